What follows belongs to an exercise in optimizing a design on an open flow for small area; a production flow would make more cautious choices. Function was checked by simulation only, so behaviour that the tests miss may differ from the original. The runs stand in the order in which they began. Some may have run side by side, so a run need not build on the results above it, and the first need not be the original design. Some runs may be left out. An edit can pass the tests and still lose a function that they never use. Power and IR drop assume default switching activity.

`run.sh`:
```
#!/bin/bash
# synth_recipe.tcl (not shown) runs the flow's synth.tcl, then flattens the netlist and writes it again
# the make line also repeats each setting of config.mk as NAME=value (left out here)
make -C /OpenROAD-flow-scripts/flow DESIGN_CONFIG=/design/flow/config.mk WORK_HOME=/design/flow/orfs CLKGATE_MAP_FILE= SYNTH_SCRIPT=/design/flow/synth_recipe.tcl finish
```
`constraint.sdc`:
```
create_clock -name core_clock -period 10.0 [get_ports {clk}]
set_input_delay 2.0000 -clock core_clock [delete_from_list [all_inputs] [get_ports {clk}]]
set_output_delay 2.0000 -clock core_clock [all_outputs]
set_load 0.01 [all_outputs]
```
`design.v`:
```
module ir_volume (
    input  wire       clk,
    input  wire       rst,         
    input  wire       ir_in,       
    input  wire       gtick,       
    input  wire       att_ack,     
    output wire       att_sel_n,
    output wire       att_valid,
    output reg  [7:0] att_byte,
    output wire       tens_we,
    output wire       ones_we,
    output reg  [7:0] seg_tens,
    output reg  [7:0] seg_ones
);
    localparam integer PULSE_CEIL   = 500;
    localparam integer GAP_CEIL     = 1023;
    localparam integer T_GAP        = 50;
    localparam integer T_REPEAT     = 250;
    localparam integer T_IDLE       = 75;
    localparam integer REPEAT_CAP   = 5;
    localparam [7:0]   ADDR         = 8'h07;
    localparam [7:0]   CMD_UP       = 8'h07;
    localparam [7:0]   CMD_DOWN     = 8'h0B;
    localparam [7:0]   CMD_MUTE     = 8'h0F;
    localparam [7:0]   WIPER_OPCODE = 8'h11;
    localparam [7:0]   SEG_BLANK    = 8'h00;
    localparam [3:0] S_IDLE     = 4'd0,
                     S_LEAD_LO  = 4'd1,
                     S_LEAD_HI  = 4'd2,
                     S_BIT_LO   = 4'd3,
                     S_BIT_HI   = 4'd4,
                     S_STOP_LO  = 4'd5,
                     S_OUT_SEL  = 4'd6,
                     S_OUT_OPC  = 4'd7,
                     S_OUT_DATA = 4'd8,
                     S_OUT_TENS = 4'd9,
                     S_OUT_ONES = 4'd10;
    localparam [1:0] C_NONE = 2'd0,
                     C_UP   = 2'd1,
                     C_DOWN = 2'd2,
                     C_MUTE = 2'd3;
    reg  [3:0]  st;
    reg         ir_q;
    reg  [8:0]  pcnt;
    reg  [8:0]  lead;
    reg  [31:0] frame;
    reg  [5:0]  nbits;
    reg  [1:0]  last;
    reg  [2:0]  rcount;
    reg  [9:0]  gap;
    reg  [6:0]  cur;
    reg  [3:0]  tens;
    reg  [3:0]  ones;
    reg  [6:0]  sav_cur;
    reg  [3:0]  sav_tens;
    reg  [3:0]  sav_ones;
    function [7:0] attenuation_for(input [6:0] v);
        case (v)
            7'd0: attenuation_for = 8'd0;
            7'd1: attenuation_for = 8'd1;
            7'd2: attenuation_for = 8'd1;
            7'd3: attenuation_for = 8'd1;
            7'd4: attenuation_for = 8'd1;
            7'd5: attenuation_for = 8'd1;
            7'd6: attenuation_for = 8'd1;
            7'd7: attenuation_for = 8'd2;
            7'd8: attenuation_for = 8'd2;
            7'd9: attenuation_for = 8'd3;
            7'd10: attenuation_for = 8'd3;
            7'd11: attenuation_for = 8'd4;
            7'd12: attenuation_for = 8'd4;
            7'd13: attenuation_for = 8'd5;
            7'd14: attenuation_for = 8'd6;
            7'd15: attenuation_for = 8'd6;
            7'd16: attenuation_for = 8'd7;
            7'd17: attenuation_for = 8'd8;
            7'd18: attenuation_for = 8'd9;
            7'd19: attenuation_for = 8'd10;
            7'd20: attenuation_for = 8'd11;
            7'd21: attenuation_for = 8'd12;
            7'd22: attenuation_for = 8'd13;
            7'd23: attenuation_for = 8'd14;
            7'd24: attenuation_for = 8'd15;
            7'd25: attenuation_for = 8'd17;
            7'd26: attenuation_for = 8'd18;
            7'd27: attenuation_for = 8'd19;
            7'd28: attenuation_for = 8'd21;
            7'd29: attenuation_for = 8'd22;
            7'd30: attenuation_for = 8'd24;
            7'd31: attenuation_for = 8'd26;
            7'd32: attenuation_for = 8'd27;
            7'd33: attenuation_for = 8'd29;
            7'd34: attenuation_for = 8'd31;
            7'd35: attenuation_for = 8'd32;
            7'd36: attenuation_for = 8'd34;
            7'd37: attenuation_for = 8'd36;
            7'd38: attenuation_for = 8'd38;
            7'd39: attenuation_for = 8'd40;
            7'd40: attenuation_for = 8'd42;
            7'd41: attenuation_for = 8'd44;
            7'd42: attenuation_for = 8'd46;
            7'd43: attenuation_for = 8'd49;
            7'd44: attenuation_for = 8'd51;
            7'd45: attenuation_for = 8'd53;
            7'd46: attenuation_for = 8'd56;
            7'd47: attenuation_for = 8'd58;
            7'd48: attenuation_for = 8'd60;
            7'd49: attenuation_for = 8'd63;
            7'd50: attenuation_for = 8'd66;
            7'd51: attenuation_for = 8'd68;
            7'd52: attenuation_for = 8'd71;
            7'd53: attenuation_for = 8'd74;
            7'd54: attenuation_for = 8'd76;
            7'd55: attenuation_for = 8'd79;
            7'd56: attenuation_for = 8'd82;
            7'd57: attenuation_for = 8'd85;
            7'd58: attenuation_for = 8'd88;
            7'd59: attenuation_for = 8'd91;
            7'd60: attenuation_for = 8'd94;
            7'd61: attenuation_for = 8'd97;
            7'd62: attenuation_for = 8'd101;
            7'd63: attenuation_for = 8'd104;
            7'd64: attenuation_for = 8'd107;
            7'd65: attenuation_for = 8'd110;
            7'd66: attenuation_for = 8'd114;
            7'd67: attenuation_for = 8'd117;
            7'd68: attenuation_for = 8'd121;
            7'd69: attenuation_for = 8'd124;
            7'd70: attenuation_for = 8'd128;
            7'd71: attenuation_for = 8'd132;
            7'd72: attenuation_for = 8'd135;
            7'd73: attenuation_for = 8'd139;
            7'd74: attenuation_for = 8'd143;
            7'd75: attenuation_for = 8'd147;
            7'd76: attenuation_for = 8'd151;
            7'd77: attenuation_for = 8'd155;
            7'd78: attenuation_for = 8'd159;
            7'd79: attenuation_for = 8'd163;
            7'd80: attenuation_for = 8'd167;
            7'd81: attenuation_for = 8'd171;
            7'd82: attenuation_for = 8'd175;
            7'd83: attenuation_for = 8'd180;
            7'd84: attenuation_for = 8'd184;
            7'd85: attenuation_for = 8'd188;
            7'd86: attenuation_for = 8'd193;
            7'd87: attenuation_for = 8'd197;
            7'd88: attenuation_for = 8'd202;
            7'd89: attenuation_for = 8'd207;
            7'd90: attenuation_for = 8'd211;
            7'd91: attenuation_for = 8'd216;
            7'd92: attenuation_for = 8'd221;
            7'd93: attenuation_for = 8'd226;
            7'd94: attenuation_for = 8'd230;
            7'd95: attenuation_for = 8'd235;
            7'd96: attenuation_for = 8'd240;
            7'd97: attenuation_for = 8'd245;
            7'd98: attenuation_for = 8'd250;
            7'd99: attenuation_for = 8'd255;
            default: attenuation_for = 8'd0;
        endcase
    endfunction
    function [7:0] seg_lut(input [3:0] d);
        case (d)
            4'd0: seg_lut = 8'h3F;
            4'd1: seg_lut = 8'h06;
            4'd2: seg_lut = 8'h5B;
            4'd3: seg_lut = 8'h4F;
            4'd4: seg_lut = 8'h66;
            4'd5: seg_lut = 8'h6D;
            4'd6: seg_lut = 8'h7D;
            4'd7: seg_lut = 8'h07;
            4'd8: seg_lut = 8'h7F;
            4'd9: seg_lut = 8'h6F;
            default: seg_lut = 8'h00;
        endcase
    endfunction
    reg level;
    always @(*) begin
        case (st)
            S_LEAD_HI, S_BIT_HI: level = 1'b1;
            default:             level = 1'b0;
        endcase
    end
    wire measuring = (st == S_LEAD_LO) || (st == S_LEAD_HI) || (st == S_BIT_LO) ||
                     (st == S_BIT_HI)  || (st == S_STOP_LO);
    wire phase_end = measuring && (ir_in != level);
    wire timeout   = measuring && (ir_in == level) && (pcnt + 9'd1 >= PULSE_CEIL);
    wire [8:0] thr     = ((lead >> 2) + (lead >> 3)) >> 1;
    wire       bit_val = (pcnt > thr);
    wire [7:0] f_addr0 = frame[7:0];
    wire [7:0] f_addr1 = frame[15:8];
    wire [7:0] f_cmd   = frame[23:16];
    wire [7:0] f_chk   = frame[31:24];
    reg [1:0] cmd;       
    always @(*) begin
        if (f_addr0 != ADDR || f_addr1 != ADDR || f_chk != ~f_cmd)
            cmd = C_NONE;
        else if (f_cmd == CMD_UP)
            cmd = C_UP;
        else if (f_cmd == CMD_DOWN)
            cmd = C_DOWN;
        else if (f_cmd == CMD_MUTE)
            cmd = C_MUTE;
        else
            cmd = C_NONE;
    end
    wire done = (st == S_STOP_LO) && (ir_in == 1'b1);
    reg       gate_accept;
    reg [1:0] gate_last;
    reg [2:0] gate_rcount;
    always @(*) begin
        gate_accept = 1'b0;
        gate_last   = last;
        gate_rcount = rcount;
        if (gap < T_GAP) begin
            gate_accept = 1'b0;
        end else if (cmd == last) begin
            if (gap >= T_REPEAT || (rcount == REPEAT_CAP && cmd != C_MUTE)) begin
                gate_accept = 1'b1;
                gate_rcount = (rcount == REPEAT_CAP) ? rcount : rcount + 3'd1;
            end
        end else begin
            gate_accept = 1'b1;
            gate_last   = cmd;
            gate_rcount = 3'd1;
        end
    end
    wire gate_used = done && (cmd != C_NONE);
    wire accept    = gate_used && gate_accept;
    assign att_sel_n = !((st == S_OUT_SEL) || (st == S_OUT_OPC) || (st == S_OUT_DATA));
    assign att_valid = (st == S_OUT_OPC) || (st == S_OUT_DATA);
    assign tens_we   = (st == S_OUT_TENS);
    assign ones_we   = (st == S_OUT_ONES);
    always @(*) begin
        case (st)
            S_OUT_OPC:  att_byte = WIPER_OPCODE;
            S_OUT_DATA: att_byte = attenuation_for(cur);
            default:    att_byte = 8'h00;
        endcase
    end
    always @(posedge clk) begin
        if (rst) begin
            st       <= S_OUT_SEL;
            ir_q     <= 1'b0;
            pcnt     <= 9'd0;
            lead     <= 9'd0;
            frame    <= 32'd0;
            nbits    <= 6'd0;
            last     <= C_NONE;
            rcount   <= 3'd0;
            gap      <= 10'd0;
            cur      <= 7'd0;
            tens     <= 4'd0;
            ones     <= 4'd0;
            sav_cur  <= 7'd0;
            sav_tens <= 4'd0;
            sav_ones <= 4'd0;
            seg_tens <= SEG_BLANK;
            seg_ones <= SEG_BLANK;
        end else begin
            ir_q <= ir_in;
            case (st)
                S_IDLE: begin
                    if (ir_q && !ir_in) begin
                        st   <= S_LEAD_LO;
                        pcnt <= 9'd1;
                    end
                end
                S_LEAD_LO, S_LEAD_HI, S_BIT_LO, S_BIT_HI, S_STOP_LO: begin
                    if (timeout) begin
                        st    <= S_IDLE;
                        pcnt  <= 9'd0;
                        lead  <= 9'd0;
                        frame <= 32'd0;
                        nbits <= 6'd0;
                    end else if (!phase_end) begin
                        pcnt <= pcnt + 9'd1;
                    end else begin
                        pcnt <= 9'd1;
                        case (st)
                            S_LEAD_LO: begin
                                lead <= pcnt;
                                st   <= S_LEAD_HI;
                            end
                            S_LEAD_HI: begin
                                nbits <= 6'd0;
                                frame <= 32'd0;
                                st    <= S_BIT_LO;
                            end
                            S_BIT_LO: begin
                                frame <= {bit_val, frame[31:1]};
                                nbits <= nbits + 6'd1;
                                st    <= S_BIT_HI;
                            end
                            S_BIT_HI: begin
                                st <= (nbits == 6'd32) ? S_STOP_LO : S_BIT_LO;
                            end
                            default: begin  
                                st    <= accept ? S_OUT_SEL : S_IDLE;
                                pcnt  <= 9'd0;
                                lead  <= 9'd0;
                                frame <= 32'd0;
                                nbits <= 6'd0;
                            end
                        endcase
                    end
                end
                S_OUT_SEL:  st <= S_OUT_OPC;
                S_OUT_OPC:  if (att_ack) st <= S_OUT_DATA;
                S_OUT_DATA: if (att_ack) st <= S_OUT_TENS;
                S_OUT_TENS: begin
                    seg_tens <= (tens == 4'd0) ? SEG_BLANK : seg_lut(tens);
                    st       <= S_OUT_ONES;
                end
                S_OUT_ONES: begin
                    seg_ones <= seg_lut(ones);
                    st       <= S_IDLE;
                end
                default: st <= S_IDLE;
            endcase
            if (gate_used) begin
                last   <= gate_last;
                rcount <= gate_rcount;
            end
            if (accept) begin
                case (cmd)
                    C_UP: begin
                        if (cur != 7'd99) begin
                            cur <= cur + 7'd1;
                            if (ones == 4'd9) begin
                                ones <= 4'd0;
                                tens <= tens + 4'd1;
                            end else begin
                                ones <= ones + 4'd1;
                            end
                        end
                    end
                    C_DOWN: begin
                        if (cur != 7'd0) begin
                            cur <= cur - 7'd1;
                            if (ones == 4'd0) begin
                                ones <= 4'd9;
                                tens <= tens - 4'd1;
                            end else begin
                                ones <= ones - 4'd1;
                            end
                        end
                    end
                    default: begin  
                        if (cur != 7'd0) begin
                            sav_cur  <= cur;
                            sav_tens <= tens;
                            sav_ones <= ones;
                            cur      <= 7'd0;
                            tens     <= 4'd0;
                            ones     <= 4'd0;
                        end else begin
                            cur      <= sav_cur;
                            tens     <= sav_tens;
                            ones     <= sav_ones;
                            sav_cur  <= 7'd0;
                            sav_tens <= 4'd0;
                            sav_ones <= 4'd0;
                        end
                    end
                endcase
            end
            if (st == S_IDLE && !accept && rcount == REPEAT_CAP && gap > T_IDLE) begin
                last   <= C_NONE;
                rcount <= 3'd0;
            end
            if (accept)
                gap <= 10'd0;
            else if (gtick && gap != GAP_CEIL)
                gap <= gap + 10'd1;
        end
    end
endmodule
```
`config.mk`:
```
export PLATFORM = sky130hd
export DESIGN_NAME = ir_volume
export DESIGN_NICKNAME = ir_volume
export VERILOG_FILES = /design/flow/design.v
export SDC_FILE = /design/flow/constraint.sdc
export NUM_CORES = 4
export LEC_CHECK = 0
export CAP_MARGIN = 20
export CORE_MARGIN = 2
export CORE_UTILIZATION = 40
export SLEW_MARGIN = 20
```
==> run notes, run 1 <==
status timing/DRC/antenna clean; antenna violations before repair 0; Clk pwr share 43.8%; busiest grt layer met2; CP Class in -> reg; CTS sink cnt 133; Max-Cap Viols 0; RSZ-0062 raised after global routing no; Reg clk slew, reported paths 60 ps; Synth Instances 1023; DIE WIDTH 149.2 microns; GR Layer Usage met2 30.02%; Pint 0.9611 mW; met3 usage 3.731%; total core area 20820 sq um; total number of vias 7314; routability cong. 0.8777; sw frac 29.44%; post-route clock period utilization 66.67%; FF+latch count, synth 133; Final Critical Period 6667 ps; peak supply drop 0.09601 mV; row count 53; post-route design area 9331 sq um; first-pass GRT wire length 34.29 mm; Max Freq 0.1500 GHz; Data required, critical path 10320 ps; initial DRC count 515; CP Data Arrival Time 6980 ps; # diodes 0; WL final 20.90 mm; Tightest Pin Transition 978.9 ps; mean post-synth cell area 8.241 sq um; Sw Pwr 0.4009 mW; Initial Util 40.49%; startpoint types input port; H-Tree Depth 4; combinational fraction of design power 14.5%; residual DRC count 0; HP Class reg -> reg; Mapped Area 8431 sq um; CTS Buffer Depth 2; clock latency (worst-skew pair) 430 ps; DP Cell Count 1265; TritonCTS Buffers 17; CTS Hold Bufs 0; TNS Setup 0 ps; number of post-CTS setup repair buffers 0; buffers added on ports 30; Cell variety after synth 91; Warnings, synthesis 1; Final Max Slew Viols 0; clk root buf clkbuf_16; Seq/Total Area, Yosys 31.58%; Fin. Hold Viols 0; crit-path max FO 27; nets 1077; pwr dens 146.0 nW/um^2; DR pass1 iterations 5; Die Ht 149.2 microns; CTS tree done; post-DR wirelength/cell 16.13 microns; Flop pwr share 41.8%; CP endpoint kind register; number of global-route vias before repair 6703; Fillers 2074; Layout Skew 8.431 ps; Synth async-reset ratio 0%; I/O pins 33; final setup fails 0; all-layer global routing usage 19.05%; largest net degree at the start of global routing 72; post-CTS sizing 0; total die area 22250 sq um; GR Util met1 25.96%; Congestion Overflow GR 0; DP Wirelength 14.17 mm; slew margin rel. 34.35%; Main synth FF type dfxtp_1; Pleak 3.542 nW; Final Power 1.362 mW; WHS 447.5 ps; post-route insts no fill 1296; P&R area growth vs syn 10.69%; Cell Area, Placed 8776 sq um; proportion of layout cells with a drive suffix above 1 7.835%; EDFF count, synth 0; Detail Route Antenna Nets 0; drt via density 5.644
## power by group through the flow
stage	combinational [mW]	clock [mW]	sequential (mW)
5_1_grt	0.219	0.630	0.572
2_1_floorplan	0.158	0	0.562
3_3_place_gp	0.197	0	0.580
4_1_cts	0.198	0.612	0.568
3_5_place_dp	0.197	0	0.580
6_report	0.197	0.596	0.569
## final timing paths
path	from	end	slack, ps	cells past startpoint
setup / recovery	ir_in	register	3330	12
hold reg to reg	sav_tens[2]$_SDFFE_PP0P_	sav_tens[2]$_SDFFE_PP0P_	450	2
setup reg to reg	frame[19]$_SDFFE_PP0P_	register	3980	16
hold / removal	sav_tens[2]$_SDFFE_PP0P_	sav_tens[2]$_SDFFE_PP0P_	450	2
## Yosys cell counts (3+ instances only)
| cell type | n | share of area [%] |
|---|---|---|
| nand3b_1 | 7 | 0.62 |
| clkbuf_1 | 45 | 2.0 |
| o21bai_1 | 3 | 0.27 |
| nand3_1 | 26 | 1.5 |
| and3_1 | 17 | 1.3 |
| buf_4 | 12 | 1.1 |
| nor3b_1 | 3 | 0.27 |
| a221oi_1 | 7 | 0.73 |
| nor2_1 | 130 | 5.8 |
| inv_1 | 33 | 1.5 |
| buf_2 | 8 | 0.47 |
| ha_1 | 60 | 8.9 |
| nor4_1 | 4 | 0.30 |
| mux2_2 | 4 | 0.53 |
| dfxtp_1 | 133 | 32 |
| a221o_1 | 3 | 0.36 |
| nand2b_1 | 12 | 0.89 |
| nand2_1 | 81 | 3.6 |
| xor2_1 | 19 | 2.0 |
| a2111oi_0 | 3 | 0.31 |
| or2_2 | 10 | 0.74 |
| nand4_1 | 8 | 0.59 |
| and2_1 | 14 | 1.0 |
| a21oi_1 | 58 | 3.4 |
| a21o_1 | 8 | 0.71 |
| nor2b_1 | 12 | 0.89 |
| and4_1 | 4 | 0.42 |
| inv_2 | 4 | 0.18 |
| o21ai_0 | 37 | 2.2 |
| a311oi_1 | 4 | 0.42 |
| a211o_1 | 5 | 0.52 |
| o22ai_1 | 13 | 0.96 |
| o211ai_1 | 7 | 0.62 |
| fa_1 | 3 | 0.71 |
| or3_1 | 9 | 0.67 |
| xnor2_1 | 19 | 2.0 |
| nor3_1 | 20 | 1.2 |
| a211oi_1 | 16 | 1.4 |
| nor4b_1 | 3 | 0.31 |
| a22oi_1 | 49 | 4.4 |
| a31oi_1 | 18 | 1.3 |
| mux2i_1 | 12 | 1.4 |
| o21a_1 | 8 | 0.71 |
| o31ai_1 | 4 | 0.36 |
| a41oi_1 | 3 | 0.31 |
## logic make-up after synthesis
family / Yosys count / synth area share (%)
AND/OR/NAND/NOR: 376 / 22.28
AO/OA/AOI/OAI: 287 / 24.34
adder cells (fa/ha/maj): 63 / 9.617
buffers and inverters: 107 / 5.699
flip-flops: 133 / 31.58
XOR/XNOR: 38 / 3.948
multiplexers: 18 / 2.493
other: 1 / 0.04448
## critical path, cell delays in order
cell,delay [ps]
clkdlybuf4s50_1,670
nand3b_2,200
a2111oi_4,570
o21a_1,370
and3_1,660
mux2i_4,800
inv_2,390
ha_1,340
nor3_1,200
nor3_1,60
or4_1,530
o311a_1,150
## area by class of cell
class | count | area [sq um] | share of cell area, %
Sequential cell | 133 | 2663 | 28.53
Clock inverter | 13 | 126.4 | 1.354
Tap cell | 275 | 344.1 | 3.687
Timing Repair Buffer | 35 | 332.8 | 3.567
Inverter | 38 | 142.6 | 1.529
Clock buffer | 18 | 429.2 | 4.599
Multi-Input combinational cell | 784 | 5294 | 56.73
## cells in the final DEF (no fill, tap or decap), types with 9 or more instances in the layout
| cell | count |
|---|---|
| a211oi_1 | 16 |
| a21oi_1 | 58 |
| a22oi_1 | 49 |
| a31oi_1 | 18 |
| and2_1 | 14 |
| and3_1 | 17 |
| clkbuf_16 | 17 |
| clkdlybuf4s50_1 | 29 |
| dfxtp_1 | 133 |
| ha_1 | 60 |
| inv_1 | 33 |
| mux2i_1 | 12 |
| nand2_1 | 81 |
| nand2b_1 | 12 |
| nand3_1 | 26 |
| nor2_1 | 129 |
| nor2b_1 | 12 |
| nor3_1 | 20 |
| o21ai_0 | 37 |
| o22ai_1 | 13 |
| or2_2 | 10 |
| or3_1 | 9 |
| xnor2_1 | 19 |
| xor2_1 | 19 |
## metal layers
metal	part of all wire, %	vias up
li1	-	3669
met2	45	180
met4	2.0	0
met5	0	-
met3	5.0	31
met1	48	3434
## stage by stage
step                utilization, %  setup WS [ps]
floorplan                        -           4511
global placement             42.15           3101
detailed placement           42.15           3029
CTS                          44.81           3466
global route                 44.81           3074
finish                       44.81           3333
==> run 2: changes to the inputs <==
==> design.v (replaced) <==
module ir_volume (
    input  wire       clk,
    input  wire       rst,         
    input  wire       ir_in,       
    input  wire       gtick,       
    input  wire       att_ack,     
    output wire       att_sel_n,
    output wire       att_valid,
    output reg  [7:0] att_byte,
    output wire       tens_we,
    output wire       ones_we,
    output wire [7:0] seg_tens,
    output wire [7:0] seg_ones
);
    localparam [3:0] S_IDLE     = 4'd0,
                     S_LEAD_LO  = 4'd1,
                     S_LEAD_HI  = 4'd2,
                     S_BIT_LO   = 4'd3,
                     S_BIT_HI   = 4'd4,
                     S_STOP_LO  = 4'd5,
                     S_OUT_SEL  = 4'd6,
                     S_OUT_OPC  = 4'd7,
                     S_OUT_DATA = 4'd8,
                     S_OUT_TENS = 4'd9,
                     S_OUT_ONES = 4'd10;
    localparam [1:0] C_NONE = 2'd0,
                     C_UP   = 2'd1,
                     C_DOWN = 2'd2,
                     C_MUTE = 2'd3;
    reg  [3:0] st;
    reg        ir_q;
    reg  [8:0] pcnt;
    reg  [6:0] thr;       
    reg  [4:0] nbits;     
    reg        fok;       
    reg  [1:0] fcmd;      
    reg  [1:0] last;
    reg  [2:0] rcount;
    reg  [7:0] gap;       
    reg  [3:0] tens;
    reg  [3:0] ones;
    reg  [3:0] sav_tens;
    reg  [3:0] sav_ones;
    reg        nochg;     
    function [7:0] attenuation_for(input [3:0] t, input [3:0] o);
        case ({t, o})
            8'h00: attenuation_for = 8'd0;
            8'h01: attenuation_for = 8'd1;
            8'h02: attenuation_for = 8'd1;
            8'h03: attenuation_for = 8'd1;
            8'h04: attenuation_for = 8'd1;
            8'h05: attenuation_for = 8'd1;
            8'h06: attenuation_for = 8'd1;
            8'h07: attenuation_for = 8'd2;
            8'h08: attenuation_for = 8'd2;
            8'h09: attenuation_for = 8'd3;
            8'h10: attenuation_for = 8'd3;
            8'h11: attenuation_for = 8'd4;
            8'h12: attenuation_for = 8'd4;
            8'h13: attenuation_for = 8'd5;
            8'h14: attenuation_for = 8'd6;
            8'h15: attenuation_for = 8'd6;
            8'h16: attenuation_for = 8'd7;
            8'h17: attenuation_for = 8'd8;
            8'h18: attenuation_for = 8'd9;
            8'h19: attenuation_for = 8'd10;
            8'h20: attenuation_for = 8'd11;
            8'h21: attenuation_for = 8'd12;
            8'h22: attenuation_for = 8'd13;
            8'h23: attenuation_for = 8'd14;
            8'h24: attenuation_for = 8'd15;
            8'h25: attenuation_for = 8'd17;
            8'h26: attenuation_for = 8'd18;
            8'h27: attenuation_for = 8'd19;
            8'h28: attenuation_for = 8'd21;
            8'h29: attenuation_for = 8'd22;
            8'h30: attenuation_for = 8'd24;
            8'h31: attenuation_for = 8'd26;
            8'h32: attenuation_for = 8'd27;
            8'h33: attenuation_for = 8'd29;
            8'h34: attenuation_for = 8'd31;
            8'h35: attenuation_for = 8'd32;
            8'h36: attenuation_for = 8'd34;
            8'h37: attenuation_for = 8'd36;
            8'h38: attenuation_for = 8'd38;
            8'h39: attenuation_for = 8'd40;
            8'h40: attenuation_for = 8'd42;
            8'h41: attenuation_for = 8'd44;
            8'h42: attenuation_for = 8'd46;
            8'h43: attenuation_for = 8'd49;
            8'h44: attenuation_for = 8'd51;
            8'h45: attenuation_for = 8'd53;
            8'h46: attenuation_for = 8'd56;
            8'h47: attenuation_for = 8'd58;
            8'h48: attenuation_for = 8'd60;
            8'h49: attenuation_for = 8'd63;
            8'h50: attenuation_for = 8'd66;
            8'h51: attenuation_for = 8'd68;
            8'h52: attenuation_for = 8'd71;
            8'h53: attenuation_for = 8'd74;
            8'h54: attenuation_for = 8'd76;
            8'h55: attenuation_for = 8'd79;
            8'h56: attenuation_for = 8'd82;
            8'h57: attenuation_for = 8'd85;
            8'h58: attenuation_for = 8'd88;
            8'h59: attenuation_for = 8'd91;
            8'h60: attenuation_for = 8'd94;
            8'h61: attenuation_for = 8'd97;
            8'h62: attenuation_for = 8'd101;
            8'h63: attenuation_for = 8'd104;
            8'h64: attenuation_for = 8'd107;
            8'h65: attenuation_for = 8'd110;
            8'h66: attenuation_for = 8'd114;
            8'h67: attenuation_for = 8'd117;
            8'h68: attenuation_for = 8'd121;
            8'h69: attenuation_for = 8'd124;
            8'h70: attenuation_for = 8'd128;
            8'h71: attenuation_for = 8'd132;
            8'h72: attenuation_for = 8'd135;
            8'h73: attenuation_for = 8'd139;
            8'h74: attenuation_for = 8'd143;
            8'h75: attenuation_for = 8'd147;
            8'h76: attenuation_for = 8'd151;
            8'h77: attenuation_for = 8'd155;
            8'h78: attenuation_for = 8'd159;
            8'h79: attenuation_for = 8'd163;
            8'h80: attenuation_for = 8'd167;
            8'h81: attenuation_for = 8'd171;
            8'h82: attenuation_for = 8'd175;
            8'h83: attenuation_for = 8'd180;
            8'h84: attenuation_for = 8'd184;
            8'h85: attenuation_for = 8'd188;
            8'h86: attenuation_for = 8'd193;
            8'h87: attenuation_for = 8'd197;
            8'h88: attenuation_for = 8'd202;
            8'h89: attenuation_for = 8'd207;
            8'h90: attenuation_for = 8'd211;
            8'h91: attenuation_for = 8'd216;
            8'h92: attenuation_for = 8'd221;
            8'h93: attenuation_for = 8'd226;
            8'h94: attenuation_for = 8'd230;
            8'h95: attenuation_for = 8'd235;
            8'h96: attenuation_for = 8'd240;
            8'h97: attenuation_for = 8'd245;
            8'h98: attenuation_for = 8'd250;
            8'h99: attenuation_for = 8'd255;
            default: attenuation_for = 8'd0;
        endcase
    endfunction
    function [7:0] seg_lut(input [3:0] d);
        case (d)
            4'd0: seg_lut = 8'h3F;
            4'd1: seg_lut = 8'h06;
            4'd2: seg_lut = 8'h5B;
            4'd3: seg_lut = 8'h4F;
            4'd4: seg_lut = 8'h66;
            4'd5: seg_lut = 8'h6D;
            4'd6: seg_lut = 8'h7D;
            4'd7: seg_lut = 8'h07;
            4'd8: seg_lut = 8'h7F;
            4'd9: seg_lut = 8'h6F;
            default: seg_lut = 8'h00;
        endcase
    endfunction
    wire is_lead_lo = (st == S_LEAD_LO);
    wire is_lead_hi = (st == S_LEAD_HI);
    wire is_bit_lo  = (st == S_BIT_LO);
    wire is_bit_hi  = (st == S_BIT_HI);
    wire is_stop    = (st == S_STOP_LO);
    wire level      = is_lead_hi | is_bit_hi;
    wire measuring  = is_lead_lo | is_lead_hi | is_bit_lo | is_bit_hi | is_stop;
    wire phase_end  = (ir_in != level);
    wire timeout    = (pcnt == 9'd499);
    wire bit_val    = (pcnt > {2'b00, thr});
    wire [7:0] lead_sum = {1'b0, pcnt[8:2]} + {2'b00, pcnt[8:3]};
    reg exp_bit;
    always @(*) begin
        case (nbits[4:3])
            2'd0, 2'd1: exp_bit = (nbits[2:0] < 3'd3);
            2'd2:       exp_bit = (nbits[2:0] < 3'd2);
            default:    exp_bit = (nbits[2:0] >= 3'd4);
        endcase
    end
    wire is_cbit = (nbits[4] == 1'b1) && (nbits[2:1] == 2'b01);
    wire cbit_ok = nbits[3] ? (bit_val != fcmd[nbits[0]]) : 1'b1;
    wire bit_ok  = is_cbit ? cbit_ok : (bit_val == exp_bit);
    wire done = is_stop && ir_in;
    wire [1:0] cmd = fok ? fcmd : C_NONE;
    wire gap_ok  = (gap >= 8'd50);
    wire gap_rep = (gap == 8'd250);
    wire rc5     = (rcount == 3'd5);
    wire same    = (cmd == last);
    wire accept  = done && (cmd != C_NONE) && gap_ok &&
                   (!same || gap_rep || (rc5 && cmd != C_MUTE));
    wire vol_max = (tens == 4'd9) && (ones == 4'd9);
    wire vol_zero = (tens == 4'd0) && (ones == 4'd0);
    wire [3:0] inc_ones = (ones == 4'd9) ? 4'd0 : ones + 4'd1;
    wire [3:0] inc_tens = (ones == 4'd9) ? tens + 4'd1 : tens;
    wire [3:0] dec_ones = (ones == 4'd0) ? 4'd9 : ones - 4'd1;
    wire [3:0] dec_tens = (ones == 4'd0) ? tens - 4'd1 : tens;
    wire out_pre = (st == S_OUT_SEL) || (st == S_OUT_OPC) || (st == S_OUT_DATA);
    assign att_sel_n = !out_pre;
    assign att_valid = (st == S_OUT_OPC) || (st == S_OUT_DATA);
    assign tens_we   = (st == S_OUT_TENS);
    assign ones_we   = (st == S_OUT_ONES);
    always @(*) begin
        case (st)
            S_OUT_OPC:  att_byte = 8'h11;
            S_OUT_DATA: att_byte = attenuation_for(tens, ones);
            default:    att_byte = 8'h00;
        endcase
    end
    reg [3:0] old_tens, old_ones;
    always @(*) begin
        if (nochg) begin
            old_tens = tens;
            old_ones = ones;
        end else begin
            case (last)
                C_NONE: begin old_tens = 4'd0;  old_ones = 4'hF;  end
                C_UP:   begin old_tens = dec_tens; old_ones = dec_ones; end
                C_DOWN: begin old_tens = inc_tens; old_ones = inc_ones; end
                default: begin
                    if (vol_zero) begin old_tens = sav_tens; old_ones = sav_ones; end
                    else          begin old_tens = 4'd0;     old_ones = 4'd0;     end
                end
            endcase
        end
    end
    wire [3:0] dt = (out_pre || tens_we) ? old_tens : tens;
    wire [3:0] d1 = (out_pre || tens_we || ones_we) ? old_ones : ones;
    assign seg_tens = (dt == 4'd0) ? 8'h00 : seg_lut(dt);
    assign seg_ones = seg_lut(d1);
    always @(posedge clk) begin
        ir_q <= ir_in;
        if (st == S_IDLE) begin
            pcnt <= 9'd1;
        end else if (measuring) begin
            pcnt <= phase_end ? 9'd1 : pcnt + 9'd1;
        end
        if (is_lead_lo)
            thr <= lead_sum[7:1];
        if (is_lead_hi) begin
            nbits <= 5'd0;
            fok   <= 1'b1;
        end
        if (is_bit_lo && phase_end) begin
            nbits <= nbits + 5'd1;
            if (!bit_ok) fok <= 1'b0;
            if (nbits == 5'd18) fcmd[0] <= bit_val;
            if (nbits == 5'd19) fcmd[1] <= bit_val;
        end
        if (rst) begin
            st     <= S_OUT_SEL;
            last   <= C_NONE;
            rcount <= 3'd0;
            gap    <= 8'd0;
            tens   <= 4'd0;
            ones   <= 4'd0;
            sav_tens <= 4'd0;
            sav_ones <= 4'd0;
            nochg  <= 1'b0;
        end else begin
            case (st)
                S_IDLE:
                    if (ir_q && !ir_in) st <= S_LEAD_LO;
                S_LEAD_LO, S_LEAD_HI, S_BIT_LO, S_BIT_HI, S_STOP_LO: begin
                    if (phase_end) begin
                        case (st)
                            S_LEAD_LO: st <= S_LEAD_HI;
                            S_LEAD_HI: st <= S_BIT_LO;
                            S_BIT_LO:  st <= S_BIT_HI;
                            S_BIT_HI:  st <= (nbits == 5'd0) ? S_STOP_LO : S_BIT_LO;
                            default:   st <= accept ? S_OUT_SEL : S_IDLE;
                        endcase
                    end else if (timeout) begin
                        st <= S_IDLE;
                    end
                end
                S_OUT_SEL:  st <= S_OUT_OPC;
                S_OUT_OPC:  if (att_ack) st <= S_OUT_DATA;
                S_OUT_DATA: if (att_ack) st <= S_OUT_TENS;
                S_OUT_TENS: st <= S_OUT_ONES;
                default:    st <= S_IDLE;
            endcase
            if (accept) begin
                if (!same) begin
                    last   <= cmd;
                    rcount <= 3'd1;
                end else if (!rc5) begin
                    rcount <= rcount + 3'd1;
                end
                nochg <= 1'b0;
                case (cmd)
                    C_UP: begin
                        if (vol_max) nochg <= 1'b1;
                        else begin tens <= inc_tens; ones <= inc_ones; end
                    end
                    C_DOWN: begin
                        if (vol_zero) nochg <= 1'b1;
                        else begin tens <= dec_tens; ones <= dec_ones; end
                    end
                    default: begin
                        if (!vol_zero) begin
                            sav_tens <= tens; sav_ones <= ones;
                            tens <= 4'd0;     ones <= 4'd0;
                        end else begin
                            tens <= sav_tens; ones <= sav_ones;
                            sav_tens <= 4'd0; sav_ones <= 4'd0;
                        end
                    end
                endcase
            end
            if (st == S_IDLE && rc5 && gap > 8'd75) begin
                last   <= C_NONE;
                rcount <= 3'd0;
            end
            if (accept)
                gap <= 8'd0;
            else if (gtick && !gap_rep)
                gap <= gap + 8'd1;
        end
    end
endmodule
==> run 2 against run 1 <==
  * Non-clock buffer count down 1
  * Sequential power is 39% lower
  * Still clean
  * Die area decreased by 24%
  * Register-to-register slack gained 820 ps
  * Utilization is 0.23 points lower
  * Largest power group is now combinational logic
  * Sequential share of layout area decreased by 7.4 points
==> run notes, run 2 <==
pwr dens 172.0 nW/um^2 (+18%); I/O pins 33 (unchanged); Synth area leaders dfxtp_1 (17%), ha_1 (10%), edfxtp_1 (6.6%), a21oi_1 (4.9%), nor2_1 (4.8%); CTS Hold Bufs 0 (unchanged); FF+latch count, synth 67 (-50%); WHS 458.5 ps (+10.99 ps); Data required, critical path 8000 ps (-2320 ps); Mapped Area 6384 sq um (-24%); synth cell count leaders nor2_1 (81), nand2_1 (76), a21oi_1 (63); status timing/DRC/antenna clean; DR pass1 iterations 5 (unchanged); H-Tree Depth 3 (-1); Detail Route Antenna Nets 0 (unchanged); total die area 16990 sq um (-24%); Fin. Hold Viols 0 (unchanged); Synth async-reset ratio 0% (unchanged); CTS Buffer Depth 2 (unchanged); max incr delay on CP 710 ps (-90 ps); post-DR wirelength/cell 16.85 microns (+4.5%); Seq/Total Area, Yosys 23.21% (-8.4 points); WL final 17.63 mm (-16%); EDFF count, synth 14 (+14); CTS sink cnt 67 (-50%); Max Freq 0.1546 GHz (+3.1%); drt via density 5.847 (+3.6%); first-pass GRT wire length 28.81 mm (-16%); TNS Setup 0 ps (unchanged); DIE WIDTH 130.3 microns (-13%); CTS tree done; mean post-synth cell area 7.663 sq um (-7.0%); CP Data Arrival Time 4470 ps (-2510 ps); most frequent cells in the layout nor2_1 (81), nand2_1 (76), a21oi_1 (63), dfxtp_1 (53), ha_1 (51); largest net degree at the start of global routing 31 (-57%); Reg clk slew, reported paths 60 ps (about the same); initial DRC count 622 (+21%); P&R area growth vs syn 9.741%; TritonCTS Buffers 9 (-8); Cell variety after synth 92 (+1.1%); Tightest Pin Transition 966.9 ps (-12.01 ps); Final Max Slew Viols 0 (unchanged); nets 882 (-18%); total core area 15710 sq um (-25%); RSZ-0062 raised after global routing no; total number of vias 6116 (-16%); post-synth top area share 16.62% (-15 points); routability cong. 0.9461 (+7.8%); startpoint types register; Slowest-stage cell, CP nor3b_2; row count 46 (-13%); Warnings, synthesis 1 (unchanged); buffers added on ports 30 (unchanged); CP Class reg -> out; most common cell after layout, fill and taps aside nor2_1; Final Critical Period 6469 ps (-197.9 ps); residual DRC count 0 (unchanged); count leader, synth nor2_1; CP endpoint kind output pin; Synth Instances 833 (-19%); clk root buf clkbuf_16; number of post-CTS setup repair buffers 0 (unchanged); proportion of layout cells with a drive suffix above 1 5.904% (-1.9 points); post-CTS sizing 0 (unchanged); critical-path cell list inv_1, ha_1, nor3b_2, and2_1, nand4_1, o21ai_0, a221o_1, inv_1, ha_1, nand2b_1, o22a_1, mux2i_1, clkdlybuf4s50_1; crit-path max FO 13 (-52%); antenna violations before repair 0 (unchanged); number of global-route vias before repair 5595 (-17%); DP Wirelength 12.84 mm (-9.4%); post-route clock period utilization 64.69% (-2.0 points); Congestion Overflow GR 0 (unchanged); Main synth FF type dfxtp_1; Die Ht 130.3 microns (-13%); HP Class reg -> reg; peak supply drop 0.1754 mV (+83%); Pleak 2.758 nW (-22%); # diodes 0 (unchanged); Initial Util 40.63% (+0.14 points); all-layer global routing usage 21.21% (+2.2 points); final setup fails 0 (unchanged); Layout Skew 7.569 ps (-0.8620 ps); slew margin rel. 34.70% (+0.35 points); clock latency (worst-skew pair) 350 ps (-80 ps); Max-Cap Viols 0 (unchanged); cell taking the most area after synthesis dfxtp_1
## run 2: cell count changes in the layout (fill, tap and decap cells not counted), sizes merged, moves of 11 or more
cell / change
nand3: +11
edfxtp: +14
and3: -11
a22oi: -47
dfxtp: -80
nor2: -49
## run 2: metal layers
| metal | share of wire, % | wire [microns] | GRT usage [%] | up-vias |
|---|---|---|---|---|
| met1 | 47 | 8234 | 29.00 | 2822 |
| li1 | - | - | - | 3026 |
| met4 | 2.2 | 388 | 7.822 | 0 |
| met5 | 0 | 0 | 0 | - |
| met2 | 45 | 7888 | 33.54 | 234 |
| met3 | 6.3 | 1115 | 3.813 | 34 |
## run 2: worst paths after layout
kind,from,endpoint,slack [ps],cells past startpoint
max,ones[0]$_SDFFE_PP0N_,seg_tens[4],3530,13
min,sav_tens[1]$_SDFFE_PP0P_,sav_tens[1]$_SDFFE_PP0P_,460,2
max reg2reg,ones[0]$_SDFFE_PP0N_,register,4800,12
min reg2reg,sav_tens[1]$_SDFFE_PP0P_,sav_tens[1]$_SDFFE_PP0P_,460,2
## run 2: cell families after synthesis
| group | Yosys count | synth area share, % |
|---|---|---|
| AOI/OAI and AO/OA | 249 | 27.15 |
| xor gates and xnor gates | 31 | 4.253 |
| adders and majority gates | 52 | 10.31 |
| buffers and inverters | 103 | 7.233 |
| DFF | 67 | 23.21 |
| muxes | 12 | 1.940 |
| other | 1 | 0.05874 |
| and+or+nand+nor | 318 | 25.85 |
## run 2: cell type report
class | count | area, sq um
Clock buffer | 10 | 239.0
Clock inverter | 6 | 48.80
Fill cell | 1590 | 8707
Inverter | 49 | 186.4
Multi-Input combinational cell | 664 | 4449
Sequential cell | 67 | 1481
Tap cell | 216 | 270.3
Timing Repair Buffer | 34 | 330.3
## run 2: through the flow
step,power (mW),utilization [%],setup slack (ps),instance area (sq um),std cells
detailed placement,0.8969,42.72,3975,6713,1030
global placement,0.8959,42.72,4017,6713,1030
CTS,1.214,44.55,3587,7000,1046
finish,1.205,44.59,3531,7005,1046
floorplan,0.7106,-,5061,6387,834
global route,1.297,44.59,3161,7005,1046
## run 2: report_power, final
group / switching (mW) / total, mW / leakage [nW] / internal, mW
logic: 0.303 / 0.543 / 2.06 / 0.240
registers: 0.0450 / 0.349 / 0.561 / 0.304
clock network: 0.135 / 0.313 / 0.139 / 0.177
## run 2: worst max-delay path, delay by kind of cell, from the launching register on
kind / cells / cell delay, ps
buffers and inverters: 3 / 820
DFF: 1 / 370
AOI/OAI and AO/OA: 3 / 580
and+or+nand+nor: 4 / 1600
muxes: 1 / 140
adders and majority gates: 2 / 610
==> run 3: changes to the inputs <==
==> design.v (replaced) <==
module ir_volume (
    input  wire       clk,
    input  wire       rst,         
    input  wire       ir_in,       
    input  wire       gtick,       
    input  wire       att_ack,     
    output wire       att_sel_n,
    output wire       att_valid,
    output reg  [7:0] att_byte,
    output wire       tens_we,
    output wire       ones_we,
    output wire [7:0] seg_tens,
    output wire [7:0] seg_ones
);
    localparam [3:0] S_IDLE     = 4'd0,
                     S_LEAD_LO  = 4'd1,
                     S_LEAD_HI  = 4'd2,
                     S_BIT_LO   = 4'd3,
                     S_BIT_HI   = 4'd4,
                     S_STOP_LO  = 4'd5,
                     S_OUT_SEL  = 4'd6,
                     S_OUT_OPC  = 4'd7,
                     S_OUT_DATA = 4'd8,
                     S_OUT_TENS = 4'd9,
                     S_OUT_ONES = 4'd10;
    localparam [1:0] C_NONE = 2'd0,
                     C_UP   = 2'd1,
                     C_DOWN = 2'd2,
                     C_MUTE = 2'd3;
    reg  [3:0] st;
    reg        ir_q;
    reg  [8:0] pcnt;
    reg  [6:0] thr;       
    reg  [4:0] nbits;     
    reg        fok;       
    reg  [1:0] fcmd;      
    reg  [1:0] last;
    reg  [2:0] rcount;
    reg  [7:0] gap;       
    reg  [7:0] vol;       
    reg  [7:0] sav;       
    reg  [3:0] dtens, dones;    
    function [7:0] atten(input [7:0] a);
        begin
            atten[0] =
                (a[7]&a[4]&a[2]&a[0]) | (~a[7]&~a[6]&~a[5]&a[2]&a[1]&~a[0]) | (a[7]&a[3]&a[0]) |
                (a[5]&a[2]&~a[1]&~a[0]) | (a[6]&a[4]&~a[2]&a[1]&~a[0]) | (a[6]&a[4]&a[2]&a[0]) |
                (a[6]&a[5]&~a[4]&~a[3]&~a[2]&~a[1]&a[0]) | (a[5]&~a[2]&a[1]&~a[0]) | (a[7]&~a[3]&~a[2]&~a[0]) |
                (~a[7]&~a[5]&~a[4]&a[2]&~a[1]) | (~a[6]&~a[5]&~a[4]&~a[2]&~a[1]&a[0]) | (a[6]&a[5]&a[4]&a[3]) |
                (a[5]&a[4]&~a[2]&a[1]) | (a[6]&~a[5]&a[3]&a[0]) | (a[7]&~a[4]&a[2]&a[1]) |
                (a[5]&~a[4]&a[3]&~a[0]) | (a[5]&~a[4]&a[2]&a[1]&a[0]) | (~a[7]&~a[6]&~a[5]&~a[2]&a[1]&a[0]) |
                (~a[7]&~a[6]&~a[5]&a[4]&~a[2]&~a[1]&~a[0]) | (a[6]&a[5]&a[4]&a[2]) | (~a[6]&a[5]&~a[4]&~a[1]&~a[0]) |
                (~a[6]&a[5]&~a[4]&a[2]&~a[1]) | (~a[6]&~a[4]&~a[2]&a[1]&~a[0]) | (a[6]&~a[5]&~a[4]&~a[2]&a[1]&a[0]);
            atten[1] =
                (a[7]&~a[4]&~a[2]&~a[1]) | (a[7]&~a[4]&~a[2]&~a[0]) | (~a[6]&~a[5]&~a[4]&a[3]) |
                (a[7]&a[4]&~a[2]&a[1]&a[0]) | (~a[5]&a[3]&a[0]) | (a[5]&~a[4]&~a[3]&~a[1]&~a[0]) |
                (~a[6]&a[5]&~a[4]&a[1]&a[0]) | (~a[6]&~a[4]&a[3]&a[0]) | (~a[6]&a[5]&a[4]&~a[3]&~a[2]&~a[1]&a[0]) |
                (a[5]&a[4]&a[1]&~a[0]) | (a[5]&a[4]&a[3]&~a[0]) | (a[6]&a[4]&~a[2]&a[1]) |
                (a[6]&a[5]&a[2]&~a[1]) | (a[5]&a[2]&~a[0]) | (~a[6]&~a[5]&a[4]&a[2]&~a[1]) |
                (a[6]&~a[5]&~a[3]&~a[2]&~a[0]) | (a[7]&a[4]&~a[1]&~a[0]) | (~a[7]&a[4]&a[2]&a[1]&~a[0]) |
                (~a[7]&~a[5]&~a[4]&a[2]&a[1]&a[0]) | (a[6]&a[5]&a[4]&a[3]) | (a[6]&a[5]&a[4]&a[2]) |
                (a[6]&a[4]&a[2]&~a[1]&a[0]) | (a[6]&~a[4]&a[2]&~a[1]&~a[0]) | (~a[6]&~a[5]&a[4]&~a[3]&~a[1]&~a[0]);
            atten[2] =
                (a[7]&~a[4]&~a[3]&~a[2]&~a[0]) | (a[7]&~a[4]&a[2]&a[0]) | (a[7]&a[3]&a[0]) |
                (a[4]&a[2]&~a[1]&~a[0]) | (a[7]&a[2]&a[1]&a[0]) | (~a[6]&a[5]&~a[4]&~a[2]&a[0]) |
                (~a[6]&a[5]&a[2]&~a[1]&~a[0]) | (~a[6]&a[5]&a[4]&a[1]&a[0]) | (a[6]&~a[2]&a[1]&~a[0]) |
                (a[6]&~a[5]&~a[4]&a[3]) | (a[6]&~a[5]&a[4]&a[2]&a[0]) | (a[6]&a[5]&~a[4]&~a[3]&~a[2]&~a[0]) |
                (a[6]&a[5]&~a[4]&a[2]&a[0]) | (a[6]&a[4]&~a[3]&~a[2]&~a[1]&a[0]) | (a[5]&a[4]&a[3]&~a[0]) |
                (~a[5]&a[4]&~a[2]&a[1]&~a[0]) | (a[6]&~a[5]&~a[4]&~a[1]&a[0]) | (~a[7]&~a[5]&a[4]&~a[3]&~a[1]&a[0]) |
                (a[6]&~a[4]&a[3]&a[0]) | (a[7]&~a[4]&~a[2]&a[1]) | (~a[6]&a[5]&~a[4]&a[3]) |
                (~a[6]&a[5]&~a[4]&~a[2]&a[1]) | (a[6]&a[5]&a[4]&a[2]&~a[0]) | (~a[7]&~a[6]&~a[5]&a[4]&a[2]&~a[0]) |
                (~a[7]&~a[6]&~a[5]&a[4]&~a[2]&a[1]);
            atten[3] =
                (a[7]&~a[1]&a[0]) | (a[7]&~a[2]&a[1]&~a[0]) | (a[7]&~a[4]&a[2]&~a[1]) |
                (a[7]&a[3]) | (~a[7]&~a[6]&~a[5]&a[4]&a[2]&a[1]&a[0]) | (~a[5]&a[4]&a[3]) |
                (~a[6]&a[5]&~a[3]&~a[2]) | (a[6]&~a[5]&~a[4]&~a[2]&~a[1]) | (a[6]&~a[5]&~a[4]&a[2]&a[1]) |
                (a[5]&~a[2]&a[1]&a[0]) | (a[6]&a[5]&~a[4]&a[2]&~a[1]) | (a[6]&~a[4]&a[3]) |
                (a[6]&a[4]&~a[2]&a[1]&a[0]) | (a[6]&~a[5]&a[4]&a[2]&~a[1]) | (a[6]&a[5]&a[4]&a[1]&a[0]) |
                (a[6]&a[3]&~a[0]) | (a[5]&a[2]&~a[1]&~a[0]) | (~a[6]&a[4]&a[3]&a[0]) |
                (a[6]&~a[4]&~a[2]&~a[1]&~a[0]) | (a[6]&~a[5]&~a[4]&a[1]&~a[0]);
            atten[4] =
                (a[7]&~a[4]&~a[2]&a[1]&a[0]) | (a[7]&~a[4]&a[2]&~a[1]) | (a[7]&a[4]&~a[2]&~a[1]) |
                (a[7]&a[4]&a[2]&a[1]) | (~a[6]&a[5]&~a[4]&a[2]&a[0]) | (a[5]&~a[4]&a[2]&a[1]) |
                (a[5]&~a[4]&a[3]) | (~a[6]&a[5]&a[4]&~a[3]&~a[2]) | (a[6]&a[5]&~a[4]&~a[2]&~a[1]&~a[0]) |
                (a[6]&~a[5]&~a[4]&a[1]&a[0]) | (a[6]&~a[5]&~a[4]&a[2]) | (a[6]&a[5]&a[4]&a[2]&a[0]) |
                (a[6]&a[2]&a[1]) | (a[6]&~a[5]&a[3]) | (a[6]&a[3]&~a[0]) |
                (a[7]&a[4]&~a[2]&~a[0]) | (~a[6]&a[5]&a[4]&a[2]&~a[1]&~a[0]);
            atten[5] =
                (a[7]&a[4]&a[2]) | (a[7]&a[4]&a[3]) | (~a[6]&a[5]&a[4]&a[2]&a[0]) |
                (~a[6]&a[5]&a[4]&a[2]&a[1]) | (~a[6]&a[5]&a[4]&a[3]) | (a[6]&~a[5]&~a[4]) |
                (a[6]&~a[4]&a[0]) | (a[6]&~a[4]&a[1]) | (a[6]&~a[4]&a[2]) |
                (a[6]&~a[4]&a[3]) | (a[7]&~a[4]&~a[3]&~a[2]) | (a[7]&a[2]&~a[1]) |
                (a[7]&a[4]&a[1]&a[0]) | (a[6]&a[5]&a[3]&a[0]);
            atten[6] =
                (a[7]&a[2]&a[1]) | (a[7]&a[3]) | (a[7]&a[4]) |
                (a[6]&~a[5]&a[4]) | (a[6]&a[5]&~a[4]);
            atten[7] =
                (a[7]) | (a[6]&a[5]&a[4]);
        end
    endfunction
    function [6:0] seg_t(input [3:0] a);
        begin
            seg_t[0] =
                (~a[3]&a[1]) | (a[3]&~a[2]) | (a[2]&~a[1]&a[0]);
            seg_t[1] =
                (~a[2]&a[0]) | (~a[2]&a[1]) | (a[2]&~a[1]&~a[0]) |
                (~a[3]&a[1]&a[0]) | (a[3]&~a[2]);
            seg_t[2] =
                (~a[3]&a[2]) | (~a[2]&a[0]) | (a[3]&~a[2]);
            seg_t[3] =
                (~a[2]&a[1]) | (a[2]&~a[1]&a[0]) | (a[1]&~a[0]) |
                (a[3]&~a[2]);
            seg_t[4] =
                (a[3]&~a[0]) | (a[1]&~a[0]);
            seg_t[5] =
                (a[2]&~a[1]) | (a[2]&~a[0]) | (a[3]&~a[2]);
            seg_t[6] =
                (~a[2]&a[1]) | (a[2]&~a[1]) | (a[3]&~a[2]) |
                (a[2]&~a[0]);
        end
    endfunction
    function [6:0] seg_o(input [3:0] a);
        begin
            seg_o[0] =
                (~a[2]&~a[0]) | (~a[3]&a[1]) | (a[3]&~a[2]) |
                (a[2]&~a[1]&a[0]);
            seg_o[1] =
                (~a[2]) | (~a[1]&~a[0]) | (~a[3]&a[1]&a[0]);
            seg_o[2] =
                (~a[1]) | (~a[3]&a[2]) | (~a[2]&a[0]);
            seg_o[3] =
                (~a[2]&~a[0]) | (~a[2]&a[1]) | (a[2]&~a[1]&a[0]) |
                (a[1]&~a[0]) | (a[3]&~a[2]);
            seg_o[4] =
                (~a[2]&~a[0]) | (a[1]&~a[0]);
            seg_o[5] =
                (~a[1]&~a[0]) | (a[2]&~a[1]) | (a[2]&~a[0]) |
                (a[3]&~a[2]);
            seg_o[6] =
                (~a[2]&a[1]) | (a[2]&~a[1]) | (a[3]&~a[2]) |
                (a[2]&~a[0]);
        end
    endfunction
    wire is_idle    = (st == S_IDLE);
    wire is_lead_lo = (st == S_LEAD_LO);
    wire is_lead_hi = (st == S_LEAD_HI);
    wire is_bit_lo  = (st == S_BIT_LO);
    wire is_bit_hi  = (st == S_BIT_HI);
    wire is_stop    = (st == S_STOP_LO);
    wire is_sel     = (st == S_OUT_SEL);
    wire is_opc     = (st == S_OUT_OPC);
    wire is_data    = (st == S_OUT_DATA);
    wire is_tens    = (st == S_OUT_TENS);
    wire is_ones    = (st == S_OUT_ONES);
    wire level      = is_lead_hi | is_bit_hi;
    wire measuring  = is_lead_lo | is_lead_hi | is_bit_lo | is_bit_hi | is_stop;
    wire phase_end  = (ir_in != level);
    wire timeout    = (pcnt == 9'd499);
    wire bit_val    = (pcnt > {2'b00, thr});
    reg exp_bit;
    always @(*) begin
        case (nbits[4:3])
            2'd0, 2'd1: exp_bit = (nbits[2:0] < 3'd3);
            2'd2:       exp_bit = (nbits[2:0] < 3'd2);
            default:    exp_bit = (nbits[2:0] >= 3'd4);
        endcase
    end
    wire is_cbit = nbits[4] && (nbits[2:1] == 2'b01);
    wire cbit_ok = !nbits[3] || (bit_val != fcmd[nbits[0]]);
    wire bit_ok  = is_cbit ? cbit_ok : (bit_val == exp_bit);
    wire done = is_stop && ir_in;
    wire [1:0] cmd = fok ? fcmd : C_NONE;
    wire gap_ok  = (gap >= 8'd50);
    wire gap_rep = (gap == 8'd250);
    wire rc5     = (rcount == 3'd5);
    wire same    = (cmd == last);
    wire accept  = done && (cmd != C_NONE) && gap_ok &&
                   (!same || gap_rep || (rc5 && cmd != C_MUTE));
    wire [3:0] tens = vol[7:4];
    wire [3:0] ones = vol[3:0];
    wire vol_max  = (vol == 8'h99);
    wire vol_zero = (vol == 8'h00);
    wire [7:0] vol_inc = (ones == 4'd9) ? {tens + 4'd1, 4'd0} : {tens, ones + 4'd1};
    wire [7:0] vol_dec = (ones == 4'd0) ? {tens - 4'd1, 4'd9} : {tens, ones - 4'd1};
    wire out_pre = is_sel | is_opc | is_data;
    assign att_sel_n = !out_pre;
    assign att_valid = is_opc | is_data;
    assign tens_we   = is_tens;
    assign ones_we   = is_ones;
    always @(*) begin
        if (is_opc)       att_byte = 8'h11;
        else if (is_data) att_byte = atten(vol);
        else              att_byte = 8'h00;
    end
    assign seg_tens = {1'b0, seg_t(dtens)};
    assign seg_ones = {1'b0, seg_o(dones)};
    wire [7:0] lead_sum = {1'b0, pcnt[8:2]} + {2'b00, pcnt[8:3]};
    always @(posedge clk) begin
        ir_q <= ir_in;
        if (is_idle)
            pcnt <= 9'd1;
        else if (measuring)
            pcnt <= phase_end ? 9'd1 : pcnt + 9'd1;
        if (is_lead_lo)
            thr <= lead_sum[7:1];
        if (is_lead_hi) begin
            nbits <= 5'd0;
            fok   <= 1'b1;
        end
        if (is_bit_lo && phase_end) begin
            nbits <= nbits + 5'd1;
            if (!bit_ok) fok <= 1'b0;
            if (nbits == 5'd18) fcmd[0] <= bit_val;
            if (nbits == 5'd19) fcmd[1] <= bit_val;
        end
        if (rst) begin
            st     <= S_OUT_SEL;
            last   <= C_NONE;
            rcount <= 3'd0;
            gap    <= 8'd0;
            vol    <= 0;
            sav    <= 0;
            dtens  <= 4'd0;
            dones  <= 4'hF;
        end else begin
            case (st)
                S_IDLE:
                    if (ir_q && !ir_in) st <= S_LEAD_LO;
                S_LEAD_LO, S_LEAD_HI, S_BIT_LO, S_BIT_HI, S_STOP_LO: begin
                    if (phase_end) begin
                        case (st)
                            S_LEAD_LO: st <= S_LEAD_HI;
                            S_LEAD_HI: st <= S_BIT_LO;
                            S_BIT_LO:  st <= S_BIT_HI;
                            S_BIT_HI:  st <= (nbits == 5'd0) ? S_STOP_LO : S_BIT_LO;
                            default:   st <= accept ? S_OUT_SEL : S_IDLE;
                        endcase
                    end else if (timeout) begin
                        st <= S_IDLE;
                    end
                end
                S_OUT_SEL:  st <= S_OUT_OPC;
                S_OUT_OPC:  if (att_ack) st <= S_OUT_DATA;
                S_OUT_DATA: if (att_ack) st <= S_OUT_TENS;
                S_OUT_TENS: begin dtens <= tens; st <= S_OUT_ONES; end
                default:    begin dones <= ones; st <= S_IDLE; end
            endcase
            if (accept) begin
                if (!same) begin
                    last   <= cmd;
                    rcount <= 3'd1;
                end else if (!rc5) begin
                    rcount <= rcount + 3'd1;
                end
                case (cmd)
                    C_UP:   if (!vol_max)  vol <= vol_inc;
                    C_DOWN: if (!vol_zero) vol <= vol_dec;
                    default: begin
                        if (!vol_zero) begin
                            sav <= vol;
                            vol <= 0;
                        end else begin
                            vol <= sav;
                            sav <= 0;
                        end
                    end
                endcase
            end
            if (is_idle && rc5 && gap > 8'd75) begin
                last   <= C_NONE;
                rcount <= 3'd0;
            end
            if (accept)
                gap <= 8'd0;
            else if (gtick && !gap_rep)
                gap <= gap + 8'd1;
        end
    end
endmodule
--- a/config.mk
+++ b/config.mk
@@ -7,2 +7,3 @@
 export LEC_CHECK = 0
+export ABC_AREA = 1
 export CAP_MARGIN = 20
==> run 3 against run 2 <==
  * Sequential share of layout area is 3.5 points higher
  * Critical endpoint is now att_byte[0]
  * Still clean
  * Highest routed layer unchanged
  * Global-route usage is 0.59 points higher
  * Fmax is 20% higher
  * Clock power is 7.7% lower
  * Total power is 19% lower
  * Count of clock-buffer cells in the layout is 5 higher
  * Flip-flop and latch count is 1 lower
==> run notes, run 3 <==
H-Tree Depth 3 (unchanged); WL final 15.04 mm (-15%); max FFs per register 9; buffers added on ports 30 (unchanged); drt via density 5.375 (-8.1%); total die area 14110 sq um (-17%); RSZ-0062 raised after global routing no; Data required, critical path 8000 ps (about the same); TritonCTS Buffers 9 (unchanged); Mapped Area 5270 sq um (-17%); Synth async-reset ratio 0% (unchanged); pwr dens 164.4 nW/um^2 (-4.4%); post-route insts no fill 989 (-5.4%); # diodes 0 (unchanged); crit-path max FO 17 (+4); Buf/Inv on CP 2 (-1); FF-to-FF path depth 11 (-1); DP Wirelength 11.54 mm (-10%); post-CTS sizing 0 (unchanged); critical-path cell list clkinv_1, nor2_2, nand2_1, o2111ai_1, nand2_1, nand3_1, nor2_1, nor2_1, clkdlybuf4s50_1; CP Data Arrival Time 3400 ps (-1070 ps); CTS sink cnt 66 (-1.5%); EDFF count, synth 14 (unchanged); post-route clock period utilization 53.98% (-11 points); number of post-CTS setup repair buffers 0 (unchanged); post-synth top area share 19.75% (+3.1 points); Cell variety after synth 51 (-45%); clock latency (worst-skew pair) 340 ps (about the same); residual DRC count 0 (unchanged); most frequent cells in the layout nand2_1 (166), inv_1 (97), nor2_1 (95), a21oi_1 (60), o21ai_0 (57); I/O pins 33 (unchanged); Synth Instances 792 (-4.9%); Crit path max-delay family buffers and inverters; Final Max Slew Viols 0 (unchanged); P&R area growth vs syn 12.70%; CP Class reg -> out; total number of vias 5316 (-13%); CTS tree done; Final Power 0.9763 mW (-19%); Initial Util 41.42% (+0.80 points); Synth area leaders dfxtp_1 (20%), nand2_1 (12%), ha_1 (9.5%), edfxtp_1 (8.0%), inv_1 (6.9%); reg2reg start vol[1]$_SDFFE_PP0P_; Max-Cap Viols 0 (unchanged); HP Class reg -> reg; Main synth FF type dfxtp_1; Slowest-stage cell, CP dfxtp_1; proportion of layout cells with a drive suffix above 1 6.487% (+0.58 points); worst setup margin 4602 ps (+1070 ps); CTS Buffer Depth 2 (unchanged); DIE WIDTH 118.8 microns (-8.9%); Final Critical Period 5398 ps (-1070 ps); Warnings, synthesis 1 (unchanged); Layout Skew 7.369 ps (-0.2004 ps); TNS Setup 0 ps (unchanged); Congestion Overflow GR 0 (unchanged); initial DRC count 364 (-41%); all-layer global routing usage 21.81% (+0.59 points); largest net degree at the start of global routing 20 (-35%); Reg clk slew, reported paths 50 ps (about the same); total core area 12720 sq um (-19%); final setup fails 0 (unchanged); synth cell count leaders nand2_1 (166), inv_1 (97), nor2_1 (95); DR pass1 iterations 9 (+4); dpl ws 4993 ps (+1018 ps); Critical Path Start vol[1]$_SDFFE_PP0P_; post-route design area 5939 sq um (-15%); cell taking the most area after synthesis dfxtp_1; FF+latch count, synth 66 (-1.5%); Max Freq 0.1852 GHz (+20%); post-layout util 46.69% (+2.1 points); post-DR wirelength/cell 15.20 microns (-9.8%); most common cell after layout, fill and taps aside nand2_1; first-pass GRT wire length 24.61 mm (-15%); slew margin rel. 39.27% (+4.6 points); Detail Route Antenna Nets 0 (unchanged); Fillers 1382 (-13%); CP endpoint kind output pin; Largest Register pcnt; DP Cell Count 974 (-5.4%); CTS Hold Bufs 0 (unchanged); Multi-input gate area 3276 sq um (-26%); Pleak 2.700 nW (-2.1%); Storage cell area 1461 sq um (-1.4%); Cell Area, Placed 5672 sq um (-16%); row count 41 (-11%); max incr delay on CP 750 ps (+40 ps); WHS 448.4 ps (-10.09 ps); FF-to-FF setup slack 7210 ps (+2410 ps); mean post-synth cell area 6.654 sq um (-13%); capture point of the worst reg-to-reg path vol[5]$_SDFFE_PP0P_; startpoint types register; Crit path depth 9 (-4); antenna violations before repair 0 (unchanged); Seq/Total Area, Yosys 27.73% (+4.5 points); peak supply drop 0.1902 mV (+8.4%); routability cong. 0.9880 (+4.4%); number of global-route vias before repair 4999 (-11%); Die Ht 118.8 microns (-8.9%); Tightest Pin Transition 909.7 ps (-57.20 ps); clk root buf clkbuf_16; Fin. Hold Viols 0 (unchanged); crit path to att_byte[0]; Hold Path Origin sav[1]$_SDFFE_PP0P_; status timing/DRC/antenna clean; nets 859 (-2.6%); count leader, synth nand2_1
[run 3: changes by cell type after synthesis, sizes merged, moves of 11 or more]
cell	before	now
and2	16	0
nor2	83	102
nand3	37	53
clkbuf	24	6
nand2	77	176
inv	48	107
ha	51	40
o21ai	43	61
xnor2	16	5
o31ai	13	2
o21a	13	0
buf	30	15
nand2b	14	0
[run 3: worst register-to-register path: stages, from the launching register on]
cell      delay (ps)
dfxtp_1          750
clkinv_1         530
ha_1             350
nand4_1          160
inv_1            120
nand4_2          120
nand2_2          120
nor2_1           190
nand2_4          100
clkinv_2         100
nand2_1           70
a21oi_2          110
[run 3: logic make-up after synthesis]
logic type                 after synthesis  share of synthesized area [%]
buffers and inverters                  131                          10.19
xor gates and xnor gates                20                          3.324
other                                    1                        0.07116
DFF                                     66                          27.73
and+or+nand+nor                        371                          31.32
adders and majority gates               41                          9.877
AOI/OAI and AO/OA                      161                          17.31
muxes                                    1                         0.1899
[run 3: area by class of cell]
type                    instances  share of cell area, %
clock buffers                  15                  4.508
inverters                     110                  7.057
multi-input cells             596                  55.15
flip-flops and latches         66                  24.60
well taps                     172                  3.623
repair buffers                 30                  5.056
[run 3: where the power goes]
part	internal (mW)	switching, mW	leakage [nW]
Clock	0.180	0.109	0.130
Sequential	0.304	0.0323	0.544
Combinational	0.136	0.215	2.03
[run 3: worst min-delay path by stage]
stage	end	depth (start not counted)
6_report	sav[1]$_SDFFE_PP0P_	2
5_1_grt	sav[1]$_SDFFE_PP0P_	2
4_1_cts	sav[1]$_SDFFE_PP0P_	2
3_5_place_dp	sav[1]$_SDFFE_PP0P_	2
3_3_place_gp	sav[1]$_SDFFE_PP0P_	2
2_1_floorplan	sav[1]$_SDFFE_PP0P_	2
[run 3: metal layers]
layer  GRT usage [%]  vias up  wire length (microns)
li1                -     2663                      -
met4           6.994        0                    310
met1           29.37     2434                   7107
met3           5.936       26                   1002
met5               0        -                      0
met2           33.73      193                   6616
==> run 4: changes to the inputs <==
==> design.v (replaced) <==
module ir_volume(clk, rst, ir_in, gtick, att_ack, att_sel_n, att_valid, att_byte, tens_we, ones_we, seg_tens, seg_ones);
  input clk;
  wire clk;
  input rst;
  wire rst;
  input ir_in;
  wire ir_in;
  input gtick;
  wire gtick;
  input att_ack;
  wire att_ack;
  output att_sel_n;
  wire att_sel_n;
  output att_valid;
  wire att_valid;
  output [7:0] att_byte;
  wire [7:0] att_byte;
  output tens_we;
  wire tens_we;
  output ones_we;
  wire ones_we;
  output [7:0] seg_tens;
  wire [7:0] seg_tens;
  output [7:0] seg_ones;
  wire [7:0] seg_ones;
  wire _0000_;
  wire _0001_;
  wire _0002_;
  wire _0003_;
  wire _0004_;
  wire _0005_;
  wire _0006_;
  wire _0007_;
  wire _0008_;
  wire _0009_;
  wire _0010_;
  wire _0011_;
  wire _0012_;
  wire _0013_;
  wire _0014_;
  wire _0015_;
  wire _0016_;
  wire _0017_;
  wire _0018_;
  wire _0019_;
  wire _0020_;
  wire _0021_;
  wire _0022_;
  wire _0023_;
  wire _0024_;
  wire _0025_;
  wire _0026_;
  wire _0027_;
  wire _0028_;
  wire _0029_;
  wire _0030_;
  wire _0031_;
  wire _0032_;
  wire _0033_;
  wire _0034_;
  wire _0035_;
  wire _0036_;
  wire _0037_;
  wire _0038_;
  wire _0039_;
  wire _0040_;
  wire _0041_;
  wire _0042_;
  wire _0043_;
  wire _0044_;
  wire _0045_;
  wire _0046_;
  wire _0047_;
  wire _0048_;
  wire _0049_;
  wire _0050_;
  wire _0051_;
  wire _0052_;
  wire _0053_;
  wire _0054_;
  wire _0055_;
  wire _0056_;
  wire _0057_;
  wire _0058_;
  wire _0059_;
  wire _0060_;
  wire _0061_;
  wire _0062_;
  wire _0063_;
  wire _0064_;
  wire _0065_;
  wire _0066_;
  wire _0067_;
  wire _0068_;
  wire _0069_;
  wire _0070_;
  wire _0071_;
  wire _0072_;
  wire _0073_;
  wire _0074_;
  wire _0075_;
  wire _0076_;
  wire _0077_;
  wire _0078_;
  wire _0079_;
  wire _0080_;
  wire _0081_;
  wire _0082_;
  wire _0083_;
  wire _0084_;
  wire _0085_;
  wire _0086_;
  wire _0087_;
  wire _0088_;
  wire _0089_;
  wire _0090_;
  wire _0091_;
  wire _0092_;
  wire _0093_;
  wire _0094_;
  wire _0095_;
  wire _0096_;
  wire _0097_;
  wire _0098_;
  wire _0099_;
  wire _0100_;
  wire _0101_;
  wire _0102_;
  wire _0103_;
  wire _0104_;
  wire _0105_;
  wire _0106_;
  wire _0107_;
  wire _0108_;
  wire _0109_;
  wire _0110_;
  wire _0111_;
  wire _0112_;
  wire _0113_;
  wire _0114_;
  wire _0115_;
  wire _0116_;
  wire _0117_;
  wire _0118_;
  wire _0119_;
  wire _0120_;
  wire _0121_;
  wire _0122_;
  wire _0123_;
  wire _0124_;
  wire _0125_;
  wire _0126_;
  wire _0127_;
  wire _0128_;
  wire _0129_;
  wire _0130_;
  wire _0131_;
  wire _0132_;
  wire _0133_;
  wire _0134_;
  wire _0135_;
  wire _0136_;
  wire _0137_;
  wire _0138_;
  wire _0139_;
  wire _0140_;
  wire _0141_;
  wire _0142_;
  wire _0143_;
  wire _0144_;
  wire _0145_;
  wire _0146_;
  wire _0147_;
  wire _0148_;
  wire _0149_;
  wire _0150_;
  wire _0151_;
  wire _0152_;
  wire _0153_;
  wire _0154_;
  wire _0155_;
  wire _0156_;
  wire _0157_;
  wire _0158_;
  wire _0159_;
  wire _0160_;
  wire _0161_;
  wire _0162_;
  wire _0163_;
  wire _0164_;
  wire _0165_;
  wire _0166_;
  wire _0167_;
  wire _0168_;
  wire _0169_;
  wire _0170_;
  wire _0171_;
  wire _0172_;
  wire _0173_;
  wire _0174_;
  wire _0175_;
  wire _0176_;
  wire _0177_;
  wire _0178_;
  wire _0179_;
  wire _0180_;
  wire _0181_;
  wire _0182_;
  wire _0183_;
  wire _0184_;
  wire _0185_;
  wire _0186_;
  wire _0187_;
  wire _0188_;
  wire _0189_;
  wire _0190_;
  wire _0191_;
  wire _0192_;
  wire _0193_;
  wire _0194_;
  wire _0195_;
  wire _0196_;
  wire _0197_;
  wire _0198_;
  wire _0199_;
  wire _0200_;
  wire _0201_;
  wire _0202_;
  wire _0203_;
  wire _0204_;
  wire _0205_;
  wire _0206_;
  wire _0207_;
  wire _0208_;
  wire _0209_;
  wire _0210_;
  wire _0211_;
  wire _0212_;
  wire _0213_;
  wire _0214_;
  wire _0215_;
  wire _0216_;
  wire _0217_;
  wire _0218_;
  wire _0219_;
  wire _0220_;
  wire _0221_;
  wire _0222_;
  wire _0223_;
  wire _0224_;
  wire _0225_;
  wire _0226_;
  wire _0227_;
  wire _0228_;
  wire _0229_;
  wire _0230_;
  wire _0231_;
  wire _0232_;
  wire _0233_;
  wire _0234_;
  wire _0235_;
  wire _0236_;
  wire _0237_;
  wire _0238_;
  wire _0239_;
  wire _0240_;
  wire _0241_;
  wire _0242_;
  wire _0243_;
  wire _0244_;
  wire _0245_;
  wire _0246_;
  wire _0247_;
  wire _0248_;
  wire _0249_;
  wire _0250_;
  wire _0251_;
  wire _0252_;
  wire _0253_;
  wire _0254_;
  wire _0255_;
  wire _0256_;
  wire _0257_;
  wire _0258_;
  wire _0259_;
  wire _0260_;
  wire _0261_;
  wire _0262_;
  wire _0263_;
  wire _0264_;
  wire _0265_;
  wire _0266_;
  wire _0267_;
  wire _0268_;
  wire _0269_;
  wire _0270_;
  wire _0271_;
  wire _0272_;
  wire _0273_;
  wire _0274_;
  wire _0275_;
  wire _0276_;
  wire _0277_;
  wire _0278_;
  wire _0279_;
  wire _0280_;
  wire _0281_;
  wire _0282_;
  wire _0283_;
  wire _0284_;
  wire _0285_;
  wire _0286_;
  wire _0287_;
  wire _0288_;
  wire _0289_;
  wire _0290_;
  wire _0291_;
  wire _0292_;
  wire _0293_;
  wire _0294_;
  wire _0295_;
  wire _0296_;
  wire _0297_;
  wire _0298_;
  wire _0299_;
  wire _0300_;
  wire _0301_;
  wire _0302_;
  wire _0303_;
  wire _0304_;
  wire _0305_;
  wire _0306_;
  wire _0307_;
  wire _0308_;
  wire _0309_;
  wire _0310_;
  wire _0311_;
  wire _0312_;
  wire _0313_;
  wire _0314_;
  wire _0315_;
  wire _0316_;
  wire _0317_;
  wire _0318_;
  wire _0319_;
  wire _0320_;
  wire _0321_;
  wire _0322_;
  wire _0323_;
  wire _0324_;
  wire _0325_;
  wire _0326_;
  wire _0327_;
  wire _0328_;
  wire _0329_;
  wire _0330_;
  wire _0331_;
  wire _0332_;
  wire _0333_;
  wire _0334_;
  wire _0335_;
  wire _0336_;
  wire _0337_;
  wire _0338_;
  wire _0339_;
  wire _0340_;
  wire _0341_;
  wire _0342_;
  wire _0343_;
  wire _0344_;
  wire _0345_;
  wire _0346_;
  wire _0347_;
  wire _0348_;
  wire _0349_;
  wire _0350_;
  wire _0351_;
  wire _0352_;
  wire _0353_;
  wire _0354_;
  wire _0355_;
  wire _0356_;
  wire _0357_;
  wire _0358_;
  wire _0359_;
  wire _0360_;
  wire _0361_;
  wire _0362_;
  wire _0363_;
  wire _0364_;
  wire _0365_;
  wire _0366_;
  wire _0367_;
  wire _0368_;
  wire _0369_;
  wire _0370_;
  wire _0371_;
  wire _0372_;
  wire _0373_;
  wire _0374_;
  wire _0375_;
  wire _0376_;
  wire _0377_;
  wire _0378_;
  wire _0379_;
  wire _0380_;
  wire _0381_;
  wire _0382_;
  wire _0383_;
  wire _0384_;
  wire _0385_;
  wire _0386_;
  wire _0387_;
  wire _0388_;
  wire _0389_;
  wire _0390_;
  wire _0391_;
  wire _0392_;
  wire _0393_;
  wire _0394_;
  wire _0395_;
  wire _0396_;
  wire _0397_;
  wire _0398_;
  wire _0399_;
  wire _0400_;
  wire _0401_;
  wire _0402_;
  wire _0403_;
  wire _0404_;
  wire _0405_;
  wire _0406_;
  wire _0407_;
  wire _0408_;
  wire _0409_;
  wire _0410_;
  wire _0411_;
  wire _0412_;
  wire _0413_;
  wire _0414_;
  wire _0415_;
  wire _0416_;
  wire _0417_;
  wire _0418_;
  wire _0419_;
  wire _0420_;
  wire _0421_;
  wire _0422_;
  wire _0423_;
  wire _0424_;
  wire _0425_;
  wire _0426_;
  wire _0427_;
  wire _0428_;
  wire _0429_;
  wire _0430_;
  wire _0431_;
  wire _0432_;
  wire _0433_;
  wire _0434_;
  wire _0435_;
  wire _0436_;
  wire _0437_;
  wire _0438_;
  wire _0439_;
  wire _0440_;
  wire _0441_;
  wire _0442_;
  wire _0443_;
  wire _0444_;
  wire _0445_;
  wire _0446_;
  wire _0447_;
  wire _0448_;
  wire _0449_;
  wire _0450_;
  wire _0451_;
  wire _0452_;
  wire _0453_;
  wire _0454_;
  wire _0455_;
  wire _0456_;
  wire _0457_;
  wire _0458_;
  wire _0459_;
  wire _0460_;
  wire _0461_;
  wire _0462_;
  wire _0463_;
  wire _0464_;
  wire _0465_;
  wire _0466_;
  wire _0467_;
  wire _0468_;
  wire _0469_;
  wire _0470_;
  wire _0471_;
  wire _0472_;
  wire _0473_;
  wire _0474_;
  wire _0475_;
  wire _0476_;
  wire _0477_;
  wire _0478_;
  wire _0479_;
  wire _0480_;
  wire _0481_;
  wire _0482_;
  wire _0483_;
  wire _0484_;
  wire _0485_;
  wire _0486_;
  wire _0487_;
  wire _0488_;
  wire _0489_;
  wire _0490_;
  wire _0491_;
  wire _0492_;
  wire _0493_;
  wire _0494_;
  wire _0495_;
  wire _0496_;
  wire _0497_;
  wire _0498_;
  wire _0499_;
  wire _0500_;
  wire _0501_;
  wire _0502_;
  wire _0503_;
  wire _0504_;
  wire _0505_;
  wire _0506_;
  wire _0507_;
  wire _0508_;
  wire _0509_;
  wire _0510_;
  wire _0511_;
  wire _0512_;
  wire _0513_;
  wire _0514_;
  wire _0515_;
  wire _0516_;
  wire _0517_;
  wire _0518_;
  wire _0519_;
  wire _0520_;
  wire _0521_;
  wire _0522_;
  wire _0523_;
  wire _0524_;
  wire _0525_;
  wire _0526_;
  wire _0527_;
  wire _0528_;
  wire _0529_;
  wire _0530_;
  wire _0531_;
  wire _0532_;
  wire _0533_;
  wire _0534_;
  wire _0535_;
  wire _0536_;
  wire _0537_;
  wire _0538_;
  wire _0539_;
  wire _0540_;
  wire _0541_;
  wire _0542_;
  wire _0543_;
  wire _0544_;
  wire _0545_;
  wire _0546_;
  wire _0547_;
  wire _0548_;
  wire _0549_;
  wire _0550_;
  wire _0551_;
  wire _0552_;
  wire _0553_;
  wire _0554_;
  wire _0555_;
  wire _0556_;
  wire _0557_;
  wire _0558_;
  wire _0559_;
  wire _0560_;
  wire _0561_;
  wire _0562_;
  wire _0563_;
  wire _0564_;
  wire _0565_;
  wire _0566_;
  wire _0567_;
  wire _0568_;
  wire _0569_;
  wire _0570_;
  wire _0571_;
  wire _0572_;
  wire _0573_;
  wire _0574_;
  wire _0575_;
  wire _0576_;
  wire _0577_;
  wire _0578_;
  wire _0579_;
  wire _0580_;
  wire _0581_;
  wire _0582_;
  wire _0583_;
  wire _0584_;
  wire _0585_;
  wire _0586_;
  wire _0587_;
  wire _0588_;
  wire _0589_;
  wire _0590_;
  wire _0591_;
  wire _0592_;
  wire _0593_;
  wire _0594_;
  wire _0595_;
  wire _0596_;
  wire _0597_;
  wire _0598_;
  wire _0599_;
  wire _0600_;
  wire _0601_;
  wire _0602_;
  wire _0603_;
  wire _0604_;
  wire _0605_;
  wire _0606_;
  wire _0607_;
  wire _0608_;
  wire _0609_;
  wire _0610_;
  wire _0611_;
  wire _0612_;
  wire _0613_;
  wire _0614_;
  wire _0615_;
  wire _0616_;
  wire _0617_;
  wire _0618_;
  wire _0619_;
  wire _0620_;
  wire _0621_;
  wire _0622_;
  wire _0623_;
  wire _0624_;
  wire _0625_;
  wire _0626_;
  wire _0627_;
  wire _0628_;
  wire _0629_;
  wire _0630_;
  wire _0631_;
  wire _0632_;
  wire _0633_;
  wire _0634_;
  wire _0635_;
  wire _0636_;
  wire _0637_;
  wire _0638_;
  wire _0639_;
  wire _0640_;
  wire _0641_;
  wire _0642_;
  wire _0643_;
  wire _0644_;
  wire _0645_;
  wire _0646_;
  wire _0647_;
  wire _0648_;
  wire _0649_;
  wire _0650_;
  wire _0651_;
  wire _0652_;
  wire _0653_;
  wire _0654_;
  wire _0655_;
  wire _0656_;
  wire _0657_;
  wire _0658_;
  wire _0659_;
  wire _0660_;
  wire _0661_;
  wire _0662_;
  wire _0663_;
  wire _0664_;
  wire _0665_;
  wire _0666_;
  wire _0667_;
  wire _0668_;
  wire _0669_;
  wire _0670_;
  wire _0671_;
  wire _0672_;
  reg [3:0] dones;
  reg [3:0] dtens;
  reg [1:0] fcmd;
  reg fok;
  reg [7:0] gap;
  reg ir_q;
  reg [1:0] last;
  reg [4:0] nbits;
  reg [3:0] ones;
  reg [8:0] pcnt;
  reg [2:0] rcount;
  reg [7:0] sav;
  reg [3:0] st;
  reg [3:0] tens;
  reg [6:0] thr;
  assign _0065_ = ~(st[2] | st[1]);
  assign _0066_ = ~(_0065_ & st[0]);
  assign tens_we = st[3] & ~(_0066_);
  assign _0067_ = ~(st[0] | st[3]);
  assign _0068_ = ~st[3];
  assign _0069_ = st[2] & st[1];
  assign _0070_ = ~_0069_;
  assign _0071_ = ~st[0];
  assign _0072_ = ~(_0065_ & _0071_);
  assign att_sel_n = _0068_ ? _0070_ : _0072_;
  assign att_valid = ~(att_sel_n | _0067_);
  assign _0073_ = st[3] & ~(st[0]);
  assign _0074_ = _0073_ & _0065_;
  assign _0075_ = tens[0] | ~(tens[1]);
  assign _0076_ = tens[0] & ~(tens[1]);
  assign _0077_ = _0075_ & ~(_0076_);
  assign _0078_ = tens[2] & ~(_0077_);
  assign _0079_ = ~ones[3];
  assign _0080_ = ones[1] & ones[2];
  assign _0081_ = _0079_ & ~(_0080_);
  assign _0082_ = tens[3] & ~(_0081_);
  assign _0083_ = tens[0] & tens[3];
  assign _0084_ = ~(_0083_ | _0082_);
  assign _0085_ = _0084_ & ~(_0078_);
  assign att_byte[6] = _0074_ & ~(_0085_);
  assign _0086_ = ~ones[1];
  assign _0087_ = ones[1] & ones[0];
  assign _0088_ = ones[2] ? _0086_ : _0087_;
  assign _0089_ = ~_0088_;
  assign _0090_ = ~tens[3];
  assign _0091_ = ones[2] & ~(ones[1]);
  assign _0092_ = ones[3] & ~(_0091_);
  assign _0093_ = _0092_ | _0090_;
  assign _0094_ = _0093_ | _0089_;
  assign _0095_ = ~(ones[2] | ones[3]);
  assign _0096_ = ~tens[2];
  assign _0097_ = ~(tens[1] & tens[0]);
  assign _0098_ = _0096_ & ~(_0097_);
  assign _0099_ = ~(ones[1] | ones[0]);
  assign _0100_ = _0099_ | ~(_0098_);
  assign _0101_ = _0083_ | ~(_0100_);
  assign _0102_ = _0101_ & ~(_0095_);
  assign _0103_ = tens[2] & ~(tens[0]);
  assign _0104_ = _0095_ & ~(ones[1]);
  assign _0105_ = tens[1] & ~(ones[0]);
  assign _0106_ = _0105_ & _0104_;
  assign _0107_ = _0103_ & ~(_0106_);
  assign _0108_ = tens[3] & ~(tens[0]);
  assign _0109_ = _0108_ & _0095_;
  assign _0110_ = ones[0] | ~(tens[2]);
  assign _0111_ = _0097_ | _0079_;
  assign _0112_ = _0110_ & ~(_0111_);
  assign _0113_ = _0112_ | _0109_;
  assign _0114_ = _0113_ | _0107_;
  assign _0115_ = _0114_ | _0102_;
  assign _0116_ = _0094_ & ~(_0115_);
  assign att_byte[5] = _0074_ & ~(_0116_);
  assign _0117_ = _0075_ | _0079_;
  assign _0118_ = ones[1] & ~(ones[2]);
  assign _0119_ = ~_0118_;
  assign _0120_ = tens[2] & ~(tens[1]);
  assign _0121_ = _0120_ & ~(tens[0]);
  assign _0122_ = _0076_ & ~(tens[2]);
  assign _0123_ = ~(_0122_ | _0121_);
  assign _0124_ = _0123_ & ~(_0119_);
  assign _0125_ = _0117_ & ~(_0124_);
  assign _0126_ = ~(tens[0] | ones[2]);
  assign _0127_ = tens[1] & ~(tens[2]);
  assign _0128_ = ~(_0120_ | _0127_);
  assign _0129_ = ~(_0128_ & _0126_);
  assign _0130_ = _0125_ & ~(_0129_);
  assign _0131_ = ~tens[0];
  assign _0132_ = tens[2] | tens[3];
  assign _0133_ = tens[1] ? _0131_ : _0132_;
  assign _0134_ = _0121_ | ~(_0133_);
  assign _0135_ = _0134_ & _0118_;
  assign _0136_ = _0080_ & ~(_0134_);
  assign _0137_ = ~ones[0];
  assign _0138_ = _0120_ | tens[3];
  assign _0139_ = tens[0] & ones[2];
  assign _0140_ = _0079_ & ~(_0139_);
  assign _0141_ = _0138_ & ~(_0140_);
  assign _0142_ = _0141_ | _0137_;
  assign _0143_ = _0142_ | _0136_;
  assign _0144_ = ~(_0143_ | _0135_);
  assign _0145_ = _0144_ & ~(_0130_);
  assign _0146_ = ~_0127_;
  assign _0147_ = tens[0] ? _0090_ : _0146_;
  assign _0148_ = _0095_ & ~(_0147_);
  assign _0149_ = ~tens[1];
  assign _0150_ = _0149_ & ~(_0132_);
  assign _0151_ = ~(ones[1] | ones[2]);
  assign _0152_ = ~(_0151_ | _0080_);
  assign _0153_ = _0152_ | _0126_;
  assign _0154_ = _0150_ & ~(_0153_);
  assign _0155_ = _0109_ | ones[0];
  assign _0156_ = _0155_ | _0154_;
  assign _0157_ = _0156_ | _0148_;
  assign _0158_ = _0125_ & ~(_0157_);
  assign _0159_ = _0158_ | _0145_;
  assign _0160_ = ~ones[2];
  assign _0161_ = ~_0108_;
  assign _0162_ = _0161_ & ~(_0078_);
  assign _0163_ = _0162_ | _0160_;
  assign _0164_ = _0163_ | _0127_;
  assign _0165_ = _0164_ & ~(_0139_);
  assign _0166_ = _0165_ & _0091_;
  assign _0167_ = tens[2] & ~(_0097_);
  assign _0168_ = _0167_ & ~(_0095_);
  assign _0169_ = _0108_ & _0080_;
  assign _0170_ = _0105_ & _0091_;
  assign _0171_ = _0170_ | st[2];
  assign _0172_ = _0171_ | _0169_;
  assign _0173_ = _0172_ | _0168_;
  assign _0174_ = _0173_ | _0166_;
  assign _0175_ = _0159_ & ~(_0174_);
  assign att_byte[0] = att_valid & ~(_0175_);
  assign _0176_ = _0119_ & ~(_0130_);
  assign _0177_ = _0176_ | _0096_;
  assign _0178_ = _0177_ & ~(_0168_);
  assign _0179_ = _0178_ | _0131_;
  assign _0180_ = _0126_ | _0149_;
  assign _0181_ = _0104_ ? _0077_ : _0180_;
  assign _0182_ = tens[3] ? _0086_ : _0080_;
  assign _0183_ = _0182_ & ~(_0131_);
  assign _0184_ = _0120_ & _0095_;
  assign _0185_ = _0184_ | _0183_;
  assign _0186_ = _0181_ & ~(_0185_);
  assign _0187_ = _0137_ & ~(_0186_);
  assign _0188_ = ones[0] & ~(tens[1]);
  assign _0189_ = _0188_ & ~(_0079_);
  assign _0190_ = _0188_ | _0096_;
  assign _0191_ = _0190_ ^ _0076_;
  assign _0192_ = _0091_ & ~(_0191_);
  assign _0193_ = _0192_ | _0189_;
  assign _0194_ = _0193_ | _0187_;
  assign _0195_ = _0179_ & ~(_0194_);
  assign _0196_ = ~(_0147_ & _0160_);
  assign _0197_ = ~(_0196_ & _0087_);
  assign _0198_ = _0165_ & ~(_0197_);
  assign _0199_ = tens[3] & ~(_0080_);
  assign _0200_ = _0088_ | _0083_;
  assign _0201_ = _0199_ & ~(_0200_);
  assign _0202_ = ones[3] & ~(tens[2]);
  assign _0203_ = _0105_ | tens[0];
  assign _0204_ = _0202_ & ~(_0203_);
  assign _0205_ = _0127_ & _0095_;
  assign _0206_ = ~(_0205_ | _0170_);
  assign _0207_ = _0098_ & ~(_0206_);
  assign _0208_ = ones[0] & ~(_0152_);
  assign _0209_ = _0208_ & _0207_;
  assign _0210_ = _0209_ | _0204_;
  assign _0211_ = _0210_ | _0201_;
  assign _0212_ = _0211_ | _0198_;
  assign _0213_ = _0195_ & ~(_0212_);
  assign att_byte[1] = _0074_ & ~(_0213_);
  assign _0214_ = _0076_ & ~(_0151_);
  assign _0215_ = _0214_ & ~(_0136_);
  assign _0216_ = _0127_ & _0091_;
  assign _0217_ = _0216_ | _0155_;
  assign _0218_ = _0217_ | _0215_;
  assign _0219_ = _0178_ & ~(_0218_);
  assign _0220_ = _0098_ & ~(_0086_);
  assign _0221_ = ones[3] | ~(tens[1]);
  assign _0222_ = ones[1] & ~(ones[3]);
  assign _0223_ = _0222_ | ~(_0103_);
  assign _0224_ = _0221_ & ~(_0223_);
  assign _0225_ = ~(ones[1] | ones[3]);
  assign _0226_ = ~(_0076_ & _0090_);
  assign _0227_ = _0225_ & ~(_0226_);
  assign _0228_ = _0227_ | _0224_;
  assign _0229_ = _0228_ | _0220_;
  assign _0230_ = tens[2] ? _0131_ : _0075_;
  assign _0231_ = _0104_ & ~(_0230_);
  assign _0232_ = _0082_ | _0137_;
  assign _0233_ = _0232_ | _0231_;
  assign _0234_ = _0233_ | _0229_;
  assign _0235_ = _0163_ & ~(_0234_);
  assign _0236_ = _0235_ | _0219_;
  assign _0237_ = ~(_0132_ | _0077_);
  assign _0238_ = _0161_ & ~(_0237_);
  assign _0239_ = _0118_ & ~(_0238_);
  assign _0240_ = _0105_ | _0131_;
  assign _0241_ = _0128_ | _0079_;
  assign _0242_ = _0240_ & ~(_0241_);
  assign _0243_ = _0242_ | _0239_;
  assign _0244_ = _0236_ & ~(_0243_);
  assign att_byte[2] = _0074_ & ~(_0244_);
  assign _0245_ = _0079_ & ~(_0130_);
  assign _0246_ = _0245_ | _0110_;
  assign _0247_ = ~(_0139_ & _0150_);
  assign _0248_ = tens[2] & tens[0];
  assign _0249_ = _0149_ & ~(_0248_);
  assign _0250_ = _0160_ & ~(_0249_);
  assign _0251_ = _0250_ | _0167_;
  assign _0252_ = _0247_ & ~(_0251_);
  assign _0253_ = _0087_ & ~(_0252_);
  assign _0254_ = _0091_ & ~(_0162_);
  assign _0255_ = _0099_ | _0087_;
  assign _0256_ = _0199_ & ~(_0255_);
  assign _0257_ = ~(ones[0] & tens[0]);
  assign _0258_ = _0257_ | ~(_0202_);
  assign _0259_ = ~(_0258_ & _0206_);
  assign _0260_ = _0259_ | _0256_;
  assign _0261_ = _0090_ & ~(_0076_);
  assign _0262_ = _0261_ & ~(_0103_);
  assign _0263_ = ones[3] & ~(_0262_);
  assign _0264_ = _0121_ & ~(_0088_);
  assign _0265_ = _0264_ | _0263_;
  assign _0266_ = _0265_ | _0260_;
  assign _0267_ = _0266_ | _0254_;
  assign _0268_ = _0267_ | _0253_;
  assign _0269_ = _0246_ & ~(_0268_);
  assign att_byte[3] = _0074_ & ~(_0269_);
  assign _0270_ = _0096_ ? _0075_ : _0097_;
  assign _0271_ = _0270_ | _0137_;
  assign _0272_ = tens[2] & ~(_0081_);
  assign _0273_ = _0271_ & ~(_0272_);
  assign _0274_ = ones[2] & ~(_0273_);
  assign _0275_ = _0121_ | _0108_;
  assign _0276_ = _0089_ ? _0083_ : _0275_;
  assign _0277_ = _0120_ | ~(_0075_);
  assign _0278_ = _0277_ & ~(_0081_);
  assign _0279_ = _0278_ | st[2];
  assign _0280_ = _0279_ | _0207_;
  assign _0281_ = _0280_ | _0276_;
  assign _0282_ = _0281_ | _0274_;
  assign _0283_ = _0246_ & ~(_0282_);
  assign att_byte[4] = att_valid & ~(_0283_);
  assign _0284_ = ~dones[3];
  assign _0285_ = ~dones[0];
  assign _0286_ = ~(dones[2] & dones[1]);
  assign _0287_ = _0286_ | _0285_;
  assign _0288_ = ~(dones[2] | dones[3]);
  assign _0289_ = _0288_ & ~(dones[1]);
  assign seg_ones[6] = _0287_ & ~(_0289_);
  assign _0290_ = _0284_ & ~(seg_ones[6]);
  assign _0291_ = ~(dones[1] | dones[0]);
  assign _0292_ = _0291_ | ~(dones[2]);
  assign seg_ones[1] = _0292_ | _0290_;
  assign _0293_ = _0286_ | _0284_;
  assign _0294_ = ~(dones[2] | dones[0]);
  assign _0295_ = ~(_0294_ | dones[1]);
  assign _0296_ = dones[0] & ~(_0288_);
  assign _0297_ = _0295_ & ~(_0296_);
  assign seg_ones[0] = _0293_ & ~(_0297_);
  assign _0298_ = dtens[2] & dtens[1];
  assign _0299_ = ~(_0298_ & dtens[0]);
  assign _0300_ = ~(dtens[2] | dtens[3]);
  assign _0301_ = _0300_ & ~(dtens[1]);
  assign seg_tens[6] = _0299_ & ~(_0301_);
  assign seg_tens[5] = _0299_ & ~(_0300_);
  assign _0302_ = st[2] | ~(st[1]);
  assign _0303_ = _0067_ & ~(_0302_);
  assign _0304_ = _0303_ | fok;
  assign _0305_ = pcnt[0] & ~(thr[0]);
  assign _0306_ = pcnt[1] & ~(thr[1]);
  assign _0307_ = _0306_ | _0305_;
  assign _0308_ = thr[2] & ~(pcnt[2]);
  assign _0309_ = thr[1] & ~(pcnt[1]);
  assign _0310_ = _0309_ | _0308_;
  assign _0311_ = _0307_ & ~(_0310_);
  assign _0312_ = pcnt[3] & ~(thr[3]);
  assign _0313_ = pcnt[2] & ~(thr[2]);
  assign _0314_ = _0313_ | _0312_;
  assign _0315_ = _0314_ | _0311_;
  assign _0316_ = thr[4] & ~(pcnt[4]);
  assign _0317_ = thr[3] & ~(pcnt[3]);
  assign _0318_ = _0317_ | _0316_;
  assign _0319_ = _0315_ & ~(_0318_);
  assign _0320_ = pcnt[4] & ~(thr[4]);
  assign _0321_ = pcnt[5] & ~(thr[5]);
  assign _0322_ = _0321_ | _0320_;
  assign _0323_ = _0322_ | _0319_;
  assign _0324_ = thr[6] & ~(pcnt[6]);
  assign _0325_ = thr[5] & ~(pcnt[5]);
  assign _0326_ = _0325_ | _0324_;
  assign _0327_ = _0323_ & ~(_0326_);
  assign _0328_ = pcnt[6] & ~(thr[6]);
  assign _0329_ = pcnt[8] | pcnt[7];
  assign _0330_ = _0329_ | _0328_;
  assign _0331_ = _0330_ | _0327_;
  assign _0332_ = fcmd[0] & ~(nbits[0]);
  assign _0333_ = ~nbits[1];
  assign _0334_ = fcmd[1] & nbits[0];
  assign _0335_ = _0334_ | _0333_;
  assign _0336_ = ~(_0335_ | _0332_);
  assign _0337_ = ~nbits[2];
  assign _0338_ = nbits[3] & nbits[4];
  assign _0339_ = ~(_0338_ & _0337_);
  assign _0340_ = ~(_0339_ | _0336_);
  assign _0341_ = nbits[2] & ~(_0338_);
  assign _0342_ = ~nbits[4];
  assign _0343_ = ~(nbits[1] & nbits[0]);
  assign _0344_ = _0342_ & ~(_0343_);
  assign _0345_ = _0344_ | _0341_;
  assign _0346_ = ~(_0345_ | _0340_);
  assign _0347_ = ~(nbits[2] | nbits[3]);
  assign _0348_ = ~(nbits[4] & nbits[1]);
  assign _0349_ = _0347_ & ~(_0348_);
  assign _0350_ = _0346_ & ~(_0349_);
  assign _0351_ = _0350_ | _0331_;
  assign _0352_ = _0068_ & ~(_0069_);
  assign _0353_ = _0352_ & ir_in;
  assign _0354_ = ~(_0353_ & st[0]);
  assign _0355_ = st[1] & ~(_0354_);
  assign _0356_ = ~_0355_;
  assign _0357_ = _0346_ & _0331_;
  assign _0358_ = _0357_ | _0356_;
  assign _0359_ = _0351_ & ~(_0358_);
  assign _0000_ = _0304_ & ~(_0359_);
  assign seg_ones[3] = _0287_ & ~(_0297_);
  assign _0360_ = ~dtens[0];
  assign _0361_ = ~(dtens[1] | dtens[3]);
  assign seg_tens[4] = _0360_ & ~(_0361_);
  assign _0362_ = dtens[1] | ~(dtens[2]);
  assign _0363_ = _0360_ & ~(_0362_);
  assign seg_tens[3] = seg_tens[6] & ~(_0363_);
  assign _0364_ = ~(_0300_ & _0360_);
  assign _0365_ = dtens[2] & dtens[3];
  assign seg_tens[2] = _0364_ & ~(_0365_);
  assign _0366_ = ~(_0301_ & _0360_);
  assign _0367_ = dtens[0] & ~(_0362_);
  assign _0368_ = dtens[0] & ~(dtens[3]);
  assign _0369_ = _0298_ & ~(_0368_);
  assign _0370_ = _0369_ | _0367_;
  assign seg_tens[1] = _0366_ & ~(_0370_);
  assign _0371_ = ~(_0365_ | _0361_);
  assign seg_tens[0] = _0371_ | _0367_;
  assign _0372_ = _0090_ & ~(_0167_);
  assign att_byte[7] = _0074_ & ~(_0372_);
  assign _0373_ = _0288_ & ~(_0291_);
  assign seg_ones[5] = _0287_ & ~(_0373_);
  assign _0374_ = _0294_ & dones[1];
  assign seg_ones[2] = _0293_ & ~(_0374_);
  assign seg_ones[4] = _0285_ & ~(_0295_);
  assign ones_we = _0073_ & ~(_0302_);
  assign _0375_ = _0068_ & ~(_0066_);
  assign _0376_ = ~_0375_;
  assign _0377_ = ~pcnt[5];
  assign _0378_ = pcnt[4] & pcnt[3];
  assign _0379_ = _0377_ & ~(_0378_);
  assign _0380_ = ~pcnt[4];
  assign _0381_ = pcnt[3] & pcnt[2];
  assign _0382_ = _0380_ & ~(_0381_);
  assign _0383_ = pcnt[5] & ~(_0382_);
  assign _0384_ = pcnt[6] ? _0379_ : _0383_;
  assign _0385_ = _0384_ ^ pcnt[7];
  assign _0001_ = _0376_ ? thr[3] : _0385_;
  assign _0386_ = _0377_ ? _0378_ : _0382_;
  assign _0387_ = _0386_ ^ pcnt[6];
  assign _0002_ = _0376_ ? thr[2] : _0387_;
  assign _0388_ = ~(_0382_ | _0378_);
  assign _0389_ = _0388_ ^ pcnt[5];
  assign _0003_ = _0375_ ? _0389_ : thr[1];
  assign _0390_ = ~rst;
  assign _0391_ = ~fcmd[0];
  assign _0392_ = _0151_ & ~(ones[0]);
  assign _0393_ = _0391_ & ~(_0392_);
  assign _0394_ = ~fcmd[1];
  assign _0395_ = _0394_ & ~(_0208_);
  assign _0396_ = ~(gap[7] | gap[6]);
  assign _0397_ = gap[5] & gap[4];
  assign _0398_ = ~gap[3];
  assign _0399_ = gap[2] | gap[1];
  assign _0400_ = _0398_ & ~(_0399_);
  assign _0401_ = _0397_ & ~(_0400_);
  assign _0402_ = _0396_ & ~(_0401_);
  assign _0403_ = ~(fcmd[1] | fcmd[0]);
  assign _0404_ = ~(fok & st[2]);
  assign _0405_ = _0404_ | _0403_;
  assign _0406_ = _0405_ | _0354_;
  assign _0407_ = ~(_0406_ | _0402_);
  assign _0408_ = gap[3] & ~(gap[2]);
  assign _0409_ = ~(gap[7] & gap[6]);
  assign _0410_ = _0408_ & ~(_0409_);
  assign _0411_ = gap[1] & ~(gap[0]);
  assign _0412_ = ~(_0411_ & _0397_);
  assign _0413_ = _0410_ & ~(_0412_);
  assign _0414_ = rcount[2] & ~(rcount[1]);
  assign _0415_ = _0414_ & rcount[0];
  assign _0416_ = fcmd[1] & fcmd[0];
  assign _0417_ = _0416_ | ~(_0415_);
  assign _0418_ = fcmd[1] ^ last[1];
  assign _0419_ = fcmd[0] ^ last[0];
  assign _0420_ = ~(_0419_ | _0418_);
  assign _0421_ = ~(_0420_ & _0417_);
  assign _0422_ = _0421_ | _0413_;
  assign _0423_ = ~(_0422_ & _0407_);
  assign _0424_ = _0150_ & ~(tens[0]);
  assign _0425_ = _0099_ & _0095_;
  assign _0426_ = _0425_ & ~(fcmd[0]);
  assign _0427_ = _0426_ & _0424_;
  assign _0428_ = ones[0] & ~(fcmd[1]);
  assign _0429_ = _0151_ & ~(_0079_);
  assign _0430_ = _0429_ & _0428_;
  assign _0431_ = _0430_ & ~(_0372_);
  assign _0432_ = _0431_ & _0122_;
  assign _0433_ = _0432_ | _0427_;
  assign _0434_ = _0433_ | _0423_;
  assign _0435_ = ~(_0434_ | _0395_);
  assign _0436_ = _0435_ & ~(_0393_);
  assign _0437_ = _0436_ | _0079_;
  assign _0438_ = _0425_ & ~(_0394_);
  assign _0439_ = ~(_0438_ & _0424_);
  assign _0440_ = _0439_ | ~(sav[3]);
  assign _0441_ = _0222_ & ~(fcmd[1]);
  assign _0442_ = _0441_ | _0426_;
  assign _0443_ = _0440_ & ~(_0442_);
  assign _0444_ = _0435_ & ~(_0443_);
  assign _0445_ = _0437_ & ~(_0444_);
  assign _0004_ = _0390_ & ~(_0445_);
  assign _0446_ = pcnt[3] & ~(pcnt[2]);
  assign _0447_ = _0446_ ^ pcnt[4];
  assign _0005_ = _0375_ ? _0447_ : thr[0];
  assign _0448_ = ~(pcnt[1] & pcnt[0]);
  assign _0449_ = _0448_ | ~(_0352_);
  assign _0450_ = _0449_ | ~(_0381_);
  assign _0451_ = pcnt[4] & ~(_0450_);
  assign _0452_ = _0451_ & ~(_0377_);
  assign _0453_ = ~(pcnt[7] & pcnt[6]);
  assign _0454_ = _0452_ & ~(_0453_);
  assign _0455_ = _0454_ | pcnt[8];
  assign _0456_ = _0453_ | ~(pcnt[8]);
  assign _0457_ = _0452_ & ~(_0456_);
  assign _0458_ = _0352_ & ~(ir_in);
  assign _0459_ = _0071_ ? _0353_ : _0458_;
  assign _0460_ = _0459_ & _0072_;
  assign _0461_ = _0352_ & ~(_0460_);
  assign _0462_ = ~_0461_;
  assign _0463_ = _0457_ | ~(_0462_);
  assign _0006_ = _0455_ & ~(_0463_);
  assign _0464_ = ~nbits[0];
  assign _0465_ = _0355_ & ~(_0464_);
  assign _0466_ = ~(_0465_ & _0349_);
  assign _0007_ = _0466_ ? fcmd[1] : _0331_;
  assign _0467_ = ~pcnt[7];
  assign _0468_ = ~pcnt[6];
  assign _0469_ = _0452_ & ~(_0468_);
  assign _0470_ = _0469_ ^ _0467_;
  assign _0008_ = _0462_ & ~(_0470_);
  assign _0471_ = _0452_ ^ _0468_;
  assign _0009_ = _0462_ & ~(_0471_);
  assign _0472_ = _0451_ ^ pcnt[5];
  assign _0010_ = _0472_ & ~(_0461_);
  assign _0473_ = _0450_ ^ _0380_;
  assign _0011_ = _0473_ & ~(_0461_);
  assign _0474_ = pcnt[2] & ~(_0449_);
  assign _0475_ = _0474_ ^ pcnt[3];
  assign _0012_ = _0475_ & ~(_0461_);
  assign _0476_ = ~(_0449_ ^ pcnt[2]);
  assign _0013_ = _0476_ & ~(_0461_);
  assign _0477_ = _0352_ & pcnt[0];
  assign _0478_ = _0477_ ^ pcnt[1];
  assign _0014_ = _0478_ & ~(_0461_);
  assign _0479_ = _0352_ ^ pcnt[0];
  assign _0015_ = _0479_ | _0461_;
  assign _0480_ = pcnt[6] & ~(_0379_);
  assign _0481_ = _0467_ & ~(_0480_);
  assign _0482_ = ~(_0375_ & pcnt[8]);
  assign _0483_ = ~(_0482_ | _0481_);
  assign _0484_ = thr[6] & ~(_0375_);
  assign _0016_ = _0484_ | _0483_;
  assign _0485_ = _0349_ & ~(nbits[0]);
  assign _0486_ = ~(_0485_ & _0355_);
  assign _0017_ = _0486_ ? fcmd[0] : _0331_;
  assign _0487_ = _0067_ & ~(_0353_);
  assign _0488_ = ~att_ack;
  assign _0489_ = ~(_0072_ | ir_q);
  assign _0490_ = att_valid ? _0488_ : _0489_;
  assign _0491_ = pcnt[3] | pcnt[2];
  assign _0492_ = _0491_ | _0448_;
  assign _0493_ = _0492_ | _0456_;
  assign _0494_ = _0383_ & ~(_0493_);
  assign _0495_ = _0459_ & ~(_0494_);
  assign _0496_ = _0495_ | _0490_;
  assign _0497_ = _0496_ | _0487_;
  assign _0498_ = ~(_0458_ & st[0]);
  assign _0499_ = nbits[0] | ~(st[2]);
  assign _0500_ = nbits[4] | nbits[1];
  assign _0501_ = _0500_ | _0499_;
  assign _0502_ = _0347_ & ~(_0501_);
  assign _0503_ = _0502_ | ~(_0498_);
  assign _0504_ = _0065_ ? st[0] : _0458_;
  assign _0505_ = _0504_ & ~(_0503_);
  assign _0506_ = _0505_ | ~(st[2]);
  assign _0507_ = _0497_ & ~(_0506_);
  assign _0508_ = _0423_ & ~(rst);
  assign _0509_ = ~(_0508_ & _0356_);
  assign _0018_ = _0509_ | _0507_;
  assign _0510_ = _0497_ & st[1];
  assign _0511_ = _0505_ | ~(_0508_);
  assign _0019_ = _0511_ | _0510_;
  assign _0512_ = _0497_ | _0074_;
  assign _0513_ = _0496_ & ~(st[0]);
  assign _0514_ = _0513_ | rst;
  assign _0020_ = _0512_ & ~(_0514_);
  assign _0515_ = ~(fcmd[1] ^ ones[0]);
  assign _0516_ = ~(_0515_ | _0434_);
  assign _0517_ = _0516_ ^ ones[1];
  assign _0518_ = sav[1] & ~(_0439_);
  assign _0519_ = fcmd[0] ? fcmd[1] : _0425_;
  assign _0520_ = ~(_0519_ | _0430_);
  assign _0521_ = ~(_0520_ | _0434_);
  assign _0522_ = _0521_ & ~(_0518_);
  assign _0523_ = _0522_ | rst;
  assign _0021_ = _0517_ & ~(_0523_);
  assign _0524_ = _0416_ & ~(_0423_);
  assign _0525_ = _0137_ & ~(_0524_);
  assign _0526_ = sav[0] & ~(_0439_);
  assign _0527_ = ~(_0526_ | _0525_);
  assign _0528_ = _0434_ | ~(_0527_);
  assign _0529_ = _0434_ & ~(_0527_);
  assign _0530_ = _0529_ | rst;
  assign _0022_ = _0528_ & ~(_0530_);
  assign _0531_ = st[3] & ~(_0065_);
  assign _0532_ = _0390_ & ~(_0531_);
  assign _0533_ = dones[2] | ~(_0532_);
  assign _0534_ = ~(_0531_ & _0390_);
  assign _0535_ = _0160_ & ~(_0534_);
  assign _0023_ = _0533_ & ~(_0535_);
  assign _0536_ = dones[1] | ~(_0532_);
  assign _0537_ = _0086_ & ~(_0534_);
  assign _0024_ = _0536_ & ~(_0537_);
  assign _0538_ = ~nbits[3];
  assign _0539_ = _0355_ & ~(_0343_);
  assign _0540_ = _0539_ & ~(_0337_);
  assign _0541_ = _0540_ & ~(_0538_);
  assign _0542_ = ~_0303_;
  assign _0543_ = _0542_ & ~(_0541_);
  assign _0025_ = _0342_ ? _0541_ : _0543_;
  assign _0544_ = ~(_0532_ & _0285_);
  assign _0545_ = _0137_ & ~(_0534_);
  assign _0026_ = _0544_ & ~(_0545_);
  assign _0546_ = _0407_ & ~(_0420_);
  assign _0547_ = gap[3] & gap[2];
  assign _0548_ = gap[5] | gap[4];
  assign _0549_ = _0548_ | gap[7];
  assign _0550_ = _0549_ | _0547_;
  assign _0551_ = _0396_ | st[3];
  assign _0552_ = ~(_0551_ | _0072_);
  assign _0553_ = ~(_0552_ & _0415_);
  assign _0554_ = _0550_ & ~(_0553_);
  assign _0555_ = _0554_ | rst;
  assign _0556_ = ~(_0555_ | _0546_);
  assign _0557_ = rcount[0] & ~(_0423_);
  assign _0558_ = _0557_ & rcount[1];
  assign _0559_ = ~(_0558_ ^ rcount[2]);
  assign _0027_ = _0556_ & ~(_0559_);
  assign _0560_ = tens_we | rst;
  assign _0561_ = dtens[2] & ~(_0560_);
  assign _0562_ = ~(tens_we & _0390_);
  assign _0563_ = tens[2] & ~(_0562_);
  assign _0028_ = _0563_ | _0561_;
  assign _0564_ = dtens[1] & ~(_0560_);
  assign _0565_ = tens[1] & ~(_0562_);
  assign _0029_ = _0565_ | _0564_;
  assign _0566_ = ~gap[1];
  assign _0567_ = gtick & gap[0];
  assign _0568_ = _0567_ & ~(_0566_);
  assign _0569_ = ~(_0568_ & _0547_);
  assign _0570_ = _0397_ & ~(_0569_);
  assign _0571_ = ~(_0570_ & gap[6]);
  assign _0572_ = _0571_ ^ gap[7];
  assign _0030_ = _0508_ & ~(_0572_);
  assign _0573_ = _0430_ & _0097_;
  assign _0574_ = _0521_ & ~(_0573_);
  assign _0575_ = _0574_ | tens[2];
  assign _0576_ = sav[6] & ~(_0439_);
  assign _0577_ = _0430_ & ~(_0167_);
  assign _0578_ = _0127_ | fcmd[0];
  assign _0579_ = _0123_ & ~(_0578_);
  assign _0580_ = _0579_ | _0577_;
  assign _0581_ = _0580_ | _0576_;
  assign _0582_ = _0521_ & ~(_0581_);
  assign _0583_ = _0582_ | rst;
  assign _0031_ = _0575_ & ~(_0583_);
  assign _0584_ = _0391_ & ~(_0195_);
  assign _0585_ = _0521_ & ~(_0584_);
  assign _0586_ = _0585_ | tens[3];
  assign _0587_ = _0167_ & ~(_0090_);
  assign _0588_ = _0431_ & ~(_0587_);
  assign _0589_ = sav[7] & ~(_0439_);
  assign _0590_ = _0589_ | _0588_;
  assign _0591_ = _0585_ & ~(_0590_);
  assign _0592_ = _0591_ | rst;
  assign _0032_ = _0586_ & ~(_0592_);
  assign _0593_ = _0439_ | ~(sav[5]);
  assign _0594_ = _0077_ ? _0391_ : _0430_;
  assign _0595_ = _0593_ & ~(_0594_);
  assign _0596_ = _0521_ ? _0595_ : _0149_;
  assign _0033_ = _0390_ & ~(_0596_);
  assign _0597_ = ~(_0521_ & tens[0]);
  assign _0598_ = _0524_ | rst;
  assign _0599_ = _0131_ & ~(_0521_);
  assign _0600_ = _0599_ | _0598_;
  assign _0601_ = _0597_ & ~(_0600_);
  assign _0602_ = rst | ~(sav[4]);
  assign _0603_ = _0602_ | _0439_;
  assign _0604_ = ~(_0603_ | _0434_);
  assign _0034_ = _0604_ | _0601_;
  assign _0605_ = tens[0] & ~(_0562_);
  assign _0606_ = dtens[0] & ~(_0560_);
  assign _0035_ = _0606_ | _0605_;
  assign _0607_ = ~(_0524_ & _0390_);
  assign _0608_ = tens[2] & ~(_0607_);
  assign _0609_ = sav[6] & ~(_0598_);
  assign _0036_ = _0609_ | _0608_;
  assign _0610_ = sav[7] & ~(_0598_);
  assign _0611_ = tens[3] & ~(_0607_);
  assign _0037_ = _0611_ | _0610_;
  assign _0612_ = _0407_ ? fcmd[0] : last[0];
  assign _0038_ = _0612_ & ~(_0555_);
  assign _0613_ = tens[1] & ~(_0607_);
  assign _0614_ = sav[5] & ~(_0598_);
  assign _0039_ = _0614_ | _0613_;
  assign _0615_ = tens[0] & ~(_0607_);
  assign _0616_ = sav[4] & ~(_0598_);
  assign _0040_ = _0616_ | _0615_;
  assign _0617_ = tens[3] & ~(_0562_);
  assign _0618_ = dtens[3] & ~(_0560_);
  assign _0041_ = _0618_ | _0617_;
  assign _0619_ = _0407_ ? fcmd[1] : last[1];
  assign _0042_ = _0619_ & ~(_0555_);
  assign _0620_ = sav[3] & ~(_0598_);
  assign _0621_ = ones[3] & ~(_0607_);
  assign _0043_ = _0621_ | _0620_;
  assign _0622_ = sav[2] & ~(_0598_);
  assign _0623_ = ones[2] & ~(_0607_);
  assign _0044_ = _0623_ | _0622_;
  assign _0624_ = ones[1] & ~(_0607_);
  assign _0625_ = sav[1] & ~(_0598_);
  assign _0045_ = _0625_ | _0624_;
  assign _0626_ = ~(_0570_ ^ gap[6]);
  assign _0046_ = _0508_ & ~(_0626_);
  assign _0627_ = _0569_ | ~(gap[4]);
  assign _0628_ = _0627_ ^ gap[5];
  assign _0047_ = _0508_ & ~(_0628_);
  assign _0629_ = _0569_ ^ gap[4];
  assign _0048_ = _0508_ & ~(_0629_);
  assign _0630_ = att_valid & ~(_0488_);
  assign _0631_ = _0068_ & ~(_0630_);
  assign _0049_ = _0532_ & ~(_0631_);
  assign _0632_ = ~gap[2];
  assign _0633_ = _0568_ & ~(_0632_);
  assign _0634_ = _0633_ ^ _0398_;
  assign _0050_ = _0508_ & ~(_0634_);
  assign _0635_ = _0568_ ^ _0632_;
  assign _0051_ = _0508_ & ~(_0635_);
  assign _0636_ = _0567_ ^ _0566_;
  assign _0052_ = _0508_ & ~(_0636_);
  assign _0637_ = ~(gtick ^ gap[0]);
  assign _0638_ = _0637_ | _0413_;
  assign _0053_ = _0508_ & ~(_0638_);
  assign _0639_ = _0557_ | rcount[1];
  assign _0640_ = _0414_ | ~(_0556_);
  assign _0641_ = _0640_ | _0558_;
  assign _0054_ = _0639_ & ~(_0641_);
  assign _0642_ = _0640_ | ~(_0557_);
  assign _0643_ = _0423_ & ~(rcount[0]);
  assign _0644_ = _0643_ | _0555_;
  assign _0055_ = _0642_ & ~(_0644_);
  assign _0645_ = ones[0] & ~(_0607_);
  assign _0646_ = sav[0] & ~(_0598_);
  assign _0056_ = _0646_ | _0645_;
  assign _0647_ = _0516_ & _0255_;
  assign _0648_ = _0647_ | ones[2];
  assign _0649_ = sav[2] & ~(_0439_);
  assign _0650_ = _0099_ & ~(_0429_);
  assign _0651_ = _0391_ & ~(_0650_);
  assign _0652_ = _0651_ | _0649_;
  assign _0653_ = _0435_ & ~(_0652_);
  assign _0654_ = _0653_ | rst;
  assign _0057_ = _0648_ & ~(_0654_);
  assign _0655_ = _0375_ & ~(pcnt[8]);
  assign _0656_ = _0468_ & ~(_0383_);
  assign _0657_ = pcnt[7] & ~(_0656_);
  assign _0658_ = _0657_ & _0655_;
  assign _0659_ = thr[5] & ~(_0375_);
  assign _0660_ = _0481_ & ~(_0482_);
  assign _0661_ = _0660_ | _0659_;
  assign _0058_ = _0661_ | _0658_;
  assign _0662_ = _0657_ | ~(_0483_);
  assign _0663_ = _0655_ & _0481_;
  assign _0664_ = ~(_0375_ | thr[4]);
  assign _0665_ = _0664_ | _0663_;
  assign _0666_ = _0665_ | _0658_;
  assign _0059_ = _0662_ & ~(_0666_);
  assign _0667_ = _0538_ & ~(_0540_);
  assign _0060_ = _0543_ & ~(_0667_);
  assign _0668_ = _0542_ & ~(_0539_);
  assign _0061_ = _0337_ ? _0539_ : _0668_;
  assign _0669_ = ~(_0532_ & _0284_);
  assign _0670_ = _0079_ & ~(_0534_);
  assign _0062_ = _0669_ & ~(_0670_);
  assign _0671_ = _0333_ & ~(_0465_);
  assign _0063_ = _0668_ & ~(_0671_);
  assign _0672_ = _0355_ ^ _0464_;
  assign _0064_ = _0542_ & ~(_0672_);
  always @(posedge clk)
    nbits[0] <= _0064_;
  always @(posedge clk)
    nbits[1] <= _0063_;
  always @(posedge clk)
    nbits[2] <= _0061_;
  always @(posedge clk)
    nbits[3] <= _0060_;
  always @(posedge clk)
    nbits[4] <= _0025_;
  always @(posedge clk)
    last[0] <= _0038_;
  always @(posedge clk)
    last[1] <= _0042_;
  always @(posedge clk)
    st[0] <= _0020_;
  always @(posedge clk)
    st[1] <= _0019_;
  always @(posedge clk)
    st[2] <= _0018_;
  always @(posedge clk)
    st[3] <= _0049_;
  always @(posedge clk)
    pcnt[0] <= _0015_;
  always @(posedge clk)
    pcnt[1] <= _0014_;
  always @(posedge clk)
    pcnt[2] <= _0013_;
  always @(posedge clk)
    pcnt[3] <= _0012_;
  always @(posedge clk)
    pcnt[4] <= _0011_;
  always @(posedge clk)
    pcnt[5] <= _0010_;
  always @(posedge clk)
    pcnt[6] <= _0009_;
  always @(posedge clk)
    pcnt[7] <= _0008_;
  always @(posedge clk)
    pcnt[8] <= _0006_;
  always @(posedge clk)
    thr[0] <= _0005_;
  always @(posedge clk)
    thr[1] <= _0003_;
  always @(posedge clk)
    thr[2] <= _0002_;
  always @(posedge clk)
    thr[3] <= _0001_;
  always @(posedge clk)
    thr[4] <= _0059_;
  always @(posedge clk)
    thr[5] <= _0058_;
  always @(posedge clk)
    thr[6] <= _0016_;
  always @(posedge clk)
    rcount[0] <= _0055_;
  always @(posedge clk)
    rcount[1] <= _0054_;
  always @(posedge clk)
    rcount[2] <= _0027_;
  always @(posedge clk)
    gap[0] <= _0053_;
  always @(posedge clk)
    gap[1] <= _0052_;
  always @(posedge clk)
    gap[2] <= _0051_;
  always @(posedge clk)
    gap[3] <= _0050_;
  always @(posedge clk)
    gap[4] <= _0048_;
  always @(posedge clk)
    gap[5] <= _0047_;
  always @(posedge clk)
    gap[6] <= _0046_;
  always @(posedge clk)
    gap[7] <= _0030_;
  always @(posedge clk)
    tens[0] <= _0034_;
  always @(posedge clk)
    tens[1] <= _0033_;
  always @(posedge clk)
    tens[2] <= _0031_;
  always @(posedge clk)
    tens[3] <= _0032_;
  always @(posedge clk)
    ones[0] <= _0022_;
  always @(posedge clk)
    ones[1] <= _0021_;
  always @(posedge clk)
    ones[2] <= _0057_;
  always @(posedge clk)
    ones[3] <= _0004_;
  always @(posedge clk)
    sav[0] <= _0056_;
  always @(posedge clk)
    sav[1] <= _0045_;
  always @(posedge clk)
    sav[2] <= _0044_;
  always @(posedge clk)
    sav[3] <= _0043_;
  always @(posedge clk)
    sav[4] <= _0040_;
  always @(posedge clk)
    sav[5] <= _0039_;
  always @(posedge clk)
    sav[6] <= _0036_;
  always @(posedge clk)
    sav[7] <= _0037_;
  always @(posedge clk)
    dtens[0] <= _0035_;
  always @(posedge clk)
    dtens[1] <= _0029_;
  always @(posedge clk)
    dtens[2] <= _0028_;
  always @(posedge clk)
    dtens[3] <= _0041_;
  always @(posedge clk)
    dones[0] <= _0026_;
  always @(posedge clk)
    dones[1] <= _0024_;
  always @(posedge clk)
    dones[2] <= _0023_;
  always @(posedge clk)
    dones[3] <= _0062_;
  always @(posedge clk)
    fcmd[1] <= _0007_;
  always @(posedge clk)
    fcmd[0] <= _0017_;
  always @(posedge clk)
    ir_q <= ir_in;
  always @(posedge clk)
    fok <= _0000_;
  assign seg_ones[7] = 1'h0;
  assign seg_tens[7] = 1'h0;
endmodule
==> run 4 against run 3 <==
  * Still clean on timing, DRC and antenna
  * Register-to-register slack gained 280 ps
  * Routed wire length down 15%
  * Global-route usage rose by 0.58 points
  * Area after synthesis is 15% lower
  * Clock skew increased by 1.9 ps
  * Utilization down 0.27 points
  * First-iteration DRC count decreased by 35%
  * Clock power down 24%
  * Sequential power shrank 2%
  * Critical path depth up 1
  * Worst hold slack improved by 30 ps
  * Critical path type unchanged
  * Highest routed layer unchanged
==> run notes, run 4 <==
number of global-route vias before repair 4210 (-16%); routability cong. 0.9513 (-3.7%); number of post-CTS setup repair buffers 0 (unchanged); post-synth top area share 26.87% (+7.1 points); Synth async-reset ratio 0% (unchanged); TNS Setup 0 ps (unchanged); total number of vias 4443 (-16%); CP Class reg -> out; Final Max Slew Viols 0 (unchanged); Mapped Area 4471 sq um (-15%); I/O pins 33 (unchanged); max FFs per register 9 (unchanged); Tightest Pin Transition 930.9 ps (+21.22 ps); buffers added on ports 30 (unchanged); WHS 478.8 ps (+30.46 ps); proportion of layout cells with a drive suffix above 1 8.369% (+1.9 points); count leader, synth nand2_1; Clk pwr share 27.1% (-2.5 points); combinational fraction of design power 32.3% (-3.6 points); EDFF count, synth 6 (-8); Detail Route Antenna Nets 0 (unchanged); Max Freq 0.1889 GHz (+2.0%); crit-path max FO 14 (-3); clock latency (worst-skew pair) 350 ps (about the same); Pleak 2.174 nW (-20%); drt via density 5.334 (-0.77%); H-Tree Depth 3 (unchanged); Max-Cap Viols 0 (unchanged); antenna violations before repair 0 (unchanged); most common cell after layout, fill and taps aside nand2_1; mean post-synth cell area 6.763 sq um (+1.6%); total core area 10890 sq um (-14%); post-CTS sizing 0 (unchanged); RSZ-0062 raised after global routing no; CTS tree done; sw frac 34.57% (-1.9 points); Flop pwr share 40.6% (+6.1 points); Synth Instances 661 (-17%); Data required, critical path 8000 ps (about the same); Main synth FF type dfxtp_1; DIE WIDTH 109.7 microns (-7.6%); final setup fails 0 (unchanged); DR pass1 iterations 5 (-4); TritonCTS Buffers 9 (unchanged); synth cell count leaders nand2_1 (125), inv_1 (109), nor2_1 (65); Sw Pwr 0.2810 mW (-21%); Fillers 1123 (-19%); Die Ht 109.7 microns (-7.6%); total die area 12040 sq um (-15%); Congestion Overflow GR 0 (unchanged); DP Wirelength 9.922 mm (-14%); HP Class reg -> reg; cell taking the most area after synthesis dfxtp_1; main combinational cell family by area after synthesis simple AND/OR/NAND/NOR gates; top flop regs pcnt: 9 flops, gap: 8 flops, sav: 8 flops; CTS Buffer Depth 2 (unchanged); post-route clock period utilization 52.95% (-1.0 points); startpoint types register; Layout Skew 9.306 ps (+1.937 ps); Pint 0.5318 mW (-14%); peak supply drop 0.06995 mV (-63%); dpl ws 5139 ps (+145.9 ps); pwr dens 160.8 nW/um^2 (-2.2%); compound-gate portion of the synthesized area 18.39% (+1.1 points); first-pass GRT wire length 20.60 mm (-16%); Cell variety after synth 52 (+2.0%); WL final 12.76 mm (-15%); most frequent cells in the layout nand2_1 (125), inv_1 (109), nor2_1 (65), dfxtp_1 (60), o21ai_0 (40); CTS sink cnt 66 (unchanged); clk root buf clkbuf_8; Fin. Hold Viols 0 (unchanged); initial DRC count 238 (-35%); row count 38 (-7.3%); status timing/DRC/antenna clean; largest net degree at the start of global routing 21 (+5.0%); slew margin rel. 37.28% (-2.0 points); Adder-Cell Fraction of Synth Area 6.437% (-3.4 points); Warnings, synthesis 1 (unchanged); FF+latch count, synth 66 (unchanged); worst setup margin 4705 ps (+103.3 ps); Reg clk slew, reported paths 80 ps (+30 ps); CTS Hold Bufs 0 (unchanged); CP Data Arrival Time 3300 ps (-100 ps); post-synthesis mux area share 0% (-0.19 points); Seq/Total Area, Yosys 30.90% (+3.2 points); # diodes 0 (unchanged); post-DR wirelength/cell 15.31 microns (+0.71%); nets 717 (-17%); post-synthesis xor/xnor area fraction 1.959% (-1.4 points); Synth area leaders dfxtp_1 (27%), nand2_1 (10%), inv_1 (9.2%), ha_1 (6.4%), nor2_1 (5.5%); residual DRC count 0 (unchanged); area share of and/or/nand/nor cells after synthesis 30.20% (-1.1 points); all-layer global routing usage 22.38% (+0.58 points); Final Critical Period 5295 ps (-103.3 ps); CP endpoint kind output pin; Initial Util 41.06% (-0.36 points); P&R area growth vs syn 13.04%; Largest Register pcnt
-- run 4: cell types whose count changed in the layout (fill, tap and decap cells not counted), sizes merged, moves of 12 or more --
cell   before  now
ha         40   23
o22ai       4   17
nor2      102   74
inv       107  119
a21oi      64   43
nand2     176  133
nand3      53   41
-- run 4: layout make-up --
type | count | area, sq um | share of cell area [%]
clock buffers | 12 | 145.1 | 2.872
clock inverters | 3 | 40.04 | 0.7923
inverters | 120 | 456.7 | 9.037
multi-input cells | 462 | 2555 | 50.56
flip-flops and latches | 66 | 1381 | 27.33
well taps | 140 | 175.2 | 3.466
repair buffers | 30 | 300.3 | 5.942
-- run 4: logic make-up (layout without fill, tap and decap cells) --
group           count (synthesis)  count (layout)
flops                          66              66
simple gates                  287             287
xor+xnor                       10              10
buf+inv                       134             165
fa+ha+maj                      23              23
compound gates                140             140
other cells                     1               2
-- run 4: path summary, 6_finish.rpt --
kind                    from               to  slack [ps]  depth (start not counted)
max          tens[0]$_DFF_P_      att_byte[0]        4700                         10
min          last[0]$_DFF_P_  last[0]$_DFF_P_         480                          2
max reg2reg  tens[0]$_DFF_P_  tens[3]$_DFF_P_        7490                         11
min reg2reg  last[0]$_DFF_P_  last[0]$_DFF_P_         480                          2
-- run 4: per-stage QoR --
stage,utilization [%],instance area (sq um),instances,power (mW)
6_report,46.41,5054,833,0.8127
5_1_grt,46.41,5054,833,0.8682
4_1_cts,46.41,5054,833,0.8206
3_5_place_dp,44.71,4868,818,0.5996
3_3_place_gp,44.71,4868,818,0.5962
2_1_floorplan,-,4474,662,0.5040
-- run 4: worst max-delay path: stages, from the launching register on --
cell and delay [ps]:
dfxtp_1 680, inv_1 340, ha_1 430, inv_1 80, nand2_1 110, nand2_1 90
nand2_1 80, o21ai_0 100, or2_2 290, a31oi_1 170, clkdlybuf4s50_1 560
-- run 4: power by group through the flow --
stage / logic (mW) / registers [mW] / clock network [mW]
2_1_floorplan: 0.181 / 0.323 / 0
3_3_place_gp: 0.262 / 0.334 / 0
3_5_place_dp: 0.265 / 0.335 / 0
4_1_cts: 0.266 / 0.329 / 0.225
5_1_grt: 0.297 / 0.335 / 0.236
6_report: 0.263 / 0.330 / 0.220
-- run 4: routing by layer --
| metal | global-route usage (%) | share of wire, % |
|---|---|---|
| met3 | 2.490 | 4.7 |
| met1 | 26.71 | 42 |
| met4 | 15.91 | 5.7 |
| met5 | 0 | 0 |
| met2 | 37.30 | 47 |
==> run 5: changes to the inputs <==
--- a/config.mk
+++ b/config.mk
@@ -11,2 +11,5 @@
 export CORE_UTILIZATION = 40
+export CTS_BUF_LIST = sky130_fd_sc_hd__clkbuf_4
+export CTS_CLUSTER_DIAMETER = 100
+export CTS_CLUSTER_SIZE = 30
 export SLEW_MARGIN = 20
==> run 5 against run 4 <==
  * Global-route usage fell by 0.062 points
  * Highest routed layer unchanged
  * Non-clock buffer count did not move
  * Worst hold slack improved by 4.8 ps
  * Sequential power barely moved
  * Routed wire length fell by 0.70%
  * Combinational power barely moved
  * Flip-flop and latch count did not move
  * Still clean
  * Fmax fell by 2.1%
  * Via count fell by 0.54%
  * Critical path type unchanged
  * Largest power group unchanged
==> run notes, run 5 <==
Critical Path Start tens[0]$_DFF_P_; HP Class reg -> reg; Hold Path Origin last[0]$_DFF_P_; nets 717 (unchanged); synth cell count leaders nand2_1 (125), inv_1 (109), nor2_1 (65); initial DRC count 276 (+16%); most frequent cells in the layout nand2_1 (125), inv_1 (109), nor2_1 (65), dfxtp_1 (60), o21ai_0 (40); DP Wirelength 9.922 mm (unchanged); post-DR wirelength/cell 15.21 microns (-0.70%); reg2reg start tens[0]$_DFF_P_; total core area 10890 sq um (unchanged); cell taking the most area after synthesis dfxtp_1; FF+latch count, synth 66 (unchanged); main combinational cell family by area after synthesis simple AND/OR/NAND/NOR gates; EDFF count, synth 6 (unchanged); Reg clk slew, reported paths 120 ps (+40 ps); Tightest Pin Transition 928.1 ps (-2.839 ps); clk root buf clkbuf_4; Max-Cap Viols 0 (unchanged); CTS Buffer Depth 2 (unchanged); startpoint types register; Largest Register pcnt; # diodes 0 (unchanged); CP endpoint kind output pin; first-pass GRT wire length 20.56 mm (-0.20%); Synth Instances 661 (unchanged); Seq/Total Area, Yosys 30.90% (unchanged); post-synthesis xor/xnor area fraction 1.959% (unchanged); Die Ht 109.7 microns (unchanged); post-synthesis mux area share 0% (unchanged); area share of and/or/nand/nor cells after synthesis 30.20% (unchanged); Warnings, synthesis 1 (unchanged); CTS tree done; most common cell after layout, fill and taps aside nand2_1; CTS Hold Bufs 0 (unchanged); mean post-synth cell area 6.763 sq um (unchanged); all-layer global routing usage 22.32% (-0.062 points); total number of vias 4419 (-0.54%); number of post-CTS setup repair buffers 0 (unchanged); Max Freq 0.1849 GHz (-2.1%); largest net degree at the start of global routing 21 (unchanged); H-Tree Depth 3 (unchanged); count leader, synth nand2_1; DP Cell Count 818 (unchanged); compound-gate portion of the synthesized area 18.39% (unchanged); TritonCTS Buffers 9 (unchanged); DIE WIDTH 109.7 microns (unchanged); Fin. Hold Viols 0 (unchanged); Layout Skew 18.34 ps (+9.031 ps); total die area 12040 sq um (unchanged); Congestion Overflow GR 0 (unchanged); I/O pins 33 (unchanged); buffers added on ports 30 (unchanged); post-route clock period utilization 54.08% (+1.1 points); proportion of layout cells with a drive suffix above 1 8.514% (+0.14 points); peak supply drop 0.1025 mV (+47%); top flop regs pcnt: 9 flops, gap: 8 flops, sav: 8 flops; max FFs per register 9 (unchanged); status timing/DRC/antenna clean; Pleak 2.152 nW (-1.0%); dpl ws 5139 ps (unchanged); Main synth FF type dfxtp_1; P&R area growth vs syn 11.73%; clock latency (worst-skew pair) 430 ps (+80 ps); Cell variety after synth 52 (unchanged); Synth area leaders dfxtp_1 (27%), nand2_1 (10%), inv_1 (9.2%), ha_1 (6.4%), nor2_1 (5.5%); drt via density 5.305 (-0.54%); row count 38 (unchanged); Mapped Area 4471 sq um (unchanged); CTS sink cnt 66 (unchanged); TNS Setup 0 ps (unchanged); RSZ-0062 raised after global routing no; Final Power 0.7661 mW (-5.7%); slew margin rel. 37.48% (+0.19 points); Final Critical Period 5408 ps (+112.9 ps); post-CTS sizing 0 (unchanged); post-route insts no fill 833 (unchanged); number of global-route vias before repair 4193 (-0.40%); crit-path max FO 14 (unchanged); CP Class reg -> out; WL final 12.67 mm (-0.70%); Detail Route Antenna Nets 0 (unchanged); antenna violations before repair 0 (unchanged); Initial Util 41.06% (unchanged); post-layout util 45.87% (-0.54 points); residual DRC count 0 (unchanged); DR pass1 iterations 5 (unchanged); routability cong. 0.9513 (unchanged); Data required, critical path 8000 ps (about the same); Final Max Slew Viols 0 (unchanged); Adder-Cell Fraction of Synth Area 6.437% (unchanged); CP Data Arrival Time 3410 ps (+110 ps); final setup fails 0 (unchanged); worst setup margin 4592 ps (-112.9 ps); post-synth top area share 26.87% (unchanged); Synth async-reset ratio 0% (unchanged); pwr dens 153.4 nW/um^2 (-4.6%)
[run 5: cell counts after synthesis]
Identical to the previous run, type by type.
[run 5: stage by stage]
step                cell area (sq um)  hold WS [ps]
global route                     4995         510.8
floorplan                        4474         441.4
global placement                 4868         453.8
finish                           4995         483.6
detailed placement               4868         465.8
CTS                              4995         482.0
[run 5: layout make-up]
cell class	instances	area, sq um
clock inverters	4	43.79
inverters	120	456.7
flip-flops and latches	66	1381
multi-input cells	462	2555
fillers	1127	5893
repair buffers	30	300.3
well taps	140	175.2
clock buffers	11	82.58
[run 5: kinds of logic (layout without fill, tap and decap cells)]
family | Yosys count | count (layout)
and+or+nand+nor | 287 | 287
AOI/OAI and AO/OA | 140 | 140
buffers and inverters | 134 | 165
DFF | 66 | 66
adders and majority gates | 23 | 23
xor gates and xnor gates | 10 | 10
other | 1 | 2
[run 5: worst paths after layout]
check               endpoint  slack [ps]  depth (start not counted)
max              att_byte[0]        4590                         10
min          last[0]$_DFF_P_         480                          2
max reg2reg  tens[3]$_DFF_P_        7490                         11
min reg2reg  last[0]$_DFF_P_         480                          2
[run 5: metal layers]
layer / global-route usage, % / up-vias / part of all wire [%]
li1: - / 2239 / -
met5: 0 / - / 0
met1: 26.74 / 2006 / 43
met4: 15.19 / 0 / 5.2
met3: 2.549 / 42 / 4.4
met2: 37.35 / 132 / 47
[run 5: critical path, stage by stage (launching register included)]
cell and delay (ps):
dfxtp_1 710, inv_1 350, ha_1 420, inv_1 80, nand2_1 110, nand2_1 90, nand2_1 80, o21ai_0 110
or2_2 300, a31oi_1 170, clkdlybuf4s50_1 560
[run 5: where the power goes]
part	internal, mW	leakage [nW]	switching (mW)
combinational	0.116	1.53	0.146
clock	0.0790	0.0741	0.0954
sequential	0.296	0.544	0.0340
==> run 6: changes to the inputs <==
==> flow/run.sh (new file) <==
#!/bin/bash
# The standard layout, with the smallest buffer on every input and output port.
set -euo pipefail
export BUFFER_PORTS_ARGS="-buffer_cell sky130_fd_sc_hd__buf_1"
bash standard.sh > standard.log 2>&1
==> standard.sh (new file) <==
#!/bin/bash
# synth_recipe.tcl (not shown) runs the flow's synth.tcl, then flattens the netlist and writes it again
# the make line also repeats each setting of config.mk as NAME=value (left out here)
make -C /OpenROAD-flow-scripts/flow DESIGN_CONFIG=/design/flow/config.mk WORK_HOME=/design/flow/orfs CLKGATE_MAP_FILE= SYNTH_SCRIPT=/design/flow/synth_recipe.tcl "${@:-finish}"
removed: run.sh
==> run 6 against run 5 <==
  * Critical endpoint unchanged
  * Critical path type unchanged
  * Die area unchanged
  * Critical path depth unchanged
  * Global-route usage decreased by 0.37 points
  * Synthesized cell count unchanged
  * Largest cell class unchanged
  * Register-to-register slack got worse by 30 ps
==> run notes, run 6 <==
clk root buf clkbuf_4; Pleak 2.070 nW (-3.8%); max FFs per register 9 (unchanged); buffers added on ports 30 (unchanged); Fillers 1171 (+3.9%); CP endpoint kind output pin; clock latency (worst-skew pair) 420 ps (about the same); Reg clk slew, reported paths 120 ps (about the same); total number of vias 4455 (+0.81%); CTS tree done; final setup fails 0 (unchanged); total core area 10890 sq um (unchanged); Fin. Hold Viols 0 (unchanged); top flop regs pcnt: 9 flops, gap: 8 flops, sav: 8 flops; CP Class reg -> out; Storage cell area 1381 sq um (unchanged); Synth async-reset ratio 0% (unchanged); proportion of layout cells with a drive suffix above 1 8.501% (-0.012 points); post-route clock period utilization 49.78% (-4.3 points); Max-Cap Viols 0 (unchanged); Mapped Area 4471 sq um (unchanged); synth cell count leaders nand2_1 (125), inv_1 (109), nor2_1 (65); DP Wirelength 9.589 mm (-3.4%); status timing/DRC/antenna clean; most common cell after layout, fill and taps aside nand2_1; drt via density 5.342 (+0.69%); total die area 12040 sq um (unchanged); Largest Register pcnt; H-Tree Depth 3 (unchanged); Final Critical Period 4978 ps (-430.4 ps); DR pass1 iterations 5 (unchanged); nets 717 (unchanged); largest net degree at the start of global routing 21 (unchanged); Initial Util 41.06% (unchanged); all-layer global routing usage 21.95% (-0.37 points); RSZ-0062 raised after global routing no; FF+latch count, synth 66 (unchanged); Congestion Overflow GR 0 (unchanged); first-pass GRT wire length 20.55 mm (about the same); most frequent cells in the layout nand2_1 (125), inv_1 (109), nor2_1 (65), dfxtp_1 (60), o21ai_0 (40); count leader, synth nand2_1; Synth area leaders dfxtp_1 (27%), nand2_1 (10%), inv_1 (9.2%), ha_1 (6.4%), nor2_1 (5.5%); EDFF count, synth 6 (unchanged); DP Cell Count 818 (unchanged); TritonCTS Buffers 9 (unchanged); startpoint types register; CTS sink cnt 66 (unchanged); Max Freq 0.2009 GHz (+8.6%); crit-path max FO 14 (unchanged); residual DRC count 0 (unchanged); Tightest Pin Transition 762.7 ps (-165.3 ps); Data required, critical path 8000 ps (about the same); DIE WIDTH 109.7 microns (unchanged); I/O pins 33 (unchanged); Cell variety after synth 52 (unchanged); WL final 12.29 mm (-2.9%); CTS Buffer Depth 2 (unchanged); peak supply drop 0.08850 mV (-14%); Main synth FF type dfxtp_1; post-route insts no fill 834 (+0.12%); number of global-route vias before repair 4252 (+1.4%); Final Max Slew Viols 0 (unchanged); FF-to-FF setup slack 7460 ps (-30 ps); TNS Setup 0 ps (unchanged); CP Data Arrival Time 2980 ps (-430 ps); post-DR wirelength/cell 14.74 microns (-3.1%); post-synth top area share 26.87% (unchanged); Synth Instances 661 (unchanged); HP Class reg -> reg; post-layout util 44.00% (-1.9 points); pwr dens 147.3 nW/um^2 (-4.0%); post-CTS sizing 0 (unchanged); routability cong. 1.003 (+5.4%); Layout Skew 22.90 ps (+4.567 ps); P&R area growth vs syn 7.165%; number of post-CTS setup repair buffers 0 (unchanged); antenna violations before repair 0 (unchanged); initial DRC count 327 (+18%); Multi-input gate area 2555 sq um (unchanged); Warnings, synthesis 1 (unchanged); Die Ht 109.7 microns (unchanged); Seq/Total Area, Yosys 30.90% (unchanged); # diodes 0 (unchanged); cell taking the most area after synthesis dfxtp_1; Detail Route Antenna Nets 0 (unchanged); WHS 472.2 ps (-11.40 ps); mean post-synth cell area 6.763 sq um (unchanged); row count 38 (unchanged); slew margin rel. 48.62% (+11 points); CTS Hold Bufs 0 (unchanged)
[run 6: cell counts after synthesis]
No cell type changed its count.
[run 6: path summary, 6_finish.rpt]
kind,end,cells past startpoint,startpoint
max,att_byte[0],10,tens[0]$_DFF_P_
min,sav[5]$_DFF_P_,2,sav[5]$_DFF_P_
max reg2reg,ones[2]$_DFF_P_,11,ones[2]$_DFF_P_
min reg2reg,sav[5]$_DFF_P_,2,sav[5]$_DFF_P_
[run 6: cell families (layout without fill, tap and decap cells)]
group           Yosys count  count (layout)  share of synthesized area (%)
other cells               1               2                        0.08388
xor+xnor                 10              10                          1.959
buf+inv                 134             166                          12.03
flops                    66              66                          30.90
simple gates            287             287                          30.20
compound gates          140             140                          18.39
fa+ha+maj                23              23                          6.437
[run 6: final cells by class]
type,count,share of cell area [%]
clock buffer,12,1.880
tap,140,3.656
clock inverter,4,0.4179
timing repair buffer,30,2.350
multi-input combinational,462,53.33
sequential,66,28.83
inverter,120,9.533
[run 6: through the flow]
stage                     worst slack [ps]  instance area (sq um)  total power [mW]
after global placement                5488                   4681            0.5595
after floorplan                       6260                   4474            0.5040
after global routing                  4845                   4791            0.7670
final                                 5022                   4791            0.7057
after detailed placement              5586                   4681            0.5652
after CTS                             5102                   4791            0.7156
[run 6: where the power goes]
part / total (mW) / internal [mW] / switching (mW)
Sequential: 0.329 / 0.296 / 0.0329
Combinational: 0.227 / 0.0811 / 0.146
Clock: 0.150 / 0.0576 / 0.0924
Total: 0.706 / 0.434 / 0.271
[run 6: metal layers]
metal  share of wire (%)  GRT usage, %  up-vias
met5                   0             0        -
met2                  49         38.10      170
li1                    -             -     2237
met3                 5.8         3.260       44
met1                  41         26.32     2004
met4                 3.9         10.94        0
[run 6: worst max-delay path, cell delays in order (launching register included)]
cell,delay (ps)
dfxtp_1,700
inv_1,360
ha_1,410
inv_1,80
nand2_1,80
nand2_1,100
nand2_1,80
o21ai_0,100
or2_2,290
a31oi_1,170
buf_1,170
==> run 7: changes to the inputs <==
==> flow/run.sh (replaced) <==
#!/bin/bash
# The standard layout with two changes:
#  - synthesis maps the logic with ABC for area only (flow/area.abc) instead of
#    ORFS's delay-bounded mapping, buffering and sizing; everything else in the
#    synthesis script (registers, names, flattening) is the standard flow's own;
#  - every input and output port gets the smallest buffer (buf_1).
set -euo pipefail
here=$(pwd)
# synthesis script: the standard flow's, with the ABC call given flow/area.abc as its script
{
  head -n 1 synth_recipe.tcl
  cat <<EOT
proc abc {args} {
  set i [lsearch -exact \$args -script]
  if { \$i >= 0 } { set args [lreplace \$args \$i [expr {\$i + 1}] -script $here/flow/area.abc] }
  yosys abc {*}\$args
}
EOT
  tail -n +2 synth_recipe.tcl
} > area_synth.tcl
sed "s#SYNTH_SCRIPT=[^ ]*synth_recipe.tcl#SYNTH_SCRIPT=$here/area_synth.tcl#" standard.sh > area_standard.sh
grep -q "SYNTH_SCRIPT=$here/area_synth.tcl" area_standard.sh
export BUFFER_PORTS_ARGS="-buffer_cell sky130_fd_sc_hd__buf_1"
bash area_standard.sh > standard.log 2>&1
==> flow/area.abc (new file) <==
strash
dch -f
map -a
topo
stime -c
buffer -c
upsize -c
dnsize -c
==> run 7 against run 6 <==
  * Register-to-register slack worse by 350 ps
  * Critical path depth rose by 1
  * Flip-flop and latch count is the same
  * Critical endpoint is now att_byte[3]
  * Die area shrank 6.0%
  * Sequential share of layout area grew 1.4 points
  * Still clean on timing, DRC and antenna
  * Fmax is 0.95% lower
  * Clock power rose by 34%
  * Combinational power decreased by 11%
  * Largest power group unchanged
==> run notes, run 7 <==
met3 usage 4.966% (+1.7 points); Synth area leaders dfxtp_1 (29%), inv_1 (9.7%), nor2_1 (7.3%), ha_1 (6.9%), a21oi_1 (6.3%); first-pass GRT wire length 20.13 mm (-2.0%); residual DRC count 0 (unchanged); Max-Cap Viols 0 (unchanged); startpoint types register; DR pass1 iterations 5 (unchanged); status timing/DRC/antenna clean; FF+latch count, synth 66 (unchanged); Synth async-reset ratio 0% (unchanged); FF-to-FF setup slack 7110 ps (-350 ps); busiest grt layer met2; H-Tree Depth 3 (unchanged); count leader, synth inv_1; GR Layer Usage met2 38.19% (+0.092 points); total number of vias 4226 (-5.1%); Layout Skew 16.94 ps (-5.963 ps); P&R area growth vs syn 8.890%; # diodes 0 (unchanged); Critical Path Start tens[1]$_DFF_P_; initial DRC count 200 (-39%); Main synth FF type dfxtp_1; proportion of layout cells with a drive suffix above 1 5.405% (-3.1 points); largest net degree at the start of global routing 16 (-24%); FF-to-FF path depth 11 (unchanged); Final Critical Period 5025 ps (+47.54 ps); final setup fails 0 (unchanged); EDFF count, synth 6 (unchanged); buffers added on ports 30 (unchanged); Synth Instances 596 (-9.8%); number of global-route vias before repair 4143 (-2.6%); top flop regs pcnt: 9 flops, gap: 8 flops, sav: 8 flops; DIE WIDTH 106.4 microns (-3.0%); most frequent cells in the layout inv_1 (108), nor2_1 (82), nand2_1 (70), dfxtp_1 (60), a21oi_1 (53); total die area 11320 sq um (-6.0%); Warnings, synthesis 1 (unchanged); RSZ-0062 raised after global routing no; antenna violations before repair 0 (unchanged); Congestion Overflow GR 0 (unchanged); Initial Util 40.99% (-0.067 points); CTS Hold Bufs 0 (unchanged); CTS sink cnt 66 (unchanged); crit path to att_byte[3]; Fin. Hold Viols 0 (unchanged); cell taking the most area after synthesis dfxtp_1; Mapped Area 4194 sq um (-6.2%); I/O pins 33 (unchanged); Pleak 1.804 nW (-13%); drt via density 5.524 (+3.4%); DP Wirelength 9.734 mm (+1.5%); slew margin rel. 57.88% (+9.3 points); TritonCTS Buffers 9 (unchanged); Data required, critical path 8000 ps (about the same); CP Class reg -> out; post-synth top area share 28.64% (+1.8 points); Die Ht 106.4 microns (-3.0%); CP endpoint kind output pin; Reg clk slew, reported paths 110 ps (about the same); WHS 479.8 ps (+7.564 ps); capture point of the worst reg-to-reg path tens[0]$_DFF_P_; row count 37 (-2.6%); peak supply drop 0.08041 mV (-9.1%); CTS tree done; number of post-CTS setup repair buffers 0 (unchanged); Seq/Total Area, Yosys 32.94% (+2.0 points); Final Max Slew Viols 0 (unchanged); Tightest Pin Transition 629.5 ps (-133.2 ps); clk root buf clkbuf_4; WL final 12.29 mm (about the same); TNS Setup 0 ps (unchanged); Max Freq 0.1990 GHz (-0.95%); synth cell count leaders inv_1 (108), nor2_1 (82), nand2_1 (70); pwr dens 160.0 nW/um^2 (+8.6%); total core area 10230 sq um (-6.0%); Largest Register pcnt; Cell variety after synth 52 (unchanged); HP Class reg -> reg; clock latency (worst-skew pair) 430 ps (about the same); CP Data Arrival Time 3030 ps (+50 ps); reg2reg start ones[2]$_DFF_P_; Detail Route Antenna Nets 0 (unchanged); all-layer global routing usage 22.75% (+0.79 points); max FFs per register 9 (unchanged); routability cong. 0.9661 (-3.7%); post-CTS sizing 0 (unchanged); post-route clock period utilization 50.25% (+0.48 points); crit-path max FO 8 (-6); mean post-synth cell area 7.037 sq um (+4.0%); post-DR wirelength/cell 16.06 microns (+9.0%); post-route insts no fill 765 (-8.3%); CTS Buffer Depth 2 (unchanged); DP Cell Count 749 (-8.4%); most common cell after layout, fill and taps aside inv_1; nets 652 (-9.1%); GR Util met1 25.80% (-0.52 points)
## run 7: final cells by class
type                    count  area, sq um
clock buffers              10        75.07
clock inverters             6        81.33
fillers                  1085         5664
inverters                 113        426.7
multi-input cells         404         2320
flip-flops and latches     66         1381
well taps                 136        170.2
repair buffers             30        112.6
## run 7: worst max-delay path, stage by stage, from the launching register on
cell and delay [ps]:
dfxtp_1 420, inv_1 300, ha_1 350, inv_1 120, o22ai_1 280, o22ai_1 180
nor3_1 280, inv_1 100, a21oi_1 140, inv_1 100, a41oi_1 170, buf_1 180
## run 7: where the power goes
part	internal, mW	switching, mW
logic	0.0713	0.129
clock network	0.102	0.0989
registers	0.296	0.0322
total	0.470	0.261
## run 7: kinds of logic after synthesis
| logic type | synth area share, % |
|---|---|
| and+or+nand+nor | 20.79 |
| buffers and inverters | 11.84 |
| DFF | 32.94 |
| AOI/OAI and AO/OA | 25.39 |
| other | 0.08941 |
| xor gates and xnor gates | 2.088 |
| adders and majority gates | 6.862 |
## run 7: worst min-delay path by stage
stage / from / endpoint / slack [ps] / cells past startpoint
finish: sav[7]$_DFF_P_ / sav[7]$_DFF_P_ / 480 / 2
detailed placement: sav[7]$_DFF_P_ / sav[7]$_DFF_P_ / 450 / 2
global placement: sav[3]$_DFF_P_ / sav[3]$_DFF_P_ / 450 / 2
global route: sav[2]$_DFF_P_ / sav[2]$_DFF_P_ / 510 / 2
CTS: sav[7]$_DFF_P_ / sav[7]$_DFF_P_ / 480 / 2
floorplan: sav[6]$_DFF_P_ / sav[6]$_DFF_P_ / 430 / 2
## run 7: per-layer routing
layer	up-vias	routed length, microns
li1	2079	-
met3	57	569
met4	0	767
met1	1943	5210
met5	-	0
met2	147	5738
## run 7: stage by stage
stage | cell area, sq um | setup WS [ps] | power, mW | utilization, %
finish | 4567 | 4975 | 0.7305 | 44.64
global route | 4567 | 4758 | 0.7815 | 44.64
CTS | 4567 | 5019 | 0.7390 | 44.64
detailed placement | 4410 | 5502 | 0.5365 | 43.11
global placement | 4410 | 5440 | 0.5330 | 43.11
floorplan | 4198 | 5932 | 0.4794 | -
==> run 8: changes to the inputs <==
==> flow/area.abc (replaced) <==
strash
dch -f
amap
topo
--- a/config.mk
+++ b/config.mk
@@ -11,5 +11,5 @@
 export CORE_UTILIZATION = 40
-export CTS_BUF_LIST = sky130_fd_sc_hd__clkbuf_4
-export CTS_CLUSTER_DIAMETER = 100
-export CTS_CLUSTER_SIZE = 30
+export CTS_BUF_LIST = sky130_fd_sc_hd__clkbuf_4 sky130_fd_sc_hd__clkbuf_8
+export CTS_CLUSTER_DIAMETER = 50
+export CTS_CLUSTER_SIZE = 20
 export SLEW_MARGIN = 20
==> run 8 against run 7 <==
  * Clock skew fell by 2.9 ps
  * Register-to-register slack worse by 1200 ps
  * Area after synthesis is 5.4% lower
  * Clock power is 16% higher
  * Critical endpoint is now att_byte[1]
  * Worst setup slack got worse by 200 ps
  * Still clean
==> run notes, run 8 <==
FF-to-FF path depth 15 (+4); nets 612 (-6.1%); Hold Path Origin sav[2]$_DFF_P_; total core area 9684 sq um (-5.3%); H-Tree Depth 3 (unchanged); Largest Register pcnt; all-layer global routing usage 21.67% (-1.1 points); Pint 0.4963 mW (+5.6%); DIE WIDTH 103.6 microns (-2.6%); Flop pwr share 43.7% (-1.2 points); Synth Instances 544 (-8.7%); HP Class reg -> reg; Final Critical Period 5229 ps (+204.0 ps); CTS sink cnt 66 (unchanged); Clk pwr share 30.8% (+3.2 points); Synth area leaders dfxtp_1 (30%), nor2_1 (11%), clkinv_1 (7.5%), ha_1 (7.3%), edfxtp_1 (4.5%); I/O pins 33 (unchanged); Mapped Area 3969 sq um (-5.4%); Reg clk slew, reported paths 70 ps (-40 ps); Fin. Hold Viols 0 (unchanged); buffers added on ports 30 (unchanged); Warnings, synthesis 1 (unchanged); CP endpoint kind output pin; EDFF count, synth 6 (unchanged); total die area 10740 sq um (-5.2%); most common cell after layout, fill and taps aside nor2_1; WL final 11.42 mm (-7.0%); antenna violations before repair 0 (unchanged); startpoint types register; clock latency (worst-skew pair) 340 ps (-90 ps); combinational fraction of design power 25.5% (-2.0 points); max FFs per register 9 (unchanged); final setup fails 0 (unchanged); synth cell count leaders nor2_1 (115), clkinv_1 (79), dfxtp_1 (60); CTS tree done; drt via density 5.781 (+4.7%); sw frac 34.72% (-0.97 points); Data required, critical path 8000 ps (about the same); Main synth FF type dfxtp_1; Layout Skew 14.08 ps (-2.866 ps); largest net degree at the start of global routing 15 (-1); DP Wirelength 8.756 mm (-10%); Initial Util 40.98% (about the same); Tightest Pin Transition 898.6 ps (+269.2 ps); CP Data Arrival Time 3230 ps (+200 ps); Final Max Slew Viols 0 (unchanged); TNS Setup 0 ps (unchanged); # diodes 0 (unchanged); crit-path max FO 14 (+6); CP Class reg -> out; hold path endpoint sav[2]$_DFF_P_; Detail Route Antenna Nets 0 (unchanged); TritonCTS Buffers 9 (unchanged); mean post-synth cell area 7.296 sq um (+3.7%); cell taking the most area after synthesis dfxtp_1; Sw Pwr 0.2639 mW (+1.2%); most frequent cells in the layout nor2_1 (115), clkinv_1 (79), dfxtp_1 (60), a21oi_1 (35), nand2_1 (34); post-DR wirelength/cell 15.82 microns (-1.5%); count leader, synth nor2_1; peak supply drop 0.1476 mV (+84%); worst setup margin 4771 ps (-204.0 ps); dpl ws 4593 ps (-909.0 ps); Seq/Total Area, Yosys 34.80% (+1.9 points); capture point of the worst reg-to-reg path ones[1]$_DFF_P_; CTS Hold Bufs 0 (unchanged); residual DRC count 0 (unchanged); Cell variety after synth 43 (-17%); P&R area growth vs syn 11.92%; post-route clock period utilization 52.29% (+2.0 points); Die Ht 103.6 microns (-2.6%); first-pass GRT wire length 19.25 mm (-4.4%); number of global-route vias before repair 3936 (-5.0%); total number of vias 4174 (-1.2%); status timing/DRC/antenna clean; RSZ-0062 raised after global routing no; Congestion Overflow GR 0 (unchanged); top flop regs pcnt: 9 flops, gap: 8 flops, sav: 8 flops; clk root buf clkbuf_8; proportion of layout cells with a drive suffix above 1 2.716% (-2.7 points); FF-to-FF setup slack 5880 ps (-1230 ps); slew margin rel. 39.46% (-18 points); CTS Buffer Depth 2 (unchanged); Worst Hold Depth 2 (unchanged); FF+latch count, synth 66 (unchanged); pwr dens 171.1 nW/um^2 (+7.0%); post-synth top area share 30.26% (+1.6 points); initial DRC count 412 (+110%); routability cong. 1.050 (+8.7%); Pleak 1.546 nW (-14%); Synth async-reset ratio 0% (unchanged); number of post-CTS setup repair buffers 0 (unchanged); Max Freq 0.1912 GHz (-3.9%); Max-Cap Viols 0 (unchanged); row count 36 (-2.7%); reg2reg start st[3]$_DFF_P_; DR pass1 iterations 5 (unchanged); post-CTS sizing 0 (unchanged)
==> run 8: cell count changes in the layout (fill, tap and decap cells not counted), sizes merged, moves of 8 or more <==
| cell | delta |
|---|---|
| nor2b | +10 |
| a22oi | -8 |
| nand2 | -39 |
| a211oi | +9 |
| o21ai | -8 |
| nor2 | +32 |
| clkinv | +76 |
| inv | -111 |
| and3 | +8 |
| a21oi | -19 |
==> run 8: area by class of cell <==
type	count	area, sq um
Multi-Input combinational cell	398	2281
Tap cell	133	166.4
Clock buffer	12	152.6
Clock inverter	4	51.30
Inverter	79	296.5
Sequential cell	66	1381
Fill cell	1015	5243
Timing Repair Buffer	30	112.6
==> run 8: worst max path at each step <==
| stage | slack (ps) | end | cells past startpoint | startpoint |
|---|---|---|---|---|
| finish | 4770 | att_byte[1] | 9 | tens[0]$_DFF_P_ |
| global route | 4500 | att_byte[2] | 13 | tens[0]$_DFF_P_ |
| CTS | 4900 | att_byte[1] | 9 | tens[0]$_DFF_P_ |
| detailed placement | 4590 | ones[1]$_DFF_P_ | 13 | ir_in |
| floorplan | 5340 | ones[1]$_DFF_P_ | 12 | ir_in |
| global placement | 4860 | ones[1]$_DFF_P_ | 13 | ir_in |
==> run 8: routing by layer <==
layer  wire, microns  vias to the layer above  global-route usage, %
li1                -                     2049                      -
met3             882                       26                  3.902
met2            5034                      188                  33.11
met1            5322                     1911                  30.43
met4             182                        0                  8.301
met5               0                        -                      0
==> run 8: worst max-delay path, stage by stage, from the launching register on <==
cell,delay (ps)
dfxtp_1,580
clkinv_1,470
ha_1,570
nor2_1,100
o21ai_0,390
o22ai_1,160
a21oi_1,140
a21oi_1,90
a31oi_1,200
buf_1,180
==> run 8: through the flow <==
step                      total power [mW]  std cells  hold slack, ps  util [%]  area, sq um
after floorplan                     0.4717        545           420.7         -         3973
after global placement              0.5287        706           456.4     43.75         4237
after detailed placement            0.5312        706           465.5     43.75         4237
after CTS                           0.7646        722           476.0     45.85         4441
after global routing                0.8107        722           487.1     45.87         4442
final                               0.7601        722           480.7     45.87         4442
==> run 8: cell families (layout without fill, tap and decap cells) <==
group | Yosys count | in the layout | share of synthesized area [%]
AO/OA/AOI/OAI | 156 | 156 | 26.26
AND/OR/NAND/NOR | 217 | 217 | 23.74
buffers and inverters | 81 | 125 | 7.850
adder cells (fa/ha/maj) | 23 | 23 | 7.251
flip-flops | 66 | 66 | 34.80
other | 1 | 2 | 0.09449
==> run 8: power groups by stage <==
stage / Combinational, mW / Clock, mW / Sequential (mW)
after floorplan: 0.143 / 0 / 0.329
final: 0.194 / 0.234 / 0.332
after detailed placement: 0.194 / 0 / 0.337
after CTS: 0.196 / 0.237 / 0.331
after global placement: 0.192 / 0 / 0.337
after global routing: 0.224 / 0.248 / 0.338
==> run 9: changes to the inputs <==
--- a/config.mk
+++ b/config.mk
@@ -11,5 +11,3 @@
 export CORE_UTILIZATION = 40
-export CTS_BUF_LIST = sky130_fd_sc_hd__clkbuf_4 sky130_fd_sc_hd__clkbuf_8
-export CTS_CLUSTER_DIAMETER = 50
-export CTS_CLUSTER_SIZE = 20
+export CTS_BUF_LIST = sky130_fd_sc_hd__clkbuf_8
 export SLEW_MARGIN = 20
==> run 9 against run 8 <==
  * Still clean
  * Via count is 0.31% lower
  * Worst setup slack worse by 7.2 ps
  * Global-route usage about the same
  * Total power down 0.81%
  * Critical path depth unchanged
  * Non-clock buffer count unchanged
  * Routed wire length down 0.32%
  * Die area unchanged
  * Sequential power hardly changed
  * Synthesized cell count stayed put
  * Worst hold slack gained 2.5 ps
  * Register-to-register slack about the same
  * Critical path type unchanged
  * Largest cell class unchanged
==> run notes, run 9 <==
FF-to-FF setup slack 5870 ps (about the same); startpoint types register; total core area 9684 sq um (unchanged); Largest Register pcnt; CTS Hold Bufs 0 (unchanged); Synth Instances 544 (unchanged); post-synth top area share 30.26% (unchanged); Seq/Total Area, Yosys 34.80% (unchanged); total number of vias 4161 (-0.31%); reg2reg start st[3]$_DFF_P_; post-route clock period utilization 52.36% (+0.072 points); first-pass GRT wire length 19.24 mm (about the same); all-layer global routing usage 21.66% (about the same); Data required, critical path 8000 ps (about the same); GR Util met1 30.25% (-0.18 points); TritonCTS Buffers 9 (unchanged); EDFF count, synth 6 (unchanged); proportion of layout cells with a drive suffix above 1 2.377% (-0.34 points); Layout Skew 12.11 ps (-1.961 ps); CTS sink cnt 66 (unchanged); Main synth FF type dfxtp_1; Final Critical Period 5236 ps (+7.240 ps); Mapped Area 3969 sq um (unchanged); clock latency (worst-skew pair) 340 ps (about the same); Die Ht 103.6 microns (unchanged); hold path endpoint sav[0]$_DFF_P_; FF-to-FF path depth 15 (unchanged); Hold Path Origin sav[0]$_DFF_P_; post-DR wirelength/cell 15.77 microns (-0.32%); Synth async-reset ratio 0% (unchanged); mean post-synth cell area 7.296 sq um (unchanged); Fillers 1015 (unchanged); FF+latch count, synth 66 (unchanged); busiest grt layer met2; Congestion Overflow GR 0 (unchanged); most frequent cells in the layout nor2_1 (115), clkinv_1 (79), dfxtp_1 (60), a21oi_1 (35), nand2_1 (34); capture point of the worst reg-to-reg path ones[1]$_DFF_P_; Reg clk slew, reported paths 80 ps (about the same); CTS Buffer Depth 2 (unchanged); peak supply drop 0.1479 mV (+0.20%); Synth area leaders dfxtp_1 (30%), nor2_1 (11%), clkinv_1 (7.5%), ha_1 (7.3%), edfxtp_1 (4.5%); cell taking the most area after synthesis dfxtp_1; Cell variety after synth 43 (unchanged); row count 36 (unchanged); number of global-route vias before repair 3935 (-0.025%); met3 usage 3.902% (unchanged); Max-Cap Viols 0 (unchanged); top flop regs pcnt: 9 flops, gap: 8 flops, sav: 8 flops; total die area 10740 sq um (unchanged); # diodes 0 (unchanged); CTS tree done; antenna violations before repair 0 (unchanged); Fin. Hold Viols 0 (unchanged); initial DRC count 391 (-5.1%); residual DRC count 0 (unchanged); I/O pins 33 (unchanged); Storage cell area 1381 sq um (unchanged); number of post-CTS setup repair buffers 0 (unchanged); Tightest Pin Transition 921.3 ps (+22.67 ps); count leader, synth nor2_1; Final Max Slew Viols 0 (unchanged); GR Layer Usage met2 33.30% (+0.19 points); DP Wirelength 8.756 mm (unchanged); HP Class reg -> reg; Warnings, synthesis 1 (unchanged); CP endpoint kind output pin; CP Class reg -> out; nets 612 (unchanged); Initial Util 40.98% (unchanged); drt via density 5.763 (-0.31%); Worst Hold Depth 2 (unchanged); DIE WIDTH 103.6 microns (unchanged); max FFs per register 9 (unchanged); Pleak 1.547 nW (about the same); Max Freq 0.1910 GHz (-0.14%); status timing/DRC/antenna clean; WHS 483.2 ps (+2.508 ps); synth cell count leaders nor2_1 (115), clkinv_1 (79), dfxtp_1 (60); RSZ-0062 raised after global routing no; crit-path max FO 14 (unchanged); slew margin rel. 37.93% (-1.5 points); clk root buf clkbuf_8; H-Tree Depth 3 (unchanged); routability cong. 1.050 (unchanged); most common cell after layout, fill and taps aside nor2_1; final setup fails 0 (unchanged); Multi-input gate area 2281 sq um (unchanged); post-CTS sizing 0 (unchanged); post-route design area 4434 sq um (-0.17%); Cell Area, Placed 4237 sq um (unchanged); TNS Setup 0 ps (unchanged); CP Data Arrival Time 3240 ps (about the same); largest net degree at the start of global routing 15 (unchanged); pwr dens 170.0 nW/um^2 (-0.64%); WL final 11.39 mm (-0.32%); buffers added on ports 30 (unchanged); Detail Route Antenna Nets 0 (unchanged); P&R area growth vs syn 11.73%; DR pass1 iterations 5 (unchanged)
-- run 9: cell families after synthesis --
kind of cell | Yosys count | share of synthesized area [%]
DFF | 66 | 34.80
other | 1 | 0.09449
AOI/OAI and AO/OA | 156 | 26.26
and+or+nand+nor | 217 | 23.74
buffers and inverters | 81 | 7.850
adders and majority gates | 23 | 7.251
-- run 9: worst max-delay path by stage --
stage                     cells after the start  slack, ps            start              end
after global routing                         13       4500  tens[0]$_DFF_P_      att_byte[2]
after global placement                       13       4860            ir_in  ones[1]$_DFF_P_
final                                         9       4760  tens[0]$_DFF_P_      att_byte[1]
after detailed placement                     13       4590            ir_in  ones[1]$_DFF_P_
after floorplan                              12       5340            ir_in  ones[1]$_DFF_P_
after CTS                                     9       4900  tens[0]$_DFF_P_      att_byte[1]
-- run 9: cell type report --
class | count | share of cell area (%)
clock buffer | 10 | 3.104
clock inverter | 6 | 1.326
inverter | 79 | 6.687
multi-input combinational | 398 | 51.44
sequential | 66 | 31.15
tap | 133 | 3.753
timing repair buffer | 30 | 2.540
-- run 9: through the flow --
stage	setup slack, ps	utilization (%)	total power, mW	std cells
detailed placement	4593	43.75	0.5312	706
global route	4495	45.79	0.8028	722
global placement	4857	43.75	0.5287	706
finish	4764	45.79	0.7540	722
floorplan	5336	-	0.4717	545
CTS	4900	45.78	0.7573	722
-- run 9: power by group --
group / leakage [nW] / total (mW) / internal (mW) / switching (mW)
Sequential: 0.540 / 0.332 / 0.299 / 0.0332
Clock: 0.105 / 0.227 / 0.120 / 0.107
Combinational: 0.903 / 0.194 / 0.0694 / 0.125
Total: 1.55 / 0.754 / 0.489 / 0.265
-- run 9: layer usage --
| metal | wire length, microns | share of wire [%] |
|---|---|---|
| met1 | 5360 | 47 |
| met2 | 4980 | 44 |
| met3 | 881 | 7.7 |
| met5 | 0 | 0 |
| met4 | 162 | 1.4 |
-- run 9: worst max-delay path, stage by stage, from the launching register on --
cell and delay [ps]:
dfxtp_1 570, clkinv_1 460, ha_1 580, nor2_1 100, o21ai_0 400, o22ai_1 160, a21oi_1 140, a21oi_1 90
a31oi_1 210, buf_1 180
==> run 10: changes to the inputs <==
--- a/flow/run.sh
+++ b/flow/run.sh
@@ -23,2 +23,3 @@
 export BUFFER_PORTS_ARGS="-buffer_cell sky130_fd_sc_hd__buf_1"
+export CTS_ARGS="-sink_clustering_enable -repair_clock_nets -buf_list sky130_fd_sc_hd__clkbuf_8 -dont_use_dummy_load"
 bash area_standard.sh > standard.log 2>&1
--- a/config.mk
+++ b/config.mk
@@ -11,3 +11,2 @@
 export CORE_UTILIZATION = 40
-export CTS_BUF_LIST = sky130_fd_sc_hd__clkbuf_8
 export SLEW_MARGIN = 20
==> run 10 against run 9 <==
  * Sequential share of layout area rose by 0.52 points
  * Combinational power barely moved
  * Largest power group unchanged
  * Largest cell class unchanged
  * Total power fell by 7.2%
  * Critical path type unchanged
  * Routed wire length rose by 0.36%
  * Sequential power barely moved
==> run notes, run 10 <==
status timing/DRC/antenna clean; antenna violations before repair 0 (unchanged); final setup fails 0 (unchanged); Synth async-reset ratio 0% (unchanged); most frequent cells in the layout nor2_1 (115), clkinv_1 (79), dfxtp_1 (60), a21oi_1 (35), nand2_1 (34); initial DRC count 452 (+16%); first-pass GRT wire length 19.28 mm (+0.18%); CTS Hold Bufs 0 (unchanged); crit-path max FO 14 (unchanged); peak supply drop 0.1463 mV (-1.1%); Synth area leaders dfxtp_1 (30%), nor2_1 (11%), clkinv_1 (7.5%), ha_1 (7.3%), edfxtp_1 (4.5%); RSZ-0062 raised after global routing no; all-layer global routing usage 21.78% (+0.12 points); synth cell count leaders nor2_1 (115), clkinv_1 (79), dfxtp_1 (60); Mapped Area 3969 sq um (unchanged); DIE WIDTH 103.6 microns (unchanged); Warnings, synthesis 1 (unchanged); pwr dens 160.4 nW/um^2 (-5.7%); total core area 9684 sq um (unchanged); Main synth FF type dfxtp_1; drt via density 5.821 (+1.0%); number of global-route vias before repair 3945 (+0.25%); buffers added on ports 30 (unchanged); dpl ws 4593 ps (unchanged); clk root buf clkbuf_8; WHS 473.6 ps (-9.594 ps); proportion of layout cells with a drive suffix above 1 1.546% (-0.83 points); Tightest Pin Transition 906.2 ps (-15.09 ps); most common cell after layout, fill and taps aside nor2_1; largest net degree at the start of global routing 15 (unchanged); I/O pins 33 (unchanged); Largest Register pcnt; Final Critical Period 5222 ps (-14.78 ps); H-Tree Depth 3 (unchanged); CTS sink cnt 66 (unchanged); Die Ht 103.6 microns (unchanged); total die area 10740 sq um (unchanged); max FFs per register 9 (unchanged); Reg clk slew, reported paths 60 ps (-20 ps); Seq/Total Area, Yosys 34.80% (unchanged); Max Freq 0.1915 GHz (+0.28%); P&R area growth vs syn 9.899%; Worst Hold Depth 2 (unchanged); Congestion Overflow GR 0 (unchanged); CP Class reg -> out; Max-Cap Viols 0 (unchanged); number of post-CTS setup repair buffers 0 (unchanged); TNS Setup 0 ps (unchanged); row count 36 (unchanged); TritonCTS Buffers 9 (unchanged); cell taking the most area after synthesis dfxtp_1; DP Wirelength 8.756 mm (unchanged); Detail Route Antenna Nets 0 (unchanged); Layout Skew 29.49 ps (+17.38 ps); nets 612 (unchanged); worst setup margin 4778 ps (+14.78 ps); post-route clock period utilization 52.22% (-0.15 points); Initial Util 40.98% (unchanged); Final Max Slew Viols 0 (unchanged); post-synth top area share 30.26% (unchanged); startpoint types register; EDFF count, synth 6 (unchanged); Data required, critical path 8000 ps (about the same); routability cong. 1.050 (unchanged); # diodes 0 (unchanged); Synth Instances 544 (unchanged); Fin. Hold Viols 0 (unchanged); residual DRC count 0 (unchanged); CP endpoint kind output pin; WL final 11.43 mm (+0.36%); FF-to-FF path depth 15 (unchanged); CTS Buffer Depth 2 (unchanged); post-CTS sizing 0 (unchanged); mean post-synth cell area 7.296 sq um (unchanged); total number of vias 4162 (+0.024%); DR pass1 iterations 5 (unchanged); CP Data Arrival Time 3220 ps (-20 ps); CTS tree done; count leader, synth nor2_1; Cell variety after synth 43 (unchanged); post-DR wirelength/cell 15.98 microns (+1.3%); HP Class reg -> reg; clock latency (worst-skew pair) 350 ps (about the same); FF+latch count, synth 66 (unchanged); Final Power 0.6997 mW (-7.2%); top flop regs pcnt: 9 flops, gap: 8 flops, sav: 8 flops; Pleak 1.507 nW (-2.6%); slew margin rel. 38.95% (+1.0 points)
-- run 10: cell counts after synthesis --
No cell type changed its count.
-- run 10: cells by family (layout without fill, tap and decap cells) --
logic type | Yosys count | after routing | share of synthesized area [%]
compound gates | 156 | 156 | 26.26
fa+ha+maj | 23 | 23 | 7.251
buf+inv | 81 | 118 | 7.850
flops | 66 | 66 | 34.80
other cells | 1 | 2 | 0.09449
simple gates | 217 | 217 | 23.74
-- run 10: through the flow --
stage	instance area, sq um	std cells	utilization [%]
2_1_floorplan	3973	545	-
3_3_place_gp	4237	706	43.75
3_5_place_dp	4237	706	43.75
4_1_cts	4360	715	45.03
5_1_grt	4362	715	45.04
6_report	4362	715	45.04
-- run 10: final cells by class --
cell class / instances / area (sq um)
clock buffer: 9 / 123.9
fill: 1024 / 5323
inverter: 79 / 296.5
multi-input combinational: 398 / 2281
sequential: 66 / 1381
tap: 133 / 166.4
timing repair buffer: 30 / 112.6
-- run 10: path summary, 6_finish.rpt --
path / start / endpoint / slack (ps)
max: tens[0]$_DFF_P_ / att_byte[1] / 4780
min: sav[2]$_DFF_P_ / sav[2]$_DFF_P_ / 470
max reg2reg: st[3]$_DFF_P_ / ones[1]$_DFF_P_ / 5870
min reg2reg: sav[2]$_DFF_P_ / sav[2]$_DFF_P_ / 470
-- run 10: critical path, cell delays in order (launching register included) --
cell and delay, ps:
dfxtp_1 560, clkinv_1 460, ha_1 580, nor2_1 100
o21ai_0 400, o22ai_1 160, a21oi_1 140, a21oi_1 90
a31oi_1 210, buf_1 180
-- run 10: power by group --
part,internal (mW),switching [mW]
clock network,0.0801,0.0928
logic,0.0694,0.125
registers,0.299,0.0332
total,0.449,0.251
-- run 10: layer usage --
metal / routed length, microns / global-route usage (%) / vias to the layer above
li1: - / - / 2038
met5: 0 / 0 / -
met4: 186 / 8.784 / 0
met3: 884 / 4.091 / 27
met1: 5349 / 30.44 / 1901
met2: 5006 / 33.11 / 196
==> run 11: changes to the inputs <==
--- a/flow/run.sh
+++ b/flow/run.sh
@@ -23,3 +23,3 @@
 export BUFFER_PORTS_ARGS="-buffer_cell sky130_fd_sc_hd__buf_1"
-export CTS_ARGS="-sink_clustering_enable -repair_clock_nets -buf_list sky130_fd_sc_hd__clkbuf_8 -dont_use_dummy_load"
+export CTS_ARGS="-sink_clustering_enable -repair_clock_nets -buf_list sky130_fd_sc_hd__clkbuf_4 -sink_clustering_size 20 -sink_clustering_max_diameter 60 -dont_use_dummy_load"
 bash area_standard.sh > standard.log 2>&1
==> run 11 against run 10 <==
  * Routed wire length down 0.21%
  * Combinational power about the same
  * Total power shrank 6.5%
  * Worst setup slack got worse by 48 ps
  * Sequential share of layout area increased by 0.41 points
  * Clock power down 26%
  * Fmax is 0.91% lower
  * Register-to-register slack hardly changed
  * Worst hold slack improved by 6.8 ps
  * Cell count did not move
  * Critical endpoint is now att_byte[2]
  * Largest cell class unchanged
  * Highest routed layer unchanged
==> run notes, run 11 <==
max incr delay on CP 520 ps (-60 ps); HP Class reg -> reg; count leader, synth nor2_1; total number of vias 4147 (-0.36%); CTS Buffer Depth 2 (unchanged); Data required, critical path 8000 ps (about the same); Largest Register pcnt; most common cell after layout, fill and taps aside nor2_1; Die Ht 103.6 microns (unchanged); mean post-synth cell area 7.296 sq um (unchanged); total core area 9684 sq um (unchanged); Cell Area, Placed 4237 sq um (unchanged); # diodes 0 (unchanged); number of post-CTS setup repair buffers 0 (unchanged); pwr dens 152.0 nW/um^2 (-5.3%); Layout Skew 40.64 ps (+11.14 ps); combinational fraction of design power 29.6% (+1.8 points); crit path to att_byte[2]; sw frac 37.31% (+1.5 points); Reg clk slew, reported paths 100 ps (+40 ps); CP Data Arrival Time 3270 ps (+50 ps); number of global-route vias before repair 3944 (-0.025%); max FFs per register 9 (unchanged); CTS sink cnt 66 (unchanged); most frequent cells in the layout nor2_1 (115), clkinv_1 (79), dfxtp_1 (60), a21oi_1 (35), nand2_1 (34); DP Wirelength 8.756 mm (unchanged); Fin. Hold Viols 0 (unchanged); RSZ-0062 raised after global routing no; Max-Cap Viols 0 (unchanged); Max Freq 0.1898 GHz (-0.91%); EDFF count, synth 6 (unchanged); routability cong. 1.050 (unchanged); Flop pwr share 50.8% (+3.3 points); DR pass1 iterations 6 (+1); drt via density 5.800 (-0.36%); Initial Util 40.98% (unchanged); FF-to-FF setup slack 5880 ps (about the same); Tightest Pin Transition 909.5 ps (+3.305 ps); CTS tree done; worst setup margin 4731 ps (-47.80 ps); dpl ws 4593 ps (unchanged); top flop regs pcnt: 9 flops, gap: 8 flops, sav: 8 flops; P&R area growth vs syn 8.480%; all-layer global routing usage 21.80% (+0.027 points); FF-to-FF path depth 15 (unchanged); first-pass GRT wire length 19.29 mm (about the same); reg2reg start st[3]$_DFF_P_; FF+latch count, synth 66 (unchanged); proportion of layout cells with a drive suffix above 1 1.546% (unchanged); Cell variety after synth 43 (unchanged); Sw Pwr 0.2441 mW (-2.7%); largest net degree at the start of global routing 15 (unchanged); final setup fails 0 (unchanged); Congestion Overflow GR 0 (unchanged); Synth Instances 544 (unchanged); Final Max Slew Viols 0 (unchanged); post-route clock period utilization 52.69% (+0.48 points); post-synth top area share 30.26% (unchanged); TritonCTS Buffers 9 (unchanged); Pint 0.4102 mW (-8.6%); clock latency (worst-skew pair) 410 ps (+60 ps); residual DRC count 0 (unchanged); TNS Setup 0 ps (unchanged); slew margin rel. 38.72% (-0.22 points); H-Tree Depth 3 (unchanged); peak supply drop 0.1443 mV (-1.4%); Slowest-stage cell, CP dfxtp_1; clk root buf clkbuf_4; Main synth FF type dfxtp_1; total die area 10740 sq um (unchanged); CP Class reg -> out; CTS Hold Bufs 0 (unchanged); cell taking the most area after synthesis dfxtp_1; capture point of the worst reg-to-reg path ones[1]$_DFF_P_; row count 36 (unchanged); initial DRC count 433 (-4.2%); Mapped Area 3969 sq um (unchanged); Detail Route Antenna Nets 0 (unchanged); critical-path cell list clkinv_1, ha_1, nand2_1, o21ai_0, nor2_1, a21oi_1, and3_1, nor2_1, o22ai_1, a2111oi_0, a41oi_1, nor2_1, nor2_1, buf_1; post-CTS sizing 0 (unchanged); most common cell type on the critical path nor2_1; DIE WIDTH 103.6 microns (unchanged); post-route design area 4305 sq um (-1.3%); crit-path max FO 8 (-6); synth cell count leaders nor2_1 (115), clkinv_1 (79), dfxtp_1 (60); Critical Path Start tens[1]$_DFF_P_; I/O pins 33 (unchanged); Synth area leaders dfxtp_1 (30%), nor2_1 (11%), clkinv_1 (7.5%), ha_1 (7.3%), edfxtp_1 (4.5%); Synth async-reset ratio 0% (unchanged); nets 612 (unchanged); CP endpoint kind output pin; Pleak 1.484 nW (-1.5%); Warnings, synthesis 1 (unchanged); buffers added on ports 30 (unchanged); post-DR wirelength/cell 15.95 microns (-0.21%); status timing/DRC/antenna clean; Seq/Total Area, Yosys 34.80% (unchanged); Clk pwr share 19.6% (-5.1 points); WL final 11.40 mm (-0.21%); antenna violations before repair 0 (unchanged); startpoint types register; Final Critical Period 5269 ps (+47.80 ps)
run 11: cell count changes in the layout (fill, tap and decap cells not counted):
cell / previous run / this run
clkbuf_8: 9 / 0
clkbuf_4: 0 / 9
run 11: worst min path at each step:
stage | cells past startpoint | start | slack [ps] | to
finish | 2 | sav[2]$_DFF_P_ | 480 | sav[2]$_DFF_P_
CTS | 2 | sav[2]$_DFF_P_ | 480 | sav[2]$_DFF_P_
detailed placement | 2 | sav[2]$_DFF_P_ | 470 | sav[2]$_DFF_P_
global placement | 2 | sav[5]$_DFF_P_ | 460 | sav[5]$_DFF_P_
floorplan | 2 | sav[4]$_DFF_P_ | 420 | tens[0]$_DFF_P_
global route | 2 | sav[2]$_DFF_P_ | 490 | sav[2]$_DFF_P_
run 11: layout make-up:
type | instances | area, sq um
inverters | 79 | 296.5
well taps | 133 | 166.4
clock buffers | 9 | 67.56
multi-input cells | 398 | 2281
flip-flops and latches | 66 | 1381
repair buffers | 30 | 112.6
fillers | 1032 | 5379
run 11: metal layers:
metal / vias up / GRT usage [%] / part of all wire (%) / wire length [microns]
met5: - / 0 / 0 / 0
met4: 0 / 9.073 / 2.0 / 229
met3: 26 / 4.216 / 7.6 / 869
met2: 174 / 33.21 / 43 / 4958
met1: 1904 / 30.25 / 47 / 5345
li1: 2043 / - / - / -
run 11: stage by stage:
| step | std cells | util (%) | total power [mW] | hold slack, ps |
|---|---|---|---|---|
| floorplan | 545 | - | 0.4717 | 420.7 |
| global placement | 706 | 43.75 | 0.5287 | 456.4 |
| detailed placement | 706 | 43.75 | 0.5312 | 465.5 |
| CTS | 715 | 44.44 | 0.6593 | 477.9 |
| global route | 715 | 44.46 | 0.7059 | 489.7 |
| finish | 715 | 44.46 | 0.6543 | 480.4 |
run 11: kinds of logic after synthesis:
| logic type | count (synthesis) | synth area share, % |
|---|---|---|
| AND/OR/NAND/NOR | 217 | 23.74 |
| buffers and inverters | 81 | 7.850 |
| other | 1 | 0.09449 |
| AO/OA/AOI/OAI | 156 | 26.26 |
| adder cells (fa/ha/maj) | 23 | 7.251 |
| flip-flops | 66 | 34.80 |
run 11: worst max-delay path: cells and delay by family (launching register included):
family / cells / cell delay [ps]
buffers and inverters: 2 / 450
AND/OR/NAND/NOR: 6 / 800
flip-flops: 1 / 520
AO/OA/AOI/OAI: 5 / 760
adder cells (fa/ha/maj): 1 / 350
run 11: power by group through the flow:
stage / clock (mW) / combinational, mW / sequential, mW
CTS: 0.132 / 0.196 / 0.331
floorplan: 0 / 0.143 / 0.329
global route: 0.143 / 0.224 / 0.338
detailed placement: 0 / 0.194 / 0.337
global placement: 0 / 0.192 / 0.337
finish: 0.128 / 0.194 / 0.332
==> run 12: changes to the inputs <==
==> design.v (replaced) <==
module ir_volume(clk, rst, ir_in, gtick, att_ack, att_sel_n, att_valid, att_byte, tens_we, ones_we, seg_tens, seg_ones);
  input clk;
  wire clk;
  input rst;
  wire rst;
  input ir_in;
  wire ir_in;
  input gtick;
  wire gtick;
  input att_ack;
  wire att_ack;
  output att_sel_n;
  wire att_sel_n;
  output att_valid;
  wire att_valid;
  output [7:0] att_byte;
  wire [7:0] att_byte;
  output tens_we;
  wire tens_we;
  output ones_we;
  wire ones_we;
  output [7:0] seg_tens;
  wire [7:0] seg_tens;
  output [7:0] seg_ones;
  wire [7:0] seg_ones;
  wire [1:0] _0000_;
  wire _0001_;
  wire _0002_;
  wire _0003_;
  wire _0004_;
  wire _0005_;
  wire _0006_;
  wire _0007_;
  wire _0008_;
  wire _0009_;
  wire _0010_;
  wire _0011_;
  wire _0012_;
  wire _0013_;
  wire _0014_;
  wire _0015_;
  wire _0016_;
  wire _0017_;
  wire _0018_;
  wire _0019_;
  wire _0020_;
  wire _0021_;
  wire _0022_;
  wire _0023_;
  wire _0024_;
  wire _0025_;
  wire _0026_;
  wire _0027_;
  wire _0028_;
  wire _0029_;
  wire _0030_;
  wire _0031_;
  wire _0032_;
  wire _0033_;
  wire _0034_;
  wire _0035_;
  wire _0036_;
  wire _0037_;
  wire _0038_;
  wire _0039_;
  wire _0040_;
  wire _0041_;
  wire _0042_;
  wire _0043_;
  wire _0044_;
  wire _0045_;
  wire _0046_;
  wire _0047_;
  wire _0048_;
  wire _0049_;
  wire _0050_;
  wire _0051_;
  wire _0052_;
  wire _0053_;
  wire _0054_;
  wire _0055_;
  wire _0056_;
  wire _0057_;
  wire _0058_;
  wire _0059_;
  wire _0060_;
  wire _0061_;
  wire _0062_;
  wire _0063_;
  wire _0064_;
  wire _0065_;
  wire _0066_;
  wire _0067_;
  wire _0068_;
  wire _0069_;
  wire _0070_;
  wire _0071_;
  wire _0072_;
  wire _0073_;
  wire _0074_;
  wire _0075_;
  wire _0076_;
  wire _0077_;
  wire _0078_;
  wire _0079_;
  wire _0080_;
  wire _0081_;
  wire _0082_;
  wire _0083_;
  wire _0084_;
  wire _0085_;
  wire _0086_;
  wire _0087_;
  wire _0088_;
  wire _0089_;
  wire _0090_;
  wire _0091_;
  wire _0092_;
  wire _0093_;
  wire _0094_;
  wire _0095_;
  wire _0096_;
  wire _0097_;
  wire _0098_;
  wire _0099_;
  wire _0100_;
  wire _0101_;
  wire _0102_;
  wire _0103_;
  wire _0104_;
  wire _0105_;
  wire _0106_;
  wire _0107_;
  wire _0108_;
  wire _0109_;
  wire _0110_;
  wire _0111_;
  wire _0112_;
  wire _0113_;
  wire _0114_;
  wire _0115_;
  wire _0116_;
  wire _0117_;
  wire _0118_;
  wire _0119_;
  wire _0120_;
  wire _0121_;
  wire _0122_;
  wire _0123_;
  wire _0124_;
  wire _0125_;
  wire _0126_;
  wire _0127_;
  wire _0128_;
  wire _0129_;
  wire _0130_;
  wire _0131_;
  wire _0132_;
  wire _0133_;
  wire _0134_;
  wire _0135_;
  wire _0136_;
  wire _0137_;
  wire _0138_;
  wire _0139_;
  wire _0140_;
  wire _0141_;
  wire _0142_;
  wire _0143_;
  wire _0144_;
  wire _0145_;
  wire _0146_;
  wire _0147_;
  wire _0148_;
  wire _0149_;
  wire _0150_;
  wire _0151_;
  wire _0152_;
  wire _0153_;
  wire _0154_;
  wire _0155_;
  wire _0156_;
  wire _0157_;
  wire _0158_;
  wire _0159_;
  wire _0160_;
  wire _0161_;
  wire _0162_;
  wire _0163_;
  wire _0164_;
  wire _0165_;
  wire _0166_;
  wire _0167_;
  wire _0168_;
  wire _0169_;
  wire _0170_;
  wire _0171_;
  wire _0172_;
  wire _0173_;
  wire _0174_;
  wire _0175_;
  wire _0176_;
  wire _0177_;
  wire _0178_;
  wire _0179_;
  wire _0180_;
  wire _0181_;
  wire _0182_;
  wire _0183_;
  wire _0184_;
  wire _0185_;
  wire _0186_;
  wire _0187_;
  wire _0188_;
  wire _0189_;
  wire _0190_;
  wire _0191_;
  wire _0192_;
  wire _0193_;
  wire _0194_;
  wire _0195_;
  wire _0196_;
  wire _0197_;
  wire _0198_;
  wire _0199_;
  wire _0200_;
  wire _0201_;
  wire _0202_;
  wire _0203_;
  wire _0204_;
  wire _0205_;
  wire _0206_;
  wire _0207_;
  wire _0208_;
  wire _0209_;
  wire _0210_;
  wire _0211_;
  wire _0212_;
  wire _0213_;
  wire _0214_;
  wire _0215_;
  wire _0216_;
  wire _0217_;
  wire _0218_;
  wire _0219_;
  wire _0220_;
  wire _0221_;
  wire _0222_;
  wire _0223_;
  wire _0224_;
  wire _0225_;
  wire _0226_;
  wire _0227_;
  wire _0228_;
  wire _0229_;
  wire _0230_;
  wire _0231_;
  wire _0232_;
  wire _0233_;
  wire _0234_;
  wire _0235_;
  wire _0236_;
  wire _0237_;
  wire _0238_;
  wire _0239_;
  wire _0240_;
  wire _0241_;
  wire _0242_;
  wire _0243_;
  wire _0244_;
  wire _0245_;
  wire _0246_;
  wire _0247_;
  wire _0248_;
  wire _0249_;
  wire _0250_;
  wire _0251_;
  wire _0252_;
  wire _0253_;
  wire _0254_;
  wire _0255_;
  wire _0256_;
  wire _0257_;
  wire _0258_;
  wire _0259_;
  wire _0260_;
  wire _0261_;
  wire _0262_;
  wire _0263_;
  wire _0264_;
  wire _0265_;
  wire _0266_;
  wire _0267_;
  wire _0268_;
  wire _0269_;
  wire _0270_;
  wire _0271_;
  wire _0272_;
  wire _0273_;
  wire _0274_;
  wire _0275_;
  wire _0276_;
  wire _0277_;
  wire _0278_;
  wire _0279_;
  wire _0280_;
  wire _0281_;
  wire _0282_;
  wire _0283_;
  wire _0284_;
  wire _0285_;
  wire _0286_;
  wire _0287_;
  wire _0288_;
  wire _0289_;
  wire _0290_;
  wire _0291_;
  wire _0292_;
  wire _0293_;
  wire _0294_;
  wire _0295_;
  wire _0296_;
  wire _0297_;
  wire _0298_;
  wire _0299_;
  wire _0300_;
  wire _0301_;
  wire _0302_;
  wire _0303_;
  wire _0304_;
  wire _0305_;
  wire _0306_;
  wire _0307_;
  wire _0308_;
  wire _0309_;
  wire _0310_;
  wire _0311_;
  wire _0312_;
  wire _0313_;
  wire _0314_;
  wire _0315_;
  wire _0316_;
  wire _0317_;
  wire _0318_;
  wire _0319_;
  wire _0320_;
  wire _0321_;
  wire _0322_;
  wire _0323_;
  wire _0324_;
  wire _0325_;
  wire _0326_;
  wire _0327_;
  wire _0328_;
  wire _0329_;
  wire _0330_;
  wire _0331_;
  wire _0332_;
  wire _0333_;
  wire _0334_;
  wire _0335_;
  wire _0336_;
  wire _0337_;
  wire _0338_;
  wire _0339_;
  wire _0340_;
  wire _0341_;
  wire _0342_;
  wire _0343_;
  wire _0344_;
  wire _0345_;
  wire _0346_;
  wire _0347_;
  wire _0348_;
  wire _0349_;
  wire _0350_;
  wire _0351_;
  wire _0352_;
  wire _0353_;
  wire _0354_;
  wire _0355_;
  wire _0356_;
  wire _0357_;
  wire _0358_;
  wire _0359_;
  wire _0360_;
  wire _0361_;
  wire _0362_;
  wire _0363_;
  wire _0364_;
  wire _0365_;
  wire _0366_;
  wire _0367_;
  wire _0368_;
  wire _0369_;
  wire _0370_;
  wire _0371_;
  wire _0372_;
  wire _0373_;
  wire _0374_;
  wire _0375_;
  wire _0376_;
  wire _0377_;
  wire _0378_;
  wire _0379_;
  wire _0380_;
  wire _0381_;
  wire _0382_;
  wire _0383_;
  wire _0384_;
  wire _0385_;
  wire _0386_;
  wire _0387_;
  wire _0388_;
  wire _0389_;
  wire _0390_;
  wire _0391_;
  wire _0392_;
  wire _0393_;
  wire _0394_;
  wire _0395_;
  wire _0396_;
  wire _0397_;
  wire _0398_;
  wire _0399_;
  wire _0400_;
  wire _0401_;
  wire _0402_;
  wire _0403_;
  wire _0404_;
  wire _0405_;
  wire _0406_;
  wire _0407_;
  wire _0408_;
  wire _0409_;
  wire _0410_;
  wire _0411_;
  wire _0412_;
  wire _0413_;
  wire _0414_;
  wire _0415_;
  wire _0416_;
  wire _0417_;
  wire _0418_;
  wire _0419_;
  wire _0420_;
  wire _0421_;
  wire _0422_;
  wire _0423_;
  wire _0424_;
  wire _0425_;
  wire _0426_;
  wire _0427_;
  wire _0428_;
  wire _0429_;
  wire _0430_;
  wire _0431_;
  wire _0432_;
  wire _0433_;
  wire _0434_;
  wire _0435_;
  wire _0436_;
  wire _0437_;
  wire _0438_;
  wire _0439_;
  wire _0440_;
  wire _0441_;
  wire _0442_;
  wire _0443_;
  wire _0444_;
  wire _0445_;
  wire _0446_;
  wire _0447_;
  wire _0448_;
  wire _0449_;
  wire _0450_;
  wire _0451_;
  wire _0452_;
  wire _0453_;
  wire _0454_;
  wire _0455_;
  wire _0456_;
  wire _0457_;
  wire _0458_;
  wire _0459_;
  wire _0460_;
  wire _0461_;
  wire _0462_;
  wire _0463_;
  wire _0464_;
  wire _0465_;
  wire _0466_;
  wire _0467_;
  wire _0468_;
  wire _0469_;
  wire _0470_;
  wire _0471_;
  wire _0472_;
  wire _0473_;
  wire _0474_;
  wire _0475_;
  wire _0476_;
  wire _0477_;
  wire _0478_;
  wire _0479_;
  wire _0480_;
  wire _0481_;
  wire _0482_;
  wire _0483_;
  wire _0484_;
  wire _0485_;
  wire _0486_;
  wire _0487_;
  wire _0488_;
  wire _0489_;
  wire _0490_;
  wire _0491_;
  wire _0492_;
  wire _0493_;
  wire _0494_;
  wire _0495_;
  wire _0496_;
  wire _0497_;
  wire _0498_;
  wire _0499_;
  wire _0500_;
  wire _0501_;
  wire _0502_;
  wire _0503_;
  wire _0504_;
  wire _0505_;
  wire _0506_;
  wire _0507_;
  wire _0508_;
  wire _0509_;
  wire _0510_;
  wire _0511_;
  wire _0512_;
  wire _0513_;
  wire _0514_;
  wire _0515_;
  wire _0516_;
  wire _0517_;
  wire _0518_;
  wire _0519_;
  wire _0520_;
  wire _0521_;
  wire _0522_;
  wire _0523_;
  wire _0524_;
  wire _0525_;
  wire _0526_;
  wire _0527_;
  wire _0528_;
  wire _0529_;
  wire _0530_;
  wire _0531_;
  wire _0532_;
  wire _0533_;
  wire _0534_;
  wire _0535_;
  wire _0536_;
  wire _0537_;
  wire _0538_;
  wire _0539_;
  wire _0540_;
  wire _0541_;
  wire _0542_;
  wire _0543_;
  wire _0544_;
  wire _0545_;
  wire _0546_;
  wire _0547_;
  wire _0548_;
  wire _0549_;
  wire _0550_;
  wire _0551_;
  wire _0552_;
  wire _0553_;
  wire _0554_;
  wire _0555_;
  wire _0556_;
  wire _0557_;
  wire _0558_;
  wire _0559_;
  wire _0560_;
  wire _0561_;
  wire _0562_;
  wire _0563_;
  wire _0564_;
  wire _0565_;
  wire _0566_;
  wire _0567_;
  wire _0568_;
  wire _0569_;
  wire _0570_;
  wire _0571_;
  wire _0572_;
  wire _0573_;
  wire _0574_;
  wire _0575_;
  wire _0576_;
  wire _0577_;
  wire _0578_;
  wire _0579_;
  wire _0580_;
  wire _0581_;
  wire _0582_;
  wire _0583_;
  wire _0584_;
  wire _0585_;
  wire _0586_;
  wire _0587_;
  wire _0588_;
  wire _0589_;
  wire _0590_;
  wire _0591_;
  wire _0592_;
  wire _0593_;
  wire _0594_;
  wire _0595_;
  wire _0596_;
  wire _0597_;
  wire _0598_;
  wire _0599_;
  wire _0600_;
  wire _0601_;
  wire _0602_;
  wire _0603_;
  wire _0604_;
  wire _0605_;
  wire _0606_;
  wire _0607_;
  wire _0608_;
  wire _0609_;
  wire _0610_;
  wire _0611_;
  wire _0612_;
  wire _0613_;
  wire _0614_;
  wire _0615_;
  wire _0616_;
  wire _0617_;
  wire _0618_;
  wire _0619_;
  wire _0620_;
  wire _0621_;
  wire _0622_;
  wire _0623_;
  wire _0624_;
  wire _0625_;
  wire _0626_;
  wire _0627_;
  wire _0628_;
  wire _0629_;
  wire _0630_;
  wire _0631_;
  wire _0632_;
  wire _0633_;
  wire _0634_;
  wire _0635_;
  wire _0636_;
  wire _0637_;
  wire _0638_;
  wire _0639_;
  wire _0640_;
  wire _0641_;
  wire _0642_;
  wire _0643_;
  wire _0644_;
  wire _0645_;
  wire _0646_;
  wire _0647_;
  wire _0648_;
  wire _0649_;
  wire _0650_;
  wire _0651_;
  wire _0652_;
  wire _0653_;
  wire _0654_;
  wire _0655_;
  wire _0656_;
  wire _0657_;
  wire _0658_;
  wire _0659_;
  wire _0660_;
  wire _0661_;
  wire _0662_;
  wire _0663_;
  wire _0664_;
  wire _0665_;
  wire _0666_;
  wire _0667_;
  wire _0668_;
  wire _0669_;
  wire _0670_;
  wire _0671_;
  wire _0672_;
  wire _0673_;
  wire _0674_;
  wire _0675_;
  wire _0676_;
  wire _0677_;
  wire _0678_;
  wire _0679_;
  wire _0680_;
  wire _0681_;
  wire _0682_;
  wire _0683_;
  wire _0684_;
  reg [1:0] cmd;
  reg [3:0] dones;
  reg [3:0] dtens;
  reg [7:0] gap;
  reg [3:0] gst;
  reg [4:0] nbits;
  reg [3:0] ones;
  reg [8:0] pcnt;
  reg [7:0] sav;
  reg [3:0] st;
  reg [3:0] tens;
  reg [6:0] thr;
  assign _0062_ = ~(st[0] | st[2]);
  assign _0063_ = ~(st[1] & st[3]);
  assign tens_we = _0062_ & ~(_0063_);
  assign _0064_ = ~st[0];
  assign _0065_ = ~st[3];
  assign _0066_ = ~(st[1] | st[2]);
  assign att_valid = _0066_ & ~(_0065_);
  assign _0067_ = att_valid & ~(_0064_);
  assign _0068_ = ~tens[3];
  assign _0069_ = tens[1] & tens[0];
  assign _0070_ = ~(tens[1] | tens[0]);
  assign _0071_ = _0070_ | _0069_;
  assign _0072_ = tens[2] & ~(_0071_);
  assign _0073_ = _0068_ & ~(_0072_);
  assign _0074_ = ones[2] & ones[1];
  assign _0075_ = ~_0074_;
  assign _0076_ = ~tens[2];
  assign _0077_ = _0069_ & ~(_0076_);
  assign _0078_ = ones[2] & ~(_0077_);
  assign _0079_ = tens[0] & ~(tens[2]);
  assign _0080_ = _0078_ & ~(_0079_);
  assign _0081_ = _0075_ & ~(_0080_);
  assign _0082_ = _0081_ | _0073_;
  assign _0083_ = tens[3] & ones[0];
  assign _0084_ = _0082_ & ~(_0083_);
  assign _0085_ = _0084_ | ones[1];
  assign _0086_ = ~tens[0];
  assign _0087_ = ~(ones[2] | ones[3]);
  assign _0088_ = ~(_0087_ & _0086_);
  assign _0089_ = ~tens[1];
  assign _0090_ = ~ones[3];
  assign _0091_ = ones[1] | ones[0];
  assign _0092_ = _0090_ & ~(_0091_);
  assign _0093_ = _0092_ & ~(_0089_);
  assign _0094_ = ones[0] & ~(tens[1]);
  assign _0095_ = ones[2] & ~(ones[1]);
  assign _0096_ = _0095_ & ~(_0076_);
  assign _0097_ = _0096_ & ~(_0094_);
  assign _0098_ = _0097_ | _0093_;
  assign _0099_ = _0098_ & ~(_0088_);
  assign _0100_ = ones[0] ^ tens[2];
  assign _0101_ = tens[1] & ~(_0100_);
  assign _0102_ = _0086_ ? _0076_ : _0101_;
  assign _0103_ = ones[3] & ~(_0102_);
  assign _0104_ = _0103_ | _0099_;
  assign _0105_ = tens[3] | tens[1];
  assign _0106_ = _0105_ | ~(_0079_);
  assign _0107_ = ~(_0106_ & _0078_);
  assign _0108_ = _0094_ & ~(ones[2]);
  assign _0109_ = _0108_ & ~(_0072_);
  assign _0110_ = ~ones[1];
  assign _0111_ = ones[1] & ones[0];
  assign _0112_ = tens[3] & ~(ones[2]);
  assign _0113_ = ~(_0112_ | _0111_);
  assign _0114_ = _0113_ | _0110_;
  assign _0115_ = _0114_ | _0109_;
  assign _0116_ = _0107_ & ~(_0115_);
  assign _0117_ = ~_0111_;
  assign _0118_ = ones[2] ? ones[1] : _0117_;
  assign _0119_ = tens[2] & ~(tens[1]);
  assign _0120_ = ~(_0119_ & _0086_);
  assign _0121_ = _0118_ & ~(_0120_);
  assign _0122_ = _0095_ & ~(_0089_);
  assign _0123_ = _0122_ & ~(ones[0]);
  assign _0124_ = tens[3] & ones[3];
  assign _0125_ = tens[1] & ~(tens[2]);
  assign _0126_ = _0125_ & _0087_;
  assign _0127_ = _0126_ | _0124_;
  assign _0128_ = _0127_ | _0123_;
  assign _0129_ = _0128_ | _0121_;
  assign _0130_ = _0129_ | _0116_;
  assign _0131_ = _0130_ | _0104_;
  assign _0132_ = _0085_ & ~(_0131_);
  assign att_byte[3] = _0067_ & ~(_0132_);
  assign _0133_ = ones[2] | ones[1];
  assign _0134_ = ~(_0079_ & _0089_);
  assign _0135_ = ~(_0134_ | _0133_);
  assign _0136_ = ~(_0135_ | _0112_);
  assign _0137_ = _0136_ | _0124_;
  assign _0138_ = tens[1] & ones[3];
  assign _0139_ = ~(_0138_ | _0126_);
  assign _0140_ = _0086_ & ~(_0139_);
  assign _0141_ = ones[1] & ~(ones[2]);
  assign _0142_ = tens[0] ? _0076_ : _0119_;
  assign _0143_ = _0141_ & ~(_0142_);
  assign _0144_ = _0143_ | _0122_;
  assign _0145_ = _0144_ | _0140_;
  assign _0146_ = _0137_ & ~(_0145_);
  assign _0147_ = _0146_ | ones[0];
  assign _0148_ = ~ones[0];
  assign _0149_ = ~(_0074_ & _0148_);
  assign _0150_ = _0068_ & ~(_0149_);
  assign _0151_ = ones[2] & ~(_0150_);
  assign _0152_ = ~(ones[1] | ones[3]);
  assign _0153_ = _0119_ & _0152_;
  assign _0154_ = _0124_ | _0148_;
  assign _0155_ = _0154_ | _0153_;
  assign _0156_ = ~(_0155_ | _0140_);
  assign _0157_ = _0156_ | _0151_;
  assign _0158_ = _0125_ | ~(_0095_);
  assign _0159_ = _0105_ & ~(_0158_);
  assign _0160_ = _0074_ & ~(_0105_);
  assign _0161_ = _0160_ | tens[0];
  assign _0162_ = _0161_ | _0159_;
  assign _0163_ = _0162_ | _0143_;
  assign _0164_ = _0157_ & ~(_0163_);
  assign _0165_ = _0068_ & ~(_0119_);
  assign _0166_ = ~(tens[0] | ones[3]);
  assign _0167_ = ones[0] & ~(_0087_);
  assign _0168_ = _0167_ & ~(_0166_);
  assign _0169_ = _0168_ & ~(_0165_);
  assign _0170_ = _0076_ & ~(_0105_);
  assign _0171_ = _0148_ ? _0074_ : _0141_;
  assign _0172_ = _0171_ & _0170_;
  assign _0173_ = _0077_ & ~(_0087_);
  assign _0174_ = _0141_ & _0069_;
  assign _0175_ = _0174_ | _0064_;
  assign _0176_ = _0175_ | _0173_;
  assign _0177_ = _0176_ | _0172_;
  assign _0178_ = _0177_ | _0169_;
  assign _0179_ = _0178_ | _0164_;
  assign _0180_ = _0147_ & ~(_0179_);
  assign att_byte[0] = att_valid & ~(_0180_);
  assign _0181_ = _0086_ & ~(_0098_);
  assign _0182_ = _0125_ | ~(_0111_);
  assign _0183_ = _0182_ | _0160_;
  assign _0184_ = _0183_ & ~(_0113_);
  assign _0185_ = _0181_ & ~(_0184_);
  assign _0186_ = ones[3] & ~(ones[2]);
  assign _0187_ = _0186_ | tens[2];
  assign _0188_ = ~(_0187_ | _0126_);
  assign _0189_ = _0068_ & ~(_0188_);
  assign _0190_ = _0189_ | _0091_;
  assign _0191_ = _0095_ & _0094_;
  assign _0192_ = _0138_ & ~(ones[0]);
  assign _0193_ = _0192_ | _0086_;
  assign _0194_ = _0193_ | _0191_;
  assign _0195_ = _0173_ | _0150_;
  assign _0196_ = _0076_ & ~(_0083_);
  assign _0197_ = _0141_ & ~(_0196_);
  assign _0198_ = _0091_ & ~(_0111_);
  assign _0199_ = _0198_ & _0126_;
  assign _0200_ = _0199_ | _0197_;
  assign _0201_ = _0200_ | _0195_;
  assign _0202_ = _0201_ | _0194_;
  assign _0203_ = _0190_ & ~(_0202_);
  assign _0204_ = _0203_ | _0185_;
  assign _0205_ = _0070_ & ~(tens[2]);
  assign _0206_ = _0205_ | ones[0];
  assign _0207_ = tens[2] & ~(tens[0]);
  assign _0208_ = ~(_0207_ | _0079_);
  assign _0209_ = tens[1] & ~(_0208_);
  assign _0210_ = _0209_ | _0090_;
  assign _0211_ = _0206_ & ~(_0210_);
  assign _0212_ = _0087_ | tens[1];
  assign _0213_ = ~ones[2];
  assign _0214_ = _0213_ & ~(_0119_);
  assign _0215_ = _0214_ | ones[0];
  assign _0216_ = _0212_ & ~(_0215_);
  assign _0217_ = _0216_ | _0211_;
  assign _0218_ = _0204_ & ~(_0217_);
  assign att_byte[1] = _0067_ & ~(_0218_);
  assign _0219_ = _0075_ & ~(_0104_);
  assign _0220_ = _0219_ | _0076_;
  assign _0221_ = _0118_ & ~(_0068_);
  assign _0222_ = _0122_ & ~(_0100_);
  assign _0223_ = _0126_ | _0086_;
  assign _0224_ = _0223_ | _0222_;
  assign _0225_ = _0224_ | _0221_;
  assign _0226_ = _0087_ | _0089_;
  assign _0227_ = _0226_ | _0098_;
  assign _0228_ = ~(_0165_ | _0118_);
  assign _0229_ = _0228_ | tens[0];
  assign _0230_ = _0227_ & ~(_0229_);
  assign _0231_ = _0225_ & ~(_0230_);
  assign _0232_ = _0231_ | _0064_;
  assign _0233_ = _0220_ & ~(_0232_);
  assign att_byte[4] = att_valid & ~(_0233_);
  assign _0234_ = tens[2] & ~(ones[2]);
  assign _0235_ = _0234_ | ~(_0105_);
  assign _0236_ = ~(_0235_ & _0152_);
  assign _0237_ = _0125_ & ~(_0110_);
  assign _0238_ = _0236_ & ~(_0237_);
  assign _0239_ = _0238_ | _0086_;
  assign _0240_ = ~(_0239_ & _0156_);
  assign _0241_ = _0082_ & ~(_0240_);
  assign _0242_ = _0106_ | ~(_0171_);
  assign _0243_ = _0138_ | _0095_;
  assign _0244_ = _0086_ & ~(_0125_);
  assign _0245_ = _0243_ & ~(_0244_);
  assign _0246_ = _0173_ | ones[0];
  assign _0247_ = _0246_ | _0245_;
  assign _0248_ = _0242_ & ~(_0247_);
  assign _0249_ = _0141_ & ~(_0102_);
  assign _0250_ = ~(_0088_ | _0073_);
  assign _0251_ = _0250_ | _0249_;
  assign _0252_ = _0248_ & ~(_0251_);
  assign _0253_ = _0252_ | _0241_;
  assign _0254_ = ones[3] & ~(_0120_);
  assign _0255_ = ~_0170_;
  assign _0256_ = _0068_ & ~(_0125_);
  assign _0257_ = tens[0] ? _0255_ : _0256_;
  assign _0258_ = _0141_ & ~(_0257_);
  assign _0259_ = _0258_ | _0254_;
  assign _0260_ = _0253_ & ~(_0259_);
  assign att_byte[2] = _0067_ & ~(_0260_);
  assign _0261_ = ones[2] ? _0110_ : _0166_;
  assign _0262_ = _0261_ & ~(_0068_);
  assign _0263_ = tens[0] & ~(_0092_);
  assign _0264_ = _0263_ | _0262_;
  assign _0265_ = _0138_ & ~(_0148_);
  assign _0266_ = _0256_ & ~(_0265_);
  assign _0267_ = _0264_ & ~(_0266_);
  assign _0268_ = _0267_ | _0207_;
  assign _0269_ = ~_0067_;
  assign _0270_ = _0198_ | _0068_;
  assign _0271_ = _0270_ & _0087_;
  assign _0272_ = _0271_ & ~(_0181_);
  assign _0273_ = _0272_ | _0269_;
  assign att_byte[5] = _0268_ & ~(_0273_);
  assign _0274_ = ~dtens[0];
  assign _0275_ = dtens[3] | ~(dtens[1]);
  assign _0276_ = _0275_ | _0274_;
  assign _0277_ = ~(dtens[3] | dtens[2]);
  assign seg_tens[5] = _0276_ & ~(_0277_);
  assign _0278_ = dtens[1] & ~(dtens[2]);
  assign seg_tens[6] = _0278_ | seg_tens[5];
  assign _0279_ = _0068_ & ~(_0077_);
  assign att_byte[7] = _0067_ & ~(_0279_);
  assign _0280_ = ~dones[0];
  assign _0281_ = ~(dones[2] & dones[1]);
  assign _0282_ = _0281_ | _0280_;
  assign _0283_ = ~(dones[1] | dones[0]);
  assign _0284_ = ~(dones[2] | dones[3]);
  assign _0285_ = _0284_ & ~(_0283_);
  assign seg_ones[5] = _0282_ & ~(_0285_);
  assign _0286_ = ~(dtens[3] | dtens[1]);
  assign seg_tens[4] = _0274_ & ~(_0286_);
  assign _0287_ = dtens[2] & dtens[0];
  assign _0288_ = _0286_ & ~(_0287_);
  assign seg_tens[3] = seg_tens[6] & ~(_0288_);
  assign seg_tens[2] = ~(_0277_ & _0274_);
  assign _0289_ = _0275_ | ~(seg_tens[5]);
  assign _0290_ = dtens[0] ? dtens[2] : _0277_;
  assign _0291_ = _0290_ & _0286_;
  assign seg_tens[1] = _0289_ & ~(_0291_);
  assign seg_tens[0] = ~_0288_;
  assign _0292_ = ~dones[1];
  assign _0293_ = ~(dones[2] | dones[0]);
  assign _0294_ = _0292_ & ~(_0293_);
  assign _0295_ = dones[0] & ~(_0284_);
  assign _0296_ = _0294_ & ~(_0295_);
  assign _0297_ = dones[3] & ~(_0281_);
  assign seg_ones[0] = ~(_0297_ | _0296_);
  assign _0298_ = ~(_0293_ & dones[1]);
  assign seg_ones[2] = _0298_ & ~(_0297_);
  assign _0299_ = ~st[1];
  assign _0300_ = st[0] & ~(st[3]);
  assign _0301_ = st[2] & ~(_0300_);
  assign _0302_ = ir_in & ~(st[3]);
  assign _0303_ = ~(_0302_ & _0301_);
  assign _0304_ = _0299_ & ~(_0303_);
  assign _0305_ = ~_0304_;
  assign _0306_ = thr[1] | ~(pcnt[1]);
  assign _0307_ = pcnt[0] & ~(thr[0]);
  assign _0308_ = _0306_ & ~(_0307_);
  assign _0309_ = thr[2] & ~(pcnt[2]);
  assign _0310_ = thr[1] & ~(pcnt[1]);
  assign _0311_ = _0310_ | _0309_;
  assign _0312_ = _0311_ | _0308_;
  assign _0313_ = pcnt[3] & ~(thr[3]);
  assign _0314_ = pcnt[2] & ~(thr[2]);
  assign _0315_ = _0314_ | _0313_;
  assign _0316_ = _0312_ & ~(_0315_);
  assign _0317_ = thr[3] & ~(pcnt[3]);
  assign _0318_ = thr[4] & ~(pcnt[4]);
  assign _0319_ = _0318_ | _0317_;
  assign _0320_ = _0319_ | _0316_;
  assign _0321_ = pcnt[5] & ~(thr[5]);
  assign _0322_ = pcnt[4] & ~(thr[4]);
  assign _0323_ = _0322_ | _0321_;
  assign _0324_ = _0320_ & ~(_0323_);
  assign _0325_ = thr[6] & ~(pcnt[6]);
  assign _0326_ = thr[5] & ~(pcnt[5]);
  assign _0327_ = _0326_ | _0325_;
  assign _0328_ = _0327_ | _0324_;
  assign _0329_ = pcnt[6] & ~(thr[6]);
  assign _0330_ = pcnt[8] | pcnt[7];
  assign _0331_ = _0330_ | _0329_;
  assign _0332_ = _0328_ & ~(_0331_);
  assign _0333_ = ~nbits[0];
  assign _0334_ = ~nbits[3];
  assign _0335_ = ~(cmd[0] | nbits[2]);
  assign _0336_ = nbits[1] & ~(_0335_);
  assign _0337_ = _0336_ | _0334_;
  assign _0338_ = ~nbits[2];
  assign _0339_ = nbits[2] & ~(nbits[3]);
  assign _0340_ = nbits[4] ? _0339_ : _0338_;
  assign _0341_ = _0337_ & ~(_0340_);
  assign _0342_ = _0333_ & ~(_0341_);
  assign _0343_ = nbits[4] & ~(nbits[2]);
  assign _0344_ = _0343_ | _0334_;
  assign _0345_ = nbits[4] & ~(cmd[1]);
  assign _0346_ = nbits[2] & ~(_0345_);
  assign _0347_ = _0346_ | nbits[1];
  assign _0348_ = _0344_ & ~(_0347_);
  assign _0349_ = ~(_0348_ | _0342_);
  assign _0350_ = ~(nbits[4] | nbits[2]);
  assign _0351_ = _0350_ & ~(nbits[3]);
  assign _0352_ = _0351_ | ~(_0349_);
  assign _0353_ = _0352_ | _0332_;
  assign _0354_ = ~(nbits[1] | nbits[3]);
  assign _0355_ = ~(_0343_ & nbits[0]);
  assign _0356_ = _0354_ & ~(_0355_);
  assign _0357_ = _0356_ | _0349_;
  assign _0358_ = _0332_ & ~(_0357_);
  assign _0359_ = ~(cmd[1] | cmd[0]);
  assign _0360_ = _0359_ | _0358_;
  assign _0361_ = _0353_ & ~(_0360_);
  assign _0362_ = _0361_ | _0305_;
  assign _0363_ = _0356_ & _0304_;
  assign _0364_ = ~cmd[0];
  assign _0365_ = st[2] | ~(st[1]);
  assign _0366_ = _0300_ & ~(_0365_);
  assign _0367_ = _0364_ & ~(_0366_);
  assign _0368_ = _0363_ ? _0332_ : _0367_;
  assign _0000_[0] = _0362_ & ~(_0368_);
  assign seg_ones[4] = _0280_ & ~(_0294_);
  assign seg_ones[3] = _0282_ & ~(_0296_);
  assign _0369_ = _0304_ & nbits[1];
  assign _0370_ = ~(_0351_ & nbits[0]);
  assign _0371_ = _0369_ & ~(_0370_);
  assign _0372_ = ~cmd[1];
  assign _0373_ = _0372_ & ~(_0366_);
  assign _0374_ = _0371_ ? _0332_ : _0373_;
  assign _0000_[1] = _0362_ & ~(_0374_);
  assign _0375_ = ~dones[3];
  assign _0376_ = _0284_ & ~(dones[1]);
  assign seg_ones[6] = _0282_ & ~(_0376_);
  assign _0377_ = _0375_ & ~(seg_ones[6]);
  assign _0378_ = ~dones[2];
  assign _0379_ = _0283_ | _0378_;
  assign seg_ones[1] = _0379_ | _0377_;
  assign _0380_ = _0063_ & ~(_0301_);
  assign _0381_ = st[1] ^ st[2];
  assign _0382_ = _0066_ & ~(st[3]);
  assign _0383_ = _0382_ | _0381_;
  assign _0384_ = _0380_ & ~(_0383_);
  assign att_sel_n = ~_0384_;
  assign _0385_ = _0074_ | ~(_0166_);
  assign _0386_ = _0385_ | _0072_;
  assign _0387_ = _0073_ | _0269_;
  assign att_byte[6] = _0386_ & ~(_0387_);
  assign _0388_ = ~st[2];
  assign _0389_ = _0384_ | tens_we;
  assign _0390_ = _0389_ | _0065_;
  assign ones_we = _0388_ & ~(_0390_);
  assign _0391_ = ~(ir_in | st[3]);
  assign _0392_ = _0066_ | st[0];
  assign _0393_ = _0391_ & ~(_0392_);
  assign _0394_ = ~(_0300_ & ir_in);
  assign _0395_ = _0381_ & ~(_0394_);
  assign _0396_ = ~(_0395_ | _0393_);
  assign _0397_ = ~_0396_;
  assign _0398_ = ~pcnt[6];
  assign _0399_ = ~pcnt[5];
  assign _0400_ = pcnt[1] & pcnt[0];
  assign _0401_ = _0400_ & pcnt[2];
  assign _0402_ = _0401_ & pcnt[3];
  assign _0403_ = _0402_ & pcnt[4];
  assign _0404_ = _0403_ & ~(_0399_);
  assign _0405_ = _0404_ & ~(_0398_);
  assign _0406_ = ~(_0405_ & pcnt[7]);
  assign _0407_ = _0406_ ^ pcnt[8];
  assign _0001_ = _0397_ & ~(_0407_);
  assign _0408_ = gap[5] & gap[4];
  assign _0409_ = gap[2] | gap[1];
  assign _0410_ = _0409_ | gap[3];
  assign _0411_ = ~(_0410_ & _0408_);
  assign _0412_ = ~(gap[7] | gap[6]);
  assign _0413_ = ~(_0412_ & _0411_);
  assign _0414_ = _0359_ | _0299_;
  assign _0415_ = _0414_ | _0303_;
  assign _0416_ = _0413_ & ~(_0415_);
  assign _0417_ = cmd[1] & cmd[0];
  assign _0418_ = ~(gst[3] & gst[2]);
  assign _0419_ = ~(gst[3] | gst[2]);
  assign _0420_ = ~(gst[1] & gst[0]);
  assign _0421_ = _0419_ & ~(_0420_);
  assign _0422_ = _0418_ & ~(_0421_);
  assign _0423_ = _0417_ & ~(_0422_);
  assign _0424_ = gst[0] & ~(gst[1]);
  assign _0425_ = _0424_ | gst[2];
  assign _0426_ = cmd[1] | gst[3];
  assign _0427_ = _0425_ & ~(_0426_);
  assign _0428_ = gst[1] & ~(gst[0]);
  assign _0429_ = _0428_ | gst[3];
  assign _0430_ = cmd[0] | gst[2];
  assign _0431_ = _0429_ & ~(_0430_);
  assign _0432_ = _0431_ | _0427_;
  assign _0433_ = _0432_ | _0423_;
  assign _0434_ = gap[7] & gap[3];
  assign _0435_ = ~gap[6];
  assign _0436_ = _0408_ & ~(_0435_);
  assign _0437_ = _0436_ & _0434_;
  assign _0438_ = gap[0] | ~(gap[1]);
  assign _0439_ = _0438_ | gap[2];
  assign _0440_ = _0437_ & ~(_0439_);
  assign _0441_ = _0417_ | ~(_0419_);
  assign _0442_ = _0441_ & ~(_0440_);
  assign _0443_ = ~(_0442_ & _0433_);
  assign _0444_ = ~(_0443_ & _0416_);
  assign _0445_ = _0444_ & ~(rst);
  assign _0446_ = _0391_ | ~(_0062_);
  assign _0447_ = ~(pcnt[5] & pcnt[7]);
  assign _0448_ = pcnt[8] & ~(_0447_);
  assign _0449_ = ~(pcnt[2] | pcnt[3]);
  assign _0450_ = pcnt[6] & pcnt[4];
  assign _0451_ = _0450_ & _0400_;
  assign _0452_ = ~(_0451_ & _0449_);
  assign _0453_ = _0448_ & ~(_0452_);
  assign _0454_ = ~(_0453_ | _0396_);
  assign _0455_ = _0446_ & ~(_0454_);
  assign _0456_ = st[1] & ~(_0455_);
  assign _0457_ = ~ir_in;
  assign _0458_ = ~(_0300_ & _0457_);
  assign _0459_ = _0381_ & ~(_0458_);
  assign _0460_ = _0354_ & ~(nbits[0]);
  assign _0461_ = _0350_ & ~(_0388_);
  assign _0462_ = ~(_0461_ & _0460_);
  assign _0463_ = _0459_ & ~(_0462_);
  assign _0464_ = att_ack & st[3];
  assign _0465_ = st[0] & ~(_0464_);
  assign _0466_ = ~(_0382_ & _0457_);
  assign _0467_ = _0466_ & ~(_0067_);
  assign _0468_ = ~(_0467_ | _0465_);
  assign _0469_ = _0468_ | _0463_;
  assign _0470_ = _0469_ | _0456_;
  assign _0002_ = _0470_ | ~(_0445_);
  assign _0471_ = _0465_ & ~(_0467_);
  assign _0472_ = _0457_ & ~(_0380_);
  assign _0473_ = _0299_ & ~(_0464_);
  assign _0474_ = _0062_ & ~(_0473_);
  assign _0475_ = _0474_ | _0472_;
  assign _0476_ = _0475_ | _0471_;
  assign _0477_ = _0305_ & ~(_0454_);
  assign _0478_ = _0476_ ? _0454_ : _0477_;
  assign _0003_ = ~(_0478_ & _0445_);
  assign _0479_ = ~rst;
  assign _0480_ = _0417_ & ~(_0444_);
  assign _0481_ = ~(_0480_ & _0479_);
  assign _0482_ = tens[0] & ~(_0481_);
  assign _0483_ = _0480_ | rst;
  assign _0484_ = sav[4] & ~(_0483_);
  assign _0004_ = _0484_ | _0482_;
  assign _0485_ = ones[3] & ~(_0481_);
  assign _0486_ = sav[3] & ~(_0483_);
  assign _0005_ = _0486_ | _0485_;
  assign _0487_ = ones[2] & ~(_0481_);
  assign _0488_ = sav[2] & ~(_0483_);
  assign _0006_ = _0488_ | _0487_;
  assign _0489_ = ones[1] & ~(_0481_);
  assign _0490_ = sav[1] & ~(_0483_);
  assign _0007_ = _0490_ | _0489_;
  assign _0491_ = ones[0] & ~(_0481_);
  assign _0492_ = sav[0] & ~(_0483_);
  assign _0008_ = _0492_ | _0491_;
  assign _0493_ = _0372_ & ~(_0186_);
  assign _0494_ = _0364_ & ~(_0087_);
  assign _0495_ = ~(_0494_ | _0493_);
  assign _0496_ = _0088_ | tens[3];
  assign _0497_ = _0496_ | _0190_;
  assign _0498_ = _0364_ & ~(_0497_);
  assign _0499_ = _0498_ | _0444_;
  assign _0500_ = ~(_0135_ & _0372_);
  assign _0501_ = _0169_ & ~(_0500_);
  assign _0502_ = _0501_ | _0499_;
  assign _0503_ = ~(cmd[1] ^ ones[0]);
  assign _0504_ = _0503_ | _0133_;
  assign _0505_ = ones[2] & ~(cmd[1]);
  assign _0506_ = _0505_ & _0111_;
  assign _0507_ = _0506_ | _0417_;
  assign _0508_ = _0504_ & ~(_0507_);
  assign _0509_ = _0508_ | _0502_;
  assign _0510_ = _0495_ & ~(_0509_);
  assign _0511_ = sav[2] & ~(_0497_);
  assign _0512_ = _0510_ & ~(_0511_);
  assign _0513_ = ~(_0503_ | _0499_);
  assign _0514_ = _0513_ & ~(_0198_);
  assign _0515_ = _0514_ ^ _0213_;
  assign _0516_ = _0515_ | _0512_;
  assign _0009_ = _0479_ & ~(_0516_);
  assign _0517_ = _0495_ | ones[1];
  assign _0518_ = sav[1] & ~(_0497_);
  assign _0519_ = _0517_ & ~(_0518_);
  assign _0520_ = _0480_ | _0110_;
  assign _0521_ = _0513_ ? _0519_ : _0520_;
  assign _0010_ = _0479_ & ~(_0521_);
  assign _0522_ = _0148_ & ~(_0483_);
  assign _0523_ = sav[0] & ~(_0497_);
  assign _0524_ = ~(_0523_ | _0522_);
  assign _0525_ = _0502_ | ~(_0524_);
  assign _0526_ = _0502_ & ~(_0524_);
  assign _0527_ = _0526_ | rst;
  assign _0011_ = _0525_ & ~(_0527_);
  assign _0528_ = _0366_ | _0304_;
  assign _0529_ = nbits[3] & ~(_0528_);
  assign _0530_ = _0304_ & ~(_0338_);
  assign _0012_ = _0530_ | _0529_;
  assign _0531_ = nbits[2] & ~(_0528_);
  assign _0013_ = _0531_ | _0369_;
  assign _0532_ = ~gst[1];
  assign _0533_ = _0444_ | _0419_;
  assign _0534_ = gst[0] & ~(_0533_);
  assign _0535_ = _0534_ & ~(_0532_);
  assign _0536_ = gst[3] | ~(_0535_);
  assign _0537_ = _0532_ & ~(_0534_);
  assign _0538_ = _0416_ & ~(_0433_);
  assign _0539_ = gap[3] & gap[2];
  assign _0540_ = gap[5] | gap[4];
  assign _0541_ = _0540_ | gap[7];
  assign _0542_ = _0541_ | _0539_;
  assign _0543_ = _0419_ & ~(_0412_);
  assign _0544_ = ~(_0543_ & _0382_);
  assign _0545_ = _0542_ & ~(_0544_);
  assign _0546_ = _0545_ | rst;
  assign _0547_ = _0546_ | _0538_;
  assign _0548_ = _0547_ | _0537_;
  assign _0014_ = _0536_ & ~(_0548_);
  assign _0549_ = _0304_ & ~(_0333_);
  assign _0550_ = nbits[1] & ~(_0528_);
  assign _0015_ = _0550_ | _0549_;
  assign _0551_ = _0338_ & ~(_0354_);
  assign _0552_ = nbits[4] & ~(_0551_);
  assign _0553_ = _0350_ & ~(_0460_);
  assign _0554_ = _0553_ | _0552_;
  assign _0555_ = _0304_ & ~(_0554_);
  assign _0556_ = _0343_ | ~(_0304_);
  assign _0557_ = _0366_ | _0333_;
  assign _0558_ = _0556_ & ~(_0557_);
  assign _0016_ = _0558_ | _0555_;
  assign _0559_ = ~(_0405_ ^ pcnt[7]);
  assign _0017_ = _0397_ & ~(_0559_);
  assign _0560_ = _0547_ | _0535_;
  assign _0561_ = gst[3] & ~(_0560_);
  assign _0562_ = _0546_ | ~(_0538_);
  assign _0563_ = cmd[1] & ~(_0562_);
  assign _0018_ = _0563_ | _0561_;
  assign _0564_ = ~thr[5];
  assign _0565_ = ~(_0391_ & _0062_);
  assign _0566_ = _0449_ | ~(_0400_);
  assign _0567_ = _0566_ | _0565_;
  assign _0568_ = thr[0] & ~(_0567_);
  assign _0569_ = _0568_ & thr[1];
  assign _0570_ = _0569_ & thr[2];
  assign _0571_ = _0570_ & thr[3];
  assign _0572_ = _0571_ & thr[4];
  assign _0573_ = _0572_ & ~(_0564_);
  assign _0574_ = ~_0382_;
  assign _0575_ = _0564_ & ~(_0572_);
  assign _0576_ = _0574_ & ~(_0575_);
  assign _0019_ = _0576_ & ~(_0573_);
  assign _0577_ = ~gap[1];
  assign _0578_ = gtick & gap[0];
  assign _0579_ = _0578_ & ~(_0577_);
  assign _0580_ = ~(_0579_ & _0539_);
  assign _0581_ = _0580_ | ~(_0436_);
  assign _0582_ = _0581_ ^ gap[7];
  assign _0020_ = _0445_ & ~(_0582_);
  assign _0583_ = _0571_ | thr[4];
  assign _0584_ = _0572_ | _0382_;
  assign _0021_ = _0583_ & ~(_0584_);
  assign _0585_ = ~(_0077_ & cmd[0]);
  assign _0586_ = _0364_ & ~(_0205_);
  assign _0587_ = cmd[1] & ~(_0586_);
  assign _0588_ = _0585_ & ~(_0587_);
  assign _0589_ = _0510_ & ~(_0588_);
  assign _0590_ = _0589_ | tens[3];
  assign _0591_ = sav[7] & ~(_0497_);
  assign _0592_ = ~(cmd[1] | tens[3]);
  assign _0593_ = _0592_ | _0591_;
  assign _0594_ = _0589_ & ~(_0593_);
  assign _0595_ = _0594_ | rst;
  assign _0022_ = _0590_ & ~(_0595_);
  assign _0596_ = _0570_ | thr[3];
  assign _0597_ = _0571_ | _0382_;
  assign _0023_ = _0596_ & ~(_0597_);
  assign _0598_ = _0569_ | thr[2];
  assign _0599_ = _0570_ | _0382_;
  assign _0024_ = _0598_ & ~(_0599_);
  assign _0600_ = _0568_ | thr[1];
  assign _0601_ = _0569_ | _0382_;
  assign _0025_ = _0600_ & ~(_0601_);
  assign _0602_ = thr[0] | ~(_0567_);
  assign _0603_ = _0568_ | _0382_;
  assign _0026_ = _0602_ & ~(_0603_);
  assign _0604_ = _0404_ ^ _0398_;
  assign _0027_ = _0397_ & ~(_0604_);
  assign _0605_ = _0403_ ^ _0399_;
  assign _0028_ = _0397_ & ~(_0605_);
  assign _0606_ = _0402_ ^ pcnt[4];
  assign _0029_ = _0606_ & ~(_0396_);
  assign _0607_ = _0401_ ^ pcnt[3];
  assign _0030_ = _0607_ & ~(_0396_);
  assign _0608_ = ~(_0069_ & _0372_);
  assign _0609_ = cmd[0] ? cmd[1] : _0070_;
  assign _0610_ = _0608_ & ~(_0609_);
  assign _0611_ = _0510_ & ~(_0610_);
  assign _0612_ = _0611_ | tens[2];
  assign _0613_ = sav[6] & ~(_0497_);
  assign _0614_ = _0076_ & ~(_0417_);
  assign _0615_ = _0614_ | _0613_;
  assign _0616_ = _0611_ & ~(_0615_);
  assign _0617_ = _0616_ | rst;
  assign _0031_ = _0612_ & ~(_0617_);
  assign _0618_ = _0497_ | ~(sav[5]);
  assign _0619_ = cmd[0] & ~(cmd[1]);
  assign _0620_ = _0071_ ? _0364_ : _0619_;
  assign _0621_ = _0618_ & ~(_0620_);
  assign _0622_ = _0510_ ? _0621_ : _0089_;
  assign _0032_ = _0479_ & ~(_0622_);
  assign _0623_ = tens[3] & ~(_0481_);
  assign _0624_ = sav[7] & ~(_0483_);
  assign _0033_ = _0624_ | _0623_;
  assign _0625_ = _0086_ & ~(_0480_);
  assign _0626_ = sav[4] & ~(_0497_);
  assign _0627_ = ~(_0626_ | _0625_);
  assign _0628_ = ~(_0627_ & _0510_);
  assign _0629_ = ~(_0627_ | _0510_);
  assign _0630_ = _0629_ | rst;
  assign _0034_ = _0628_ & ~(_0630_);
  assign _0631_ = ~(_0573_ ^ thr[6]);
  assign _0035_ = _0574_ & ~(_0631_);
  assign _0632_ = ~(tens_we & _0479_);
  assign _0633_ = tens[3] & ~(_0632_);
  assign _0634_ = tens_we | rst;
  assign _0635_ = dtens[3] & ~(_0634_);
  assign _0036_ = _0635_ | _0633_;
  assign _0636_ = _0400_ ^ pcnt[2];
  assign _0037_ = _0636_ & ~(_0396_);
  assign _0637_ = pcnt[1] ^ pcnt[0];
  assign _0038_ = _0637_ & ~(_0396_);
  assign _0039_ = _0396_ | ~(pcnt[0]);
  assign _0638_ = _0390_ | rst;
  assign _0639_ = _0638_ | ones[2];
  assign _0640_ = ~(_0390_ & _0479_);
  assign _0641_ = _0378_ & ~(_0640_);
  assign _0040_ = _0639_ & ~(_0641_);
  assign _0642_ = _0638_ | ones[1];
  assign _0643_ = _0292_ & ~(_0640_);
  assign _0041_ = _0642_ & ~(_0643_);
  assign _0644_ = _0304_ & ~(_0334_);
  assign _0645_ = nbits[4] & ~(_0528_);
  assign _0042_ = _0645_ | _0644_;
  assign _0646_ = _0638_ | ones[0];
  assign _0647_ = _0280_ & ~(_0640_);
  assign _0043_ = _0646_ & ~(_0647_);
  assign _0648_ = tens[2] & ~(_0632_);
  assign _0649_ = dtens[2] & ~(_0634_);
  assign _0044_ = _0649_ | _0648_;
  assign _0650_ = _0408_ & ~(_0580_);
  assign _0651_ = _0650_ ^ _0435_;
  assign _0045_ = _0445_ & ~(_0651_);
  assign _0652_ = _0580_ | ~(gap[4]);
  assign _0653_ = _0652_ & ~(gap[5]);
  assign _0654_ = _0653_ | _0650_;
  assign _0046_ = _0445_ & ~(_0654_);
  assign _0655_ = _0580_ ^ gap[4];
  assign _0047_ = _0445_ & ~(_0655_);
  assign _0656_ = _0638_ | ones[3];
  assign _0657_ = _0375_ & ~(_0640_);
  assign _0048_ = _0656_ & ~(_0657_);
  assign _0658_ = ~(_0579_ & gap[2]);
  assign _0659_ = _0658_ ^ gap[3];
  assign _0049_ = _0445_ & ~(_0659_);
  assign _0050_ = _0389_ & ~(rst);
  assign _0660_ = ~(_0579_ ^ gap[2]);
  assign _0051_ = _0445_ & ~(_0660_);
  assign _0661_ = _0578_ ^ _0577_;
  assign _0052_ = _0445_ & ~(_0661_);
  assign _0662_ = _0440_ | ~(gtick);
  assign _0663_ = gap[0] ? gtick : _0662_;
  assign _0053_ = _0445_ & ~(_0663_);
  assign _0664_ = ~(gst[1] & gst[2]);
  assign _0665_ = ~(_0664_ & _0534_);
  assign _0666_ = _0533_ & ~(gst[0]);
  assign _0667_ = _0666_ | _0547_;
  assign _0054_ = _0665_ & ~(_0667_);
  assign _0668_ = tens[1] & ~(_0632_);
  assign _0669_ = dtens[1] & ~(_0634_);
  assign _0055_ = _0669_ | _0668_;
  assign _0670_ = tens[0] & ~(_0632_);
  assign _0671_ = dtens[0] & ~(_0634_);
  assign _0056_ = _0671_ | _0670_;
  assign _0672_ = gst[2] & ~(_0560_);
  assign _0673_ = cmd[0] & ~(_0562_);
  assign _0057_ = _0673_ | _0672_;
  assign _0674_ = sav[6] & ~(_0483_);
  assign _0675_ = tens[2] & ~(_0481_);
  assign _0058_ = _0675_ | _0674_;
  assign _0676_ = sav[5] & ~(_0483_);
  assign _0677_ = tens[1] & ~(_0481_);
  assign _0059_ = _0677_ | _0676_;
  assign _0678_ = _0497_ | ~(sav[3]);
  assign _0679_ = cmd[0] & ~(_0505_);
  assign _0680_ = _0090_ & ~(_0679_);
  assign _0681_ = _0678_ & ~(_0680_);
  assign _0682_ = _0509_ ? _0090_ : _0681_;
  assign _0060_ = _0479_ & ~(_0682_);
  assign _0683_ = st[2] & ~(_0477_);
  assign _0684_ = ~(_0683_ | _0459_);
  assign _0061_ = ~(_0684_ & _0445_);
  always @(posedge clk)
    nbits[0] <= _0016_;
  always @(posedge clk)
    nbits[1] <= _0015_;
  always @(posedge clk)
    nbits[2] <= _0013_;
  always @(posedge clk)
    nbits[3] <= _0012_;
  always @(posedge clk)
    nbits[4] <= _0042_;
  always @(posedge clk)
    thr[0] <= _0026_;
  always @(posedge clk)
    thr[1] <= _0025_;
  always @(posedge clk)
    thr[2] <= _0024_;
  always @(posedge clk)
    thr[3] <= _0023_;
  always @(posedge clk)
    thr[4] <= _0021_;
  always @(posedge clk)
    thr[5] <= _0019_;
  always @(posedge clk)
    thr[6] <= _0035_;
  always @(posedge clk)
    st[0] <= _0003_;
  always @(posedge clk)
    st[1] <= _0002_;
  always @(posedge clk)
    st[2] <= _0061_;
  always @(posedge clk)
    st[3] <= _0050_;
  always @(posedge clk)
    gst[2] <= _0057_;
  always @(posedge clk)
    gst[3] <= _0018_;
  always @(posedge clk)
    gst[0] <= _0054_;
  always @(posedge clk)
    gst[1] <= _0014_;
  always @(posedge clk)
    gap[0] <= _0053_;
  always @(posedge clk)
    gap[1] <= _0052_;
  always @(posedge clk)
    gap[2] <= _0051_;
  always @(posedge clk)
    gap[3] <= _0049_;
  always @(posedge clk)
    gap[4] <= _0047_;
  always @(posedge clk)
    gap[5] <= _0046_;
  always @(posedge clk)
    gap[6] <= _0045_;
  always @(posedge clk)
    gap[7] <= _0020_;
  always @(posedge clk)
    tens[0] <= _0034_;
  always @(posedge clk)
    tens[1] <= _0032_;
  always @(posedge clk)
    tens[2] <= _0031_;
  always @(posedge clk)
    tens[3] <= _0022_;
  always @(posedge clk)
    ones[0] <= _0011_;
  always @(posedge clk)
    ones[1] <= _0010_;
  always @(posedge clk)
    ones[2] <= _0009_;
  always @(posedge clk)
    ones[3] <= _0060_;
  always @(posedge clk)
    sav[0] <= _0008_;
  always @(posedge clk)
    sav[1] <= _0007_;
  always @(posedge clk)
    sav[2] <= _0006_;
  always @(posedge clk)
    sav[3] <= _0005_;
  always @(posedge clk)
    sav[4] <= _0004_;
  always @(posedge clk)
    sav[5] <= _0059_;
  always @(posedge clk)
    sav[6] <= _0058_;
  always @(posedge clk)
    sav[7] <= _0033_;
  always @(posedge clk)
    dtens[0] <= _0056_;
  always @(posedge clk)
    dtens[1] <= _0055_;
  always @(posedge clk)
    dtens[2] <= _0044_;
  always @(posedge clk)
    dtens[3] <= _0036_;
  always @(posedge clk)
    dones[0] <= _0043_;
  always @(posedge clk)
    dones[1] <= _0041_;
  always @(posedge clk)
    dones[2] <= _0040_;
  always @(posedge clk)
    dones[3] <= _0048_;
  always @(posedge clk)
    pcnt[0] <= _0039_;
  always @(posedge clk)
    pcnt[1] <= _0038_;
  always @(posedge clk)
    pcnt[2] <= _0037_;
  always @(posedge clk)
    pcnt[3] <= _0030_;
  always @(posedge clk)
    pcnt[4] <= _0029_;
  always @(posedge clk)
    pcnt[5] <= _0028_;
  always @(posedge clk)
    pcnt[6] <= _0027_;
  always @(posedge clk)
    pcnt[7] <= _0017_;
  always @(posedge clk)
    pcnt[8] <= _0001_;
  always @(posedge clk)
    cmd[0] <= _0000_[0];
  always @(posedge clk)
    cmd[1] <= _0000_[1];
  assign seg_ones[7] = 1'h0;
  assign seg_tens[7] = 1'h0;
endmodule
--- a/flow/run.sh
+++ b/flow/run.sh
@@ -5,3 +5,4 @@
 #    synthesis script (registers, names, flattening) is the standard flow's own;
-#  - every input and output port gets the smallest buffer (buf_1).
+#  - every input and output port gets the smallest buffer (buf_1);
+#  - clock tree: clkbuf_4 buffers, sinks clustered by up to 14, no dummy loads.
 set -euo pipefail
@@ -23,3 +24,3 @@
 export BUFFER_PORTS_ARGS="-buffer_cell sky130_fd_sc_hd__buf_1"
-export CTS_ARGS="-sink_clustering_enable -repair_clock_nets -buf_list sky130_fd_sc_hd__clkbuf_4 -sink_clustering_size 20 -sink_clustering_max_diameter 60 -dont_use_dummy_load"
+export CTS_ARGS="-sink_clustering_enable -repair_clock_nets -buf_list sky130_fd_sc_hd__clkbuf_4 -sink_clustering_size 14 -sink_clustering_max_diameter 60 -dont_use_dummy_load"
 bash area_standard.sh > standard.log 2>&1
==> run 12 against run 11 <==
  * Global-route usage decreased by 0.83 points
  * Clock power decreased by 5%
  * Worst hold slack got worse by 52 ps
  * Non-clock buffer count unchanged
  * Design area decreased by 5.4%
  * First-iteration DRC count decreased by 36%
  * Sequential power decreased by 6%
  * Clock skew decreased by 20 ps
  * Combinational power increased by 25%
  * Fmax decreased by 0.16%
  * Synthesized cell count decreased by 3.9%
  * Critical path type unchanged
  * Critical endpoint is now att_byte[4]
==> run notes, run 12 <==
status timing/DRC/antenna clean; Fin. Hold Viols 0 (unchanged); proportion of layout cells with a drive suffix above 1 1.604% (+0.058 points); FF-to-FF path depth 17 (+2); Final Max Slew Viols 0 (unchanged); Max-Cap Viols 0 (unchanged); most frequent cells in the layout nor2_1 (101), clkinv_1 (84), dfxtp_1 (63), o22ai_1 (31), buf_1 (30); Final Critical Period 5278 ps (+8.440 ps); crit-path max FO 12 (+4); total die area 10200 sq um (-4.9%); max FFs per register 9 (unchanged); nets 586 (-4.2%); cell taking the most area after synthesis dfxtp_1; Adder-Cell Fraction of Synth Area 5.982% (-1.3 points); EDFF count, synth 0 (-6); P&R area growth vs syn 8.176%; Die Ht 101.0 microns (-2.5%); most common cell after layout, fill and taps aside nor2_1; number of global-route vias before repair 3631 (-7.9%); FF+latch count, synth 63 (-4.5%); mean post-synth cell area 7.199 sq um (-1.3%); synth cell count leaders nor2_1 (101), clkinv_1 (84), dfxtp_1 (63); TNS Setup 0 ps (unchanged); total number of vias 3937 (-5.1%); Seq/Total Area, Yosys 33.50% (-1.3 points); count leader, synth nor2_1; DR pass1 iterations 5 (-1); Cell variety after synth 45 (+4.7%); startpoint types register; Reg clk slew, reported paths 100 ps (about the same); Largest Register pcnt; Warnings, synthesis 1 (unchanged); # diodes 0 (unchanged); Congestion Overflow GR 0 (unchanged); FF-to-FF setup slack 5990 ps (+110 ps); clock latency (worst-skew pair) 390 ps (-20 ps); largest net degree at the start of global routing 18 (+3); buffers added on ports 30 (unchanged); Synth async-reset ratio 0% (unchanged); post-route design area 4073 sq um (-5.4%); Max Freq 0.1895 GHz (-0.16%); routability cong. 1.008 (-4.1%); TritonCTS Buffers 9 (unchanged); CP Class reg -> out; HP Class reg -> reg; antenna violations before repair 0 (unchanged); post-CTS sizing 0 (unchanged); Initial Util 40.94% (-0.043 points); pwr dens 166.5 nW/um^2 (+9.5%); Pleak 1.374 nW (-7.4%); post-synthesis mux area share 0% (unchanged); RSZ-0062 raised after global routing no; main combinational cell family by area after synthesis compound AO/OA/AOI/OAI gates; DP Wirelength 7.808 mm (-11%); number of post-CTS setup repair buffers 0 (unchanged); clk root buf clkbuf_4; Cell Area, Placed 4005 sq um (-5.5%); post-DR wirelength/cell 15.46 microns (-3.1%); total core area 9196 sq um (-5.0%); compound-gate portion of the synthesized area 27.58% (+1.3 points); initial DRC count 276 (-36%); CTS tree done; row count 35 (-2.8%); post-synth top area share 33.50% (+3.2 points); Layout Skew 20.63 ps (-20.00 ps); top flop regs pcnt: 9 flops, gap: 8 flops, sav: 8 flops; slew margin rel. 46.22% (+7.5 points); Detail Route Antenna Nets 0 (unchanged); Main synth FF type dfxtp_1; Mapped Area 3765 sq um (-5.1%); CTS sink cnt 63 (-4.5%); I/O pins 33 (unchanged); H-Tree Depth 3 (unchanged); post-route clock period utilization 52.78% (+0.084 points); Data required, critical path 8000 ps (about the same); Synth Instances 523 (-3.9%); drt via density 5.859 (+1.0%); first-pass GRT wire length 17.13 mm (-11%); residual DRC count 0 (unchanged); CP endpoint kind output pin; Tightest Pin Transition 803.0 ps (-106.6 ps); CTS Buffer Depth 2 (unchanged); Worst Hold Depth 1 (-1); final setup fails 0 (unchanged); WL final 10.39 mm (-8.9%); CP Data Arrival Time 3280 ps (about the same); area share of and/or/nand/nor cells after synthesis 24.06% (+0.32 points); all-layer global routing usage 20.97% (-0.83 points); CTS Hold Bufs 0 (unchanged); Synth area leaders dfxtp_1 (33%), nor2_1 (10%), clkinv_1 (8.4%), ha_1 (6.0%), o22ai_1 (5.2%); peak supply drop 0.08229 mV (-43%); post-synthesis xor/xnor area fraction 0% (unchanged); WHS 428.6 ps (-51.77 ps); DIE WIDTH 101.0 microns (-2.5%)
-- run 12: final cells by class --
class                      instances  area (sq um)
tap                              111         138.9
fill                             959          5124
timing repair buffer              30         112.6
clock buffer                       9         67.56
multi-input combinational        375          2177
sequential                        63          1261
inverter                          84         315.3
-- run 12: logic make-up after synthesis --
group	count (synthesis)
flip-flops	63
other	1
AO/OA/AOI/OAI	155
AND/OR/NAND/NOR	200
adder cells (fa/ha/maj)	18
buffers and inverters	86
-- run 12: through the flow --
stage / util [%] / total power, mW / cells / worst slack [ps]
final: 44.29 / 0.6779 / 672 / 4722
after global routing: 44.29 / 0.7327 / 672 / 4568
after CTS: 44.29 / 0.6840 / 672 / 4800
after detailed placement: 43.55 / 0.5609 / 663 / 4870
after global placement: 43.55 / 0.5624 / 663 / 5007
after floorplan: - / 0.4890 / 524 / 5417
-- run 12: worst max-delay path, stage by stage, from the launching register on --
cell,delay [ps]
dfxtp_1,650
clkinv_1,510
nor2_1,320
clkinv_1,240
o32a_1,440
o22ai_1,240
o21ai_0,110
a31oi_1,210
buf_1,170
-- run 12: path summary, 6_finish.rpt --
path / start / end
min reg2reg: pcnt[0]$_DFF_P_ / pcnt[0]$_DFF_P_
min: pcnt[0]$_DFF_P_ / pcnt[0]$_DFF_P_
max reg2reg: tens[1]$_DFF_P_ / tens[2]$_DFF_P_
max: ones[2]$_DFF_P_ / att_byte[4]
-- run 12: where the power goes --
part / leakage (nW) / switching, mW / internal, mW
registers: 0.511 / 0.0361 / 0.277
clock network: 0.0414 / 0.0794 / 0.0419
logic: 0.821 / 0.158 / 0.0858
total: 1.37 / 0.273 / 0.405
-- run 12: layer usage --
metal / global-route usage, % / routed length (microns)
met3: 4.716 / 773
met4: 9.563 / 323
met5: 0 / 0
met2: 33.79 / 4636
met1: 26.71 / 4652
==> run 13: changes to the inputs <==
==> design.v (replaced) <==
module ir_volume(clk, rst, ir_in, gtick, att_ack, att_sel_n, att_valid, att_byte, tens_we, ones_we, seg_tens, seg_ones);
  input clk;
  wire clk;
  input rst;
  wire rst;
  input ir_in;
  wire ir_in;
  input gtick;
  wire gtick;
  input att_ack;
  wire att_ack;
  output att_sel_n;
  wire att_sel_n;
  output att_valid;
  wire att_valid;
  output [7:0] att_byte;
  wire [7:0] att_byte;
  output tens_we;
  wire tens_we;
  output ones_we;
  wire ones_we;
  output [7:0] seg_tens;
  wire [7:0] seg_tens;
  output [7:0] seg_ones;
  wire [7:0] seg_ones;
  wire [1:0] _0000_;
  wire _0001_;
  wire _0002_;
  wire _0003_;
  wire _0004_;
  wire _0005_;
  wire _0006_;
  wire _0007_;
  wire _0008_;
  wire _0009_;
  wire _0010_;
  wire _0011_;
  wire _0012_;
  wire _0013_;
  wire _0014_;
  wire _0015_;
  wire _0016_;
  wire _0017_;
  wire _0018_;
  wire _0019_;
  wire _0020_;
  wire _0021_;
  wire _0022_;
  wire _0023_;
  wire _0024_;
  wire _0025_;
  wire _0026_;
  wire _0027_;
  wire _0028_;
  wire _0029_;
  wire _0030_;
  wire _0031_;
  wire _0032_;
  wire _0033_;
  wire _0034_;
  wire _0035_;
  wire _0036_;
  wire _0037_;
  wire _0038_;
  wire _0039_;
  wire _0040_;
  wire _0041_;
  wire _0042_;
  wire _0043_;
  wire _0044_;
  wire _0045_;
  wire _0046_;
  wire _0047_;
  wire _0048_;
  wire _0049_;
  wire _0050_;
  wire _0051_;
  wire _0052_;
  wire _0053_;
  wire _0054_;
  wire _0055_;
  wire _0056_;
  wire _0057_;
  wire _0058_;
  wire _0059_;
  wire _0060_;
  wire _0061_;
  wire _0062_;
  wire _0063_;
  wire _0064_;
  wire _0065_;
  wire _0066_;
  wire _0067_;
  wire _0068_;
  wire _0069_;
  wire _0070_;
  wire _0071_;
  wire _0072_;
  wire _0073_;
  wire _0074_;
  wire _0075_;
  wire _0076_;
  wire _0077_;
  wire _0078_;
  wire _0079_;
  wire _0080_;
  wire _0081_;
  wire _0082_;
  wire _0083_;
  wire _0084_;
  wire _0085_;
  wire _0086_;
  wire _0087_;
  wire _0088_;
  wire _0089_;
  wire _0090_;
  wire _0091_;
  wire _0092_;
  wire _0093_;
  wire _0094_;
  wire _0095_;
  wire _0096_;
  wire _0097_;
  wire _0098_;
  wire _0099_;
  wire _0100_;
  wire _0101_;
  wire _0102_;
  wire _0103_;
  wire _0104_;
  wire _0105_;
  wire _0106_;
  wire _0107_;
  wire _0108_;
  wire _0109_;
  wire _0110_;
  wire _0111_;
  wire _0112_;
  wire _0113_;
  wire _0114_;
  wire _0115_;
  wire _0116_;
  wire _0117_;
  wire _0118_;
  wire _0119_;
  wire _0120_;
  wire _0121_;
  wire _0122_;
  wire _0123_;
  wire _0124_;
  wire _0125_;
  wire _0126_;
  wire _0127_;
  wire _0128_;
  wire _0129_;
  wire _0130_;
  wire _0131_;
  wire _0132_;
  wire _0133_;
  wire _0134_;
  wire _0135_;
  wire _0136_;
  wire _0137_;
  wire _0138_;
  wire _0139_;
  wire _0140_;
  wire _0141_;
  wire _0142_;
  wire _0143_;
  wire _0144_;
  wire _0145_;
  wire _0146_;
  wire _0147_;
  wire _0148_;
  wire _0149_;
  wire _0150_;
  wire _0151_;
  wire _0152_;
  wire _0153_;
  wire _0154_;
  wire _0155_;
  wire _0156_;
  wire _0157_;
  wire _0158_;
  wire _0159_;
  wire _0160_;
  wire _0161_;
  wire _0162_;
  wire _0163_;
  wire _0164_;
  wire _0165_;
  wire _0166_;
  wire _0167_;
  wire _0168_;
  wire _0169_;
  wire _0170_;
  wire _0171_;
  wire _0172_;
  wire _0173_;
  wire _0174_;
  wire _0175_;
  wire _0176_;
  wire _0177_;
  wire _0178_;
  wire _0179_;
  wire _0180_;
  wire _0181_;
  wire _0182_;
  wire _0183_;
  wire _0184_;
  wire _0185_;
  wire _0186_;
  wire _0187_;
  wire _0188_;
  wire _0189_;
  wire _0190_;
  wire _0191_;
  wire _0192_;
  wire _0193_;
  wire _0194_;
  wire _0195_;
  wire _0196_;
  wire _0197_;
  wire _0198_;
  wire _0199_;
  wire _0200_;
  wire _0201_;
  wire _0202_;
  wire _0203_;
  wire _0204_;
  wire _0205_;
  wire _0206_;
  wire _0207_;
  wire _0208_;
  wire _0209_;
  wire _0210_;
  wire _0211_;
  wire _0212_;
  wire _0213_;
  wire _0214_;
  wire _0215_;
  wire _0216_;
  wire _0217_;
  wire _0218_;
  wire _0219_;
  wire _0220_;
  wire _0221_;
  wire _0222_;
  wire _0223_;
  wire _0224_;
  wire _0225_;
  wire _0226_;
  wire _0227_;
  wire _0228_;
  wire _0229_;
  wire _0230_;
  wire _0231_;
  wire _0232_;
  wire _0233_;
  wire _0234_;
  wire _0235_;
  wire _0236_;
  wire _0237_;
  wire _0238_;
  wire _0239_;
  wire _0240_;
  wire _0241_;
  wire _0242_;
  wire _0243_;
  wire _0244_;
  wire _0245_;
  wire _0246_;
  wire _0247_;
  wire _0248_;
  wire _0249_;
  wire _0250_;
  wire _0251_;
  wire _0252_;
  wire _0253_;
  wire _0254_;
  wire _0255_;
  wire _0256_;
  wire _0257_;
  wire _0258_;
  wire _0259_;
  wire _0260_;
  wire _0261_;
  wire _0262_;
  wire _0263_;
  wire _0264_;
  wire _0265_;
  wire _0266_;
  wire _0267_;
  wire _0268_;
  wire _0269_;
  wire _0270_;
  wire _0271_;
  wire _0272_;
  wire _0273_;
  wire _0274_;
  wire _0275_;
  wire _0276_;
  wire _0277_;
  wire _0278_;
  wire _0279_;
  wire _0280_;
  wire _0281_;
  wire _0282_;
  wire _0283_;
  wire _0284_;
  wire _0285_;
  wire _0286_;
  wire _0287_;
  wire _0288_;
  wire _0289_;
  wire _0290_;
  wire _0291_;
  wire _0292_;
  wire _0293_;
  wire _0294_;
  wire _0295_;
  wire _0296_;
  wire _0297_;
  wire _0298_;
  wire _0299_;
  wire _0300_;
  wire _0301_;
  wire _0302_;
  wire _0303_;
  wire _0304_;
  wire _0305_;
  wire _0306_;
  wire _0307_;
  wire _0308_;
  wire _0309_;
  wire _0310_;
  wire _0311_;
  wire _0312_;
  wire _0313_;
  wire _0314_;
  wire _0315_;
  wire _0316_;
  wire _0317_;
  wire _0318_;
  wire _0319_;
  wire _0320_;
  wire _0321_;
  wire _0322_;
  wire _0323_;
  wire _0324_;
  wire _0325_;
  wire _0326_;
  wire _0327_;
  wire _0328_;
  wire _0329_;
  wire _0330_;
  wire _0331_;
  wire _0332_;
  wire _0333_;
  wire _0334_;
  wire _0335_;
  wire _0336_;
  wire _0337_;
  wire _0338_;
  wire _0339_;
  wire _0340_;
  wire _0341_;
  wire _0342_;
  wire _0343_;
  wire _0344_;
  wire _0345_;
  wire _0346_;
  wire _0347_;
  wire _0348_;
  wire _0349_;
  wire _0350_;
  wire _0351_;
  wire _0352_;
  wire _0353_;
  wire _0354_;
  wire _0355_;
  wire _0356_;
  wire _0357_;
  wire _0358_;
  wire _0359_;
  wire _0360_;
  wire _0361_;
  wire _0362_;
  wire _0363_;
  wire _0364_;
  wire _0365_;
  wire _0366_;
  wire _0367_;
  wire _0368_;
  wire _0369_;
  wire _0370_;
  wire _0371_;
  wire _0372_;
  wire _0373_;
  wire _0374_;
  wire _0375_;
  wire _0376_;
  wire _0377_;
  wire _0378_;
  wire _0379_;
  wire _0380_;
  wire _0381_;
  wire _0382_;
  wire _0383_;
  wire _0384_;
  wire _0385_;
  wire _0386_;
  wire _0387_;
  wire _0388_;
  wire _0389_;
  wire _0390_;
  wire _0391_;
  wire _0392_;
  wire _0393_;
  wire _0394_;
  wire _0395_;
  wire _0396_;
  wire _0397_;
  wire _0398_;
  wire _0399_;
  wire _0400_;
  wire _0401_;
  wire _0402_;
  wire _0403_;
  wire _0404_;
  wire _0405_;
  wire _0406_;
  wire _0407_;
  wire _0408_;
  wire _0409_;
  wire _0410_;
  wire _0411_;
  wire _0412_;
  wire _0413_;
  wire _0414_;
  wire _0415_;
  wire _0416_;
  wire _0417_;
  wire _0418_;
  wire _0419_;
  wire _0420_;
  wire _0421_;
  wire _0422_;
  wire _0423_;
  wire _0424_;
  wire _0425_;
  wire _0426_;
  wire _0427_;
  wire _0428_;
  wire _0429_;
  wire _0430_;
  wire _0431_;
  wire _0432_;
  wire _0433_;
  wire _0434_;
  wire _0435_;
  wire _0436_;
  wire _0437_;
  wire _0438_;
  wire _0439_;
  wire _0440_;
  wire _0441_;
  wire _0442_;
  wire _0443_;
  wire _0444_;
  wire _0445_;
  wire _0446_;
  wire _0447_;
  wire _0448_;
  wire _0449_;
  wire _0450_;
  wire _0451_;
  wire _0452_;
  wire _0453_;
  wire _0454_;
  wire _0455_;
  wire _0456_;
  wire _0457_;
  wire _0458_;
  wire _0459_;
  wire _0460_;
  wire _0461_;
  wire _0462_;
  wire _0463_;
  wire _0464_;
  wire _0465_;
  wire _0466_;
  wire _0467_;
  wire _0468_;
  wire _0469_;
  wire _0470_;
  wire _0471_;
  wire _0472_;
  wire _0473_;
  wire _0474_;
  wire _0475_;
  wire _0476_;
  wire _0477_;
  wire _0478_;
  wire _0479_;
  wire _0480_;
  wire _0481_;
  wire _0482_;
  wire _0483_;
  wire _0484_;
  wire _0485_;
  wire _0486_;
  wire _0487_;
  wire _0488_;
  wire _0489_;
  wire _0490_;
  wire _0491_;
  wire _0492_;
  wire _0493_;
  wire _0494_;
  wire _0495_;
  wire _0496_;
  wire _0497_;
  wire _0498_;
  wire _0499_;
  wire _0500_;
  wire _0501_;
  wire _0502_;
  wire _0503_;
  wire _0504_;
  wire _0505_;
  wire _0506_;
  wire _0507_;
  wire _0508_;
  wire _0509_;
  wire _0510_;
  wire _0511_;
  wire _0512_;
  wire _0513_;
  wire _0514_;
  wire _0515_;
  wire _0516_;
  wire _0517_;
  wire _0518_;
  wire _0519_;
  wire _0520_;
  wire _0521_;
  wire _0522_;
  wire _0523_;
  wire _0524_;
  wire _0525_;
  wire _0526_;
  wire _0527_;
  wire _0528_;
  wire _0529_;
  wire _0530_;
  wire _0531_;
  wire _0532_;
  wire _0533_;
  wire _0534_;
  wire _0535_;
  wire _0536_;
  wire _0537_;
  wire _0538_;
  wire _0539_;
  wire _0540_;
  wire _0541_;
  wire _0542_;
  wire _0543_;
  wire _0544_;
  wire _0545_;
  wire _0546_;
  wire _0547_;
  wire _0548_;
  wire _0549_;
  wire _0550_;
  wire _0551_;
  wire _0552_;
  wire _0553_;
  wire _0554_;
  wire _0555_;
  wire _0556_;
  wire _0557_;
  wire _0558_;
  wire _0559_;
  wire _0560_;
  wire _0561_;
  wire _0562_;
  wire _0563_;
  wire _0564_;
  wire _0565_;
  wire _0566_;
  wire _0567_;
  wire _0568_;
  wire _0569_;
  wire _0570_;
  wire _0571_;
  wire _0572_;
  wire _0573_;
  wire _0574_;
  wire _0575_;
  wire _0576_;
  wire _0577_;
  wire _0578_;
  wire _0579_;
  wire _0580_;
  wire _0581_;
  wire _0582_;
  wire _0583_;
  wire _0584_;
  wire _0585_;
  wire _0586_;
  wire _0587_;
  wire _0588_;
  wire _0589_;
  wire _0590_;
  wire _0591_;
  wire _0592_;
  wire _0593_;
  wire _0594_;
  wire _0595_;
  wire _0596_;
  wire _0597_;
  wire _0598_;
  wire _0599_;
  wire _0600_;
  wire _0601_;
  wire _0602_;
  wire _0603_;
  wire _0604_;
  wire _0605_;
  wire _0606_;
  wire _0607_;
  wire _0608_;
  wire _0609_;
  wire _0610_;
  wire _0611_;
  wire _0612_;
  wire _0613_;
  wire _0614_;
  wire _0615_;
  wire _0616_;
  wire _0617_;
  wire _0618_;
  wire _0619_;
  wire _0620_;
  wire _0621_;
  wire _0622_;
  wire _0623_;
  wire _0624_;
  wire _0625_;
  wire _0626_;
  wire _0627_;
  wire _0628_;
  wire _0629_;
  wire _0630_;
  wire _0631_;
  wire _0632_;
  wire _0633_;
  wire _0634_;
  wire _0635_;
  wire _0636_;
  wire _0637_;
  wire _0638_;
  wire _0639_;
  wire _0640_;
  wire _0641_;
  wire _0642_;
  wire _0643_;
  wire _0644_;
  wire _0645_;
  wire _0646_;
  wire _0647_;
  wire _0648_;
  wire _0649_;
  wire _0650_;
  wire _0651_;
  wire _0652_;
  wire _0653_;
  wire _0654_;
  wire _0655_;
  wire _0656_;
  wire _0657_;
  wire _0658_;
  wire _0659_;
  wire _0660_;
  wire _0661_;
  wire _0662_;
  wire _0663_;
  wire _0664_;
  wire _0665_;
  wire _0666_;
  wire _0667_;
  wire _0668_;
  wire _0669_;
  wire _0670_;
  wire _0671_;
  wire _0672_;
  reg [1:0] cmd;
  reg flag;
  reg [7:0] gap;
  reg [3:0] gst;
  reg [4:0] nbits;
  reg [3:0] ones;
  reg [8:0] pcnt;
  reg [7:0] sav;
  reg [3:0] st;
  reg [3:0] tens;
  reg [6:0] thr;
  assign _0055_ = ~st[3];
  assign _0056_ = st[1] & ~(st[2]);
  assign _0057_ = _0056_ & ~(st[0]);
  assign tens_we = _0057_ & ~(_0055_);
  assign _0058_ = ~(st[2] | st[1]);
  assign _0059_ = ~(_0058_ & st[0]);
  assign _0060_ = st[3] & ~(_0059_);
  assign _0061_ = ~gst[2];
  assign _0062_ = gst[0] & ~(gst[3]);
  assign _0063_ = _0061_ & ~(_0062_);
  assign _0064_ = gst[0] & ~(gst[1]);
  assign _0065_ = _0061_ & ~(_0064_);
  assign _0066_ = _0065_ | gst[3];
  assign _0067_ = _0063_ | ~(_0066_);
  assign _0068_ = _0067_ | flag;
  assign _0069_ = sav[1] & ~(_0068_);
  assign _0070_ = _0063_ ^ ones[0];
  assign _0071_ = _0070_ & ~(flag);
  assign _0072_ = ~(ones[1] | ones[0]);
  assign _0073_ = ~(ones[1] & ones[0]);
  assign _0074_ = _0073_ & ~(_0072_);
  assign _0075_ = _0074_ | ~(_0071_);
  assign _0076_ = ~ones[2];
  assign _0077_ = _0076_ ? ones[1] : _0073_;
  assign _0078_ = ones[2] & ~(_0073_);
  assign _0079_ = ones[3] & ~(_0078_);
  assign _0080_ = ~(_0079_ | _0077_);
  assign _0081_ = _0076_ & ~(_0080_);
  assign _0082_ = _0075_ ? ones[2] : _0081_;
  assign _0083_ = ~ones[1];
  assign _0084_ = ~(_0071_ & _0083_);
  assign _0085_ = _0072_ & ~(_0076_);
  assign _0086_ = ones[2] | ones[1];
  assign _0087_ = ones[0] & ~(_0086_);
  assign _0088_ = _0087_ & ~(ones[3]);
  assign _0089_ = _0088_ | _0085_;
  assign _0090_ = _0089_ | _0084_;
  assign _0091_ = ~(_0090_ | _0082_);
  assign _0092_ = ~(gst[3] | gst[1]);
  assign _0093_ = _0063_ ? _0092_ : _0066_;
  assign _0094_ = _0071_ ^ _0083_;
  assign _0095_ = _0094_ | _0093_;
  assign _0096_ = ~(_0095_ | _0091_);
  assign _0097_ = ~(_0096_ | _0069_);
  assign _0098_ = sav[2] & ~(_0068_);
  assign _0099_ = _0082_ & ~(_0093_);
  assign _0100_ = ~(_0099_ | _0098_);
  assign _0101_ = sav[0] & ~(_0068_);
  assign _0102_ = ~(flag ^ ones[0]);
  assign _0103_ = _0102_ & ~(_0093_);
  assign _0104_ = ~(_0103_ | _0101_);
  assign _0105_ = _0100_ | ~(_0104_);
  assign _0106_ = _0097_ & ~(_0105_);
  assign _0107_ = ~_0104_;
  assign _0108_ = _0107_ & ~(_0097_);
  assign _0109_ = sav[4] & ~(_0068_);
  assign _0110_ = ~_0093_;
  assign _0111_ = ~tens[0];
  assign _0112_ = _0091_ ^ _0111_;
  assign _0113_ = _0110_ & ~(_0112_);
  assign _0114_ = ~(_0113_ | _0109_);
  assign _0115_ = ~_0114_;
  assign _0116_ = sav[6] & ~(_0068_);
  assign _0117_ = ~tens[1];
  assign _0118_ = tens[0] | ones[3];
  assign _0119_ = ~(tens[0] & ones[3]);
  assign _0120_ = _0117_ ? _0118_ : _0119_;
  assign _0121_ = _0091_ & ~(_0120_);
  assign _0122_ = ~(_0121_ & tens[2]);
  assign _0123_ = ~(_0121_ | tens[2]);
  assign _0124_ = _0123_ | _0093_;
  assign _0125_ = _0122_ & ~(_0124_);
  assign _0126_ = ~(_0125_ | _0116_);
  assign _0127_ = _0115_ & ~(_0126_);
  assign _0128_ = _0068_ | ~(sav[3]);
  assign _0129_ = _0077_ | ~(_0071_);
  assign _0130_ = ~(_0129_ & ones[3]);
  assign seg_ones[6] = ~_0080_;
  assign _0131_ = ~(ones[1] & ones[3]);
  assign _0132_ = ones[2] & ~(_0131_);
  assign seg_ones[0] = ~(_0132_ | _0089_);
  assign _0133_ = seg_ones[0] & ~(seg_ones[6]);
  assign _0134_ = _0133_ & _0071_;
  assign _0135_ = _0130_ & ~(_0134_);
  assign _0136_ = ~(_0135_ | _0093_);
  assign _0137_ = _0128_ & ~(_0136_);
  assign _0138_ = _0100_ & _0137_;
  assign _0139_ = _0127_ ? _0108_ : _0138_;
  assign _0140_ = ~(_0139_ | _0106_);
  assign _0141_ = _0068_ | ~(sav[5]);
  assign _0142_ = _0119_ & _0118_;
  assign _0143_ = _0091_ & ~(_0142_);
  assign _0144_ = _0143_ ^ _0117_;
  assign _0145_ = _0110_ & ~(_0144_);
  assign _0146_ = _0141_ & ~(_0145_);
  assign _0147_ = _0100_ & ~(_0108_);
  assign _0148_ = _0126_ & ~(_0146_);
  assign _0149_ = _0147_ & ~(_0148_);
  assign _0150_ = ~(_0146_ | _0137_);
  assign _0151_ = _0097_ & ~(_0107_);
  assign _0152_ = _0114_ & ~(_0151_);
  assign _0153_ = _0150_ | ~(_0152_);
  assign _0154_ = _0149_ & ~(_0153_);
  assign _0155_ = _0154_ | _0146_;
  assign _0156_ = _0155_ | _0140_;
  assign _0157_ = ~_0100_;
  assign _0158_ = _0157_ & ~(_0097_);
  assign _0159_ = sav[7] & ~(_0068_);
  assign _0160_ = tens[2] ^ tens[1];
  assign _0161_ = _0121_ & ~(_0160_);
  assign _0162_ = _0161_ | tens[3];
  assign _0163_ = ~tens[3];
  assign _0164_ = _0161_ & ~(_0163_);
  assign _0165_ = _0164_ | _0093_;
  assign _0166_ = _0162_ & ~(_0165_);
  assign _0167_ = _0166_ | _0159_;
  assign _0168_ = _0146_ & ~(_0167_);
  assign _0169_ = _0168_ & _0158_;
  assign _0170_ = _0169_ | _0150_;
  assign _0171_ = _0100_ & ~(_0097_);
  assign _0172_ = ~_0171_;
  assign _0173_ = _0126_ & ~(_0115_);
  assign _0174_ = ~(_0127_ | _0173_);
  assign _0175_ = _0172_ & ~(_0174_);
  assign _0176_ = _0175_ | _0104_;
  assign _0177_ = _0170_ & ~(_0176_);
  assign _0178_ = _0104_ ? _0097_ : _0171_;
  assign _0179_ = ~(_0178_ | _0158_);
  assign _0180_ = _0137_ & ~(_0179_);
  assign _0181_ = _0097_ & ~(_0100_);
  assign _0182_ = _0114_ & _0181_;
  assign _0183_ = _0180_ & ~(_0182_);
  assign _0184_ = _0167_ & ~(_0183_);
  assign _0185_ = _0104_ & ~(_0126_);
  assign _0186_ = _0150_ & ~(_0185_);
  assign _0187_ = ~(_0173_ | _0137_);
  assign _0188_ = _0187_ & ~(_0186_);
  assign _0189_ = _0188_ | _0184_;
  assign _0190_ = _0147_ | _0158_;
  assign _0191_ = _0146_ & ~(_0126_);
  assign _0192_ = _0191_ & ~(_0115_);
  assign _0193_ = _0146_ ^ _0115_;
  assign _0194_ = ~(_0193_ | _0126_);
  assign _0195_ = _0190_ ? _0192_ : _0194_;
  assign _0196_ = _0195_ | _0189_;
  assign _0197_ = _0196_ | _0177_;
  assign _0198_ = _0156_ & ~(_0197_);
  assign att_byte[3] = _0060_ & ~(_0198_);
  assign _0199_ = ~_0138_;
  assign _0200_ = _0167_ & ~(_0115_);
  assign _0201_ = _0097_ ? _0105_ : _0157_;
  assign _0202_ = _0201_ | _0193_;
  assign _0203_ = ~(_0114_ & _0157_);
  assign _0204_ = _0203_ & ~(_0106_);
  assign _0205_ = _0204_ | ~(_0148_);
  assign _0206_ = _0202_ & ~(_0205_);
  assign _0207_ = _0157_ & ~(_0151_);
  assign _0208_ = _0146_ | ~(_0115_);
  assign _0209_ = _0208_ | _0126_;
  assign _0210_ = _0207_ & ~(_0209_);
  assign _0211_ = _0146_ | _0115_;
  assign _0212_ = _0151_ & ~(_0157_);
  assign _0213_ = _0211_ | ~(_0212_);
  assign _0214_ = _0149_ & ~(_0213_);
  assign _0215_ = _0214_ | _0210_;
  assign _0216_ = ~(_0215_ | _0206_);
  assign _0217_ = _0216_ & ~(_0200_);
  assign _0218_ = _0217_ | _0199_;
  assign _0219_ = _0169_ & _0126_;
  assign _0220_ = ~(_0219_ | _0181_);
  assign _0221_ = _0115_ & ~(_0220_);
  assign _0222_ = _0199_ & ~(_0209_);
  assign _0223_ = _0171_ & ~(_0126_);
  assign _0224_ = ~(_0223_ | _0222_);
  assign _0225_ = ~(_0224_ & _0104_);
  assign _0226_ = _0225_ | _0221_;
  assign _0227_ = _0218_ & ~(_0226_);
  assign _0228_ = ~_0194_;
  assign _0229_ = _0228_ & ~(_0200_);
  assign _0230_ = _0229_ | _0100_;
  assign _0231_ = _0168_ | _0191_;
  assign _0232_ = ~_0097_;
  assign _0233_ = _0137_ & ~(_0232_);
  assign _0234_ = _0173_ | ~(_0233_);
  assign _0235_ = _0231_ & ~(_0234_);
  assign _0236_ = _0137_ & ~(_0158_);
  assign _0237_ = _0167_ & ~(_0236_);
  assign _0238_ = _0237_ | _0104_;
  assign _0239_ = _0138_ & ~(_0108_);
  assign _0240_ = _0239_ & _0127_;
  assign _0241_ = _0114_ ? _0157_ : _0097_;
  assign _0242_ = _0148_ & ~(_0241_);
  assign _0243_ = _0242_ | _0240_;
  assign _0244_ = _0243_ | _0238_;
  assign _0245_ = _0244_ | _0235_;
  assign _0246_ = _0230_ & ~(_0245_);
  assign _0247_ = _0246_ | _0227_;
  assign _0248_ = _0115_ & _0167_;
  assign _0249_ = _0228_ & ~(_0248_);
  assign _0250_ = _0191_ & ~(_0137_);
  assign _0251_ = _0202_ & ~(_0250_);
  assign _0252_ = _0249_ & ~(_0251_);
  assign _0253_ = _0114_ | _0104_;
  assign _0254_ = _0148_ | _0172_;
  assign _0255_ = _0254_ | ~(_0167_);
  assign _0256_ = _0255_ & ~(_0186_);
  assign _0257_ = _0253_ & ~(_0256_);
  assign _0258_ = _0257_ | _0252_;
  assign _0259_ = _0247_ & ~(_0258_);
  assign att_byte[2] = _0060_ & ~(_0259_);
  assign _0260_ = _0181_ & ~(_0126_);
  assign _0261_ = _0156_ & ~(_0260_);
  assign _0262_ = _0114_ ^ _0104_;
  assign _0263_ = _0148_ & ~(_0233_);
  assign _0264_ = ~(_0263_ | _0169_);
  assign _0265_ = _0262_ | ~(_0264_);
  assign _0266_ = _0265_ | _0261_;
  assign _0267_ = ~(_0181_ | _0180_);
  assign _0268_ = _0097_ & ~(_0114_);
  assign _0269_ = ~(_0268_ & _0126_);
  assign _0270_ = _0269_ | _0267_;
  assign _0271_ = _0104_ & ~(_0173_);
  assign _0272_ = ~(_0271_ | _0137_);
  assign _0273_ = _0185_ & ~(_0199_);
  assign _0274_ = _0273_ | _0272_;
  assign _0275_ = _0270_ & ~(_0274_);
  assign _0276_ = _0146_ & ~(_0275_);
  assign _0277_ = _0262_ & ~(_0264_);
  assign _0278_ = _0115_ & ~(_0224_);
  assign _0279_ = _0200_ & _0147_;
  assign _0280_ = _0105_ & ~(_0260_);
  assign _0281_ = ~(_0280_ | _0146_);
  assign _0282_ = _0248_ & _0178_;
  assign _0283_ = _0282_ | _0281_;
  assign _0284_ = _0283_ | _0279_;
  assign _0285_ = _0284_ | _0278_;
  assign _0286_ = _0285_ | _0277_;
  assign _0287_ = _0286_ | _0276_;
  assign _0288_ = _0266_ & ~(_0287_);
  assign att_byte[1] = _0060_ & ~(_0288_);
  assign att_valid = _0058_ & ~(_0055_);
  assign _0289_ = _0114_ | _0100_;
  assign _0290_ = _0289_ | _0249_;
  assign _0291_ = _0158_ & ~(_0211_);
  assign _0292_ = _0291_ | _0250_;
  assign _0293_ = _0292_ | _0238_;
  assign _0294_ = _0290_ & ~(_0293_);
  assign _0295_ = _0171_ & ~(_0174_);
  assign _0296_ = _0167_ & ~(_0199_);
  assign _0297_ = _0150_ & ~(_0115_);
  assign _0298_ = _0297_ | _0107_;
  assign _0299_ = _0298_ | _0296_;
  assign _0300_ = ~(_0299_ | _0295_);
  assign _0301_ = _0300_ & ~(_0219_);
  assign _0302_ = _0301_ | _0294_;
  assign _0303_ = ~(_0212_ | _0182_);
  assign _0304_ = _0303_ | _0193_;
  assign _0305_ = _0249_ & ~(_0304_);
  assign _0306_ = ~st[0];
  assign _0307_ = _0152_ | _0146_;
  assign _0308_ = ~(_0307_ | _0201_);
  assign _0309_ = _0308_ | _0306_;
  assign _0310_ = _0309_ | _0222_;
  assign _0311_ = _0168_ & _0182_;
  assign _0312_ = _0200_ & _0158_;
  assign _0313_ = _0312_ | _0311_;
  assign _0314_ = _0313_ | _0310_;
  assign _0315_ = _0154_ & ~(_0191_);
  assign _0316_ = _0171_ & ~(_0104_);
  assign _0317_ = _0127_ | ~(_0316_);
  assign _0318_ = _0231_ & ~(_0317_);
  assign _0319_ = _0318_ | _0315_;
  assign _0320_ = _0319_ | _0314_;
  assign _0321_ = _0320_ | _0305_;
  assign _0322_ = _0302_ & ~(_0321_);
  assign att_byte[0] = att_valid & ~(_0322_);
  assign _0323_ = _0249_ & ~(_0237_);
  assign att_byte[6] = _0060_ & ~(_0323_);
  assign _0324_ = tens[1] & tens[0];
  assign _0325_ = tens[2] & ~(_0324_);
  assign seg_tens[5] = _0325_ | tens[3];
  assign seg_tens[6] = seg_tens[5] | _0160_;
  assign _0326_ = _0209_ & ~(_0167_);
  assign att_byte[7] = _0060_ & ~(_0326_);
  assign _0327_ = ~(tens[1] | tens[3]);
  assign seg_tens[4] = _0111_ & ~(_0327_);
  assign _0328_ = tens[2] & tens[0];
  assign _0329_ = _0327_ & ~(_0328_);
  assign seg_tens[3] = seg_tens[6] & ~(_0329_);
  assign _0330_ = tens[0] | tens[3];
  assign seg_tens[2] = _0330_ | tens[2];
  assign _0331_ = ~(_0328_ & _0327_);
  assign _0332_ = ~(_0330_ | _0160_);
  assign seg_tens[1] = _0331_ & ~(_0332_);
  assign _0333_ = _0076_ & ~(_0072_);
  assign _0334_ = _0073_ & ~(_0333_);
  assign seg_ones[5] = _0334_ | _0079_;
  assign seg_tens[0] = ~_0329_;
  assign _0335_ = _0072_ | _0076_;
  assign seg_ones[1] = _0335_ | _0133_;
  assign _0336_ = st[0] & ~(st[3]);
  assign _0337_ = _0336_ & _0056_;
  assign _0338_ = ~(st[0] | st[3]);
  assign _0339_ = _0338_ & ~(ir_in);
  assign _0340_ = ~(_0339_ | _0057_);
  assign _0341_ = ~(st[2] & st[1]);
  assign _0342_ = _0058_ | ~(_0341_);
  assign _0343_ = _0342_ | ~(_0338_);
  assign _0344_ = _0340_ & ~(_0343_);
  assign _0345_ = _0344_ | _0337_;
  assign _0346_ = ~(nbits[4] | nbits[2]);
  assign _0347_ = nbits[3] & nbits[0];
  assign _0348_ = _0346_ & ~(_0347_);
  assign _0349_ = ~nbits[1];
  assign _0350_ = nbits[2] | ~(nbits[4]);
  assign _0351_ = _0349_ & ~(_0350_);
  assign _0352_ = _0351_ | _0348_;
  assign _0353_ = ~nbits[0];
  assign _0354_ = ~(cmd[0] | nbits[2]);
  assign _0355_ = _0354_ | _0349_;
  assign _0356_ = _0355_ | _0353_;
  assign _0357_ = _0352_ & ~(_0356_);
  assign _0358_ = _0306_ & ~(_0357_);
  assign _0359_ = _0345_ & ~(_0358_);
  assign _0360_ = _0359_ | cmd[1];
  assign _0361_ = nbits[2] & ~(nbits[0]);
  assign _0362_ = ~(cmd[1] | nbits[1]);
  assign _0363_ = _0362_ | _0361_;
  assign _0364_ = nbits[3] | ~(nbits[4]);
  assign _0365_ = _0363_ & ~(_0364_);
  assign _0366_ = nbits[0] | ~(nbits[3]);
  assign _0367_ = _0355_ & ~(_0366_);
  assign _0368_ = _0367_ | _0352_;
  assign _0369_ = _0368_ | _0365_;
  assign _0370_ = thr[1] | ~(pcnt[1]);
  assign _0371_ = pcnt[0] & ~(thr[0]);
  assign _0372_ = _0370_ & ~(_0371_);
  assign _0373_ = thr[2] & ~(pcnt[2]);
  assign _0374_ = thr[1] & ~(pcnt[1]);
  assign _0375_ = _0374_ | _0373_;
  assign _0376_ = _0375_ | _0372_;
  assign _0377_ = pcnt[3] & ~(thr[3]);
  assign _0378_ = pcnt[2] & ~(thr[2]);
  assign _0379_ = _0378_ | _0377_;
  assign _0380_ = _0376_ & ~(_0379_);
  assign _0381_ = thr[3] & ~(pcnt[3]);
  assign _0382_ = thr[4] & ~(pcnt[4]);
  assign _0383_ = _0382_ | _0381_;
  assign _0384_ = _0383_ | _0380_;
  assign _0385_ = pcnt[4] & ~(thr[4]);
  assign _0386_ = pcnt[5] & ~(thr[5]);
  assign _0387_ = _0386_ | _0385_;
  assign _0388_ = _0384_ & ~(_0387_);
  assign _0389_ = thr[6] & ~(pcnt[6]);
  assign _0390_ = thr[5] & ~(pcnt[5]);
  assign _0391_ = _0390_ | _0389_;
  assign _0392_ = _0391_ | _0388_;
  assign _0393_ = pcnt[6] & ~(thr[6]);
  assign _0394_ = pcnt[8] | pcnt[7];
  assign _0395_ = _0394_ | _0393_;
  assign _0396_ = _0392_ & ~(_0395_);
  assign _0397_ = _0396_ ^ _0369_;
  assign _0398_ = _0344_ & ~(_0397_);
  assign _0399_ = ~(nbits[3] | nbits[1]);
  assign _0400_ = _0350_ | _0353_;
  assign _0401_ = _0399_ & ~(_0400_);
  assign _0402_ = _0398_ & ~(_0401_);
  assign _0000_[1] = _0360_ & ~(_0402_);
  assign _0403_ = ~(_0401_ & cmd[1]);
  assign _0404_ = _0345_ & ~(_0403_);
  assign _0405_ = _0404_ | cmd[0];
  assign _0406_ = _0405_ & ~(_0398_);
  assign _0000_[0] = _0406_ | _0359_;
  assign seg_ones[4] = ~(_0085_ | ones[0]);
  assign _0407_ = _0333_ & ~(ones[0]);
  assign seg_ones[2] = ~(_0407_ | _0132_);
  assign seg_ones[3] = ~(_0089_ | _0078_);
  assign _0408_ = _0336_ & ~(_0341_);
  assign att_sel_n = ~(_0408_ | att_valid);
  assign _0409_ = ~(_0200_ | _0192_);
  assign _0410_ = ~(_0409_ | _0190_);
  assign _0411_ = _0248_ & _0190_;
  assign _0412_ = ~(_0236_ | _0126_);
  assign _0413_ = _0412_ & ~(_0186_);
  assign _0414_ = _0413_ | _0411_;
  assign _0415_ = _0297_ | _0306_;
  assign _0416_ = _0138_ & ~(_0127_);
  assign _0417_ = _0416_ & ~(_0208_);
  assign _0418_ = _0417_ | _0415_;
  assign _0419_ = _0418_ | _0414_;
  assign _0420_ = _0419_ | _0410_;
  assign _0421_ = _0216_ & ~(_0420_);
  assign att_byte[4] = att_valid & ~(_0421_);
  assign _0422_ = _0218_ & ~(_0181_);
  assign _0423_ = _0167_ & ~(_0422_);
  assign _0424_ = _0423_ | ~(_0173_);
  assign _0425_ = ~(_0218_ | _0167_);
  assign _0426_ = _0115_ & ~(_0186_);
  assign _0427_ = _0207_ & _0148_;
  assign _0428_ = _0167_ & ~(_0239_);
  assign _0429_ = _0428_ | _0427_;
  assign _0430_ = _0429_ | ~(_0426_);
  assign _0431_ = ~(_0430_ & _0060_);
  assign _0432_ = _0431_ | _0425_;
  assign att_byte[5] = _0424_ & ~(_0432_);
  assign _0433_ = ~st[2];
  assign _0434_ = tens_we | ~(att_sel_n);
  assign _0435_ = _0434_ | _0055_;
  assign ones_we = _0433_ & ~(_0435_);
  assign _0436_ = att_valid & ~(att_ack);
  assign _0437_ = _0342_ | ~(_0336_);
  assign _0438_ = ir_in & ~(_0437_);
  assign _0439_ = _0339_ & ~(_0058_);
  assign _0440_ = ~(_0439_ | _0438_);
  assign _0441_ = ~(pcnt[7] & pcnt[6]);
  assign _0442_ = pcnt[8] & ~(_0441_);
  assign _0443_ = ~(pcnt[2] | pcnt[3]);
  assign _0444_ = pcnt[1] & pcnt[0];
  assign _0445_ = pcnt[4] & pcnt[5];
  assign _0446_ = _0445_ & _0444_;
  assign _0447_ = ~(_0446_ & _0443_);
  assign _0448_ = _0442_ & ~(_0447_);
  assign _0449_ = ~(_0448_ | _0440_);
  assign _0450_ = ~(_0449_ | _0436_);
  assign _0451_ = ~_0450_;
  assign _0452_ = _0058_ & ~(st[3]);
  assign _0453_ = _0306_ & ~(_0452_);
  assign _0454_ = ~ir_in;
  assign _0455_ = st[3] ? _0058_ : _0059_;
  assign _0456_ = _0454_ & ~(_0455_);
  assign _0457_ = ~(_0456_ | _0453_);
  assign _0458_ = _0338_ & ~(_0341_);
  assign _0459_ = ~(cmd[0] | cmd[1]);
  assign _0460_ = ir_in & ~(_0459_);
  assign _0461_ = ~(_0460_ & _0458_);
  assign _0462_ = gap[2] | ~(gap[1]);
  assign _0463_ = ~(gap[6] & gap[3]);
  assign _0464_ = _0463_ | _0462_;
  assign _0465_ = gap[5] & gap[4];
  assign _0466_ = gap[7] & ~(gap[0]);
  assign _0467_ = ~(_0466_ & _0465_);
  assign _0468_ = _0467_ | _0464_;
  assign _0469_ = ~(_0468_ | _0461_);
  assign _0470_ = ~(_0066_ | cmd[1]);
  assign _0471_ = ~(cmd[0] & cmd[1]);
  assign _0472_ = ~(_0471_ | _0067_);
  assign _0473_ = ~(gap[6] | gap[7]);
  assign _0474_ = ~gap[3];
  assign _0475_ = gap[2] | gap[1];
  assign _0476_ = _0474_ & ~(_0475_);
  assign _0477_ = _0465_ & ~(_0476_);
  assign _0478_ = _0473_ & ~(_0477_);
  assign _0479_ = _0478_ | _0461_;
  assign _0480_ = _0479_ | _0472_;
  assign _0481_ = _0480_ | _0470_;
  assign _0482_ = _0092_ | cmd[0];
  assign _0483_ = _0063_ & ~(_0482_);
  assign _0484_ = ~(_0483_ | _0481_);
  assign _0485_ = ~(_0484_ | _0469_);
  assign _0486_ = ~(gst[3] | gst[2]);
  assign _0487_ = _0480_ | ~(_0486_);
  assign _0488_ = ~(_0487_ & _0485_);
  assign _0489_ = ~(st[3] | st[1]);
  assign _0490_ = ~(ir_in & st[2]);
  assign _0491_ = _0490_ | _0489_;
  assign _0492_ = ~(_0491_ | _0488_);
  assign _0493_ = ~(_0492_ | _0457_);
  assign _0494_ = _0493_ & ~(_0451_);
  assign _0495_ = _0451_ & ~(_0493_);
  assign _0496_ = _0495_ | rst;
  assign _0001_ = _0496_ | _0494_;
  assign _0497_ = tens_we & ~(_0067_);
  assign _0498_ = rst | ~(flag);
  assign _0499_ = _0498_ | ~(_0497_);
  assign _0500_ = tens[1] & ~(_0499_);
  assign _0501_ = _0497_ | rst;
  assign _0502_ = sav[5] & ~(_0501_);
  assign _0002_ = _0502_ | _0500_;
  assign _0503_ = tens[0] & ~(_0499_);
  assign _0504_ = sav[4] & ~(_0501_);
  assign _0003_ = _0504_ | _0503_;
  assign _0505_ = ~rst;
  assign _0506_ = ~(_0435_ & _0505_);
  assign _0507_ = _0506_ | ones[2];
  assign _0508_ = _0435_ | rst;
  assign _0509_ = _0100_ & ~(_0508_);
  assign _0004_ = _0507_ & ~(_0509_);
  assign _0510_ = ~(_0435_ | _0067_);
  assign _0511_ = _0498_ | ~(_0510_);
  assign _0512_ = ones[3] & ~(_0511_);
  assign _0513_ = _0510_ | rst;
  assign _0514_ = sav[3] & ~(_0513_);
  assign _0005_ = _0514_ | _0512_;
  assign _0515_ = _0444_ & pcnt[2];
  assign _0516_ = _0515_ & pcnt[3];
  assign _0517_ = _0516_ & pcnt[4];
  assign _0518_ = _0517_ & pcnt[5];
  assign _0519_ = _0518_ & pcnt[6];
  assign _0520_ = _0519_ & pcnt[7];
  assign _0521_ = _0520_ | pcnt[8];
  assign _0522_ = _0518_ & _0442_;
  assign _0523_ = _0522_ | _0440_;
  assign _0006_ = _0521_ & ~(_0523_);
  assign _0524_ = _0506_ | ones[1];
  assign _0525_ = _0097_ & ~(_0508_);
  assign _0007_ = _0524_ & ~(_0525_);
  assign _0526_ = _0506_ | ones[0];
  assign _0527_ = _0104_ & ~(_0508_);
  assign _0008_ = _0526_ & ~(_0527_);
  assign _0528_ = tens_we | rst;
  assign _0529_ = tens[2] & ~(_0528_);
  assign _0530_ = ~(tens_we & _0505_);
  assign _0531_ = ~(_0530_ | _0126_);
  assign _0009_ = _0531_ | _0529_;
  assign _0532_ = tens[1] & ~(_0528_);
  assign _0533_ = ~(_0530_ | _0146_);
  assign _0010_ = _0533_ | _0532_;
  assign _0534_ = tens[0] & ~(_0528_);
  assign _0535_ = ~(_0530_ | _0114_);
  assign _0011_ = _0535_ | _0534_;
  assign _0536_ = _0505_ & ~(_0488_);
  assign _0537_ = ~gap[1];
  assign _0538_ = gtick & gap[0];
  assign _0539_ = _0538_ & ~(_0537_);
  assign _0540_ = gap[3] & gap[2];
  assign _0541_ = ~(_0540_ & _0539_);
  assign _0542_ = _0465_ & ~(_0541_);
  assign _0543_ = ~(_0542_ ^ gap[6]);
  assign _0012_ = _0536_ & ~(_0543_);
  assign _0544_ = flag & ~(_0458_);
  assign _0545_ = ~(_0072_ & _0076_);
  assign _0546_ = _0545_ | _0118_;
  assign _0547_ = ~(_0546_ | seg_tens[6]);
  assign _0548_ = _0547_ | cmd[0];
  assign _0549_ = ~cmd[0];
  assign _0550_ = _0547_ & ~(_0549_);
  assign _0551_ = tens[2] | tens[1];
  assign _0552_ = _0119_ | _0163_;
  assign _0553_ = _0552_ | _0551_;
  assign _0554_ = _0087_ & ~(_0553_);
  assign _0555_ = _0554_ | cmd[1];
  assign _0556_ = ~(_0555_ & _0458_);
  assign _0557_ = _0556_ | _0550_;
  assign _0558_ = _0548_ & ~(_0557_);
  assign _0013_ = _0558_ | _0544_;
  assign _0559_ = ~(_0444_ & _0433_);
  assign _0560_ = ~(_0559_ | _0443_);
  assign _0561_ = ~(_0560_ & _0339_);
  assign _0562_ = thr[0] & ~(_0561_);
  assign _0563_ = _0562_ & thr[1];
  assign _0564_ = _0563_ & thr[2];
  assign _0565_ = _0564_ & thr[3];
  assign _0566_ = _0565_ & thr[4];
  assign _0567_ = _0566_ & thr[5];
  assign _0568_ = _0567_ ^ thr[6];
  assign _0014_ = _0568_ & ~(_0452_);
  assign _0569_ = _0541_ | ~(gap[4]);
  assign _0570_ = _0569_ ^ gap[5];
  assign _0015_ = _0536_ & ~(_0570_);
  assign _0571_ = _0541_ ^ gap[4];
  assign _0016_ = _0536_ & ~(_0571_);
  assign _0572_ = ~gap[2];
  assign _0573_ = _0539_ & ~(_0572_);
  assign _0574_ = _0573_ ^ _0474_;
  assign _0017_ = _0536_ & ~(_0574_);
  assign _0575_ = _0539_ ^ _0572_;
  assign _0018_ = _0536_ & ~(_0575_);
  assign _0576_ = _0538_ ^ _0537_;
  assign _0019_ = _0536_ & ~(_0576_);
  assign _0577_ = ~(_0468_ & gtick);
  assign _0578_ = gap[0] ? gtick : _0577_;
  assign _0020_ = _0536_ & ~(_0578_);
  assign _0579_ = _0486_ | _0485_;
  assign _0580_ = _0579_ | ~(gst[0]);
  assign _0581_ = gst[1] & ~(_0580_);
  assign _0582_ = gst[2] & ~(_0581_);
  assign _0583_ = _0481_ & ~(_0582_);
  assign _0584_ = _0583_ | _0580_;
  assign _0585_ = gap[5] | gap[4];
  assign _0586_ = _0585_ | _0540_;
  assign _0587_ = _0586_ | gap[7];
  assign _0588_ = _0486_ & ~(_0473_);
  assign _0589_ = ~(_0588_ & _0452_);
  assign _0590_ = _0587_ & ~(_0589_);
  assign _0591_ = _0590_ | rst;
  assign _0592_ = _0591_ | _0484_;
  assign _0593_ = _0579_ & ~(gst[0]);
  assign _0594_ = _0593_ | _0592_;
  assign _0021_ = _0584_ & ~(_0594_);
  assign _0595_ = nbits[3] & ~(_0345_);
  assign _0596_ = ~nbits[2];
  assign _0597_ = _0344_ & ~(_0596_);
  assign _0022_ = _0597_ | _0595_;
  assign _0598_ = _0344_ & nbits[3];
  assign _0599_ = nbits[4] & ~(_0345_);
  assign _0023_ = _0599_ | _0598_;
  assign _0600_ = _0344_ & ~(_0349_);
  assign _0601_ = nbits[2] & ~(_0345_);
  assign _0024_ = _0601_ | _0600_;
  assign _0602_ = _0344_ & ~(_0353_);
  assign _0603_ = nbits[1] & ~(_0345_);
  assign _0025_ = _0603_ | _0602_;
  assign _0604_ = gst[3] & ~(_0581_);
  assign _0605_ = _0604_ | _0484_;
  assign _0606_ = _0484_ & ~(cmd[1]);
  assign _0607_ = _0606_ | _0591_;
  assign _0026_ = _0605_ & ~(_0607_);
  assign _0608_ = st[2] & ~(_0350_);
  assign _0609_ = _0345_ & ~(_0608_);
  assign _0610_ = nbits[0] & ~(_0609_);
  assign _0611_ = _0596_ & ~(_0399_);
  assign _0612_ = nbits[4] & ~(_0611_);
  assign _0613_ = _0399_ & ~(nbits[0]);
  assign _0614_ = _0346_ & ~(_0613_);
  assign _0615_ = _0614_ | _0612_;
  assign _0616_ = _0344_ & ~(_0615_);
  assign _0027_ = _0616_ | _0610_;
  assign _0617_ = sav[2] & ~(_0513_);
  assign _0618_ = ones[2] & ~(_0511_);
  assign _0028_ = _0618_ | _0617_;
  assign _0619_ = _0549_ & ~(_0481_);
  assign _0620_ = ~(_0619_ | _0591_);
  assign _0029_ = _0620_ & ~(_0583_);
  assign _0621_ = sav[1] & ~(_0513_);
  assign _0622_ = ones[1] & ~(_0511_);
  assign _0030_ = _0622_ | _0621_;
  assign _0623_ = tens[3] & ~(_0528_);
  assign _0624_ = _0167_ & ~(_0530_);
  assign _0031_ = _0624_ | _0623_;
  assign _0625_ = sav[0] & ~(_0513_);
  assign _0626_ = ones[0] & ~(_0511_);
  assign _0032_ = _0626_ | _0625_;
  assign _0627_ = gst[3] | ~(_0581_);
  assign _0628_ = _0580_ & ~(gst[1]);
  assign _0629_ = _0628_ | _0592_;
  assign _0033_ = _0627_ & ~(_0629_);
  assign _0630_ = sav[6] & ~(_0501_);
  assign _0631_ = tens[2] & ~(_0499_);
  assign _0034_ = _0631_ | _0630_;
  assign _0632_ = _0566_ | thr[5];
  assign _0633_ = _0567_ | _0452_;
  assign _0035_ = _0632_ & ~(_0633_);
  assign _0634_ = _0565_ | thr[4];
  assign _0635_ = _0566_ | _0452_;
  assign _0036_ = _0634_ & ~(_0635_);
  assign _0636_ = _0564_ | thr[3];
  assign _0637_ = _0565_ | _0452_;
  assign _0037_ = _0636_ & ~(_0637_);
  assign _0638_ = _0563_ | thr[2];
  assign _0639_ = _0564_ | _0452_;
  assign _0038_ = _0638_ & ~(_0639_);
  assign _0640_ = _0562_ | thr[1];
  assign _0641_ = _0563_ | _0452_;
  assign _0039_ = _0640_ & ~(_0641_);
  assign _0642_ = thr[0] | ~(_0561_);
  assign _0643_ = _0562_ | _0452_;
  assign _0040_ = _0642_ & ~(_0643_);
  assign _0644_ = ~(_0542_ & gap[6]);
  assign _0645_ = _0644_ ^ gap[7];
  assign _0041_ = _0536_ & ~(_0645_);
  assign _0646_ = _0519_ | pcnt[7];
  assign _0647_ = _0520_ | _0440_;
  assign _0042_ = _0646_ & ~(_0647_);
  assign _0648_ = _0518_ | pcnt[6];
  assign _0649_ = _0519_ | _0440_;
  assign _0043_ = _0648_ & ~(_0649_);
  assign _0650_ = _0506_ | ones[3];
  assign _0651_ = _0137_ & ~(_0508_);
  assign _0044_ = _0650_ & ~(_0651_);
  assign _0652_ = _0517_ | pcnt[5];
  assign _0653_ = _0518_ | _0440_;
  assign _0045_ = _0652_ & ~(_0653_);
  assign _0654_ = sav[7] & ~(_0501_);
  assign _0655_ = tens[3] & ~(_0499_);
  assign _0046_ = _0655_ | _0654_;
  assign _0656_ = _0516_ ^ pcnt[4];
  assign _0047_ = _0656_ & ~(_0440_);
  assign _0657_ = _0515_ ^ pcnt[3];
  assign _0048_ = _0657_ & ~(_0440_);
  assign _0658_ = _0444_ ^ pcnt[2];
  assign _0049_ = _0658_ & ~(_0440_);
  assign _0659_ = pcnt[1] ^ pcnt[0];
  assign _0050_ = _0659_ & ~(_0440_);
  assign _0051_ = _0440_ | ~(pcnt[0]);
  assign _0660_ = _0449_ & ~(_0433_);
  assign _0661_ = _0454_ & ~(_0437_);
  assign _0662_ = _0661_ | _0344_;
  assign _0663_ = ~(_0662_ | _0660_);
  assign _0052_ = ~(_0663_ & _0536_);
  assign _0053_ = _0434_ & ~(rst);
  assign _0664_ = st[1] & ~(_0450_);
  assign _0665_ = _0450_ & _0060_;
  assign _0666_ = _0339_ ? _0058_ : _0057_;
  assign _0667_ = _0346_ & ~(st[1]);
  assign _0668_ = ~(_0667_ & _0613_);
  assign _0669_ = _0661_ & ~(_0668_);
  assign _0670_ = _0669_ | _0666_;
  assign _0671_ = _0670_ | _0665_;
  assign _0672_ = ~(_0671_ | _0664_);
  assign _0054_ = ~(_0672_ & _0536_);
  always @(posedge clk)
    nbits[0] <= _0027_;
  always @(posedge clk)
    nbits[1] <= _0025_;
  always @(posedge clk)
    nbits[2] <= _0024_;
  always @(posedge clk)
    nbits[3] <= _0022_;
  always @(posedge clk)
    nbits[4] <= _0023_;
  always @(posedge clk)
    st[0] <= _0001_;
  always @(posedge clk)
    st[1] <= _0054_;
  always @(posedge clk)
    st[2] <= _0052_;
  always @(posedge clk)
    st[3] <= _0053_;
  always @(posedge clk)
    pcnt[0] <= _0051_;
  always @(posedge clk)
    pcnt[1] <= _0050_;
  always @(posedge clk)
    pcnt[2] <= _0049_;
  always @(posedge clk)
    pcnt[3] <= _0048_;
  always @(posedge clk)
    pcnt[4] <= _0047_;
  always @(posedge clk)
    pcnt[5] <= _0045_;
  always @(posedge clk)
    pcnt[6] <= _0043_;
  always @(posedge clk)
    pcnt[7] <= _0042_;
  always @(posedge clk)
    pcnt[8] <= _0006_;
  always @(posedge clk)
    thr[0] <= _0040_;
  always @(posedge clk)
    thr[1] <= _0039_;
  always @(posedge clk)
    thr[2] <= _0038_;
  always @(posedge clk)
    thr[3] <= _0037_;
  always @(posedge clk)
    thr[4] <= _0036_;
  always @(posedge clk)
    thr[5] <= _0035_;
  always @(posedge clk)
    thr[6] <= _0014_;
  always @(posedge clk)
    gst[2] <= _0029_;
  always @(posedge clk)
    gst[3] <= _0026_;
  always @(posedge clk)
    gst[0] <= _0021_;
  always @(posedge clk)
    gst[1] <= _0033_;
  always @(posedge clk)
    gap[0] <= _0020_;
  always @(posedge clk)
    gap[1] <= _0019_;
  always @(posedge clk)
    gap[2] <= _0018_;
  always @(posedge clk)
    gap[3] <= _0017_;
  always @(posedge clk)
    gap[4] <= _0016_;
  always @(posedge clk)
    gap[5] <= _0015_;
  always @(posedge clk)
    gap[6] <= _0012_;
  always @(posedge clk)
    gap[7] <= _0041_;
  always @(posedge clk)
    tens[0] <= _0011_;
  always @(posedge clk)
    tens[1] <= _0010_;
  always @(posedge clk)
    tens[2] <= _0009_;
  always @(posedge clk)
    tens[3] <= _0031_;
  always @(posedge clk)
    ones[0] <= _0008_;
  always @(posedge clk)
    ones[1] <= _0007_;
  always @(posedge clk)
    ones[2] <= _0004_;
  always @(posedge clk)
    ones[3] <= _0044_;
  always @(posedge clk)
    sav[4] <= _0003_;
  always @(posedge clk)
    sav[5] <= _0002_;
  always @(posedge clk)
    sav[6] <= _0034_;
  always @(posedge clk)
    sav[7] <= _0046_;
  always @(posedge clk)
    sav[0] <= _0032_;
  always @(posedge clk)
    sav[1] <= _0030_;
  always @(posedge clk)
    sav[2] <= _0028_;
  always @(posedge clk)
    sav[3] <= _0005_;
  always @(posedge clk)
    flag <= _0013_;
  always @(posedge clk)
    cmd[0] <= _0000_[0];
  always @(posedge clk)
    cmd[1] <= _0000_[1];
  assign seg_ones[7] = 1'h0;
  assign seg_tens[7] = 1'h0;
endmodule
==> flow/run.sh (replaced) <==
#!/bin/bash
# The standard layout (standard.sh) with these changes:
#  - synthesis maps the logic with ABC for area only (flow/area.abc) instead of
#    ORFS's delay-bounded mapping, buffering and sizing, and leaves adders to
#    ABC (no separate half/full adder cells); everything else in the
#    synthesis script (registers, names, flattening) is the standard flow's own;
#  - every input and output port gets the smallest buffer (buf_1);
#  - clock tree: clkbuf_4 buffers, sinks clustered by up to 14, no dummy loads.
set -euo pipefail
here=$(pwd)
# synthesis script: the standard flow's, with the ABC call given flow/area.abc as its script
{
  head -n 1 synth_recipe.tcl
  cat <<EOT
proc abc {args} {
  set i [lsearch -exact \$args -script]
  if { \$i >= 0 } { set args [lreplace \$args \$i [expr {\$i + 1}] -script $here/flow/area.abc] }
  yosys abc {*}\$args
}
EOT
  tail -n +2 synth_recipe.tcl
} > area_synth.tcl
sed "s#SYNTH_SCRIPT=[^ ]*synth_recipe.tcl#SYNTH_SCRIPT=$here/area_synth.tcl ADDER_MAP_FILE=#" standard.sh > area_standard.sh
grep -q "SYNTH_SCRIPT=$here/area_synth.tcl ADDER_MAP_FILE=" area_standard.sh
export BUFFER_PORTS_ARGS="-buffer_cell sky130_fd_sc_hd__buf_1"
export CTS_ARGS="-sink_clustering_enable -repair_clock_nets -buf_list sky130_fd_sc_hd__clkbuf_8 -dont_use_dummy_load"
bash area_standard.sh > standard.log 2>&1
==> run 13 against run 12 <==
  * Global-route usage increased by 0.66 points
  * Count of clock-buffer cells in the layout shrank 4
  * Sequential power fell by 6%
  * Worst setup slack got worse by 2900 ps
  * Critical path type unchanged
==> run notes, run 13 <==
area share of and/or/nand/nor cells after synthesis 27.98% (+3.9 points); post-synthesis mux area share 0% (unchanged); all-layer global routing usage 21.63% (+0.66 points); Hold Path Origin pcnt[0]$_DFF_P_; first-pass GRT wire length 17.28 mm (+0.93%); Largest Register pcnt; Synth area leaders dfxtp_1 (32%), nor2_1 (14%), clkinv_1 (8.9%), o22ai_1 (7.0%), o21ai_0 (5.0%); Synth async-reset ratio 0% (unchanged); most frequent cells in the layout nor2_1 (129), clkinv_1 (83), dfxtp_1 (56), o22ai_1 (39); CTS tree done; post-route insts no fill 678 (+0.89%); EDFF count, synth 0 (unchanged); clock latency (worst-skew pair) 310 ps (-80 ps); Critical Path Start gst[0]$_DFF_P_; nets 577 (-1.5%); I/O pins 33 (unchanged); total number of vias 3970 (+0.84%); Crit path max-delay family compound AO/OA/AOI/OAI gates; Adder-Cell Fraction of Synth Area 0% (-6.0 points); TNS Setup 0 ps (unchanged); max FFs per register 9 (unchanged); total die area 9516 sq um (-6.7%); Tightest Pin Transition 942.5 ps (+139.5 ps); CP endpoint kind output pin; antenna violations before repair 0 (unchanged); # diodes 0 (unchanged); routability cong. 1.029 (+2.1%); buffers added on ports 30 (unchanged); final setup fails 0 (unchanged); slew margin rel. 36.97% (-9.2 points); largest net degree at the start of global routing 19 (+1); RSZ-0062 raised after global routing no; post-CTS sizing 0 (unchanged); pwr dens 183.1 nW/um^2 (+10%); crit-path max FO 7 (-5); status timing/DRC/antenna clean; Slowest-stage cell, CP o32ai_1; Max-Cap Viols 0 (unchanged); Buf/Inv on CP 6 (+3); Max Freq 0.1222 GHz (-35%); Warnings, synthesis 1 (unchanged); Initial Util 40.74% (-0.20 points); critical-path cell list clkinv_1, o21ai_0, clkinv_1, o221ai_1, clkinv_1, o21ai_0, a21oi_1, nor4_1, o21ai_0, nor2b_1, o32ai_1, clkinv_1, nor2_1, clkinv_1, nand3_1, o32a_1, o21ai_0, or4_1, a2111oi_0, nor2_1, buf_1; startpoint types register; Data required, critical path 8000 ps (about the same); Cell variety after synth 42 (-6.7%); mean post-synth cell area 6.581 sq um (-8.6%); DP Wirelength 8.246 mm (+5.6%); Reg clk slew, reported paths 110 ps (about the same); FF+latch count, synth 56 (-11%); CTS sink cnt 56 (-11%); Synth Instances 532 (+1.7%); initial DRC count 305 (+11%); post-synthesis xor/xnor area fraction 0% (unchanged); DR pass1 iterations 5 (unchanged); Mapped Area 3501 sq um (-7.0%); Fin. Hold Viols 0 (unchanged); drt via density 5.855 (about the same); compound-gate portion of the synthesized area 30.56% (+3.0 points); count leader, synth nor2_1; Pleak 1.195 nW (-13%); number of global-route vias before repair 3652 (+0.58%); top flop regs pcnt: 9 flops, gap: 8 flops, sav: 8 flops; Cell Area, Placed 3767 sq um (-5.9%); residual DRC count 0 (unchanged); post-route design area 3836 sq um (-5.8%); post-synth top area share 32.02% (-1.5 points); proportion of layout cells with a drive suffix above 1 1.579% (-0.025 points); Main synth FF type dfxtp_1; total core area 8593 sq um (-6.6%); most common cell type on the critical path clkinv_1; WL final 10.25 mm (-1.3%); post-layout util 44.64% (+0.36 points); synth cell count leaders nor2_1 (129), clkinv_1 (83), dfxtp_1 (56); TritonCTS Buffers 5 (-4); Detail Route Antenna Nets 0 (unchanged); clk root buf clkbuf_8; row count 34 (-2.9%); CTS Buffer Depth 2 (unchanged); CP Data Arrival Time 6180 ps (+2900 ps); HP Class reg -> reg; post-route clock period utilization 81.82% (+29 points); H-Tree Depth 2 (-1); most common cell after layout, fill and taps aside nor2_1; Congestion Overflow GR 0 (unchanged); cell taking the most area after synthesis dfxtp_1; reg2reg start gst[0]$_DFF_P_; DP Cell Count 673 (+1.5%); CTS Hold Bufs 0 (unchanged); Layout Skew 31.09 ps (+10.45 ps); P&R area growth vs syn 9.578%; CP Class reg -> out; post-DR wirelength/cell 15.12 microns (-2.2%); max incr delay on CP 770 ps (+120 ps); main combinational cell family by area after synthesis compound AO/OA/AOI/OAI gates; Seq/Total Area, Yosys 32.02% (-1.5 points); number of post-CTS setup repair buffers 0 (unchanged); DIE WIDTH 97.55 microns (-3.4%); Die Ht 97.55 microns (-3.4%); peak supply drop 0.09553 mV (+16%); Final Critical Period 8182 ps (+2904 ps); Final Max Slew Viols 0 (unchanged)
-- run 13: changes by cell type after synthesis, moves of 4 or more --
cell and delta:
nor2_1 +28, ha_1 -18, nand2_1 +9, o21ai_0 +8, o22ai_1 +8, dfxtp_1 -7
nor2b_1 -6, a31oi_1 -5, a221oi_1 -4, o32ai_1 +4
-- run 13: per-layer routing --
| layer | global-route usage (%) | up-vias | part of all wire, % |
|---|---|---|---|
| li1 | - | 1985 | - |
| met4 | 7.692 | 0 | 2.8 |
| met3 | 3.525 | 37 | 7.3 |
| met2 | 36.34 | 178 | 47 |
| met1 | 28.03 | 1770 | 43 |
| met5 | 0 | - | 0 |
-- run 13: cell type report --
class | count | area [sq um]
clock buffers | 5 | 68.82
multi-input cells | 392 | 2057
well taps | 108 | 135.1
inverters | 83 | 311.5
repair buffers | 34 | 142.6
fillers | 931 | 4757
flip-flops and latches | 56 | 1121
-- run 13: power by group --
group,internal (mW),switching [mW]
Clock,0.0455,0.0672
Sequential,0.256,0.0392
Combinational,0.101,0.194
Total,0.402,0.300
-- run 13: kinds of logic after synthesis --
family | after synthesis
AND/OR/NAND/NOR | 227
AO/OA/AOI/OAI | 163
buffers and inverters | 85
flip-flops | 56
other | 1
-- run 13: per-stage QoR --
stage	total power, mW	setup slack [ps]	hold slack (ps)
floorplan	0.5098	3483	362.0
global placement	0.5888	2375	371.4
detailed placement	0.5917	2323	372.6
CTS	0.7038	1909	401.6
global route	0.7599	1256	416.6
finish	0.7024	1818	400.9
-- run 13: final timing paths --
path / to / slack (ps) / cells past startpoint
setup reg to reg: tens[3]$_DFF_P_ / 5640 / 14
hold / removal: pcnt[0]$_DFF_P_ / 400 / 1
hold reg to reg: pcnt[0]$_DFF_P_ / 400 / 1
setup / recovery: att_byte[4] / 1820 / 21
==> run 14: changes to the inputs <==
--- a/config.mk
+++ b/config.mk
@@ -10,3 +10,3 @@
 export CORE_MARGIN = 2
-export CORE_UTILIZATION = 40
+export CORE_UTILIZATION = 65
 export SLEW_MARGIN = 20
==> run 14 against run 13 <==
  * Non-clock buffer count fell by 2
  * Critical path depth stayed put
  * Largest cell class unchanged
  * Design area is 1.6% lower
  * Via count is 5.3% higher
  * Register-to-register slack gained 140 ps
  * Area after synthesis did not move
  * Worst setup slack got worse by 6.7 ps
  * Synthesized cell count is the same
  * Global-route usage grew 13 points
  * First-iteration DRC count grew 61%
  * Sequential share of layout area rose by 0.48 points
  * Routed wire length down 0.70%
  * Still clean
==> run notes, run 14 <==
crit-path max FO 7 (unchanged); initial DRC count 491 (+61%); number of global-route vias before repair 3787 (+3.7%); capture point of the worst reg-to-reg path tens[0]$_DFF_P_; reg2reg start gst[0]$_DFF_P_; RSZ-0062 raised after global routing no; row count 26 (-24%); CP Data Arrival Time 6190 ps (about the same); Cell variety after synth 42 (unchanged); clk root buf clkbuf_8; cell taking the most area after synthesis dfxtp_1; Storage cell area 1121 sq um (unchanged); Clk pwr share 15.9% (about the same); largest net degree at the start of global routing 20 (+1); most frequent cells in the layout nor2_1 (129), clkinv_1 (83), dfxtp_1 (56), o22ai_1 (39); busiest grt layer met2; Final Max Slew Viols 0 (unchanged); FF+latch count, synth 56 (unchanged); Synth area leaders dfxtp_1 (32%), nor2_1 (14%), clkinv_1 (8.9%), o22ai_1 (7.0%), o21ai_0 (5.0%); buffers added on ports 30 (unchanged); Reg clk slew, reported paths 100 ps (about the same); Flop pwr share 41.5% (-0.5 points); Final Power 0.7110 mW (+1.2%); top flop regs pcnt: 9 flops, gap: 8 flops, sav: 8 flops; HP Class reg -> reg; final setup fails 0 (unchanged); Data required, critical path 8000 ps (about the same); Main synth FF type dfxtp_1; I/O pins 33 (unchanged); mean post-synth cell area 6.581 sq um (unchanged); Detail Route Antenna Nets 0 (unchanged); CTS Buffer Depth 2 (unchanged); most common cell after layout, fill and taps aside nor2_1; count leader, synth nor2_1; Sw Pwr 0.3085 mW (+2.8%); CTS sink cnt 56 (unchanged); status timing/DRC/antenna clean; Pint 0.4025 mW (about the same); proportion of layout cells with a drive suffix above 1 1.232% (-0.35 points); TritonCTS Buffers 5 (unchanged); CTS tree done; Final Critical Period 8189 ps (+6.730 ps); CP Class reg -> out; crit path to att_byte[4]; CP endpoint kind output pin; Largest Register pcnt; clock latency (worst-skew pair) 300 ps (about the same); total number of vias 4181 (+5.3%); GR Util met1 45.51% (+17 points); Layout Skew 23.66 ps (-7.432 ps); EDFF count, synth 0 (unchanged); Fin. Hold Viols 0 (unchanged); Synth async-reset ratio 0% (unchanged); Die Ht 77.39 microns (-21%); Warnings, synthesis 1 (unchanged); Tightest Pin Transition 1004 ps (+61.18 ps); slew margin rel. 32.88% (-4.1 points); post-synth top area share 32.02% (unchanged); P&R area growth vs syn 7.791%; first-pass GRT wire length 17.36 mm (+0.44%); post-CTS sizing 0 (unchanged); Fillers 427 (-54%); number of post-CTS setup repair buffers 0 (unchanged); Pleak 1.184 nW (-0.91%); pwr dens 188.4 nW/um^2 (+2.9%); combinational fraction of design power 42.6% (+0.6 points); DP Wirelength 7.964 mm (-3.4%); GR Layer Usage met2 59.57% (+23 points); residual DRC count 0 (unchanged); total die area 5989 sq um (-37%); startpoint types register; Mapped Area 3501 sq um (unchanged); total core area 5140 sq um (-40%); post-route clock period utilization 81.89% (about the same); Seq/Total Area, Yosys 32.02% (unchanged); H-Tree Depth 2 (unchanged); sw frac 43.39% (+0.67 points); CTS Hold Bufs 0 (unchanged); nets 575 (-0.35%); WL final 10.18 mm (-0.70%); met3 usage 5.000% (+1.5 points); peak supply drop 0.1519 mV (+59%); Multi-input gate area 2057 sq um (unchanged); synth cell count leaders nor2_1 (129), clkinv_1 (83), dfxtp_1 (56); TNS Setup 0 ps (unchanged); drt via density 6.553 (+12%); Max-Cap Viols 0 (unchanged); Congestion Overflow GR 0 (unchanged); # diodes 0 (unchanged); antenna violations before repair 0 (unchanged); FF-to-FF setup slack 5780 ps (+140 ps); Synth Instances 532 (unchanged); routability cong. 1.009 (-1.9%); Initial Util 68.11% (+27 points); post-DR wirelength/cell 15.95 microns (+5.5%); all-layer global routing usage 34.99% (+13 points); FF-to-FF path depth 12 (-2); DR pass1 iterations 5 (unchanged); DIE WIDTH 77.39 microns (-21%); max FFs per register 9 (unchanged); Critical Path Start gst[0]$_DFF_P_; Max Freq 0.1221 GHz (about the same)
## run 14: cell types whose count changed in the layout (fill, tap and decap cells not counted)
cell   delta
buf_4     -2
## run 14: power by group through the flow
stage               clock [mW]  sequential (mW)  combinational [mW]
floorplan                    0            0.287               0.223
global placement             0            0.295               0.282
detailed placement           0            0.298               0.295
CTS                      0.112            0.292               0.296
global route             0.120            0.298               0.339
finish                   0.113            0.295               0.303
## run 14: worst min path at each step
stage / start / to / slack, ps / cells past startpoint
global placement: pcnt[0]$_DFF_P_ / pcnt[0]$_DFF_P_ / 370 / 1
finish: pcnt[0]$_DFF_P_ / pcnt[0]$_DFF_P_ / 420 / 1
CTS: pcnt[0]$_DFF_P_ / pcnt[0]$_DFF_P_ / 420 / 1
detailed placement: pcnt[0]$_DFF_P_ / pcnt[0]$_DFF_P_ / 390 / 1
floorplan: pcnt[0]$_DFF_P_ / pcnt[0]$_DFF_P_ / 360 / 1
global route: pcnt[0]$_DFF_P_ / pcnt[0]$_DFF_P_ / 420 / 1
## run 14: cell type report
cell class / instances / share of cell area, %
Clock buffer: 5 / 1.824
Inverter: 83 / 8.256
Multi-Input combinational cell: 392 / 54.51
Sequential cell: 56 / 29.71
Tap cell: 70 / 2.321
Timing Repair Buffer: 32 / 3.382
## run 14: logic make-up (layout without fill, tap and decap cells)
group / Yosys count / count (layout) / share of synthesized area (%)
buffers and inverters: 85 / 120 / 9.328
DFF: 56 / 56 / 32.02
and+or+nand+nor: 227 / 227 / 27.98
other: 1 / 2 / 0.1071
AOI/OAI and AO/OA: 163 / 163 / 30.56
## run 14: per-stage QoR
step | util, % | hold WS, ps | instances | area, sq um | setup slack [ps]
after floorplan | - | 362.0 | 533 | 3505 | 3483
after global placement | 72.08 | 371.3 | 633 | 3705 | 2212
after detailed placement | 72.08 | 392.4 | 633 | 3705 | 2267
after CTS | 73.42 | 418.3 | 638 | 3774 | 1984
after global routing | 73.42 | 420.8 | 638 | 3774 | 1128
final | 73.42 | 420.0 | 638 | 3774 | 1811
## run 14: metal layers
metal | vias to the layer above | wire, microns
met4 | 0 | 280
met5 | - | 0
met1 | 1852 | 4144
li1 | 1979 | -
met2 | 304 | 4642
met3 | 46 | 1111
## run 14: critical path, cell delays in order, from the launching register on
cell	delay [ps]
dfxtp_1	360
clkinv_1	90
o21ai_0	300
clkinv_1	180
o221ai_1	380
clkinv_1	150
o21ai_0	130
a21oi_1	120
nor4_1	490
o21ai_0	240
nor2b_1	190
o32ai_1	810
clkinv_1	510
nor2_1	360
clkinv_1	190
nand3_1	160
o32a_1	140
o21ai_0	100
or4_1	430
a2111oi_0	360
nor2_1	70
buf_1	140
==> run 15: changes to the inputs <==
--- a/design.v
+++ b/design.v
@@ -719,3 +719,3 @@
   assign _0063_ = _0061_ & ~(_0062_);
-  assign _0064_ = gst[0] & ~(gst[1]);
+  assign _0064_ = gst[0] & ~((~gst[1]));
   assign _0065_ = _0061_ & ~(_0064_);
@@ -724,3 +724,3 @@
   assign _0068_ = _0067_ | flag;
-  assign _0069_ = sav[1] & ~(_0068_);
+  assign _0069_ = (~sav[1]) & ~(_0068_);
   assign _0070_ = _0063_ ^ ones[0];
@@ -747,3 +747,3 @@
   assign _0091_ = ~(_0090_ | _0082_);
-  assign _0092_ = ~(gst[3] | gst[1]);
+  assign _0092_ = ~(gst[3] | (~gst[1]));
   assign _0093_ = _0063_ ? _0092_ : _0066_;
@@ -753,6 +753,6 @@
   assign _0097_ = ~(_0096_ | _0069_);
-  assign _0098_ = sav[2] & ~(_0068_);
+  assign _0098_ = (~sav[2]) & ~(_0068_);
   assign _0099_ = _0082_ & ~(_0093_);
   assign _0100_ = ~(_0099_ | _0098_);
-  assign _0101_ = sav[0] & ~(_0068_);
+  assign _0101_ = (~sav[0]) & ~(_0068_);
   assign _0102_ = ~(flag ^ ones[0]);
@@ -764,3 +764,3 @@
   assign _0108_ = _0107_ & ~(_0097_);
-  assign _0109_ = sav[4] & ~(_0068_);
+  assign _0109_ = (~sav[4]) & ~(_0068_);
   assign _0110_ = ~_0093_;
@@ -771,3 +771,3 @@
   assign _0115_ = ~_0114_;
-  assign _0116_ = sav[6] & ~(_0068_);
+  assign _0116_ = (~sav[6]) & ~(_0068_);
   assign _0117_ = ~tens[1];
@@ -783,3 +783,3 @@
   assign _0127_ = _0115_ & ~(_0126_);
-  assign _0128_ = _0068_ | ~(sav[3]);
+  assign _0128_ = _0068_ | ~((~sav[3]));
   assign _0129_ = _0077_ | ~(_0071_);
@@ -798,3 +798,3 @@
   assign _0140_ = ~(_0139_ | _0106_);
-  assign _0141_ = _0068_ | ~(sav[5]);
+  assign _0141_ = _0068_ | ~((~sav[5]));
   assign _0142_ = _0119_ & _0118_;
@@ -816,3 +816,3 @@
   assign _0158_ = _0157_ & ~(_0097_);
-  assign _0159_ = sav[7] & ~(_0068_);
+  assign _0159_ = (~sav[7]) & ~(_0068_);
   assign _0160_ = tens[2] ^ tens[1];
@@ -1043,3 +1043,3 @@
   assign _0369_ = _0368_ | _0365_;
-  assign _0370_ = thr[1] | ~(pcnt[1]);
+  assign _0370_ = thr[1] | ~((~pcnt[1]));
   assign _0371_ = pcnt[0] & ~(thr[0]);
@@ -1047,6 +1047,6 @@
   assign _0373_ = thr[2] & ~(pcnt[2]);
-  assign _0374_ = thr[1] & ~(pcnt[1]);
+  assign _0374_ = thr[1] & ~((~pcnt[1]));
   assign _0375_ = _0374_ | _0373_;
   assign _0376_ = _0375_ | _0372_;
-  assign _0377_ = pcnt[3] & ~(thr[3]);
+  assign _0377_ = pcnt[3] & ~((~thr[3]));
   assign _0378_ = pcnt[2] & ~(thr[2]);
@@ -1054,3 +1054,3 @@
   assign _0380_ = _0376_ & ~(_0379_);
-  assign _0381_ = thr[3] & ~(pcnt[3]);
+  assign _0381_ = (~thr[3]) & ~(pcnt[3]);
   assign _0382_ = thr[4] & ~(pcnt[4]);
@@ -1059,10 +1059,10 @@
   assign _0385_ = pcnt[4] & ~(thr[4]);
-  assign _0386_ = pcnt[5] & ~(thr[5]);
+  assign _0386_ = pcnt[5] & ~((~thr[5]));
   assign _0387_ = _0386_ | _0385_;
   assign _0388_ = _0384_ & ~(_0387_);
-  assign _0389_ = thr[6] & ~(pcnt[6]);
-  assign _0390_ = thr[5] & ~(pcnt[5]);
+  assign _0389_ = (~thr[6]) & ~(pcnt[6]);
+  assign _0390_ = (~thr[5]) & ~(pcnt[5]);
   assign _0391_ = _0390_ | _0389_;
   assign _0392_ = _0391_ | _0388_;
-  assign _0393_ = pcnt[6] & ~(thr[6]);
+  assign _0393_ = pcnt[6] & ~((~thr[6]));
   assign _0394_ = pcnt[8] | pcnt[7];
@@ -1126,3 +1126,3 @@
   assign _0443_ = ~(pcnt[2] | pcnt[3]);
-  assign _0444_ = pcnt[1] & pcnt[0];
+  assign _0444_ = (~pcnt[1]) & pcnt[0];
   assign _0445_ = pcnt[4] & pcnt[5];
@@ -1145,3 +1145,3 @@
   assign _0462_ = gap[2] | ~(gap[1]);
-  assign _0463_ = ~(gap[6] & gap[3]);
+  assign _0463_ = ~((~gap[6]) & gap[3]);
   assign _0464_ = _0463_ | _0462_;
@@ -1155,3 +1155,3 @@
   assign _0472_ = ~(_0471_ | _0067_);
-  assign _0473_ = ~(gap[6] | gap[7]);
+  assign _0473_ = ~((~gap[6]) | gap[7]);
   assign _0474_ = ~gap[3];
@@ -1185,6 +1185,6 @@
   assign _0501_ = _0497_ | rst;
-  assign _0502_ = sav[5] & ~(_0501_);
+  assign _0502_ = (~sav[5]) & ~(_0501_);
   assign _0002_ = _0502_ | _0500_;
   assign _0503_ = tens[0] & ~(_0499_);
-  assign _0504_ = sav[4] & ~(_0501_);
+  assign _0504_ = (~sav[4]) & ~(_0501_);
   assign _0003_ = _0504_ | _0503_;
@@ -1200,3 +1200,3 @@
   assign _0513_ = _0510_ | rst;
-  assign _0514_ = sav[3] & ~(_0513_);
+  assign _0514_ = (~sav[3]) & ~(_0513_);
   assign _0005_ = _0514_ | _0512_;
@@ -1236,3 +1236,3 @@
   assign _0542_ = _0465_ & ~(_0541_);
-  assign _0543_ = ~(_0542_ ^ gap[6]);
+  assign _0543_ = ~(_0542_ ^ (~gap[6]));
   assign _0012_ = _0536_ & ~(_0543_);
@@ -1260,6 +1260,6 @@
   assign _0564_ = _0563_ & thr[2];
-  assign _0565_ = _0564_ & thr[3];
+  assign _0565_ = _0564_ & (~thr[3]);
   assign _0566_ = _0565_ & thr[4];
-  assign _0567_ = _0566_ & thr[5];
-  assign _0568_ = _0567_ ^ thr[6];
+  assign _0567_ = _0566_ & (~thr[5]);
+  assign _0568_ = _0567_ ^ (~thr[6]);
   assign _0014_ = _0568_ & ~(_0452_);
@@ -1283,3 +1283,3 @@
   assign _0580_ = _0579_ | ~(gst[0]);
-  assign _0581_ = gst[1] & ~(_0580_);
+  assign _0581_ = (~gst[1]) & ~(_0580_);
   assign _0582_ = gst[2] & ~(_0581_);
@@ -1326,3 +1326,3 @@
   assign _0027_ = _0616_ | _0610_;
-  assign _0617_ = sav[2] & ~(_0513_);
+  assign _0617_ = (~sav[2]) & ~(_0513_);
   assign _0618_ = ones[2] & ~(_0511_);
@@ -1332,3 +1332,3 @@
   assign _0029_ = _0620_ & ~(_0583_);
-  assign _0621_ = sav[1] & ~(_0513_);
+  assign _0621_ = (~sav[1]) & ~(_0513_);
   assign _0622_ = ones[1] & ~(_0511_);
@@ -1338,3 +1338,3 @@
   assign _0031_ = _0624_ | _0623_;
-  assign _0625_ = sav[0] & ~(_0513_);
+  assign _0625_ = (~sav[0]) & ~(_0513_);
   assign _0626_ = ones[0] & ~(_0511_);
@@ -1342,9 +1342,9 @@
   assign _0627_ = gst[3] | ~(_0581_);
-  assign _0628_ = _0580_ & ~(gst[1]);
+  assign _0628_ = _0580_ & ~((~gst[1]));
   assign _0629_ = _0628_ | _0592_;
   assign _0033_ = _0627_ & ~(_0629_);
-  assign _0630_ = sav[6] & ~(_0501_);
+  assign _0630_ = (~sav[6]) & ~(_0501_);
   assign _0631_ = tens[2] & ~(_0499_);
   assign _0034_ = _0631_ | _0630_;
-  assign _0632_ = _0566_ | thr[5];
+  assign _0632_ = _0566_ | (~thr[5]);
   assign _0633_ = _0567_ | _0452_;
@@ -1354,3 +1354,3 @@
   assign _0036_ = _0634_ & ~(_0635_);
-  assign _0636_ = _0564_ | thr[3];
+  assign _0636_ = _0564_ | (~thr[3]);
   assign _0637_ = _0565_ | _0452_;
@@ -1366,3 +1366,3 @@
   assign _0040_ = _0642_ & ~(_0643_);
-  assign _0644_ = ~(_0542_ & gap[6]);
+  assign _0644_ = ~(_0542_ & (~gap[6]));
   assign _0645_ = _0644_ ^ gap[7];
@@ -1381,3 +1381,3 @@
   assign _0045_ = _0652_ & ~(_0653_);
-  assign _0654_ = sav[7] & ~(_0501_);
+  assign _0654_ = (~sav[7]) & ~(_0501_);
   assign _0655_ = tens[3] & ~(_0499_);
@@ -1390,3 +1390,3 @@
   assign _0049_ = _0658_ & ~(_0440_);
-  assign _0659_ = pcnt[1] ^ pcnt[0];
+  assign _0659_ = (~pcnt[1]) ^ pcnt[0];
   assign _0050_ = _0659_ & ~(_0440_);
@@ -1430,3 +1430,3 @@
   always @(posedge clk)
-    pcnt[1] <= _0050_;
+    pcnt[1] <= ~(_0050_);
   always @(posedge clk)
@@ -1452,3 +1452,3 @@
   always @(posedge clk)
-    thr[3] <= _0037_;
+    thr[3] <= ~(_0037_);
   always @(posedge clk)
@@ -1456,5 +1456,5 @@
   always @(posedge clk)
-    thr[5] <= _0035_;
+    thr[5] <= ~(_0035_);
   always @(posedge clk)
-    thr[6] <= _0014_;
+    thr[6] <= ~(_0014_);
   always @(posedge clk)
@@ -1466,3 +1466,3 @@
   always @(posedge clk)
-    gst[1] <= _0033_;
+    gst[1] <= ~(_0033_);
   always @(posedge clk)
@@ -1480,3 +1480,3 @@
   always @(posedge clk)
-    gap[6] <= _0012_;
+    gap[6] <= ~(_0012_);
   always @(posedge clk)
@@ -1500,17 +1500,17 @@
   always @(posedge clk)
-    sav[4] <= _0003_;
+    sav[4] <= ~(_0003_);
   always @(posedge clk)
-    sav[5] <= _0002_;
+    sav[5] <= ~(_0002_);
   always @(posedge clk)
-    sav[6] <= _0034_;
+    sav[6] <= ~(_0034_);
   always @(posedge clk)
-    sav[7] <= _0046_;
+    sav[7] <= ~(_0046_);
   always @(posedge clk)
-    sav[0] <= _0032_;
+    sav[0] <= ~(_0032_);
   always @(posedge clk)
-    sav[1] <= _0030_;
+    sav[1] <= ~(_0030_);
   always @(posedge clk)
-    sav[2] <= _0028_;
+    sav[2] <= ~(_0028_);
   always @(posedge clk)
-    sav[3] <= _0005_;
+    sav[3] <= ~(_0005_);
   always @(posedge clk)
--- a/flow/run.sh
+++ b/flow/run.sh
@@ -7,3 +7,3 @@
 #  - every input and output port gets the smallest buffer (buf_1);
-#  - clock tree: clkbuf_4 buffers, sinks clustered by up to 14, no dummy loads.
+#  - clock tree: clkbuf_8 buffers only, no dummy loads.
 set -euo pipefail
==> run 15 against run 14 <==
  * Still clean
  * Routed wire length increased by 3.9%
  * Combinational power increased by 2%
  * Fmax decreased by 1.3%
  * Utilization decreased by 0.39 points
  * Clock skew about the same
  * Clock power about the same
==> run notes, run 15 <==
status timing/DRC/antenna clean; Layout Skew 23.46 ps (-0.1987 ps); Final Power 0.7234 mW (+1.7%); row count 26 (unchanged); capture point of the worst reg-to-reg path tens[0]$_DFF_P_; synth cell count leaders nor2_1 (123), clkinv_1 (69), dfxtp_1 (56); Crit path max-delay family compound AO/OA/AOI/OAI gates; Hold Path Origin pcnt[0]$_DFF_P_; Pleak 1.164 nW (-1.7%); largest net degree at the start of global routing 17 (-15%); FF-to-FF setup slack 5560 ps (-220 ps); HP Class reg -> reg; total number of vias 4174 (-0.17%); all-layer global routing usage 35.59% (+0.60 points); top flop regs pcnt: 9 flops, gap: 8 flops, sav: 8 flops; P&R area growth vs syn 7.836% (about the same); DP Wirelength 8.077 mm (+1.4%); buffers added on ports 30 (unchanged); Congestion Overflow GR 0 (unchanged); final setup fails 0 (unchanged); Mapped Area 3481 sq um (-0.57%); TritonCTS Buffers 5 (unchanged); crit-path max FO 16 (+9); Initial Util 67.72% (-0.39 points); post-layout util 73.03% (-0.39 points); cell taking the most area after synthesis dfxtp_1; compound-gate portion of the synthesized area 31.81% (+1.3 points); proportion of layout cells with a drive suffix above 1 1.273% (+0.040 points); Final Max Slew Viols 0 (unchanged); post-route design area 3754 sq um (-0.53%); Cell variety after synth 46 (+9.5%); post-CTS sizing 0 (unchanged); WL final 10.58 mm (+3.9%); reg2reg start gst[0]$_DFF_P_; hold path endpoint pcnt[0]$_DFF_P_; Max Freq 0.1206 GHz (-1.3%); clock latency (worst-skew pair) 310 ps (about the same); CTS Hold Bufs 0 (unchanged); Reg clk slew, reported paths 100 ps (about the same); number of post-CTS setup repair buffers 0 (unchanged); Die Ht 77.18 microns (-0.27%); max FFs per register 9 (unchanged); CP endpoint kind output pin; Buf/Inv on CP 5 (-1); FF-to-FF path depth 12 (unchanged); drt via density 6.732 (+2.7%); total core area 5140 sq um (unchanged); main combinational cell family by area after synthesis compound AO/OA/AOI/OAI gates; Tightest Pin Transition 1094 ps (+90.32 ps); routability cong. 1.108 (+9.8%); RSZ-0062 raised after global routing no; Fin. Hold Viols 0 (unchanged); Final Critical Period 8293 ps (+104.3 ps); startpoint types register; count leader, synth nor2_1; CP Data Arrival Time 6290 ps (+100 ps); post-DR wirelength/cell 17.06 microns (+7.0%); number of global-route vias before repair 3777 (-0.26%); I/O pins 33 (unchanged); Worst Hold Depth 1 (unchanged); Largest Register pcnt; Synth async-reset ratio 0% (unchanged); FF+latch count, synth 56 (unchanged); post-route insts no fill 620 (-2.8%); Fillers 425 (-0.47%); Detail Route Antenna Nets 0 (unchanged); Data required, critical path 8000 ps (about the same); EDFF count, synth 0 (unchanged); Main synth FF type dfxtp_1; peak supply drop 0.1703 mV (+12%); H-Tree Depth 2 (unchanged); CTS tree done; Max-Cap Viols 0 (unchanged); Synth area leaders dfxtp_1 (32%), nor2_1 (13%), clkinv_1 (7.4%), o22ai_1 (5.4%), o21ai_0 (4.5%); post-synth top area share 32.21% (+0.18 points); CP Class reg -> out; # diodes 0 (unchanged); clk root buf clkbuf_8; total die area 5957 sq um (-0.54%); most frequent cells in the layout nor2_1 (123), clkinv_1 (69), dfxtp_1 (56), nand2_1 (35), o21ai_0 (31); TNS Setup 0 ps (unchanged); CTS sink cnt 56 (unchanged); pwr dens 192.7 nW/um^2 (+2.3%); post-synthesis mux area share 0% (unchanged); residual DRC count 0 (unchanged); Warnings, synthesis 1 (unchanged); most common cell after layout, fill and taps aside nor2_1; CTS Buffer Depth 2 (unchanged); DR pass1 iterations 6 (+1); Cell Area, Placed 3685 sq um (-0.54%); DIE WIDTH 77.18 microns (-0.27%); Slowest-stage cell, CP o32ai_1; Seq/Total Area, Yosys 32.21% (+0.18 points); DP Cell Count 615 (-2.8%); area share of and/or/nand/nor cells after synthesis 28.00% (about the same); post-synthesis xor/xnor area fraction 0% (unchanged); mean post-synth cell area 6.772 sq um (+2.9%); Adder-Cell Fraction of Synth Area 0% (unchanged); first-pass GRT wire length 17.48 mm (+0.71%); max incr delay on CP 950 ps (+140 ps); antenna violations before repair 0 (unchanged); initial DRC count 730 (+49%); post-route clock period utilization 82.93% (+1.0 points); critical-path cell list clkinv_1, o21ai_0, clkinv_1, o221ai_1, clkinv_1, o21ai_0, a21oi_1, nor4_1, nor2_1, o32ai_1, clkinv_1, nor2_1, nand2_1, o32a_1, o21ai_0, o21ai_0, a21oi_1, nor3_1, nor4_1, buf_1; nets 557 (-3.1%); slew margin rel. 26.84% (-6.0 points); Synth Instances 514 (-3.4%)
-- run 15: cell count changes in the layout (fill, tap and decap cells not counted), moves of 3 or more --
cell / previous run / this run
o221a_1: 0 / 3
o22a_1: 5 / 13
nor3_1: 22 / 26
nor2_1: 129 / 123
a211oi_1: 15 / 10
o21ai_0: 35 / 31
clkinv_1: 83 / 69
o22ai_1: 39 / 30
-- run 15: area by class of cell --
type                    count  area, sq um  area share, %
well taps                  70        87.58          2.333
inverters                  69        259.0          6.900
repair buffers             32        127.6          3.400
multi-input cells         388         2090          55.67
flip-flops and latches     56         1121          29.87
clock buffers               5        68.82          1.833
-- run 15: logic make-up (layout without fill, tap and decap cells) --
family / after synthesis / count (layout)
simple gates: 225 / 225
flops: 56 / 56
other cells: 1 / 2
compound gates: 161 / 161
buf+inv: 71 / 106
-- run 15: stage by stage --
step | setup WS, ps | hold WS (ps)
floorplan | 3391 | 387.6
global placement | 2526 | 397.5
detailed placement | 2405 | 400.0
CTS | 2010 | 423.8
global route | 1082 | 435.2
finish | 1707 | 422.8
-- run 15: how the worst max path moves through the flow --
stage	startpoint	end	slack, ps	cells after the start
after floorplan	gst[0]$_DFF_P_	att_byte[5]	3390	19
after global placement	gst[0]$_DFF_P_	att_byte[2]	2530	20
after detailed placement	gst[0]$_DFF_P_	att_byte[2]	2410	20
after CTS	gst[0]$_DFF_P_	att_byte[2]	2010	20
after global routing	gst[0]$_DFF_P_	att_byte[2]	1080	20
final	gst[0]$_DFF_P_	att_byte[5]	1710	20
-- run 15: routing by layer --
metal | global-route usage [%] | share of wire, % | up-vias
li1 | - | - | 1948
met1 | 44.35 | 40 | 1858
met2 | 58.78 | 45 | 297
met3 | 7.529 | 9.9 | 71
met4 | 16.25 | 4.8 | 0
met5 | 0 | 0 | -
-- run 15: worst reg2reg max path, cell delays in order (launching register included) --
cell and delay (ps):
dfxtp_1 360, clkinv_1 80, o21ai_0 310, clkinv_1 180, o221ai_1 400, clkinv_1 160, o21ai_0 130, a21oi_1 130
nor4_1 530, nor2_1 90, o32ai_1 950, clkinv_1 750, o22ai_1 270
-- run 15: report_power, final --
part	switching [mW]	total (mW)	internal [mW]	leakage, nW
combinational	0.207	0.309	0.102	0.672
clock	0.0695	0.115	0.0455	0.0359
sequential	0.0430	0.299	0.256	0.456
==> run 16: changes to the inputs <==
--- a/config.mk
+++ b/config.mk
@@ -10,3 +10,3 @@
 export CORE_MARGIN = 2
-export CORE_UTILIZATION = 65
+export CORE_UTILIZATION = 80
 export SLEW_MARGIN = 20
==> run 16 against run 15 <==
  * The run now fails in global placement without I/O (3_1_place_gp_skip_io)
  * Area after synthesis did not move
  * Synthesized cell count did not move
==> run notes, run 16 <==
status stopped before the end; Exit stage global placement without I/O (3_1_place_gp_skip_io); First Err [ERROR GPL-0301] Utilization 101.274 % exceeds 100%.; Mapped Area 3481 sq um (unchanged); row count 23 (-12%); EDFF count, synth 0 (unchanged); Die Ht 69.96 microns (-9.4%); post-synth top area share 32.21% (unchanged); synth cell count leaders nor2_1 (123), clkinv_1 (69), dfxtp_1 (56); Warnings, synthesis 1 (unchanged); Synth area leaders dfxtp_1 (32%), nor2_1 (13%), clkinv_1 (7.4%), o22ai_1 (5.4%), o21ai_0 (4.5%); cell taking the most area after synthesis dfxtp_1; Synth async-reset ratio 0% (unchanged); Seq/Total Area, Yosys 32.21% (unchanged); Synth Instances 514 (unchanged); Initial Util 85.18% (+17 points); count leader, synth nor2_1; FF+latch count, synth 56 (unchanged); Main synth FF type dfxtp_1; Cell variety after synth 46 (unchanged); DIE WIDTH 69.96 microns (-9.4%); mean post-synth cell area 6.772 sq um (unchanged)
## run 16: cell counts after synthesis
No cell type changed its count.
## run 16: logic make-up after synthesis
logic type,after synthesis,synth area share [%]
buffers and inverters,71,7.872
AOI/OAI and AO/OA,161,31.81
and+or+nand+nor,225,28.00
DFF,56,32.21
other,1,0.1077
==> run 17: changes to the inputs <==
==> design.v (replaced) <==
module ir_volume(clk, rst, ir_in, gtick, att_ack, att_sel_n, att_valid, att_byte, tens_we, ones_we, seg_tens, seg_ones);
  input clk;
  wire clk;
  input rst;
  wire rst;
  input ir_in;
  wire ir_in;
  input gtick;
  wire gtick;
  input att_ack;
  wire att_ack;
  output att_sel_n;
  wire att_sel_n;
  output att_valid;
  wire att_valid;
  output [7:0] att_byte;
  wire [7:0] att_byte;
  output tens_we;
  wire tens_we;
  output ones_we;
  wire ones_we;
  output [7:0] seg_tens;
  wire [7:0] seg_tens;
  output [7:0] seg_ones;
  wire [7:0] seg_ones;
  wire [1:0] _0000_;
  wire _0001_;
  wire _0002_;
  wire _0003_;
  wire _0004_;
  wire _0005_;
  wire _0006_;
  wire _0007_;
  wire _0008_;
  wire _0009_;
  wire _0010_;
  wire _0011_;
  wire _0012_;
  wire _0013_;
  wire _0014_;
  wire _0015_;
  wire _0016_;
  wire _0017_;
  wire _0018_;
  wire _0019_;
  wire _0020_;
  wire _0021_;
  wire _0022_;
  wire _0023_;
  wire _0024_;
  wire _0025_;
  wire _0026_;
  wire _0027_;
  wire _0028_;
  wire _0029_;
  wire _0030_;
  wire _0031_;
  wire _0032_;
  wire _0033_;
  wire _0034_;
  wire _0035_;
  wire _0036_;
  wire _0037_;
  wire _0038_;
  wire _0039_;
  wire _0040_;
  wire _0041_;
  wire _0042_;
  wire _0043_;
  wire _0044_;
  wire _0045_;
  wire _0046_;
  wire _0047_;
  wire _0048_;
  wire _0049_;
  wire _0050_;
  wire _0051_;
  wire _0052_;
  wire _0053_;
  wire _0054_;
  wire _0055_;
  wire _0056_;
  wire _0057_;
  wire _0058_;
  wire _0059_;
  wire _0060_;
  wire _0061_;
  wire _0062_;
  wire _0063_;
  wire _0064_;
  wire _0065_;
  wire _0066_;
  wire _0067_;
  wire _0068_;
  wire _0069_;
  wire _0070_;
  wire _0071_;
  wire _0072_;
  wire _0073_;
  wire _0074_;
  wire _0075_;
  wire _0076_;
  wire _0077_;
  wire _0078_;
  wire _0079_;
  wire _0080_;
  wire _0081_;
  wire _0082_;
  wire _0083_;
  wire _0084_;
  wire _0085_;
  wire _0086_;
  wire _0087_;
  wire _0088_;
  wire _0089_;
  wire _0090_;
  wire _0091_;
  wire _0092_;
  wire _0093_;
  wire _0094_;
  wire _0095_;
  wire _0096_;
  wire _0097_;
  wire _0098_;
  wire _0099_;
  wire _0100_;
  wire _0101_;
  wire _0102_;
  wire _0103_;
  wire _0104_;
  wire _0105_;
  wire _0106_;
  wire _0107_;
  wire _0108_;
  wire _0109_;
  wire _0110_;
  wire _0111_;
  wire _0112_;
  wire _0113_;
  wire _0114_;
  wire _0115_;
  wire _0116_;
  wire _0117_;
  wire _0118_;
  wire _0119_;
  wire _0120_;
  wire _0121_;
  wire _0122_;
  wire _0123_;
  wire _0124_;
  wire _0125_;
  wire _0126_;
  wire _0127_;
  wire _0128_;
  wire _0129_;
  wire _0130_;
  wire _0131_;
  wire _0132_;
  wire _0133_;
  wire _0134_;
  wire _0135_;
  wire _0136_;
  wire _0137_;
  wire _0138_;
  wire _0139_;
  wire _0140_;
  wire _0141_;
  wire _0142_;
  wire _0143_;
  wire _0144_;
  wire _0145_;
  wire _0146_;
  wire _0147_;
  wire _0148_;
  wire _0149_;
  wire _0150_;
  wire _0151_;
  wire _0152_;
  wire _0153_;
  wire _0154_;
  wire _0155_;
  wire _0156_;
  wire _0157_;
  wire _0158_;
  wire _0159_;
  wire _0160_;
  wire _0161_;
  wire _0162_;
  wire _0163_;
  wire _0164_;
  wire _0165_;
  wire _0166_;
  wire _0167_;
  wire _0168_;
  wire _0169_;
  wire _0170_;
  wire _0171_;
  wire _0172_;
  wire _0173_;
  wire _0174_;
  wire _0175_;
  wire _0176_;
  wire _0177_;
  wire _0178_;
  wire _0179_;
  wire _0180_;
  wire _0181_;
  wire _0182_;
  wire _0183_;
  wire _0184_;
  wire _0185_;
  wire _0186_;
  wire _0187_;
  wire _0188_;
  wire _0189_;
  wire _0190_;
  wire _0191_;
  wire _0192_;
  wire _0193_;
  wire _0194_;
  wire _0195_;
  wire _0196_;
  wire _0197_;
  wire _0198_;
  wire _0199_;
  wire _0200_;
  wire _0201_;
  wire _0202_;
  wire _0203_;
  wire _0204_;
  wire _0205_;
  wire _0206_;
  wire _0207_;
  wire _0208_;
  wire _0209_;
  wire _0210_;
  wire _0211_;
  wire _0212_;
  wire _0213_;
  wire _0214_;
  wire _0215_;
  wire _0216_;
  wire _0217_;
  wire _0218_;
  wire _0219_;
  wire _0220_;
  wire _0221_;
  wire _0222_;
  wire _0223_;
  wire _0224_;
  wire _0225_;
  wire _0226_;
  wire _0227_;
  wire _0228_;
  wire _0229_;
  wire _0230_;
  wire _0231_;
  wire _0232_;
  wire _0233_;
  wire _0234_;
  wire _0235_;
  wire _0236_;
  wire _0237_;
  wire _0238_;
  wire _0239_;
  wire _0240_;
  wire _0241_;
  wire _0242_;
  wire _0243_;
  wire _0244_;
  wire _0245_;
  wire _0246_;
  wire _0247_;
  wire _0248_;
  wire _0249_;
  wire _0250_;
  wire _0251_;
  wire _0252_;
  wire _0253_;
  wire _0254_;
  wire _0255_;
  wire _0256_;
  wire _0257_;
  wire _0258_;
  wire _0259_;
  wire _0260_;
  wire _0261_;
  wire _0262_;
  wire _0263_;
  wire _0264_;
  wire _0265_;
  wire _0266_;
  wire _0267_;
  wire _0268_;
  wire _0269_;
  wire _0270_;
  wire _0271_;
  wire _0272_;
  wire _0273_;
  wire _0274_;
  wire _0275_;
  wire _0276_;
  wire _0277_;
  wire _0278_;
  wire _0279_;
  wire _0280_;
  wire _0281_;
  wire _0282_;
  wire _0283_;
  wire _0284_;
  wire _0285_;
  wire _0286_;
  wire _0287_;
  wire _0288_;
  wire _0289_;
  wire _0290_;
  wire _0291_;
  wire _0292_;
  wire _0293_;
  wire _0294_;
  wire _0295_;
  wire _0296_;
  wire _0297_;
  wire _0298_;
  wire _0299_;
  wire _0300_;
  wire _0301_;
  wire _0302_;
  wire _0303_;
  wire _0304_;
  wire _0305_;
  wire _0306_;
  wire _0307_;
  wire _0308_;
  wire _0309_;
  wire _0310_;
  wire _0311_;
  wire _0312_;
  wire _0313_;
  wire _0314_;
  wire _0315_;
  wire _0316_;
  wire _0317_;
  wire _0318_;
  wire _0319_;
  wire _0320_;
  wire _0321_;
  wire _0322_;
  wire _0323_;
  wire _0324_;
  wire _0325_;
  wire _0326_;
  wire _0327_;
  wire _0328_;
  wire _0329_;
  wire _0330_;
  wire _0331_;
  wire _0332_;
  wire _0333_;
  wire _0334_;
  wire _0335_;
  wire _0336_;
  wire _0337_;
  wire _0338_;
  wire _0339_;
  wire _0340_;
  wire _0341_;
  wire _0342_;
  wire _0343_;
  wire _0344_;
  wire _0345_;
  wire _0346_;
  wire _0347_;
  wire _0348_;
  wire _0349_;
  wire _0350_;
  wire _0351_;
  wire _0352_;
  wire _0353_;
  wire _0354_;
  wire _0355_;
  wire _0356_;
  wire _0357_;
  wire _0358_;
  wire _0359_;
  wire _0360_;
  wire _0361_;
  wire _0362_;
  wire _0363_;
  wire _0364_;
  wire _0365_;
  wire _0366_;
  wire _0367_;
  wire _0368_;
  wire _0369_;
  wire _0370_;
  wire _0371_;
  wire _0372_;
  wire _0373_;
  wire _0374_;
  wire _0375_;
  wire _0376_;
  wire _0377_;
  wire _0378_;
  wire _0379_;
  wire _0380_;
  wire _0381_;
  wire _0382_;
  wire _0383_;
  wire _0384_;
  wire _0385_;
  wire _0386_;
  wire _0387_;
  wire _0388_;
  wire _0389_;
  wire _0390_;
  wire _0391_;
  wire _0392_;
  wire _0393_;
  wire _0394_;
  wire _0395_;
  wire _0396_;
  wire _0397_;
  wire _0398_;
  wire _0399_;
  wire _0400_;
  wire _0401_;
  wire _0402_;
  wire _0403_;
  wire _0404_;
  wire _0405_;
  wire _0406_;
  wire _0407_;
  wire _0408_;
  wire _0409_;
  wire _0410_;
  wire _0411_;
  wire _0412_;
  wire _0413_;
  wire _0414_;
  wire _0415_;
  wire _0416_;
  wire _0417_;
  wire _0418_;
  wire _0419_;
  wire _0420_;
  wire _0421_;
  wire _0422_;
  wire _0423_;
  wire _0424_;
  wire _0425_;
  wire _0426_;
  wire _0427_;
  wire _0428_;
  wire _0429_;
  wire _0430_;
  wire _0431_;
  wire _0432_;
  wire _0433_;
  wire _0434_;
  wire _0435_;
  wire _0436_;
  wire _0437_;
  wire _0438_;
  wire _0439_;
  wire _0440_;
  wire _0441_;
  wire _0442_;
  wire _0443_;
  wire _0444_;
  wire _0445_;
  wire _0446_;
  wire _0447_;
  wire _0448_;
  wire _0449_;
  wire _0450_;
  wire _0451_;
  wire _0452_;
  wire _0453_;
  wire _0454_;
  wire _0455_;
  wire _0456_;
  wire _0457_;
  wire _0458_;
  wire _0459_;
  wire _0460_;
  wire _0461_;
  wire _0462_;
  wire _0463_;
  wire _0464_;
  wire _0465_;
  wire _0466_;
  wire _0467_;
  wire _0468_;
  wire _0469_;
  wire _0470_;
  wire _0471_;
  wire _0472_;
  wire _0473_;
  wire _0474_;
  wire _0475_;
  wire _0476_;
  wire _0477_;
  wire _0478_;
  wire _0479_;
  wire _0480_;
  wire _0481_;
  wire _0482_;
  wire _0483_;
  wire _0484_;
  wire _0485_;
  wire _0486_;
  wire _0487_;
  wire _0488_;
  wire _0489_;
  wire _0490_;
  wire _0491_;
  wire _0492_;
  wire _0493_;
  wire _0494_;
  wire _0495_;
  wire _0496_;
  wire _0497_;
  wire _0498_;
  wire _0499_;
  wire _0500_;
  wire _0501_;
  wire _0502_;
  wire _0503_;
  wire _0504_;
  wire _0505_;
  wire _0506_;
  wire _0507_;
  wire _0508_;
  wire _0509_;
  wire _0510_;
  wire _0511_;
  wire _0512_;
  wire _0513_;
  wire _0514_;
  wire _0515_;
  wire _0516_;
  wire _0517_;
  wire _0518_;
  wire _0519_;
  wire _0520_;
  wire _0521_;
  wire _0522_;
  wire _0523_;
  wire _0524_;
  wire _0525_;
  wire _0526_;
  wire _0527_;
  wire _0528_;
  wire _0529_;
  wire _0530_;
  wire _0531_;
  wire _0532_;
  wire _0533_;
  wire _0534_;
  wire _0535_;
  wire _0536_;
  wire _0537_;
  wire _0538_;
  wire _0539_;
  wire _0540_;
  wire _0541_;
  wire _0542_;
  wire _0543_;
  wire _0544_;
  wire _0545_;
  wire _0546_;
  wire _0547_;
  wire _0548_;
  wire _0549_;
  wire _0550_;
  wire _0551_;
  wire _0552_;
  wire _0553_;
  wire _0554_;
  wire _0555_;
  wire _0556_;
  wire _0557_;
  wire _0558_;
  wire _0559_;
  wire _0560_;
  wire _0561_;
  wire _0562_;
  wire _0563_;
  wire _0564_;
  wire _0565_;
  wire _0566_;
  wire _0567_;
  wire _0568_;
  wire _0569_;
  wire _0570_;
  wire _0571_;
  wire _0572_;
  wire _0573_;
  wire _0574_;
  wire _0575_;
  wire _0576_;
  wire _0577_;
  wire _0578_;
  wire _0579_;
  wire _0580_;
  wire _0581_;
  wire _0582_;
  wire _0583_;
  wire _0584_;
  wire _0585_;
  wire _0586_;
  wire _0587_;
  wire _0588_;
  wire _0589_;
  wire _0590_;
  wire _0591_;
  wire _0592_;
  wire _0593_;
  wire _0594_;
  wire _0595_;
  wire _0596_;
  wire _0597_;
  wire _0598_;
  wire _0599_;
  wire _0600_;
  wire _0601_;
  wire _0602_;
  wire _0603_;
  wire _0604_;
  wire _0605_;
  wire _0606_;
  wire _0607_;
  wire _0608_;
  wire _0609_;
  wire _0610_;
  wire _0611_;
  wire _0612_;
  wire _0613_;
  wire _0614_;
  wire _0615_;
  wire _0616_;
  wire _0617_;
  wire _0618_;
  wire _0619_;
  wire _0620_;
  wire _0621_;
  wire _0622_;
  wire _0623_;
  wire _0624_;
  wire _0625_;
  wire _0626_;
  wire _0627_;
  wire _0628_;
  wire _0629_;
  wire _0630_;
  wire _0631_;
  wire _0632_;
  wire _0633_;
  wire _0634_;
  wire _0635_;
  wire _0636_;
  wire _0637_;
  wire _0638_;
  wire _0639_;
  wire _0640_;
  wire _0641_;
  wire _0642_;
  wire _0643_;
  wire _0644_;
  wire _0645_;
  wire _0646_;
  wire _0647_;
  wire _0648_;
  wire _0649_;
  wire _0650_;
  wire _0651_;
  wire _0652_;
  wire _0653_;
  wire _0654_;
  wire _0655_;
  wire _0656_;
  wire _0657_;
  wire _0658_;
  wire _0659_;
  wire _0660_;
  reg [1:0] cmd;
  reg flag;
  reg [7:0] gap;
  reg [3:0] gst;
  reg [4:0] nbits;
  reg [3:0] ones;
  reg [8:0] pcnt;
  reg [7:0] sav;
  reg [3:0] st;
  reg [3:0] tens;
  reg [6:0] thr;
  assign _0055_ = (~st[1]) & ~(st[2]);
  assign _0056_ = st[0] | ~(st[3]);
  assign tens_we = _0055_ & ~(_0056_);
  assign _0057_ = ~flag;
  assign _0058_ = ~(gst[0] | gst[2]);
  assign _0059_ = ~gst[3];
  assign _0060_ = _0059_ & ~(_0058_);
  assign _0061_ = gst[1] & ~(gst[2]);
  assign _0062_ = _0060_ & ~(_0061_);
  assign _0063_ = gst[1] & ~(gst[0]);
  assign _0064_ = _0059_ & ~(_0063_);
  assign _0065_ = _0064_ | gst[2];
  assign _0066_ = _0065_ & ~(_0062_);
  assign _0067_ = _0066_ & ~(_0058_);
  assign _0068_ = ~(_0067_ & _0057_);
  assign _0069_ = (~sav[7]) & ~(_0068_);
  assign _0070_ = ~_0066_;
  assign _0071_ = ~(tens[1] ^ tens[0]);
  assign _0072_ = ~_0062_;
  assign _0073_ = ~ones[3];
  assign _0074_ = ones[2] ? _0073_ : ones[0];
  assign _0075_ = ones[1] | ~(ones[3]);
  assign _0076_ = _0074_ & ~(_0075_);
  assign _0077_ = _0076_ & ~(flag);
  assign _0078_ = ~(_0077_ | _0072_);
  assign _0079_ = ~_0065_;
  assign _0080_ = ~ones[0];
  assign _0081_ = flag ? _0080_ : _0060_;
  assign _0082_ = ones[1] & ones[0];
  assign _0083_ = _0082_ | ~(_0081_);
  assign _0084_ = ~(_0060_ & _0057_);
  assign _0085_ = ~(ones[1] | ones[0]);
  assign _0086_ = _0084_ & ~(_0085_);
  assign _0087_ = _0083_ & ~(_0086_);
  assign _0088_ = ones[2] ? _0072_ : _0065_;
  assign _0089_ = _0087_ & ~(_0088_);
  assign _0090_ = _0089_ & ~(ones[3]);
  assign _0091_ = _0079_ & ~(_0090_);
  assign _0092_ = _0091_ | _0078_;
  assign _0093_ = ~tens[0];
  assign _0094_ = _0093_ ? _0062_ : _0079_;
  assign _0095_ = _0094_ | _0092_;
  assign _0096_ = _0071_ & ~(_0095_);
  assign _0097_ = tens[2] ^ tens[1];
  assign _0098_ = _0097_ | ~(_0096_);
  assign _0099_ = _0098_ ^ tens[3];
  assign _0100_ = _0070_ & ~(_0099_);
  assign _0101_ = ~(_0100_ | _0069_);
  assign _0102_ = (~sav[1]) & ~(_0068_);
  assign _0103_ = ~(_0085_ | _0082_);
  assign _0104_ = _0103_ ^ _0081_;
  assign _0105_ = _0092_ & ~(_0104_);
  assign _0106_ = ~(_0105_ | _0102_);
  assign _0107_ = ~_0106_;
  assign _0108_ = (~sav[0]) & ~(_0068_);
  assign _0109_ = ~(flag ^ ones[0]);
  assign _0110_ = _0109_ & ~(_0066_);
  assign _0111_ = ~(_0110_ | _0108_);
  assign _0112_ = (~sav[2]) & ~(_0068_);
  assign _0113_ = ~(_0087_ ^ ones[2]);
  assign _0114_ = _0092_ & ~(_0113_);
  assign _0115_ = ~(_0114_ | _0112_);
  assign _0116_ = _0106_ | ~(_0115_);
  assign _0117_ = _0111_ ? _0116_ : _0107_;
  assign _0118_ = ~(_0117_ | _0101_);
  assign _0119_ = _0106_ & ~(_0115_);
  assign _0120_ = (~sav[6]) & ~(_0068_);
  assign _0121_ = ~(_0096_ ^ tens[2]);
  assign _0122_ = _0070_ & ~(_0121_);
  assign _0123_ = ~(_0122_ | _0120_);
  assign _0124_ = (~sav[5]) & ~(_0068_);
  assign _0125_ = ~(_0066_ | tens[1]);
  assign _0126_ = _0095_ ? tens[1] : _0125_;
  assign _0127_ = ~(_0126_ | _0124_);
  assign _0128_ = (~sav[4]) & ~(_0068_);
  assign _0129_ = _0093_ & ~(_0066_);
  assign _0130_ = _0092_ ? tens[0] : _0129_;
  assign _0131_ = ~(_0130_ | _0128_);
  assign _0132_ = ~_0131_;
  assign _0133_ = _0132_ & ~(_0127_);
  assign _0134_ = _0127_ & ~(_0132_);
  assign _0135_ = _0134_ | _0133_;
  assign _0136_ = ~(_0135_ | _0123_);
  assign _0137_ = _0131_ & ~(_0101_);
  assign _0138_ = ~(_0137_ | _0136_);
  assign _0139_ = ~_0111_;
  assign _0140_ = _0123_ | _0139_;
  assign _0141_ = _0134_ | _0106_;
  assign _0142_ = _0141_ | ~(_0123_);
  assign _0143_ = ~(_0142_ & _0101_);
  assign _0144_ = _0140_ & ~(_0143_);
  assign _0145_ = ~(_0135_ | _0119_);
  assign _0146_ = ~(_0145_ & _0144_);
  assign _0147_ = _0089_ | _0073_;
  assign _0148_ = _0092_ & ~(_0147_);
  assign _0149_ = (~sav[3]) & ~(_0068_);
  assign _0150_ = _0149_ | _0090_;
  assign _0151_ = _0150_ | _0148_;
  assign _0152_ = _0115_ & ~(_0151_);
  assign _0153_ = _0152_ & ~(_0101_);
  assign _0154_ = _0131_ & ~(_0127_);
  assign _0155_ = _0154_ & _0151_;
  assign _0156_ = _0119_ & ~(_0127_);
  assign _0157_ = _0156_ | _0155_;
  assign _0158_ = _0157_ | _0153_;
  assign _0159_ = _0146_ & ~(_0158_);
  assign _0160_ = _0111_ & ~(_0159_);
  assign _0161_ = _0138_ & ~(_0160_);
  assign _0162_ = _0119_ & ~(_0161_);
  assign _0163_ = ~(_0111_ | _0106_);
  assign _0164_ = _0127_ & _0101_;
  assign _0165_ = ~(_0164_ & _0132_);
  assign _0166_ = _0132_ & ~(_0123_);
  assign _0167_ = _0166_ | _0115_;
  assign _0168_ = ~(_0167_ | _0165_);
  assign _0169_ = _0115_ & ~(_0127_);
  assign _0170_ = _0127_ & ~(_0115_);
  assign _0171_ = _0166_ & ~(_0170_);
  assign _0172_ = _0171_ | _0169_;
  assign _0173_ = ~(_0172_ | _0168_);
  assign _0174_ = _0163_ & ~(_0173_);
  assign _0175_ = ~_0152_;
  assign _0176_ = _0111_ & ~(_0127_);
  assign _0177_ = _0176_ & ~(_0175_);
  assign _0178_ = _0116_ & ~(_0177_);
  assign _0179_ = _0178_ | _0133_;
  assign _0180_ = _0106_ & ~(_0179_);
  assign _0181_ = _0123_ & ~(_0127_);
  assign _0182_ = _0139_ & ~(_0152_);
  assign _0183_ = ~(_0152_ | _0119_);
  assign _0184_ = _0183_ | _0182_;
  assign _0185_ = _0181_ & ~(_0184_);
  assign _0186_ = _0185_ | _0180_;
  assign _0187_ = _0132_ & ~(_0176_);
  assign _0188_ = _0101_ & ~(_0187_);
  assign _0189_ = _0188_ | ~(_0151_);
  assign _0190_ = ~(_0189_ & _0123_);
  assign _0191_ = ~_0115_;
  assign _0192_ = _0191_ ? _0106_ : _0163_;
  assign _0193_ = _0134_ & ~(_0192_);
  assign _0194_ = ~(_0193_ | _0151_);
  assign _0195_ = _0133_ & ~(_0123_);
  assign _0196_ = _0195_ & ~(_0111_);
  assign _0197_ = _0196_ | _0194_;
  assign _0198_ = _0190_ & ~(_0197_);
  assign _0199_ = _0198_ | _0186_;
  assign _0200_ = _0199_ | _0174_;
  assign _0201_ = _0200_ | _0162_;
  assign _0202_ = _0201_ | _0118_;
  assign _0203_ = ~(st[2] | (~st[1]));
  assign _0204_ = ~(st[0] & st[3]);
  assign _0205_ = _0203_ & ~(_0204_);
  assign att_byte[3] = _0205_ & _0202_;
  assign _0206_ = _0173_ & ~(_0192_);
  assign _0207_ = _0166_ | ~(_0164_);
  assign _0208_ = _0207_ | _0206_;
  assign _0209_ = _0171_ & ~(_0106_);
  assign _0210_ = _0151_ & ~(_0127_);
  assign _0211_ = _0131_ | _0119_;
  assign _0212_ = _0211_ | _0210_;
  assign _0213_ = _0212_ | _0209_;
  assign _0214_ = _0213_ | ~(_0208_);
  assign _0215_ = ~(_0151_ | _0119_);
  assign _0216_ = _0215_ | ~(_0181_);
  assign _0217_ = _0153_ | _0132_;
  assign _0218_ = _0216_ & ~(_0217_);
  assign _0219_ = _0214_ & ~(_0218_);
  assign _0220_ = _0111_ & ~(_0219_);
  assign _0221_ = _0106_ & ~(_0151_);
  assign _0222_ = _0191_ & ~(_0127_);
  assign _0223_ = ~(_0222_ | _0154_);
  assign _0224_ = _0223_ & ~(_0123_);
  assign _0225_ = _0224_ | ~(_0165_);
  assign _0226_ = ~(_0225_ & _0221_);
  assign _0227_ = _0191_ & ~(_0138_);
  assign _0228_ = _0123_ & ~(_0132_);
  assign _0229_ = _0228_ & _0169_;
  assign _0230_ = _0229_ | _0111_;
  assign _0231_ = ~(_0115_ | _0106_);
  assign _0232_ = ~(_0231_ | _0151_);
  assign _0233_ = ~(_0232_ | _0101_);
  assign _0234_ = _0123_ & ~(_0106_);
  assign _0235_ = _0234_ & _0133_;
  assign _0236_ = _0235_ | _0155_;
  assign _0237_ = _0236_ | _0233_;
  assign _0238_ = _0237_ | _0230_;
  assign _0239_ = _0238_ | _0227_;
  assign _0240_ = _0226_ & ~(_0239_);
  assign _0241_ = _0240_ | _0220_;
  assign _0242_ = ~(_0151_ & _0134_);
  assign _0243_ = ~(_0242_ | _0123_);
  assign _0244_ = _0151_ | ~(_0131_);
  assign _0245_ = _0244_ & ~(_0101_);
  assign _0246_ = _0111_ | ~(_0245_);
  assign _0247_ = _0179_ | _0144_;
  assign _0248_ = _0246_ & ~(_0247_);
  assign _0249_ = _0248_ | _0243_;
  assign _0250_ = _0241_ & ~(_0249_);
  assign att_byte[2] = _0205_ & ~(_0250_);
  assign _0251_ = _0152_ & ~(_0133_);
  assign _0252_ = _0101_ & ~(_0251_);
  assign _0253_ = _0141_ & ~(_0252_);
  assign _0254_ = _0167_ & ~(_0253_);
  assign _0255_ = _0231_ | _0139_;
  assign _0256_ = _0255_ | _0228_;
  assign _0257_ = _0256_ & ~(_0176_);
  assign _0258_ = _0257_ | _0254_;
  assign _0259_ = ~_0231_;
  assign _0260_ = _0164_ & ~(_0259_);
  assign _0261_ = _0181_ & ~(_0221_);
  assign _0262_ = _0261_ | _0260_;
  assign _0263_ = ~(_0131_ ^ _0111_);
  assign _0264_ = _0262_ & ~(_0263_);
  assign _0265_ = _0258_ & ~(_0264_);
  assign _0266_ = ~(_0131_ | _0111_);
  assign _0267_ = _0266_ | _0133_;
  assign _0268_ = _0267_ | _0156_;
  assign _0269_ = _0117_ | ~(_0185_);
  assign _0270_ = ~(_0116_ | _0101_);
  assign _0271_ = ~(_0215_ | _0181_);
  assign _0272_ = _0271_ | _0270_;
  assign _0273_ = _0269_ & ~(_0272_);
  assign _0274_ = _0268_ & ~(_0273_);
  assign _0275_ = _0191_ | _0163_;
  assign _0276_ = _0137_ & ~(_0275_);
  assign _0277_ = _0140_ & ~(_0242_);
  assign _0278_ = _0277_ | _0209_;
  assign _0279_ = _0278_ | _0276_;
  assign _0280_ = _0279_ | _0274_;
  assign _0281_ = _0265_ & ~(_0280_);
  assign att_byte[1] = _0205_ & ~(_0281_);
  assign _0282_ = ~st[3];
  assign att_valid = _0203_ & ~(_0282_);
  assign _0283_ = _0234_ | _0230_;
  assign _0284_ = _0283_ | _0201_;
  assign _0285_ = ~(_0127_ & _0111_);
  assign _0286_ = _0234_ & ~(_0285_);
  assign _0287_ = _0106_ ? _0123_ : _0139_;
  assign _0288_ = _0287_ & _0222_;
  assign _0289_ = _0288_ | _0286_;
  assign _0290_ = _0284_ & ~(_0289_);
  assign _0291_ = _0290_ | ~(_0131_);
  assign _0292_ = ~(_0208_ | _0168_);
  assign _0293_ = _0139_ & ~(_0133_);
  assign _0294_ = _0107_ & ~(_0293_);
  assign _0295_ = _0294_ & ~(_0173_);
  assign _0296_ = _0243_ | _0166_;
  assign _0297_ = _0296_ | _0245_;
  assign _0298_ = _0111_ & ~(_0195_);
  assign _0299_ = _0298_ | _0152_;
  assign _0300_ = _0297_ & ~(_0299_);
  assign _0301_ = ~st[0];
  assign _0302_ = _0137_ & ~(_0259_);
  assign _0303_ = _0302_ | _0301_;
  assign _0304_ = _0303_ | _0300_;
  assign _0305_ = _0304_ | _0160_;
  assign _0306_ = _0305_ | _0295_;
  assign _0307_ = _0306_ | _0292_;
  assign _0308_ = _0291_ & ~(_0307_);
  assign att_byte[0] = att_valid & ~(_0308_);
  assign _0309_ = ~(_0245_ | _0136_);
  assign _0310_ = _0309_ & ~(_0233_);
  assign att_byte[6] = _0205_ & ~(_0310_);
  assign _0311_ = ~ones[1];
  assign _0312_ = ~(ones[2] & ones[3]);
  assign _0313_ = _0312_ | _0311_;
  assign _0314_ = _0085_ & ones[2];
  assign _0315_ = ones[2] | ones[3];
  assign _0316_ = _0315_ | ones[1];
  assign _0317_ = ones[0] & ~(_0316_);
  assign _0318_ = ~(_0317_ | _0314_);
  assign seg_ones[0] = _0318_ & _0313_;
  assign _0319_ = tens[1] & tens[0];
  assign _0320_ = tens[2] & ~(_0319_);
  assign seg_tens[5] = _0320_ | tens[3];
  assign seg_tens[6] = seg_tens[5] | _0097_;
  assign _0321_ = _0101_ & ~(_0195_);
  assign att_byte[7] = _0205_ & ~(_0321_);
  assign _0322_ = ~(tens[1] | tens[3]);
  assign seg_tens[4] = _0093_ & ~(_0322_);
  assign _0323_ = tens[2] & tens[0];
  assign _0324_ = _0322_ & ~(_0323_);
  assign seg_tens[3] = seg_tens[6] & ~(_0324_);
  assign _0325_ = tens[0] | tens[3];
  assign seg_tens[2] = _0325_ | tens[2];
  assign _0326_ = ~(_0323_ & _0322_);
  assign _0327_ = ~(_0325_ | _0097_);
  assign seg_tens[1] = _0326_ & ~(_0327_);
  assign _0328_ = _0082_ & ones[2];
  assign _0329_ = ~(_0315_ | _0085_);
  assign seg_ones[5] = ~(_0329_ | _0328_);
  assign seg_tens[0] = ~_0324_;
  assign _0330_ = _0103_ & ones[2];
  assign seg_ones[1] = _0313_ & ~(_0330_);
  assign _0331_ = ~((~nbits[4]) | nbits[2]);
  assign _0332_ = ~_0331_;
  assign _0333_ = ~(cmd[0] | nbits[2]);
  assign _0334_ = nbits[1] & ~(_0333_);
  assign _0335_ = nbits[3] & ~(_0334_);
  assign _0336_ = _0332_ & ~(_0335_);
  assign _0337_ = nbits[3] & nbits[0];
  assign _0338_ = ~(_0337_ | _0336_);
  assign _0339_ = nbits[2] | nbits[1];
  assign _0340_ = ~nbits[3];
  assign _0341_ = nbits[0] | ~(nbits[2]);
  assign _0342_ = ~(cmd[1] | nbits[1]);
  assign _0343_ = _0341_ & ~(_0342_);
  assign _0344_ = _0340_ & ~(_0343_);
  assign _0345_ = _0339_ & ~(_0344_);
  assign _0346_ = (~nbits[4]) & ~(_0345_);
  assign _0347_ = ~(_0346_ | _0338_);
  assign _0348_ = thr[2] & ~((~pcnt[2]));
  assign _0349_ = thr[1] & ~((~pcnt[1]));
  assign _0350_ = thr[1] | ~((~pcnt[1]));
  assign _0351_ = pcnt[0] & ~((~thr[0]));
  assign _0352_ = _0350_ & ~(_0351_);
  assign _0353_ = _0352_ | _0349_;
  assign _0354_ = ~(_0353_ | _0348_);
  assign _0355_ = pcnt[3] & ~(thr[3]);
  assign _0356_ = (~pcnt[2]) & ~(thr[2]);
  assign _0357_ = _0356_ | _0355_;
  assign _0358_ = ~(_0357_ | _0354_);
  assign _0359_ = thr[3] & ~(pcnt[3]);
  assign _0360_ = (~thr[4]) & ~(pcnt[4]);
  assign _0361_ = _0360_ | _0359_;
  assign _0362_ = ~(_0361_ | _0358_);
  assign _0363_ = pcnt[5] & ~(thr[5]);
  assign _0364_ = pcnt[4] & ~((~thr[4]));
  assign _0365_ = _0364_ | _0363_;
  assign _0366_ = ~(_0365_ | _0362_);
  assign _0367_ = thr[6] & ~(pcnt[6]);
  assign _0368_ = thr[5] & ~(pcnt[5]);
  assign _0369_ = _0368_ | _0367_;
  assign _0370_ = ~(_0369_ | _0366_);
  assign _0371_ = pcnt[6] & ~(thr[6]);
  assign _0372_ = pcnt[8] | pcnt[7];
  assign _0373_ = _0372_ | _0371_;
  assign _0374_ = ~(_0373_ | _0370_);
  assign _0375_ = ~(_0374_ & _0347_);
  assign _0376_ = _0374_ | _0347_;
  assign _0377_ = ~(st[0] | st[2]);
  assign _0378_ = ir_in & ~(_0377_);
  assign _0379_ = ~(st[0] | st[3]);
  assign _0380_ = _0379_ & ~((~st[1]));
  assign _0381_ = _0380_ & _0378_;
  assign _0382_ = _0381_ & _0376_;
  assign _0383_ = ~(_0382_ & _0375_);
  assign _0384_ = ~(~nbits[4]);
  assign _0385_ = nbits[3] | ~(nbits[0]);
  assign _0386_ = _0385_ | _0384_;
  assign _0387_ = ~(_0386_ | _0339_);
  assign _0388_ = _0387_ | _0383_;
  assign _0389_ = _0381_ & nbits[0];
  assign _0390_ = ~(_0389_ & _0334_);
  assign _0391_ = _0338_ & ~(_0390_);
  assign _0392_ = ~cmd[1];
  assign _0393_ = st[0] & ~(st[3]);
  assign _0394_ = _0393_ & _0055_;
  assign _0395_ = _0392_ & ~(_0394_);
  assign _0396_ = _0395_ & ~(_0391_);
  assign _0000_[1] = _0388_ & ~(_0396_);
  assign _0397_ = _0391_ | _0383_;
  assign _0398_ = _0381_ & ~(_0392_);
  assign _0399_ = ~(_0398_ & _0387_);
  assign _0400_ = _0394_ | cmd[0];
  assign _0401_ = _0399_ & ~(_0400_);
  assign _0000_[0] = _0397_ & ~(_0401_);
  assign seg_ones[6] = _0316_ & ~(_0328_);
  assign seg_ones[4] = _0080_ & ~(_0314_);
  assign seg_ones[2] = _0074_ | _0311_;
  assign seg_ones[3] = _0318_ & ~(_0328_);
  assign _0402_ = st[2] & (~st[1]);
  assign _0403_ = ~(_0402_ & _0393_);
  assign att_sel_n = _0403_ & ~(att_valid);
  assign _0404_ = _0221_ & ~(_0161_);
  assign _0405_ = _0175_ & ~(_0404_);
  assign _0406_ = ~(_0405_ | _0292_);
  assign _0407_ = _0266_ & _0169_;
  assign _0408_ = _0123_ & ~(_0154_);
  assign _0409_ = _0408_ | _0407_;
  assign _0410_ = _0409_ | _0406_;
  assign _0411_ = _0186_ & ~(_0228_);
  assign _0412_ = _0192_ ^ _0132_;
  assign _0413_ = _0412_ & ~(_0101_);
  assign _0414_ = _0413_ | _0301_;
  assign _0415_ = _0414_ | _0411_;
  assign _0416_ = _0410_ & ~(_0415_);
  assign att_byte[4] = att_valid & ~(_0416_);
  assign _0417_ = _0405_ & _0181_;
  assign _0418_ = _0163_ | ~(_0152_);
  assign _0419_ = _0418_ & ~(_0101_);
  assign _0420_ = _0210_ & ~(_0111_);
  assign _0421_ = _0420_ | _0131_;
  assign _0422_ = _0421_ | _0419_;
  assign _0423_ = _0422_ | _0417_;
  assign _0424_ = _0183_ | _0101_;
  assign _0425_ = ~(_0228_ | _0180_);
  assign _0426_ = _0425_ | ~(_0424_);
  assign _0427_ = ~(_0426_ & _0205_);
  assign att_byte[5] = _0423_ & ~(_0427_);
  assign ones_we = _0055_ & ~(_0204_);
  assign _0428_ = ~rst;
  assign _0429_ = cmd[0] & cmd[1];
  assign _0430_ = ~(_0429_ & _0067_);
  assign _0431_ = _0402_ & _0379_;
  assign _0432_ = ~(cmd[0] | cmd[1]);
  assign _0433_ = ir_in & ~(_0432_);
  assign _0434_ = ~(_0433_ & _0431_);
  assign _0435_ = ~((~gap[6]) | (~gap[7]));
  assign _0436_ = gap[5] & gap[4];
  assign _0437_ = ~gap[3];
  assign _0438_ = gap[2] | gap[1];
  assign _0439_ = _0437_ & ~(_0438_);
  assign _0440_ = _0436_ & ~(_0439_);
  assign _0441_ = _0435_ & ~(_0440_);
  assign _0442_ = _0441_ | _0434_;
  assign _0443_ = _0430_ & ~(_0442_);
  assign _0444_ = ~(_0065_ | cmd[0]);
  assign _0445_ = _0444_ | ~(_0443_);
  assign _0446_ = _0062_ & ~(cmd[1]);
  assign _0447_ = ~(_0446_ | _0445_);
  assign _0448_ = _0428_ & ~(_0447_);
  assign _0449_ = gap[2] | ~(gap[1]);
  assign _0450_ = ~((~gap[6]) & gap[3]);
  assign _0451_ = _0450_ | _0449_;
  assign _0452_ = (~gap[7]) & ~(gap[0]);
  assign _0453_ = ~(_0452_ & _0436_);
  assign _0454_ = _0453_ | _0451_;
  assign _0455_ = ~(_0454_ | _0434_);
  assign _0456_ = ~(gst[3] | gst[2]);
  assign _0457_ = _0456_ & _0443_;
  assign _0458_ = _0457_ | _0455_;
  assign _0459_ = _0448_ & ~(_0458_);
  assign _0460_ = att_valid & ~(att_ack);
  assign _0461_ = ~_0203_;
  assign _0462_ = ~ir_in;
  assign _0463_ = ~(_0379_ & _0462_);
  assign _0464_ = _0461_ & ~(_0463_);
  assign _0465_ = _0393_ & ~(_0203_);
  assign _0466_ = _0402_ | ~(_0465_);
  assign _0467_ = ir_in & ~(_0466_);
  assign _0468_ = ~(_0467_ | _0464_);
  assign _0469_ = ~(pcnt[7] & pcnt[6]);
  assign _0470_ = pcnt[8] & ~(_0469_);
  assign _0471_ = ~((~pcnt[2]) | pcnt[3]);
  assign _0472_ = (~pcnt[1]) & pcnt[0];
  assign _0473_ = pcnt[4] & pcnt[5];
  assign _0474_ = _0473_ & _0472_;
  assign _0475_ = ~(_0474_ & _0471_);
  assign _0476_ = _0475_ | ~(_0470_);
  assign _0477_ = _0476_ & ~(_0468_);
  assign _0478_ = _0477_ | _0460_;
  assign _0479_ = _0204_ & ~(_0379_);
  assign _0480_ = _0479_ | _0461_;
  assign _0481_ = _0378_ & ~(_0380_);
  assign _0482_ = _0481_ | _0465_;
  assign _0483_ = _0480_ & ~(_0482_);
  assign _0484_ = _0483_ ^ _0478_;
  assign _0001_ = _0484_ | ~(_0459_);
  assign _0485_ = tens_we & ~(rst);
  assign _0486_ = ~_0485_;
  assign _0487_ = ~(_0067_ & flag);
  assign _0488_ = _0487_ | _0486_;
  assign _0489_ = tens[1] & ~(_0488_);
  assign _0490_ = tens_we | rst;
  assign _0491_ = _0428_ & ~(_0067_);
  assign _0492_ = _0490_ & ~(_0491_);
  assign _0493_ = (~sav[5]) & ~(_0492_);
  assign _0002_ = _0493_ | _0489_;
  assign _0494_ = tens[0] & ~(_0488_);
  assign _0495_ = (~sav[4]) & ~(_0492_);
  assign _0003_ = _0495_ | _0494_;
  assign _0496_ = _0203_ | _0282_;
  assign _0497_ = _0496_ | _0490_;
  assign _0498_ = _0497_ & ~(rst);
  assign _0499_ = ones[2] | ~(_0498_);
  assign _0500_ = _0115_ & ~(_0497_);
  assign _0004_ = _0499_ & ~(_0500_);
  assign _0501_ = _0497_ | _0487_;
  assign _0502_ = ones[3] & ~(_0501_);
  assign _0503_ = ~(_0498_ | _0491_);
  assign _0504_ = (~sav[3]) & ~(_0503_);
  assign _0005_ = _0504_ | _0502_;
  assign _0505_ = _0472_ & (~pcnt[2]);
  assign _0506_ = _0505_ & pcnt[3];
  assign _0507_ = _0506_ & pcnt[4];
  assign _0508_ = _0507_ & pcnt[5];
  assign _0509_ = _0508_ & pcnt[6];
  assign _0510_ = _0509_ & pcnt[7];
  assign _0511_ = _0510_ | pcnt[8];
  assign _0512_ = _0508_ & _0470_;
  assign _0513_ = _0512_ | _0468_;
  assign _0006_ = _0511_ & ~(_0513_);
  assign _0514_ = ~(_0498_ & _0311_);
  assign _0515_ = _0106_ & ~(_0497_);
  assign _0007_ = _0514_ & ~(_0515_);
  assign _0516_ = ~(_0498_ & _0080_);
  assign _0517_ = _0111_ & ~(_0497_);
  assign _0008_ = _0516_ & ~(_0517_);
  assign _0518_ = tens[2] & ~(_0490_);
  assign _0519_ = _0485_ & ~(_0123_);
  assign _0009_ = _0519_ | _0518_;
  assign _0520_ = tens[1] & ~(_0490_);
  assign _0521_ = _0485_ & ~(_0127_);
  assign _0010_ = _0521_ | _0520_;
  assign _0522_ = tens[0] & ~(_0490_);
  assign _0523_ = ~(_0486_ | _0131_);
  assign _0011_ = _0523_ | _0522_;
  assign _0524_ = ~gap[1];
  assign _0525_ = gtick & gap[0];
  assign _0526_ = _0525_ & ~(_0524_);
  assign _0527_ = gap[3] & gap[2];
  assign _0528_ = ~(_0527_ & _0526_);
  assign _0529_ = _0436_ & ~(_0528_);
  assign _0530_ = ~(_0529_ ^ (~gap[6]));
  assign _0012_ = _0459_ & ~(_0530_);
  assign _0531_ = flag & ~(_0431_);
  assign _0532_ = ~(_0315_ | tens[2]);
  assign _0533_ = ~(_0532_ & seg_ones[5]);
  assign _0534_ = ~(_0533_ | seg_tens[1]);
  assign _0535_ = _0534_ | cmd[0];
  assign _0536_ = _0534_ & cmd[0];
  assign _0537_ = tens[2] | tens[1];
  assign _0538_ = ~(tens[0] & tens[3]);
  assign _0539_ = _0538_ | _0537_;
  assign _0540_ = _0076_ & ~(_0539_);
  assign _0541_ = _0540_ | cmd[1];
  assign _0542_ = ~(_0541_ & _0431_);
  assign _0543_ = _0542_ | _0536_;
  assign _0544_ = _0535_ & ~(_0543_);
  assign _0013_ = _0544_ | _0531_;
  assign _0545_ = ~(_0203_ & _0282_);
  assign _0546_ = ~(~thr[4]);
  assign _0547_ = ~thr[3];
  assign _0548_ = ~thr[2];
  assign _0549_ = ~thr[1];
  assign _0550_ = ~st[2];
  assign _0551_ = _0550_ & ~(_0463_);
  assign _0552_ = _0471_ | ~(_0472_);
  assign _0553_ = _0552_ | ~(_0551_);
  assign _0554_ = (~thr[0]) & ~(_0553_);
  assign _0555_ = _0554_ & ~(_0549_);
  assign _0556_ = _0555_ & ~(_0548_);
  assign _0557_ = _0556_ & ~(_0547_);
  assign _0558_ = _0557_ & ~(_0546_);
  assign _0559_ = ~(_0558_ & thr[5]);
  assign _0560_ = _0559_ ^ thr[6];
  assign _0014_ = _0545_ & ~(_0560_);
  assign _0561_ = _0528_ | ~(gap[4]);
  assign _0562_ = _0561_ ^ gap[5];
  assign _0015_ = _0459_ & ~(_0562_);
  assign _0563_ = _0528_ ^ gap[4];
  assign _0016_ = _0459_ & ~(_0563_);
  assign _0564_ = ~gap[2];
  assign _0565_ = _0526_ & ~(_0564_);
  assign _0566_ = _0565_ ^ _0437_;
  assign _0017_ = _0459_ & ~(_0566_);
  assign _0567_ = _0526_ ^ _0564_;
  assign _0018_ = _0459_ & ~(_0567_);
  assign _0568_ = _0525_ ^ _0524_;
  assign _0019_ = _0459_ & ~(_0568_);
  assign _0569_ = ~(_0454_ & gtick);
  assign _0570_ = gap[0] ? gtick : _0569_;
  assign _0020_ = _0459_ & ~(_0570_);
  assign _0571_ = gap[5] | gap[4];
  assign _0572_ = _0571_ | _0527_;
  assign _0573_ = _0572_ | (~gap[7]);
  assign _0574_ = _0435_ | ~(_0456_);
  assign _0575_ = _0574_ | _0545_;
  assign _0576_ = _0573_ & ~(_0575_);
  assign _0577_ = _0448_ & ~(_0576_);
  assign _0578_ = ~gst[0];
  assign _0579_ = _0455_ & ~(_0456_);
  assign _0580_ = _0578_ & ~(_0579_);
  assign _0581_ = gst[2] & gst[1];
  assign _0582_ = _0579_ & ~(_0578_);
  assign _0583_ = _0582_ & ~(_0581_);
  assign _0584_ = _0583_ | _0580_;
  assign _0021_ = _0577_ & ~(_0584_);
  assign _0585_ = _0394_ | _0381_;
  assign _0586_ = nbits[3] & ~(_0585_);
  assign _0587_ = ~nbits[2];
  assign _0588_ = _0381_ & ~(_0587_);
  assign _0022_ = _0588_ | _0586_;
  assign _0589_ = _0381_ & ~(_0340_);
  assign _0590_ = (~nbits[4]) & ~(_0585_);
  assign _0023_ = _0590_ | _0589_;
  assign _0591_ = _0381_ & nbits[1];
  assign _0592_ = nbits[2] & ~(_0585_);
  assign _0024_ = _0592_ | _0591_;
  assign _0593_ = nbits[1] & ~(_0585_);
  assign _0025_ = _0593_ | _0389_;
  assign _0594_ = _0445_ | _0392_;
  assign _0595_ = ~gst[1];
  assign _0596_ = _0582_ & ~(_0595_);
  assign _0597_ = _0596_ | _0447_;
  assign _0598_ = gst[3] & ~(_0597_);
  assign _0599_ = _0594_ & ~(_0598_);
  assign _0026_ = _0428_ & ~(_0599_);
  assign _0600_ = nbits[0] & ~(_0585_);
  assign _0601_ = nbits[1] | nbits[0];
  assign _0602_ = _0340_ & ~(_0601_);
  assign _0603_ = _0587_ & ~(_0602_);
  assign _0604_ = _0603_ | _0384_;
  assign _0605_ = _0602_ | _0332_;
  assign _0606_ = ~(_0605_ & _0381_);
  assign _0607_ = _0604_ & ~(_0606_);
  assign _0027_ = _0607_ | _0600_;
  assign _0608_ = (~sav[2]) & ~(_0503_);
  assign _0609_ = ones[2] & ~(_0501_);
  assign _0028_ = _0609_ | _0608_;
  assign _0610_ = ~(_0447_ & cmd[0]);
  assign _0611_ = gst[2] & ~(_0597_);
  assign _0612_ = _0610_ & ~(_0611_);
  assign _0029_ = _0428_ & ~(_0612_);
  assign _0613_ = (~sav[1]) & ~(_0503_);
  assign _0614_ = ones[1] & ~(_0501_);
  assign _0030_ = _0614_ | _0613_;
  assign _0615_ = tens[3] & ~(_0490_);
  assign _0616_ = _0485_ & ~(_0101_);
  assign _0031_ = _0616_ | _0615_;
  assign _0617_ = (~sav[0]) & ~(_0503_);
  assign _0618_ = ones[0] & ~(_0501_);
  assign _0032_ = _0618_ | _0617_;
  assign _0619_ = _0595_ & ~(_0582_);
  assign _0620_ = _0596_ & ~(gst[3]);
  assign _0621_ = _0620_ | _0619_;
  assign _0033_ = _0577_ & ~(_0621_);
  assign _0622_ = (~sav[6]) & ~(_0492_);
  assign _0623_ = tens[2] & ~(_0488_);
  assign _0034_ = _0623_ | _0622_;
  assign _0624_ = ~(_0558_ ^ thr[5]);
  assign _0035_ = _0545_ & ~(_0624_);
  assign _0625_ = _0557_ ^ _0546_;
  assign _0036_ = _0545_ & ~(_0625_);
  assign _0626_ = _0556_ ^ _0547_;
  assign _0037_ = _0545_ & ~(_0626_);
  assign _0627_ = _0555_ ^ _0548_;
  assign _0038_ = _0545_ & ~(_0627_);
  assign _0628_ = _0554_ ^ _0549_;
  assign _0039_ = _0545_ & ~(_0628_);
  assign _0629_ = _0553_ ^ (~thr[0]);
  assign _0040_ = _0545_ & ~(_0629_);
  assign _0630_ = ~(_0529_ & (~gap[6]));
  assign _0631_ = _0630_ ^ (~gap[7]);
  assign _0041_ = _0459_ & ~(_0631_);
  assign _0632_ = _0509_ | pcnt[7];
  assign _0633_ = _0510_ | _0468_;
  assign _0042_ = _0632_ & ~(_0633_);
  assign _0634_ = _0508_ | pcnt[6];
  assign _0635_ = _0509_ | _0468_;
  assign _0043_ = _0634_ & ~(_0635_);
  assign _0636_ = ~(_0498_ & _0073_);
  assign _0637_ = ~(_0497_ | _0151_);
  assign _0044_ = _0636_ & ~(_0637_);
  assign _0638_ = _0507_ | pcnt[5];
  assign _0639_ = _0508_ | _0468_;
  assign _0045_ = _0638_ & ~(_0639_);
  assign _0640_ = (~sav[7]) & ~(_0492_);
  assign _0641_ = tens[3] & ~(_0488_);
  assign _0046_ = _0641_ | _0640_;
  assign _0642_ = _0506_ ^ pcnt[4];
  assign _0047_ = _0642_ & ~(_0468_);
  assign _0643_ = _0505_ ^ pcnt[3];
  assign _0048_ = _0643_ & ~(_0468_);
  assign _0644_ = _0472_ ^ (~pcnt[2]);
  assign _0049_ = _0644_ & ~(_0468_);
  assign _0645_ = (~pcnt[1]) ^ pcnt[0];
  assign _0050_ = _0645_ & ~(_0468_);
  assign _0051_ = _0468_ | ~(pcnt[0]);
  assign _0646_ = _0477_ & ~(_0550_);
  assign _0647_ = _0462_ & ~(_0466_);
  assign _0648_ = _0647_ | _0381_;
  assign _0649_ = _0648_ | _0646_;
  assign _0052_ = _0649_ | ~(_0459_);
  assign _0650_ = _0428_ & ~(att_sel_n);
  assign _0053_ = _0650_ | _0485_;
  assign _0651_ = _0468_ & _0377_;
  assign _0652_ = _0477_ | ~((~st[1]));
  assign _0653_ = _0652_ | _0651_;
  assign _0654_ = ~(_0205_ & att_ack);
  assign _0655_ = _0551_ | (~st[1]);
  assign _0656_ = _0654_ & ~(_0655_);
  assign _0657_ = ~(_0602_ & _0331_);
  assign _0658_ = _0647_ & ~(_0657_);
  assign _0659_ = _0656_ & ~(_0658_);
  assign _0660_ = _0653_ & ~(_0659_);
  assign _0054_ = _0660_ | ~(_0459_);
  always @(posedge clk)
    nbits[0] <= _0027_;
  always @(posedge clk)
    nbits[1] <= _0025_;
  always @(posedge clk)
    nbits[2] <= _0024_;
  always @(posedge clk)
    nbits[3] <= _0022_;
  always @(posedge clk)
    nbits[4] <= ~(_0023_);
  always @(posedge clk)
    st[0] <= _0001_;
  always @(posedge clk)
    st[1] <= ~(_0054_);
  always @(posedge clk)
    st[2] <= _0052_;
  always @(posedge clk)
    st[3] <= _0053_;
  always @(posedge clk)
    pcnt[0] <= _0051_;
  always @(posedge clk)
    pcnt[1] <= ~(_0050_);
  always @(posedge clk)
    pcnt[2] <= ~(_0049_);
  always @(posedge clk)
    pcnt[3] <= _0048_;
  always @(posedge clk)
    pcnt[4] <= _0047_;
  always @(posedge clk)
    pcnt[5] <= _0045_;
  always @(posedge clk)
    pcnt[6] <= _0043_;
  always @(posedge clk)
    pcnt[7] <= _0042_;
  always @(posedge clk)
    pcnt[8] <= _0006_;
  always @(posedge clk)
    thr[0] <= ~(_0040_);
  always @(posedge clk)
    thr[1] <= _0039_;
  always @(posedge clk)
    thr[2] <= _0038_;
  always @(posedge clk)
    thr[3] <= _0037_;
  always @(posedge clk)
    thr[4] <= ~(_0036_);
  always @(posedge clk)
    thr[5] <= _0035_;
  always @(posedge clk)
    thr[6] <= _0014_;
  always @(posedge clk)
    gst[2] <= _0029_;
  always @(posedge clk)
    gst[3] <= _0026_;
  always @(posedge clk)
    gst[0] <= _0021_;
  always @(posedge clk)
    gst[1] <= _0033_;
  always @(posedge clk)
    gap[0] <= _0020_;
  always @(posedge clk)
    gap[1] <= _0019_;
  always @(posedge clk)
    gap[2] <= _0018_;
  always @(posedge clk)
    gap[3] <= _0017_;
  always @(posedge clk)
    gap[4] <= _0016_;
  always @(posedge clk)
    gap[5] <= _0015_;
  always @(posedge clk)
    gap[6] <= ~(_0012_);
  always @(posedge clk)
    gap[7] <= ~(_0041_);
  always @(posedge clk)
    tens[0] <= _0011_;
  always @(posedge clk)
    tens[1] <= _0010_;
  always @(posedge clk)
    tens[2] <= _0009_;
  always @(posedge clk)
    tens[3] <= _0031_;
  always @(posedge clk)
    ones[0] <= _0008_;
  always @(posedge clk)
    ones[1] <= _0007_;
  always @(posedge clk)
    ones[2] <= _0004_;
  always @(posedge clk)
    ones[3] <= _0044_;
  always @(posedge clk)
    sav[4] <= ~(_0003_);
  always @(posedge clk)
    sav[5] <= ~(_0002_);
  always @(posedge clk)
    sav[6] <= ~(_0034_);
  always @(posedge clk)
    sav[7] <= ~(_0046_);
  always @(posedge clk)
    sav[0] <= ~(_0032_);
  always @(posedge clk)
    sav[1] <= ~(_0030_);
  always @(posedge clk)
    sav[2] <= ~(_0028_);
  always @(posedge clk)
    sav[3] <= ~(_0005_);
  always @(posedge clk)
    flag <= _0013_;
  always @(posedge clk)
    cmd[0] <= _0000_[0];
  always @(posedge clk)
    cmd[1] <= _0000_[1];
  assign seg_ones[7] = 1'h0;
  assign seg_tens[7] = 1'h0;
endmodule
--- a/config.mk
+++ b/config.mk
@@ -10,3 +10,3 @@
 export CORE_MARGIN = 2
-export CORE_UTILIZATION = 80
+export CORE_UTILIZATION = 65
 export SLEW_MARGIN = 20
==> run 17 against run 16 <==
  * The run now finishes clean
  * Synthesized cell count increased by 0.78%
  * Area after synthesis shrank 1.7%
==> run notes, run 17 <==
DIE WIDTH 76.56 microns (+9.4%); Synth async-reset ratio 0% (unchanged); cell taking the most area after synthesis dfxtp_1; Multi-input gate area 2027 sq um; startpoint types register; post-CTS sizing 0; buffers added on ports 30; total number of vias 4078; DR pass1 iterations 7; post-route clock period utilization 75.68%; drt via density 6.514; most common cell after layout, fill and taps aside nor2_1; crit-path max FO 15; clock latency (worst-skew pair) 320 ps; WL final 10.10 mm; largest net degree at the start of global routing 18; Congestion Overflow GR 0; Max-Cap Viols 0; Die Ht 76.56 microns (+9.4%); row count 26 (+13%); Clk pwr share 17.1%; status timing/DRC/antenna clean; initial DRC count 644; count leader, synth nor2_1; post-synth top area share 32.76% (+0.55 points); post-DR wirelength/cell 16.13 microns; residual DRC count 0; Layout Skew 26.92 ps; Pleak 1.239 nW; number of global-route vias before repair 3658; Final Critical Period 7568 ps; CTS tree done; CP Class reg -> out; CP endpoint kind output pin; clk root buf clkbuf_8; FF+latch count, synth 56 (unchanged); # diodes 0; peak supply drop 0.1944 mV; Detail Route Antenna Nets 0; CTS Hold Bufs 0; DP Cell Count 621; Pint 0.3855 mW; synth cell count leaders nor2_1 (124), clkinv_1 (70), dfxtp_1 (56); final setup fails 0; total core area 5107 sq um; Sw Pwr 0.2775 mW; max FFs per register 9; slew margin rel. 39.96%; nets 563; routability cong. 1.085; Cell variety after synth 42 (-8.7%); dpl ws 3018 ps; Main synth FF type dfxtp_1; TritonCTS Buffers 5; worst setup margin 2432 ps; most frequent cells in the layout nor2_1 (124), clkinv_1 (70), dfxtp_1 (56), nand2_1 (48), o21ai_0 (37); Storage cell area 1121 sq um; Final Max Slew Viols 0; first-pass GRT wire length 17.01 mm; top flop regs pcnt: 9 flops, gap: 8 flops, sav: 8 flops; Synth area leaders dfxtp_1 (33%), nor2_1 (14%), clkinv_1 (7.7%), o21ai_0 (5.4%), nand2_1 (5.3%); I/O pins 33; Mapped Area 3422 sq um (-1.7%); pwr dens 178.7 nW/um^2; CP Data Arrival Time 5570 ps; Reg clk slew, reported paths 70 ps; Data required, critical path 8000 ps; Synth Instances 518 (+0.78%); Max Freq 0.1321 GHz; Tightest Pin Transition 892.4 ps; H-Tree Depth 2; CTS sink cnt 56; CTS Buffer Depth 2; combinational fraction of design power 38.5%; all-layer global routing usage 34.98%; HP Class reg -> reg; proportion of layout cells with a drive suffix above 1 1.619%; Fin. Hold Viols 0; Seq/Total Area, Yosys 32.76% (+0.55 points); post-route insts no fill 626; P&R area growth vs syn 8.410%; Largest Register pcnt; TNS Setup 0 ps; Flop pwr share 44.4%; DP Wirelength 7.594 mm; RSZ-0062 raised after global routing no; mean post-synth cell area 6.606 sq um (-2.4%); EDFF count, synth 0 (unchanged); Warnings, synthesis 1 (unchanged); antenna violations before repair 0; sw frac 41.85%; Initial Util 67.00% (-18 points); number of post-CTS setup repair buffers 0; Fillers 440; total die area 5861 sq um
-- run 17: power groups by stage --
stage	registers (mW)	clock network [mW]	logic, mW
after floorplan	0.287	0	0.185
after global placement	0.295	0	0.239
after detailed placement	0.297	0	0.248
after CTS	0.292	0.112	0.251
after global routing	0.299	0.121	0.287
final	0.295	0.113	0.255
-- run 17: worst max-delay path, cell delays in order, from the launching register on --
cell and delay, ps:
dfxtp_1 450, clkinv_1 210, nand2_1 120, clkinv_1 90, a21oi_1 220, o22ai_1 150
clkinv_1 90, o21ai_0 110, nor2_1 140, o22ai_1 110, clkinv_1 140, o22ai_1 80
a31oi_1 550, clkinv_1 570, nor2_1 340, nor2_1 80, a211o_1 350, nor3_1 150
nor4_1 70, nor2_1 140, nor3_1 80, o31ai_1 360, a21oi_1 140, a2111oi_0 330
nor2_1 70, buf_1 140
-- run 17: layer usage --
| metal | track usage (%) | wire length [microns] | vias to the layer above |
|---|---|---|---|
| li1 | - | - | 1947 |
| met1 | 44.60 | 4201 | 1811 |
| met2 | 57.61 | 4613 | 269 |
| met3 | 7.701 | 902 | 51 |
| met4 | 13.82 | 377 | 0 |
| met5 | 0 | 0 | - |
-- run 17: final timing paths --
path	start	slack, ps	depth (start not counted)	to
hold / removal	pcnt[0]$_DFF_P_	460	1	pcnt[0]$_DFF_P_
setup / recovery	flag$_DFF_P_	2430	25	att_byte[4]
setup reg to reg	gst[1]$_DFF_P_	6070	13	st[2]$_DFF_P_
hold reg to reg	pcnt[0]$_DFF_P_	460	1	pcnt[0]$_DFF_P_
-- run 17: cells by family (layout without fill, tap and decap cells) --
logic type	Yosys count	in the layout	synth area share, %
simple gates	229	229	28.04
other cells	1	2	0.1096
buf+inv	72	109	8.117
compound gates	160	160	30.97
flops	56	56	32.76
-- run 17: cell type report --
| class | count | share of cell area [%] |
|---|---|---|
| clock buffers | 5 | 1.855 |
| well taps | 70 | 2.361 |
| repair buffers | 34 | 3.845 |
| multi-input cells | 391 | 54.64 |
| inverters | 70 | 7.083 |
| flip-flops and latches | 56 | 30.22 |
-- run 17: stage by stage --
| step | hold WS [ps] | area [sq um] | util (%) | power, mW |
|---|---|---|---|---|
| after floorplan | 396.1 | 3426 | - | 0.4727 |
| after global placement | 410.9 | 3641 | 71.29 | 0.5338 |
| after detailed placement | 439.5 | 3641 | 71.29 | 0.5449 |
| after CTS | 455.2 | 3710 | 72.64 | 0.6552 |
| after global routing | 480.7 | 3710 | 72.64 | 0.7062 |
| final | 463.4 | 3710 | 72.64 | 0.6630 |
==> run 18: changes to the inputs <==
--- a/config.mk
+++ b/config.mk
@@ -10,3 +10,3 @@
 export CORE_MARGIN = 2
-export CORE_UTILIZATION = 65
+export CORE_UTILIZATION = 72
 export SLEW_MARGIN = 20
==> run 18 against run 17 <==
  * Still clean
  * Sequential power hardly changed
  * Synthesized cell count stayed put
  * Non-clock buffer count is 2 lower
  * Design area is 0.78% lower
  * Utilization is 6.3 points higher
  * Global-route usage is 4.1 points higher
  * Count of clock-buffer cells in the layout stayed put
  * Highest routed layer unchanged
==> run notes, run 18 <==
cell taking the most area after synthesis dfxtp_1; all-layer global routing usage 39.12% (+4.1 points); row count 25 (-3.8%); Synth Instances 518 (unchanged); crit-path max FO 8 (-7); Cell variety after synth 42 (unchanged); number of global-route vias before repair 3778 (+3.3%); Final Critical Period 7873 ps (+305.1 ps); post-route design area 3681 sq um (-0.78%); Initial Util 73.42% (+6.4 points); # diodes 0 (unchanged); antenna violations before repair 0 (unchanged); pwr dens 180.8 nW/um^2 (+1.2%); Synth area leaders dfxtp_1 (33%), nor2_1 (14%), clkinv_1 (7.7%), o21ai_0 (5.4%), nand2_1 (5.3%); total number of vias 4168 (+2.2%); Data required, critical path 8000 ps (about the same); top flop regs pcnt: 9 flops, gap: 8 flops, sav: 8 flops; post-synth top area share 32.76% (unchanged); slew margin rel. 31.87% (-8.1 points); total die area 5320 sq um (-9.2%); Congestion Overflow GR 0 (unchanged); CP endpoint kind output pin; Warnings, synthesis 1 (unchanged); DP Wirelength 7.444 mm (-2.0%); Die Ht 72.94 microns (-4.7%); initial DRC count 732 (+14%); clock latency (worst-skew pair) 320 ps (about the same); Tightest Pin Transition 1019 ps (+126.4 ps); synth cell count leaders nor2_1 (124), clkinv_1 (70), dfxtp_1 (56); final setup fails 0 (unchanged); Pleak 1.228 nW (-0.85%); nets 561 (-0.36%); dpl ws 2789 ps (-229.2 ps); FF+latch count, synth 56 (unchanged); Layout Skew 23.58 ps (-3.341 ps); drt via density 6.855 (+5.2%); CTS Buffer Depth 2 (unchanged); Synth async-reset ratio 0% (unchanged); Largest Register pcnt; CP Class reg -> out; post-CTS sizing 0 (unchanged); Reg clk slew, reported paths 100 ps (+30 ps); residual DRC count 0 (unchanged); CTS Hold Bufs 0 (unchanged); Max Freq 0.1270 GHz (-3.9%); startpoint types register; routability cong. 1.078 (-0.59%); largest net degree at the start of global routing 17 (-1); Fin. Hold Viols 0 (unchanged); max FFs per register 9 (unchanged); peak supply drop 0.1819 mV (-6.4%); WL final 10.17 mm (+0.70%); Mapped Area 3422 sq um (unchanged); first-pass GRT wire length 16.66 mm (-2.1%); CP Data Arrival Time 5870 ps (+300 ps); Max-Cap Viols 0 (unchanged); H-Tree Depth 2 (unchanged); clk root buf clkbuf_8; post-route clock period utilization 78.73% (+3.1 points); post-DR wirelength/cell 16.72 microns (+3.7%); number of post-CTS setup repair buffers 0 (unchanged); most frequent cells in the layout nor2_1 (124), clkinv_1 (70), dfxtp_1 (56), nand2_1 (48), o21ai_0 (37); mean post-synth cell area 6.606 sq um (unchanged); CTS tree done; status timing/DRC/antenna clean; Cell Area, Placed 3606 sq um (-0.96%); DIE WIDTH 72.94 microns (-4.7%); Fillers 321 (-27%); count leader, synth nor2_1; total core area 4661 sq um (-8.7%); DR pass1 iterations 7 (unchanged); Seq/Total Area, Yosys 32.76% (unchanged); Final Max Slew Viols 0 (unchanged); CTS sink cnt 56 (unchanged); TritonCTS Buffers 5 (unchanged); I/O pins 33 (unchanged); Main synth FF type dfxtp_1; worst setup margin 2127 ps (-305.1 ps); P&R area growth vs syn 7.569%; EDFF count, synth 0 (unchanged); proportion of layout cells with a drive suffix above 1 1.444% (-0.17 points); RSZ-0062 raised after global routing no; buffers added on ports 30 (unchanged); most common cell after layout, fill and taps aside nor2_1; HP Class reg -> reg; Detail Route Antenna Nets 0 (unchanged); TNS Setup 0 ps (unchanged)
[run 18: cell count changes in the layout (fill, tap and decap cells not counted), sizes merged]
cell and change:
buf -2
[run 18: cells by family after synthesis]
kind of cell	count (synthesis)	share of synthesized area [%]
DFF	56	32.76
and+or+nand+nor	229	28.04
AOI/OAI and AO/OA	160	30.97
other	1	0.1096
buffers and inverters	72	8.117
[run 18: layer usage]
metal  track usage, %  wire length, microns  vias up
met3            8.702                  1075       78
met1            47.26                  3884     1825
met4            20.16                   499        0
li1                 -                     -     1948
met5                0                     0        -
met2            65.15                  4706      317
[run 18: layout make-up]
class	count	area, sq um	area share, %
Multi-Input combinational cell	391	2033	55.23
Clock buffer	5	68.82	1.869
Sequential cell	56	1121	30.46
Timing Repair Buffer	32	127.6	3.467
Inverter	70	262.8	7.138
Tap cell	54	67.56	1.835
[run 18: stage by stage]
stage          cells  power, mW  hold WS (ps)  utilization (%)
2_1_floorplan    519     0.4727         396.1                -
3_3_place_gp     603     0.5337         410.3            77.37
3_5_place_dp     603     0.5437         425.8            77.37
4_1_cts          608     0.6561         452.6            78.85
5_1_grt          608     0.7095         484.7            78.98
6_report         608     0.6655         463.0            78.98
[run 18: worst max-delay path: stages (launching register included)]
cell and delay [ps]:
dfxtp_1 440, clkinv_1 190, nand2_1 100, clkinv_1 90, a21oi_1 230, o22ai_1 150, clkinv_1 80, o21ai_0 100
nor2_1 150, o22ai_1 120, clkinv_1 150, o221ai_1 180, nor2_1 180, nor2_1 60, o32ai_1 870, clkinv_1 490
nor2_1 240, clkinv_1 160, nand2_1 110, nor3_1 110, o311ai_0 520, or2_0 240, a21oi_1 90, a2111oi_0 300
nor2_1 70, buf_1 130
[run 18: power by group]
part,internal [mW],switching [mW]
logic,0.0856,0.171
registers,0.255,0.0391
clock network,0.0455,0.0697
[run 18: final timing paths]
| kind | startpoint | end | slack [ps] | depth (start not counted) |
|---|---|---|---|---|
| worst min register to register | pcnt[0]$_DFF_P_ | pcnt[0]$_DFF_P_ | 460 | 1 |
| worst max-delay path | flag$_DFF_P_ | att_byte[4] | 2130 | 25 |
| worst max register to register | gst[1]$_DFF_P_ | st[2]$_DFF_P_ | 6020 | 13 |
| worst min-delay path | pcnt[0]$_DFF_P_ | pcnt[0]$_DFF_P_ | 460 | 1 |

re-timing with driven ports:
The results above use ideal ports. As a check the final layouts listed here were re-extracted and re-timed, cells and wires unchanged. Step 1, drivers: a clkbuf_16 drives clk and a buf_2 each remaining input, both assumed. Step 2 adds t to the input delays and takes it off the output delays; t is the mean of the earliest and latest rising clock arrival at the registers after step 1. Input paths then give back, and output paths get back, about the clock's delay inside the block. Three values: ideal ports, drivers, drivers and shift; two values: the first two.
| run | shift t [ns] | slack for setup (ns) | worst setup path after step 2 | latest minus earliest clock arrival (ns) |
|---|---|---|---|---|
| run 1 | 0.472 | 3.333 / 3.334 / 2.862 | input to register | 0.008 / 0.008 |
| run 2 | 0.384 | 3.531 / 3.489 / 3.873 | register to output | 0.007 / 0.007 |
| run 3 | 0.372 | 4.602 / 4.563 / 4.935 | register to output | 0.008 / 0.008 |
| run 4 | 0.379 | 4.705 / 4.674 / 5.052 | register to output | 0.009 / 0.009 |
| run 5 | 0.449 | 4.592 / 4.564 / 5.013 | register to output | 0.019 / 0.018 |
| run 6 | 0.439 | 5.022 / 4.994 / 5.432 | register to output | 0.023 / 0.023 |
| run 7 | 0.448 | 4.975 / 4.947 / 5.394 | register to output | 0.017 / 0.017 |
| run 8 | 0.368 | 4.771 / 4.739 / 4.649 | input to register | 0.014 / 0.014 |
| run 9 | 0.366 | 4.764 / 4.734 / 4.640 | input to register | 0.012 / 0.012 |
| run 10 | 0.361 | 4.778 / 4.748 / 4.638 | input to register | 0.030 / 0.030 |
| run 11 | 0.425 | 4.731 / 4.700 / 4.644 | input to register | 0.042 / 0.043 |
| run 12 | 0.408 | 4.722 / 4.692 / 4.843 | input to register | 0.021 / 0.021 |
| run 13 | 0.329 | 1.818 / 1.786 / 2.115 | register to output | 0.032 / 0.033 |
| run 14 | 0.325 | 1.811 / 1.780 / 2.105 | register to output | 0.025 / 0.024 |
| run 15 | 0.328 | 1.707 / 1.676 / 2.004 | register to output | 0.023 / 0.024 |
| run 17 | 0.333 | 2.432 / 2.403 / 2.735 | register to output | 0.027 / 0.027 |
| run 18 | 0.339 | 2.127 / 2.097 / 2.436 | register to output | 0.024 / 0.024 |
After both steps every run listed still meets setup and hold. The setup slack of run 1, which loses most, moves by +0.001 ns with the drivers and by -0.471 ns with both steps.
